Source: an optimization exercise on an open RTL-to-GDS flow (aim: a short achievable clock period and few clock cycles). Production flows keep margins and buffers that such runs may drop. Where RTL was checked, it was by simulation tests only, not by an equivalence proof against the original. Runs are listed by start time; runs that overlapped did not see each other's results, and the first one shown may already differ from the original design. The series may have gaps, and a smaller design here may also do less where the tests do not look. For runs 2, 3, 6 to 9, 23 and 25, only the layout was checked, not whether the RTL still works. The clock cells of runs 13 to 35 come from the design's own scripts or RTL, not from TritonCTS. The clock port is modelled as an ideal driver, which makes a skipped or thinned clock tree look cheaper than it is; a real chip needs a root buffer or a tree.

## config.mk

```make
export PLATFORM = sky130hd
export DESIGN_NAME = acb_stream
export DESIGN_NICKNAME = acb_stream
export VERILOG_FILES = /design/flow/design.v
export SDC_FILE = /design/flow/constraint.sdc
export NUM_CORES = 4
export LEC_CHECK = 0
export CAP_MARGIN = 20
export CORE_MARGIN = 2
export CORE_UTILIZATION = 40
export SLEW_MARGIN = 20
```

## constraint.sdc

```tcl
create_clock -name core_clock -period 10.0 [get_ports {clk}]
set_input_delay 2.0000 -clock core_clock [delete_from_list [all_inputs] [get_ports {clk}]]
set_output_delay 2.0000 -clock core_clock [all_outputs]
set_load 0.01 [all_outputs]
```

## design.v

```verilog
module acb_stream (
    input  wire        clk,
    input  wire        rst,
    input  wire        start,
    input  wire [1:0]  op,
    input  wire [15:0] arg0,
    input  wire [12:0] in_len,
    output reg         done,
    output reg  [12:0] out_len,
    output reg  [12:0] in_pos,
    output reg  [2:0]  err_code,
    output reg  [15:0] err_info,
    output wire [11:0] in_addr,
    input  wire [7:0]  in_rdata,
    output wire [11:0] out_raddr,
    input  wire [7:0]  out_rdata,
    output wire        out_we,
    output wire [11:0] out_waddr,
    output wire [7:0]  out_wdata
);
    localparam [12:0] BUF_CAP = 13'd4096;
    localparam [1:0] OP_RLE0_COMPRESS   = 2'd0;
    localparam [1:0] OP_RLE0_DECOMPRESS = 2'd1;
    localparam [1:0] OP_PYR_MATCHDEC    = 2'd2;
    localparam [2:0] E_NONE       = 3'd0;
    localparam [2:0] E_INVALIDARG = 3'd1;
    localparam [2:0] E_ILLEGAL    = 3'd2;
    localparam [2:0] E_UNEXPEND   = 3'd3;
    localparam [2:0] E_DATA       = 3'd4;
    localparam [2:0] E_CAPACITY   = 3'd5;
    localparam [4:0] S_IDLE     = 5'd0,
                     S_C_FETCH  = 5'd1,
                     S_C_DATA   = 5'd2,
                     S_C_PAIR0  = 5'd3,
                     S_C_PAIR1  = 5'd4,
                     S_C_LIT    = 5'd5,
                     S_D_FETCH  = 5'd6,
                     S_D_DATA   = 5'd7,
                     S_D_CFETCH = 5'd8,
                     S_D_CDATA  = 5'd9,
                     S_D_ZERO   = 5'd10,
                     S_M_FLAG   = 5'd11,
                     S_M_FLAGD  = 5'd12,
                     S_M_UNIT   = 5'd13,
                     S_M_LITD   = 5'd14,
                     S_M_M1     = 5'd15,
                     S_M_M2     = 5'd16,
                     S_M_CRD    = 5'd17,
                     S_M_CWR    = 5'd18;
    reg [4:0]  state;
    reg [12:0] len;         
    reg [12:0] target;      
    reg [12:0] ip;          
    reg [8:0]  zrun;        
    reg        lit_pend;    
    reg [7:0]  lit;         
    reg [8:0]  cnt;         
    reg [7:0]  flags;       
    reg [3:0]  unit;        
    reg [7:0]  first;       
    reg [11:0] moff;        
    wire [11:0] m_off = {first[7:4], in_rdata};
    wire [4:0]  m_len = {1'b0, first[3:0]} + 5'd3;
    reg        app;
    reg [7:0]  app_byte;
    always @(*) begin
        app = 1'b0;
        app_byte = 8'h00;
        case (state)
            S_C_DATA:  begin app = (in_rdata != 8'h00) && (zrun == 9'd0); app_byte = in_rdata; end
            S_C_PAIR0: begin app = 1'b1; app_byte = 8'h00; end
            S_C_PAIR1: begin app = 1'b1; app_byte = zrun[7:0] - 8'd1; end
            S_C_LIT:   begin app = 1'b1; app_byte = lit; end
            S_D_DATA:  begin app = (in_rdata != 8'h00); app_byte = in_rdata; end
            S_D_ZERO:  begin app = 1'b1; app_byte = 8'h00; end
            S_M_LITD:  begin app = 1'b1; app_byte = in_rdata; end
            S_M_CWR:   begin app = 1'b1; app_byte = out_rdata; end
            default:   ;
        endcase
    end
    wire full = (out_len == BUF_CAP);
    assign out_we    = app && !full;
    assign out_waddr = out_len[11:0];
    assign out_wdata = app_byte;
    assign in_addr   = (state == S_M_M1) ? ip[11:0] + 12'd1 : ip[11:0];
    assign out_raddr = out_len[11:0] - moff;
    always @(posedge clk) begin
        if (rst) begin
            state    <= S_IDLE;
            done     <= 1'b0;
            out_len  <= 13'd0;
            in_pos   <= 13'd0;
            err_code <= E_NONE;
            err_info <= 16'd0;
            len      <= 13'd0;
            target   <= 13'd0;
            ip       <= 13'd0;
            zrun     <= 9'd0;
            lit_pend <= 1'b0;
            lit      <= 8'd0;
            cnt      <= 9'd0;
            flags    <= 8'd0;
            unit     <= 4'd0;
            first    <= 8'd0;
            moff     <= 12'd0;
        end else begin
            done <= 1'b0;
            if (app) begin
                if (full) begin
                    state    <= S_IDLE;
                    done     <= 1'b1;
                    err_code <= E_CAPACITY;
                    err_info <= {3'd0, BUF_CAP};
                end else begin
                    out_len <= out_len + 13'd1;
                end
            end
            case (state)
                S_IDLE: begin
                    if (start) begin
                        len      <= in_len;
                        target   <= arg0[12:0];
                        ip       <= 13'd0;
                        out_len  <= 13'd0;
                        in_pos   <= 13'd0;
                        err_code <= E_NONE;
                        err_info <= 16'd0;
                        zrun     <= 9'd0;
                        lit_pend <= 1'b0;
                        case (op)
                            OP_RLE0_COMPRESS:   state <= S_C_FETCH;
                            OP_RLE0_DECOMPRESS: state <= S_D_FETCH;
                            OP_PYR_MATCHDEC: begin
                                if (arg0 > {3'd0, BUF_CAP}) begin
                                    done     <= 1'b1;
                                    err_code <= E_INVALIDARG;
                                    err_info <= arg0;
                                end else begin
                                    state <= S_M_FLAG;
                                end
                            end
                            default: begin
                                done     <= 1'b1;
                                err_code <= E_ILLEGAL;
                                err_info <= {14'd0, op};
                            end
                        endcase
                    end
                end
                S_C_FETCH: begin
                    if (ip == len) begin
                        if (zrun != 9'd0) begin
                            state <= S_C_PAIR0;
                        end else begin
                            state  <= S_IDLE;
                            done   <= 1'b1;
                            in_pos <= ip;
                        end
                    end else begin
                        state <= S_C_DATA;
                    end
                end
                S_C_DATA: begin
                    ip <= ip + 13'd1;
                    if (in_rdata != 8'h00) begin
                        if (zrun != 9'd0) begin
                            lit      <= in_rdata;
                            lit_pend <= 1'b1;
                            state    <= S_C_PAIR0;
                        end else if (!full) begin
                            state <= S_C_FETCH;
                        end
                    end else begin
                        zrun <= zrun + 9'd1;
                        if (zrun == 9'd255)
                            state <= S_C_PAIR0;
                        else
                            state <= S_C_FETCH;
                    end
                end
                S_C_PAIR0: begin
                    if (!full) state <= S_C_PAIR1;
                end
                S_C_PAIR1: begin
                    if (!full) begin
                        zrun <= 9'd0;
                        if (lit_pend) begin
                            lit_pend <= 1'b0;
                            state    <= S_C_LIT;
                        end else begin
                            state <= S_C_FETCH;
                        end
                    end
                end
                S_C_LIT: begin
                    if (!full) state <= S_C_FETCH;
                end
                S_D_FETCH: begin
                    if (ip == len) begin
                        state  <= S_IDLE;
                        done   <= 1'b1;
                        in_pos <= ip;
                    end else begin
                        state <= S_D_DATA;
                    end
                end
                S_D_DATA: begin
                    ip <= ip + 13'd1;
                    if (in_rdata == 8'h00)
                        state <= S_D_CFETCH;
                    else if (!full)
                        state <= S_D_FETCH;
                end
                S_D_CFETCH: begin
                    if (ip == len) begin
                        state    <= S_IDLE;
                        done     <= 1'b1;
                        err_code <= E_UNEXPEND;
                        err_info <= {3'd0, ip};
                    end else begin
                        state <= S_D_CDATA;
                    end
                end
                S_D_CDATA: begin
                    ip    <= ip + 13'd1;
                    cnt   <= {1'b0, in_rdata};
                    state <= S_D_ZERO;
                end
                S_D_ZERO: begin
                    if (!full) begin
                        cnt <= cnt - 9'd1;
                        if (cnt == 9'd0) state <= S_D_FETCH;
                    end
                end
                S_M_FLAG: begin
                    if (out_len >= target) begin
                        state  <= S_IDLE;
                        done   <= 1'b1;
                        in_pos <= ip;
                    end else if (ip == len) begin
                        state    <= S_IDLE;
                        done     <= 1'b1;
                        err_code <= E_UNEXPEND;
                        err_info <= {3'd0, ip};
                    end else begin
                        state <= S_M_FLAGD;
                    end
                end
                S_M_FLAGD: begin
                    ip    <= ip + 13'd1;
                    flags <= in_rdata;
                    unit  <= 4'd0;
                    state <= S_M_UNIT;
                end
                S_M_UNIT: begin
                    if (unit == 4'd8) begin
                        state <= S_M_FLAG;
                    end else if (out_len >= target) begin
                        state  <= S_IDLE;
                        done   <= 1'b1;
                        in_pos <= ip;
                    end else if (flags[7]) begin
                        if (ip == len) begin
                            state    <= S_IDLE;
                            done     <= 1'b1;
                            err_code <= E_UNEXPEND;
                            err_info <= {3'd0, ip};
                        end else begin
                            state <= S_M_LITD;
                        end
                    end else begin
                        if (ip + 13'd2 > len) begin
                            state    <= S_IDLE;
                            done     <= 1'b1;
                            err_code <= E_UNEXPEND;
                            err_info <= {3'd0, ip};
                        end else begin
                            state <= S_M_M1;
                        end
                    end
                end
                S_M_LITD: begin
                    ip    <= ip + 13'd1;
                    flags <= {flags[6:0], 1'b0};
                    unit  <= unit + 4'd1;
                    state <= S_M_UNIT;
                end
                S_M_M1: begin
                    first <= in_rdata;
                    state <= S_M_M2;
                end
                S_M_M2: begin
                    if (m_off == 12'd0 || {1'b0, m_off} > out_len ||
                        out_len + {8'd0, m_len} > target) begin
                        state    <= S_IDLE;
                        done     <= 1'b1;
                        err_code <= E_DATA;
                        err_info <= {3'd0, ip};
                    end else begin
                        ip    <= ip + 13'd2;
                        moff  <= m_off;
                        cnt   <= {4'd0, m_len};
                        state <= S_M_CRD;
                    end
                end
                S_M_CRD: begin
                    state <= S_M_CWR;
                end
                S_M_CWR: begin
                    cnt <= cnt - 9'd1;
                    if (cnt == 9'd1) begin
                        flags <= {flags[6:0], 1'b0};
                        unit  <= unit + 4'd1;
                        state <= S_M_UNIT;
                    end else begin
                        state <= S_M_CRD;
                    end
                end
                default: state <= S_IDLE;
            endcase
        end
    end
endmodule
```

## run.sh

```bash
#!/bin/bash
# synth_recipe.tcl (not shown) runs the flow's synth.tcl, then flattens the netlist and writes it again
# the make line also repeats each setting of config.mk as NAME=value (left out here)
make -C /OpenROAD-flow-scripts/flow DESIGN_CONFIG=/design/flow/config.mk WORK_HOME=/design/flow/orfs CLKGATE_MAP_FILE= SYNTH_SCRIPT=/design/flow/synth_recipe.tcl finish
```

==> metrics.csv, run 1 <==
metric;value;unit
status;complete, no violations;
synth unique cells;79;
Post-Syn Instances;1399;
Syn Area/Cell;7.55;um2
largest net degree at the start of global routing;64;
nets@finish;1604;
Synth Cell Area;10600;um2
reg2reg path depth;17;
H-tree depth;4;
Clk Latency, worst-skew pair;430;ps
routability cong.;0.921;
commonest non-fill, non-tap cell in the layout;nand2_1;
worst reg2reg setup slack;4680;ps
via/cell ratio;5.79;
crit-path cells;clkdlybuf4s50_1 > nor4_1 > nand2_1 > a211oi_2 > nor2_1 > clkdlybuf4s50_1;
Final HPWL DP;24600;um
Synth Register Bits;149;
Final Hold Fails;0;
unrepaired setup endpoints after global routing;no;
Final setup viols;0;
most frequent CP cell;clkdlybuf4s50_1;
WL/cell;18.2;um
number of port buffers;140;
Area after DPL;12000;um2
R2R Path End;err_info[3];
share of cells above drive strength 1;4.11;%
clock slew at reported path FFs;70;ps
async set-or-reset flop fraction in the synthesized netlist;0;%
setup slack after layout;3460;ps
hold-fix buffers at CTS;0;
iteration count of the initial detailed-routing pass;6;
Synth Net Count;1531;
max_slew headroom;25.0;%
final wirelength;33200;um
initial antenna violation count;0;
CTS tree;built;
WS Path Type;in2out;
Area Overhead vs Synth;19.5;%
Die Y;167;um
gr ovfl total;0;
postcts setup bufs;0;
setup TNS;0;ps
Vias;10500;
Root Driver;clkbuf_16;
Cells on Worst Hold Path;2;
DRT iter0 DRCs;942;
Finished Core Util;48.6;%
CP Launch Type;input port;
Core Rows;59;
Fin Clk Skew;12.2;ps
Main synth FF type;dfxtp_1;
CP max FO;8;
Slew Limit Fails;0;
IO Pins;141;
RR Startpoint;out_len[1];
slowest stage cell on the critical path;clkdlybuf4s50_1;
number of CTS-inserted buffers;17;
Period minus WS final;6540;ps
Longest Clk Path Bufs;2;
DR DRC count;0;
FMAX;0.153;GHz
Post-CTS Resized;0;
fin crit share;65.4;%
Yosys Warn Count;1;
max incr delay on CP;640;ps
max-cap violation count;0;
final instance area;12600;um2
clock sinks;149;
beginning of the critical path;in_rdata[6];
Final ANT Viol Nets;0;
CORE AREA;26000;um2
Data required, critical path;8000;ps
HP Class;reg2reg;
most frequent cells in the layout;nand2_1, dfxtp_1, nor2_1, clkdlybuf4s50_1, a21oi_1;
die width;167;um
Worst Setup EP;out_we;
critical path arrival;4540;ps
first-pass GRT wire length;53800;um
initial core utilization;40.6;%
pre-CTS setup slack;3480;ps
number of synthesized flops with an enable pin;0;
vias in the first global route;10100;
die area;27700;um2
Critical Path End Type;output pin;
GR Util All Layers;23.6;%
diode count;0;
sequential area share after synthesis;28.2;%
Least-Margin Pin Slew;1120;ps
worst min-delay path by stage:
| stage | startpoint | end | slack [ps] |
|---|---|---|---|
| final | target[10] | target[10] | 450 |
| after global routing | target[10] | target[10] | 480 |
| after CTS | target[8] | target[8] | 460 |
| after detailed placement | target[8] | target[8] | 450 |
| after global placement | flags[0] | flags[0] | 440 |
| after floorplan | flags[0] | flags[0] | 430 |
state kept, by name (all words and copies together) (netlist names):
| register | cells |
|---|---|
| zrun | 9 |
| ip | 13 |
| in_pos | 13 |
| state | 5 |
| cnt | 9 |
| unit | 4 |
| lit | 8 |
| done | 1 |
| err_info | 16 |
| moff | 12 |
| out_len | 13 |
| flags | 8 |
| len | 13 |
| lit_pend | 1 |
| first | 8 |
| target | 13 |
| err_code | 3 |
kinds of logic after synthesis:
family	synth area share [%]
AND/OR/NAND/NOR	22.8
AO/OA/AOI/OAI	22.1
buffers and inverters	6.78
flip-flops	28.2
adder cells (fa/ha/maj)	9.86
XOR/XNOR	6.70
multiplexers	3.52
cells in the mapped netlist (4+ instances only):
master | count | share of area, %
buf_2 | 14 | 0.66
inv_1 | 76 | 2.7
or3_1 | 9 | 0.53
and2_1 | 7 | 0.41
nor3_1 | 26 | 1.2
a211oi_1 | 29 | 2.1
and3_1 | 12 | 0.71
a31oi_1 | 9 | 0.53
buf_1 | 8 | 0.28
a32oi_1 | 5 | 0.41
a21o_1 | 16 | 1.1
clkbuf_1 | 56 | 2.0
buf_4 | 13 | 0.92
a22oi_1 | 21 | 1.5
a21oi_1 | 123 | 5.8
xor2_1 | 23 | 1.9
mux2i_1 | 36 | 3.4
ha_1 | 80 | 9.5
nand4_1 | 18 | 1.1
dfxtp_1 | 149 | 28
nor4_1 | 16 | 0.95
a222oi_1 | 5 | 0.47
nand2b_1 | 11 | 0.65
o21ai_0 | 87 | 4.1
nor2b_1 | 16 | 0.95
o21bai_1 | 4 | 0.28
xnor2_1 | 56 | 4.6
nand3_1 | 64 | 3.0
nor2_1 | 144 | 5.1
o32ai_1 | 4 | 0.33
o22ai_1 | 7 | 0.41
a32o_1 | 14 | 1.3
o211ai_1 | 4 | 0.28
nand2_1 | 168 | 6.0
stage by stage:
step	hold WS (ps)	std cells
after global placement	442	1788
after floorplan	432	1399
after detailed placement	446	1788
after global routing	477	1819
final	455	1819
after CTS	456	1819
final cells by class:
type | instances | area [um2]
fillers | 2610 | 13400
multi-input cells | 1081 | 6890
flip-flops and latches | 149 | 2980
repair buffers | 147 | 1450
clock buffers | 18 | 429
well taps | 335 | 419
inverters | 76 | 285
clock inverters | 13 | 160
per-layer routing:
metal  vias to the layer above  part of all wire (%)  routed length, um  track usage, %
met5                         -                     0                  0               0
met4                         0                   1.4                458            5.21
met3                        42                   6.5               2150            3.73
met2                       365                    46              15300            38.7
met1                      4994                    46              15300            32.8
li1                       5129                     -                  -               -
worst max-delay path, delay by kind of cell:
kind / cells / cell delay (ps)
compound gates: 1 / 460
buf+inv: 2 / 1160
simple gates: 3 / 900
Testbench counts, summed over its fixed seeds: cycles 412,874.
Power of run 1 is not shown: the default activity estimate is doubtful for this run.
==> inputs of run 2 (changes only) <==
==> design.v (replaced) <==
module acb_stream (
    input  wire        clk,
    input  wire        rst,
    input  wire        start,
    input  wire [1:0]  op,
    input  wire [15:0] arg0,
    input  wire [12:0] in_len,
    output reg         done,
    output reg  [12:0] out_len,
    output reg  [12:0] in_pos,
    output reg  [2:0]  err_code,
    output reg  [15:0] err_info,
    output wire [11:0] in_addr,
    input  wire [7:0]  in_rdata,
    output wire [11:0] out_raddr,
    input  wire [7:0]  out_rdata,
    output reg         out_we,
    output reg  [11:0] out_waddr,
    output reg  [7:0]  out_wdata
);
    localparam [2:0] E_NONE       = 3'd0;
    localparam [2:0] E_INVALIDARG = 3'd1;
    localparam [2:0] E_ILLEGAL    = 3'd2;
    localparam [2:0] E_UNEXPEND   = 3'd3;
    localparam [2:0] E_DATA       = 3'd4;
    localparam [2:0] E_CAPACITY   = 3'd5;
    localparam [1:0] SEL_LIT = 2'd0,    
                     SEL_MEM = 2'd1,    
                     SEL_H1  = 2'd2,    
                     SEL_H2  = 2'd3;    
    reg        run;         
    reg        m_cmp, m_dec, m_mat;    
    reg [12:0] len;         
    reg [12:0] hp;          
    reg [12:0] rem;         
    reg [12:0] P;           
    reg [12:0] room;        
    reg [7:0]  z;           
    reg [7:0]  zc;          
    reg [8:0]  fsh;         
    reg        pf;          
    reg [4:0]  cc;          
    reg [1:0]  csel;        
    reg [11:0] ia;          
    reg        iv;          
    reg        rv;          
    reg [7:0]  ird;         
    reg        irv;
    reg [7:0]  q [0:7];
    reg [3:0]  n;
    assign in_addr = ia;
    wire v0 = (n != 4'd0);
    wire v1 = (n > 4'd1);
    wire [7:0] w0 = q[0];
    wire [7:0] w1 = q[1];
    wire remz = (rem == 13'd0);
    wire rem1 = (rem == 13'd1);
    wire full = P[12];      
    reg        emit;        
    reg [1:0]  e_sel;
    reg [7:0]  e_byte;
    reg [1:0]  pop;
    reg        fin;         
    reg [2:0]  f_code;
    reg [15:0] f_info;
    reg        f_pos;       
    wire [11:0] m_off = {w0[7:4], w1};
    wire [4:0]  m_len = {1'b0, w0[3:0]} + 5'd3;
    wire        m_bad = (m_off == 12'd0) || ({1'b0, m_off} > P) || ({8'd0, m_len} > room);
    wire [11:0] m_src = P[11:0] - m_off;
    always @(*) begin
        emit   = 1'b0;
        e_sel  = SEL_LIT;
        e_byte = 8'h00;
        pop    = 2'd0;
        fin    = 1'b0;
        f_code = E_NONE;
        f_info = 16'd0;
        f_pos  = 1'b0;
        if (run) begin
            if (m_cmp) begin
                if (remz) begin
                    if (z != 8'd0) begin
                        emit = 1'b1;
                    end else begin
                        fin = 1'b1; f_pos = 1'b1;
                    end
                end else if (v0) begin
                    if (w0 != 8'h00) begin
                        emit = 1'b1;
                        if (z == 8'd0) begin
                            e_byte = w0; pop = 2'd1;
                        end
                    end else if (z == 8'd0) begin
                        emit = 1'b1; pop = 2'd1;
                    end else if (rem1 || v1) begin
                        pop = 2'd1;
                        if (rem1 || w1 != 8'h00 || z == 8'hff) begin
                            emit = 1'b1; e_byte = z;
                        end
                    end
                end
            end else if (m_dec) begin
                if (zc != 8'd0) begin
                    emit = 1'b1;
                end else if (remz) begin
                    fin = 1'b1; f_pos = 1'b1;
                end else if (v0) begin
                    if (w0 != 8'h00) begin
                        emit = 1'b1; e_byte = w0; pop = 2'd1;
                    end else if (rem1) begin
                        fin = 1'b1; f_code = E_UNEXPEND; f_info = {3'd0, len};
                    end else if (v1) begin
                        emit = 1'b1; pop = 2'd2;
                    end
                end
            end else begin
                if (cc != 5'd0) begin
                    emit = 1'b1; e_sel = csel;
                    if (fsh[7:0] == 8'd0 && v0 && !remz) pop = 2'd1;
                end else if (room == 13'd0) begin
                    fin = 1'b1; f_pos = 1'b1;
                end else if (fsh[7:0] == 8'd0) begin
                    if (remz) begin
                        fin = 1'b1; f_code = E_UNEXPEND; f_info = {3'd0, hp};
                    end else if (v0) begin
                        pop = 2'd1;
                    end
                end else if (fsh[8]) begin
                    if (remz) begin
                        fin = 1'b1; f_code = E_UNEXPEND; f_info = {3'd0, hp};
                    end else if (v0) begin
                        emit = 1'b1; e_byte = w0; pop = 2'd1;
                    end
                end else begin
                    if (remz || rem1) begin
                        fin = 1'b1; f_code = E_UNEXPEND; f_info = {3'd0, hp};
                    end else if (v1) begin
                        if (m_bad) begin
                            fin = 1'b1; f_code = E_DATA; f_info = {3'd0, hp};
                        end else begin
                            emit = 1'b1; pop = 2'd2;
                            e_sel = (m_off == 12'd1) ? SEL_H1 :
                                    (m_off == 12'd2) ? SEL_H2 : SEL_MEM;
                        end
                    end
                end
            end
            if (emit && full) begin
                emit   = 1'b0;
                fin    = 1'b1;
                f_code = E_CAPACITY;
                f_info = 16'd4096;
                f_pos  = 1'b0;
            end
        end
    end
    reg [11:0] ra;           
    reg        p1_v, p2_v;
    reg [1:0]  p1_sel, p2_sel;
    reg [7:0]  p1_b, p2_b;
    reg        p1_fin, p2_fin;
    reg [11:0] wa;           
    reg [7:0]  h2;           
    assign out_raddr = ra;
    wire busy = run | p1_fin | p2_fin;
    wire go   = start & ~busy;
    reg [7:0] wd;
    always @(*) begin
        case (p2_sel)
            SEL_LIT: wd = p2_b;
            SEL_MEM: wd = out_rdata;
            SEL_H1:  wd = out_wdata;
            default: wd = h2;
        endcase
    end
    integer k;
    always @(posedge clk) begin
        if (rst) begin
            run    <= 1'b0;
            m_cmp  <= 1'b0;
            m_dec  <= 1'b0;
            m_mat  <= 1'b0;
            iv     <= 1'b0;
            rv     <= 1'b0;
            irv    <= 1'b0;
            ia     <= 12'd0;
            n      <= 4'd0;
            p1_v   <= 1'b0;
            p2_v   <= 1'b0;
            p1_fin <= 1'b0;
            p2_fin <= 1'b0;
            out_we <= 1'b0;
            done   <= 1'b0;
            out_len  <= 13'd0;
            in_pos   <= 13'd0;
            err_code <= E_NONE;
            err_info <= 16'd0;
            z      <= 8'd0;
            zc     <= 8'd0;
            cc     <= 5'd0;
            fsh    <= 9'h100;
            pf     <= 1'b0;
        end else begin
            ird <= in_rdata;
            irv <= rv;
            rv  <= iv;
            ia  <= ia + {11'd0, iv};
            iv  <= run && ({1'b0, n} + irv + rv + iv < 5'd8);
            for (k = 0; k < 8; k = k + 1) begin
                if (irv && (k == n - pop))
                    q[k] <= ird;
                else if (pop == 2'd2)
                    q[k] <= (k < 6) ? q[k + 2] : q[k];
                else if (pop == 2'd1)
                    q[k] <= (k < 7) ? q[k + 1] : q[k];
            end
            n  <= n - pop + irv;
            hp <= hp + pop;
            rem <= rem - pop;
            if (emit) begin
                P    <= P + 13'd1;
                room <= room - 13'd1;
            end
            if (fin) begin
                run      <= 1'b0;
                out_len  <= P;
                err_code <= f_code;
                err_info <= f_info;
                in_pos   <= f_pos ? (m_mat ? hp - {12'd0, pf} : hp) : 13'd0;
            end
            if (run) begin
                if (m_cmp) begin
                    if (v0 && !remz && w0 == 8'h00) begin
                        if (z == 8'd0)
                            z <= 8'd1;
                        else if (rem1 || v1) begin
                            if (rem1 || w1 != 8'h00 || z == 8'hff)
                                z <= 8'd0;
                            else
                                z <= z + 8'd1;
                        end
                    end else if (z != 8'd0 && (remz || v0)) begin
                        z <= 8'd0;
                    end
                end
                if (m_dec) begin
                    if (zc != 8'd0)
                        zc <= zc - 8'd1;
                    else if (!remz && v0 && w0 == 8'h00 && !rem1 && v1)
                        zc <= w1;
                end
                if (m_mat) begin
                    if (cc != 5'd0) begin
                        cc <= cc - 5'd1;
                        ra <= ra + 12'd1;
                        if (pop != 2'd0) begin
                            fsh <= {w0, 1'b1};
                            pf  <= 1'b1;
                        end
                    end else if (room != 13'd0) begin
                        if (fsh[7:0] == 8'd0) begin
                            if (pop != 2'd0) fsh <= {w0, 1'b1};
                        end else if (emit) begin
                            fsh <= {fsh[7:0], 1'b0};
                            pf  <= 1'b0;
                            if (!fsh[8]) begin
                                cc   <= m_len - 5'd1;
                                csel <= e_sel;
                                ra   <= m_src;
                            end
                        end
                    end
                end
            end
            p1_v   <= emit;
            p1_sel <= e_sel;
            p1_b   <= e_byte;
            p1_fin <= fin;
            p2_v   <= p1_v;
            p2_sel <= p1_sel;
            p2_b   <= p1_b;
            p2_fin <= p1_fin;
            out_we <= p2_v;
            done   <= p2_fin;
            if (p2_v) begin
                out_wdata <= wd;
                h2        <= out_wdata;
                out_waddr <= wa;
                wa        <= wa + 12'd1;
            end
            if (go) begin
                m_cmp <= (op == 2'd0);
                m_dec <= (op == 2'd1);
                m_mat <= (op == 2'd2);
                len   <= in_len;
                hp    <= 13'd0;
                rem   <= in_len;
                P     <= 13'd0;
                room  <= arg0[12:0];
                z     <= 8'd0;
                zc    <= 8'd0;
                cc    <= 5'd0;
                fsh   <= 9'h100;
                pf    <= 1'b0;
                wa    <= 12'd0;
                n     <= 4'd0;
                irv   <= 1'b0;
                rv    <= 1'b1;          
                ia    <= 12'd1;
                iv    <= 1'b1;
                out_len  <= 13'd0;
                in_pos   <= 13'd0;
                err_info <= 16'd0;
                err_code <= E_NONE;
                if (op == 2'd3) begin
                    p1_fin   <= 1'b1;
                    err_code <= E_ILLEGAL;
                    err_info <= 16'd3;
                end else if (op == 2'd2 && arg0 > 16'd4096) begin
                    p1_fin   <= 1'b1;
                    err_code <= E_INVALIDARG;
                    err_info <= arg0;
                end else begin
                    run <= 1'b1;
                end
            end else if (!run) begin
                ia <= 12'd0;            
                iv <= 1'b0;
            end
        end
    end
endmodule
==> run 2 against run 1 <==
Compared with the run above:
- largest cell class is now flip-flops and latches
- area after synthesis is 57% higher
- flip-flop and latch count up 167
- synthesized cell count is 19% higher
- fmax is 17% higher
- via count increased by 24%
- die area increased by 56%
==> metrics.csv, run 2 <==
metric;value;unit
Finished Core Util;48.2;%
initial antenna violation count;1;
Post-CTS Resized;0;
Data required, critical path;10150;ps
Die Y;208;um
max incr delay on CP;680;ps
routability cong.;0.895;
postcts setup bufs;0;
setup TNS;0;ps
Synth Register Bits;316;
clock slew at reported path FFs;60;ps
hold wc startpoint;p1_sel[1];
FMAX;0.179;GHz
nets@finish;1887;
final wirelength;45400;um
vias in the first global route;12500;
synth unique cells;74;
CTS tree;built;
IO Pins;141;
Synth Cell Area;16600;um2
Post-Syn Instances;1659;
Top Registers;q (64), err_info (16);
reg2reg path depth;19;
Top reg by flops;q;
DRT iter0 DRCs;858;
DR DRC count;0;
most frequent cell after synthesis;edfxtp_1;
Slew Limit Fails;0;
first-pass GRT wire length;71200;um
unrepaired setup endpoints after global routing;no;
Synth top area share;38.1;%
Fillers;3764;
Critical Path End Type;flip-flop;
WL/cell;19.4;um
area leader, netlist;edfxtp_1;
Yosys Warn Count;2;
GR Util All Layers;20.6;%
CP max FO;10;
CORE AREA;40900;um2
sequential area share after synthesis;50.8;%
fin crit share;55.7;%
max FFs per register;64;
gr ovfl total;0;
final hold slack;417;ps
WL met1;20600;um
Clk Latency, worst-skew pair;540;ps
async set-or-reset flop fraction in the synthesized netlist;0;%
R2R Path End;q[6][5];
Final Hold Fails;0;
DR WL met3;2860;um
status;complete, no violations;
max_slew headroom;28.4;%
Vias;13100;
iteration count of the initial detailed-routing pass;5;
commonest non-fill, non-tap cell in the layout;edfxtp_1;
clock sinks;316;
largest net degree at the start of global routing;67;
CP Buf/Inv Count;2;
Final HPWL DP;33100;um
Cells on Worst Hold Path;0;
HP Class;reg2reg;
RR Startpoint;room[0];
Core Rows;74;
critical path arrival;5730;ps
Worst path depth;19;
die area;43200;um2
hold endpoint;p2_sel[1];
Area Overhead vs Synth;18.7;%
Least-Margin Pin Slew;1070;ps
diode count;0;
Top delay family on crit path;simple AND/OR/NAND/NOR gates;
Period minus WS final;5570;ps
share of cells above drive strength 1;6.16;%
worst reg2reg setup slack;4430;ps
Post-synth top cells;edfxtp_1, nand2_1, nor2_1;
H-tree depth;2;
met2 WL;20800;um
max layer used;met5;
hold-fix buffers at CTS;0;
CP Launch Type;flip-flop;
initial core utilization;40.6;%
max-cap violation count;0;
die width;208;um
WS Path Type;reg2reg;
Fin Clk Skew;25.8;ps
most frequent CP cell;ha_1;
slowest stage cell on the critical path;nor3b_2;
most frequent cells in the layout;edfxtp_1, nand2_1, nor2_1, clkdlybuf4s50_1, a21oi_1;
Synth area leaders;edfxtp_1, dfxtp_1, mux2i_1, ha_1, a21oi_1;
Main synth FF type;edfxtp_1;
Longest Clk Path Bufs;3;
Synth Net Count;1772;
Syn Area/Cell;10.0;um2
number of synthesized flops with an enable pin;211;
Root Driver;clkbuf_16;
Final ANT Viol Nets;0;
via/cell ratio;5.59;
Final setup viols;0;
number of port buffers;140;
number of CTS-inserted buffers;37;
crit-path cells;inv_1 > ha_1 > or4b_1 > nor4_4 > nor3_1 > nand2_1 > nor3_1 > nand3_1 > o41a_1 > ha_1 > inv_1 > ha_1 > o21ai_0 > xnor2_1 > nand2_1 > o21ai_0 > nor3b_2 > a21oi_1 > nor2_1;
## run 2: cell count changes after synthesis, moves of 10 or more
cell and change:
a211oi_1 -23, a21o_1 -12, buf_4 -12, clkbuf_1 +14, dfxtp_1 -44, edfxtp_1 +211, ha_1 -23, mux2i_1 +39
nand3_1 +11, nor2_1 +11, nor3_1 +10, o211ai_1 +17, o21ai_0 +14
## run 2: through the flow
stage,worst slack [ps],std cells,instance area [um2]
2_1_floorplan,4990,1659,16600
3_3_place_gp,4620,2267,18500
3_5_place_dp,4460,2267,18500
4_1_cts,4430,2335,19700
5_1_grt,3900,2335,19700
6_report,4430,2335,19700
## run 2: worst max-delay path by stage
stage / endpoint / from / slack (ps)
floorplan: wa[0] / rst / 4990
global placement: q[6][4] / room[0] / 4620
detailed placement: q[6][6] / room[0] / 4460
CTS: q[6][5] / room[0] / 4430
global route: q[6][5] / room[0] / 3900
finish: q[6][5] / room[0] / 4430
## run 2: final cells by class
cell class                      count  area (um2)  share of cell area, %
Sequential cell                   316        8440                   42.8
Multi-Input combinational cell   1189        7590                   38.5
Timing Repair Buffer              161        1550                   7.88
Clock buffer                       49        1040                   5.29
Tap cell                          532         666                   3.37
Inverter                           69         259                   1.31
Clock inverter                     19         183                  0.926
## run 2: metal layers
layer  GRT usage, %  up-vias
li1               -     6288
met1           28.6     6243
met2           33.0      432
met3           3.92       89
met4           5.82        2
met5              0        -
## run 2: cells by family after synthesis
kind of cell    after synthesis  share of synthesized area, %
compound gates              368                          13.7
flops                       316                          50.8
fa+ha+maj                    63                          5.02
mux                          84                          5.13
buf+inv                     154                          3.79
xor+xnor                     91                          4.80
simple gates                583                          16.8
Power of run 2 is not shown: the default activity estimate is doubtful for this run.
==> inputs of run 3 (changes only) <==
--- a/config.mk
+++ b/config.mk
@@ -9,3 +9,4 @@
 export CORE_MARGIN = 2
 export CORE_UTILIZATION = 40
+export SETUP_SLACK_MARGIN = 5
 export SLEW_MARGIN = 20
==> run 3 against run 2 <==
Compared with the run above:
- critical path depth did not move
- setup slack improved by 900 ps
- global-route usage grew 0.41 points
- area after synthesis unchanged
- sequential share of layout area is 0.49 points lower
- critical path type unchanged
- critical endpoint unchanged
- largest cell class unchanged
- highest routed layer is now met4
==> metrics.csv, run 3 <==
metric;value;unit
status;complete, no violations;
hold wc startpoint;p1_b[1];
initial antenna violation count;0;
max-cap violation count;0;
most frequent cells in the layout;edfxtp_1, nand2_1, nor2_1, clkdlybuf4s50_1, a21oi_1;
routability cong.;0.901;
Synth Net Count;1772;
Area after DPL;18500;um2
synth unique cells;74;
gr ovfl total;0;
crit-path cells;inv_1 > ha_1 > xnor2_1 > ha_1 > and3_1 > o21ai_0 > nand3_1 > a21oi_4 > nand3_1 > o41a_2 > ha_1 > inv_1 > o21ai_0 > xnor2_1 > nand2_1 > o21ai_1 > nor3b_4 > buf_4 > mux2_2;
Top delay family on crit path;compound AO/OA/AOI/OAI gates;
async set-or-reset flop fraction in the synthesized netlist;0;%
Die Y;208;um
CP max FO;7;
Final ANT Viol Nets;0;
Post-Syn Instances;1659;
CTS tree;built;
Slew Limit Fails;0;
Period minus WS final;4670;ps
hold endpoint;p2_b[1];
critical path arrival;4950;ps
largest net degree at the start of global routing;67;
diode count;0;
WS Path Type;reg2reg;
unrepaired setup endpoints after global routing;no;
Clk Latency, worst-skew pair;530;ps
setup TNS;0;ps
via/cell ratio;5.65;
first-pass GRT wire length;72700;um
FMAX;0.214;GHz
Root Driver;clkbuf_16;
number of port buffers;140;
slowest stage cell on the critical path;edfxtp_1;
initial core utilization;40.6;%
final hold slack;416;ps
Final setup viols;0;
number of synthesized flops with an enable pin;211;
CP Launch Type;flip-flop;
Finished Core Util;48.8;%
most frequent cell after synthesis;edfxtp_1;
R2R Path End;q[6][5];
most frequent CP cell;ha_1;
Critical Path End Type;flip-flop;
IO Pins;141;
Top reg by flops;q;
Top Registers;q (64), err_info (16);
die width;208;um
area leader, netlist;edfxtp_1;
nets@finish;1897;
Synth top area share;38.1;%
Longest Clk Path Bufs;3;
Cells on Worst Hold Path;0;
worst reg2reg setup slack;5330;ps
CORE AREA;40900;um2
final wirelength;46100;um
CP Buf/Inv Count;3;
Yosys Warn Count;2;
Fin Clk Skew;16.5;ps
Main synth FF type;edfxtp_1;
max FFs per register;64;
vias in the first global route;12600;
Syn Area/Cell;10.0;um2
Synth area leaders;edfxtp_1, dfxtp_1, mux2i_1, ha_1, a21oi_1;
H-tree depth;2;
Area Overhead vs Synth;20.1;%
number of CTS-inserted buffers;36;
DR DRC count;0;
beginning of the critical path;q[0][1];
die area;43200;um2
WL/cell;19.7;um
Synth Register Bits;316;
DRT iter0 DRCs;1040;
Data required, critical path;10280;ps
max_slew headroom;33.9;%
Core Rows;74;
max incr delay on CP;450;ps
Synth Cell Area;16600;um2
Final Hold Fails;0;
Least-Margin Pin Slew;966;ps
reg2reg path depth;19;
share of cells above drive strength 1;7.51;%
Fillers;3767;
Final HPWL DP;33600;um
HP Class;reg2reg;
Vias;13200;
sequential area share after synthesis;50.8;%
Post-synth top cells;edfxtp_1, nand2_1, nor2_1;
iteration count of the initial detailed-routing pass;5;
clock slew at reported path FFs;60;ps
fin crit share;46.7;%
final instance area;20000;um2
clock sinks;316;
RR Startpoint;q[0][1];
GR Util All Layers;21.0;%
commonest non-fill, non-tap cell in the layout;edfxtp_1;
[run 3: cell type report]
type	instances	area [um2]	area share, %
multi-input combinational	1189	7720	38.7
clock inverter	14	156	0.784
tap	532	666	3.34
timing repair buffer	172	1640	8.20
sequential	316	8440	42.3
clock buffer	51	1080	5.42
inverter	69	259	1.30
[run 3: layer usage]
metal / vias up / part of all wire, % / GRT usage [%]
li1: 6296 / - / -
met1: 6482 / 46 / 30.1
met2: 401 / 47 / 34.0
met3: 53 / 5.9 / 2.74
met4: 0 / 1.7 / 4.79
met5: - / 0 / 0
[run 3: repair_timing]
action,in CTS,in global routing
setup buffers,2,7
pin swaps,1,2
hold buffers,0,0
endpoints found under the hold margin,0,0
resized for setup,13,16
endpoints found under the setup margin,72,122
[run 3: cell families (layout without fill, tap and decap cells)]
family | count (synthesis) | count (layout) | synth area share, %
AO/OA/AOI/OAI | 368 | 368 | 13.7
XOR/XNOR | 91 | 91 | 4.80
adder cells (fa/ha/maj) | 63 | 63 | 5.02
buffers and inverters | 154 | 306 | 3.79
flip-flops | 316 | 316 | 50.8
multiplexers | 84 | 84 | 5.13
AND/OR/NAND/NOR | 583 | 583 | 16.8
[run 3: worst max path at each step]
stage / cells after the start / endpoint
detailed placement: 19 / q[6][5]
global route: 20 / q[3][2]
finish: 19 / q[6][5]
global placement: 19 / q[6][6]
floorplan: 5 / P[0]
CTS: 18 / q[5][5]
[run 3: per-stage QoR]
stage                     cells  worst slack (ps)
after floorplan            1659              5180
after global placement     2269              4630
after detailed placement   2269              4370
after CTS                  2336              4820
after global routing       2343              5000
final                      2343              5330
[run 3: worst reg2reg max path, stage by stage, from the launching register on]
cell	delay, ps
edfxtp_1	450
inv_1	70
ha_1	240
xnor2_1	240
ha_1	270
and3_1	190
o21ai_0	70
nand3_1	140
a21oi_4	240
nand3_1	180
o41a_2	260
ha_1	350
inv_1	80
o21ai_0	220
xnor2_1	150
nand2_1	110
o21ai_1	340
nor3b_4	290
buf_4	190
mux2_2	340
Power of run 3 is not shown: the default activity estimate is doubtful for this run.
==> inputs of run 4 (changes only) <==
--- a/design.v
+++ b/design.v
@@ -65,4 +65,6 @@
     reg [15:0] f_info;
     reg        f_pos;       
+    reg        mstart;      
+    reg        bad_r;       
     wire [11:0] m_off = {w0[7:4], w1};
     wire [4:0]  m_len = {1'b0, w0[3:0]} + 5'd3;
@@ -78,5 +80,8 @@
         f_info = 16'd0;
         f_pos  = 1'b0;
-        if (run) begin
+        mstart = 1'b0;
+        if (run && bad_r) begin
+            fin = 1'b1;
+        end else if (run) begin
             if (m_cmp) begin
                 if (remz) begin
@@ -137,11 +142,7 @@
                         fin = 1'b1; f_code = E_UNEXPEND; f_info = {3'd0, hp};
                     end else if (v1) begin
-                        if (m_bad) begin
-                            fin = 1'b1; f_code = E_DATA; f_info = {3'd0, hp};
-                        end else begin
-                            emit = 1'b1; pop = 2'd2;
-                            e_sel = (m_off == 12'd1) ? SEL_H1 :
-                                    (m_off == 12'd2) ? SEL_H2 : SEL_MEM;
-                        end
+                        emit = 1'b1; pop = 2'd2; mstart = 1'b1;
+                        e_sel = (m_off == 12'd1) ? SEL_H1 :
+                                (m_off == 12'd2) ? SEL_H2 : SEL_MEM;
                     end
                 end
@@ -149,4 +150,5 @@
             if (emit && full) begin
                 emit   = 1'b0;
+                mstart = 1'b0;
                 fin    = 1'b1;
                 f_code = E_CAPACITY;
@@ -176,7 +178,25 @@
     end
     integer k;
+    reg [7:0] qc0 [0:7];
+    reg [7:0] qc1 [0:7];
+    reg [7:0] qc2 [0:7];
+    always @(*) begin
+        for (k = 0; k < 8; k = k + 1) begin
+            qc0[k] = (irv && n == k)     ? ird : q[k];
+            qc1[k] = (irv && n == k + 1) ? ird : q[(k < 7) ? k + 1 : 7];
+            qc2[k] = (irv && n == k + 2) ? ird : q[(k < 6) ? k + 2 : 7];
+        end
+    end
+    wire [3:0]  n_p0   = n + {3'd0, irv};
+    wire [3:0]  n_p1   = n + {3'd0, irv} - 4'd1;
+    wire [3:0]  n_p2   = n + {3'd0, irv} - 4'd2;
+    wire [12:0] hp_p1  = hp + 13'd1;
+    wire [12:0] hp_p2  = hp + 13'd2;
+    wire [12:0] rem_m1 = rem - 13'd1;
+    wire [12:0] rem_m2 = rem - 13'd2;
     always @(posedge clk) begin
         if (rst) begin
             run    <= 1'b0;
+            bad_r  <= 1'b0;
             m_cmp  <= 1'b0;
             m_dec  <= 1'b0;
@@ -209,20 +229,27 @@
             iv  <= run && ({1'b0, n} + irv + rv + iv < 5'd8);
             for (k = 0; k < 8; k = k + 1) begin
-                if (irv && (k == n - pop))
-                    q[k] <= ird;
-                else if (pop == 2'd2)
-                    q[k] <= (k < 6) ? q[k + 2] : q[k];
-                else if (pop == 2'd1)
-                    q[k] <= (k < 7) ? q[k + 1] : q[k];
-            end
-            n  <= n - pop + irv;
-            hp <= hp + pop;
-            rem <= rem - pop;
+                case (pop)
+                    2'd0:    q[k] <= qc0[k];
+                    2'd1:    q[k] <= qc1[k];
+                    default: q[k] <= qc2[k];
+                endcase
+            end
+            case (pop)
+                2'd0:    begin n <= n_p0; hp <= hp;      rem <= rem;      end
+                2'd1:    begin n <= n_p1; hp <= hp_p1;   rem <= rem_m1;   end
+                default: begin n <= n_p2; hp <= hp_p2;   rem <= rem_m2;   end
+            endcase
             if (emit) begin
                 P    <= P + 13'd1;
                 room <= room - 13'd1;
             end
-            if (fin) begin
-                run      <= 1'b0;
+            bad_r <= mstart && m_bad;
+            if (mstart) begin
+                out_len  <= P;
+                err_code <= E_DATA;
+                err_info <= {3'd0, hp};
+                in_pos   <= 13'd0;
+            end
+            if (fin && !bad_r) begin
                 out_len  <= P;
                 err_code <= f_code;
@@ -230,4 +257,6 @@
                 in_pos   <= f_pos ? (m_mat ? hp - {12'd0, pf} : hp) : 13'd0;
             end
+            if (fin)
+                run <= 1'b0;
             if (run) begin
                 if (m_cmp) begin
@@ -278,5 +307,5 @@
             p1_b   <= e_byte;
             p1_fin <= fin;
-            p2_v   <= p1_v;
+            p2_v   <= p1_v && !bad_r;
             p2_sel <= p1_sel;
             p2_b   <= p1_b;
--- a/config.mk
+++ b/config.mk
@@ -6,4 +6,5 @@
 export NUM_CORES = 4
 export LEC_CHECK = 0
+export ABC_CLOCK_PERIOD_IN_PS = 3000
 export CAP_MARGIN = 20
 export CORE_MARGIN = 2
==> run 4 against run 3 <==
Compared with the run above:
- synthesized cell count is 3.2% higher
- fmax is 0.21% higher
- via count is 4.6% higher
- core utilization is 1.4 points lower
- global-route usage is 0.32 points higher
- clock skew is 4.1 ps higher
==> metrics.csv, run 4 <==
metric;value;unit
status;complete, no violations;
diode count;0;
number of CTS-inserted buffers;38;
hold-fix buffers at CTS;0;
GR Util All Layers;21.4;%
iteration count of the initial detailed-routing pass;5;
Top delay family on crit path;simple AND/OR/NAND/NOR gates;
crit-path cells;inv_1 > ha_1 > or4b_1 > nor4_1 > a21oi_1 > nand3_1 > a21o_4 > nor2_1 > a211oi_4 > mux2_2;
max FFs per register;64;
Yosys Warn Count;5;
Longest Clk Path Bufs;3;
async set-or-reset flop fraction in the synthesized netlist;0;%
DRT iter0 DRCs;1417;
Final Hold Fails;0;
H-tree depth;2;
largest net degree at the start of global routing;89;
critical path arrival;4960;ps
Core Rows;76;
Finished Core Util;47.4;%
clock sinks;317;
Final HPWL DP;33200;um
XOR/XNOR Fraction of Synth Area;4.62;%
Clk Latency, worst-skew pair;560;ps
Top Registers;q (64), err_info (16);
Simple-Gate Fraction of Synth Area;15.3;%
pre-CTS setup slack;4580;ps
fin crit share;46.6;%
setup TNS;0;ps
setup slack after layout;5340;ps
Top reg by flops;q;
die area;44800;um2
IO Pins;141;
met2 WL;22300;um
Compound-Gate Fraction of Synth Area;17.8;%
Synth area leaders;edfxtp_1, dfxtp_1, mux2i_1, o21ai_0, ha_1;
via/cell ratio;5.83;
vias in the first global route;13100;
nets@finish;1904;
Data required, critical path;10290;ps
Fin Clk Skew;20.6;ps
initial core utilization;40.3;%
Synth Cell Area;17200;um2
share of cells above drive strength 1;7.44;%
Area Overhead vs Synth;17.6;%
WL/cell;20.3;um
final hold slack;419;ps
Synth top area share;36.8;%
WS Path Type;reg2reg;
CP Buf/Inv Count;1;
gr ovfl total;0;
Slew Limit Fails;0;
HP Class;reg2reg;
Post-synth top cells;edfxtp_1, nand2_1, nor2_1, o21ai_0, dfxtp_1;
Fillers;4004;
Adder-Cell Fraction of Synth Area;4.08;%
clock slew at reported path FFs;60;ps
Period minus WS final;4660;ps
CORE AREA;42800;um2
CP Launch Type;flip-flop;
Final setup viols;0;
routability cong.;0.871;
mux cell area share after synthesis;4.88;%
Die Y;212;um
most frequent cells in the layout;edfxtp_1, nand2_1, clkdlybuf4s50_1, o21ai_0, nor2_1;
Least-Margin Pin Slew;1120;ps
DR WL met3;2520;um
initial antenna violation count;0;
max_slew headroom;25.1;%
unrepaired setup endpoints after global routing;no;
sequential area share after synthesis;49.1;%
FMAX;0.214;GHz
commonest non-fill, non-tap cell in the layout;edfxtp_1;
number of synthesized flops with an enable pin;211;
most frequent cell after synthesis;edfxtp_1;
Critical Path End Type;flip-flop;
die width;212;um
area leader, netlist;edfxtp_1;
synth unique cells;88;
max layer used;met4;
slowest stage cell on the critical path;nor4_1;
Syn Area/Cell;10.1;um2
postcts setup bufs;0;
Synth Net Count;1817;
Synth Register Bits;317;
DR DRC count;0;
max incr delay on CP;670;ps
largest family of logic cells by synthesized area;compound AO/OA/AOI/OAI gates;
max-cap violation count;0;
Post-Syn Instances;1712;
WL met1;22200;um
first-pass GRT wire length;75100;um
Final ANT Viol Nets;0;
Main synth FF type;edfxtp_1;
CTS tree;built;
Vias;13800;
Root Driver;clkbuf_16;
CP max FO;70;
number of port buffers;140;
final wirelength;48200;um
==> run 4: cell types whose count changed after synthesis, sizes merged, moves of 16 or more <==
cell	before	now
nor2	155	134
a21oi	134	83
a32o	17	1
o41ai	1	19
nand2	174	149
buf	15	37
o21ai	108	141
o22a	0	45
==> run 4: final timing paths <==
check	from	end	slack [ps]	depth (start not counted)
setup / recovery	room[0]	q[7][2]	5340	10
hold / removal	p1_b[5]	p2_b[5]	420	0
setup reg to reg	room[0]	q[7][2]	5340	10
hold reg to reg	p1_b[5]	p2_b[5]	420	0
==> run 4: timing repair <==
item	in CTS	in global routing
resized for setup	0	1
endpoints found under the setup margin	0	5
endpoints found under the hold margin	0	0
==> run 4: metrics by stage <==
stage / cell area [um2] / cells
6_report: 20300 / 2375
5_1_grt: 20300 / 2375
4_1_cts: 20300 / 2374
3_5_place_dp: 19000 / 2304
3_3_place_gp: 19000 / 2303
2_1_floorplan: 17200 / 1712
==> run 4: routing by layer <==
layer	GRT usage, %	vias up
li1	-	6582
met1	29.6	6751
met2	34.0	425
met3	3.10	77
met4	7.63	0
met5	0	-
==> run 4: cells by family (layout without fill, tap and decap cells) <==
logic type / after synthesis / after routing
AND/OR/NAND/NOR: 534 / 534
AO/OA/AOI/OAI: 452 / 452
flip-flops: 317 / 317
buffers and inverters: 180 / 297
XOR/XNOR: 91 / 91
multiplexers: 83 / 83
adder cells (fa/ha/maj): 55 / 55
==> run 4: layout make-up <==
type / instances / area (um2) / area share [%]
multi-input combinational: 1215 / 8110 / 40.0
clock buffer: 56 / 1120 / 5.54
tap: 546 / 683 / 3.37
inverter: 66 / 249 / 1.23
timing repair buffer: 161 / 1560 / 7.67
clock inverter: 14 / 105 / 0.518
sequential: 317 / 8460 / 41.7
Testbench counts for the RTL of run 4, summed over its fixed seeds: cycles 270,399.
Power of run 4 is not shown: the default activity estimate is doubtful for this run.
==> inputs of run 5 (changes only) <==
==> flow/run.sh (new file) <==
#!/bin/bash
bash standard.sh SETUP_SLACK_MARGIN=7 ABC_CLOCK_PERIOD_IN_PS=3000 finish > flow_standard.log 2>&1
==> standard.sh (new file) <==
#!/bin/bash
# synth_recipe.tcl (not shown) runs the flow's synth.tcl, then flattens the netlist and writes it again
# the make line also repeats each setting of config.mk as NAME=value (left out here)
make -C /OpenROAD-flow-scripts/flow DESIGN_CONFIG=/design/flow/config.mk WORK_HOME=/design/flow/orfs CLKGATE_MAP_FILE= SYNTH_SCRIPT=/design/flow/synth_recipe.tcl "${@:-finish}"
--- a/config.mk
+++ b/config.mk
@@ -6,8 +6,6 @@
 export NUM_CORES = 4
 export LEC_CHECK = 0
-export ABC_CLOCK_PERIOD_IN_PS = 3000
 export CAP_MARGIN = 20
 export CORE_MARGIN = 2
 export CORE_UTILIZATION = 40
-export SETUP_SLACK_MARGIN = 5
 export SLEW_MARGIN = 20
removed: run.sh
==> run 5 against run 4 <==
Compared with the run above:
- still clean
- via count grew 13%
- global-route usage increased by 3.4 points
- design area is 19% higher
- clock skew hardly changed
- flip-flop and latch count is the same
- area after synthesis did not move
- register-to-register slack better by 1500 ps
- routed wire length grew 24%
- core utilization increased by 9.0 points
- non-clock buffer count is 213 higher
==> metrics.csv, run 5 <==
metric;value;unit
Die Y;212;um
clock slew at reported path FFs;60;ps
Longest Clk Path Bufs;3;
worst reg2reg setup slack;6820;ps
Yosys Warn Count;5;
Top Usage Layer GRT;met2;
Core Rows;76;
share of cells above drive strength 1;33.9;%
DR DRC count;0;
initial antenna violation count;1;
grt met2 use;40.6;%
routability cong.;0.896;
fin crit share;31.8;%
async set-or-reset flop fraction in the synthesized netlist;0;%
DRT iter0 DRCs;1702;
Area after DPL;19300;um2
number of port buffers;140;
Post-synth top cells;edfxtp_1, nand2_1, nor2_1, o21ai_0, dfxtp_1;
max FFs per register;64;
synth unique cells;88;
max_slew headroom;26.4;%
GR Util All Layers;24.7;%
CTS tree;built;
Clk Latency, worst-skew pair;570;ps
unrepaired setup endpoints after global routing;yes;
reg2reg path depth;12;
Fin Clk Skew;21.0;ps
sequential area share after synthesis;49.1;%
Final Hold Fails;0;
HP Class;reg2reg;
Final ANT Viol Nets;0;
Vias;15700;
WL/cell;22.9;um
RR Startpoint;cc[1];
most frequent cell after synthesis;edfxtp_1;
Synth area leaders;edfxtp_1, dfxtp_1, mux2i_1, o21ai_0, ha_1;
Post-Syn Instances;1712;
critical path arrival;3630;ps
setup TNS;0;ps
CP max FO;7;
IO Pins;141;
R2R Path End;in_pos[1];
max-cap violation count;0;
die area;44800;um2
max incr delay on CP;650;ps
Critical Path End Type;flip-flop;
CP Launch Type;flip-flop;
final instance area;24100;um2
Top Registers;q (64), err_info (16);
Synth Cell Area;17200;um2
Least-Margin Pin Slew;1100;ps
H-tree depth;2;
Data required, critical path;10450;ps
vias in the first global route;14900;
CORE AREA;42800;um2
number of synthesized flops with an enable pin;211;
Synth top area share;36.8;%
Synth Net Count;1817;
die width;212;um
met3 GRT Util;5.34;%
Slew Limit Fails;0;
clock sinks;317;
iteration count of the initial detailed-routing pass;6;
area leader, netlist;edfxtp_1;
Synth Register Bits;317;
slowest stage cell on the critical path;or4_1;
hold wc startpoint;p1_b[4];
gr ovfl total;0;
commonest non-fill, non-tap cell in the layout;edfxtp_1;
hold-fix buffers at CTS;0;
M1 GR Usage;32.0;%
Final HPWL DP;32900;um
crit-path cells;or4_1 > nor3_4 > buf_4 > buf_4 > a32oi_2 > o21a_1 > a21oi_4 > o211ai_1 > buf_4 > clkbuf_16 > a32oi_2 > nor2_1;
Cells on Worst Hold Path;0;
final wirelength;59700;um
most frequent cells in the layout;edfxtp_1, buf_4, nand2_1, nor2_1, o21ai_0;
Area Overhead vs Synth;40.0;%
most frequent CP cell;buf_4;
Root Driver;clkbuf_16;
Period minus WS final;3180;ps
FMAX;0.314;GHz
initial core utilization;40.3;%
Top reg by flops;q;
nets@finish;2133;
WS Path Type;reg2reg;
status;complete, no violations;
Main synth FF type;edfxtp_1;
hold endpoint;p2_b[4];
first-pass GRT wire length;86500;um
number of CTS-inserted buffers;38;
largest net degree at the start of global routing;71;
via/cell ratio;6.03;
Finished Core Util;56.4;%
Final setup viols;0;
Syn Area/Cell;10.1;um2
run 5: cell count changes in the layout (fill, tap and decap cells not counted), moves of 38 or more:
cell / before / now
buf_2: 0 / 38
buf_4: 20 / 159
buf_6: 0 / 101
clkdlybuf4s50_1: 140 / 34
dfxtp_1: 106 / 44
dfxtp_2: 0 / 53
run 5: timing repair:
item | CTS | global route
endpoints found under the setup margin | 483 | 381
resized for setup | 704 | 150
pin swaps | 61 | 104
gates cloned | 18 | 12
setup buffers | 140 | 66
run 5: logic make-up after synthesis:
group | Yosys count | synth area share [%]
compound gates | 452 | 17.8
xor+xnor | 91 | 4.62
buf+inv | 180 | 4.24
fa+ha+maj | 55 | 4.08
flops | 317 | 49.1
simple gates | 534 | 15.3
mux | 83 | 4.88
run 5: critical path, delay by kind of cell (launching register included):
family,cells,cell delay (ps)
AO/OA/AOI/OAI,5,940
buffers and inverters,4,700
flip-flops,1,320
AND/OR/NAND/NOR,3,1110
run 5: layout make-up:
cell class                      instances  area (um2)
Antenna cell                            1        2.50
Multi-Input combinational cell       1230        9590
Timing Repair inverter                  1        7.51
Clock buffer                           53        1100
Fill cell                            3531       18700
Timing Repair Buffer                  374        3780
Clock inverter                         16         135
Sequential cell                       317        8560
Inverter                               66         262
Tap cell                              546         683
run 5: worst max-delay path by stage:
stage | from | slack, ps | endpoint
2_1_floorplan | start | 6350 | P[0]
3_3_place_gp | start | 4940 | err_info[10]
3_5_place_dp | start | 4900 | err_info[10]
4_1_cts | ra[6] | 6810 | out_raddr[6]
5_1_grt | rem[0] | 6710 | fsh[1]
6_report | cc[1] | 6820 | in_pos[1]
run 5: per-layer routing:
layer  wire length, um  part of all wire (%)
met1             24400                    41
met2             28200                    47
met3              4380                   7.3
met4              2750                   4.6
met5                 0                     0
run 5: metrics by stage:
| stage | worst slack (ps) | cells | hold slack (ps) |
|---|---|---|---|
| after global placement | 4940 | 2298 | 403 |
| after CTS | 6810 | 2525 | 420 |
| after detailed placement | 4900 | 2298 | 405 |
| after global routing | 6710 | 2603 | 429 |
| after floorplan | 6350 | 1712 | 400 |
| final | 6820 | 2604 | 419 |
Power of run 5 is not shown: the default activity estimate is doubtful for this run.
==> inputs of run 6 (changes only) <==
==> design.v (replaced) <==
module acb_stream (
    input  wire        clk,
    input  wire        rst,
    input  wire        start,
    input  wire [1:0]  op,
    input  wire [15:0] arg0,
    input  wire [12:0] in_len,
    output reg         done,
    output reg  [12:0] out_len,
    output reg  [12:0] in_pos,
    output reg  [2:0]  err_code,
    output reg  [15:0] err_info,
    output wire [11:0] in_addr,
    input  wire [7:0]  in_rdata,
    output wire [11:0] out_raddr,
    input  wire [7:0]  out_rdata,
    output reg         out_we,
    output reg  [11:0] out_waddr,
    output reg  [7:0]  out_wdata
);
    localparam [2:0] E_NONE       = 3'd0;
    localparam [2:0] E_INVALIDARG = 3'd1;
    localparam [2:0] E_ILLEGAL    = 3'd2;
    localparam [2:0] E_UNEXPEND   = 3'd3;
    localparam [2:0] E_DATA       = 3'd4;
    localparam [2:0] E_CAPACITY   = 3'd5;
    localparam [1:0] SEL_LIT = 2'd0,    
                     SEL_MEM = 2'd1,    
                     SEL_H1  = 2'd2,    
                     SEL_H2  = 2'd3;    
    localparam [2:0] I_ZERO = 3'd0, I_HP = 3'd1, I_LEN = 3'd2, I_CAP = 3'd3,
                     I_ARG  = 3'd4, I_OP = 3'd5;
    reg        st_r;        
    reg [1:0]  op_r;
    reg [15:0] arg_r;
    reg [12:0] len_r;
    reg [15:0] arg_h;       
    reg        run;         
    reg        m_cmp, m_dec, m_mat;
    reg [12:0] len;         
    reg [12:0] hp;          
    reg [12:0] rem;         
    reg        remz, rem1;  
    reg [12:0] P;           
    reg [12:0] room;        
    reg        roomz;       
    reg [7:0]  z;           
    reg        zf;          
    reg [7:0]  zc;          
    reg        zcf;         
    reg [8:0]  fsh;         
    reg        exh;         
    reg        pf;          
    reg [4:0]  cc;          
    reg        cact;        
    reg [1:0]  csel;        
    reg        bad_r;       
    reg [11:0] ia;          
    reg        iv;          
    reg        rv;          
    reg [7:0]  ird;         
    reg        irv;
    reg [7:0]  q  [0:7];
    reg        qz [0:7];    
    reg [3:0]  n;
    assign in_addr = ia;
    wire v0 = (n != 4'd0);
    wire v1 = (n[3:1] != 3'd0);
    wire [7:0] w0 = q[0];
    wire [7:0] w1 = q[1];
    wire w0z = qz[0];
    wire w1z = qz[1];
    wire full = P[12];      
    reg        emit;        
    reg [1:0]  e_sel;
    reg [7:0]  e_byte;
    reg [1:0]  pop;
    reg        fin;         
    reg [2:0]  f_code;
    reg [2:0]  f_info;
    reg        mstart;      
    reg        fload;       
    reg        zset, zinc, zclr;
    wire [11:0] m_off = {w0[7:4], w1};
    wire        m_bad = (m_off == 12'd0) || ({1'b0, m_off} > P) ||
                        ({9'd0, w0[3:0]} + 13'd3 > room);
    wire [11:0] m_src = P[11:0] - m_off;
    wire [1:0]  m_sel = (m_off == 12'd1) ? SEL_H1 :
                        (m_off == 12'd2) ? SEL_H2 : SEL_MEM;
    always @(*) begin
        emit   = 1'b0;
        e_sel  = SEL_LIT;
        e_byte = 8'h00;
        pop    = 2'd0;
        fin    = 1'b0;
        f_code = E_NONE;
        f_info = I_ZERO;
        mstart = 1'b0;
        fload  = 1'b0;
        zset   = 1'b0;
        zinc   = 1'b0;
        zclr   = 1'b0;
        if (st_r) begin
            if (op_r == 2'd3) begin
                fin = 1'b1; f_code = E_ILLEGAL; f_info = I_OP;
            end else if (op_r == 2'd2 && arg_r > 16'd4096) begin
                fin = 1'b1; f_code = E_INVALIDARG; f_info = I_ARG;
            end
        end else if (run) begin
            if (m_cmp) begin
                if (remz) begin
                    if (zf) begin
                        emit = 1'b1; zclr = 1'b1;
                    end else begin
                        fin = 1'b1;
                    end
                end else if (v0) begin
                    if (!w0z) begin
                        emit = 1'b1;
                        if (zf) begin
                            zclr = 1'b1;
                        end else begin
                            e_byte = w0; pop = 2'd1;
                        end
                    end else if (!zf) begin
                        emit = 1'b1; pop = 2'd1; zset = 1'b1;
                    end else if (rem1 || v1) begin
                        pop = 2'd1;
                        if (rem1 || !w1z || z == 8'hff) begin
                            emit = 1'b1; e_byte = z; zclr = 1'b1;
                        end else begin
                            zinc = 1'b1;
                        end
                    end
                end
            end else if (m_dec) begin
                if (zcf) begin
                    emit = 1'b1;
                end else if (remz) begin
                    fin = 1'b1;
                end else if (v0) begin
                    if (!w0z) begin
                        emit = 1'b1; e_byte = w0; pop = 2'd1;
                    end else if (rem1) begin
                        fin = 1'b1; f_code = E_UNEXPEND; f_info = I_LEN;
                    end else if (v1) begin
                        emit = 1'b1; pop = 2'd2; zset = 1'b1;
                    end
                end
            end else begin
                if (bad_r) begin
                    fin = 1'b1; f_code = E_DATA;
                end else if (cact) begin
                    emit = 1'b1; e_sel = csel;
                    if (exh && v0 && !remz) begin
                        pop = 2'd1; fload = 1'b1;
                    end
                end else if (roomz) begin
                    fin = 1'b1;
                end else if (exh) begin
                    if (remz) begin
                        fin = 1'b1; f_code = E_UNEXPEND; f_info = I_HP;
                    end else if (v0) begin
                        pop = 2'd1; fload = 1'b1;
                    end
                end else if (fsh[8]) begin
                    if (remz) begin
                        fin = 1'b1; f_code = E_UNEXPEND; f_info = I_HP;
                    end else if (v0) begin
                        emit = 1'b1; e_byte = w0; pop = 2'd1;
                    end
                end else begin
                    if (remz || rem1) begin
                        fin = 1'b1; f_code = E_UNEXPEND; f_info = I_HP;
                    end else if (v1) begin
                        emit = 1'b1; pop = 2'd2; mstart = 1'b1;
                        e_sel = m_sel;
                    end
                end
            end
            if (emit && full) begin
                emit   = 1'b0;
                mstart = 1'b0;
                fin    = 1'b1;
                f_code = E_CAPACITY;
                f_info = I_CAP;
            end
        end
    end
    reg [11:0] ra;           
    reg        p1_v, p2_v;
    reg [1:0]  p1_sel, p2_sel;
    reg [7:0]  p1_b, p2_b;
    reg        p1_fin, p2_fin;
    reg [2:0]  p1_code;
    reg [2:0]  p1_info;
    reg        p1_pos;       
    reg        p1_pf;
    reg [11:0] wa;           
    reg [7:0]  h2;           
    assign out_raddr = ra;
    wire busy = st_r | run | p1_fin | p2_fin;
    wire go   = start & ~busy;
    reg [7:0] wd;
    always @(*) begin
        case (p2_sel)
            SEL_LIT: wd = p2_b;
            SEL_MEM: wd = out_rdata;
            SEL_H1:  wd = out_wdata;
            default: wd = h2;
        endcase
    end
    integer k;
    reg [7:0] qc0 [0:7];
    reg [7:0] qc1 [0:7];
    reg [7:0] qc2 [0:7];
    reg       qzc0 [0:7];
    reg       qzc1 [0:7];
    reg       qzc2 [0:7];
    wire      push = irv & run;
    wire      irdz = (ird == 8'h00);
    always @(*) begin
        for (k = 0; k < 8; k = k + 1) begin
            qc0[k]  = (push && n == k)     ? ird  : q[k];
            qc1[k]  = (push && n == k + 1) ? ird  : q[(k < 7) ? k + 1 : 7];
            qc2[k]  = (push && n == k + 2) ? ird  : q[(k < 6) ? k + 2 : 7];
            qzc0[k] = (push && n == k)     ? irdz : qz[k];
            qzc1[k] = (push && n == k + 1) ? irdz : qz[(k < 7) ? k + 1 : 7];
            qzc2[k] = (push && n == k + 2) ? irdz : qz[(k < 6) ? k + 2 : 7];
        end
    end
    wire [3:0]  n_p0   = n + {3'd0, push};
    wire [3:0]  n_p1   = n + {3'd0, push} - 4'd1;
    wire [3:0]  n_p2   = n + {3'd0, push} - 4'd2;
    wire [12:0] hp_p1  = hp + 13'd1;
    wire [12:0] hp_p2  = hp + 13'd2;
    wire [12:0] rem_m1 = rem - 13'd1;
    wire [12:0] rem_m2 = rem - 13'd2;
    wire        rem2   = (rem == 13'd2);
    wire        rem3   = (rem == 13'd3);
    wire        room1  = (room == 13'd1);
    always @(posedge clk) begin
        op_r  <= op;
        arg_r <= arg0;
        len_r <= in_len;
        ird   <= in_rdata;
        if (rst) begin
            st_r   <= 1'b0;
            run    <= 1'b0;
            bad_r  <= 1'b0;
            m_cmp  <= 1'b0;
            m_dec  <= 1'b0;
            m_mat  <= 1'b0;
            iv     <= 1'b0;
            rv     <= 1'b0;
            irv    <= 1'b0;
            ia     <= 12'd0;
            n      <= 4'd0;
            p1_v   <= 1'b0;
            p2_v   <= 1'b0;
            p1_fin <= 1'b0;
            p2_fin <= 1'b0;
            out_we <= 1'b0;
            done   <= 1'b0;
            out_len  <= 13'd0;
            in_pos   <= 13'd0;
            err_code <= E_NONE;
            err_info <= 16'd0;
            zf     <= 1'b0;
            zcf    <= 1'b0;
            cact   <= 1'b0;
            exh    <= 1'b1;
            pf     <= 1'b0;
        end else begin
            st_r <= go;
            irv <= rv;
            if (go) begin
                rv <= 1'b1;
                iv <= 1'b1;
                ia <= 12'd1;
            end else if (st_r || run) begin
                rv <= iv;
                iv <= ({1'b0, n} + irv + rv + iv < 5'd8);
                ia <= ia + {11'd0, iv};
            end else begin
                rv <= iv;
                iv <= 1'b0;
                ia <= 12'd0;
            end
            for (k = 0; k < 8; k = k + 1) begin
                case (pop)
                    2'd0:    begin q[k] <= qc0[k]; qz[k] <= qzc0[k]; end
                    2'd1:    begin q[k] <= qc1[k]; qz[k] <= qzc1[k]; end
                    default: begin q[k] <= qc2[k]; qz[k] <= qzc2[k]; end
                endcase
            end
            case (pop)
                2'd0: begin
                    n <= n_p0;
                end
                2'd1: begin
                    n <= n_p1; hp <= hp_p1; rem <= rem_m1;
                    remz <= rem1; rem1 <= rem2;
                end
                default: begin
                    n <= n_p2; hp <= hp_p2; rem <= rem_m2;
                    remz <= rem2; rem1 <= rem3;
                end
            endcase
            if (emit) begin
                P     <= P + 13'd1;
                room  <= room - 13'd1;
                roomz <= room1;
            end
            bad_r <= mstart && m_bad;
            if (mstart) begin
                out_len  <= P;
                err_info <= {3'd0, hp};
            end
            if (fin && run) begin
                run <= 1'b0;
                n   <= 4'd0;
            end
            if (zset) begin
                z <= 8'd1; zf <= 1'b1;
            end else if (zinc) begin
                z <= z + 8'd1;
            end else if (zclr) begin
                z <= 8'd0; zf <= 1'b0;
            end
            if (m_dec) begin
                if (zcf) begin
                    zc  <= zc - 8'd1;
                    zcf <= (zc != 8'd1);
                end else if (zset) begin
                    zc  <= w1;
                    zcf <= !w1z;
                end
            end
            if (cact) begin
                cc   <= cc - 5'd1;
                cact <= (cc != 5'd1);
                ra   <= ra + 12'd1;
            end else if (mstart) begin
                cc   <= {1'b0, w0[3:0]} + 5'd2;
                cact <= 1'b1;
                csel <= m_sel;
                ra   <= m_src;
            end
            if (fload) begin
                fsh <= {w0, 1'b1};
                exh <= 1'b0;
                pf  <= cact;
            end else if (emit && !cact) begin
                fsh <= {fsh[7:0], 1'b0};
                exh <= (fsh[6:0] == 7'd0);
                pf  <= 1'b0;
            end
            if (st_r) begin
                m_cmp <= (op_r == 2'd0);
                m_dec <= (op_r == 2'd1);
                m_mat <= (op_r == 2'd2);
                len   <= len_r;
                hp    <= 13'd0;
                rem   <= len_r;
                remz  <= (len_r == 13'd0);
                rem1  <= (len_r == 13'd1);
                P     <= 13'd0;
                room  <= arg_r[12:0];
                roomz <= (arg_r[12:0] == 13'd0);
                zf    <= 1'b0;
                zcf   <= 1'b0;
                cact  <= 1'b0;
                fsh   <= 9'h100;
                exh   <= 1'b1;
                pf    <= 1'b0;
                wa    <= 12'd0;
                n     <= 4'd0;
                arg_h <= arg_r;
                if (!fin)
                    run <= 1'b1;
            end
            p1_v    <= emit;
            p1_sel  <= e_sel;
            p1_b    <= e_byte;
            p1_fin  <= fin;
            p1_code <= f_code;
            p1_info <= f_info;
            p1_pos  <= (f_code == E_NONE);
            p1_pf   <= pf & m_mat;
            p2_v    <= p1_v && !bad_r;
            p2_sel  <= p1_sel;
            p2_b    <= p1_b;
            p2_fin  <= p1_fin;
            out_we  <= p2_v;
            done    <= p2_fin;
            if (p2_v) begin
                out_wdata <= wd;
                h2        <= out_wdata;
                out_waddr <= wa;
                wa        <= wa + 12'd1;
            end
            if (p1_fin) begin
                err_code <= p1_code;
                if (p1_code != E_DATA) begin
                    out_len <= P;
                    case (p1_info)
                        I_HP:    err_info <= {3'd0, hp};
                        I_LEN:   err_info <= {3'd0, len};
                        I_CAP:   err_info <= 16'd4096;
                        I_ARG:   err_info <= arg_h;
                        I_OP:    err_info <= 16'd3;
                        default: err_info <= 16'd0;
                    endcase
                end
                in_pos <= !p1_pos ? 13'd0 : p1_pf ? hp - 13'd1 : hp;
            end
        end
    end
endmodule
==> run 6 against run 5 <==
Compared with the run above:
- register-to-register slack gained 260 ps
- global-route usage shrank 3.7 points
- area after synthesis grew 15%
- die area grew 15%
- highest routed layer unchanged
- still clean on timing, DRC and antenna
- final cell count grew 4.3%
==> metrics.csv, run 6 <==
metric;value;unit
status;complete, no violations;
final instance area;24100;um2
sequential area share after synthesis;52.7;%
share of cells above drive strength 1;19.6;%
max_slew headroom;38.6;%
critical path arrival;1140;ps
Critical Path End Type;output pin;
area taken by multi-input logic gates;8940;um2
reg2reg path depth;7;
Finished Core Util;49.2;%
Synth area leaders;edfxtp_1, dfxtp_1, nand2_1, mux2i_1, ha_1;
WL/cell;19.9;um
WS Path Type;reg2out;
DR DRC count;0;
most frequent cell after synthesis;edfxtp_1;
worst reg2reg setup slack;7080;ps
Longest Clk Path Bufs;3;
Final Non-Filler Cells;2715;
GR Util All Layers;21.0;%
Core Rows;81;
Top reg by flops;q;
Area Overhead vs Synth;21.3;%
die width;227;um
commonest non-fill, non-tap cell in the layout;edfxtp_1;
most frequent cells in the layout;edfxtp_1, nand2_1, nor2_1, mux2i_1, o21ai_0;
number of CTS-inserted buffers;44;
synth unique cells;82;
gr ovfl total;0;
R2R Path End;fsh[7];
max FFs per register;64;
slowest stage cell on the critical path;edfxtp_1;
Final setup viols;0;
Syn Area/Cell;10.6;um2
Synth Net Count;1973;
CP Buf/Inv Count;1;
Root Driver;clkbuf_16;
first-pass GRT wire length;83600;um
initial core utilization;40.5;%
H-tree depth;2;
Clk Latency, worst-skew pair;570;ps
via/cell ratio;5.63;
Synth Cell Area;19800;um2
Synth Register Bits;388;
CORE AREA;49000;um2
Fillers;4421;
RR Startpoint;roomz;
vias in the first global route;14600;
Fin Clk Skew;14.9;ps
nets@finish;2127;
Final Hold Fails;0;
Final HPWL DP;35700;um
DRT iter0 DRCs;1318;
Data required, critical path;8000;ps
max-cap violation count;0;
final wirelength;54100;um
Post-synth top cells;edfxtp_1, nand2_1, nor2_1;
Die Y;227;um
max incr delay on CP;410;ps
die area;51400;um2
number of synthesized flops with an enable pin;268;
beginning of the critical path;out_wdata[2];
CP max FO;2;
initial antenna violation count;0;
Post-Syn Instances;1863;
Reg area;10600;um2
clock slew at reported path FFs;60;ps
CTS tree;built;
iteration count of the initial detailed-routing pass;5;
Main synth FF type;edfxtp_1;
number of port buffers;140;
Final ANT Viol Nets;0;
Synth top area share;40.6;%
crit-path cells;buf_2;
Area after DPL;21900;um2
area leader, netlist;edfxtp_1;
Worst Setup EP;out_wdata[2];
Worst path depth;1;
setup TNS;0;ps
largest net degree at the start of global routing;92;
Slew Limit Fails;0;
async set-or-reset flop fraction in the synthesized netlist;0;%
Least-Margin Pin Slew;921;ps
clock sinks;388;
Post-Place Cells;2565;
fin crit share;31.4;%
HP Class;reg2reg;
Yosys Warn Count;9;
Top delay family on crit path;flip-flops;
Period minus WS final;3140;ps
hold-fix buffers at CTS;0;
CP Launch Type;flip-flop;
unrepaired setup endpoints after global routing;yes;
routability cong.;0.880;
FMAX;0.319;GHz
IO Pins;141;
diode count;0;
Vias;15300;
==> run 6: cell count changes after synthesis, sizes merged, moves of 21 or more <==
cell | previous run | this run
nand2 | 149 | 211
a21oi | 83 | 62
edfxtp | 211 | 268
o221ai | 11 | 51
o311ai | 3 | 34
o21ai | 141 | 81
nor3 | 27 | 60
nand3 | 73 | 47
o22a | 45 | 4
==> run 6: kinds of logic (layout without fill, tap and decap cells) <==
logic type	after synthesis	count (layout)	synth area share, %
AND/OR/NAND/NOR	650	654	16.1
flip-flops	388	388	52.7
buffers and inverters	186	367	3.69
AO/OA/AOI/OAI	385	388	14.3
adder cells (fa/ha/maj)	60	60	3.86
multiplexers	102	102	5.32
XOR/XNOR	92	92	4.06
==> run 6: per-stage QoR <==
step,setup slack (ps),hold WS (ps)
4_1_cts,6820,414
6_report,6860,414
3_5_place_dp,5190,406
5_1_grt,6820,421
2_1_floorplan,6750,400
3_3_place_gp,5290,408
==> run 6: final cells by class <==
type	instances	share of cell area, %
clock buffer	61	5.14
clock inverter	19	0.801
inverter	68	1.19
multi-input combinational	1296	37.1
sequential	388	43.9
tap	664	3.45
timing repair buffer	219	8.43
==> run 6: layer usage <==
layer | up-vias | GRT usage, % | share of wire [%]
met1 | 7376 | 28.1 | 44
met3 | 89 | 3.73 | 5.9
li1 | 7303 | - | -
met5 | - | 0 | 0
met4 | 0 | 5.96 | 2.4
met2 | 520 | 35.0 | 48
==> run 6: repair_timing <==
item                       4_1_cts  5_1_grt
pin swaps                        9        4
gates cloned                     8        0
hold endpoints to repair         0        0
gates resized for setup        529       19
setup endpoints to repair      427      224
setup buffers                   44       18
==> run 6: worst min-delay path by stage <==
stage / start / end / slack, ps / depth (start not counted)
after floorplan: len_r[10] / len[10] / 400 / 0
after global placement: p1_b[3] / p2_b[3] / 410 / 0
after detailed placement: p1_b[0] / p2_b[0] / 410 / 0
after CTS: p1_sel[0] / p2_sel[0] / 410 / 0
after global routing: p1_b[7] / p2_b[7] / 420 / 0
final: p1_sel[0] / p2_sel[0] / 410 / 0
Power of run 6 is not shown: the default activity estimate is doubtful for this run.
==> inputs of run 7 (changes only) <==
--- a/design.v
+++ b/design.v
@@ -198,5 +198,10 @@
     reg        p1_pf;
     reg [11:0] wa;           
+    reg [7:0]  h1;           
     reg [7:0]  h2;           
+    reg [12:0] r_len;        
+    reg [12:0] r_pos;
+    reg [2:0]  r_code;
+    reg [15:0] r_info;
     assign out_raddr = ra;
     wire busy = st_r | run | p1_fin | p2_fin;
@@ -207,5 +212,5 @@
             SEL_LIT: wd = p2_b;
             SEL_MEM: wd = out_rdata;
-            SEL_H1:  wd = out_wdata;
+            SEL_H1:  wd = h1;
             default: wd = h2;
         endcase
@@ -242,4 +247,11 @@
     always @(posedge clk) begin
         op_r  <= op;
+        out_len  <= r_len;
+        in_pos   <= r_pos;
+        err_code <= r_code;
+        err_info <= r_info;
+        out_wdata <= wd;
+        out_waddr <= wa;
+        ra <= cact ? ra + 12'd1 : m_src;
         arg_r <= arg0;
         len_r <= in_len;
@@ -249,7 +261,4 @@
             run    <= 1'b0;
             bad_r  <= 1'b0;
-            m_cmp  <= 1'b0;
-            m_dec  <= 1'b0;
-            m_mat  <= 1'b0;
             iv     <= 1'b0;
             rv     <= 1'b0;
@@ -263,13 +272,4 @@
             out_we <= 1'b0;
             done   <= 1'b0;
-            out_len  <= 13'd0;
-            in_pos   <= 13'd0;
-            err_code <= E_NONE;
-            err_info <= 16'd0;
-            zf     <= 1'b0;
-            zcf    <= 1'b0;
-            cact   <= 1'b0;
-            exh    <= 1'b1;
-            pf     <= 1'b0;
         end else begin
             st_r <= go;
@@ -315,6 +315,6 @@
             bad_r <= mstart && m_bad;
             if (mstart) begin
-                out_len  <= P;
-                err_info <= {3'd0, hp};
+                r_len  <= P;
+                r_info <= {3'd0, hp};
             end
             if (fin && run) begin
@@ -341,10 +341,8 @@
                 cc   <= cc - 5'd1;
                 cact <= (cc != 5'd1);
-                ra   <= ra + 12'd1;
             end else if (mstart) begin
                 cc   <= {1'b0, w0[3:0]} + 5'd2;
                 cact <= 1'b1;
                 csel <= m_sel;
-                ra   <= m_src;
             end
             if (fload) begin
@@ -396,23 +394,22 @@
             done    <= p2_fin;
             if (p2_v) begin
-                out_wdata <= wd;
-                h2        <= out_wdata;
-                out_waddr <= wa;
-                wa        <= wa + 12'd1;
+                h1 <= wd;
+                h2 <= h1;
+                wa <= wa + 12'd1;
             end
             if (p1_fin) begin
-                err_code <= p1_code;
+                r_code <= p1_code;
                 if (p1_code != E_DATA) begin
-                    out_len <= P;
+                    r_len <= P;
                     case (p1_info)
-                        I_HP:    err_info <= {3'd0, hp};
-                        I_LEN:   err_info <= {3'd0, len};
-                        I_CAP:   err_info <= 16'd4096;
-                        I_ARG:   err_info <= arg_h;
-                        I_OP:    err_info <= 16'd3;
-                        default: err_info <= 16'd0;
+                        I_HP:    r_info <= {3'd0, hp};
+                        I_LEN:   r_info <= {3'd0, len};
+                        I_CAP:   r_info <= 16'd4096;
+                        I_ARG:   r_info <= arg_h;
+                        I_OP:    r_info <= 16'd3;
+                        default: r_info <= 16'd0;
                     endcase
                 end
-                in_pos <= !p1_pos ? 13'd0 : p1_pf ? hp - 13'd1 : hp;
+                r_pos <= !p1_pos ? 13'd0 : p1_pf ? hp - 13'd1 : hp;
             end
         end
==> run 7 against run 6 <==
Compared with the run above:
- via count decreased by 7.6%
- core utilization increased by 0.11 points
- non-clock buffer count decreased by 25
- design area increased by 2.9%
- sequential share of layout area increased by 4.2 points
- global-route usage decreased by 2.5 points
- flip-flop and latch count increased by 53
- setup slack improved by 82 ps
- critical endpoint is now in_addr[1]
- largest cell class unchanged
- highest routed layer unchanged
==> metrics.csv, run 7 <==
metric;value;unit
status;complete, no violations;
Root Driver;clkbuf_16;
share of cells above drive strength 1;18.2;%
Syn Area/Cell;11.6;um2
Post-Syn Instances;1758;
Die Y;230;um
Clk Latency, worst-skew pair;600;ps
most frequent cell after synthesis;edfxtp_1;
max incr delay on CP;350;ps
synth unique cells;82;
gr ovfl total;0;
DR DRC count;0;
crit-path cells;buf_6;
Top delay family on crit path;flip-flops;
RR Startpoint;cact;
Critical Path End Type;output pin;
diode count;0;
Slew Limit Fails;0;
number of port buffers;140;
Synth top area share;43.6;%
WS Path Type;reg2out;
max-cap violation count;0;
routability cong.;0.860;
Least-Margin Pin Slew;1040;ps
Final setup viols;0;
Data required, critical path;8000;ps
Post-synth top cells;edfxtp_1, dfxtp_1, nor2_1;
area leader, netlist;edfxtp_1;
initial core utilization;40.7;%
DRT iter0 DRCs;1182;
slowest stage cell on the critical path;dfxtp_2;
Final HPWL DP;32200;um
Synth Cell Area;20400;um2
Final ANT Viol Nets;0;
iteration count of the initial detailed-routing pass;5;
Worst Setup EP;in_addr[1];
die width;230;um
Reg area;11900;um2
Fin Clk Skew;16.0;ps
Main synth FF type;edfxtp_1;
most frequent cells in the layout;edfxtp_1, nor2_1, o21ai_0, nand2_1, mux2i_1;
clock slew at reported path FFs;70;ps
max_slew headroom;29.9;%
number of synthesized flops with an enable pin;297;
clock sinks;441;
CORE AREA;50300;um2
Final Hold Fails;0;
initial antenna violation count;0;
WL/cell;18.9;um
setup TNS;0;ps
nets@finish;2019;
async set-or-reset flop fraction in the synthesized netlist;0;%
Synth Net Count;1868;
Period minus WS final;3050;ps
Final Non-Filler Cells;2621;
sequential area share after synthesis;57.7;%
die area;52900;um2
fin crit share;30.5;%
CTS tree;built;
Worst path depth;1;
Yosys Warn Count;9;
Longest Clk Path Bufs;3;
critical path arrival;1050;ps
worst reg2reg setup slack;7100;ps
first-pass GRT wire length;77700;um
Top reg by flops;q;
number of CTS-inserted buffers;48;
HP Class;reg2reg;
Synth area leaders;edfxtp_1, dfxtp_1, mux2i_1, ha_1, o21ai_0;
CP max FO;2;
final wirelength;49600;um
beginning of the critical path;ia[1];
CP Buf/Inv Count;1;
IO Pins;141;
CP Launch Type;flip-flop;
H-tree depth;2;
FMAX;0.327;GHz
largest net degree at the start of global routing;77;
GR Util All Layers;18.5;%
Post-Place Cells;2482;
unrepaired setup endpoints after global routing;yes;
area taken by multi-input logic gates;8260;um2
via/cell ratio;5.39;
Vias;14100;
Fillers;4484;
Area Overhead vs Synth;21.2;%
R2R Path End;rem[10];
vias in the first global route;14000;
commonest non-fill, non-tap cell in the layout;edfxtp_1;
reg2reg path depth;8;
Synth Register Bits;441;
Core Rows;82;
max FFs per register;64;
[run 7: logic make-up (layout without fill, tap and decap cells)]
logic type | count (synthesis) | in the layout | synth area share (%)
AO/OA/AOI/OAI | 370 | 373 | 12.1
XOR/XNOR | 99 | 99 | 4.24
adder cells (fa/ha/maj) | 60 | 60 | 3.75
buffers and inverters | 162 | 349 | 3.18
flip-flops | 441 | 441 | 57.7
multiplexers | 126 | 126 | 6.80
AND/OR/NAND/NOR | 500 | 501 | 12.2
[run 7: how the worst min path moves through the flow]
stage               from          end  slack (ps)  cells after the start
2_1_floorplan  r_code[0]  err_code[0]         320                      0
3_3_place_gp    r_pos[6]    in_pos[6]         330                      0
3_5_place_dp    r_pos[7]    in_pos[7]         330                      0
4_1_cts         r_pos[7]    in_pos[7]         340                      0
5_1_grt        r_pos[11]   in_pos[11]         350                      0
6_report        r_pos[7]    in_pos[7]         340                      0
[run 7: layout make-up]
type                            count  area share [%]
Clock buffer                       65            5.69
Clock inverter                     25            1.03
Inverter                           62           0.975
Multi-Input combinational cell   1159            33.3
Sequential cell                   441            48.0
Tap cell                          672            3.39
Timing Repair Buffer              194            7.48
Timing Repair inverter              3          0.0909
[run 7: repair_timing]
action | in CTS | in global routing
hold buffers | 0 | 0
hold endpoints to repair | 0 | 0
pin swaps | 7 | 1
setup buffers | 34 | 6
cloned | 9 | 0
setup endpoints to repair | 497 | 338
resized for setup | 481 | 49
[run 7: per-stage QoR]
stage / instance area, um2 / hold slack (ps) / utilization, % / setup WS (ps)
after CTS: 24500 / 344 / 48.8 / 6900
final: 24800 / 341 / 49.3 / 6950
after floorplan: 20600 / 323 / - / 5600
after detailed placement: 22500 / 327 / 44.7 / 4810
after global placement: 22500 / 327 / 44.7 / 4850
after global routing: 24800 / 346 / 49.3 / 6910
[run 7: metal layers]
| layer | routed length, um | global-route usage (%) | up-vias |
|---|---|---|---|
| li1 | - | - | 6809 |
| met1 | 22100 | 24.8 | 6860 |
| met2 | 23500 | 30.5 | 376 |
| met3 | 2730 | 3.00 | 85 |
| met4 | 1310 | 6.33 | 0 |
| met5 | 0 | 0 | - |
Power of run 7 is not shown: the default activity estimate is doubtful for this run.
==> inputs of run 8 (changes only) <==
==> flow/run.sh (replaced) <==
#!/bin/bash
bash standard.sh SETUP_SLACK_MARGIN=7 ABC_CLOCK_PERIOD_IN_PS=3000 CORE_UTILIZATION=65 PLACE_DENSITY=0.75 finish > flow_standard.log 2>&1
==> run 8 against run 7 <==
Compared with the run above:
- still clean on timing, DRC and antenna
- fmax up 1.0%
- clock-buffer cell count down 1
- global-route usage up 11 points
- design area down 1.9%
- non-clock buffer count up 8
- setup slack better by 32 ps
- via count up 3.8%
- synthesized cell count unchanged
- register-to-register slack worse by 40 ps
- area after synthesis unchanged
- flip-flop and latch count unchanged
- sequential share of layout area up 0.92 points
- highest routed layer unchanged
==> metrics.csv, run 8 <==
metric;value;unit
Longest Clk Path Bufs;3;
routability cong.;0.907;
setup slack after layout;6980;ps
CTS tree;built;
hold-fix buffers at CTS;0;
via/cell ratio;6.25;
Top reg by flops;q;
pre-CTS setup slack;4680;ps
Fillers;1938;
CP Buf/Inv Count;1;
iteration count of the initial detailed-routing pass;6;
Synth Net Count;1868;
IO Pins;141;
reg2reg path depth;6;
Synth Register Bits;441;
FMAX;0.331;GHz
fin crit share;30.2;%
max incr delay on CP;360;ps
GR Util All Layers;29.4;%
R2R Path End;q[7][5];
DRT iter0 DRCs;1360;
Root Driver;clkbuf_16;
beginning of the critical path;ra[10];
Data required, critical path;8000;ps
Slew Limit Fails;0;
clock sinks;441;
share of cells above drive strength 1;18.1;%
Worst Setup EP;out_raddr[10];
sequential area share after synthesis;57.7;%
Final Hold Fails;0;
Post-Syn Instances;1758;
Synth top area share;43.6;%
Area Overhead vs Synth;18.9;%
max-cap violation count;0;
initial antenna violation count;0;
max FFs per register;64;
first-pass GRT wire length;76800;um
DR DRC count;0;
unrepaired setup endpoints after global routing;yes;
Worst path depth;1;
Final ANT Viol Nets;0;
die area;32900;um2
number of CTS-inserted buffers;45;
CORE AREA;30700;um2
Clk Latency, worst-skew pair;550;ps
Synth Cell Area;20400;um2
die width;181;um
Least-Margin Pin Slew;967;ps
async set-or-reset flop fraction in the synthesized netlist;0;%
Vias;14700;
WS Path Type;reg2out;
Critical Path End Type;output pin;
Period minus WS final;3020;ps
area leader, netlist;edfxtp_1;
slowest stage cell on the critical path;dfxtp_4;
most frequent cell after synthesis;edfxtp_1;
H-tree depth;2;
Fin Clk Skew;16.6;ps
crit-path cells;buf_6;
Post-Place Cells;2207;
WL/cell;20.8;um
critical path arrival;1020;ps
Final Non-Filler Cells;2345;
synth unique cells;82;
clock slew at reported path FFs;60;ps
Final HPWL DP;30600;um
worst reg2reg setup slack;7060;ps
Core Rows;64;
diode count;0;
most frequent cells in the layout;edfxtp_1, nor2_1, o21ai_0, nand2_1, mux2i_1;
CP Launch Type;flip-flop;
CP max FO;3;
nets@finish;2023;
gr ovfl total;0;
Top delay family on crit path;flip-flops;
HP Class;reg2reg;
Synth area leaders;edfxtp_1, dfxtp_1, mux2i_1, ha_1, o21ai_0;
Die Y;181;um
vias in the first global route;14300;
setup TNS;0;ps
max_slew headroom;35.2;%
final hold slack;341;ps
final wirelength;48800;um
number of port buffers;140;
Syn Area/Cell;11.6;um2
RR Startpoint;n[1];
commonest non-fill, non-tap cell in the layout;edfxtp_1;
initial core utilization;66.5;%
number of synthesized flops with an enable pin;297;
Post-synth top cells;edfxtp_1, dfxtp_1, nor2_1;
largest net degree at the start of global routing;86;
Yosys Warn Count;9;
Main synth FF type;edfxtp_1;
Final setup viols;0;
status;complete, no violations;
## run 8: how the worst min path moves through the flow
stage          startpoint     endpoint  slack, ps  cells after the start
6_report         r_pos[7]    in_pos[7]        340                      0
5_1_grt          r_pos[7]    in_pos[7]        350                      0
4_1_cts          r_pos[7]    in_pos[7]        340                      0
3_5_place_dp     r_pos[5]    in_pos[5]        330                      0
3_3_place_gp     r_pos[3]    in_pos[3]        320                      0
2_1_floorplan   r_code[0]  err_code[0]        320                      0
## run 8: routing by layer
metal	global-route usage, %	share of wire, %	vias up
met5	0	0	-
met4	10.8	3.6	0
met3	5.48	7.5	132
met2	48.4	48	673
met1	39.1	41	7041
li1	-	-	6820
## run 8: cell type report
cell class                      count  area [um2]  share of cell area (%)
Sequential cell                   441       11900                    48.9
Inverter                           62         240                   0.989
Clock buffer                       64        1310                    5.39
Multi-Input combinational cell   1159        8230                    33.9
Timing Repair inverter              2        15.0                  0.0618
Tap cell                          396         495                    2.04
Clock inverter                     19         164                   0.675
Timing Repair Buffer              202        1960                    8.05
## run 8: per-stage QoR
step,utilization [%],instance area [um2]
global placement,71.9,22100
detailed placement,71.9,22100
floorplan,-,20600
CTS,77.8,23900
global route,79.0,24300
finish,79.0,24300
## run 8: kinds of logic after synthesis
family	synth area share (%)
adders and majority gates	3.75
xor gates and xnor gates	4.24
buffers and inverters	3.18
and+or+nand+nor	12.2
AOI/OAI and AO/OA	12.1
muxes	6.80
DFF	57.7
## run 8: timing repair
action,4_1_cts,5_1_grt
resized for setup,455,62
gates cloned,10,0
endpoints found under the setup margin,457,257
setup buffers,32,13
pin swaps,6,4
Power of run 8 is not shown: the default activity estimate is doubtful for this run.
==> inputs of run 9 (changes only) <==
==> flow/run.sh (replaced) <==
#!/bin/bash
bash standard.sh SETUP_SLACK_MARGIN=7 ABC_CLOCK_PERIOD_IN_PS=3000 CORE_UTILIZATION=65 PLACE_DENSITY=0.75 CTS_CLUSTER_SIZE=25 CTS_CLUSTER_DIAMETER=60 finish > flow_standard.log 2>&1
==> run 9 against run 8 <==
Compared with the run above:
- still clean
- via count fell by 1.4%
- die area did not move
- clock skew rose by 2.9 ps
- final cell count fell by 1.1%
- area after synthesis did not move
- global-route usage fell by 0.61 points
- clock-buffer cell count fell by 31
- first-iteration DRC count rose by 2.5%
- flip-flop and latch count did not move
- highest routed layer unchanged
==> metrics.csv, run 9 <==
metric;value;unit
status;complete, no violations;
routability cong.;0.907;
clock slew at reported path FFs;90;ps
clock sinks;441;
Data required, critical path;8000;ps
commonest non-fill, non-tap cell in the layout;edfxtp_1;
slowest stage cell on the critical path;dfxtp_4;
CP max FO;2;
H-tree depth;1;
Adder-Cell Fraction of Synth Area;3.75;%
Final Hold Fails;0;
IO Pins;141;
iteration count of the initial detailed-routing pass;6;
most frequent cells in the layout;edfxtp_1, nor2_1, o21ai_0, nand2_1, mux2i_1;
Final setup viols;0;
Compound-Gate Fraction of Synth Area;12.1;%
initial core utilization;66.5;%
critical path arrival;1060;ps
Post-Place Cells;2207;
Area Overhead vs Synth;16.9;%
max FFs per register;64;
mux cell area share after synthesis;6.80;%
Root Driver;clkbuf_16;
die width;181;um
Final Non-Filler Cells;2320;
Synth Cell Area;20400;um2
largest net degree at the start of global routing;86;
number of port buffers;140;
first-pass GRT wire length;75700;um
Slew Limit Fails;0;
Post-synth top cells;edfxtp_1, dfxtp_1, nor2_1;
DRT iter0 DRCs;1394;
initial antenna violation count;0;
area taken by multi-input logic gates;8220;um2
Simple-Gate Fraction of Synth Area;12.2;%
final wirelength;47700;um
hold-fix buffers at CTS;0;
Die Y;181;um
Finished Core Util;77.7;%
setup TNS;0;ps
nets@finish;2010;
GR Util All Layers;28.7;%
DR DRC count;0;
area leader, netlist;edfxtp_1;
Fin Clk Skew;19.5;ps
Top reg by flops;q;
CP Buf/Inv Count;1;
setup slack after layout;6940;ps
unrepaired setup endpoints after global routing;yes;
Period minus WS final;3060;ps
Post-Syn Instances;1758;
Longest Clk Path Bufs;3;
number of synthesized flops with an enable pin;297;
Final ANT Viol Nets;0;
max_slew headroom;34.4;%
Clk Latency, worst-skew pair;590;ps
WS Path Type;reg2out;
pre-CTS setup slack;4680;ps
max-cap violation count;0;
Least-Margin Pin Slew;978;ps
XOR/XNOR Fraction of Synth Area;4.24;%
die area;32900;um2
Yosys Warn Count;9;
share of cells above drive strength 1;17.4;%
CORE AREA;30700;um2
max incr delay on CP;360;ps
Fillers;2022;
diode count;0;
Top delay family on crit path;flip-flops;
vias in the first global route;14000;
crit-path cells;buf_6;
fin crit share;30.6;%
Reg area;11900;um2
number of CTS-inserted buffers;31;
Core Rows;64;
gr ovfl total;0;
Synth top area share;43.6;%
Syn Area/Cell;11.6;um2
Synth Register Bits;441;
HP Class;reg2reg;
WL/cell;20.6;um
FMAX;0.327;GHz
async set-or-reset flop fraction in the synthesized netlist;0;%
CP Launch Type;flip-flop;
synth unique cells;82;
Final HPWL DP;30600;um
Main synth FF type;edfxtp_1;
Synth area leaders;edfxtp_1, dfxtp_1, mux2i_1, ha_1, o21ai_0;
CTS tree;built;
largest family of logic cells by synthesized area;simple AND/OR/NAND/NOR gates;
via/cell ratio;6.23;
Synth Net Count;1868;
Critical Path End Type;output pin;
sequential area share after synthesis;57.7;%
Vias;14500;
most frequent cell after synthesis;edfxtp_1;
## run 9: cell counts after synthesis
No cell type changed its count.
## run 9: final cells by class
class	count	share of cell area, %
Sequential cell	441	49.7
Multi-Input combinational cell	1159	34.4
Timing Repair Buffer	203	8.15
Clock buffer	33	3.28
Tap cell	396	2.07
Clock inverter	24	1.29
Inverter	62	1.01
Timing Repair inverter	2	0.0628
## run 9: timing repair
item / in CTS / in global routing
cloned: 9 / 0
setup buffers: 34 / 13
endpoints found under the setup margin: 457 / 240
resized for setup: 464 / 50
endpoints found under the hold margin: 0 / 0
pin swaps: 6 / 3
## run 9: cell families after synthesis
family,Yosys count
XOR/XNOR,99
flip-flops,441
AO/OA/AOI/OAI,370
AND/OR/NAND/NOR,500
adder cells (fa/ha/maj),60
buffers and inverters,162
multiplexers,126
## run 9: final timing paths
kind                 start         end  slack (ps)  cells past startpoint
setup / recovery     ia[2]  in_addr[2]        6940                      1
hold reg to reg   r_pos[5]   in_pos[5]         340                      0
hold / removal    r_pos[5]   in_pos[5]         340                      0
setup reg to reg      n[1]     q[7][5]        7080                      8
## run 9: layer usage
layer / share of wire, % / vias up / track usage [%]
li1: - / 6776 / -
met4: 3.3 / 0 / 8.65
met3: 6.6 / 126 / 4.25
met5: 0 / - / 0
met2: 48 / 580 / 47.9
met1: 42 / 6978 / 39.3
## run 9: per-stage QoR
stage | area [um2] | hold slack (ps)
6_report | 23900 | 344
5_1_grt | 23900 | 357
4_1_cts | 23600 | 343
3_5_place_dp | 22100 | 328
3_3_place_gp | 22100 | 325
2_1_floorplan | 20600 | 323
Power of run 9 is not shown: the default activity estimate is doubtful for this run.
==> inputs of run 10 (changes only) <==
--- a/design.v
+++ b/design.v
@@ -29,14 +29,13 @@
                      SEL_H1  = 2'd2,    
                      SEL_H2  = 2'd3;    
-    localparam [2:0] I_ZERO = 3'd0, I_HP = 3'd1, I_LEN = 3'd2, I_CAP = 3'd3,
-                     I_ARG  = 3'd4, I_OP = 3'd5;
+    localparam [2:0] I_ZERO = 3'd0, I_HP = 3'd1, I_HP1 = 3'd2, I_HPM2 = 3'd3,
+                     I_CAP  = 3'd4, I_ARG = 3'd5, I_OP = 3'd6;
     reg        st_r;        
     reg [1:0]  op_r;
     reg [15:0] arg_r;
     reg [12:0] len_r;
-    reg [15:0] arg_h;       
+    reg [2:0]  arg_hi;      
     reg        run;         
     reg        m_cmp, m_dec, m_mat;
-    reg [12:0] len;         
     reg [12:0] hp;          
     reg [12:0] rem;         
@@ -47,6 +46,4 @@
     reg [7:0]  z;           
     reg        zf;          
-    reg [7:0]  zc;          
-    reg        zcf;         
     reg [8:0]  fsh;         
     reg        exh;         
@@ -135,5 +132,5 @@
                 end
             end else if (m_dec) begin
-                if (zcf) begin
+                if (zf) begin
                     emit = 1'b1;
                 end else if (remz) begin
@@ -143,5 +140,5 @@
                         emit = 1'b1; e_byte = w0; pop = 2'd1;
                     end else if (rem1) begin
-                        fin = 1'b1; f_code = E_UNEXPEND; f_info = I_LEN;
+                        fin = 1'b1; f_code = E_UNEXPEND; f_info = I_HP1;    
                     end else if (v1) begin
                         emit = 1'b1; pop = 2'd2; zset = 1'b1;
@@ -150,5 +147,5 @@
             end else begin
                 if (bad_r) begin
-                    fin = 1'b1; f_code = E_DATA;
+                    fin = 1'b1; f_code = E_DATA; f_info = I_HPM2;
                 end else if (cact) begin
                     emit = 1'b1; e_sel = csel;
@@ -193,15 +190,10 @@
     reg [7:0]  p1_b, p2_b;
     reg        p1_fin, p2_fin;
-    reg [2:0]  p1_code;
-    reg [2:0]  p1_info;
-    reg        p1_pos;       
-    reg        p1_pf;
-    reg [11:0] wa;           
     reg [7:0]  h1;           
     reg [7:0]  h2;           
-    reg [12:0] r_len;        
-    reg [12:0] r_pos;
     reg [2:0]  r_code;
-    reg [15:0] r_info;
+    reg [2:0]  r_isel;       
+    reg        r_pos;        
+    reg        r_dec;        
     assign out_raddr = ra;
     wire busy = st_r | run | p1_fin | p2_fin;
@@ -246,15 +238,4 @@
     wire        room1  = (room == 13'd1);
     always @(posedge clk) begin
-        op_r  <= op;
-        out_len  <= r_len;
-        in_pos   <= r_pos;
-        err_code <= r_code;
-        err_info <= r_info;
-        out_wdata <= wd;
-        out_waddr <= wa;
-        ra <= cact ? ra + 12'd1 : m_src;
-        arg_r <= arg0;
-        len_r <= in_len;
-        ird   <= in_rdata;
         if (rst) begin
             st_r   <= 1'b0;
@@ -288,38 +269,53 @@
                 ia <= 12'd0;
             end
-            for (k = 0; k < 8; k = k + 1) begin
-                case (pop)
-                    2'd0:    begin q[k] <= qc0[k]; qz[k] <= qzc0[k]; end
-                    2'd1:    begin q[k] <= qc1[k]; qz[k] <= qzc1[k]; end
-                    default: begin q[k] <= qc2[k]; qz[k] <= qzc2[k]; end
-                endcase
-            end
             case (pop)
-                2'd0: begin
-                    n <= n_p0;
-                end
-                2'd1: begin
-                    n <= n_p1; hp <= hp_p1; rem <= rem_m1;
-                    remz <= rem1; rem1 <= rem2;
-                end
-                default: begin
-                    n <= n_p2; hp <= hp_p2; rem <= rem_m2;
-                    remz <= rem2; rem1 <= rem3;
-                end
+                2'd0:    n <= n_p0;
+                2'd1:    n <= n_p1;
+                default: n <= n_p2;
             endcase
-            if (emit) begin
-                P     <= P + 13'd1;
-                room  <= room - 13'd1;
-                roomz <= room1;
-            end
+            if ((fin && run) || st_r)
+                n <= 4'd0;
             bad_r <= mstart && m_bad;
-            if (mstart) begin
-                r_len  <= P;
-                r_info <= {3'd0, hp};
-            end
-            if (fin && run) begin
+            if (fin && run)
                 run <= 1'b0;
-                n   <= 4'd0;
+            if (st_r && !fin)
+                run <= 1'b1;
+            p1_v   <= emit;
+            p1_fin <= fin;
+            p2_v   <= p1_v && !bad_r;
+            p2_fin <= p1_fin;
+            out_we <= p2_v;
+            done   <= p2_fin;
+        end
+    end
+    always @(posedge clk) begin
+        op_r  <= op;
+        arg_r <= arg0;
+        len_r <= in_len;
+        ird   <= in_rdata;
+        for (k = 0; k < 8; k = k + 1) begin
+            case (pop)
+                2'd0:    begin q[k] <= qc0[k]; qz[k] <= qzc0[k]; end
+                2'd1:    begin q[k] <= qc1[k]; qz[k] <= qzc1[k]; end
+                default: begin q[k] <= qc2[k]; qz[k] <= qzc2[k]; end
+            endcase
+        end
+        case (pop)
+            2'd0: ;
+            2'd1: begin
+                hp <= hp_p1; rem <= rem_m1;
+                remz <= rem1; rem1 <= rem2;
+            end
+            default: begin
+                hp <= hp_p2; rem <= rem_m2;
+                remz <= rem2; rem1 <= rem3;
             end
+        endcase
+        if (emit) begin
+            P     <= P + 13'd1;
+            room  <= room - 13'd1;
+            roomz <= room1;
+        end
+        if (m_cmp) begin
             if (zset) begin
                 z <= 8'd1; zf <= 1'b1;
@@ -329,89 +325,77 @@
                 z <= 8'd0; zf <= 1'b0;
             end
-            if (m_dec) begin
-                if (zcf) begin
-                    zc  <= zc - 8'd1;
-                    zcf <= (zc != 8'd1);
-                end else if (zset) begin
-                    zc  <= w1;
-                    zcf <= !w1z;
-                end
-            end
-            if (cact) begin
-                cc   <= cc - 5'd1;
-                cact <= (cc != 5'd1);
-            end else if (mstart) begin
-                cc   <= {1'b0, w0[3:0]} + 5'd2;
-                cact <= 1'b1;
-                csel <= m_sel;
-            end
-            if (fload) begin
-                fsh <= {w0, 1'b1};
-                exh <= 1'b0;
-                pf  <= cact;
-            end else if (emit && !cact) begin
-                fsh <= {fsh[7:0], 1'b0};
-                exh <= (fsh[6:0] == 7'd0);
-                pf  <= 1'b0;
-            end
-            if (st_r) begin
-                m_cmp <= (op_r == 2'd0);
-                m_dec <= (op_r == 2'd1);
-                m_mat <= (op_r == 2'd2);
-                len   <= len_r;
-                hp    <= 13'd0;
-                rem   <= len_r;
-                remz  <= (len_r == 13'd0);
-                rem1  <= (len_r == 13'd1);
-                P     <= 13'd0;
-                room  <= arg_r[12:0];
-                roomz <= (arg_r[12:0] == 13'd0);
-                zf    <= 1'b0;
-                zcf   <= 1'b0;
-                cact  <= 1'b0;
-                fsh   <= 9'h100;
-                exh   <= 1'b1;
-                pf    <= 1'b0;
-                wa    <= 12'd0;
-                n     <= 4'd0;
-                arg_h <= arg_r;
-                if (!fin)
-                    run <= 1'b1;
-            end
-            p1_v    <= emit;
-            p1_sel  <= e_sel;
-            p1_b    <= e_byte;
-            p1_fin  <= fin;
-            p1_code <= f_code;
-            p1_info <= f_info;
-            p1_pos  <= (f_code == E_NONE);
-            p1_pf   <= pf & m_mat;
-            p2_v    <= p1_v && !bad_r;
-            p2_sel  <= p1_sel;
-            p2_b    <= p1_b;
-            p2_fin  <= p1_fin;
-            out_we  <= p2_v;
-            done    <= p2_fin;
-            if (p2_v) begin
-                h1 <= wd;
-                h2 <= h1;
-                wa <= wa + 12'd1;
-            end
-            if (p1_fin) begin
-                r_code <= p1_code;
-                if (p1_code != E_DATA) begin
-                    r_len <= P;
-                    case (p1_info)
-                        I_HP:    r_info <= {3'd0, hp};
-                        I_LEN:   r_info <= {3'd0, len};
-                        I_CAP:   r_info <= 16'd4096;
-                        I_ARG:   r_info <= arg_h;
-                        I_OP:    r_info <= 16'd3;
-                        default: r_info <= 16'd0;
-                    endcase
-                end
-                r_pos <= !p1_pos ? 13'd0 : p1_pf ? hp - 13'd1 : hp;
+        end else begin
+            if (zf) begin
+                z  <= z - 8'd1;
+                zf <= (z != 8'd1);
+            end else if (zset) begin
+                z  <= w1;
+                zf <= !w1z;
             end
         end
+        if (cact) begin
+            cc   <= cc - 5'd1;
+            cact <= (cc != 5'd1);
+        end else if (mstart) begin
+            cc   <= {1'b0, w0[3:0]} + 5'd2;
+            cact <= 1'b1;
+            csel <= m_sel;
+        end
+        ra <= cact ? ra + 12'd1 : m_src;
+        if (fload) begin
+            fsh <= {w0, 1'b1};
+            exh <= 1'b0;
+            pf  <= cact;
+        end else if (emit && !cact) begin
+            fsh <= {fsh[7:0], 1'b0};
+            exh <= (fsh[6:0] == 7'd0);
+            pf  <= 1'b0;
+        end
+        if (fin) begin
+            r_code <= f_code;
+            r_isel <= f_info;
+            r_pos  <= (f_code == E_NONE);
+            r_dec  <= (f_code == E_DATA);
+        end
+        if (st_r) begin
+            m_cmp  <= (op_r == 2'd0);
+            m_dec  <= (op_r == 2'd1);
+            m_mat  <= (op_r == 2'd2);
+            hp     <= 13'd0;
+            rem    <= len_r;
+            remz   <= (len_r == 13'd0);
+            rem1   <= (len_r == 13'd1);
+            P      <= 13'd0;
+            room   <= arg_r[12:0];
+            roomz  <= (arg_r[12:0] == 13'd0);
+            arg_hi <= arg_r[15:13];
+            zf     <= 1'b0;
+            cact   <= 1'b0;
+            fsh    <= 9'h100;
+            exh    <= 1'b1;
+            pf     <= 1'b0;
+        end
+        p1_sel <= e_sel;
+        p1_b   <= e_byte;
+        p2_sel <= p1_sel;
+        p2_b   <= p1_b;
+        out_wdata <= wd;
+        if (p2_v) begin
+            h1 <= wd;
+            h2 <= h1;
+        end
+        out_waddr <= st_r ? 12'd0 : out_waddr + {11'd0, out_we};
+        out_len  <= P - {12'd0, r_dec};
+        in_pos   <= !r_pos ? 13'd0 : (m_mat && pf) ? hp - 13'd1 : hp;
+        err_code <= r_code;
+        case (r_isel)
+            I_HP:    err_info <= {3'd0, hp};
+            I_HP1:   err_info <= {3'd0, hp_p1};
+            I_HPM2:  err_info <= {3'd0, hp - 13'd2};
+            I_CAP:   err_info <= 16'd4096;
+            I_ARG:   err_info <= {arg_hi, room};
+            I_OP:    err_info <= 16'd3;
+            default: err_info <= 16'd0;
+        endcase
     end
 endmodule
==> flow/run.sh (replaced) <==
#!/bin/bash
bash standard.sh SETUP_SLACK_MARGIN=7 ABC_CLOCK_PERIOD_IN_PS=3000 CORE_UTILIZATION=65 PLACE_DENSITY=0.75 finish > flow_standard.log 2>&1
==> run 10 against run 9 <==
Compared with the run above:
- critical path depth unchanged
- critical path type unchanged
- die area fell by 19%
- global-route usage increased by 2.3 points
- critical endpoint is now in_addr[1]
- flip-flop and latch count down 92
- sequential share of layout area fell by 9.2 points
- via count shrank 5.9%
- highest routed layer unchanged
- design area shrank 17%
- core utilization is 0.82 points higher
- non-clock buffer count grew 11
- synthesized cell count decreased by 3.8%
- final cell count down 5.3%
- clock-buffer cell count is 23 higher
==> metrics.csv, run 10 <==
metric;value;unit
Final Non-Filler Cells;2198;
crit-path cells;buf_6;
Die Y;164;um
die area;26700;um2
H-tree depth;2;
initial core utilization;65.9;%
IO Pins;141;
clock slew at reported path FFs;60;ps
GR Util All Layers;31.0;%
DRT iter0 DRCs;1425;
final wirelength;42600;um
sequential area share after synthesis;47.8;%
synth unique cells;79;
vias in the first global route;12700;
CTS tree;built;
max incr delay on CP;350;ps
Core Rows;58;
largest net degree at the start of global routing;106;
Final setup viols;0;
DR DRC count;0;
via/cell ratio;6.19;
share of cells above drive strength 1;16.9;%
Period minus WS final;2990;ps
final instance area;19700;um2
Clk Latency, worst-skew pair;530;ps
WS Path Type;reg2out;
max FFs per register;64;
Area Overhead vs Synth;19.2;%
Final Hold Fails;0;
initial antenna violation count;0;
FMAX;0.334;GHz
clock sinks;349;
critical path arrival;990;ps
most frequent cells in the layout;dfxtp_1, o21ai_0, nand2_1, nor2_1, edfxtp_1;
Top Registers;q (64), arg_r (16), err_info (16);
unrepaired setup endpoints after global routing;yes;
Synth area leaders;dfxtp_1, edfxtp_1, ha_1, mux2i_1, o21ai_0;
Synth Cell Area;16500;um2
async set-or-reset flop fraction in the synthesized netlist;0;%
diode count;0;
Top reg by flops;q;
CP max FO;4;
Vias;13600;
max_slew headroom;31.7;%
Post-synth top cells;dfxtp_1, o21ai_0, nand2_1;
Finished Core Util;78.5;%
CP Buf/Inv Count;1;
iteration count of the initial detailed-routing pass;5;
Fin Clk Skew;13.7;ps
number of port buffers;140;
commonest non-fill, non-tap cell in the layout;dfxtp_1;
CP Launch Type;flip-flop;
most frequent cell after synthesis;dfxtp_1;
first-pass GRT wire length;66900;um
Data required, critical path;8000;ps
Final HPWL DP;27600;um
max-cap violation count;0;
Main synth FF type;dfxtp_1;
WL/cell;19.4;um
Critical Path End Type;output pin;
nets@finish;1952;
Longest Clk Path Bufs;3;
slowest stage cell on the critical path;dfxtp_4;
Final ANT Viol Nets;0;
setup TNS;0;ps
Post-Syn Instances;1692;
status;complete, no violations;
Top delay family on crit path;flip-flops;
Synth top area share;31.1;%
HP Class;reg2reg;
Syn Area/Cell;9.78;um2
gr ovfl total;0;
number of CTS-inserted buffers;37;
area leader, netlist;dfxtp_1;
routability cong.;0.913;
fin crit share;29.9;%
Slew Limit Fails;0;
die width;164;um
Synth Register Bits;349;
Area after DPL;18000;um2
Synth Net Count;1805;
Root Driver;clkbuf_16;
number of synthesized flops with an enable pin;92;
Yosys Warn Count;9;
Least-Margin Pin Slew;1020;ps
Post-Place Cells;2067;
CORE AREA;25100;um2
[run 10: cell count changes in the layout (fill, tap and decap cells not counted), moves of 12 or more]
cell / change
edfxtp_1: -205
dfxtp_1: +122
buf_6: -33
buf_2: +32
mux2i_1: -24
and2_1: -18
inv_1: +17
nor2_1: -17
buf_4: +16
nand2_1: +16
o22ai_1: +14
clkbuf_16: +12
dfxtp_2: -12
[run 10: metal layers]
metal	vias up	routed length, um	GRT usage (%)
met2	579	19900	49.5
met1	6531	18800	44.4
met5	-	0	0
li1	6408	-	-
met3	88	2890	4.24
met4	0	1010	8.93
[run 10: path summary, 6_finish.rpt]
check                                  end  cells past startpoint  slack (ps)    start
worst min register to register     p2_b[7]                      0         320  p1_b[7]
worst min-delay path               p2_b[7]                      0         320  p1_b[7]
worst max register to register     q[7][3]                      8        7070     n[2]
worst max-delay path            in_addr[1]                      1        7010    ia[1]
[run 10: final cells by class]
cell class | instances | area, um2
clock buffers | 56 | 1150
flip-flops and latches | 349 | 7990
fillers | 1695 | 5390
inverters | 77 | 289
well taps | 330 | 413
clock inverters | 12 | 100
multi-input cells | 1160 | 8020
repair buffers | 214 | 1760
[run 10: cells by family after synthesis]
group,synth area share [%]
simple gates,15.6
compound gates,15.2
flops,47.8
buf+inv,4.34
xor+xnor,5.93
mux,6.27
fa+ha+maj,4.86
[run 10: metrics by stage]
stage	setup slack [ps]	hold slack [ps]
final	7010	320
after global routing	6970	330
after CTS	7000	324
after detailed placement	6000	312
after global placement	6060	313
after floorplan	7260	310
[run 10: what timing repair did]
action	4_1_cts	5_1_grt
resized for setup	439	24
setup endpoints to repair	235	88
setup buffers	40	20
hold buffers	0	0
pin swaps	4	1
gates cloned	2	1
Testbench counts for the RTL of run 10, summed over its fixed seeds: cycles 270,399.
Power of run 10 is not shown: the default activity estimate is doubtful for this run.
==> inputs of run 11 (changes only) <==
==> flow/run.sh (replaced) <==
#!/bin/bash
bash standard.sh SETUP_SLACK_MARGIN=7 ABC_CLOCK_PERIOD_IN_PS=3000 CORE_UTILIZATION=65 PLACE_DENSITY=0.75 "CTS_ARGS=-sink_clustering_enable -repair_clock_nets -sink_clustering_size 30 -sink_clustering_max_diameter 60 -num_static_layers 1" finish > flow_standard.log 2>&1
==> run 11 against run 10 <==
Compared with the run above:
- global-route usage down 0.12 points
- still clean on timing, DRC and antenna
- first-iteration DRC count up 5.3%
- flip-flop and latch count unchanged
- clock skew up 13 ps
- design area up 0.70%
- fmax down 1.8%
- worst hold slack better by 11 ps
- clock-buffer cell count down 27
==> metrics.csv, run 11 <==
metric;value;unit
number of port buffers;140;
DRT iter0 DRCs;1501;
Die Y;164;um
Syn Area/Cell;9.78;um2
hold-fix buffers at CTS;0;
Final setup viols;0;
first-pass GRT wire length;67100;um
max FFs per register;64;
final hold slack;331;ps
Synth Register Bits;349;
initial core utilization;65.9;%
CTS tree;built;
CORE AREA;25100;um2
IO Pins;141;
WS Path Type;reg2out;
Top reg by flops;q;
Final Hold Fails;0;
Synth area leaders;dfxtp_1, edfxtp_1, ha_1, mux2i_1, o21ai_0;
critical path arrival;1050;ps
Final ANT Viol Nets;0;
routability cong.;0.913;
Fin Clk Skew;26.2;ps
area leader, netlist;dfxtp_1;
Main synth FF type;dfxtp_1;
Post-synth top cells;dfxtp_1, o21ai_0, nand2_1;
DR DRC count;0;
CP Buf/Inv Count;1;
H-tree depth;1;
Clk Latency, worst-skew pair;570;ps
Vias;13700;
Longest Clk Path Bufs;3;
Area Overhead vs Synth;20.1;%
final wirelength;42500;um
async set-or-reset flop fraction in the synthesized netlist;0;%
fin crit share;30.5;%
HP Class;reg2reg;
Yosys Warn Count;9;
CP Launch Type;flip-flop;
largest net degree at the start of global routing;106;
Adder-Cell Fraction of Synth Area;4.86;%
pre-CTS setup slack;6000;ps
CP max FO;2;
Top Registers;q (64), arg_r (16), err_info (16);
most frequent cell after synthesis;dfxtp_1;
vias in the first global route;12700;
max-cap violation count;0;
Synth top area share;31.1;%
Least-Margin Pin Slew;1050;ps
WL/cell;19.4;um
number of CTS-inserted buffers;28;
nets@finish;1952;
crit-path cells;buf_6;
GR Util All Layers;30.9;%
Critical Path End Type;output pin;
max_slew headroom;30.2;%
unrepaired setup endpoints after global routing;yes;
clock slew at reported path FFs;90;ps
largest family of logic cells by synthesized area;simple AND/OR/NAND/NOR gates;
Final HPWL DP;27600;um
synth unique cells;79;
XOR/XNOR Fraction of Synth Area;5.93;%
sequential area share after synthesis;47.8;%
via/cell ratio;6.23;
Post-Syn Instances;1692;
Period minus WS final;3050;ps
Synth Net Count;1805;
Root Driver;clkbuf_16;
gr ovfl total;0;
initial antenna violation count;0;
Simple-Gate Fraction of Synth Area;15.6;%
Top delay family on crit path;flip-flops;
Core Rows;58;
commonest non-fill, non-tap cell in the layout;dfxtp_1;
clock sinks;349;
Data required, critical path;8000;ps
number of synthesized flops with an enable pin;92;
FMAX;0.328;GHz
Slew Limit Fails;0;
max incr delay on CP;360;ps
mux cell area share after synthesis;6.27;%
most frequent cells in the layout;dfxtp_1, o21ai_0, nand2_1, nor2_1, edfxtp_1;
Compound-Gate Fraction of Synth Area;15.2;%
Synth Cell Area;16500;um2
die width;164;um
setup TNS;0;ps
status;complete, no violations;
diode count;0;
die area;26700;um2
share of cells above drive strength 1;18.5;%
iteration count of the initial detailed-routing pass;5;
slowest stage cell on the critical path;dfxtp_4;
setup slack after layout;6950;ps
run 11: cell types whose count changed in the layout (fill, tap and decap cells not counted), sizes merged:
| cell | before | now |
|---|---|---|
| buf | 162 | 171 |
| bufinv | 1 | 0 |
| clkbuf | 57 | 30 |
| clkinv | 7 | 5 |
| inv | 79 | 93 |
run 11: path summary, 6_finish.rpt:
path	from	to	slack, ps	cells past startpoint
max	ia[2]	in_addr[2]	6950	1
min	p1_b[0]	p2_b[0]	330	0
max reg2reg	rem1	q[7][7]	7030	9
min reg2reg	p1_b[0]	p2_b[0]	330	0
run 11: per-stage QoR:
step / area [um2] / util (%) / cells
after floorplan: 16500 / - / 1692
after global placement: 18000 / 71.8 / 2067
after detailed placement: 18000 / 71.8 / 2067
after CTS: 19600 / 77.9 / 2171
after global routing: 19900 / 79.1 / 2191
final: 19900 / 79.1 / 2191
run 11: cells by family (layout without fill, tap and decap cells):
logic type,Yosys count,count (layout)
and+or+nand+nor,516,516
AOI/OAI and AO/OA,378,378
DFF,349,349
buffers and inverters,183,352
xor gates and xnor gates,112,112
muxes,91,91
adders and majority gates,63,63
run 11: area by class of cell:
cell class | count | area (um2)
well taps | 330 | 413
inverters | 77 | 289
repair buffers | 223 | 2070
fillers | 1667 | 5250
multi-input cells | 1160 | 8050
clock buffers | 29 | 726
flip-flops and latches | 349 | 8010
clock inverters | 23 | 304
run 11: timing repair:
action                     4_1_cts  5_1_grt
pin swaps                        4        1
gates cloned                     2        1
gates resized for setup        497       30
setup buffers                   50       19
setup endpoints to repair      247      170
run 11: routing by layer:
metal  part of all wire (%)  GRT usage (%)  routed length [um]
met3                    7.5           4.16                3180
met2                     47           49.8               19800
met1                     44           44.3               18500
met4                    2.3           7.74                 998
met5                      0              0                   0
Power of run 11 is not shown: the default activity estimate is doubtful for this run.
==> inputs of run 12 (changes only) <==
--- a/design.v
+++ b/design.v
@@ -58,14 +58,18 @@
     reg [7:0]  ird;         
     reg        irv;
-    reg [7:0]  q  [0:7];
-    reg        qz [0:7];    
-    reg [3:0]  n;
+    reg [7:0]  B  [0:7];
+    reg        Bz [0:7];    
+    reg [2:0]  wp, rp;
+    reg [3:0]  n;           
+    reg [7:0]  H0, H1;
+    reg        H0z, H1z;
+    reg        hv0, hv1;    
     assign in_addr = ia;
-    wire v0 = (n != 4'd0);
-    wire v1 = (n[3:1] != 3'd0);
-    wire [7:0] w0 = q[0];
-    wire [7:0] w1 = q[1];
-    wire w0z = qz[0];
-    wire w1z = qz[1];
+    wire v0 = hv0;
+    wire v1 = hv1;
+    wire [7:0] w0 = H0;
+    wire [7:0] w1 = H1;
+    wire w0z = H0z;
+    wire w1z = H1z;
     wire full = P[12];      
     reg        emit;        
@@ -209,20 +213,14 @@
     end
     integer k;
-    reg [7:0] qc0 [0:7];
-    reg [7:0] qc1 [0:7];
-    reg [7:0] qc2 [0:7];
-    reg       qzc0 [0:7];
-    reg       qzc1 [0:7];
-    reg       qzc2 [0:7];
     wire      push = irv & run;
     wire      irdz = (ird == 8'h00);
+    reg [7:0] cb  [0:3];
+    reg       cbz [0:3];
+    reg [2:0] ci;
     always @(*) begin
-        for (k = 0; k < 8; k = k + 1) begin
-            qc0[k]  = (push && n == k)     ? ird  : q[k];
-            qc1[k]  = (push && n == k + 1) ? ird  : q[(k < 7) ? k + 1 : 7];
-            qc2[k]  = (push && n == k + 2) ? ird  : q[(k < 6) ? k + 2 : 7];
-            qzc0[k] = (push && n == k)     ? irdz : qz[k];
-            qzc1[k] = (push && n == k + 1) ? irdz : qz[(k < 7) ? k + 1 : 7];
-            qzc2[k] = (push && n == k + 2) ? irdz : qz[(k < 6) ? k + 2 : 7];
+        for (k = 0; k < 4; k = k + 1) begin
+            ci     = rp + k;
+            cb[k]  = (push && wp == ci) ? ird  : B[ci];
+            cbz[k] = (push && wp == ci) ? irdz : Bz[ci];
         end
     end
@@ -247,4 +245,6 @@
             ia     <= 12'd0;
             n      <= 4'd0;
+            hv0    <= 1'b0;
+            hv1    <= 1'b0;
             p1_v   <= 1'b0;
             p2_v   <= 1'b0;
@@ -270,10 +270,19 @@
             end
             case (pop)
-                2'd0:    n <= n_p0;
-                2'd1:    n <= n_p1;
-                default: n <= n_p2;
+                2'd0: begin
+                    n <= n_p0; hv0 <= (n_p0 != 4'd0); hv1 <= (n_p0[3:1] != 3'd0);
+                end
+                2'd1: begin
+                    n <= n_p1; hv0 <= (n_p1 != 4'd0); hv1 <= (n_p1[3:1] != 3'd0);
+                end
+                default: begin
+                    n <= n_p2; hv0 <= (n_p2 != 4'd0); hv1 <= (n_p2[3:1] != 3'd0);
+                end
             endcase
-            if ((fin && run) || st_r)
-                n <= 4'd0;
+            if ((fin && run) || st_r) begin
+                n   <= 4'd0;
+                hv0 <= 1'b0;
+                hv1 <= 1'b0;
+            end
             bad_r <= mstart && m_bad;
             if (fin && run)
@@ -294,18 +303,22 @@
         len_r <= in_len;
         ird   <= in_rdata;
-        for (k = 0; k < 8; k = k + 1) begin
-            case (pop)
-                2'd0:    begin q[k] <= qc0[k]; qz[k] <= qzc0[k]; end
-                2'd1:    begin q[k] <= qc1[k]; qz[k] <= qzc1[k]; end
-                default: begin q[k] <= qc2[k]; qz[k] <= qzc2[k]; end
-            endcase
+        if (push) begin
+            B[wp]  <= ird;
+            Bz[wp] <= irdz;
+            wp     <= wp + 3'd1;
         end
         case (pop)
-            2'd0: ;
+            2'd0: begin
+                H0 <= cb[0]; H0z <= cbz[0]; H1 <= cb[1]; H1z <= cbz[1];
+            end
             2'd1: begin
+                H0 <= cb[1]; H0z <= cbz[1]; H1 <= cb[2]; H1z <= cbz[2];
+                rp <= rp + 3'd1;
                 hp <= hp_p1; rem <= rem_m1;
                 remz <= rem1; rem1 <= rem2;
             end
             default: begin
+                H0 <= cb[2]; H0z <= cbz[2]; H1 <= cb[3]; H1z <= cbz[3];
+                rp <= rp + 3'd2;
                 hp <= hp_p2; rem <= rem_m2;
                 remz <= rem2; rem1 <= rem3;
@@ -363,4 +376,6 @@
             m_mat  <= (op_r == 2'd2);
             hp     <= 13'd0;
+            rp     <= 3'd0;
+            wp     <= 3'd0;
             rem    <= len_r;
             remz   <= (len_r == 13'd0);
==> flow/run.sh (replaced) <==
#!/bin/bash
bash standard.sh SETUP_SLACK_MARGIN=7 ABC_CLOCK_PERIOD_IN_PS=3000 CORE_UTILIZATION=65 PLACE_DENSITY=0.75 finish > flow_standard.log 2>&1
==> run 12 against run 11 <==
Compared with the run above:
- still clean
- die area increased by 15%
- clock-buffer cell count increased by 26
- design area increased by 12%
- setup slack improved by 40 ps
- worst hold slack got worse by 4.7 ps
- clock skew decreased by 3.4 ps
- flip-flop and latch count increased by 29
- non-clock buffer count decreased by 27
- critical path type unchanged
==> metrics.csv, run 12 <==
metric;value;unit
sequential area share after synthesis;47.4;%
number of CTS-inserted buffers;39;
Top reg by flops;B;
gr ovfl total;0;
setup TNS;0;ps
number of port buffers;140;
Worst path depth;1;
diode count;0;
FMAX;0.333;GHz
Synth area leaders;dfxtp_1, edfxtp_1, mux4_2, ha_1, nand2_1;
GR Util All Layers;29.4;%
WS Path Type;reg2out;
Fillers;1932;
reg2reg path depth;6;
share of cells above drive strength 1;18.6;%
Critical Path End Type;output pin;
clock slew at reported path FFs;60;ps
Fin Clk Skew;22.8;ps
Area after DPL;20600;um2
iteration count of the initial detailed-routing pass;6;
initial core utilization;66.1;%
unrepaired setup endpoints after global routing;yes;
DRT iter0 DRCs;1294;
Reg area;9110;um2
status;complete, no violations;
Final HPWL DP;31500;um
die width;175;um
fin crit share;30.1;%
Main synth FF type;dfxtp_1;
Die Y;175;um
clock sinks;378;
CP max FO;2;
Synth Cell Area;19000;um2
Clk Latency, worst-skew pair;540;ps
vias in the first global route;14300;
Longest Clk Path Bufs;3;
final instance area;22200;um2
Area Overhead vs Synth;16.5;%
Data required, critical path;8000;ps
max-cap violation count;0;
first-pass GRT wire length;73200;um
die area;30700;um2
Period minus WS final;3010;ps
Final ANT Viol Nets;0;
Least-Margin Pin Slew;1050;ps
Cells on Worst Hold Path;0;
max FFs per register;64;
slowest stage cell on the critical path;dfxtp_2;
critical path arrival;1010;ps
CORE AREA;28800;um2
Core Rows;62;
IO Pins;141;
Top Registers;B (64), arg_r (16), err_info (16);
area taken by multi-input logic gates;9410;um2
most frequent cell after synthesis;dfxtp_1;
Post-synth top cells;dfxtp_1, nand2_1, nor2_1;
commonest non-fill, non-tap cell in the layout;dfxtp_1;
async set-or-reset flop fraction in the synthesized netlist;0;%
CP Buf/Inv Count;1;
CP Launch Type;flip-flop;
Root Driver;clkbuf_16;
nets@finish;2074;
via/cell ratio;6.20;
Synth Register Bits;378;
Post-Syn Instances;1822;
Yosys Warn Count;3;
Syn Area/Cell;10.4;um2
routability cong.;0.874;
final wirelength;46200;um
most frequent cells in the layout;dfxtp_1, nand2_1, nor2_1, edfxtp_1, o21ai_0;
WL/cell;19.5;um
CTS tree;built;
Top delay family on crit path;flip-flops;
synth unique cells;74;
Vias;14700;
largest net degree at the start of global routing;81;
max_slew headroom;30.2;%
initial antenna violation count;0;
Synth Net Count;1942;
Final Hold Fails;0;
max incr delay on CP;360;ps
Final setup viols;0;
Synth top area share;24.4;%
H-tree depth;2;
Slew Limit Fails;0;
number of synthesized flops with an enable pin;146;
DR DRC count;0;
HP Class;reg2reg;
area leader, netlist;dfxtp_1;
crit-path cells;buf_6;
-- run 12: cell types whose count changed after synthesis, sizes merged, moves of 38 or more --
cell	change
nor2	+42
edfxtp	+54
o22a	-46
nand2	+42
a21oi	+38
mux4	+65
-- run 12: cell type report --
type                            count  share of cell area [%]
Inverter                           69                    1.18
Timing Repair Buffer              196                    7.10
Tap cell                          384                    2.17
Multi-Input combinational cell   1270                    42.4
Sequential cell                   378                    41.1
Clock inverter                     16                   0.784
Clock buffer                       55                    5.24
-- run 12: stage by stage --
step                      util (%)  hold slack [ps]  std cells  worst slack (ps)
final                         77.0              326       2368              6990
after CTS                     76.2              328       2355              6860
after floorplan                  -              310       1822              7020
after global routing          77.0              330       2368              6960
after detailed placement      71.7              314       2258              6220
after global placement        71.7              313       2258              6260
-- run 12: final timing paths --
| check | slack [ps] | endpoint | from |
|---|---|---|---|
| max | 6990 | in_addr[0] | ia[0] |
| min | 330 | p2_b[5] | p1_b[5] |
| max reg2reg | 7150 | room[12] | rem1 |
| min reg2reg | 330 | p2_b[5] | p1_b[5] |
-- run 12: repair_timing --
action                                  CTS  global route
gates cloned                              0             1
endpoints found under the setup margin  145            89
hold buffers                              0             0
setup buffers                            26            12
gates resized for setup                 432            35
pin swaps                                 1             4
-- run 12: cells by family after synthesis --
logic type	Yosys count	share of synthesized area, %
buf+inv	175	3.66
fa+ha+maj	70	4.68
mux	132	11.8
compound gates	350	11.4
flops	378	47.4
simple gates	589	15.0
xor+xnor	128	6.03
-- run 12: routing by layer --
| metal | GRT usage, % | wire length, um |
|---|---|---|
| met1 | 38.9 | 19000 |
| met2 | 49.5 | 22700 |
| met3 | 5.20 | 3190 |
| met4 | 9.44 | 1290 |
| met5 | 0 | 0 |
Testbench counts for the RTL of run 12, summed over its fixed seeds: cycles 270,399.
Power of run 12 is not shown: the default activity estimate is doubtful for this run.
==> inputs of run 13 (changes only) <==
==> flow/run.sh (replaced) <==
#!/bin/bash
HERE=$(pwd)
bash standard.sh SETUP_SLACK_MARGIN=7 ABC_CLOCK_PERIOD_IN_PS=3000 CORE_UTILIZATION=65 PLACE_DENSITY=0.75 PRE_CTS_TCL=$HERE/flow/star_cts.tcl finish > flow_standard.log 2>&1
==> flow/star_cts.tcl (new file) <==
# Clock tree: the clock port drives one root buffer, which drives K leaf
# buffers, each driving the flip-flops of one cluster (k-means on the
# placed flip-flops). Every flip-flop is two buffers from the port. The tree
# is built in place of clock_tree_synthesis; the rest of ORFS's CTS step
# (legalisation, repair) runs as usual.

set ::star_clk_net  clk
set ::star_leaves   16
set ::star_root_buf sky130_fd_sc_hd__clkbuf_16
set ::star_leaf_buf sky130_fd_sc_hd__clkbuf_16

rename clock_tree_synthesis orig_clock_tree_synthesis

proc star_kmeans {pts k iters} {
  set n [llength $pts]
  # start from points spread along the list sorted by x then y
  set srt [lsort -real -index 0 $pts]
  set cents {}
  for {set i 0} {$i < $k} {incr i} {
    set p [lindex $srt [expr {int(($i + 0.5) * $n / $k)}]]
    lappend cents [list [lindex $p 0] [lindex $p 1]]
  }
  # k-means++-ish refinement: plain Lloyd iterations
  for {set it 0} {$it < $iters} {incr it} {
    set sx [lrepeat $k 0.0]; set sy [lrepeat $k 0.0]; set cnt [lrepeat $k 0]
    set asg {}
    foreach p $pts {
      set px [lindex $p 0]; set py [lindex $p 1]
      set best 0; set bd 1e30
      for {set c 0} {$c < $k} {incr c} {
        set dx [expr {$px - [lindex $cents $c 0]}]
        set dy [expr {$py - [lindex $cents $c 1]}]
        set d [expr {abs($dx) + abs($dy)}]
        if {$d < $bd} { set bd $d; set best $c }
      }
      lappend asg $best
      lset sx $best [expr {[lindex $sx $best] + $px}]
      lset sy $best [expr {[lindex $sy $best] + $py}]
      lset cnt $best [expr {[lindex $cnt $best] + 1}]
    }
    for {set c 0} {$c < $k} {incr c} {
      if {[lindex $cnt $c] > 0} {
        lset cents $c [list [expr {[lindex $sx $c] / [lindex $cnt $c]}] [expr {[lindex $sy $c] / [lindex $cnt $c]}]]
      }
    }
  }
  return [list $cents $asg]
}

proc clock_tree_synthesis {args} {
  set block [ord::get_db_block]
  set db [ord::get_db]
  set clk_net [$block findNet $::star_clk_net]
  set k $::star_leaves
  set root_master [$db findMaster $::star_root_buf]
  set leaf_master [$db findMaster $::star_leaf_buf]

  set sinks {}
  set pts {}
  foreach it [$clk_net getITerms] {
    set inst [$it getInst]
    set bb [$inst getBBox]
    set x [expr {([$bb xMin] + [$bb xMax]) / 2.0}]
    set y [expr {([$bb yMin] + [$bb yMax]) / 2.0}]
    lappend sinks $it
    lappend pts [list $x $y]
  }
  puts "star_cts: [llength $sinks] sinks, $k leaves"
  lassign [star_kmeans $pts $k 30] cents asg

  # root at the centre of the leaves
  set rx 0.0; set ry 0.0
  foreach c $cents { set rx [expr {$rx + [lindex $c 0]}]; set ry [expr {$ry + [lindex $c 1]}] }
  set rx [expr {int($rx / $k)}]; set ry [expr {int($ry / $k)}]

  set root [odb::dbInst_create $block $root_master "clkbuf_root_star"]
  $root setLocation $rx $ry
  $root setPlacementStatus PLACED
  set root_net [odb::dbNet_create $block "clknet_root_star"]
  $root_net setSigType CLOCK
  [$root findITerm A] connect $clk_net
  [$root findITerm X] connect $root_net

  set leaf_nets {}
  for {set c 0} {$c < $k} {incr c} {
    set leaf [odb::dbInst_create $block $leaf_master "clkbuf_leaf_star_$c"]
    $leaf setLocation [expr {int([lindex $cents $c 0])}] [expr {int([lindex $cents $c 1])}]
    $leaf setPlacementStatus PLACED
    set net [odb::dbNet_create $block "clknet_leaf_star_$c"]
    $net setSigType CLOCK
    [$leaf findITerm A] connect $root_net
    [$leaf findITerm X] connect $net
    lappend leaf_nets $net
  }
  set i 0
  foreach it $sinks {
    set c [lindex $asg $i]
    $it disconnect
    $it connect [lindex $leaf_nets $c]
    incr i
  }
  set cnts [lrepeat $k 0]
  foreach c $asg { lset cnts $c [expr {[lindex $cnts $c] + 1}] }
  puts "star_cts: leaf fanouts $cnts"
  set_propagated_clock [all_clocks]
}
==> run 13 against run 12 <==
Compared with the run above:
- still clean on timing, DRC and antenna
- critical path depth did not move
- final cell count fell by 2.1%
- setup slack got worse by 25 ps
- fmax fell by 0.82%
- global-route usage fell by 1.2 points
- core utilization fell by 2.8 points
- register-to-register slack got worse by 90 ps
- via count fell by 2.1%
- clock skew rose by 33 ps
- first-iteration DRC count fell by 15%
- synthesized cell count did not move
==> metrics.csv, run 13 <==
metric;value;unit
WL/cell;19.2;um
sequential area share after synthesis;47.4;%
area taken by multi-input logic gates;9390;um2
hold-fix buffers at CTS;0;
hold wc startpoint;p1_b[7];
synth unique cells;74;
status;complete, no violations;
max FFs per register;64;
Syn Area/Cell;10.4;um2
Core Rows;62;
commonest non-fill, non-tap cell in the layout;dfxtp_1;
Final setup viols;0;
Critical Path End Type;output pin;
RR Startpoint;run;
Worst path depth;1;
Synth top area share;24.4;%
CP Launch Type;flip-flop;
GR Util All Layers;28.2;%
unrepaired setup endpoints after global routing;yes;
IO Pins;141;
reg2reg path depth;12;
Area Overhead vs Synth;12.3;%
Period minus WS final;3030;ps
HP Class;reg2reg;
via/cell ratio;6.19;
initial core utilization;66.1;%
CORE AREA;28800;um2
Data required, critical path;8000;ps
largest net degree at the start of global routing;81;
share of cells above drive strength 1;17.4;%
area leader, netlist;dfxtp_1;
CP max FO;2;
slowest stage cell on the critical path;dfxtp_4;
Fin Clk Skew;56.2;ps
Synth Net Count;1942;
hold endpoint;p2_b[7];
Top reg by flops;B;
routability cong.;0.874;
Fillers;2065;
Top delay family on crit path;flip-flops;
DRT iter0 DRCs;1102;
first-pass GRT wire length;71100;um
async set-or-reset flop fraction in the synthesized netlist;0;%
Final HPWL DP;31500;um
CP Buf/Inv Count;1;
R2R Path End;hv1;
gr ovfl total;0;
WS Path Type;reg2out;
Post-Syn Instances;1822;
max-cap violation count;0;
final wirelength;44500;um
Synth area leaders;dfxtp_1, edfxtp_1, mux4_2, ha_1, nand2_1;
worst reg2reg setup slack;7060;ps
Area after DPL;20600;um2
crit-path cells;buf_6;
Synth Register Bits;378;
Post-synth top cells;dfxtp_1, nand2_1, nor2_1;
most frequent cell after synthesis;dfxtp_1;
max incr delay on CP;380;ps
Final ANT Viol Nets;0;
critical path arrival;1030;ps
fin crit share;30.3;%
final instance area;21400;um2
Cells on Worst Hold Path;0;
max_slew headroom;29.5;%
number of port buffers;140;
Reg area;9120;um2
vias in the first global route;13900;
Final Hold Fails;0;
Top Registers;B (64), arg_r (16), err_info (16);
Vias;14400;
Die Y;175;um
Yosys Warn Count;3;
iteration count of the initial detailed-routing pass;6;
clock slew at reported path FFs;120;ps
FMAX;0.330;GHz
nets@finish;2057;
Main synth FF type;dfxtp_1;
die area;30700;um2
Least-Margin Pin Slew;1060;ps
die width;175;um
number of synthesized flops with an enable pin;146;
DR DRC count;0;
final hold slack;336;ps
diode count;0;
Slew Limit Fails;0;
Clk Latency, worst-skew pair;540;ps
most frequent cells in the layout;dfxtp_1, nand2_1, nor2_1, edfxtp_1, o21ai_0;
Synth Cell Area;19000;um2
initial antenna violation count;0;
setup TNS;0;ps
## run 13: kinds of logic after synthesis
| logic type | count (synthesis) | share of synthesized area (%) |
|---|---|---|
| AND/OR/NAND/NOR | 589 | 15.0 |
| adder cells (fa/ha/maj) | 70 | 4.68 |
| XOR/XNOR | 128 | 6.03 |
| buffers and inverters | 175 | 3.66 |
| flip-flops | 378 | 47.4 |
| AO/OA/AOI/OAI | 350 | 11.4 |
| multiplexers | 132 | 11.8 |
## run 13: through the flow
| step | utilization (%) | instances | setup slack, ps |
|---|---|---|---|
| 6_report | 74.3 | 2319 | 6970 |
| 2_1_floorplan | - | 1822 | 7020 |
| 3_5_place_dp | 71.7 | 2258 | 6220 |
| 3_3_place_gp | 71.7 | 2258 | 6260 |
| 4_1_cts | 73.5 | 2309 | 6910 |
| 5_1_grt | 74.3 | 2319 | 6820 |
## run 13: repair_timing
action                                  CTS  global route
setup buffers                            34             9
resized for setup                       448            35
hold endpoints to repair                  0             0
endpoints found under the setup margin  129           109
pin swaps                                 1             3
cloned                                    0             1
## run 13: layer usage
| layer | routed length [um] | vias to the layer above | track usage (%) |
|---|---|---|---|
| met4 | 1120 | 0 | 6.94 |
| met2 | 21800 | 562 | 48.3 |
| met5 | 0 | - | 0 |
| li1 | - | 6833 | - |
| met3 | 3120 | 88 | 3.79 |
| met1 | 18500 | 6883 | 38.2 |
## run 13: worst max-delay path by stage
stage	to	start
2_1_floorplan	H1[2]	rp[0]
3_3_place_gp	ia[0]	rst
3_5_place_dp	ia[0]	rst
4_1_cts	out_waddr[2]	out_waddr[2]
5_1_grt	hv1	run
6_report	out_we	out_we
## run 13: area by class of cell
| cell class | count | share of cell area (%) |
|---|---|---|
| Multi-Input combinational cell | 1270 | 43.9 |
| Sequential cell | 378 | 42.7 |
| Timing Repair Buffer | 201 | 7.93 |
| Tap cell | 384 | 2.25 |
| Buffer | 17 | 1.99 |
| Inverter | 69 | 1.23 |
Power of run 13 is not shown: the default activity estimate is doubtful for this run.
==> inputs of run 14 (changes only) <==
--- a/flow/star_cts.tcl
+++ b/flow/star_cts.tcl
@@ -1,10 +1,6 @@
-# Clock tree: the clock port drives one root buffer, which drives K leaf
-# buffers, each driving the flip-flops of one cluster (k-means on the
-# placed flip-flops). Every flip-flop is two buffers from the port. The tree
-# is built in place of clock_tree_synthesis; the rest of ORFS's CTS step
-# (legalisation, repair) runs as usual.
 
 set ::star_clk_net  clk
 set ::star_leaves   16
+set ::star_roots    4
 set ::star_root_buf sky130_fd_sc_hd__clkbuf_16
 set ::star_leaf_buf sky130_fd_sc_hd__clkbuf_16
@@ -69,16 +65,19 @@
   lassign [star_kmeans $pts $k 30] cents asg
 
-  # root at the centre of the leaves
-  set rx 0.0; set ry 0.0
-  foreach c $cents { set rx [expr {$rx + [lindex $c 0]}]; set ry [expr {$ry + [lindex $c 1]}] }
-  set rx [expr {int($rx / $k)}]; set ry [expr {int($ry / $k)}]
-
-  set root [odb::dbInst_create $block $root_master "clkbuf_root_star"]
-  $root setLocation $rx $ry
-  $root setPlacementStatus PLACED
-  set root_net [odb::dbNet_create $block "clknet_root_star"]
-  $root_net setSigType CLOCK
-  [$root findITerm A] connect $clk_net
-  [$root findITerm X] connect $root_net
+  # leaves grouped under the roots
+  set nr $::star_roots
+  lassign [star_kmeans $cents $nr 30] rcents rasg
+  set root_nets {}
+  for {set r 0} {$r < $nr} {incr r} {
+    set root [odb::dbInst_create $block $root_master "clkbuf_root_star_$r"]
+    $root setLocation [expr {int([lindex $rcents $r 0])}] [expr {int([lindex $rcents $r 1])}]
+    $root setPlacementStatus PLACED
+    set root_net [odb::dbNet_create $block "clknet_root_star_$r"]
+    $root_net setSigType CLOCK
+    [$root findITerm A] connect $clk_net
+    [$root findITerm X] connect $root_net
+    lappend root_nets $root_net
+  }
+  puts "star_cts: leaves per root $rasg"
 
   set leaf_nets {}
@@ -89,5 +88,5 @@
     set net [odb::dbNet_create $block "clknet_leaf_star_$c"]
     $net setSigType CLOCK
-    [$leaf findITerm A] connect $root_net
+    [$leaf findITerm A] connect [lindex $root_nets [lindex $rasg $c]]
     [$leaf findITerm X] connect $net
     lappend leaf_nets $net
==> run 14 against run 13 <==
Compared with the run above:
- sequential share of layout area barely moved
- core utilization fell by 0.33 points
- worst hold slack barely moved
- synthesized cell count did not move
- via count fell by 1.0%
- clock skew rose by 7.8 ps
- register-to-register slack improved by 80 ps
- critical path type unchanged
- critical endpoint is now in_addr[9]
- highest routed layer unchanged
==> metrics.csv, run 14 <==
metric;value;unit
status;complete, no violations;
crit-path cells;dlygate4sd2_1;
Fin Clk Skew;64.0;ps
Synth Cell Area;19000;um2
Slew Limit Fails;0;
Yosys Warn Count;3;
Post-synth top cells;dfxtp_1, nand2_1, nor2_1;
clock slew at reported path FFs;110;ps
DR DRC count;0;
Area Overhead vs Synth;11.8;%
max incr delay on CP;370;ps
sequential area share after synthesis;47.4;%
CORE AREA;28800;um2
async set-or-reset flop fraction in the synthesized netlist;0;%
HP Class;reg2reg;
unrepaired setup endpoints after global routing;yes;
Syn Area/Cell;10.4;um2
WS Path Type;reg2out;
setup TNS;0;ps
share of cells above drive strength 1;10.6;%
area leader, netlist;dfxtp_1;
via/cell ratio;6.21;
die area;30700;um2
most frequent cell after synthesis;dfxtp_1;
max FFs per register;64;
Vias;14200;
Simple-Gate Fraction of Synth Area;15.0;%
Cells on Worst Hold Path;0;
FMAX;0.336;GHz
Core Rows;62;
Synth top area share;24.4;%
routability cong.;0.874;
Final Non-Filler Cells;2289;
IO Pins;141;
largest net degree at the start of global routing;81;
Post-Place Cells;2258;
XOR/XNOR Fraction of Synth Area;6.03;%
Top reg by flops;B;
Final setup viols;0;
Worst path depth;1;
Critical Path End Type;output pin;
CP Buf/Inv Count;1;
setup slack after layout;7020;ps
Synth area leaders;dfxtp_1, edfxtp_1, mux4_2, ha_1, nand2_1;
Synth Net Count;1942;
Finished Core Util;73.9;%
Final Hold Fails;0;
Period minus WS final;2980;ps
max_slew headroom;28.4;%
final wirelength;44100;um
Adder-Cell Fraction of Synth Area;4.68;%
iteration count of the initial detailed-routing pass;6;
Clk Latency, worst-skew pair;350;ps
gr ovfl total;0;
first-pass GRT wire length;70500;um
Top delay family on crit path;flip-flops;
initial antenna violation count;0;
Post-Syn Instances;1822;
DRT iter0 DRCs;1156;
CP Launch Type;flip-flop;
mux cell area share after synthesis;11.8;%
Top Registers;B (64), arg_r (16), err_info (16);
WL/cell;19.3;um
critical path arrival;980;ps
Fillers;2112;
commonest non-fill, non-tap cell in the layout;dfxtp_1;
Final HPWL DP;31500;um
Least-Margin Pin Slew;1070;ps
CP max FO;3;
number of synthesized flops with an enable pin;146;
hold-fix buffers at CTS;0;
Compound-Gate Fraction of Synth Area;11.4;%
slowest stage cell on the critical path;dfxtp_2;
fin crit share;29.8;%
Main synth FF type;dfxtp_1;
Die Y;175;um
diode count;0;
reg2reg path depth;9;
nets@finish;2027;
Synth Register Bits;378;
max-cap violation count;0;
die width;175;um
vias in the first global route;13800;
Data required, critical path;8000;ps
initial core utilization;66.1;%
most frequent cells in the layout;dfxtp_1, nand2_1, nor2_1, edfxtp_1, o21ai_0;
largest family of logic cells by synthesized area;simple AND/OR/NAND/NOR gates;
number of port buffers;140;
pre-CTS setup slack;6220;ps
Final ANT Viol Nets;0;
GR Util All Layers;27.9;%
synth unique cells;74;
## run 14: cell families (layout without fill, tap and decap cells)
group / after synthesis / count (layout)
XOR/XNOR: 128 / 128
flip-flops: 378 / 378
buffers and inverters: 175 / 257
adder cells (fa/ha/maj): 70 / 70
AO/OA/AOI/OAI: 350 / 351
AND/OR/NAND/NOR: 589 / 589
multiplexers: 132 / 132
## run 14: final cells by class
class	count	area [um2]	area share (%)
timing repair buffer	168	1530	7.18
buffer	20	500	2.35
multi-input combinational	1270	9430	44.3
inverter	69	263	1.24
sequential	378	9080	42.7
tap	384	480	2.26
## run 14: metrics by stage
stage | cell area (um2) | hold slack, ps
global placement | 20600 | 313
floorplan | 19000 | 310
global route | 21300 | 340
detailed placement | 20600 | 314
finish | 21300 | 335
CTS | 21100 | 336
## run 14: path summary, 6_finish.rpt
check               end     from  slack (ps)
min reg2reg     p2_b[7]  p1_b[7]         340
max reg2reg      ra[10]     P[1]        7140
min             p2_b[7]  p1_b[7]         340
max          in_addr[9]    ia[9]        7020
## run 14: repair_timing
item / 4_1_cts / 5_1_grt
setup endpoints to repair: 134 / 87
cloned: 0 / 1
resized for setup: 124 / 47
pin swaps: 1 / 4
setup buffers: 3 / 7
## run 14: layer usage
metal | part of all wire (%) | up-vias | global-route usage [%] | routed length, um
met3 | 6.5 | 83 | 3.63 | 2870
met2 | 49 | 531 | 47.4 | 21500
li1 | - | 6775 | - | -
met5 | 0 | - | 0 | 0
met1 | 42 | 6833 | 38.0 | 18600
met4 | 2.6 | 0 | 7.47 | 1160
Power of run 14 is not shown: the default activity estimate is doubtful for this run.
==> inputs of run 15 (changes only) <==
--- a/flow/star_cts.tcl
+++ b/flow/star_cts.tcl
@@ -1,5 +1,5 @@
 
 set ::star_clk_net  clk
-set ::star_leaves   16
+set ::star_leaves   24
 set ::star_roots    4
 set ::star_root_buf sky130_fd_sc_hd__clkbuf_16
==> run 15 against run 14 <==
Compared with the run above:
- critical endpoint is now out_raddr[7]
- design area rose by 0.59%
- core utilization rose by 0.44 points
- sequential share of layout area fell by 0.35 points
- still clean
- flip-flop and latch count did not move
- global-route usage rose by 0.056 points
- register-to-register slack barely moved
- area after synthesis did not move
- via count rose by 0.52%
- final cell count rose by 0.17%
- routed wire length fell by 0.25%
- critical path depth did not move
- first-iteration DRC count rose by 5.8%
==> metrics.csv, run 15 <==
metric;value;unit
max-cap violation count;0;
crit-path cells;dlygate4sd2_1;
clock slew at reported path FFs;80;ps
Area Overhead vs Synth;12.4;%
number of synthesized flops with an enable pin;146;
vias in the first global route;13900;
largest net degree at the start of global routing;81;
Post-Syn Instances;1822;
share of cells above drive strength 1;10.2;%
Cells on Worst Hold Path;0;
Period minus WS final;2980;ps
CORE AREA;28800;um2
first-pass GRT wire length;70700;um
max_slew headroom;29.9;%
max FFs per register;64;
Synth Register Bits;378;
synth unique cells;74;
CP max FO;5;
Yosys Warn Count;3;
R2R Path End;hv1;
number of port buffers;140;
Synth Cell Area;19000;um2
Die Y;175;um
Top Registers;B (64), arg_r (16), err_info (16);
Main synth FF type;dfxtp_1;
worst reg2reg setup slack;7150;ps
max incr delay on CP;380;ps
Vias;14300;
most frequent cell after synthesis;dfxtp_1;
IO Pins;141;
die area;30700;um2
RR Startpoint;run;
unrepaired setup endpoints after global routing;yes;
most frequent cells in the layout;dfxtp_1, nand2_1, nor2_1, edfxtp_1, o21ai_0;
Critical Path End Type;output pin;
Fin Clk Skew;26.6;ps
Synth area leaders;dfxtp_1, edfxtp_1, mux4_2, ha_1, nand2_1;
critical path arrival;980;ps
Final ANT Viol Nets;0;
Core Rows;62;
Synth top area share;24.4;%
async set-or-reset flop fraction in the synthesized netlist;0;%
Final HPWL DP;31500;um
CP Buf/Inv Count;1;
FMAX;0.335;GHz
nets@finish;2031;
hold wc startpoint;p1_b[7];
gr ovfl total;0;
WL/cell;19.2;um
Synth Net Count;1942;
WS Path Type;reg2out;
Clk Latency, worst-skew pair;340;ps
die width;175;um
initial antenna violation count;0;
routability cong.;0.874;
Top delay family on crit path;flip-flops;
diode count;0;
DR DRC count;0;
iteration count of the initial detailed-routing pass;5;
Post-synth top cells;dfxtp_1, nand2_1, nor2_1;
Slew Limit Fails;0;
Syn Area/Cell;10.4;um2
fin crit share;29.8;%
Final Hold Fails;0;
GR Util All Layers;28.0;%
reg2reg path depth;12;
area leader, netlist;dfxtp_1;
final wirelength;44000;um
initial core utilization;66.1;%
Least-Margin Pin Slew;1050;ps
hold endpoint;p2_b[7];
via/cell ratio;6.23;
Data required, critical path;8000;ps
HP Class;reg2reg;
commonest non-fill, non-tap cell in the layout;dfxtp_1;
slowest stage cell on the critical path;dfxtp_2;
CP Launch Type;flip-flop;
hold-fix buffers at CTS;0;
final hold slack;334;ps
setup TNS;0;ps
sequential area share after synthesis;47.4;%
Final setup viols;0;
status;complete, no violations;
Top reg by flops;B;
DRT iter0 DRCs;1223;
-- run 15: cell types whose count changed in the layout (fill, tap and decap cells not counted), sizes merged --
cell	delta
clkbuf	+9
dlygate4sd2	+6
buf	-4
clkdlybuf4s15	-7
-- run 15: timing repair --
item	4_1_cts	5_1_grt
cloned	0	1
setup buffers	3	3
endpoints found under the setup margin	147	85
hold endpoints to repair	0	0
resized for setup	113	38
pin swaps	1	3
-- run 15: cells by family after synthesis --
| group | after synthesis | share of synthesized area, % |
|---|---|---|
| AOI/OAI and AO/OA | 350 | 11.4 |
| xor gates and xnor gates | 128 | 6.03 |
| adders and majority gates | 70 | 4.68 |
| buffers and inverters | 175 | 3.66 |
| DFF | 378 | 47.4 |
| muxes | 132 | 11.8 |
| and+or+nand+nor | 589 | 15.0 |
-- run 15: worst max path at each step --
stage / startpoint / endpoint / slack (ps) / cells after the start
floorplan: rp[0] / H1[2] / 7020 / 12
global placement: rst / ia[0] / 6260 / 3
detailed placement: rst / ia[0] / 6220 / 3
CTS: ra[4] / out_raddr[4] / 7000 / 1
global route: run / hv1 / 6960 / 12
finish: ra[7] / out_raddr[7] / 7020 / 1
-- run 15: cell type report --
| class | count | area, um2 |
|---|---|---|
| Multi-Input combinational cell | 1270 | 9420 |
| Sequential cell | 378 | 9060 |
| Fill cell | 2096 | 7380 |
| Timing Repair Buffer | 164 | 1480 |
| Buffer | 28 | 701 |
| Tap cell | 384 | 480 |
| Inverter | 69 | 263 |
-- run 15: routing by layer --
metal  part of all wire [%]  wire, um  GRT usage [%]  vias to the layer above
li1                       -         -              -                     6782
met1                     43     18700           38.3                     6883
met2                     49     21300           47.6                      530
met3                    6.0      2660           3.05                      101
met4                    2.8      1240           7.78                        0
met5                      0         0              0                        -
-- run 15: stage by stage --
step / setup slack (ps) / area (um2) / cells / util (%)
after CTS: 7000 / 21300 / 2289 / 74.1
after detailed placement: 6220 / 20600 / 2258 / 71.7
after global placement: 6260 / 20600 / 2258 / 71.7
after floorplan: 7020 / 19000 / 1822 / -
after global routing: 6960 / 21400 / 2293 / 74.4
final: 7020 / 21400 / 2293 / 74.4
Power of run 15 is not shown: the default activity estimate is doubtful for this run.
==> inputs of run 16 (changes only) <==
==> flow/run.sh (replaced) <==
#!/bin/bash
HERE=$(pwd)
bash standard.sh SETUP_SLACK_MARGIN=8 ABC_CLOCK_PERIOD_IN_PS=3000 CORE_UTILIZATION=65 PLACE_DENSITY=0.75 PRE_CTS_TCL=$HERE/flow/star_cts.tcl finish > flow_standard.log 2>&1
==> run 16 against run 15 <==
Compared with the run above:
- area after synthesis did not move
- flip-flop and latch count did not move
- via count rose by 39%
- routed wire length rose by 90%
- global-route usage rose by 12 points
- clock skew rose by 41 ps
- register-to-register slack got worse by 380 ps
- still clean on timing, DRC and antenna
- final cell count rose by 12%
- first-iteration DRC count rose to 3.2 times the previous value
- die area did not move
- core utilization rose by 18 points
==> metrics.csv, run 16 <==
metric;value;unit
max-cap violation count;0;
Core Rows;62;
Synth top area share;24.4;%
number of port buffers;140;
WL/cell;32.4;um
Final Hold Fails;0;
CP Launch Type;flip-flop;
Yosys Warn Count;3;
most frequent cells in the layout;buf_4, buf_6, edfxtp_1, nand2_1, nor2_1;
Post-synth top cells;dfxtp_1, nand2_1, nor2_1;
fin crit share;32.3;%
sequential area share after synthesis;47.4;%
Critical Path End Type;flip-flop;
FMAX;0.309;GHz
beginning of the critical path;rem1;
nets@finish;2313;
max FFs per register;64;
HP Class;reg2reg;
largest net degree at the start of global routing;48;
die area;30700;um2
max incr delay on CP;670;ps
DRT iter0 DRCs;3898;
Synth Net Count;1942;
Final HPWL DP;32400;um
hold-fix buffers at CTS;0;
routability cong.;0.895;
number of synthesized flops with an enable pin;146;
commonest non-fill, non-tap cell in the layout;buf_4;
initial antenna violation count;9;
max_slew headroom;21.3;%
CORE AREA;28800;um2
Top reg by flops;B;
CP max FO;5;
Synth Register Bits;378;
iteration count of the initial detailed-routing pass;19;
final wirelength;83600;um
crit-path cells;buf_6 > or3b_1 > a21oi_2 > o21ai_2 > a211oi_4 > buf_6 > buf_4 > buf_6 > a311oi_1 > o21ai_1;
Die Y;175;um
hold wc startpoint;p1_b[6];
critical path arrival;3380;ps
status;complete, no violations;
Top Registers;B (64), arg_r (16), err_info (16);
Synth Cell Area;19000;um2
Area Overhead vs Synth;40.0;%
share of cells above drive strength 1;42.6;%
gr ovfl total;0;
Clk Latency, worst-skew pair;380;ps
Final setup viols;0;
Least-Margin Pin Slew;1170;ps
Synth area leaders;dfxtp_1, edfxtp_1, mux4_2, ha_1, nand2_1;
clock slew at reported path FFs;100;ps
Finished Core Util;92.6;%
die width;175;um
synth unique cells;74;
Data required, critical path;10150;ps
Post-Syn Instances;1822;
Vias;19900;
area leader, netlist;dfxtp_1;
most frequent cell after synthesis;dfxtp_1;
initial core utilization;66.1;%
DR DRC count;0;
RR Startpoint;rem1;
async set-or-reset flop fraction in the synthesized netlist;0;%
Slew Limit Fails;0;
Main synth FF type;dfxtp_1;
vias in the first global route;17400;
via/cell ratio;7.70;
Fin Clk Skew;67.4;ps
Top delay family on crit path;compound AO/OA/AOI/OAI gates;
unrepaired setup endpoints after global routing;yes;
Period minus WS final;3230;ps
setup TNS;0;ps
first-pass GRT wire length;96200;um
Final ANT Viol Nets;0;
GR Util All Layers;39.8;%
most frequent CP cell;buf_6;
slowest stage cell on the critical path;edfxtp_1;
CP Buf/Inv Count;4;
WS Path Type;reg2reg;
IO Pins;141;
Syn Area/Cell;10.4;um2
[run 16: cell counts after synthesis]
Identical to the previous run, type by type.
[run 16: per-stage QoR]
stage	area, um2	cells	hold WS [ps]	setup slack (ps)
2_1_floorplan	19800	1822	310	7300
3_3_place_gp	21200	2251	313	6020
3_5_place_dp	21200	2251	314	5870
4_1_cts	25000	2497	305	7160
5_1_grt	26600	2576	313	6840
6_report	26700	2578	309	6770
[run 16: layout make-up]
| type | count | area (um2) |
|---|---|---|
| tap | 384 | 480 |
| inverter | 69 | 318 |
| fill | 908 | 2130 |
| antenna | 3 | 7.51 |
| buffer | 28 | 701 |
| timing repair buffer | 438 | 4460 |
| multi-input combinational | 1277 | 11400 |
| timing repair inverter | 1 | 8.76 |
| sequential | 378 | 9260 |
[run 16: worst register-to-register path: cells and delay by family, from the launching register on]
family	cells	cell delay, ps
buffers and inverters	4	660
AND/OR/NAND/NOR	1	390
AO/OA/AOI/OAI	5	1290
flip-flops	1	670
[run 16: worst paths after layout]
kind / endpoint / slack (ps) / cells past startpoint
max: fsh[8] / 6770 / 10
min: p2_b[6] / 310 / 0
max reg2reg: fsh[8] / 6770 / 10
min reg2reg: p2_b[6] / 310 / 0
[run 16: logic make-up (layout without fill, tap and decap cells)]
logic type                 after synthesis  after routing  share of synthesized area [%]
and+or+nand+nor                        589            594                           15.0
xor gates and xnor gates               128            128                           6.03
buffers and inverters                  175            536                           3.66
DFF                                    378            378                           47.4
other                                    0              3                              0
AOI/OAI and AO/OA                      350            353                           11.4
muxes                                  132            132                           11.8
adders and majority gates               70             70                           4.68
[run 16: per-layer routing]
metal | GRT usage (%) | wire, um | vias to the layer above
li1 | - | - | 7399
met1 | 47.7 | 24900 | 9099
met2 | 65.4 | 35300 | 2312
met3 | 9.77 | 13800 | 1045
met4 | 23.3 | 9600 | 4
met5 | 0 | 78 | -
[run 16: timing repair]
action / CTS / global route
gates cloned: 12 / 1
setup buffers: 206 / 77
pin swaps: 101 / 100
setup endpoints to repair: 420 / 347
resized for setup: 807 / 248
Power of run 16 is not shown: the default activity estimate is doubtful for this run.
==> inputs of run 17 (changes only) <==
==> flow/run.sh (replaced) <==
#!/bin/bash
HERE=$(pwd)
bash standard.sh SETUP_SLACK_MARGIN=7.5 ABC_CLOCK_PERIOD_IN_PS=3000 CORE_UTILIZATION=65 PLACE_DENSITY=0.75 PRE_CTS_TCL=$HERE/flow/star_cts.tcl finish > flow_standard.log 2>&1
==> run 17 against run 16 <==
Compared with the run above:
- first-iteration DRC count is 55% lower
- core utilization is 13 points lower
- design area is 14% lower
- sequential share of layout area is 5.3 points higher
- register-to-register slack better by 640 ps
- synthesized cell count stayed put
- worst hold slack better by 22 ps
- flip-flop and latch count stayed put
- die area stayed put
- largest cell class unchanged
==> metrics.csv, run 17 <==
metric;value;unit
status;complete, no violations;
Top reg by flops;B;
die width;175;um
Synth area leaders;dfxtp_1, edfxtp_1, mux4_2, ha_1, nand2_1;
HP Class;reg2reg;
gr ovfl total;0;
WS Path Type;reg2out;
Synth top area share;24.4;%
number of port buffers;140;
number of synthesized flops with an enable pin;146;
Main synth FF type;dfxtp_1;
Least-Margin Pin Slew;1040;ps
setup TNS;0;ps
Fillers;1838;
async set-or-reset flop fraction in the synthesized netlist;0;%
CP Buf/Inv Count;1;
sequential area share after synthesis;47.4;%
CP max FO;2;
max incr delay on CP;370;ps
initial core utilization;66.1;%
Final Hold Fails;0;
fin crit share;28.5;%
commonest non-fill, non-tap cell in the layout;nand2_1;
Final setup viols;0;
most frequent cells in the layout;nand2_1, nor2_1, dfxtp_1, edfxtp_1, buf_4;
clock slew at reported path FFs;90;ps
Vias;15400;
Die Y;175;um
GR Util All Layers;30.8;%
routability cong.;0.914;
area leader, netlist;dfxtp_1;
largest net degree at the start of global routing;83;
Yosys Warn Count;3;
Data required, critical path;8000;ps
max FFs per register;64;
iteration count of the initial detailed-routing pass;6;
Synth Cell Area;19000;um2
Area Overhead vs Synth;20.0;%
IO Pins;141;
Clk Latency, worst-skew pair;360;ps
Final HPWL DP;31700;um
share of cells above drive strength 1;25.2;%
Slew Limit Fails;0;
FMAX;0.350;GHz
via/cell ratio;6.38;
Period minus WS final;2850;ps
vias in the first global route;14400;
nets@finish;2152;
max-cap violation count;0;
Core Rows;62;
WL/cell;20.8;um
CP Launch Type;flip-flop;
CORE AREA;28800;um2
Synth Net Count;1942;
Top Registers;B (64), arg_r (16), err_info (16);
final wirelength;50100;um
DR DRC count;0;
Post-synth top cells;dfxtp_1, nand2_1, nor2_1;
first-pass GRT wire length;76500;um
slowest stage cell on the critical path;dfxtp_2;
Fin Clk Skew;52.7;ps
Post-Syn Instances;1822;
unrepaired setup endpoints after global routing;yes;
Final ANT Viol Nets;0;
DRT iter0 DRCs;1762;
Critical Path End Type;output pin;
Top delay family on crit path;flip-flops;
max_slew headroom;30.6;%
Syn Area/Cell;10.4;um2
most frequent cell after synthesis;dfxtp_1;
synth unique cells;74;
crit-path cells;buf_6;
die area;30700;um2
critical path arrival;850;ps
initial antenna violation count;0;
diode count;0;
hold-fix buffers at CTS;0;
Synth Register Bits;378;
[run 17: cell counts after synthesis]
No cell type changed its count.
[run 17: logic make-up after synthesis]
kind of cell | share of synthesized area (%)
simple gates | 15.0
flops | 47.4
compound gates | 11.4
buf+inv | 3.66
mux | 11.8
xor+xnor | 6.03
fa+ha+maj | 4.68
[run 17: layout make-up]
type / instances / area (um2) / area share [%]
well taps: 384 / 480 / 2.10
inverters: 69 / 268 / 1.17
repair buffers: 282 / 2450 / 10.7
plain buffers: 28 / 701 / 3.07
flip-flops and latches: 378 / 9160 / 40.1
multi-input cells: 1273 / 9780 / 42.8
[run 17: path summary, 6_finish.rpt]
path | cells past startpoint | endpoint | slack, ps | startpoint
hold / removal | 0 | p2_b[7] | 330 | p1_b[7]
setup / recovery | 1 | in_addr[0] | 7150 | ia[0]
hold reg to reg | 0 | p2_b[7] | 330 | p1_b[7]
setup reg to reg | 10 | r_pos | 7410 | rem1
[run 17: layer usage]
metal  global-route usage, %  vias up  routed length [um]
li1                        -     7042                   -
met1                    41.8     7400               20000
met2                    52.1      818               24400
met3                    3.13      134                4060
met4                    10.3        0                1680
met5                       0        -                   0
[run 17: repair_timing]
item | 4_1_cts | 5_1_grt
setup buffers | 63 | 58
gates cloned | 2 | 4
gates resized for setup | 552 | 73
endpoints found under the setup margin | 245 | 178
pin swaps | 12 | 15
[run 17: per-stage QoR]
stage,worst slack [ps],instance area [um2],instances,hold slack (ps),utilization [%]
after detailed placement,6430,20700,2259,315,72.0
after floorplan,7300,19200,1822,310,-
after global routing,7120,22800,2414,337,79.3
after CTS,7150,22100,2352,333,76.7
after global placement,6570,20700,2257,313,71.9
final,7150,22800,2414,331,79.3
Power of run 17 is not shown: the default activity estimate is doubtful for this run.
==> inputs of run 18 (changes only) <==
--- a/design.v
+++ b/design.v
@@ -54,4 +54,5 @@
     reg        bad_r;       
     reg [11:0] ia;          
+    reg [11:0] na;          
     reg        iv;          
     reg        rv;          
@@ -86,5 +87,6 @@
     wire        m_bad = (m_off == 12'd0) || ({1'b0, m_off} > P) ||
                         ({9'd0, w0[3:0]} + 13'd3 > room);
-    wire [11:0] m_src = P[11:0] - m_off;
+    wire [11:0] m_src  = P[11:0] - m_off;
+    wire [11:0] m_src1 = P[11:0] + 12'd1 - m_off;
     wire [1:0]  m_sel = (m_off == 12'd1) ? SEL_H1 :
                         (m_off == 12'd2) ? SEL_H2 : SEL_MEM;
@@ -190,4 +192,6 @@
     end
     reg [11:0] ra;           
+    reg [11:0] sr;           
+    reg [11:0] wc;           
     reg        p1_v, p2_v;
     reg [1:0]  p1_sel, p2_sel;
@@ -214,4 +218,5 @@
     integer k;
     wire      push = irv & run;
+    wire      ivn  = ({1'b0, n} + irv + rv + iv < 5'd8);    
     wire      irdz = (ird == 8'h00);
     reg [7:0] cb  [0:3];
@@ -262,6 +267,6 @@
             end else if (st_r || run) begin
                 rv <= iv;
-                iv <= ({1'b0, n} + irv + rv + iv < 5'd8);
-                ia <= ia + {11'd0, iv};
+                iv <= ivn;
+                ia <= na;
             end else begin
                 rv <= iv;
@@ -355,5 +360,7 @@
             csel <= m_sel;
         end
-        ra <= cact ? ra + 12'd1 : m_src;
+        ra <= cact ? sr : m_src;
+        sr <= cact ? sr + 12'd1 : m_src1;
+        na <= go ? 12'd2 : na + {11'd0, ivn};
         if (fload) begin
             fsh <= {w0, 1'b1};
@@ -400,5 +407,6 @@
             h2 <= h1;
         end
-        out_waddr <= st_r ? 12'd0 : out_waddr + {11'd0, out_we};
+        wc <= st_r ? 12'd0 : wc + {11'd0, p2_v};
+        out_waddr <= wc;
         out_len  <= P - {12'd0, r_dec};
         in_pos   <= !r_pos ? 13'd0 : (m_mat && pf) ? hp - 13'd1 : hp;
==> run 18 against run 17 <==
Compared with the run above:
- still clean on timing, DRC and antenna
- die area increased by 9.7%
- synthesized cell count increased by 14%
- clock skew increased by 9.6 ps
- sequential share of layout area decreased by 0.68 points
- setup slack improved by 36 ps
- fmax increased by 1.3%
- critical endpoint is now out_len[0]
==> metrics.csv, run 18 <==
metric;value;unit
status;complete, no violations;
max_slew headroom;30.6;%
Top reg by flops;B;
reg2reg path depth;7;
Final HPWL DP;38000;um
hold endpoint;p2_sel[0];
hold wc startpoint;p1_sel[0];
FMAX;0.355;GHz
Synth Cell Area;20900;um2
most frequent cell after synthesis;dfxtp_1;
Core Rows;65;
Synth Net Count;2219;
Area Overhead vs Synth;19.6;%
Cells on Worst Hold Path;0;
slowest stage cell on the critical path;dfxtp_2;
share of cells above drive strength 1;23.5;%
die area;33600;um2
DR DRC count;0;
worst reg2reg setup slack;7400;ps
vias in the first global route;16700;
routability cong.;0.959;
Main synth FF type;dfxtp_1;
IO Pins;141;
Top Registers;B (64), arg_r (16), err_info (16);
Synth Register Bits;414;
max-cap violation count;0;
R2R Path End;P[8];
gr ovfl total;0;
Synth top area share;25.6;%
CP Buf/Inv Count;1;
iteration count of the initial detailed-routing pass;10;
synth unique cells;86;
first-pass GRT wire length;90300;um
HP Class;reg2reg;
Post-Syn Instances;2079;
WL/cell;22.8;um
Final Hold Fails;0;
XOR/XNOR Fraction of Synth Area;4.75;%
CP Launch Type;flip-flop;
fin crit share;28.2;%
Fillers;1999;
commonest non-fill, non-tap cell in the layout;dfxtp_1;
Adder-Cell Fraction of Synth Area;5.78;%
CP max FO;1;
final wirelength;60600;um
Post-synth top cells;dfxtp_1, nand2_1, edfxtp_1;
hold-fix buffers at CTS;0;
area taken by multi-input logic gates;11200;um2
Least-Margin Pin Slew;1030;ps
clock slew at reported path FFs;100;ps
Yosys Warn Count;3;
number of port buffers;140;
sequential area share after synthesis;46.6;%
diode count;0;
via/cell ratio;6.67;
Final ANT Viol Nets;0;
WS Path Type;reg2out;
crit-path cells;buf_6;
Critical Path End Type;output pin;
critical path arrival;820;ps
initial core utilization;66.1;%
max incr delay on CP;340;ps
Period minus WS final;2820;ps
initial antenna violation count;0;
setup TNS;0;ps
DRT iter0 DRCs;2229;
largest family of logic cells by synthesized area;simple AND/OR/NAND/NOR gates;
Reg area;9860;um2
number of synthesized flops with an enable pin;146;
Compound-Gate Fraction of Synth Area;14.5;%
Clk Latency, worst-skew pair;370;ps
unrepaired setup endpoints after global routing;yes;
nets@finish;2398;
Vias;17700;
Die Y;183;um
die width;183;um
CORE AREA;31600;um2
Data required, critical path;8000;ps
Synth area leaders;dfxtp_1, edfxtp_1, ha_1, mux4_2, nand2_1;
Slew Limit Fails;0;
Top delay family on crit path;flip-flops;
RR Startpoint;roomz;
Syn Area/Cell;10.1;um2
Simple-Gate Fraction of Synth Area;15.2;%
mux cell area share after synthesis;9.14;%
largest net degree at the start of global routing;79;
area leader, netlist;dfxtp_1;
Fin Clk Skew;62.3;ps
GR Util All Layers;33.4;%
Final setup viols;0;
async set-or-reset flop fraction in the synthesized netlist;0;%
most frequent cells in the layout;dfxtp_1, nand2_1, edfxtp_1, nor2_1, o21ai_0;
max FFs per register;64;
-- run 18: how the worst max path moves through the flow --
stage          startpoint  cells past startpoint         end
2_1_floorplan         rst                      4        n[3]
3_3_place_gp          rst                      4        n[3]
3_5_place_dp          rst                      4        n[3]
4_1_cts        out_len[0]                      1  out_len[0]
5_1_grt        out_len[0]                      1  out_len[0]
6_report       out_len[0]                      1  out_len[0]
-- run 18: kinds of logic (layout without fill, tap and decap cells) --
family | count (synthesis) | after routing
simple gates | 654 | 660
compound gates | 461 | 462
flops | 414 | 414
buf+inv | 217 | 387
mux | 132 | 132
xor+xnor | 111 | 111
fa+ha+maj | 90 | 90
-- run 18: area by class of cell --
cell class	instances	share of cell area (%)
Sequential cell	414	39.4
Tap cell	402	2.01
Multi-Input combinational cell	1455	44.7
Timing Repair Buffer	263	9.55
Inverter	96	1.58
Buffer	28	2.80
-- run 18: through the flow --
| stage | util (%) | cell area (um2) | hold WS (ps) | cells | setup WS, ps |
|---|---|---|---|---|---|
| CTS | 75.9 | 24000 | 335 | 2612 | 7180 |
| global placement | 71.3 | 22500 | 310 | 2517 | 6320 |
| detailed placement | 71.3 | 22500 | 312 | 2517 | 6210 |
| floorplan | - | 21000 | 310 | 2079 | 7260 |
| global route | 79.1 | 25000 | 340 | 2658 | 7170 |
| finish | 79.1 | 25000 | 336 | 2658 | 7180 |
-- run 18: what timing repair did --
item,CTS,global route
pin swaps,31,44
endpoints found under the setup margin,317,229
gates resized for setup,554,140
endpoints found under the hold margin,0,0
setup buffers,60,38
cloned,7,8
-- run 18: routing by layer --
| layer | vias to the layer above | part of all wire (%) | GRT usage (%) |
|---|---|---|---|
| met1 | 8322 | 38 | 45.9 |
| li1 | 7944 | - | - |
| met4 | 0 | 5.1 | 13.2 |
| met5 | - | 0 | 0 |
| met2 | 1205 | 45 | 53.1 |
| met3 | 271 | 11 | 5.80 |
Testbench counts for the RTL of run 18, summed over its fixed seeds: cycles 270,399.
Power of run 18 is not shown: the default activity estimate is doubtful for this run.
==> inputs of run 19 (changes only) <==
--- a/flow/star_cts.tcl
+++ b/flow/star_cts.tcl
@@ -1,5 +1,5 @@
 
 set ::star_clk_net  clk
-set ::star_leaves   24
+set ::star_leaves   32
 set ::star_roots    4
 set ::star_root_buf sky130_fd_sc_hd__clkbuf_16
==> run 19 against run 18 <==
Compared with the run above:
- still clean
- core utilization down 0.43 points
- flip-flop and latch count is the same
- synthesized cell count unchanged
- register-to-register slack better by 40 ps
- critical path depth is the same
- sequential share of layout area rose by 0.19 points
- via count decreased by 0.18%
- critical endpoint is now out_waddr[11]
==> metrics.csv, run 19 <==
metric;value;unit
status;complete, no violations;
WS Path Type;reg2out;
Die Y;183;um
Synth Cell Area;20900;um2
GR Util All Layers;33.1;%
hold-fix buffers at CTS;0;
setup slack after layout;7200;ps
iteration count of the initial detailed-routing pass;9;
WL/cell;22.5;um
Slew Limit Fails;0;
commonest non-fill, non-tap cell in the layout;dfxtp_1;
async set-or-reset flop fraction in the synthesized netlist;0;%
Synth area leaders;dfxtp_1, edfxtp_1, ha_1, mux4_2, nand2_1;
share of cells above drive strength 1;22.4;%
vias in the first global route;16700;
Area after DPL;22500;um2
first-pass GRT wire length;89500;um
number of synthesized flops with an enable pin;146;
Least-Margin Pin Slew;1040;ps
Data required, critical path;8000;ps
die width;183;um
final wirelength;59400;um
number of port buffers;140;
max incr delay on CP;330;ps
most frequent cells in the layout;dfxtp_1, nand2_1, edfxtp_1, nor2_1, o21ai_0;
IO Pins;141;
Clk Latency, worst-skew pair;370;ps
Top reg by flops;B;
setup TNS;0;ps
Top delay family on crit path;flip-flops;
die area;33600;um2
synth unique cells;86;
sequential area share after synthesis;46.6;%
pre-CTS setup slack;6210;ps
Post-synth top cells;dfxtp_1, nand2_1, edfxtp_1;
diode count;0;
Cells on Worst Hold Path;0;
crit-path cells;buf_6;
clock slew at reported path FFs;80;ps
via/cell ratio;6.70;
most frequent cell after synthesis;dfxtp_1;
Synth Register Bits;414;
Vias;17700;
Fillers;2021;
CP max FO;1;
Post-Syn Instances;2079;
unrepaired setup endpoints after global routing;yes;
Syn Area/Cell;10.1;um2
DRT iter0 DRCs;2147;
Synth Net Count;2219;
gr ovfl total;0;
reg2reg path depth;7;
Main synth FF type;dfxtp_1;
Core Rows;65;
Final HPWL DP;38000;um
largest net degree at the start of global routing;79;
max-cap violation count;0;
max_slew headroom;30.6;%
Fin Clk Skew;38.6;ps
area leader, netlist;dfxtp_1;
Final ANT Viol Nets;0;
fin crit share;28.0;%
Period minus WS final;2800;ps
critical path arrival;800;ps
DR DRC count;0;
Final Hold Fails;0;
Top Registers;B (64), arg_r (16), err_info (16);
FMAX;0.357;GHz
Worst path depth;1;
Critical Path End Type;output pin;
CP Launch Type;flip-flop;
CP Buf/Inv Count;1;
Yosys Warn Count;3;
Area Overhead vs Synth;18.9;%
initial core utilization;66.1;%
nets@finish;2382;
Final setup viols;0;
initial antenna violation count;0;
routability cong.;0.959;
CORE AREA;31600;um2
HP Class;reg2reg;
Synth top area share;25.6;%
max FFs per register;64;
final instance area;24900;um2
slowest stage cell on the critical path;dfxtp_2;
[run 19: cell counts after synthesis]
No cell type changed its count.
[run 19: final cells by class]
class                      instances  area (um2)  share of cell area [%]
buffer                            36         901                    3.62
inverter                          96         387                    1.55
multi-input combinational       1453       11000                    44.4
sequential                       414        9850                    39.6
tap                              402         503                    2.02
timing repair buffer             241        2190                    8.79
[run 19: stage by stage]
step	utilization, %	cells	hold WS (ps)
2_1_floorplan	-	2079	310
3_3_place_gp	71.3	2517	310
3_5_place_dp	71.3	2517	312
4_1_cts	76.1	2611	328
5_1_grt	78.6	2642	332
6_report	78.6	2642	329
[run 19: worst paths after layout]
kind | startpoint | end | slack (ps)
setup / recovery | out_waddr[11] | out_waddr[11] | 7200
hold / removal | p1_b[0] | p2_b[0] | 330
setup reg to reg | remz | P[8] | 7440
hold reg to reg | p1_b[0] | p2_b[0] | 330
[run 19: logic make-up after synthesis]
group	synth area share, %
AO/OA/AOI/OAI	14.5
XOR/XNOR	4.75
adder cells (fa/ha/maj)	5.78
buffers and inverters	4.04
flip-flops	46.6
multiplexers	9.14
AND/OR/NAND/NOR	15.2
[run 19: what timing repair did]
action                                  in CTS  in global routing
setup buffers                               52                 27
gates cloned                                 6                  4
pin swaps                                   29                 33
endpoints found under the setup margin     310                214
resized for setup                          545                121
[run 19: routing by layer]
| layer | up-vias | share of wire (%) | global-route usage (%) |
|---|---|---|---|
| li1 | 7908 | - | - |
| met3 | 264 | 11 | 5.94 |
| met1 | 8347 | 39 | 45.0 |
| met5 | - | 0 | 0 |
| met4 | 0 | 5.1 | 13.8 |
| met2 | 1191 | 45 | 52.7 |
Power of run 19 is not shown: the default activity estimate is doubtful for this run.
==> inputs of run 20 (changes only) <==
--- a/design.v
+++ b/design.v
@@ -48,4 +48,5 @@
     reg [8:0]  fsh;         
     reg        exh;         
+    reg        one;         
     reg        pf;          
     reg [4:0]  cc;          
@@ -83,4 +84,5 @@
     reg        mstart;      
     reg        fload;       
+    reg        fload1;      
     reg        zset, zinc, zclr;
     wire [11:0] m_off = {w0[7:4], w1};
@@ -101,4 +103,5 @@
         mstart = 1'b0;
         fload  = 1'b0;
+        fload1 = 1'b0;
         zset   = 1'b0;
         zinc   = 1'b0;
@@ -172,4 +175,7 @@
                     end else if (v0) begin
                         emit = 1'b1; e_byte = w0; pop = 2'd1;
+                        if (one && v1 && !rem1) begin
+                            pop = 2'd2; fload1 = 1'b1;
+                        end
                     end
                 end else begin
@@ -366,8 +372,15 @@
             fsh <= {w0, 1'b1};
             exh <= 1'b0;
+            one <= 1'b0;
             pf  <= cact;
+        end else if (fload1) begin
+            fsh <= {w1, 1'b1};
+            exh <= 1'b0;
+            one <= 1'b0;
+            pf  <= 1'b1;
         end else if (emit && !cact) begin
             fsh <= {fsh[7:0], 1'b0};
             exh <= (fsh[6:0] == 7'd0);
+            one <= (fsh[6:0] == 7'h40);
             pf  <= 1'b0;
         end
@@ -396,4 +409,5 @@
             fsh    <= 9'h100;
             exh    <= 1'b1;
+            one    <= 1'b0;
             pf     <= 1'b0;
         end
==> run 20 against run 19 <==
Compared with the run above:
- register-to-register slack better by 50 ps
- flip-flop and latch count up 1
- global-route usage down 2.1 points
- routed wire length down 9.3%
- critical path depth unchanged
- die area down 0.69%
- critical path type unchanged
- fmax up 0.19%
==> metrics.csv, run 20 <==
metric;value;unit
status;complete, no violations;
share of cells above drive strength 1;22.1;%
CP Buf/Inv Count;1;
Main synth FF type;dfxtp_1;
Period minus WS final;2800;ps
die width;183;um
WL/cell;20.7;um
unrepaired setup endpoints after global routing;yes;
Core Rows;65;
HP Class;reg2reg;
nets@finish;2344;
grt met2 use;50.9;%
CP max FO;1;
critical path arrival;800;ps
initial antenna violation count;0;
initial core utilization;65.8;%
fin crit share;28.0;%
Synth Net Count;2196;
reg2reg path depth;9;
Final Hold Fails;0;
Yosys Warn Count;3;
Top Registers;B (64), arg_r (16), err_info (16);
Clk Latency, worst-skew pair;370;ps
routability cong.;0.935;
gr ovfl total;0;
beginning of the critical path;err_code[0];
Synth Cell Area;20800;um2
Post-synth top cells;dfxtp_1, nand2_1, nor2_1;
met3 GRT Util;3.67;%
max-cap violation count;0;
max incr delay on CP;320;ps
first-pass GRT wire length;83700;um
Top reg by flops;B;
die area;33400;um2
FMAX;0.357;GHz
Data required, critical path;8000;ps
Worst path depth;1;
Fillers;2092;
Slew Limit Fails;0;
Critical Path End Type;output pin;
Fin Clk Skew;51.7;ps
Area Overhead vs Synth;17.4;%
M1 GR Usage;43.4;%
vias in the first global route;15700;
Final setup viols;0;
crit-path cells;buf_6;
Die Y;183;um
slowest stage cell on the critical path;dfxtp_2;
Least-Margin Pin Slew;1100;ps
Vias;16600;
sequential area share after synthesis;47.0;%
RR Startpoint;iv;
Top delay family on crit path;flip-flops;
Post-Syn Instances;2056;
Syn Area/Cell;10.1;um2
Top Usage Layer GRT;met2;
IO Pins;141;
setup TNS;0;ps
max FFs per register;64;
most frequent cell after synthesis;dfxtp_1;
Final HPWL DP;36100;um
WS Path Type;reg2out;
largest net degree at the start of global routing;68;
Synth area leaders;dfxtp_1, edfxtp_1, mux4_2, ha_1, nand2_1;
R2R Path End;na[8];
clock slew at reported path FFs;70;ps
number of port buffers;140;
diode count;0;
synth unique cells;92;
Synth Register Bits;415;
via/cell ratio;6.37;
number of synthesized flops with an enable pin;146;
Worst Setup EP;err_code[0];
GR Util All Layers;31.0;%
Final ANT Viol Nets;0;
iteration count of the initial detailed-routing pass;8;
area leader, netlist;dfxtp_1;
CORE AREA;31600;um2
most frequent cells in the layout;nand2_1, dfxtp_1, nor2_1, edfxtp_1, o21ai_0;
commonest non-fill, non-tap cell in the layout;nand2_1;
DRT iter0 DRCs;1723;
max_slew headroom;26.3;%
DR DRC count;0;
Synth top area share;25.9;%
CP Launch Type;flip-flop;
worst reg2reg setup slack;7490;ps
final wirelength;53800;um
hold-fix buffers at CTS;0;
async set-or-reset flop fraction in the synthesized netlist;0;%
run 20: cell types whose count changed in the layout (fill, tap and decap cells not counted), sizes merged, moves of 12 or more:
cell    before  now
buf        196  174
a21oi      109   78
xnor2       63   82
nor2       145  195
or3         28   16
nand3       58   81
mux2        42    3
mux4        43   61
a211oi       7   19
nand2      202  237
a32oi       21    3
run 20: through the flow:
step / instances / hold slack (ps) / instance area [um2] / utilization (%) / setup WS, ps
3_5_place_dp: 2505 / 312 / 22300 / 70.8 / 6470
6_report: 2604 / 321 / 24400 / 77.3 / 7200
4_1_cts: 2574 / 320 / 23600 / 74.6 / 7190
2_1_floorplan: 2056 / 310 / 20800 / - / 7300
5_1_grt: 2604 / 328 / 24400 / 77.3 / 7180
3_3_place_gp: 2504 / 312 / 22300 / 70.7 / 6550
run 20: metal layers:
metal  routed length, um  vias to the layer above
met3                4670                      168
met1               21900                     7877
met2               25300                      885
li1                    -                     7658
met5                   0                        -
met4                1950                        0
run 20: worst min-delay path by stage:
stage	start	to	slack [ps]	cells after the start
2_1_floorplan	p1_b[0]	p2_b[0]	310	0
3_3_place_gp	p1_b[4]	p2_b[4]	310	0
3_5_place_dp	p1_b[2]	p2_b[2]	310	0
4_1_cts	p1_b[5]	p2_b[5]	320	0
5_1_grt	p1_b[6]	p2_b[6]	330	0
6_report	p1_b[5]	p2_b[5]	320	0
run 20: cell type report:
cell class              instances  area [um2]  share of cell area [%]
plain buffers                  36         901                    3.69
inverters                      84         337                    1.38
flip-flops and latches        415        9870                    40.5
well taps                     402         503                    2.06
repair buffers                215        1870                    7.66
multi-input cells            1452       10900                    44.7
run 20: cell families (layout without fill, tap and decap cells):
kind of cell,after synthesis,in the layout,share of synthesized area [%]
buffers and inverters,192,335,3.85
and+or+nand+nor,746,748,17.0
xor gates and xnor gates,132,133,5.78
AOI/OAI and AO/OA,378,378,11.9
adders and majority gates,90,90,5.82
muxes,103,103,8.65
DFF,415,415,47.0
run 20: timing repair:
item / 4_1_cts / 5_1_grt
setup buffers: 30 / 29
setup endpoints to repair: 290 / 205
pin swaps: 19 / 24
gates resized for setup: 538 / 131
cloned: 3 / 1
Testbench counts for the RTL of run 20, summed over its fixed seeds: cycles 269,648.
Power of run 20 is not shown: the default activity estimate is doubtful for this run.
==> inputs of run 21 (changes only) <==
--- a/design.v
+++ b/design.v
@@ -32,4 +32,5 @@
                      I_CAP  = 3'd4, I_ARG = 3'd5, I_OP = 3'd6;
     reg        st_r;        
+    reg        bad_cmd;     
     reg [1:0]  op_r;
     reg [15:0] arg_r;
@@ -107,9 +108,10 @@
         zinc   = 1'b0;
         zclr   = 1'b0;
-        if (st_r) begin
-            if (op_r == 2'd3) begin
-                fin = 1'b1; f_code = E_ILLEGAL; f_info = I_OP;
-            end else if (op_r == 2'd2 && arg_r > 16'd4096) begin
-                fin = 1'b1; f_code = E_INVALIDARG; f_info = I_ARG;
+        if (bad_cmd) begin
+            fin = 1'b1;
+            if (m_mat) begin
+                f_code = E_INVALIDARG; f_info = I_ARG;
+            end else begin
+                f_code = E_ILLEGAL; f_info = I_OP;
             end
         end else if (run) begin
@@ -211,5 +213,6 @@
     reg        r_dec;        
     assign out_raddr = ra;
-    wire busy = st_r | run | p1_fin | p2_fin;
+    wire wv = m_mat ? p2_v : emit;    
+    wire busy = st_r | bad_cmd | run | p1_fin | p2_fin;
     wire go   = start & ~busy;
     reg [7:0] wd;
@@ -249,4 +252,5 @@
         if (rst) begin
             st_r   <= 1'b0;
+            bad_cmd <= 1'b0;
             run    <= 1'b0;
             bad_r  <= 1'b0;
@@ -271,5 +275,5 @@
                 iv <= 1'b1;
                 ia <= 12'd1;
-            end else if (st_r || run) begin
+            end else if (st_r || (run && !fin)) begin
                 rv <= iv;
                 iv <= ivn;
@@ -299,12 +303,17 @@
             if (fin && run)
                 run <= 1'b0;
-            if (st_r && !fin)
-                run <= 1'b1;
-            p1_v   <= emit;
-            p1_fin <= fin;
+            bad_cmd <= 1'b0;
+            if (st_r) begin
+                if (op_r == 2'd3 || (op_r == 2'd2 && arg_r > 16'd4096))
+                    bad_cmd <= 1'b1;
+                else
+                    run <= 1'b1;
+            end
+            p1_v   <= emit & m_mat;
+            p1_fin <= fin & m_mat;
             p2_v   <= p1_v && !bad_r;
             p2_fin <= p1_fin;
-            out_we <= p2_v;
-            done   <= p2_fin;
+            out_we <= wv;
+            done   <= m_mat ? p2_fin : fin;
         end
     end
@@ -405,4 +414,5 @@
             roomz  <= (arg_r[12:0] == 13'd0);
             arg_hi <= arg_r[15:13];
+            r_dec  <= 1'b0;
             zf     <= 1'b0;
             cact   <= 1'b0;
@@ -416,15 +426,16 @@
         p2_sel <= p1_sel;
         p2_b   <= p1_b;
-        out_wdata <= wd;
+        out_wdata <= m_mat ? wd : e_byte;
         if (p2_v) begin
             h1 <= wd;
             h2 <= h1;
         end
-        wc <= st_r ? 12'd0 : wc + {11'd0, p2_v};
+        wc <= st_r ? 12'd0 : wc + {11'd0, wv};
         out_waddr <= wc;
         out_len  <= P - {12'd0, r_dec};
-        in_pos   <= !r_pos ? 13'd0 : (m_mat && pf) ? hp - 13'd1 : hp;
-        err_code <= r_code;
-        case (r_isel)
+        in_pos   <= !(fin ? (f_code == E_NONE) : r_pos) ? 13'd0 :
+                    (m_mat && pf) ? hp - 13'd1 : hp;
+        err_code <= fin ? f_code : r_code;
+        case (fin ? f_info : r_isel)
             I_HP:    err_info <= {3'd0, hp};
             I_HP1:   err_info <= {3'd0, hp_p1};
==> run 21 against run 20 <==
Compared with the run above:
- largest cell class unchanged
- routed wire length is 6.9% higher
- design area is 5.8% higher
- still clean on timing, DRC and antenna
- synthesized cell count is 5.4% lower
- first-iteration DRC count is 2.9% lower
- setup slack worse by 200 ps
==> metrics.csv, run 21 <==
metric;value;unit
status;complete, no violations;
Synth area leaders;dfxtp_1, edfxtp_1, mux4_2, ha_1, xnor2_1;
die area;33000;um2
sequential area share after synthesis;47.2;%
number of port buffers;140;
Fin Clk Skew;69.0;ps
largest net degree at the start of global routing;87;
CP max FO;7;
slowest stage cell on the critical path;dfxtp_1;
share of cells above drive strength 1;31.4;%
initial core utilization;65.6;%
Area Overhead vs Synth;25.7;%
Post-Place Cells;2399;
Least-Margin Pin Slew;1120;ps
first-pass GRT wire length;85000;um
Period minus WS final;3000;ps
Post-Syn Instances;1945;
max-cap violation count;0;
initial antenna violation count;0;
Reg area;9790;um2
Syn Area/Cell;10.6;um2
Top reg by flops;B;
Synth top area share;26.5;%
area taken by multi-input logic gates;11400;um2
unrepaired setup endpoints after global routing;yes;
routability cong.;0.953;
commonest non-fill, non-tap cell in the layout;dfxtp_1;
DRT iter0 DRCs;1673;
GR Util All Layers;32.1;%
most frequent cells in the layout;dfxtp_1, nand2_1, nor2_1, edfxtp_1, buf_4;
largest family of logic cells by synthesized area;simple AND/OR/NAND/NOR gates;
Vias;16600;
diode count;0;
fin crit share;30.0;%
HP Class;reg2reg;
Clk Latency, worst-skew pair;390;ps
FMAX;0.334;GHz
mux cell area share after synthesis;11.8;%
CP Launch Type;flip-flop;
setup TNS;0;ps
Core Rows;65;
crit-path cells;nor2b_1 > a41oi_1 > o21ai_0 > o31ai_1 > a211oi_4 > buf_12 > and4_4 > nand2_2 > xor2_1 > o221ai_1;
CORE AREA;31300;um2
gr ovfl total;0;
Post-synth top cells;dfxtp_1, nand2_1, nor2_1;
Top Registers;B (64), arg_r (16), err_info (16);
Synth Cell Area;20500;um2
WL/cell;22.1;um
max incr delay on CP;540;ps
Synth Register Bits;413;
Final HPWL DP;35000;um
Adder-Cell Fraction of Synth Area;5.89;%
max FFs per register;64;
DR DRC count;0;
nets@finish;2342;
final wirelength;57500;um
die width;182;um
Simple-Gate Fraction of Synth Area;14.1;%
WS Path Type;reg2reg;
Die Y;182;um
area leader, netlist;dfxtp_1;
Yosys Warn Count;3;
Synth Net Count;2085;
Final setup viols;0;
IO Pins;141;
iteration count of the initial detailed-routing pass;6;
number of synthesized flops with an enable pin;141;
XOR/XNOR Fraction of Synth Area;6.66;%
Critical Path End Type;flip-flop;
final hold slack;324;ps
Data required, critical path;10280;ps
Fillers;1786;
async set-or-reset flop fraction in the synthesized netlist;0;%
clock slew at reported path FFs;50;ps
max_slew headroom;24.9;%
Slew Limit Fails;0;
critical path arrival;3280;ps
Main synth FF type;dfxtp_1;
synth unique cells;85;
Final ANT Viol Nets;0;
via/cell ratio;6.37;
Final Non-Filler Cells;2602;
vias in the first global route;15800;
Final Hold Fails;0;
most frequent cell after synthesis;dfxtp_1;
Compound-Gate Fraction of Synth Area;10.7;%
==> run 21: cell count changes in the layout (fill, tap and decap cells not counted), moves of 11 or more <==
cell / before / now
a21oi_1: 66 / 48
mux2_2: 3 / 19
a31oi_1: 21 / 8
nand2_1: 230 / 170
o22ai_1: 27 / 12
mux4_2: 61 / 78
nand3_1: 73 / 39
nor2_1: 180 / 164
buf_6: 41 / 70
nor2_4: 3 / 14
buf_4: 56 / 129
nor3_1: 47 / 19
a22oi_1: 10 / 22
==> run 21: area by class of cell <==
type	count	area share [%]
tap	402	1.95
timing repair buffer	317	11.1
buffer	36	3.49
inverter	88	1.40
sequential	413	38.0
multi-input combinational	1346	44.1
==> run 21: metrics by stage <==
step	setup slack (ps)	util, %	cell area [um2]
final	7000	82.4	25800
after global routing	6930	82.4	25800
after CTS	7010	77.6	24300
after detailed placement	6380	71.3	22300
after global placement	6410	71.3	22300
after floorplan	7120	-	20800
==> run 21: layer usage <==
metal / global-route usage (%) / share of wire [%] / routed length [um] / up-vias
li1: - / - / - / 7473
met1: 42.5 / 38 / 22100 / 7960
met2: 53.8 / 48 / 27600 / 924
met3: 5.09 / 9.2 / 5310 / 209
met4: 11.6 / 4.5 / 2570 / 0
met5: 0 / 0 / 0 / -
==> run 21: worst paths after layout <==
check	startpoint	end	slack (ps)	depth (start not counted)
hold reg to reg	p1_sel[1]	p2_sel[1]	320	0
setup / recovery	H0z	err_info[8]	7000	10
setup reg to reg	H0z	err_info[8]	7000	10
hold / removal	p1_sel[1]	p2_sel[1]	320	0
==> run 21: critical path, delay by kind of cell, from the launching register on <==
kind / cells / cell delay, ps
AND/OR/NAND/NOR: 3 / 800
XOR/XNOR: 1 / 170
buffers and inverters: 1 / 170
AO/OA/AOI/OAI: 5 / 1250
flip-flops: 1 / 540
==> run 21: what timing repair did <==
action                     in CTS  in global routing
gates resized for setup       608                194
gates cloned                    5                  5
setup buffers                  83                 73
pin swaps                      64                 89
hold endpoints to repair        0                  0
hold buffers                    0                  0
setup endpoints to repair     350                280
==> run 21: logic make-up (layout without fill, tap and decap cells) <==
kind of cell | after synthesis | in the layout
and+or+nand+nor | 617 | 622
xor gates and xnor gates | 156 | 156
muxes | 142 | 142
DFF | 413 | 413
adders and majority gates | 90 | 90
buffers and inverters | 191 | 441
AOI/OAI and AO/OA | 336 | 336
Testbench counts for the RTL of run 21, summed over its fixed seeds: cycles 269,392.
Power of run 21 is not shown: the default activity estimate is doubtful for this run.
==> inputs of run 22 (changes only) <==
--- a/flow/star_cts.tcl
+++ b/flow/star_cts.tcl
@@ -1,5 +1,5 @@
 
 set ::star_clk_net  clk
-set ::star_leaves   32
+set ::star_leaves   40
 set ::star_roots    4
 set ::star_root_buf sky130_fd_sc_hd__clkbuf_16
==> run 22 against run 21 <==
Compared with the run above:
- still clean
- worst hold slack got worse by 11 ps
- flip-flop and latch count unchanged
- synthesized cell count unchanged
- routed wire length increased by 1.3%
- die area unchanged
- design area increased by 1.3%
- core utilization increased by 1.0 points
- area after synthesis unchanged
- first-iteration DRC count increased by 5.6%
- register-to-register slack about the same
- via count increased by 1.5%
==> metrics.csv, run 22 <==
metric;value;unit
max FFs per register;64;
Data required, critical path;10340;ps
setup TNS;0;ps
RR Startpoint;remz;
share of cells above drive strength 1;31.8;%
Synth area leaders;dfxtp_1, edfxtp_1, mux4_2, ha_1, xnor2_1;
Top reg by flops;B;
die width;182;um
DR DRC count;0;
Slew Limit Fails;0;
number of synthesized flops with an enable pin;141;
vias in the first global route;16100;
IO Pins;141;
Worst Setup EP;wc[11];
number of port buffers;140;
synth unique cells;85;
clock slew at reported path FFs;60;ps
unrepaired setup endpoints after global routing;yes;
CP max FO;5;
Final Non-Filler Cells;2621;
max-cap violation count;0;
WS Path Type;reg2reg;
Fin Clk Skew;83.9;ps
Final setup viols;0;
Post-Place Cells;2399;
Yosys Warn Count;3;
Post-Syn Instances;1945;
sequential area share after synthesis;47.2;%
diode count;0;
Synth Net Count;2085;
GR Util All Layers;32.3;%
fin crit share;30.1;%
Period minus WS final;3010;ps
async set-or-reset flop fraction in the synthesized netlist;0;%
critical path arrival;3350;ps
beginning of the critical path;remz;
routability cong.;0.953;
reg2reg path depth;10;
hold-fix buffers at CTS;0;
Final Hold Fails;0;
Post-synth top cells;dfxtp_1, nand2_1, nor2_1;
status;complete, no violations;
HP Class;reg2reg;
first-pass GRT wire length;85900;um
Final ANT Viol Nets;0;
commonest non-fill, non-tap cell in the layout;dfxtp_1;
final wirelength;58300;um
Vias;16800;
initial core utilization;65.6;%
most frequent cells in the layout;dfxtp_1, nand2_1, nor2_1, edfxtp_1, buf_4;
die area;33000;um2
WL/cell;22.2;um
Core Rows;65;
worst reg2reg setup slack;6990;ps
Critical Path End Type;flip-flop;
DRT iter0 DRCs;1766;
CP Launch Type;flip-flop;
Syn Area/Cell;10.6;um2
initial antenna violation count;0;
R2R Path End;wc[11];
nets@finish;2361;
largest net degree at the start of global routing;87;
Clk Latency, worst-skew pair;400;ps
Least-Margin Pin Slew;1230;ps
Final HPWL DP;35000;um
Die Y;182;um
CORE AREA;31300;um2
Top Registers;B (64), arg_r (16), err_info (16);
Synth Register Bits;413;
Main synth FF type;dfxtp_1;
area leader, netlist;dfxtp_1;
most frequent cell after synthesis;dfxtp_1;
Fillers;1730;
via/cell ratio;6.41;
FMAX;0.333;GHz
max_slew headroom;17.5;%
Area Overhead vs Synth;27.3;%
iteration count of the initial detailed-routing pass;6;
Synth top area share;26.5;%
gr ovfl total;0;
Synth Cell Area;20500;um2
[run 22: cell counts after synthesis]
Identical to the previous run, type by type.
[run 22: final cells by class]
type / count / area [um2] / area share [%]
Multi-Input combinational cell: 1348 / 11400 / 43.7
Sequential cell: 413 / 9790 / 37.5
Timing Repair Buffer: 326 / 2960 / 11.3
Buffer: 44 / 1100 / 4.21
Tap cell: 402 / 503 / 1.93
Inverter: 88 / 354 / 1.36
[run 22: cells by family after synthesis]
family | after synthesis | share of synthesized area [%]
adder cells (fa/ha/maj) | 90 | 5.89
buffers and inverters | 191 | 3.65
AO/OA/AOI/OAI | 336 | 10.7
XOR/XNOR | 156 | 6.66
AND/OR/NAND/NOR | 617 | 14.1
flip-flops | 413 | 47.2
multiplexers | 142 | 11.8
[run 22: how the worst min path moves through the flow]
stage                     startpoint   endpoint  slack (ps)  depth (start not counted)
after floorplan              p1_b[0]    p2_b[0]         310                          0
after global placement     p1_sel[0]  p2_sel[0]         310                          0
after detailed placement   p1_sel[1]  p2_sel[1]         310                          0
after CTS                  p1_sel[0]  p2_sel[0]         320                          0
after global routing       p1_sel[0]  p2_sel[0]         320                          0
final                      p1_sel[0]  p2_sel[0]         310                          0
[run 22: worst max-delay path, stage by stage, from the launching register on]
cell and delay [ps]:
edfxtp_1 430, or4_4 520, a21oi_4 160, o22ai_4 130
or4_4 470, o21ai_4 250, ha_4 200, and3_4 230
nand2_2 70, or3_1 350, a21oi_2 130
[run 22: per-layer routing]
layer | track usage [%] | up-vias | share of wire (%)
met5 | 0 | - | 0
met2 | 54.7 | 956 | 48
met1 | 42.9 | 8126 | 39
met4 | 11.4 | 0 | 4.4
li1 | - | 7526 | -
met3 | 4.65 | 205 | 8.8
[run 22: through the flow]
stage / setup slack, ps / area (um2) / util (%) / hold slack (ps)
2_1_floorplan: 7120 / 20800 / - / 310
3_3_place_gp: 6410 / 22300 / 71.3 / 313
3_5_place_dp: 6380 / 22300 / 71.3 / 312
4_1_cts: 7040 / 24600 / 78.7 / 317
5_1_grt: 6930 / 26100 / 83.4 / 317
6_report: 6990 / 26100 / 83.4 / 313
[run 22: what timing repair did]
| action | in CTS | in global routing |
|---|---|---|
| endpoints found under the hold margin | 0 | 0 |
| setup buffers | 93 | 71 |
| cloned | 7 | 7 |
| resized for setup | 614 | 199 |
| endpoints found under the setup margin | 350 | 283 |
| pin swaps | 63 | 95 |
Power of run 22 is not shown: the default activity estimate is doubtful for this run.
==> inputs of run 23 (changes only) <==
--- a/design.v
+++ b/design.v
@@ -59,6 +59,4 @@
     reg        iv;          
     reg        rv;          
-    reg [7:0]  ird;         
-    reg        irv;
     reg [7:0]  B  [0:7];
     reg        Bz [0:7];    
@@ -214,4 +212,5 @@
     assign out_raddr = ra;
     wire wv = m_mat ? p2_v : emit;    
+    wire sfin = run & ~m_mat & remz & ~zf;
     wire busy = st_r | bad_cmd | run | p1_fin | p2_fin;
     wire go   = start & ~busy;
@@ -226,7 +225,7 @@
     end
     integer k;
-    wire      push = irv & run;
-    wire      ivn  = ({1'b0, n} + irv + rv + iv < 5'd8);    
-    wire      irdz = (ird == 8'h00);
+    wire      push = rv & (run | st_r);                   
+    wire      ivn  = ({1'b0, n} + rv + iv < 5'd8);        
+    wire      irdz = (in_rdata == 8'h00);
     reg [7:0] cb  [0:3];
     reg       cbz [0:3];
@@ -235,5 +234,5 @@
         for (k = 0; k < 4; k = k + 1) begin
             ci     = rp + k;
-            cb[k]  = (push && wp == ci) ? ird  : B[ci];
+            cb[k]  = (push && wp == ci) ? in_rdata : B[ci];
             cbz[k] = (push && wp == ci) ? irdz : Bz[ci];
         end
@@ -257,5 +256,6 @@
             iv     <= 1'b0;
             rv     <= 1'b0;
-            irv    <= 1'b0;
+            rp     <= 3'd0;
+            wp     <= 3'd0;
             ia     <= 12'd0;
             n      <= 4'd0;
@@ -270,5 +270,4 @@
         end else begin
             st_r <= go;
-            irv <= rv;
             if (go) begin
                 rv <= 1'b1;
@@ -295,8 +294,17 @@
                 end
             endcase
-            if ((fin && run) || st_r) begin
+            if (push)
+                wp <= wp + 3'd1;
+            case (pop)
+                2'd0:    ;
+                2'd1:    rp <= rp + 3'd1;
+                default: rp <= rp + 3'd2;
+            endcase
+            if (fin) begin
                 n   <= 4'd0;
                 hv0 <= 1'b0;
                 hv1 <= 1'b0;
+                rp  <= 3'd0;
+                wp  <= 3'd0;
             end
             bad_r <= mstart && m_bad;
@@ -311,9 +319,9 @@
             end
             p1_v   <= emit & m_mat;
-            p1_fin <= fin & m_mat;
+            p1_fin <= fin & ~sfin;
             p2_v   <= p1_v && !bad_r;
             p2_fin <= p1_fin;
             out_we <= wv;
-            done   <= m_mat ? p2_fin : fin;
+            done   <= sfin | p2_fin;
         end
     end
@@ -322,9 +330,7 @@
         arg_r <= arg0;
         len_r <= in_len;
-        ird   <= in_rdata;
         if (push) begin
-            B[wp]  <= ird;
+            B[wp]  <= in_rdata;
             Bz[wp] <= irdz;
-            wp     <= wp + 3'd1;
         end
         case (pop)
@@ -334,5 +340,4 @@
             2'd1: begin
                 H0 <= cb[1]; H0z <= cbz[1]; H1 <= cb[2]; H1z <= cbz[2];
-                rp <= rp + 3'd1;
                 hp <= hp_p1; rem <= rem_m1;
                 remz <= rem1; rem1 <= rem2;
@@ -340,5 +345,4 @@
             default: begin
                 H0 <= cb[2]; H0z <= cbz[2]; H1 <= cb[3]; H1z <= cbz[3];
-                rp <= rp + 3'd2;
                 hp <= hp_p2; rem <= rem_m2;
                 remz <= rem2; rem1 <= rem3;
@@ -405,6 +409,4 @@
             m_mat  <= (op_r == 2'd2);
             hp     <= 13'd0;
-            rp     <= 3'd0;
-            wp     <= 3'd0;
             rem    <= len_r;
             remz   <= (len_r == 13'd0);
@@ -415,4 +417,5 @@
             arg_hi <= arg_r[15:13];
             r_dec  <= 1'b0;
+            r_isel <= I_ZERO;
             zf     <= 1'b0;
             cact   <= 1'b0;
@@ -431,11 +434,10 @@
             h2 <= h1;
         end
-        wc <= st_r ? 12'd0 : wc + {11'd0, wv};
-        out_waddr <= wc;
+        wc <= st_r ? 12'd0 : wc + {11'd0, p2_v};
+        out_waddr <= m_mat ? wc : P[11:0];
         out_len  <= P - {12'd0, r_dec};
-        in_pos   <= !(fin ? (f_code == E_NONE) : r_pos) ? 13'd0 :
-                    (m_mat && pf) ? hp - 13'd1 : hp;
-        err_code <= fin ? f_code : r_code;
-        case (fin ? f_info : r_isel)
+        in_pos   <= sfin ? hp : !r_pos ? 13'd0 : (m_mat && pf) ? hp - 13'd1 : hp;
+        err_code <= sfin ? E_NONE : r_code;
+        case (r_isel)
             I_HP:    err_info <= {3'd0, hp};
             I_HP1:   err_info <= {3'd0, hp_p1};
--- a/flow/star_cts.tcl
+++ b/flow/star_cts.tcl
@@ -1,5 +1,5 @@
 
 set ::star_clk_net  clk
-set ::star_leaves   40
+set ::star_leaves   32
 set ::star_roots    4
 set ::star_root_buf sky130_fd_sc_hd__clkbuf_16
==> run 23 against run 22 <==
Compared with the run above:
- area after synthesis up 1.2%
- critical path type is now in2reg
- global-route usage up 0.36 points
- synthesized cell count up 1.6%
- sequential share of layout area up 0.87 points
- register-to-register slack better by 220 ps
- core utilization down 3.1 points
- routed wire length down 0.81%
- still clean
- final cell count down 1.6%
==> metrics.csv, run 23 <==
metric;value;unit
Synth area leaders;dfxtp_1, edfxtp_1, mux4_2, ha_1, nand2_1;
Compound-Gate Fraction of Synth Area;12.2;%
Adder-Cell Fraction of Synth Area;5.72;%
sequential area share after synthesis;46.1;%
IO Pins;141;
Least-Margin Pin Slew;1160;ps
Vias;17000;
Core Rows;65;
largest family of logic cells by synthesized area;simple AND/OR/NAND/NOR gates;
synth unique cells;84;
diode count;0;
initial antenna violation count;1;
final wirelength;57800;um
Final HPWL DP;35400;um
CP max FO;6;
Post-synth top cells;dfxtp_1, nand2_1, nor2_1;
Worst Setup EP;H0z;
CP Buf/Inv Count;1;
nets@finish;2317;
Finished Core Util;80.4;%
area leader, netlist;dfxtp_1;
clock slew at reported path FFs;60;ps
Post-Syn Instances;1977;
max FFs per register;64;
Final Hold Fails;0;
setup TNS;0;ps
GR Util All Layers;32.7;%
R2R Path End;rem[12];
crit-path cells;buf_12 > or4_4 > nor2_4 > a21oi_1 > o22ai_1 > a21o_1;
async set-or-reset flop fraction in the synthesized netlist;0;%
mux cell area share after synthesis;12.2;%
Top reg by flops;B;
XOR/XNOR Fraction of Synth Area;5.19;%
max incr delay on CP;540;ps
die width;183;um
Worst path depth;6;
Fillers;1860;
most frequent cells in the layout;dfxtp_1, nand2_1, edfxtp_1, nor2_1, buf_4;
Final ANT Viol Nets;0;
Slew Limit Fails;0;
Synth Cell Area;20800;um2
FMAX;0.341;GHz
WL/cell;22.4;um
HP Class;reg2reg;
Main synth FF type;dfxtp_1;
Synth Net Count;2116;
most frequent cell after synthesis;dfxtp_1;
Syn Area/Cell;10.5;um2
Top delay family on crit path;simple AND/OR/NAND/NOR gates;
WS Path Type;in2reg;
CORE AREA;31500;um2
Area Overhead vs Synth;21.8;%
Period minus WS final;2930;ps
fin crit share;29.3;%
CP Launch Type;input port;
gr ovfl total;0;
DRT iter0 DRCs;1829;
initial core utilization;66.0;%
max_slew headroom;22.4;%
Fin Clk Skew;58.6;ps
unrepaired setup endpoints after global routing;yes;
DR DRC count;0;
number of synthesized flops with an enable pin;142;
Clk Latency, worst-skew pair;380;ps
Simple-Gate Fraction of Synth Area;14.7;%
Data required, critical path;10310;ps
die area;33400;um2
Synth Register Bits;407;
vias in the first global route;16200;
Top Registers;B (64), arg_r (16), err_info (16);
RR Startpoint;H0z;
status;complete, no violations;
largest net degree at the start of global routing;64;
reg2reg path depth;7;
critical path arrival;3240;ps
worst reg2reg setup slack;7210;ps
first-pass GRT wire length;87300;um
Critical Path End Type;flip-flop;
beginning of the critical path;in_rdata[2];
Synth top area share;25.5;%
Final setup viols;0;
routability cong.;0.909;
via/cell ratio;6.58;
iteration count of the initial detailed-routing pass;6;
Die Y;183;um
number of port buffers;140;
Yosys Warn Count;3;
max-cap violation count;0;
slowest stage cell on the critical path;or4_4;
commonest non-fill, non-tap cell in the layout;dfxtp_1;
share of cells above drive strength 1;29.0;%
run 23: cells by family after synthesis:
logic type      after synthesis
flops                       407
xor+xnor                    123
mux                         153
compound gates              385
buf+inv                     208
fa+ha+maj                    89
simple gates                612
run 23: worst min path at each step:
| stage | endpoint | cells after the start | start | slack, ps |
|---|---|---|---|---|
| 3_5_place_dp | p2_b[6] | 0 | p1_b[6] | 310 |
| 2_1_floorplan | p2_b[0] | 0 | p1_b[0] | 310 |
| 6_report | p2_b[5] | 0 | p1_b[5] | 330 |
| 5_1_grt | p2_b[7] | 0 | p1_b[7] | 330 |
| 4_1_cts | p2_b[5] | 0 | p1_b[5] | 330 |
| 3_3_place_gp | p2_b[5] | 0 | p1_b[5] | 310 |
run 23: cell type report:
class                           count  area (um2)  area share, %
Tap cell                          402         503           1.99
Sequential cell                   407        9700           38.3
Buffer                             36         901           3.56
Inverter                           90         363           1.43
Timing Repair Buffer              280        2570           10.2
Multi-Input combinational cell   1363       11300           44.5
run 23: metal layers:
metal | track usage [%] | routed length, um | vias up
met5 | 0 | 0 | -
met4 | 12.2 | 2820 | 0
met3 | 5.08 | 5660 | 216
met2 | 55.2 | 27500 | 967
met1 | 43.0 | 21800 | 8138
li1 | - | - | 7645
run 23: worst register-to-register path: stages, from the launching register on:
cell      delay (ps)
dfxtp_1          580
o21ai_0          160
a311o_1          450
a21o_2           270
buf_12           170
a2111o_1         470
or3_1            360
a31oi_1          170
run 23: what timing repair did:
action / in CTS / in global routing
resized for setup: 659 / 141
hold buffers: 0 / 0
setup endpoints to repair: 402 / 260
gates cloned: 4 / 2
setup buffers: 55 / 61
pin swaps: 24 / 35
run 23: through the flow:
step | setup WS, ps | std cells | hold slack [ps] | cell area (um2)
floorplan | 6880 | 1977 | 310 | 20900
global placement | 6030 | 2419 | 312 | 22500
detailed placement | 5960 | 2420 | 312 | 22500
CTS | 7100 | 2515 | 326 | 24200
global route | 7060 | 2578 | 331 | 25300
finish | 7070 | 2578 | 326 | 25300
Power of run 23 is not shown: the default activity estimate is doubtful for this run.
==> inputs of run 24 (changes only) <==
--- a/design.v
+++ b/design.v
@@ -59,4 +59,6 @@
     reg        iv;          
     reg        rv;          
+    reg [7:0]  ird;         
+    reg        irv;
     reg [7:0]  B  [0:7];
     reg        Bz [0:7];    
@@ -225,7 +227,7 @@
     end
     integer k;
-    wire      push = rv & (run | st_r);                   
-    wire      ivn  = ({1'b0, n} + rv + iv < 5'd8);        
-    wire      irdz = (in_rdata == 8'h00);
+    wire      push = irv & run;
+    wire      ivn  = ({1'b0, n} + irv + rv + iv < 5'd8);    
+    wire      irdz = (ird == 8'h00);
     reg [7:0] cb  [0:3];
     reg       cbz [0:3];
@@ -234,5 +236,5 @@
         for (k = 0; k < 4; k = k + 1) begin
             ci     = rp + k;
-            cb[k]  = (push && wp == ci) ? in_rdata : B[ci];
+            cb[k]  = (push && wp == ci) ? ird  : B[ci];
             cbz[k] = (push && wp == ci) ? irdz : Bz[ci];
         end
@@ -256,6 +258,5 @@
             iv     <= 1'b0;
             rv     <= 1'b0;
-            rp     <= 3'd0;
-            wp     <= 3'd0;
+            irv    <= 1'b0;
             ia     <= 12'd0;
             n      <= 4'd0;
@@ -270,4 +271,5 @@
         end else begin
             st_r <= go;
+            irv <= rv;
             if (go) begin
                 rv <= 1'b1;
@@ -294,17 +296,8 @@
                 end
             endcase
-            if (push)
-                wp <= wp + 3'd1;
-            case (pop)
-                2'd0:    ;
-                2'd1:    rp <= rp + 3'd1;
-                default: rp <= rp + 3'd2;
-            endcase
-            if (fin) begin
+            if ((fin && run) || st_r) begin
                 n   <= 4'd0;
                 hv0 <= 1'b0;
                 hv1 <= 1'b0;
-                rp  <= 3'd0;
-                wp  <= 3'd0;
             end
             bad_r <= mstart && m_bad;
@@ -330,7 +323,9 @@
         arg_r <= arg0;
         len_r <= in_len;
+        ird   <= in_rdata;
         if (push) begin
-            B[wp]  <= in_rdata;
+            B[wp]  <= ird;
             Bz[wp] <= irdz;
+            wp     <= wp + 3'd1;
         end
         case (pop)
@@ -340,4 +335,5 @@
             2'd1: begin
                 H0 <= cb[1]; H0z <= cbz[1]; H1 <= cb[2]; H1z <= cbz[2];
+                rp <= rp + 3'd1;
                 hp <= hp_p1; rem <= rem_m1;
                 remz <= rem1; rem1 <= rem2;
@@ -345,4 +341,5 @@
             default: begin
                 H0 <= cb[2]; H0z <= cbz[2]; H1 <= cb[3]; H1z <= cbz[3];
+                rp <= rp + 3'd2;
                 hp <= hp_p2; rem <= rem_m2;
                 remz <= rem2; rem1 <= rem3;
@@ -409,4 +406,6 @@
             m_mat  <= (op_r == 2'd2);
             hp     <= 13'd0;
+            rp     <= 3'd0;
+            wp     <= 3'd0;
             rem    <= len_r;
             remz   <= (len_r == 13'd0);
==> run 24 against run 23 <==
Compared with the run above:
- critical endpoint is now in_addr[11]
- worst hold slack improved by 1.4 ps
- die area rose by 0.86%
- area after synthesis rose by 0.88%
- design area barely moved
- sequential share of layout area rose by 0.64 points
- still clean
==> metrics.csv, run 24 <==
metric;value;unit
Final Hold Fails;0;
CP max FO;1;
CP Launch Type;flip-flop;
most frequent cell after synthesis;dfxtp_1;
share of cells above drive strength 1;25.3;%
GR Util All Layers;31.5;%
setup TNS;0;ps
max incr delay on CP;320;ps
FMAX;0.352;GHz
sequential area share after synthesis;46.5;%
Data required, critical path;8000;ps
worst reg2reg setup slack;7400;ps
async set-or-reset flop fraction in the synthesized netlist;0;%
number of port buffers;140;
Synth Cell Area;21000;um2
iteration count of the initial detailed-routing pass;6;
Critical Path End Type;output pin;
Synth Register Bits;416;
initial antenna violation count;1;
Fin Clk Skew;81.0;ps
Synth Net Count;2199;
Main synth FF type;dfxtp_1;
DR DRC count;0;
Vias;17100;
Yosys Warn Count;3;
WL/cell;21.8;um
Post-Syn Instances;2059;
WS Path Type;reg2out;
synth unique cells;81;
RR Startpoint;remz;
IO Pins;141;
hold endpoint;p2_b[0];
fin crit share;28.4;%
nets@finish;2379;
Final setup viols;0;
Least-Margin Pin Slew;1150;ps
initial core utilization;66.2;%
die area;33700;um2
via/cell ratio;6.48;
largest net degree at the start of global routing;86;
CORE AREA;31600;um2
final wirelength;57400;um
Final ANT Viol Nets;0;
Period minus WS final;2840;ps
max FFs per register;64;
slowest stage cell on the critical path;dfxtp_1;
area leader, netlist;dfxtp_1;
max_slew headroom;22.7;%
Clk Latency, worst-skew pair;380;ps
reg2reg path depth;11;
routability cong.;0.914;
Top Registers;B (64), arg_r (16), err_info (16);
Area Overhead vs Synth;20.6;%
R2R Path End;rem[11];
hold-fix buffers at CTS;0;
gr ovfl total;0;
most frequent cells in the layout;nand2_1, dfxtp_1, edfxtp_1, nor2_1, o21ai_0;
Top reg by flops;B;
Cells on Worst Hold Path;0;
Core Rows;65;
DRT iter0 DRCs;1929;
crit-path cells;buf_2;
Fillers;1909;
Post-synth top cells;dfxtp_1, nand2_1, nor2_1;
commonest non-fill, non-tap cell in the layout;nand2_1;
Synth top area share;26.2;%
Slew Limit Fails;0;
max-cap violation count;0;
vias in the first global route;16000;
Syn Area/Cell;10.2;um2
first-pass GRT wire length;84900;um
CP Buf/Inv Count;1;
critical path arrival;840;ps
HP Class;reg2reg;
Synth area leaders;dfxtp_1, edfxtp_1, mux4_2, ha_1, nand2_1;
clock slew at reported path FFs;80;ps
unrepaired setup endpoints after global routing;yes;
Final HPWL DP;36400;um
diode count;0;
hold wc startpoint;p1_b[0];
Die Y;184;um
Top delay family on crit path;flip-flops;
number of synthesized flops with an enable pin;142;
die width;184;um
status;complete, no violations;
==> run 24: cell count changes in the layout (fill, tap and decap cells not counted), sizes merged, moves of 9 or more <==
cell | before | now
nand2 | 167 | 223
buf | 245 | 204
xnor2 | 69 | 93
o21ai | 121 | 144
a21oi | 78 | 99
mux2 | 32 | 19
o22ai | 15 | 28
or4 | 22 | 10
a22oi | 8 | 19
a311oi | 11 | 1
dfxtp | 265 | 274
nor2 | 149 | 158
o31ai | 15 | 6
==> run 24: what timing repair did <==
item,CTS,global route
cloned,3,9
resized for setup,587,158
pin swaps,27,60
setup buffers,38,50
endpoints found under the setup margin,304,241
==> run 24: how the worst max path moves through the flow <==
stage                 start  cells after the start           end
2_1_floorplan  out_rdata[0]                      2  out_wdata[0]
3_3_place_gp            rst                      4         ia[9]
3_5_place_dp          rp[0]                      7         H1[3]
4_1_cts        out_waddr[0]                      1  out_waddr[0]
5_1_grt              ia[11]                      1   in_addr[11]
6_report             ia[11]                      1   in_addr[11]
==> run 24: cell type report <==
class / count / area (um2) / share of cell area [%]
sequential: 416 / 9860 / 39.0
multi-input combinational: 1446 / 11400 / 45.2
tap: 402 / 503 / 1.99
timing repair buffer: 248 / 2230 / 8.84
buffer: 36 / 901 / 3.56
inverter: 91 / 364 / 1.44
==> run 24: logic make-up after synthesis <==
family / share of synthesized area (%)
multiplexers: 10.9
XOR/XNOR: 5.85
adder cells (fa/ha/maj): 5.77
buffers and inverters: 3.72
flip-flops: 46.5
AND/OR/NAND/NOR: 15.0
AO/OA/AOI/OAI: 12.2
==> run 24: routing by layer <==
metal / up-vias / share of wire [%] / GRT usage (%)
met2: 958 / 49 / 53.7
met5: - / 0.023 / 0
li1: 7764 / - / -
met1: 8173 / 38 / 40.5
met4: 2 / 4.4 / 12.5
met3: 213 / 8.6 / 4.85
==> run 24: stage by stage <==
stage / instance area [um2] / setup WS [ps] / std cells / utilization [%] / hold slack, ps
global placement: 22600 / 6650 / 2503 / 71.5 / 311
finish: 25300 / 7160 / 2639 / 79.9 / 327
floorplan: 21100 / 7190 / 2059 / - / 310
global route: 25300 / 7140 / 2639 / 79.9 / 329
detailed placement: 22600 / 6510 / 2503 / 71.6 / 313
CTS: 24100 / 7160 / 2580 / 76.2 / 327
Testbench counts for the RTL of run 24, summed over its fixed seeds: cycles 269,392.
Power of run 24 is not shown: the default activity estimate is doubtful for this run.
==> inputs of run 25 (changes only) <==
--- a/design.v
+++ b/design.v
@@ -59,12 +59,8 @@
     reg        iv;          
     reg        rv;          
-    reg [7:0]  ird;         
-    reg        irv;
     reg [7:0]  B  [0:7];
-    reg        Bz [0:7];    
     reg [2:0]  wp, rp;
     reg [3:0]  n;           
     reg [7:0]  H0, H1;
-    reg        H0z, H1z;
     reg        hv0, hv1;    
     assign in_addr = ia;
@@ -73,6 +69,6 @@
     wire [7:0] w0 = H0;
     wire [7:0] w1 = H1;
-    wire w0z = H0z;
-    wire w1z = H1z;
+    wire w0z = (H0 == 8'h00);
+    wire w1z = (H1 == 8'h00);
     wire full = P[12];      
     reg        emit;        
@@ -227,15 +223,12 @@
     end
     integer k;
-    wire      push = irv & run;
-    wire      ivn  = ({1'b0, n} + irv + rv + iv < 5'd8);    
-    wire      irdz = (ird == 8'h00);
+    wire      push = rv & (run | st_r);                   
+    wire      ivn  = ({1'b0, n} + rv + iv < 5'd8);        
     reg [7:0] cb  [0:3];
-    reg       cbz [0:3];
     reg [2:0] ci;
     always @(*) begin
         for (k = 0; k < 4; k = k + 1) begin
             ci     = rp + k;
-            cb[k]  = (push && wp == ci) ? ird  : B[ci];
-            cbz[k] = (push && wp == ci) ? irdz : Bz[ci];
+            cb[k]  = (push && wp == ci) ? in_rdata : B[ci];
         end
     end
@@ -258,5 +251,6 @@
             iv     <= 1'b0;
             rv     <= 1'b0;
-            irv    <= 1'b0;
+            rp     <= 3'd0;
+            wp     <= 3'd0;
             ia     <= 12'd0;
             n      <= 4'd0;
@@ -271,5 +265,4 @@
         end else begin
             st_r <= go;
-            irv <= rv;
             if (go) begin
                 rv <= 1'b1;
@@ -296,8 +289,17 @@
                 end
             endcase
-            if ((fin && run) || st_r) begin
+            if (push)
+                wp <= wp + 3'd1;
+            case (pop)
+                2'd0:    ;
+                2'd1:    rp <= rp + 3'd1;
+                default: rp <= rp + 3'd2;
+            endcase
+            if (fin) begin
                 n   <= 4'd0;
                 hv0 <= 1'b0;
                 hv1 <= 1'b0;
+                rp  <= 3'd0;
+                wp  <= 3'd0;
             end
             bad_r <= mstart && m_bad;
@@ -323,23 +325,18 @@
         arg_r <= arg0;
         len_r <= in_len;
-        ird   <= in_rdata;
         if (push) begin
-            B[wp]  <= ird;
-            Bz[wp] <= irdz;
-            wp     <= wp + 3'd1;
+            B[wp]  <= in_rdata;
         end
         case (pop)
             2'd0: begin
-                H0 <= cb[0]; H0z <= cbz[0]; H1 <= cb[1]; H1z <= cbz[1];
+                H0 <= cb[0]; H1 <= cb[1];
             end
             2'd1: begin
-                H0 <= cb[1]; H0z <= cbz[1]; H1 <= cb[2]; H1z <= cbz[2];
-                rp <= rp + 3'd1;
+                H0 <= cb[1]; H1 <= cb[2];
                 hp <= hp_p1; rem <= rem_m1;
                 remz <= rem1; rem1 <= rem2;
             end
             default: begin
-                H0 <= cb[2]; H0z <= cbz[2]; H1 <= cb[3]; H1z <= cbz[3];
-                rp <= rp + 3'd2;
+                H0 <= cb[2]; H1 <= cb[3];
                 hp <= hp_p2; rem <= rem_m2;
                 remz <= rem2; rem1 <= rem3;
@@ -406,6 +403,4 @@
             m_mat  <= (op_r == 2'd2);
             hp     <= 13'd0;
-            rp     <= 3'd0;
-            wp     <= 3'd0;
             rem    <= len_r;
             remz   <= (len_r == 13'd0);
==> run 25 against run 24 <==
Compared with the run above:
- setup slack worse by 25 ps
- via count grew 3.4%
- register-to-register slack lost 170 ps
- first-iteration DRC count rose by 8.5%
- final cell count increased by 1.0%
- sequential share of layout area fell by 2.3 points
- core utilization grew 1.8 points
- still clean
- die area down 1.2%
- flip-flop and latch count is 19 lower
==> metrics.csv, run 25 <==
metric;value;unit
fin crit share;28.6;%
Data required, critical path;10290;ps
routability cong.;0.922;
critical path arrival;3160;ps
Syn Area/Cell;10.1;um2
diode count;0;
GR Util All Layers;33.7;%
most frequent cell after synthesis;dfxtp_1;
Post-Syn Instances;2041;
most frequent cells in the layout;dfxtp_1, nand2_1, nor2_1, edfxtp_1, buf_4;
Top reg by flops;B;
Area Overhead vs Synth;24.3;%
Least-Margin Pin Slew;1090;ps
RR Startpoint;H0[0];
sequential area share after synthesis;44.9;%
CP max FO;7;
Core Rows;65;
initial core utilization;65.7;%
WS Path Type;in2reg;
Final setup viols;0;
pre-CTS setup slack;6180;ps
final wirelength;61400;um
first-pass GRT wire length;89900;um
vias in the first global route;16400;
max-cap violation count;0;
CP Launch Type;input port;
max FFs per register;64;
WL/cell;23.0;um
synth unique cells;86;
Critical Path End Type;flip-flop;
CORE AREA;31500;um2
Synth Net Count;2180;
Synth top area share;25.4;%
die width;182;um
commonest non-fill, non-tap cell in the layout;dfxtp_1;
Final ANT Viol Nets;0;
Final Hold Fails;0;
Clk Latency, worst-skew pair;370;ps
Main synth FF type;dfxtp_1;
gr ovfl total;0;
setup slack after layout;7140;ps
beginning of the critical path;start;
async set-or-reset flop fraction in the synthesized netlist;0;%
die area;33300;um2
Post-synth top cells;dfxtp_1, nand2_1, nor2_1;
Synth area leaders;dfxtp_1, edfxtp_1, mux4_2, ha_1, xnor2_1;
Vias;17700;
Synth Register Bits;397;
final instance area;25700;um2
Slew Limit Fails;0;
Yosys Warn Count;2;
Area after DPL;22500;um2
HP Class;reg2reg;
unrepaired setup endpoints after global routing;yes;
number of synthesized flops with an enable pin;134;
hold wc startpoint;p1_b[0];
iteration count of the initial detailed-routing pass;7;
via/cell ratio;6.63;
clock slew at reported path FFs;60;ps
Top Registers;B (64), arg_r (16), err_info (16);
share of cells above drive strength 1;30.1;%
status;complete, no violations;
number of port buffers;140;
nets@finish;2405;
max_slew headroom;27.0;%
IO Pins;141;
Final HPWL DP;37600;um
initial antenna violation count;1;
Period minus WS final;2860;ps
setup TNS;0;ps
area leader, netlist;dfxtp_1;
DR DRC count;0;
Synth Cell Area;20700;um2
Fillers;1818;
largest net degree at the start of global routing;96;
Fin Clk Skew;40.8;ps
FMAX;0.349;GHz
Die Y;182;um
DRT iter0 DRCs;2093;
==> run 25: cell count changes in the layout (fill, tap and decap cells not counted), moves of 16 or more <==
cell | previous run | this run
buf_4 | 79 | 133
dfxtp_1 | 213 | 184
nand2_1 | 218 | 163
nor2b_1 | 18 | 34
nor3_1 | 29 | 49
o21ai_0 | 128 | 97
==> run 25: area by class of cell <==
type / count / area [um2] / share of cell area (%)
Multi-Input combinational cell: 1437 / 11800 / 46.0
Inverter: 92 / 368 / 1.43
Buffer: 36 / 901 / 3.50
Timing Repair Buffer: 302 / 2690 / 10.4
Sequential cell: 397 / 9440 / 36.7
Tap cell: 402 / 503 / 1.96
==> run 25: final timing paths <==
kind / to / slack [ps] / cells after the start
setup / recovery: rv / 7140 / 7
hold / removal: p2_b[0] / 320 / 0
setup reg to reg: cc[1] / 7230 / 10
hold reg to reg: p2_b[0] / 320 / 0
==> run 25: kinds of logic after synthesis <==
kind of cell	count (synthesis)	share of synthesized area, %
AOI/OAI and AO/OA	392	12.3
adders and majority gates	89	5.74
xor gates and xnor gates	119	5.15
buffers and inverters	212	3.91
DFF	397	44.9
and+or+nand+nor	684	16.5
muxes	148	11.5
==> run 25: timing repair <==
action                                 in CTS  in global routing
hold buffers                                0                  0
resized for setup                         658                174
cloned                                      2                  7
setup buffers                              68                 75
endpoints found under the hold margin       0                  0
setup endpoints to repair                 371                283
pin swaps                                  35                 48
==> run 25: layer usage <==
| layer | wire [um] | vias to the layer above | global-route usage (%) |
|---|---|---|---|
| li1 | - | 7876 | - |
| met1 | 23000 | 8447 | 45.2 |
| met2 | 28900 | 1085 | 55.3 |
| met3 | 6450 | 278 | 5.89 |
| met4 | 2970 | 0 | 12.6 |
| met5 | 0 | - | 0 |
==> run 25: metrics by stage <==
stage | util, % | hold WS (ps) | cells
finish | 81.7 | 316 | 2666
global route | 81.7 | 330 | 2666
CTS | 77.3 | 316 | 2583
detailed placement | 71.5 | 312 | 2477
global placement | 71.5 | 311 | 2477
floorplan | - | 310 | 2041
==> run 25: critical path, cell delays in order <==
cell    delay, ps
buf_8          80
or4b_4        480
nor3_4        190
buf_6         140
buf_12        120
nor2_4         40
nor2_1        110
Power of run 25 is not shown: the default activity estimate is doubtful for this run.
==> inputs of run 26 (changes only) <==
==> design.v: back to that of run 24 <==
--- a/flow/star_cts.tcl
+++ b/flow/star_cts.tcl
@@ -44,5 +44,74 @@
 }
 
+# Cap every cluster at ceil(n/k)+1 points: points of a full cluster go to
+# the nearest cluster with room, farthest points first.
+proc star_balance {pts cents asg k} {
+  set n [llength $pts]
+  set cap [expr {($n + $k - 1) / $k + 1}]
+  set cnt [lrepeat $k 0]
+  foreach c $asg { lset cnt $c [expr {[lindex $cnt $c] + 1}] }
+  # order points by distance to their centre, farthest first
+  set order {}
+  for {set i 0} {$i < $n} {incr i} {
+    set c [lindex $asg $i]
+    set d [expr {abs([lindex $pts $i 0] - [lindex $cents $c 0]) + abs([lindex $pts $i 1] - [lindex $cents $c 1])}]
+    lappend order [list $i $d]
+  }
+  set order [lsort -real -decreasing -index 1 $order]
+  foreach e $order {
+    set i [lindex $e 0]
+    set c [lindex $asg $i]
+    if {[lindex $cnt $c] <= $cap} continue
+    set best -1; set bd 1e30
+    for {set j 0} {$j < $k} {incr j} {
+      if {$j == $c || [lindex $cnt $j] >= $cap} continue
+      set d [expr {abs([lindex $pts $i 0] - [lindex $cents $j 0]) + abs([lindex $pts $i 1] - [lindex $cents $j 1])}]
+      if {$d < $bd} { set bd $d; set best $j }
+    }
+    if {$best < 0} continue
+    lset cnt $c [expr {[lindex $cnt $c] - 1}]
+    lset cnt $best [expr {[lindex $cnt $best] + 1}]
+    lset asg $i $best
+  }
+  return $asg
+}
+
+# The output ports' buffers and the flip-flops driving them get strong
+# drive strengths (same cell types).
+proc star_size_outputs {} {
+  set block [ord::get_db_block]
+  set db [ord::get_db]
+  set buf [$db findMaster sky130_fd_sc_hd__buf_6]
+  set ff  [$db findMaster sky130_fd_sc_hd__dfxtp_4]
+  set nb 0; set nf 0
+  foreach bterm [$block getBTerms] {
+    if {[$bterm getIoType] != "OUTPUT"} continue
+    set net [$bterm getNet]
+    if {$net == "NULL"} continue
+    set drv [$net getFirstOutput]
+    if {$drv == "NULL"} continue
+    set inst [$drv getInst]
+    set m [[$inst getMaster] getName]
+    if {[string match sky130_fd_sc_hd__buf_* $m] && $m != "sky130_fd_sc_hd__buf_6" && $m != "sky130_fd_sc_hd__buf_8" && $m != "sky130_fd_sc_hd__buf_12" && $m != "sky130_fd_sc_hd__buf_16"} {
+      $inst swapMaster $buf
+      incr nb
+    }
+    set a [$inst findITerm A]
+    if {$a == "NULL"} continue
+    set n2 [$a getNet]
+    if {$n2 == "NULL"} continue
+    set d2 [$n2 getFirstOutput]
+    if {$d2 == "NULL"} continue
+    set f [$d2 getInst]
+    if {[string match sky130_fd_sc_hd__dfxtp_* [[$f getMaster] getName]]} {
+      $f swapMaster $ff
+      incr nf
+    }
+  }
+  puts "star_cts: $nb output buffers and $nf flip-flops resized"
+}
+
 proc clock_tree_synthesis {args} {
+  star_size_outputs
   set block [ord::get_db_block]
   set db [ord::get_db]
@@ -64,4 +133,19 @@
   puts "star_cts: [llength $sinks] sinks, $k leaves"
   lassign [star_kmeans $pts $k 30] cents asg
+  set asg [star_balance $pts $cents $asg $k]
+  # leaf buffers at the centres of their final clusters
+  set sx [lrepeat $k 0.0]; set sy [lrepeat $k 0.0]; set cn [lrepeat $k 0]
+  set i 0
+  foreach c $asg {
+    lset sx $c [expr {[lindex $sx $c] + [lindex $pts $i 0]}]
+    lset sy $c [expr {[lindex $sy $c] + [lindex $pts $i 1]}]
+    lset cn $c [expr {[lindex $cn $c] + 1}]
+    incr i
+  }
+  for {set c 0} {$c < $k} {incr c} {
+    if {[lindex $cn $c] > 0} {
+      lset cents $c [list [expr {[lindex $sx $c] / [lindex $cn $c]}] [expr {[lindex $sy $c] / [lindex $cn $c]}]]
+    }
+  }
 
   # leaves grouped under the roots
==> run 26 against run 25 <==
Compared with the run above:
- still clean
- setup slack better by 19 ps
- global-route usage is 1.1 points lower
- flip-flop and latch count grew 19
- area after synthesis increased by 1.3%
- synthesized cell count rose by 0.88%
- register-to-register slack improved by 100 ps
- first-iteration DRC count is 6.8% lower
- design area rose by 1.3%
- core utilization grew 0.64 points
==> metrics.csv, run 26 <==
metric;value;unit
status;complete, no violations;
Cells on Worst Hold Path;0;
pre-CTS setup slack;6510;ps
via/cell ratio;6.55;
share of cells above drive strength 1;28.8;%
Yosys Warn Count;3;
iteration count of the initial detailed-routing pass;7;
Least-Margin Pin Slew;1190;ps
max FFs per register;64;
hold-fix buffers at CTS;0;
Syn Area/Cell;10.2;um2
Synth Cell Area;21000;um2
WL/cell;22.3;um
initial antenna violation count;1;
WS Path Type;reg2out;
die area;33700;um2
max-cap violation count;0;
nets@finish;2388;
async set-or-reset flop fraction in the synthesized netlist;0;%
Final ANT Viol Nets;0;
final wirelength;59200;um
area leader, netlist;dfxtp_1;
IO Pins;141;
DR DRC count;0;
Post-synth top cells;dfxtp_1, nand2_1, nor2_1;
most frequent cell after synthesis;dfxtp_1;
crit-path cells;buf_6;
Area Overhead vs Synth;24.4;%
GR Util All Layers;32.7;%
critical path arrival;840;ps
Final setup viols;0;
number of port buffers;140;
hold wc startpoint;p1_b[0];
worst reg2reg setup slack;7330;ps
initial core utilization;66.2;%
slowest stage cell on the critical path;dfxtp_4;
die width;184;um
Main synth FF type;dfxtp_1;
max incr delay on CP;360;ps
diode count;0;
CP Launch Type;flip-flop;
final instance area;26100;um2
Period minus WS final;2840;ps
Slew Limit Fails;0;
setup TNS;0;ps
number of synthesized flops with an enable pin;142;
first-pass GRT wire length;87400;um
clock slew at reported path FFs;80;ps
CP max FO;1;
hold endpoint;p2_b[0];
RR Startpoint;rv;
Area after DPL;22600;um2
reg2reg path depth;12;
CORE AREA;31600;um2
Synth Net Count;2199;
Post-Syn Instances;2059;
Synth top area share;26.2;%
Core Rows;65;
Fillers;1778;
fin crit share;28.4;%
setup slack after layout;7160;ps
largest net degree at the start of global routing;86;
unrepaired setup endpoints after global routing;yes;
most frequent cells in the layout;nand2_1, dfxtp_1, edfxtp_1, nor2_1, o21ai_0;
DRT iter0 DRCs;1950;
CP Buf/Inv Count;1;
FMAX;0.352;GHz
Synth area leaders;dfxtp_1, edfxtp_1, mux4_2, ha_1, nand2_1;
R2R Path End;na[10];
Final Hold Fails;0;
final hold slack;327;ps
routability cong.;0.914;
Top delay family on crit path;flip-flops;
Top reg by flops;B;
Top Registers;B (64), arg_r (16), err_info (16);
Synth Register Bits;416;
Critical Path End Type;output pin;
vias in the first global route;16300;
Data required, critical path;8000;ps
gr ovfl total;0;
synth unique cells;81;
Vias;17300;
Fin Clk Skew;61.3;ps
sequential area share after synthesis;46.5;%
commonest non-fill, non-tap cell in the layout;nand2_1;
max_slew headroom;20.5;%
Final HPWL DP;36400;um
Clk Latency, worst-skew pair;380;ps
HP Class;reg2reg;
Die Y;184;um
run 26: changes by cell type in the layout (fill, tap and decap cells not counted), moves of 14 or more:
| cell | before | now |
|---|---|---|
| dfxtp_4 | 21 | 104 |
| nand2_1 | 163 | 216 |
| buf_4 | 133 | 85 |
| buf_2 | 48 | 1 |
| buf_6 | 70 | 117 |
| dfxtp_2 | 58 | 16 |
| dfxtp_1 | 184 | 154 |
| o21ai_0 | 97 | 125 |
| nor3_1 | 49 | 28 |
| nor2b_1 | 34 | 17 |
| xnor2_1 | 72 | 86 |
run 26: cell type report:
class	instances	area, um2	share of cell area (%)
Sequential cell	416	10200	39.0
Timing Repair Buffer	255	2620	10.0
Multi-Input combinational cell	1448	11500	44.2
Buffer	36	901	3.46
Inverter	91	372	1.43
Tap cell	402	503	1.93
run 26: timing repair:
| action | in CTS | in global routing |
|---|---|---|
| setup buffers | 36 | 60 |
| resized for setup | 651 | 145 |
| setup endpoints to repair | 305 | 252 |
| hold endpoints to repair | 0 | 0 |
| pin swaps | 28 | 62 |
| gates cloned | 4 | 8 |
run 26: stage by stage:
step                utilization (%)  std cells
global route                   82.4       2648
CTS                            78.7       2579
floorplan                         -       2059
global placement               71.5       2503
detailed placement             71.6       2503
finish                         82.4       2648
run 26: worst max-delay path by stage:
stage,start,endpoint,cells after the start
4_1_cts,out_waddr[0],out_waddr[0],1
5_1_grt,out_waddr[0],out_waddr[0],1
3_3_place_gp,rst,ia[9],4
6_report,out_waddr[0],out_waddr[0],1
2_1_floorplan,out_rdata[0],out_wdata[0],2
3_5_place_dp,rp[0],H1[3],7
run 26: cells by family (layout without fill, tap and decap cells):
kind of cell | after synthesis | in the layout | share of synthesized area [%]
muxes | 133 | 133 | 10.9
AOI/OAI and AO/OA | 414 | 417 | 12.2
buffers and inverters | 203 | 382 | 3.72
adders and majority gates | 90 | 90 | 5.77
xor gates and xnor gates | 140 | 140 | 5.85
DFF | 416 | 416 | 46.5
and+or+nand+nor | 663 | 668 | 15.0
run 26: layer usage:
metal	part of all wire (%)	up-vias	track usage (%)
li1	-	7774	-
met1	37	8303	42.2
met2	49	1031	56.3
met3	9.2	237	4.02
met4	4.6	2	12.5
met5	0.032	-	0
Testbench counts for the RTL of run 26, summed over its fixed seeds: cycles 269,392.
Power of run 26 is not shown: the default activity estimate is doubtful for this run.
==> inputs of run 27 (changes only) <==
--- a/flow/star_cts.tcl
+++ b/flow/star_cts.tcl
@@ -4,5 +4,5 @@
 set ::star_roots    4
 set ::star_root_buf sky130_fd_sc_hd__clkbuf_16
-set ::star_leaf_buf sky130_fd_sc_hd__clkbuf_16
+set ::star_leaf_buf sky130_fd_sc_hd__clkbuf_8
 
 rename clock_tree_synthesis orig_clock_tree_synthesis
@@ -113,5 +113,5 @@
 
 proc clock_tree_synthesis {args} {
-  star_size_outputs
+  # (output drivers keep their sizes)
   set block [ord::get_db_block]
   set db [ord::get_db]
==> run 27 against run 26 <==
Compared with the run above:
- still clean on timing, DRC and antenna
- sequential share of layout area increased by 0.37 points
- clock skew decreased by 19 ps
- global-route usage decreased by 0.92 points
- worst hold slack improved by 4.9 ps
- flip-flop and latch count unchanged
- via count decreased by 1.2%
- core utilization decreased by 3.2 points
- register-to-register slack improved by 50 ps
- final cell count decreased by 0.11%
- die area unchanged
- fmax increased by 1.0%
- critical path type unchanged
- largest cell class unchanged
==> metrics.csv, run 27 <==
metric;value;unit
largest net degree at the start of global routing;86;
Die Y;184;um
FMAX;0.355;GHz
die area;33700;um2
DRT iter0 DRCs;2070;
DR DRC count;0;
R2R Path End;P[11];
synth unique cells;81;
Top reg by flops;B;
Vias;17100;
iteration count of the initial detailed-routing pass;6;
Fin Clk Skew;42.1;ps
Slew Limit Fails;0;
Post-synth top cells;dfxtp_1, nand2_1, nor2_1;
most frequent cells in the layout;nand2_1, dfxtp_1, edfxtp_1, nor2_1, o21ai_0;
Final setup viols;0;
setup TNS;0;ps
WL/cell;21.8;um
initial core utilization;66.2;%
Synth Register Bits;416;
IO Pins;141;
Main synth FF type;dfxtp_1;
Final Hold Fails;0;
beginning of the critical path;out_len[0];
Fillers;1974;
final wirelength;57600;um
Reg area;9860;um2
diode count;0;
CORE AREA;31600;um2
Final Non-Filler Cells;2645;
unrepaired setup endpoints after global routing;yes;
CP Buf/Inv Count;1;
number of port buffers;140;
fin crit share;28.1;%
worst reg2reg setup slack;7380;ps
status;complete, no violations;
sequential area share after synthesis;46.5;%
Post-Syn Instances;2059;
Core Rows;65;
vias in the first global route;16000;
Worst Setup EP;out_len[0];
Clk Latency, worst-skew pair;350;ps
max_slew headroom;23.7;%
reg2reg path depth;8;
die width;184;um
Post-Place Cells;2503;
Top Registers;B (64), arg_r (16), err_info (16);
Synth top area share;26.2;%
HP Class;reg2reg;
max-cap violation count;0;
clock slew at reported path FFs;110;ps
via/cell ratio;6.48;
crit-path cells;buf_6;
nets@finish;2385;
most frequent cell after synthesis;dfxtp_1;
Final ANT Viol Nets;0;
CP Launch Type;flip-flop;
commonest non-fill, non-tap cell in the layout;nand2_1;
GR Util All Layers;31.7;%
async set-or-reset flop fraction in the synthesized netlist;0;%
Least-Margin Pin Slew;1140;ps
routability cong.;0.914;
Yosys Warn Count;3;
WS Path Type;reg2out;
Synth area leaders;dfxtp_1, edfxtp_1, mux4_2, ha_1, nand2_1;
Syn Area/Cell;10.2;um2
gr ovfl total;0;
Area Overhead vs Synth;19.6;%
area taken by multi-input logic gates;11500;um2
Worst path depth;1;
first-pass GRT wire length;85400;um
Period minus WS final;2810;ps
Synth Cell Area;21000;um2
share of cells above drive strength 1;25.9;%
Final HPWL DP;36400;um
initial antenna violation count;0;
number of synthesized flops with an enable pin;142;
slowest stage cell on the critical path;dfxtp_2;
Top delay family on crit path;flip-flops;
CP max FO;1;
max FFs per register;64;
max incr delay on CP;350;ps
hold-fix buffers at CTS;0;
Data required, critical path;8000;ps
Synth Net Count;2199;
area leader, netlist;dfxtp_1;
Critical Path End Type;output pin;
RR Startpoint;rem1;
critical path arrival;810;ps
==> run 27: logic make-up (layout without fill, tap and decap cells) <==
| family | count (synthesis) | count (layout) | synth area share, % |
|---|---|---|---|
| fa+ha+maj | 90 | 90 | 5.77 |
| flops | 416 | 416 | 46.5 |
| mux | 133 | 133 | 10.9 |
| compound gates | 414 | 416 | 12.2 |
| simple gates | 663 | 666 | 15.0 |
| xor+xnor | 140 | 140 | 5.85 |
| buf+inv | 203 | 382 | 3.72 |
==> run 27: per-stage QoR <==
stage	setup WS [ps]	area [um2]	hold WS (ps)	utilization [%]
after floorplan	7190	21100	310	-
after global placement	6650	22600	311	71.5
after detailed placement	6510	22600	313	71.6
after CTS	7180	23900	332	75.5
after global routing	7160	25100	340	79.2
final	7190	25100	332	79.2
==> run 27: final cells by class <==
| class | count | area share (%) |
|---|---|---|
| repair buffers | 255 | 9.25 |
| plain buffers | 36 | 2.16 |
| multi-input cells | 1445 | 45.8 |
| well taps | 402 | 2.01 |
| flip-flops and latches | 416 | 39.3 |
| inverters | 91 | 1.45 |
==> run 27: layer usage <==
layer	global-route usage, %	routed length (um)
met5	0	0
met4	11.4	2340
met3	4.60	4680
met2	53.8	28100
met1	41.8	22500
==> run 27: worst min path at each step <==
stage            start  cells after the start  slack [ps]  endpoint
3_3_place_gp   p1_b[2]                      0         310   p2_b[2]
4_1_cts        p1_b[0]                      0         330   p2_b[0]
3_5_place_dp   p1_b[0]                      0         310   p2_b[0]
2_1_floorplan  p1_b[0]                      0         310   p2_b[0]
6_report       p1_b[0]                      0         330   p2_b[0]
5_1_grt        p1_b[0]                      0         340   p2_b[0]
==> run 27: what timing repair did <==
item / in CTS / in global routing
endpoints found under the setup margin: 305 / 250
gates resized for setup: 602 / 160
cloned: 4 / 7
setup buffers: 42 / 53
pin swaps: 23 / 59
Power of run 27 is not shown: the default activity estimate is doubtful for this run.
==> inputs of run 28 (changes only) <==
--- a/flow/star_cts.tcl
+++ b/flow/star_cts.tcl
@@ -4,5 +4,5 @@
 set ::star_roots    4
 set ::star_root_buf sky130_fd_sc_hd__clkbuf_16
-set ::star_leaf_buf sky130_fd_sc_hd__clkbuf_8
+set ::star_leaf_buf sky130_fd_sc_hd__clkbuf_16
 
 rename clock_tree_synthesis orig_clock_tree_synthesis
@@ -112,6 +112,35 @@
 }
 
+# Each flip-flop that drives an output port's buffer is moved next to that
+# buffer (legalised later by the CTS step's detailed placement).
+proc star_pull_outputs {} {
+  set block [ord::get_db_block]
+  set np 0
+  foreach bterm [$block getBTerms] {
+    if {[$bterm getIoType] != "OUTPUT"} continue
+    set net [$bterm getNet]
+    if {$net == "NULL"} continue
+    set drv [$net getFirstOutput]
+    if {$drv == "NULL"} continue
+    set inst [$drv getInst]
+    set a [$inst findITerm A]
+    if {$a == "NULL"} continue
+    set n2 [$a getNet]
+    if {$n2 == "NULL"} continue
+    set d2 [$n2 getFirstOutput]
+    if {$d2 == "NULL"} continue
+    set f [$d2 getInst]
+    if {![string match sky130_fd_sc_hd__*df* [[$f getMaster] getName]]} continue
+    lassign [$inst getLocation] bx by
+    $f setLocation $bx $by
+    $f setPlacementStatus PLACED
+    incr np
+  }
+  puts "star_cts: $np output flip-flops moved to their buffers"
+  detailed_placement
+}
+
 proc clock_tree_synthesis {args} {
-  # (output drivers keep their sizes)
+  star_pull_outputs
   set block [ord::get_db_block]
   set db [ord::get_db]
==> run 28 against run 27 <==
Compared with the run above:
- still clean on timing, DRC and antenna
- setup slack got worse by 21 ps
- fmax is 0.74% lower
- sequential share of layout area decreased by 0.47 points
- clock skew increased by 27 ps
- via count up 0.80%
- critical path type unchanged
- critical endpoint is now err_code[2]
- largest cell class unchanged
==> metrics.csv, run 28 <==
metric;value;unit
max FFs per register;64;
sequential area share after synthesis;46.5;%
Synth Cell Area;21000;um2
area leader, netlist;dfxtp_1;
diode count;0;
CP max FO;1;
Top Registers;B (64), arg_r (16), err_info (16);
initial core utilization;66.2;%
via/cell ratio;6.56;
Fillers;1881;
final hold slack;329;ps
DR DRC count;0;
initial antenna violation count;1;
largest net degree at the start of global routing;86;
HP Class;reg2reg;
Main synth FF type;dfxtp_1;
R2R Path End;na[7];
async set-or-reset flop fraction in the synthesized netlist;0;%
Synth top area share;26.2;%
worst reg2reg setup slack;7400;ps
Vias;17300;
area taken by multi-input logic gates;11500;um2
share of cells above drive strength 1;26.7;%
unrepaired setup endpoints after global routing;yes;
FMAX;0.353;GHz
beginning of the critical path;err_code[2];
gr ovfl total;0;
CP Buf/Inv Count;1;
Top reg by flops;B;
CP Launch Type;flip-flop;
Period minus WS final;2830;ps
iteration count of the initial detailed-routing pass;6;
Least-Margin Pin Slew;1120;ps
GR Util All Layers;33.1;%
commonest non-fill, non-tap cell in the layout;nand2_1;
first-pass GRT wire length;89100;um
Clk Latency, worst-skew pair;390;ps
Data required, critical path;8000;ps
vias in the first global route;16300;
Synth Net Count;2199;
Core Rows;65;
CORE AREA;31600;um2
Final ANT Viol Nets;0;
critical path arrival;830;ps
Post-synth top cells;dfxtp_1, nand2_1, nor2_1;
Critical Path End Type;output pin;
Worst path depth;1;
number of port buffers;140;
die area;33700;um2
Die Y;184;um
Yosys Warn Count;3;
Reg area;9900;um2
synth unique cells;81;
Final setup viols;0;
crit-path cells;buf_2;
Worst Setup EP;err_code[2];
reg2reg path depth;11;
die width;184;um
Slew Limit Fails;0;
number of synthesized flops with an enable pin;142;
fin crit share;28.3;%
Area Overhead vs Synth;21.5;%
max incr delay on CP;330;ps
status;complete, no violations;
most frequent cell after synthesis;dfxtp_1;
Post-Syn Instances;2059;
clock slew at reported path FFs;70;ps
Syn Area/Cell;10.2;um2
slowest stage cell on the critical path;dfxtp_1;
RR Startpoint;n[0];
Synth Register Bits;416;
WS Path Type;reg2out;
Top delay family on crit path;flip-flops;
nets@finish;2373;
max-cap violation count;0;
IO Pins;141;
Final Hold Fails;0;
DRT iter0 DRCs;1884;
Final HPWL DP;36400;um
WL/cell;22.9;um
Synth area leaders;dfxtp_1, edfxtp_1, mux4_2, ha_1, nand2_1;
setup TNS;0;ps
hold-fix buffers at CTS;0;
final wirelength;60200;um
most frequent cells in the layout;nand2_1, dfxtp_1, nor2_1, edfxtp_1, o21ai_0;
routability cong.;0.914;
Fin Clk Skew;68.7;ps
Cells on Worst Hold Path;0;
max_slew headroom;24.6;%
run 28: cell counts after synthesis:
Identical to the previous run, type by type.
run 28: worst min path at each step:
| stage | startpoint | to | slack (ps) |
|---|---|---|---|
| 2_1_floorplan | p1_b[0] | p2_b[0] | 310 |
| 3_3_place_gp | p1_b[2] | p2_b[2] | 310 |
| 3_5_place_dp | p1_b[0] | p2_b[0] | 310 |
| 4_1_cts | p1_b[0] | p2_b[0] | 330 |
| 5_1_grt | p1_b[0] | p2_b[0] | 340 |
| 6_report | p1_b[0] | p2_b[0] | 330 |
run 28: logic make-up after synthesis:
family	after synthesis	share of synthesized area, %
buffers and inverters	203	3.72
xor gates and xnor gates	140	5.85
muxes	133	10.9
and+or+nand+nor	663	15.0
AOI/OAI and AO/OA	414	12.2
adders and majority gates	90	5.77
DFF	416	46.5
run 28: routing by layer:
| metal | wire [um] | vias up | track usage, % | share of wire (%) |
|---|---|---|---|---|
| met1 | 23000 | 8304 | 43.7 | 38 |
| met5 | 15 | - | 0 | 0.025 |
| met4 | 2730 | 2 | 12.0 | 4.5 |
| li1 | - | 7751 | - | - |
| met2 | 29100 | 994 | 55.6 | 48 |
| met3 | 5300 | 228 | 5.19 | 8.8 |
run 28: cell type report:
| type | count | area share, % |
|---|---|---|
| sequential | 416 | 38.9 |
| tap | 402 | 1.97 |
| multi-input combinational | 1447 | 45.0 |
| timing repair buffer | 241 | 9.19 |
| buffer | 36 | 3.54 |
| inverter | 91 | 1.45 |
run 28: timing repair:
item,in CTS,in global routing
setup buffers,43,40
pin swaps,23,58
gates resized for setup,608,202
setup endpoints to repair,305,235
cloned,4,7
run 28: stage by stage:
step                instances  utilization (%)  worst slack, ps  area (um2)
finish                   2633             80.5             7170       25500
global route             2633             80.5             7150       25500
CTS                      2586             76.6             7170       24200
detailed placement       2503             71.6             6510       22600
global placement         2503             71.5             6650       22600
floorplan                2059                -             7190       21100
Power of run 28 is not shown: the default activity estimate is doubtful for this run.
==> inputs of run 29 (changes only) <==
--- a/flow/star_cts.tcl
+++ b/flow/star_cts.tcl
@@ -77,12 +77,10 @@
 }
 
-# The output ports' buffers and the flip-flops driving them get strong
-# drive strengths (same cell types).
+# The output ports' buffers get a strong drive strength.
 proc star_size_outputs {} {
   set block [ord::get_db_block]
   set db [ord::get_db]
   set buf [$db findMaster sky130_fd_sc_hd__buf_6]
-  set ff  [$db findMaster sky130_fd_sc_hd__dfxtp_4]
-  set nb 0; set nf 0
+  set nb 0
   foreach bterm [$block getBTerms] {
     if {[$bterm getIoType] != "OUTPUT"} continue
@@ -93,21 +91,11 @@
     set inst [$drv getInst]
     set m [[$inst getMaster] getName]
-    if {[string match sky130_fd_sc_hd__buf_* $m] && $m != "sky130_fd_sc_hd__buf_6" && $m != "sky130_fd_sc_hd__buf_8" && $m != "sky130_fd_sc_hd__buf_12" && $m != "sky130_fd_sc_hd__buf_16"} {
+    if {[lsearch -exact {sky130_fd_sc_hd__buf_6 sky130_fd_sc_hd__buf_8 sky130_fd_sc_hd__buf_12 sky130_fd_sc_hd__buf_16} $m] >= 0} continue
+    if {[string match sky130_fd_sc_hd__buf_* $m] || [string match sky130_fd_sc_hd__clkdlybuf* $m] || [string match sky130_fd_sc_hd__dlygate* $m] || [string match sky130_fd_sc_hd__clkbuf_* $m]} {
       $inst swapMaster $buf
       incr nb
     }
-    set a [$inst findITerm A]
-    if {$a == "NULL"} continue
-    set n2 [$a getNet]
-    if {$n2 == "NULL"} continue
-    set d2 [$n2 getFirstOutput]
-    if {$d2 == "NULL"} continue
-    set f [$d2 getInst]
-    if {[string match sky130_fd_sc_hd__dfxtp_* [[$f getMaster] getName]]} {
-      $f swapMaster $ff
-      incr nf
-    }
-  }
-  puts "star_cts: $nb output buffers and $nf flip-flops resized"
+  }
+  puts "star_cts: $nb output buffers resized"
 }
 
@@ -142,4 +130,5 @@
 
 proc clock_tree_synthesis {args} {
+  star_size_outputs
   star_pull_outputs
   set block [ord::get_db_block]
==> run 29 against run 28 <==
Compared with the run above:
- final cell count is 0.11% higher
- sequential share of layout area is 0.42 points lower
- area after synthesis stayed put
- critical path type unchanged
==> metrics.csv, run 29 <==
metric;value;unit
nets@finish;2376;
CP Launch Type;flip-flop;
diode count;0;
Synth Register Bits;416;
gr ovfl total;0;
vias in the first global route;16500;
Die Y;184;um
die area;33700;um2
Least-Margin Pin Slew;1160;ps
max-cap violation count;0;
sequential area share after synthesis;46.5;%
number of port buffers;140;
final instance area;25800;um2
Critical Path End Type;output pin;
Syn Area/Cell;10.2;um2
routability cong.;0.914;
reg2reg path depth;9;
HP Class;reg2reg;
commonest non-fill, non-tap cell in the layout;nand2_1;
most frequent cell after synthesis;dfxtp_1;
Core Rows;65;
crit-path cells;buf_6;
iteration count of the initial detailed-routing pass;6;
unrepaired setup endpoints after global routing;yes;
max FFs per register;64;
status;complete, no violations;
IO Pins;141;
WS Path Type;reg2out;
Synth Net Count;2199;
most frequent cells in the layout;nand2_1, dfxtp_1, nor2_1, edfxtp_1, o21ai_0;
Clk Latency, worst-skew pair;380;ps
Yosys Warn Count;3;
area leader, netlist;dfxtp_1;
Slew Limit Fails;0;
Final ANT Viol Nets;0;
CP max FO;1;
Area after DPL;22600;um2
Final Hold Fails;0;
Synth Cell Area;21000;um2
final wirelength;61300;um
Period minus WS final;2840;ps
Final HPWL DP;36400;um
Synth area leaders;dfxtp_1, edfxtp_1, mux4_2, ha_1, nand2_1;
max_slew headroom;22.0;%
via/cell ratio;6.56;
Vias;17300;
initial core utilization;66.2;%
critical path arrival;840;ps
die width;184;um
CP Buf/Inv Count;1;
Worst path depth;1;
fin crit share;28.4;%
number of synthesized flops with an enable pin;142;
Fin Clk Skew;60.0;ps
DRT iter0 DRCs;1851;
setup TNS;0;ps
GR Util All Layers;34.1;%
Main synth FF type;dfxtp_1;
initial antenna violation count;0;
hold-fix buffers at CTS;0;
Synth top area share;26.2;%
largest net degree at the start of global routing;86;
synth unique cells;81;
Post-synth top cells;dfxtp_1, nand2_1, nor2_1;
Fillers;1822;
CORE AREA;31600;um2
slowest stage cell on the critical path;dfxtp_2;
share of cells above drive strength 1;28.4;%
Top delay family on crit path;flip-flops;
Area Overhead vs Synth;23.2;%
async set-or-reset flop fraction in the synthesized netlist;0;%
first-pass GRT wire length;91000;um
Data required, critical path;8000;ps
FMAX;0.352;GHz
Cells on Worst Hold Path;0;
clock slew at reported path FFs;90;ps
Top Registers;B (64), arg_r (16), err_info (16);
WL/cell;23.3;um
DR DRC count;0;
Final setup viols;0;
Top reg by flops;B;
Post-Syn Instances;2059;
max incr delay on CP;360;ps
-- run 29: worst paths after layout --
path | from | endpoint | slack (ps)
min reg2reg | p1_sel[0] | p2_sel[0] | 290
max | ia[7] | in_addr[7] | 7160
min | p1_sel[0] | p2_sel[0] | 290
max reg2reg | rem1 | P[10] | 7400
-- run 29: what timing repair did --
item	in CTS	in global routing
setup endpoints to repair	308	261
cloned	5	7
resized for setup	277	149
setup buffers	38	46
pin swaps	32	66
-- run 29: logic make-up (layout without fill, tap and decap cells) --
family          Yosys count  in the layout  share of synthesized area, %
simple gates            663            667                          15.0
flops                   416            416                          46.5
compound gates          414            415                          12.2
buf+inv                 203            373                          3.72
xor+xnor                140            140                          5.85
mux                     133            133                          10.9
fa+ha+maj                90             90                          5.77
-- run 29: through the flow --
step	worst slack [ps]	instances	hold WS (ps)	utilization [%]
floorplan	7190	2059	310	-
global placement	6650	2503	311	71.5
detailed placement	6510	2503	313	71.6
CTS	7170	2582	286	78.1
global route	7150	2636	294	81.6
finish	7160	2636	291	81.6
-- run 29: cell type report --
class / count / area [um2] / area share (%)
flip-flops and latches: 416 / 9930 / 38.5
well taps: 402 / 503 / 1.95
plain buffers: 36 / 901 / 3.49
repair buffers: 246 / 2620 / 10.2
inverters: 91 / 370 / 1.43
multi-input cells: 1445 / 11500 / 44.5
-- run 29: routing by layer --
| layer | global-route usage [%] | wire length, um | up-vias |
|---|---|---|---|
| met4 | 12.2 | 3260 | 0 |
| li1 | - | - | 7747 |
| met2 | 58.7 | 29400 | 996 |
| met3 | 5.55 | 5510 | 256 |
| met1 | 43.8 | 23100 | 8298 |
| met5 | 0 | 0 | - |
Power of run 29 is not shown: the default activity estimate is doubtful for this run.
==> inputs of run 30 (changes only) <==
==> design.v: back to that of run 20 <==
==> run 30 against run 29 <==
Compared with the run above:
- routed wire length decreased by 6.0%
- core utilization is 2.2 points lower
- fmax is 0.69% lower
- via count is 1.6% lower
- design area fell by 3.0%
- critical path type unchanged
==> metrics.csv, run 30 <==
metric;value;unit
crit-path cells;buf_6;
Syn Area/Cell;10.1;um2
area leader, netlist;dfxtp_1;
Top delay family on crit path;flip-flops;
Final HPWL DP;36100;um
Synth Cell Area;20800;um2
fin crit share;28.6;%
GR Util All Layers;32.6;%
CP Launch Type;flip-flop;
gr ovfl total;0;
async set-or-reset flop fraction in the synthesized netlist;0;%
largest net degree at the start of global routing;68;
Critical Path End Type;output pin;
Reg area;9940;um2
most frequent cells in the layout;nand2_1, nor2_1, dfxtp_1, edfxtp_1, dfxtp_2;
Vias;17000;
Yosys Warn Count;3;
Core Rows;65;
status;complete, no violations;
initial antenna violation count;0;
Synth top area share;25.9;%
Final ANT Viol Nets;0;
CP Buf/Inv Count;1;
Slew Limit Fails;0;
iteration count of the initial detailed-routing pass;7;
share of cells above drive strength 1;25.3;%
Final setup viols;0;
die width;183;um
Post-Syn Instances;2056;
number of port buffers;140;
WL/cell;21.9;um
hold-fix buffers at CTS;0;
most frequent cell after synthesis;dfxtp_1;
initial core utilization;65.8;%
CORE AREA;31600;um2
Synth area leaders;dfxtp_1, edfxtp_1, mux4_2, ha_1, nand2_1;
number of synthesized flops with an enable pin;146;
Top Registers;B (64), arg_r (16), err_info (16);
Top reg by flops;B;
max FFs per register;64;
Die Y;183;um
IO Pins;141;
critical path arrival;860;ps
pre-CTS setup slack;6470;ps
final wirelength;57600;um
synth unique cells;92;
CP max FO;1;
Period minus WS final;2860;ps
diode count;0;
Clk Latency, worst-skew pair;400;ps
DRT iter0 DRCs;2028;
routability cong.;0.935;
DR DRC count;0;
clock slew at reported path FFs;100;ps
WS Path Type;reg2out;
slowest stage cell on the critical path;dfxtp_2;
Post-synth top cells;dfxtp_1, nand2_1, nor2_1;
Synth Net Count;2196;
first-pass GRT wire length;87600;um
final hold slack;325;ps
setup TNS;0;ps
die area;33400;um2
HP Class;reg2reg;
Fin Clk Skew;70.2;ps
vias in the first global route;16000;
setup slack after layout;7140;ps
max_slew headroom;23.9;%
commonest non-fill, non-tap cell in the layout;nand2_1;
unrepaired setup endpoints after global routing;yes;
Data required, critical path;8000;ps
nets@finish;2368;
sequential area share after synthesis;47.0;%
Synth Register Bits;415;
FMAX;0.350;GHz
max incr delay on CP;340;ps
Final Hold Fails;0;
Least-Margin Pin Slew;1140;ps
Main synth FF type;dfxtp_1;
max-cap violation count;0;
area taken by multi-input logic gates;10900;um2
Fillers;1954;
Area Overhead vs Synth;20.6;%
via/cell ratio;6.48;
-- run 30: cell count changes in the layout (fill, tap and decap cells not counted), moves of 12 or more --
cell and delta:
nor2_1 +36, o21ai_0 -30, nand3_1 +22, buf_6 -18
nor3_1 +18, nand2_1 +16, mux4_2 -13, a21oi_2 -12
-- run 30: cells by family (layout without fill, tap and decap cells) --
family                   Yosys count  in the layout  share of synthesized area, %
AND/OR/NAND/NOR                  746            748                          17.0
flip-flops                       415            415                          47.0
AO/OA/AOI/OAI                    378            378                          11.9
buffers and inverters            192            359                          3.85
XOR/XNOR                         132            133                          5.78
multiplexers                     103            103                          8.65
adder cells (fa/ha/maj)           90             90                          5.82
-- run 30: timing repair --
action	4_1_cts	5_1_grt
setup buffers	34	46
endpoints found under the setup margin	289	204
gates cloned	4	3
pin swaps	23	20
gates resized for setup	226	96
-- run 30: worst paths after layout --
path                                  start     endpoint  slack [ps]  depth (start not counted)
worst max-delay path            err_info[6]  err_info[6]        7140                          1
worst min-delay path                p1_b[5]      p2_b[5]         320                          0
worst max register to register        rp[0]        H1[0]        7480                         11
worst min register to register      p1_b[5]      p2_b[5]         320                          0
-- run 30: per-stage QoR --
stage | area [um2] | utilization [%] | std cells
floorplan | 20800 | - | 2056
global route | 25000 | 79.4 | 2628
CTS | 24200 | 76.6 | 2579
finish | 25000 | 79.4 | 2628
detailed placement | 22300 | 70.8 | 2505
global placement | 22300 | 70.7 | 2504
-- run 30: per-layer routing --
layer | wire length, um | global-route usage, %
met1 | 22700 | 45.5
met2 | 27200 | 54.0
met3 | 5480 | 4.13
met4 | 2210 | 9.57
met5 | 0 | 0
-- run 30: area by class of cell --
type	count	area share, %
plain buffers	36	3.60
inverters	84	1.33
multi-input cells	1452	43.6
flip-flops and latches	415	39.7
well taps	402	2.01
repair buffers	239	9.81
Testbench counts for the RTL of run 30, summed over its fixed seeds: cycles 269,648.
Power of run 30 is not shown: the default activity estimate is doubtful for this run.
==> inputs of run 31 (changes only) <==
--- a/flow/star_cts.tcl
+++ b/flow/star_cts.tcl
@@ -3,6 +3,6 @@
 set ::star_leaves   32
 set ::star_roots    4
-set ::star_root_buf sky130_fd_sc_hd__clkbuf_16
-set ::star_leaf_buf sky130_fd_sc_hd__clkbuf_16
+set ::star_root_buf sky130_fd_sc_hd__clkinv_16
+set ::star_leaf_buf sky130_fd_sc_hd__clkinv_8
 
 rename clock_tree_synthesis orig_clock_tree_synthesis
@@ -129,7 +129,13 @@
 }
 
+proc star_out_pin {inst} {
+  foreach it [$inst getITerms] {
+    if {[$it getIoType] == "OUTPUT" && [[$it getMTerm] getSigType] == "SIGNAL"} { return $it }
+  }
+  error "star_cts: no output pin on [$inst getName]"
+}
+
 proc clock_tree_synthesis {args} {
   star_size_outputs
-  star_pull_outputs
   set block [ord::get_db_block]
   set db [ord::get_db]
@@ -178,5 +184,5 @@
     $root_net setSigType CLOCK
     [$root findITerm A] connect $clk_net
-    [$root findITerm X] connect $root_net
+    [star_out_pin $root] connect $root_net
     lappend root_nets $root_net
   }
@@ -191,5 +197,5 @@
     $net setSigType CLOCK
     [$leaf findITerm A] connect [lindex $root_nets [lindex $rasg $c]]
-    [$leaf findITerm X] connect $net
+    [star_out_pin $leaf] connect $net
     lappend leaf_nets $net
   }
==> run 31 against run 30 <==
Compared with the run above:
- still clean on timing, DRC and antenna
- flip-flop and latch count stayed put
- first-iteration DRC count is 8.1% lower
- fmax is 6.1% higher
- worst hold slack worse by 11 ps
- global-route usage is 1.0 points lower
- area after synthesis stayed put
- routed wire length is 3.8% lower
- critical path type unchanged
- critical endpoint is now err_code[0]
==> metrics.csv, run 31 <==
metric;value;unit
number of port buffers;140;
first-pass GRT wire length;84800;um
max_slew headroom;25.1;%
commonest non-fill, non-tap cell in the layout;nand2_1;
initial antenna violation count;0;
max-cap violation count;0;
via/cell ratio;6.42;
CP Launch Type;flip-flop;
initial core utilization;65.8;%
vias in the first global route;15900;
clock slew at reported path FFs;70;ps
Synth Register Bits;415;
Synth top area share;25.9;%
critical path arrival;700;ps
unrepaired setup endpoints after global routing;yes;
CORE AREA;31600;um2
WS Path Type;reg2out;
worst reg2reg setup slack;7540;ps
Main synth FF type;dfxtp_1;
Yosys Warn Count;3;
Data required, critical path;8000;ps
most frequent cells in the layout;nand2_1, nor2_1, dfxtp_1, edfxtp_1, buf_6;
DR DRC count;0;
most frequent cell after synthesis;dfxtp_1;
Clk Latency, worst-skew pair;260;ps
routability cong.;0.935;
die area;33400;um2
CP Buf/Inv Count;1;
Post-Syn Instances;2056;
Final Hold Fails;0;
Vias;16800;
Least-Margin Pin Slew;1120;ps
Top Registers;B (64), arg_r (16), err_info (16);
Slew Limit Fails;0;
nets@finish;2356;
largest net degree at the start of global routing;68;
Post-synth top cells;dfxtp_1, nand2_1, nor2_1;
Synth Net Count;2196;
setup slack after layout;7300;ps
diode count;0;
Final ANT Viol Nets;0;
status;complete, no violations;
Critical Path End Type;output pin;
die width;183;um
area leader, netlist;dfxtp_1;
Post-Place Cells;2505;
Final HPWL DP;36100;um
Area Overhead vs Synth;19.0;%
pre-CTS setup slack;6470;ps
FMAX;0.371;GHz
final wirelength;55400;um
max FFs per register;64;
setup TNS;0;ps
number of synthesized flops with an enable pin;146;
CP max FO;1;
iteration count of the initial detailed-routing pass;8;
sequential area share after synthesis;47.0;%
Synth Cell Area;20800;um2
crit-path cells;buf_6;
WL/cell;21.2;um
GR Util All Layers;31.6;%
Core Rows;65;
final hold slack;314;ps
Top delay family on crit path;flip-flops;
Final setup viols;0;
async set-or-reset flop fraction in the synthesized netlist;0;%
DRT iter0 DRCs;1863;
Synth area leaders;dfxtp_1, edfxtp_1, mux4_2, ha_1, nand2_1;
Period minus WS final;2700;ps
Die Y;183;um
HP Class;reg2reg;
max incr delay on CP;320;ps
slowest stage cell on the critical path;dfxtp_2;
gr ovfl total;0;
synth unique cells;92;
fin crit share;27.0;%
Syn Area/Cell;10.1;um2
Final Non-Filler Cells;2616;
IO Pins;141;
Top reg by flops;B;
share of cells above drive strength 1;24.7;%
Fin Clk Skew;80.1;ps
[run 31: metrics by stage]
stage,area [um2],utilization (%)
after floorplan,20800,-
after global placement,22300,70.7
after detailed placement,22300,70.8
after CTS,24000,75.9
after global routing,24700,78.3
final,24700,78.3
[run 31: layout make-up]
cell class	instances	area (um2)
Multi-Input combinational cell	1453	10900
Inverter	120	973
Timing Repair Buffer	226	2370
Tap cell	402	503
Fill cell	2023	6840
Sequential cell	415	9930
[run 31: worst reg2reg max path: cells and delay by family (launching register included)]
kind / cells / cell delay, ps
fa+ha+maj: 2 / 610
flops: 1 / 540
buf+inv: 2 / 240
simple gates: 2 / 210
compound gates: 4 / 780
[run 31: worst paths after layout]
check / startpoint / end / cells past startpoint
setup reg to reg: H0[0] / bad_r / 10
setup / recovery: err_code[0] / err_code[0] / 1
hold reg to reg: p1_b[0] / p2_b[0] / 0
hold / removal: p1_b[0] / p2_b[0] / 0
[run 31: per-layer routing]
| layer | track usage, % | wire, um |
|---|---|---|
| met1 | 43.7 | 22300 |
| met2 | 51.2 | 26100 |
| met3 | 4.88 | 4950 |
| met4 | 11.3 | 2100 |
| met5 | 0 | 0 |
[run 31: logic make-up (layout without fill, tap and decap cells)]
| family | count (synthesis) | count (layout) | share of synthesized area (%) |
|---|---|---|---|
| mux | 103 | 103 | 8.65 |
| compound gates | 378 | 379 | 11.9 |
| buf+inv | 192 | 346 | 3.85 |
| fa+ha+maj | 90 | 90 | 5.82 |
| xor+xnor | 132 | 133 | 5.78 |
| flops | 415 | 415 | 47.0 |
| simple gates | 746 | 748 | 17.0 |
[run 31: what timing repair did]
item	4_1_cts	5_1_grt
pin swaps	20	26
hold buffers	0	0
setup buffers	36	32
resized for setup	199	132
setup endpoints to repair	309	202
gates cloned	5	2
Power of run 31 is not shown: the default activity estimate is doubtful for this run.
==> inputs of run 32 (changes only) <==
--- a/flow/star_cts.tcl
+++ b/flow/star_cts.tcl
@@ -1,8 +1,8 @@
 
 set ::star_clk_net  clk
-set ::star_leaves   32
+set ::star_leaves   48
 set ::star_roots    4
 set ::star_root_buf sky130_fd_sc_hd__clkinv_16
-set ::star_leaf_buf sky130_fd_sc_hd__clkinv_8
+set ::star_leaf_buf sky130_fd_sc_hd__clkinv_4
 
 rename clock_tree_synthesis orig_clock_tree_synthesis
==> run 32 against run 31 <==
Compared with the run above:
- area after synthesis unchanged
- critical path type unchanged
- final cell count increased by 0.34%
- flip-flop and latch count unchanged
- routed wire length decreased by 2.5%
- highest routed layer unchanged
- die area unchanged
- critical endpoint is now out_waddr[0]
- via count about the same
==> metrics.csv, run 32 <==
metric;value;unit
unrepaired setup endpoints after global routing;yes;
DRT iter0 DRCs;1757;
Top delay family on crit path;flip-flops;
Top reg by flops;B;
IO Pins;141;
Period minus WS final;2660;ps
Synth area leaders;dfxtp_1, edfxtp_1, mux4_2, ha_1, nand2_1;
area leader, netlist;dfxtp_1;
initial core utilization;65.8;%
routability cong.;0.935;
Final ANT Viol Nets;0;
slowest stage cell on the critical path;dfxtp_2;
WS Path Type;reg2out;
Area after DPL;22300;um2
fin crit share;26.6;%
share of cells above drive strength 1;25.3;%
final instance area;24500;um2
Core Rows;65;
Synth Net Count;2196;
max_slew headroom;27.3;%
Final setup viols;0;
clock slew at reported path FFs;70;ps
worst reg2reg setup slack;7520;ps
mux cell area share after synthesis;8.65;%
Fin Clk Skew;64.1;ps
most frequent cells in the layout;nand2_1, nor2_1, dfxtp_1, edfxtp_1, buf_6;
Post-synth top cells;dfxtp_1, nand2_1, nor2_1;
max incr delay on CP;330;ps
diode count;0;
HP Class;reg2reg;
Final HPWL DP;36100;um
critical path arrival;660;ps
XOR/XNOR Fraction of Synth Area;5.78;%
largest net degree at the start of global routing;68;
Compound-Gate Fraction of Synth Area;11.9;%
iteration count of the initial detailed-routing pass;6;
async set-or-reset flop fraction in the synthesized netlist;0;%
CP Launch Type;flip-flop;
Critical Path End Type;output pin;
final wirelength;54000;um
number of port buffers;140;
largest family of logic cells by synthesized area;simple AND/OR/NAND/NOR gates;
most frequent cell after synthesis;dfxtp_1;
crit-path cells;buf_6;
Die Y;183;um
max FFs per register;64;
CP Buf/Inv Count;1;
via/cell ratio;6.40;
Least-Margin Pin Slew;1080;ps
Main synth FF type;dfxtp_1;
Slew Limit Fails;0;
synth unique cells;92;
nets@finish;2365;
Simple-Gate Fraction of Synth Area;17.0;%
Synth Register Bits;415;
Post-Syn Instances;2056;
vias in the first global route;15700;
CP max FO;1;
CORE AREA;31600;um2
WL/cell;20.6;um
Adder-Cell Fraction of Synth Area;5.82;%
Area Overhead vs Synth;18.1;%
number of synthesized flops with an enable pin;146;
Yosys Warn Count;3;
Clk Latency, worst-skew pair;230;ps
FMAX;0.376;GHz
GR Util All Layers;31.0;%
Synth Cell Area;20800;um2
max-cap violation count;0;
Vias;16800;
Data required, critical path;8000;ps
die area;33400;um2
Top Registers;B (64), arg_r (16), err_info (16);
initial antenna violation count;0;
commonest non-fill, non-tap cell in the layout;nand2_1;
Synth top area share;25.9;%
sequential area share after synthesis;47.0;%
first-pass GRT wire length;83500;um
Syn Area/Cell;10.1;um2
die width;183;um
DR DRC count;0;
Final Hold Fails;0;
setup TNS;0;ps
hold-fix buffers at CTS;0;
gr ovfl total;0;
status;complete, no violations;
[run 32: cell types whose count changed in the layout (fill, tap and decap cells not counted), moves of 3 or more]
cell,previous run,this run
clkinv_4,0,48
clkinv_8,32,0
nor2_2,9,13
buf_4,68,65
[run 32: routing by layer]
metal  GRT usage, %  share of wire, %  routed length [um]  vias to the layer above
met4           9.28               3.3                1780                        0
met5              0                 0                   0                        -
met3           4.19               8.6                4650                      169
met2           50.6                47               25500                      932
li1               -                 -                   -                     7725
met1           43.5                41               22100                     7984
[run 32: path summary, 6_finish.rpt]
kind | cells after the start | start | end
max | 1 | out_waddr[0] | out_waddr[0]
min | 0 | p1_b[5] | p2_b[5]
max reg2reg | 11 | H0[1] | bad_r
min reg2reg | 0 | p1_b[5] | p2_b[5]
[run 32: logic make-up after synthesis]
logic type / count (synthesis)
AOI/OAI and AO/OA: 378
xor gates and xnor gates: 132
adders and majority gates: 90
buffers and inverters: 192
DFF: 415
muxes: 103
and+or+nand+nor: 746
[run 32: what timing repair did]
action,4_1_cts,5_1_grt
endpoints found under the setup margin,288,221
gates cloned,2,2
setup buffers,30,34
resized for setup,205,132
pin swaps,18,22
[run 32: per-stage QoR]
step	std cells	hold WS, ps	setup slack [ps]	utilization [%]
after detailed placement	2505	312	6470	70.8
after global placement	2504	312	6550	70.7
after floorplan	2056	310	7300	-
after CTS	2589	325	7320	75.3
after global routing	2625	331	7310	77.8
final	2625	327	7340	77.8
[run 32: final cells by class]
type / count / area, um2
fillers: 2063 / 7020
flip-flops and latches: 415 / 9930
inverters: 136 / 880
well taps: 402 / 503
multi-input cells: 1452 / 11000
repair buffers: 220 / 2270
Power of run 32 is not shown: the default activity estimate is doubtful for this run.
==> inputs of run 33 (changes only) <==
--- a/flow/star_cts.tcl
+++ b/flow/star_cts.tcl
@@ -1,5 +1,5 @@
 
 set ::star_clk_net  clk
-set ::star_leaves   48
+set ::star_leaves   40
 set ::star_roots    4
 set ::star_root_buf sky130_fd_sc_hd__clkinv_16
==> run 33 against run 32 <==
Compared with the run above:
- die area unchanged
- first-iteration DRC count rose by 12%
- critical path depth did not move
- still clean
- area after synthesis is the same
- worst hold slack got worse by 3.7 ps
- setup slack better by 8.5 ps
- global-route usage grew 0.36 points
- core utilization up 0.53 points
- design area grew 0.68%
- critical path type unchanged
- routed wire length increased by 3.3%
- final cell count rose by 0.11%
==> metrics.csv, run 33 <==
metric;value;unit
Reg area;9950;um2
commonest non-fill, non-tap cell in the layout;nand2_1;
Synth area leaders;dfxtp_1, edfxtp_1, mux4_2, ha_1, nand2_1;
Top reg by flops;B;
slowest stage cell on the critical path;dfxtp_2;
Final HPWL DP;36100;um
CP Buf/Inv Count;1;
critical path arrival;650;ps
Slew Limit Fails;0;
status;complete, no violations;
share of cells above drive strength 1;25.6;%
M1 GR Usage;43.5;%
DR DRC count;0;
fin crit share;26.5;%
synth unique cells;92;
Clk Latency, worst-skew pair;220;ps
area leader, netlist;dfxtp_1;
gr ovfl total;0;
initial core utilization;65.8;%
Main synth FF type;dfxtp_1;
number of port buffers;140;
GR Util All Layers;31.3;%
WL/cell;21.2;um
WS Path Type;reg2out;
vias in the first global route;15800;
iteration count of the initial detailed-routing pass;7;
Synth top area share;25.9;%
setup TNS;0;ps
most frequent cells in the layout;nand2_1, nor2_1, dfxtp_1, edfxtp_1, buf_6;
IO Pins;141;
die area;33400;um2
Top Registers;B (64), arg_r (16), err_info (16);
Data required, critical path;8000;ps
Core Rows;65;
hold-fix buffers at CTS;0;
grt met2 use;51.5;%
max FFs per register;64;
Least-Margin Pin Slew;1100;ps
Vias;17000;
Critical Path End Type;output pin;
die width;183;um
Yosys Warn Count;3;
nets@finish;2368;
async set-or-reset flop fraction in the synthesized netlist;0;%
Top delay family on crit path;flip-flops;
Area Overhead vs Synth;18.9;%
DRT iter0 DRCs;1968;
CORE AREA;31600;um2
unrepaired setup endpoints after global routing;yes;
Fillers;2004;
Synth Register Bits;415;
Die Y;183;um
sequential area share after synthesis;47.0;%
final wirelength;55800;um
Final setup viols;0;
max-cap violation count;0;
crit-path cells;buf_6;
CP Launch Type;flip-flop;
max incr delay on CP;330;ps
routability cong.;0.935;
Fin Clk Skew;45.7;ps
max_slew headroom;26.5;%
Synth Cell Area;20800;um2
most frequent cell after synthesis;dfxtp_1;
clock slew at reported path FFs;100;ps
HP Class;reg2reg;
Period minus WS final;2650;ps
Top Usage Layer GRT;met2;
number of synthesized flops with an enable pin;146;
Final ANT Viol Nets;0;
largest net degree at the start of global routing;68;
CP max FO;1;
area taken by multi-input logic gates;11000;um2
diode count;0;
Synth Net Count;2196;
via/cell ratio;6.46;
Post-synth top cells;dfxtp_1, nand2_1, nor2_1;
FMAX;0.377;GHz
Post-Syn Instances;2056;
first-pass GRT wire length;84300;um
Final Hold Fails;0;
met3 GRT Util;4.81;%
initial antenna violation count;0;
Syn Area/Cell;10.1;um2
==> run 33: cell types whose count changed in the layout (fill, tap and decap cells not counted), sizes merged <==
cell	before	now
buf	179	186
clkbuf	1	5
clkdlybuf4s15	1	0
clkinv	52	44
o311a	2	3
==> run 33: final timing paths <==
kind / from / endpoint / slack [ps] / cells after the start
max: ia[3] / in_addr[3] / 7350 / 1
min: wc[0] / out_waddr[0] / 320 / 0
max reg2reg: remz / hv0 / 7470 / 10
min reg2reg: wc[0] / out_waddr[0] / 320 / 0
==> run 33: timing repair <==
action / in CTS / in global routing
gates resized for setup: 216 / 140
setup buffers: 36 / 34
gates cloned: 3 / 6
pin swaps: 23 / 32
endpoints found under the setup margin: 307 / 221
==> run 33: kinds of logic after synthesis <==
family | Yosys count | share of synthesized area (%)
mux | 103 | 8.65
buf+inv | 192 | 3.85
flops | 415 | 47.0
xor+xnor | 132 | 5.78
fa+ha+maj | 90 | 5.82
simple gates | 746 | 17.0
compound gates | 378 | 11.9
==> run 33: area by class of cell <==
| type | instances | area share (%) |
|---|---|---|
| Inverter | 128 | 3.28 |
| Sequential cell | 415 | 40.3 |
| Tap cell | 402 | 2.04 |
| Timing Repair Buffer | 230 | 9.80 |
| Multi-Input combinational cell | 1453 | 44.6 |
==> run 33: layer usage <==
layer | up-vias | part of all wire, %
met2 | 983 | 47
met1 | 8082 | 40
li1 | 7714 | -
met3 | 188 | 9.5
met5 | - | 0
met4 | 0 | 3.5
==> run 33: through the flow <==
| stage | utilization, % | worst slack, ps | instance area [um2] | cells | hold WS, ps |
|---|---|---|---|---|---|
| final | 78.3 | 7350 | 24700 | 2628 | 323 |
| after global routing | 78.3 | 7320 | 24700 | 2628 | 333 |
| after CTS | 75.5 | 7340 | 23800 | 2588 | 318 |
| after detailed placement | 70.8 | 6470 | 22300 | 2505 | 312 |
| after global placement | 70.7 | 6550 | 22300 | 2504 | 312 |
| after floorplan | - | 7300 | 20800 | 2056 | 310 |
Power of run 33 is not shown: the default activity estimate is doubtful for this run.
==> inputs of run 34 (changes only) <==
==> design.v: back to that of run 24 <==
--- a/flow/star_cts.tcl
+++ b/flow/star_cts.tcl
@@ -1,5 +1,5 @@
 
 set ::star_clk_net  clk
-set ::star_leaves   40
+set ::star_leaves   48
 set ::star_roots    4
 set ::star_root_buf sky130_fd_sc_hd__clkinv_16
==> run 34 against run 33 <==
Compared with the run above:
- global-route usage rose by 0.47 points
- synthesized cell count increased by 0.15%
- design area rose by 2.5%
- fmax shrank 3.9%
- routed wire length increased by 3.1%
- flip-flop and latch count up 1
- core utilization increased by 1.8 points
- setup slack worse by 110 ps
==> metrics.csv, run 34 <==
metric;value;unit
CORE AREA;31600;um2
routability cong.;0.914;
slowest stage cell on the critical path;mux4_2;
largest net degree at the start of global routing;86;
Period minus WS final;2760;ps
max-cap violation count;0;
Clk Latency, worst-skew pair;270;ps
async set-or-reset flop fraction in the synthesized netlist;0;%
critical path arrival;2870;ps
via/cell ratio;6.53;
vias in the first global route;16200;
Synth top area share;26.2;%
HP Class;reg2reg;
status;complete, no violations;
Synth area leaders;dfxtp_1, edfxtp_1, mux4_2, ha_1, nand2_1;
sequential area share after synthesis;46.5;%
DRT iter0 DRCs;1759;
synth unique cells;81;
Fillers;1898;
FMAX;0.362;GHz
number of synthesized flops with an enable pin;142;
Final HPWL DP;36400;um
most frequent cell after synthesis;dfxtp_1;
Synth Cell Area;21000;um2
final wirelength;57500;um
max FFs per register;64;
nets@finish;2381;
hold wc startpoint;p1_b[7];
Slew Limit Fails;0;
IO Pins;141;
Final Hold Fails;0;
Core Rows;65;
Top delay family on crit path;multiplexers;
Critical Path End Type;flip-flop;
crit-path cells;buf_6 > mux4_2 > mux2_4;
CP Buf/Inv Count;1;
Post-Syn Instances;2059;
WS Path Type;in2reg;
Main synth FF type;dfxtp_1;
gr ovfl total;0;
GR Util All Layers;31.8;%
iteration count of the initial detailed-routing pass;6;
RR Startpoint;rv;
Data required, critical path;10110;ps
most frequent cells in the layout;nand2_1, dfxtp_1, edfxtp_1, nor2_1, o21ai_0;
die width;184;um
DR DRC count;0;
Least-Margin Pin Slew;1190;ps
number of port buffers;140;
diode count;0;
first-pass GRT wire length;85500;um
die area;33700;um2
max_slew headroom;20.1;%
commonest non-fill, non-tap cell in the layout;nand2_1;
Final setup viols;0;
CP Launch Type;input port;
Fin Clk Skew;103;ps
WL/cell;21.8;um
Synth Register Bits;416;
Cells on Worst Hold Path;0;
reg2reg path depth;10;
clock slew at reported path FFs;80;ps
Die Y;184;um
Vias;17200;
Syn Area/Cell;10.2;um2
Synth Net Count;2199;
Top reg by flops;B;
worst reg2reg setup slack;7350;ps
area leader, netlist;dfxtp_1;
share of cells above drive strength 1;27.9;%
Top Registers;B (64), arg_r (16), err_info (16);
fin crit share;27.6;%
initial core utilization;66.2;%
R2R Path End;na[7];
Post-synth top cells;dfxtp_1, nand2_1, nor2_1;
unrepaired setup endpoints after global routing;yes;
CP max FO;2;
initial antenna violation count;1;
setup TNS;0;ps
area taken by multi-input logic gates;11500;um2
Yosys Warn Count;3;
Finished Core Util;80.1;%
Area Overhead vs Synth;20.9;%
Final ANT Viol Nets;0;
max incr delay on CP;490;ps
hold endpoint;p2_b[7];
Reg area;9910;um2
==> run 34: worst register-to-register path, delay by kind of cell (launching register included) <==
kind	cells	cell delay, ps
compound gates	2	460
xor+xnor	1	290
fa+ha+maj	3	790
buf+inv	1	110
flops	1	360
simple gates	3	510
==> run 34: repair_timing <==
action                                  CTS  global route
gates resized for setup                 252           157
pin swaps                                27            59
hold buffers                              0             0
endpoints found under the setup margin  304           251
setup buffers                            38            37
cloned                                    3             8
==> run 34: per-stage QoR <==
step | instances | area, um2 | hold slack (ps) | setup WS [ps]
6_report | 2641 | 25300 | 323 | 7240
5_1_grt | 2641 | 25300 | 332 | 7250
4_1_cts | 2596 | 24300 | 321 | 7270
3_5_place_dp | 2503 | 22600 | 313 | 6510
3_3_place_gp | 2503 | 22600 | 311 | 6650
2_1_floorplan | 2059 | 21100 | 310 | 7190
==> run 34: kinds of logic (layout without fill, tap and decap cells) <==
logic type | count (synthesis) | count (layout) | share of synthesized area [%]
flip-flops | 416 | 416 | 46.5
multiplexers | 133 | 133 | 10.9
XOR/XNOR | 140 | 140 | 5.85
buffers and inverters | 203 | 377 | 3.72
AND/OR/NAND/NOR | 663 | 667 | 15.0
AO/OA/AOI/OAI | 414 | 416 | 12.2
adder cells (fa/ha/maj) | 90 | 90 | 5.77
==> run 34: layout make-up <==
| class | instances | share of cell area (%) |
|---|---|---|
| inverters | 143 | 3.59 |
| multi-input cells | 1446 | 45.6 |
| flip-flops and latches | 416 | 39.1 |
| well taps | 402 | 1.99 |
| repair buffers | 234 | 9.76 |
==> run 34: worst max-delay path by stage <==
stage	slack [ps]	cells after the start	startpoint	end
final	7240	3	out_rdata[7]	out_wdata[7]
after global routing	7250	3	out_rdata[7]	out_wdata[7]
after CTS	7270	1	out_waddr[2]	out_waddr[2]
after detailed placement	6510	7	rp[0]	H1[3]
after global placement	6650	4	rst	ia[9]
after floorplan	7190	2	out_rdata[0]	out_wdata[0]
==> run 34: routing by layer <==
layer | wire (um) | GRT usage (%) | vias to the layer above
met2 | 27900 | 54.1 | 984
li1 | - | - | 7775
met4 | 2670 | 11.9 | 0
met5 | 0 | 0 | -
met3 | 5250 | 5.41 | 222
met1 | 21800 | 40.9 | 8265
Testbench counts for the RTL of run 34, summed over its fixed seeds: cycles 269,392.
Power of run 34 is not shown: the default activity estimate is doubtful for this run.
==> inputs of run 35 (changes only) <==
--- a/design.v
+++ b/design.v
@@ -217,13 +217,16 @@
     wire busy = st_r | bad_cmd | run | p1_fin | p2_fin;
     wire go   = start & ~busy;
-    reg [7:0] wd;
+    reg [7:0] wo;
     always @(*) begin
-        case (p2_sel)
-            SEL_LIT: wd = p2_b;
-            SEL_MEM: wd = out_rdata;
-            SEL_H1:  wd = h1;
-            default: wd = h2;
+        if (!m_mat)
+            wo = e_byte;           
+        else case (p2_sel)
+            SEL_H1:  wo = h1;
+            SEL_H2:  wo = h2;
+            default: wo = p2_b;
         endcase
     end
+    wire       wmem = m_mat & (p2_sel == SEL_MEM);
+    wire [7:0] wd   = wmem ? out_rdata : wo;
     integer k;
     wire      push = irv & run;
@@ -428,5 +431,5 @@
         p2_sel <= p1_sel;
         p2_b   <= p1_b;
-        out_wdata <= m_mat ? wd : e_byte;
+        out_wdata <= wd;
         if (p2_v) begin
             h1 <= wd;
==> run 35 against run 34 <==
Compared with the run above:
- fmax grew 3.0%
- first-iteration DRC count grew 25%
- setup slack gained 80 ps
- sequential share of layout area shrank 2.1 points
- worst hold slack lost 59 ps
- routed wire length grew 15%
- area after synthesis grew 5.1%
- design area grew 5.9%
- clock skew shrank 4.8 ps
- register-to-register slack gained 20 ps
- flip-flop and latch count is the same
- highest routed layer unchanged
==> metrics.csv, run 35 <==
metric;value;unit
Post-Syn Instances;2209;
nets@finish;2554;
number of port buffers;140;
share of cells above drive strength 1;29.1;%
largest net degree at the start of global routing;110;
Least-Margin Pin Slew;1140;ps
initial core utilization;65.9;%
CP Launch Type;flip-flop;
sequential area share after synthesis;44.2;%
max-cap violation count;0;
synth unique cells;96;
unrepaired setup endpoints after global routing;yes;
status;complete, no violations;
max incr delay on CP;330;ps
setup TNS;0;ps
Synth Register Bits;416;
Yosys Warn Count;3;
diode count;0;
Synth Cell Area;22000;um2
final wirelength;66100;um
Synth Net Count;2349;
GR Util All Layers;34.1;%
first-pass GRT wire length;97400;um
number of synthesized flops with an enable pin;142;
Synth top area share;24.9;%
max_slew headroom;24.1;%
beginning of the critical path;err_code[1];
Post-synth top cells;dfxtp_1, nand2_1, nor2_1;
commonest non-fill, non-tap cell in the layout;nand2_1;
worst reg2reg setup slack;7370;ps
Synth area leaders;dfxtp_1, edfxtp_1, mux4_2, ha_1, nand2_1;
setup slack after layout;7320;ps
routability cong.;0.960;
FMAX;0.373;GHz
max FFs per register;64;
Slew Limit Fails;0;
area leader, netlist;dfxtp_1;
Core Rows;67;
CP Buf/Inv Count;1;
Final ANT Viol Nets;0;
Syn Area/Cell;9.97;um2
iteration count of the initial detailed-routing pass;6;
Final HPWL DP;40500;um
Fin Clk Skew;98.1;ps
initial antenna violation count;0;
Top delay family on crit path;flip-flops;
DR DRC count;0;
hold wc startpoint;p1_b[0];
Data required, critical path;8000;ps
crit-path cells;buf_6;
vias in the first global route;18000;
Period minus WS final;2680;ps
gr ovfl total;0;
critical path arrival;680;ps
slowest stage cell on the critical path;dfxtp_2;
Area Overhead vs Synth;21.8;%
WL/cell;23.1;um
fin crit share;26.8;%
clock slew at reported path FFs;80;ps
Final setup viols;0;
Main synth FF type;dfxtp_1;
DRT iter0 DRCs;2207;
HP Class;reg2reg;
die width;188;um
Clk Latency, worst-skew pair;260;ps
Vias;19100;
WS Path Type;reg2out;
Top reg by flops;B;
async set-or-reset flop fraction in the synthesized netlist;0;%
RR Startpoint;rem1;
most frequent cell after synthesis;dfxtp_1;
CORE AREA;33400;um2
most frequent cells in the layout;nand2_1, nor2_1, dfxtp_1, edfxtp_1, o21ai_0;
Top Registers;B (64), arg_r (16), err_info (16);
pre-CTS setup slack;6150;ps
CP max FO;1;
die area;35400;um2
Final Hold Fails;0;
IO Pins;141;
Die Y;188;um
Critical Path End Type;output pin;
hold-fix buffers at CTS;0;
via/cell ratio;6.68;
-- run 35: changes by cell type after synthesis, sizes merged, moves of 14 or more --
| cell | delta |
|---|---|
| nor2 | +19 |
| buf | +19 |
| xnor2 | -15 |
| nor2b | +15 |
| a221oi | +14 |
| mux2 | +16 |
| o31ai | +15 |
| nand3 | +14 |
-- run 35: layout make-up --
| cell class | instances | area (um2) |
|---|---|---|
| Fill cell | 2050 | 6610 |
| Timing Repair inverter | 1 | 5.00 |
| Timing Repair Buffer | 270 | 2730 |
| Multi-Input combinational cell | 1570 | 12600 |
| Tap cell | 448 | 561 |
| Sequential cell | 416 | 9930 |
| Inverter | 155 | 968 |
-- run 35: path summary, 6_finish.rpt --
path                 endpoint  cells after the start
setup reg to reg         P[8]                     10
setup / recovery  err_code[1]                      1
hold / removal        p2_b[0]                      0
hold reg to reg       p2_b[0]                      0
-- run 35: cell families after synthesis --
family                   count (synthesis)  synth area share (%)
AND/OR/NAND/NOR                        718                  16.2
XOR/XNOR                               123                  4.96
buffers and inverters                  228                  4.24
adder cells (fa/ha/maj)                 90                  5.49
multiplexers                           146                  10.4
AO/OA/AOI/OAI                          488                  14.5
flip-flops                             416                  44.2
-- run 35: per-layer routing --
layer | routed length (um) | part of all wire [%] | GRT usage (%)
met4 | 3790 | 5.7 | 16.1
met5 | 0 | 0 | 0
met3 | 6460 | 9.8 | 4.36
met1 | 24900 | 38 | 45.0
met2 | 30900 | 47 | 56.2
-- run 35: metrics by stage --
stage / instances / hold slack (ps) / cell area, um2 / util (%)
finish: 2860 / 264 / 26800 / 80.2
global route: 2860 / 259 / 26800 / 80.2
CTS: 2804 / 264 / 25600 / 76.4
detailed placement: 2690 / 312 / 23800 / 71.1
global placement: 2690 / 310 / 23800 / 71.0
floorplan: 2209 / 310 / 22300 / -
-- run 35: timing repair --
action | in CTS | in global routing
setup buffers | 59 | 48
setup endpoints to repair | 309 | 271
gates resized for setup | 225 | 191
cloned | 3 | 8
pin swaps | 29 | 45
Testbench counts for the RTL of run 35, summed over its fixed seeds: cycles 269,392.
Power of run 35 is not shown: the default activity estimate is doubtful for this run.

## static timing again, ports no longer ideal
Ports are ideal in the flow. The routed layouts listed here were re-timed in OpenROAD.
Step 1, drivers: a clkbuf_16 drives clk and a buf_2 each remaining input, both assumed.
Step 2, shift: input delay + t, output delay - t, t = (earliest + latest rising clock arrival at the registers) / 2. This alone moves slack from input paths to output paths.
Three values: no drivers, after step 1, after step 2; two values: the first two.
| run | t, ns | slack for setup (ns) | worst setup path after step 2 | clock arrival spread, ns |
|---|---|---|---|---|
| run 1 | 0.466 | 3.458 / 3.435 / 3.435 | input to output | 0.012 / 0.012 |
| run 2 | 0.579 | 4.428 / 4.428 / 4.428 | register to register | 0.026 / 0.026 |
| run 3 | 0.579 | 5.326 / 5.326 / 4.949 | input to register | 0.018 / 0.018 |
| run 4 | 0.604 | 5.336 / 5.336 / 4.792 | input to register | 0.021 / 0.022 |
| run 5 | 0.605 | 6.816 / 6.816 / 6.269 | input to register | 0.021 / 0.021 |
| run 6 | 0.619 | 6.864 / 6.808 / 6.502 | input to register | 0.017 / 0.017 |
| run 7 | 0.649 | 6.946 / 6.888 / 6.443 | input to register | 0.018 / 0.019 |
| run 8 | 0.595 | 6.978 / 6.921 / 6.572 | input to register | 0.018 / 0.018 |
| run 9 | 0.638 | 6.944 / 6.889 / 6.371 | input to register | 0.022 / 0.022 |
| run 10 | 0.571 | 7.008 / 6.956 / 6.792 | input to register | 0.017 / 0.016 |
| run 11 | 0.609 | 6.953 / 6.902 / 6.807 | input to register | 0.027 / 0.028 |
| run 12 | 0.579 | 6.993 / 6.940 / 6.654 | input to register | 0.025 / 0.025 |
| run 13 | 0.561 | 6.968 / 6.917 / 6.677 | input to register | 0.056 / 0.057 |
| run 14 | 0.435 | 7.025 / 6.910 / 6.695 | input to register | 0.066 / 0.066 |
| run 15 | 0.434 | 7.017 / 6.910 / 6.754 | input to register | 0.033 / 0.033 |
| run 16 | 0.475 | 6.768 / 6.768 / 6.768 | register to register | 0.068 / 0.069 |
| run 17 | 0.465 | 7.145 / 7.013 / 7.143 | input to register | 0.056 / 0.056 |
| run 18 | 0.462 | 7.182 / 7.058 / 7.098 | input to register | 0.064 / 0.065 |
| run 19 | 0.480 | 7.197 / 7.069 / 7.138 | input to register | 0.041 / 0.041 |
| run 20 | 0.454 | 7.203 / 7.096 / 7.128 | input to register | 0.052 / 0.052 |
| run 21 | 0.464 | 7.004 / 6.998 / 7.004 | register to register | 0.079 / 0.079 |
| run 22 | 0.486 | 6.994 / 6.982 / 6.992 | input to register | 0.092 / 0.092 |
| run 23 | 0.464 | 7.066 / 7.069 / 6.670 | input to register | 0.069 / 0.068 |
| run 24 | 0.469 | 7.163 / 7.036 / 6.996 | input to register | 0.081 / 0.080 |
| run 25 | 0.474 | 7.138 / 7.032 / 6.728 | input to register | 0.041 / 0.041 |
| run 26 | 0.471 | 7.157 / 7.034 / 6.990 | input to register | 0.063 / 0.063 |
| run 27 | 0.456 | 7.186 / 7.058 / 7.006 | input to register | 0.042 / 0.042 |
| run 28 | 0.478 | 7.165 / 7.042 / 6.975 | input to register | 0.069 / 0.069 |
| run 29 | 0.479 | 7.160 / 7.036 / 6.973 | input to register | 0.060 / 0.060 |
| run 30 | 0.484 | 7.140 / 7.017 / 7.117 | input to register | 0.078 / 0.078 |
| run 31 | 0.468 | 7.305 / 7.056 / 7.162 | input to register | 0.084 / 0.082 |
| run 32 | 0.457 | 7.338 / 7.083 / 7.135 | input to register | 0.064 / 0.063 |
| run 33 | 0.450 | 7.346 / 7.089 / 7.141 | input to register | 0.045 / 0.049 |
| run 34 | 0.453 | 7.239 / 7.037 / 6.988 | input to register | 0.115 / 0.116 |
| run 35 | 0.477 | 7.319 / 7.048 / 7.106 | input to register | 0.100 / 0.104 |
After both steps setup and hold are still met in every run listed. For run 9, which loses most, drivers alone change the setup slack by -0.055 ns; drivers and shift together by -0.573 ns.
